Background: an optimization exercise with open tools, aiming at small area, a short achievable clock period and few clock cycles. Do not read the settings as production practice.
Where RTL was checked, it was by simulation tests only, not by an equivalence proof against the original.
Order is by start time. A run may have started before the one above it ended, and the first run may already hold edits.
Some runs may be left out. An edit can pass the tests and still lose a function that they never use.
For runs 3 to 10, 13, 14, 17, 18, 22, 23 and 26, only the layout was checked, not whether the RTL still works.

[design/flow/run.sh]
#!/bin/bash
# synth_recipe.tcl (not shown) runs the flow's synth.tcl, then flattens the netlist and writes it again
# the make line also repeats each setting of config.mk as NAME=value (left out here)
make -C /OpenROAD-flow-scripts/flow DESIGN_CONFIG=/design/flow/config.mk WORK_HOME=/design/flow/orfs CLKGATE_MAP_FILE= SYNTH_SCRIPT=/design/flow/synth_recipe.tcl finish
[design/flow/config.mk]
export PLATFORM = sky130hd
export DESIGN_NAME = batbot_codec
export DESIGN_NICKNAME = batbot_codec
export VERILOG_FILES = /design/flow/design.v
export SDC_FILE = /design/flow/constraint.sdc
export NUM_CORES = 4
export LEC_CHECK = 0
export CAP_MARGIN = 20
export CORE_MARGIN = 2
export CORE_UTILIZATION = 25
export PLACE_DENSITY = 0.5
export SLEW_MARGIN = 20
[design/flow/design.v]
module batbot_codec (
    input  wire       clk,
    input  wire       rst,           
    input  wire       rx_valid,
    input  wire [7:0] rx_data,
    input  wire       rx_last,
    output wire       rx_ready,
    output wire       tx_valid,
    output wire [7:0] tx_data,
    output wire       tx_last,
    input  wire       tx_ready,
    input  wire [3:0] enc_a,
    input  wire [3:0] enc_b
);
    localparam N_ACT     = 4;
    localparam MAX_FRAME = 32;
    localparam [13:0] CPR_GEAR = 14'd3500;         
    localparam [7:0] CODE_SUCCESS   = 8'h00;
    localparam [7:0] CODE_INSTR_ERR = 8'h02;
    localparam [7:0] CODE_CRC_ERR   = 8'h03;
    localparam [7:0] CODE_ID_ERR    = 8'h04;
    localparam [7:0] CODE_PARAM_ERR = 8'h05;
    localparam [7:0] STATUS_OPCODE  = 8'h01;
    localparam [3:0] S_IDLE   = 4'd0,    
                     S_DECODE = 4'd1,
                     S_VCRC   = 4'd2,    
                     S_VCHK   = 4'd3,
                     S_OPC    = 4'd4,
                     S_MID    = 4'd5,
                     S_NPC    = 4'd6,
                     S_EXEC   = 4'd7,
                     S_DIV    = 4'd8,    
                     S_BUILD  = 4'd9,
                     S_TXCRC  = 4'd10,   
                     S_EMIT   = 4'd11;
    function [15:0] crc_table;
        input [7:0] index;
        integer b;
        reg [15:0] c;
        begin
            c = {index, 8'h00};
            for (b = 0; b < 8; b = b + 1)
                c = c[15] ? ((c << 1) ^ 16'h8005) : (c << 1);
            crc_table = c;
        end
    endfunction
    function [15:0] crc_update;
        input [15:0] accum;
        input [7:0]  data;
        begin
            crc_update = {accum[7:0], 8'h00} ^ crc_table(accum[15:8] ^ data);
        end
    endfunction
    function signed [15:0] quad_delta;
        input [3:0] index;
        begin
            case (index)
                4'd1, 4'd7, 4'd8, 4'd14: quad_delta = -16'sd1;
                4'd2, 4'd4, 4'd11, 4'd13: quad_delta = 16'sd1;
                default:                  quad_delta = 16'sd0;
            endcase
        end
    endfunction
    reg  [3:0]  stage;
    reg  [7:0]  rx_buf [0:MAX_FRAME-1];
    reg  [5:0]  rx_len;                  
    reg         rx_over;
    reg  [7:0]  tx_buf [0:MAX_FRAME-1];
    reg  [5:0]  tx_len;
    reg  [5:0]  tx_idx;
    reg  [7:0]  f_len, f_id, f_op;
    reg  [5:0]  idx;                     
    reg  [15:0] crc;
    reg  [7:0]  result;
    reg  [15:0] angle;                   
    reg  [23:0] div_num;
    reg  [23:0] div_quo;
    reg  [12:0] div_rem;
    reg  [4:0]  div_cnt;
    reg         div_neg;
    reg  signed [15:0] ticks [0:N_ACT-1];
    reg  [1:0]         phase [0:N_ACT-1];
    integer k;
    wire [7:0] f_np = f_len - 8'd4;
    wire [8:0] rx_l3 = {1'b0, rx_buf[2]} + 9'd3;
    reg        np_ok;
    always @(*) begin
        case (f_op)
            8'd0:    np_ok = 1'b1;
            8'd1:    np_ok = (f_np == 8'd0);
            8'd2:    np_ok = (f_np == 8'd0);
            8'd3:    np_ok = (f_np == 8'd1);
            8'd4:    np_ok = (f_np == 8'd6);
            8'd5:    np_ok = (f_np == 8'd0);
            8'd6:    np_ok = (f_np == 8'd2);
            default: np_ok = 1'b0;
        endcase
    end
    wire signed [15:0] sel_ticks = ticks[f_id[1:0]];
    wire signed [24:0] prod      = sel_ticks * 25'sd360;
    wire        [24:0] prod_abs  = prod[24] ? -prod : prod;
    wire [13:0] div_trial = {div_rem, div_num[23]} - CPR_GEAR[13:0];
    assign rx_ready = (stage == S_IDLE);
    assign tx_valid = (stage == S_EMIT);
    assign tx_data  = tx_buf[tx_idx[4:0]];
    assign tx_last  = (stage == S_EMIT) && (tx_idx == tx_len - 6'd1);
    always @(posedge clk) begin
        if (rst) begin
            stage   <= S_IDLE;
            rx_len  <= 6'd0;
            rx_over <= 1'b0;
            tx_len  <= 6'd0;
            tx_idx  <= 6'd0;
        end else begin
            case (stage)
            S_IDLE: begin
                if (rx_valid) begin
                    if (rx_len < MAX_FRAME) begin
                        rx_buf[rx_len[4:0]] <= rx_data;
                        rx_len <= rx_len + 6'd1;
                    end else begin
                        rx_over <= 1'b1;
                    end
                    if (rx_last)
                        stage <= S_DECODE;
                end
            end
            S_DECODE: begin
                if (rx_over || rx_len < 6'd6 ||
                    rx_buf[0] != 8'hFF || rx_buf[1] != 8'h00 ||
                    rx_l3 > MAX_FRAME || rx_buf[2] < 8'd4 ||
                    rx_l3 != {3'b000, rx_len}) begin
                    rx_len  <= 6'd0;
                    rx_over <= 1'b0;
                    stage   <= S_IDLE;
                end else begin
                    f_len <= rx_buf[2];
                    f_id  <= rx_buf[3];
                    f_op  <= rx_buf[4];
                    crc   <= 16'h0000;
                    idx   <= 6'd2;
                    stage <= S_VCRC;
                end
            end
            S_VCRC: begin
                crc <= crc_update(crc, rx_buf[idx[4:0]]);
                idx <= idx + 6'd1;
                if (idx == f_len[5:0])
                    stage <= S_VCHK;
            end
            S_VCHK: begin
                if (crc != {rx_buf[f_len[4:0] + 5'd1], rx_buf[f_len[4:0] + 5'd2]}) begin
                    result <= CODE_CRC_ERR;
                    stage  <= S_BUILD;
                end else begin
                    stage  <= S_OPC;
                end
            end
            S_OPC: begin
                if (f_op > 8'd6) begin
                    result <= CODE_INSTR_ERR;
                    stage  <= S_BUILD;
                end else begin
                    stage  <= S_MID;
                end
            end
            S_MID: begin
                if (f_id >= N_ACT) begin
                    result <= CODE_ID_ERR;
                    stage  <= S_BUILD;
                end else begin
                    stage  <= S_NPC;
                end
            end
            S_NPC: begin
                if (!np_ok) begin
                    result <= CODE_PARAM_ERR;
                    stage  <= S_BUILD;
                end else begin
                    stage  <= S_EXEC;
                end
            end
            S_EXEC: begin
                result <= CODE_SUCCESS;
                case (f_op)
                    8'd0: begin                      
                        stage  <= S_BUILD;
                    end
                    8'd2: begin                      
                        div_num <= prod_abs[23:0];
                        div_neg <= prod[24];
                        div_rem <= 13'd0;
                        div_quo <= 24'd0;
                        div_cnt <= 5'd0;
                        stage   <= S_DIV;
                    end
                    default: begin                   
                        stage  <= S_BUILD;
                    end
                endcase
            end
            S_DIV: begin
                if (!div_trial[13]) begin
                    div_rem <= div_trial[12:0];
                    div_quo <= {div_quo[22:0], 1'b1};
                end else begin
                    div_rem <= {div_rem[11:0], div_num[23]};
                    div_quo <= {div_quo[22:0], 1'b0};
                end
                div_num <= {div_num[22:0], 1'b0};
                div_cnt <= div_cnt + 5'd1;
                if (div_cnt == 5'd23)
                    stage <= S_BUILD;
            end
            S_BUILD: begin
                tx_buf[0] <= 8'hFF;
                tx_buf[1] <= 8'h00;
                tx_buf[3] <= f_id;
                if (result != CODE_SUCCESS) begin
                    tx_buf[2] <= 8'd5;
                    tx_buf[4] <= STATUS_OPCODE;
                    tx_buf[5] <= result;
                    f_len     <= 8'd5;
                end else if (f_op == 8'd0) begin
                    tx_buf[2] <= f_len;
                    tx_buf[4] <= f_op;
                    for (k = 5; k < MAX_FRAME; k = k + 1)
                        tx_buf[k] <= rx_buf[k];
                end else if (f_op == 8'd2) begin
                    tx_buf[2] <= 8'd6;
                    tx_buf[4] <= f_op;
                    tx_buf[5] <= angle[15:8];
                    tx_buf[6] <= angle[7:0];
                    f_len     <= 8'd6;
                end else begin
                    tx_buf[2] <= 8'd5;
                    tx_buf[4] <= f_op;
                    tx_buf[5] <= CODE_SUCCESS;
                    f_len     <= 8'd5;
                end
                crc   <= 16'h0000;
                idx   <= 6'd2;
                stage <= S_TXCRC;
            end
            S_TXCRC: begin
                if (idx <= f_len[5:0]) begin
                    crc <= crc_update(crc, tx_buf[idx[4:0]]);
                    idx <= idx + 6'd1;
                end else begin
                    tx_buf[f_len[4:0] + 5'd1] <= crc[15:8];
                    tx_buf[f_len[4:0] + 5'd2] <= crc[7:0];
                    tx_len <= f_len[5:0] + 6'd3;
                    tx_idx <= 6'd0;
                    stage  <= S_EMIT;
                end
            end
            S_EMIT: begin
                if (tx_ready) begin
                    tx_idx <= tx_idx + 6'd1;
                    if (tx_idx == tx_len - 6'd1) begin
                        rx_len  <= 6'd0;
                        rx_over <= 1'b0;
                        stage   <= S_IDLE;
                    end
                end
            end
            default: stage <= S_IDLE;
            endcase
        end
    end
    always @(*) begin
        angle = div_neg ? -div_quo[15:0] : div_quo[15:0];
    end
    reg  [1:0] enc_prev [0:N_ACT-1];     
    integer i;
    always @(posedge clk) begin
        for (i = 0; i < N_ACT; i = i + 1) begin
            enc_prev[i] <= {enc_a[i], enc_b[i]};
            if (rst) begin
                ticks[i] <= 16'sd0;
                phase[i] <= 2'b00;
            end else if (stage == S_EXEC && f_op == 8'd5 && f_id == i[7:0]) begin
                ticks[i] <= 16'sd0;
                phase[i] <= 2'b00;
            end else if ({enc_a[i], enc_b[i]} != enc_prev[i]) begin
                ticks[i] <= ticks[i] + quad_delta({phase[i], enc_a[i], enc_b[i]});
                phase[i] <= {enc_a[i], enc_b[i]};
            end
        end
    end
endmodule
[design/flow/constraint.sdc]
create_clock -name core_clock -period 10.0 [get_ports {clk}]
set_input_delay 2.0000 -clock core_clock [delete_from_list [all_inputs] [get_ports {clk}]]
set_output_delay 2.0000 -clock core_clock [all_outputs]
set_load 0.01 [all_outputs]
==> results of run 1 <==
[routing by layer]
layer | up-vias | routed length [um] | GRT usage (%) | part of all wire [%]
met3 | 324 | 16800 | 3.81 | 9.5
met2 | 1946 | 79500 | 27.7 | 45
met4 | 4 | 10000 | 9.30 | 5.6
met5 | - | 123 | 0.397 | 0.069
li1 | 14863 | - | - | -
met1 | 17387 | 71300 | 23.9 | 40
[area by class of cell]
class | count | area, um^2
Clock inverter | 55 | 549
Fill cell | 19326 | 135000
Inverter | 94 | 353
Multi-Input combinational cell | 2828 | 25200
Clock buffer | 101 | 2240
Sequential cell | 730 | 20800
Tap cell | 2495 | 3120
Timing Repair Buffer | 98 | 843
[worst min-delay path by stage]
stage / start / to / slack (ns)
floorplan: rx_over / rx_over / 0.44
global placement: ticks[2][15] / ticks[2][15] / 0.47
detailed placement: ticks[3][15] / ticks[3][15] / 0.48
CTS: ticks[2][3] / ticks[2][3] / 0.49
global route: rx_buf[3][7] / f_id[7] / 0.51
finish: ticks[2][15] / ticks[2][15] / 0.49
[metrics by stage]
step	hold slack, ns	util [%]	setup WS (ns)
after floorplan	0.438	-	3.79
after global placement	0.473	26.7	2.97
after detailed placement	0.484	26.7	2.91
after CTS	0.493	28.2	2.85
after global routing	0.508	28.2	2.81
final	0.489	28.2	3.21
[worst max-delay path: stages (launching register included)]
cell,delay (ns)
sky130_fd_sc_hd__edfxtp_1,0.97
sky130_fd_sc_hd__mux4_2,0.49
sky130_fd_sc_hd__ha_1,0.33
sky130_fd_sc_hd__ha_1,0.28
sky130_fd_sc_hd__ha_1,0.28
sky130_fd_sc_hd__inv_1,0.05
sky130_fd_sc_hd__fa_1,0.49
sky130_fd_sc_hd__inv_1,0.04
sky130_fd_sc_hd__ha_1,0.31
sky130_fd_sc_hd__a21o_1,0.19
sky130_fd_sc_hd__a21oi_1,0.32
sky130_fd_sc_hd__o21a_1,0.19
sky130_fd_sc_hd__o211ai_1,0.13
sky130_fd_sc_hd__a41oi_1,0.33
sky130_fd_sc_hd__o21ai_0,0.16
sky130_fd_sc_hd__o31a_1,0.26
sky130_fd_sc_hd__xnor2_1,0.73
sky130_fd_sc_hd__inv_1,0.44
sky130_fd_sc_hd__nand2_1,0.17
sky130_fd_sc_hd__xnor2_1,0.08
sky130_fd_sc_hd__mux2_2,0.27
[placed cells by master (no fill, tap or decap), drive strengths merged, types with 70 or more instances in the layout]
master	synthesis	layout
o21ai	73	73
clkbuf	182	101
ha	157	157
mux4	371	371
edfxtp	617	617
dfxtp	113	113
inv	94	100
xnor2	169	169
nand2	208	208
buf	95	70
a21oi	372	372
nand3	106	106
mux2i	318	318
nor2	471	471
[flip-flops by register name, indices dropped and copies added, names as in the netlist, 13 cells and up, named ones only]
signal   count
crc         16
div_num     21
div_rem     13
tx_buf     256
rx_buf     256
ticks       64
div_quo     16
[kinds of logic (layout without fill, tap and decap cells)]
family	count (synthesis)	count (layout)
flip-flops	730	730
XOR/XNOR	225	225
AND/OR/NAND/NOR	1007	1007
adder cells (fa/ha/maj)	189	189
buffers and inverters	371	348
AO/OA/AOI/OAI	699	699
multiplexers	708	708
==> flow_results.org, run 1 <==
** STA
- Setup repair after global routing left no endpoint under its margin.
- Final-report hold violation count :: 0
- Final setup skew :: 0.0220 ns
- After routing, the total negative slack on setup checks comes to 0 ns.
- Derived from the worst setup path, the maximum achievable clock frequency is 147 MHz.
- At the pin with the least slew margin, the transition time is 1.18 ns.
- Setup-violating endpoint count in the final report :: 0
- The worst pin sits at a relative slew slack of 21.5%.
- Final number of max-transition violations :: 0
- Portion of the clock cycle consumed by the worst path in the final layout :: 67.9%
- Counting I/O delays and the setup requirement, the final critical path takes 6.79 ns.

** Placement
- Total placed cells including tap cells :: 6244
- The placed instances occupy a cell area of 50300 um^2.
- The wire-length estimate of the detail-placed layout is 130000 um.
- Weighted congestion at the end of routability-driven global placement :: 0.962
- Port buffer count :: 31

** Setup path
- Category of the critical setup timing path :: reg2reg
- For the worst setup path, the data required time is 10.45 ns.
- Critical Path End Type :: flop
- Worst setup SP type :: flop
- Worst flop-to-flop path startpoint :: f_id[0]
- Measured in cells, the most critical reg-to-reg path has a length of 20.
- Data on the critical path arrives at its endpoint at 7.24 ns.
- Register-to-register setup slack :: 3.21 ns
- In this run the critical register-to-register path is captured at div_num[15].
- In this run the worst path has a maximum fanout of 20.
- Tracing the worst setup path back leads to its startpoint at f_id[0].
- Capturing element of the worst setup path :: div_num[15]

** Floorplanning
- The die is 440 um wide.
- Number of core rows :: 159
- Area enclosed by the die boundary :: 193000 um^2
- After floorplanning, the core was sized to cover 188000 um^2.
- Effective utilization at floorplan :: 25.2%
- Overall die height :: 440 um
- Pin placement for this block handled 32 I/O pins.

** Drt
- Using the TritonRoute via totals, the vias-per-cell ratio works out to 5.39.
- Final routed wire length divided by cell count :: 27.8 um
- For this block, the via count after detailed routing is 34.5k.
- Final wirelength :: 178000 um
- The first routing iteration left 4366 violations.
- For this run, the detailed router's first-pass iteration total came to 6.
- Remaining design rule violation count :: 0
- The count of nets left with antenna violations once routing finished came out at 0.

** Clock tree
- Clock sink total :: 730
- Hold_buf cts :: 0
- Post-CTS timing repair inserted 0 buffers for setup.
- Clock latency on the worst-skew pair, taken at its later pin, is 0.72 ns.
- Root buf cell :: sky130_fd_sc_hd__clkbuf_16
- In this run, CTS created clock tree buffers numbering 84.
- After clock tree synthesis, the clock-pin slew on the worst setup and hold paths is 0.06 ns.
- Counting along the longest clock path gives a buffer depth of 3.
- In this run the number of H-tree levels came out at 3.
- TritonCTS clock tree :: done
- The number of gates resized after CTS was 0.

** Logic synthesis
- Main flop type after synthesis :: sky130_fd_sc_hd__edfxtp_1
- Async set-reset flop share out of synthesis :: 0%
- Library cell with the highest instance count after synthesis :: sky130_fd_sc_hd__edfxtp_1
- XOR/XNOR Fraction of Synth Area :: 4.24%
- Cell taking the most area after synthesis :: sky130_fd_sc_hd__edfxtp_1
- Fraction of synthesized area in multiplexers :: 24.8%
- Post-synthesis compound-gate area fraction :: 8.87%
- Yosys warns :: 4
- Of the total synthesized cell area, the portion taken by AND, OR, NAND and NOR gates is 9.46%.
- Number of flops mapped to enable cells by yosys :: 617
- The share of the Yosys chip area taken by registers is 43.8%.
- In this run the biggest area consumer among cell types represents 39.0% of the synthesized area.
- Combinational family with the most area after synthesis :: multiplexers
- Mean instance size in the synthesized netlist :: 12.1 um^2
- Number of instances in the synthesized netlist :: 3929
- Cell area after synthesis :: 47500 um^2
- The synthesized netlist contains 82 unique library cells.
- Ranked by total cell area, the synthesized netlist is headed by sky130_fd_sc_hd__edfxtp_1 39%, sky130_fd_sc_hd__mux4_2 17%, sky130_fd_sc_hd__mux2i_1 6.7%.
- Counting flops and latches in the post-synthesis netlist gives 730.
- Synthesized-area fraction occupied by adder cells :: 5.49%
- Ranked by instance count, the synthesized netlist is headed by 617 x sky130_fd_sc_hd__edfxtp_1, 471 x sky130_fd_sc_hd__nor2_1, 371 x sky130_fd_sc_hd__a21oi_1.
- The number of nets handed over by synthesis was 4139.

** Worst hold path
- Number of instances on the worst hold path :: 2
- Path class of the lowest-slack min-delay path :: reg2reg

** Layout
- The post-route netlist has 16.3% of its cells at a drive strength greater than 1.
- The finished layout holds 6401 standard cells, fillers aside.
- Area growth from synthesis to layout :: 11.9%
- Final net count :: 4046
- Antenna fix cells :: 0
- Area of all placed cells without fillers :: 53100 um^2

** Global routing
- Global routing finished with a remaining overflow of 0.
- Entering global routing, the biggest net connects 92 pins.
- Total Routing Usage GR :: 18.0%
- The number of antenna violations at the first check in global routing came to 1.
- Via count of the first global-routing pass :: 32.9k
- The first global-routing pass estimated 251000 um of wire.

** Run
- Max-cap violations in this run came to 0.

** Run status
- Run status :: no timing/DRC/antenna violations
Testbench counts, summed over its fixed seeds: cycles 79,735.
Power of run 1 is not shown: the default activity estimate is doubtful for this run.
==> run 2, diff against run 1 <==
==> design/flow/design.v (replaced) <==
module batbot_codec (
    input  wire       clk,
    input  wire       rst,           
    input  wire       rx_valid,
    input  wire [7:0] rx_data,
    input  wire       rx_last,
    output wire       rx_ready,
    output wire       tx_valid,
    output wire [7:0] tx_data,
    output wire       tx_last,
    input  wire       tx_ready,
    input  wire [3:0] enc_a,
    input  wire [3:0] enc_b
);
    localparam RB   = 5;             
    localparam RCAP = 32;            
    localparam FB   = 2;             
    localparam FDEP = 4;             
    localparam [1:0] T_ERR = 2'd0, T_SHORT = 2'd1, T_ANGLE = 2'd2, T_ECHO = 2'd3;
    function [15:0] crc_table;
        input [7:0] index;
        integer b;
        reg [15:0] c;
        begin
            c = {index, 8'h00};
            for (b = 0; b < 8; b = b + 1)
                c = c[15] ? ((c << 1) ^ 16'h8005) : (c << 1);
            crc_table = c;
        end
    endfunction
    function [15:0] crc_update;
        input [15:0] accum;
        input [7:0]  data;
        begin
            crc_update = {accum[7:0], 8'h00} ^ crc_table(accum[15:8] ^ data);
        end
    endfunction
    function [15:0] quad_delta;
        input [3:0] index;
        begin
            case (index)
                4'd1, 4'd7, 4'd8, 4'd14:  quad_delta = 16'hFFFF;
                4'd2, 4'd4, 4'd11, 4'd13: quad_delta = 16'h0001;
                default:                  quad_delta = 16'h0000;
            endcase
        end
    endfunction
    reg        rx_ready_r;
    reg        in_v;
    reg  [7:0] in_d;
    reg        in_last;
    assign rx_ready = rx_ready_r;
    wire take = rx_valid & rx_ready_r;
    wire consume;
    reg  [2:0]  pos;         
    reg  [4:0]  cnt;         
    reg         bad;         
    reg  [4:0]  flen;
    reg  [7:0]  fid;
    reg  [2:0]  fop;
    reg         op_bad;
    reg         np_ok;
    reg         is_echo;
    reg  [15:0] crc;
    reg         crc_hi_ok;
    reg  [7:0]  ring [0:RCAP-1];
    reg  [RB:0] wp, cp, rp;              
    wire [RB:0] ring_cnt = wp - rp;
    wire        ring_full = (ring_cnt == RCAP);
    reg  [1:0]  f_typ [0:FDEP-1];
    reg  [7:0]  f_id  [0:FDEP-1];
    reg  [4:0]  f_dat [0:FDEP-1];
    reg  [FB:0] f_wr, f_rd;
    wire [FB:0] f_cnt  = f_wr - f_rd;
    wire        f_full = (f_cnt == FDEP);
    wire        f_has  = (f_wr != f_rd);
    wire p_param  = (pos == 3'd5) && (cnt != 5'd0);
    wire p_write  = p_param && is_echo && !bad;
    wire stall    = (in_last && f_full) || (p_write && ring_full);
    assign consume = in_v && !stall;
    wire done     = consume && in_last;
    wire fr_ok    = !bad && (pos >= 3'd3) && (cnt == 5'd1);
    wire crc_ok   = crc_hi_ok && (in_d == crc[7:0]);
    wire id_bad   = (fid[7:2] != 6'd0);
    wire [2:0] status = !crc_ok ? 3'd3 : op_bad ? 3'd2 : id_bad ? 3'd4 : !np_ok ? 3'd5 : 3'd0;
    wire ok       = (status == 3'd0);
    wire push     = done && fr_ok;
    wire commit   = push && ok && is_echo;
    wire        setzero;
    wire [1:0]  setzero_id;
    reg  [1:0]  es [0:3];
    reg  [1:0]  ep [0:3];
    reg  [1:0]  ph [0:3];
    reg  [15:0] ticks [0:3];
    integer i;
    always @(posedge clk) begin
        for (i = 0; i < 4; i = i + 1) begin
            es[i] <= {enc_a[i], enc_b[i]};
            ep[i] <= rst ? {enc_a[i], enc_b[i]} : es[i];
            if (rst || (setzero && setzero_id == i)) begin
                ticks[i] <= 16'd0;
                ph[i]    <= 2'b00;
            end else if (es[i] != ep[i]) begin
                ticks[i] <= ticks[i] + quad_delta({ph[i], es[i]});
                ph[i]    <= es[i];
            end
        end
    end
    wire [15:0] crc_in  = (pos == 3'd2) ? 16'h0000 : crc;
    wire [15:0] crc_nx  = crc_update(crc_in, in_d);
    reg         np_calc;
    always @(*) begin
        case (in_d)
            8'd0:    np_calc = 1'b1;
            8'd1:    np_calc = (flen == 5'd4);
            8'd2:    np_calc = (flen == 5'd4);
            8'd3:    np_calc = (flen == 5'd5);
            8'd4:    np_calc = (flen == 5'd10);
            8'd5:    np_calc = (flen == 5'd4);
            8'd6:    np_calc = (flen == 5'd6);
            default: np_calc = 1'b0;
        endcase
    end
    wire        in_v_n    = take | (in_v & ~consume);
    wire        in_last_n = take ? rx_last : in_last;
    wire [FB:0] f_wr_n    = f_wr + {{FB{1'b0}}, push};
    wire [FB:0] f_cnt_n   = f_wr_n - f_rd;
    wire [RB:0] wp_n      = (done && !commit) ? cp : (wp + {{RB{1'b0}}, (consume && p_write)});
    wire [RB:0] ring_cnt_n = wp_n - rp;
    wire [2:0]  pos_n     = !consume ? pos : done ? 3'd0 : (pos == 3'd5) ? pos : pos + 3'd1;
    wire        echo_n    = (consume && pos == 3'd4) ? (in_d == 8'd0) : is_echo;
    wire        hold_n    = in_v_n & in_last_n & (f_cnt_n == FDEP);
    wire        rblk_n    = echo_n & (pos_n == 3'd5) & (ring_cnt_n >= RCAP);
    always @(posedge clk) begin
        if (rst) begin
            in_v       <= 1'b0;
            rx_ready_r <= 1'b0;
            pos        <= 3'd0;
            bad        <= 1'b0;
            wp         <= 0;
            cp         <= 0;
        end else begin
            in_v       <= in_v_n;
            rx_ready_r <= ~hold_n & ~rblk_n;
            if (consume) begin
                pos <= pos_n;
                case (pos)
                    3'd0: bad <= (in_d != 8'hFF);
                    3'd1: bad <= bad | (in_d != 8'h00);
                    3'd2: bad <= bad | (in_d < 8'd4) | (in_d > 8'd29);
                    default: if (cnt == 5'd0) bad <= 1'b1;
                endcase
                if (done) bad <= 1'b0;
            end
            wp <= wp_n;
            if (commit) cp <= wp_n;
        end
        if (take) begin
            in_d    <= rx_data;
            in_last <= rx_last;
        end
        if (consume) begin
            if (pos == 3'd2) begin
                flen <= in_d[4:0];
                cnt  <= in_d[4:0];
            end else if (pos >= 3'd3 && cnt != 5'd0) begin
                cnt  <= cnt - 5'd1;
            end
            if (pos == 3'd2 || (pos >= 3'd3 && cnt >= 5'd3))
                crc <= crc_nx;
            if (cnt == 5'd2)
                crc_hi_ok <= (in_d == crc[15:8]);
            if (pos == 3'd3)
                fid <= in_d;
            if (pos == 3'd4) begin
                fop     <= in_d[2:0];
                op_bad  <= (in_d > 8'd6);
                is_echo <= (in_d == 8'd0);
                np_ok   <= np_calc;
            end
        end
        if (consume && p_write)
            ring[wp[RB-1:0]] <= in_d;
    end
    wire        pop;
    wire [1:0]  push_typ = !ok ? T_ERR : is_echo ? T_ECHO : (fop == 3'd2) ? T_ANGLE : T_SHORT;
    wire [4:0]  push_dat = !ok ? {2'd0, status} : is_echo ? flen : {2'd0, fop};
    always @(posedge clk) begin
        if (rst)
            f_wr <= 0;
        else
            f_wr <= f_wr_n;
        if (push) begin
            f_typ[f_wr[FB-1:0]] <= push_typ;
            f_id [f_wr[FB-1:0]] <= fid;
            f_dat[f_wr[FB-1:0]] <= push_dat;
        end
    end
    reg         tx_valid_r;
    reg  [7:0]  tx_data_r;
    reg         tx_last_r;
    reg  [4:0]  tp;
    reg  [15:0] tcrc;
    assign tx_valid = tx_valid_r;
    assign tx_data  = tx_data_r;
    assign tx_last  = tx_last_r;
    wire [1:0]  h_typ = f_typ[f_rd[FB-1:0]];
    wire [7:0]  h_id  = f_id [f_rd[FB-1:0]];
    wire [4:0]  h_dat = f_dat[f_rd[FB-1:0]];
    wire        h_echo = (h_typ == T_ECHO);
    wire [4:0]  h_len = h_echo ? h_dat[4:0] : (h_typ == T_ANGLE) ? 5'd6 : 5'd5;
    wire        h_wait;
    wire        h_last = (tp == h_len + 5'd2);
    wire        h_ring = h_echo && (tp >= 5'd5);
    reg  [7:0]  tbyte;
    always @(*) begin
        case (tp)
            5'd0: tbyte = 8'hFF;
            5'd1: tbyte = 8'h00;
            5'd2: tbyte = {3'd0, h_len};
            5'd3: tbyte = h_id;
            5'd4: tbyte = (h_typ == T_ERR) ? 8'h01 : (h_typ == T_SHORT) ? {5'd0, h_dat[2:0]} :
                          (h_typ == T_ANGLE) ? 8'h02 : 8'h00;
            5'd5: tbyte = (h_typ == T_ERR) ? {5'd0, h_dat[2:0]} : (h_typ == T_SHORT) ? 8'h00 :
                          vout[15:8];
            5'd6: tbyte = (h_typ == T_ANGLE) ? vout[7:0] : tcrc[15:8];
            5'd7: tbyte = (h_typ == T_ANGLE) ? tcrc[15:8] : tcrc[7:0];
            default: tbyte = tcrc[7:0];
        endcase
        if (h_ring)
            tbyte = ring[rp[RB-1:0]];
    end
    reg         dbusy;
    reg  [2:0]  dcnt;
    reg         dneg;
    reg  [7:0]  drem;
    reg  [11:0] dq;
    wire [FB-1:0] n_idx   = f_rd[FB-1:0] + 1'b1;
    wire        cand_head = f_has && (tp == 5'd0) && (h_typ == T_ANGLE);
    wire        cand_next = (f_cnt >= 2) && (tp != 5'd0) && (f_typ[n_idx] == T_ANGLE);
    wire        dgo       = !dbusy && (cand_head || cand_next);
    wire [1:0]  did       = cand_head ? h_id[1:0] : f_id[n_idx][1:0];
    wire [15:0] tsel = ticks[did];
    wire [15:0] tu   = tsel[15] ? ~tsel : tsel;
    wire [19:0] x18  = {tu, 4'd0} + {3'd0, tu, 1'b0} + (tsel[15] ? 20'd18 : 20'd0);
    wire [8:0]  r1   = {drem, dq[11]};
    wire        g1   = (r1 >= 9'd175);
    wire [7:0]  r1s  = g1 ? (r1 - 9'd175) : r1[7:0];
    wire [8:0]  r2   = {r1s, dq[10]};
    wire        g2   = (r2 >= 9'd175);
    wire [7:0]  r2s  = g2 ? (r2 - 9'd175) : r2[7:0];
    wire [15:0] vout = dneg ? (16'd0 - {4'd0, dq}) : {4'd0, dq};
    assign h_wait = (h_typ == T_ANGLE) && (tp == 5'd5) && (!dbusy || dcnt != 3'd0);
    wire adv  = !tx_valid_r || tx_ready;
    wire load = adv && f_has && !h_wait;
    assign pop = load && h_last;
    assign setzero    = load && (tp == 5'd0) && (h_typ == T_SHORT) && (h_dat[2:0] == 3'd5);
    assign setzero_id = h_id[1:0];
    always @(posedge clk) begin
        if (rst) begin
            dbusy <= 1'b0;
            dcnt  <= 3'd0;
        end else if (dgo) begin
            dbusy <= 1'b1;
            drem  <= x18[19:12];
            dq    <= x18[11:0];
            dneg  <= tsel[15];
            dcnt  <= 3'd6;
        end else begin
            if (dcnt != 3'd0) begin
                drem <= r2s;
                dq   <= {dq[9:0], g1, g2};
                dcnt <= dcnt - 3'd1;
            end
            if (load && (tp == 5'd6) && (h_typ == T_ANGLE))
                dbusy <= 1'b0;
        end
    end
    always @(posedge clk) begin
        if (rst) begin
            tx_valid_r <= 1'b0;
            tp         <= 5'd0;
            f_rd       <= 0;
            rp         <= 0;
        end else if (adv) begin
            tx_valid_r <= load;
            if (load) begin
                tx_data_r <= tbyte;
                tx_last_r <= h_last;
                tp        <= h_last ? 5'd0 : tp + 5'd1;
                if (pop) f_rd <= f_rd + 1'b1;
                if (h_ring) rp <= rp + 1'b1;
                if (tp >= 5'd2 && tp <= h_len && !h_echo)
                    tcrc <= crc_update((tp == 5'd2) ? 16'h0000 : tcrc, tbyte);
            end
        end
    end
endmodule
==> run 2 against run 1 <==
Global-route usage is 6.3 points lower; final cell count is 38% lower; routed wire length is 61% lower; via count is 48% lower; worst hold slack better by 0.00066 ns; non-clock buffer count is 39 lower; first-iteration DRC count is 73% lower; core utilization is 0.57 points higher; sequential cell count is 183 lower; die area is 39% lower; critical path type unchanged; critical endpoint is now drem[6]; largest cell class is now sequential cells; highest routed layer is now met4.
==> flow_results.org, run 2 <==
** Logic synthesis
- In this run the cell area of the synthesized design comes to 28700 um^2.
- Post-synth net total :: 2529
- The synthesized design spends more area on one cell type than any other, namely sky130_fd_sc_hd__edfxtp_1.
- The synthesized design contains 411 enable-type register cells.
- Ranked by total cell area, the synthesized netlist is headed by sky130_fd_sc_hd__edfxtp_1 43%, sky130_fd_sc_hd__dfxtp_1 9.5%, sky130_fd_sc_hd__ha_1 6.4%.
- Number of distinct library cell variants in the gate-level netlist after synthesis :: 96
- Async set-reset flop share out of synthesis :: 0%
- Synthesis inferred 547 register bits.
- By instance count, the leading cell after synthesis is sky130_fd_sc_hd__edfxtp_1.
- Sequential cells were found to cover 52.5% of the synthesized design area.
- Commonest cells in the netlist :: 411 x sky130_fd_sc_hd__edfxtp_1, 180 x sky130_fd_sc_hd__nor2_1, 164 x sky130_fd_sc_hd__nand2_1, 164 x sky130_fd_sc_hd__xnor2_1, 147 x sky130_fd_sc_hd__ha_1
- The average instance in the mapped netlist occupies 12.2 um^2.
- Main flop type after synthesis :: sky130_fd_sc_hd__edfxtp_1
- Area share of the largest cell type after synthesis :: 43.0%
- Number of instances in the synthesized netlist :: 2356
- Yosys warns :: 5

** Setup path
- Arrival time worst endpoint :: 7.20 ns
- Category of the critical setup timing path :: reg2reg
- Critical Path End Type :: flop
- In this run the register-to-register setup slack is 3.16 ns.
- The largest individual stage delay along the critical path comes from the cell sky130_fd_sc_hd__mux4_2.
- Max FO, Critical Path :: 31
- The critical path ends at drem[6].
- Number of cell instances on the worst register-to-register path :: 18
- Req. time, crit path :: 10.36 ns
- STA classifies the critical path startpoint as a flop.
- Critical Path, Cell by Cell :: mux4_2, nor2b_4, nand3_1, nand2_2, mux2_2, o21ai_4, xnor2_1, ha_1, ha_1, and3_1, nand3_1, mux2_2, a32oi_1, nand4_1, a31oi_1, o31ai_1, o311ai_1, a211oi_1
- In this design, the stage delay of the slowest critical-path cell is 0.77 ns.
- In this run the critical register-to-register path is captured at drem[6].

** Clock tree
- The number of clock buffers added by TritonCTS is 66.
- The root buffer cell chosen for the clock tree is sky130_fd_sc_hd__clkbuf_16.
- Once the clock tree was built, the resizer swapped 0 gates to a different size.
- Clock sink total :: 547
- After clock tree synthesis, the clock-pin slew on the worst setup and hold paths is 0.06 ns.
- TritonCTS clock tree :: done
- Clock latency (worst-skew pair) :: 0.64 ns
- The clock passes through at most 3 buffers.
- H-tree level count :: 3
- Post-CTS Setup Bufs :: 0
- In this run, post-CTS hold repair placed 0 buffers.

** Drt
- The detailed router finished its first iteration with 1162 violations.
- The count of nets left with antenna violations once routing finished came out at 0.
- The routed design has 69200 um of wire.
- Per-cell via count in the routed design :: 4.57
- The pre-antenna-repair detailed-routing pass consisted of 5 iterations.
- Final routed wire length divided by cell count :: 17.5 um
- Remaining design rule violation count :: 0
- Number of vias after detailed routing :: 18.0k

** Floorplanning
- Horizontal extent of the die :: 343 um
- The die covers 117000 um^2.
- The region available for standard cell placement spans 114000 um^2.
- Effective utilization at floorplan :: 25.1%
- 32 I/O pins were placed.
- Number of core rows :: 124
- Overall die height :: 343 um

** STA
- Final setup skew :: 0.0496 ns
- After layout, the worst setup slack is 3.16 ns.
- Final number of max-transition violations :: 0
- Setup-violating endpoint count in the final report :: 0
- Maximum achievable frequency :: 146 MHz
- For the final routed database, the setup TNS stands at 0 ns.
- Transition time of the tightest slew-check pin :: 1.05 ns
- Hold is met by 0.490 ns.
- The final critical path takes up 68.4% of the cycle.
- Final-report hold violation count :: 0
- The worst pin sits at a relative slew slack of 30.0%.
- The worst path needs 6.84 ns of the cycle, external delays included.
- Setup repair after global routing left no endpoint under its margin.

** Run
- Maximum Capacitance Violations :: 0

** Layout
- The repair_antennas step left the layout with diodes totalling 0.
- Leaving out fill and tap cells, the most frequent cell in the layout is sky130_fd_sc_hd__edfxtp_1.
- The register with the most flip-flops in the layout has 256 of them.
- In the layout the commonest cells are 411 x sky130_fd_sc_hd__edfxtp_1, 180 x sky130_fd_sc_hd__nor2_1, 164 x sky130_fd_sc_hd__xnor2_1.
- The final layout contains 2557 nets.
- The post-route netlist has 10.8% of its cells at a drive strength greater than 1.
- Area growth from synthesis to layout :: 14.5%
- Counting the fill cells in the layout gives 11.6k.

** Global routing
- GRT overflow :: 0
- The via count of the first global-routing pass was 17.8k.
- Global-route wire length before repair :: 107000 um
- Maximum number of pins on one net before global-route repair :: 52
- Antenna violations before repair :: 0
- Total Routing Usage GR :: 11.7%

** Placement
- Detailed placement ended at an HPWL of 46300 um.
- Pre-CTS setup slack :: 2.48 ns
- Port buffer count :: 31
- At the end of routability-driven placement, the weighted congestion stood at 0.796.

** Worst hold path
- Path class of the lowest-slack min-delay path :: reg2reg

** Run status
- Run status :: no timing/DRC/antenna violations
## run 2: cell count changes in the layout (fill, tap and decap cells not counted), moves of 45 or more
cell,before,now
sky130_fd_sc_hd__edfxtp_1,617,411
sky130_fd_sc_hd__nand2_1,208,163
sky130_fd_sc_hd__mux2i_1,318,89
sky130_fd_sc_hd__nor2_1,471,180
sky130_fd_sc_hd__mux4_2,368,75
sky130_fd_sc_hd__a21oi_1,370,122
## run 2: metal layers
metal / share of wire (%) / routed length [um] / vias up / global-route usage [%]
li1: - / - / 8859 / -
met5: 0 / 0 / - / 0
met1: 49 / 33800 / 8875 / 16.4
met3: 3.5 / 2440 / 74 / 1.96
met2: 46 / 31700 / 240 / 18.5
met4: 1.8 / 1250 / 0 / 3.44
## run 2: worst min-delay path by stage
stage / startpoint / to / slack (ns) / cells after the start
global route: ticks[2][7] / ticks[2][7] / 0.52 / 2
finish: cp[4] / cp[4] / 0.49 / 2
floorplan: cp[1] / cp[1] / 0.45 / 2
detailed placement: cp[4] / cp[4] / 0.48 / 2
CTS: cp[4] / cp[4] / 0.50 / 2
global placement: cp[3] / cp[3] / 0.47 / 2
## run 2: final cells by class
class / count / area, um^2 / area share, %
inverters: 77 / 289 / 0.881
well taps: 1512 / 1890 / 5.76
repair buffers: 59 / 515 / 1.57
clock inverters: 34 / 417 / 1.27
flip-flops and latches: 547 / 15100 / 45.9
clock buffers: 84 / 1770 / 5.39
multi-input cells: 1633 / 12900 / 39.2
## run 2: cells by family (layout without fill, tap and decap cells)
group | Yosys count | in the layout | share of synthesized area, %
AO/OA/AOI/OAI | 426 | 426 | 10.0
XOR/XNOR | 232 | 232 | 7.27
adder cells (fa/ha/maj) | 152 | 152 | 6.76
buffers and inverters | 176 | 254 | 2.71
flip-flops | 547 | 547 | 52.5
multiplexers | 183 | 183 | 9.89
AND/OR/NAND/NOR | 640 | 640 | 10.8
## run 2: critical path: cells and delay by family (launching register included)
family	cells	cell delay, ns
fa+ha+maj	2	0.69
flops	1	0.67
xor+xnor	1	0.21
simple gates	6	1.89
mux	3	1.49
compound gates	6	1.64
## run 2: metrics by stage
stage / util [%] / area [um^2] / std cells
finish: 28.8 / 32800 / 3946
global route: 28.8 / 32800 / 3946
global placement: 26.9 / 30600 / 3828
detailed placement: 26.9 / 30600 / 3828
CTS: 28.8 / 32800 / 3946
floorplan: - / 28700 / 2356
Testbench counts for the RTL of run 2, summed over its fixed seeds: cycles 17,586.
Power of run 2 is not shown: the default activity estimate is doubtful for this run.
==> run 3, diff against run 2 <==
==> design/flow/design.v (replaced) <==
module batbot_codec (
    input  wire       clk,
    input  wire       rst,           
    input  wire       rx_valid,
    input  wire [7:0] rx_data,
    input  wire       rx_last,
    output wire       rx_ready,
    output wire       tx_valid,
    output wire [7:0] tx_data,
    output wire       tx_last,
    input  wire       tx_ready,
    input  wire [3:0] enc_a,
    input  wire [3:0] enc_b
);
    localparam RB   = 5;             
    localparam RCAP = 25;            
    localparam FB   = 2;             
    localparam FDEP = 4;             
    localparam [1:0] T_ERR = 2'd0, T_SHORT = 2'd1, T_ANGLE = 2'd2, T_ECHO = 2'd3;
    function [15:0] crc_table;
        input [7:0] index;
        integer b;
        reg [15:0] c;
        begin
            c = {index, 8'h00};
            for (b = 0; b < 8; b = b + 1)
                c = c[15] ? ((c << 1) ^ 16'h8005) : (c << 1);
            crc_table = c;
        end
    endfunction
    function [15:0] crc_update;
        input [15:0] accum;
        input [7:0]  data;
        begin
            crc_update = {accum[7:0], 8'h00} ^ crc_table(accum[15:8] ^ data);
        end
    endfunction
    function [15:0] quad_delta;
        input [3:0] index;
        begin
            case (index)
                4'd1, 4'd7, 4'd8, 4'd14:  quad_delta = 16'hFFFF;
                4'd2, 4'd4, 4'd11, 4'd13: quad_delta = 16'h0001;
                default:                  quad_delta = 16'h0000;
            endcase
        end
    endfunction
    function [RB-1:0] rinc;
        input [RB-1:0] p;
        rinc = (p == RCAP - 1) ? {RB{1'b0}} : p + 1'b1;
    endfunction
    reg        rx_ready_r;
    reg        in_v;
    reg  [7:0] in_d;
    reg        in_last;
    assign rx_ready = rx_ready_r;
    wire take = rx_valid & rx_ready_r;
    reg  [2:0]  pos;         
    reg  [4:0]  cnt;         
    reg         bad;         
    reg  [4:0]  flen;
    reg  [7:0]  fid;
    reg  [2:0]  fop;
    reg         op_bad;
    reg         np_ok;
    reg         is_echo;
    reg  [15:0] crc;
    reg         crc_hi_ok;
    reg  [7:0]    ring [0:RCAP-1];
    reg  [RB-1:0] wp, cp, rp;            
    reg  [RB:0]   rcnt;                  
    reg  [RB:0]   ccnt;                  
    wire          ring_full = (rcnt == RCAP);
    wire          rd_ring;
    reg  [1:0]  f_typ [0:FDEP-1];
    reg  [7:0]  f_id  [0:FDEP-1];
    reg  [4:0]  f_dat [0:FDEP-1];
    reg  [FB:0] f_wr, f_rd;
    wire [FB:0] f_cnt  = f_wr - f_rd;
    wire        f_full = (f_cnt == FDEP);
    wire        f_has  = (f_wr != f_rd);
    wire p_param  = (pos == 3'd5) && (cnt >= 5'd3);
    wire p_write  = p_param && is_echo && !bad;
    wire stall    = (in_last && f_full) || (p_write && ring_full);
    wire consume  = in_v && !stall;
    wire done     = consume && in_last;
    wire fr_ok    = !bad && (pos >= 3'd3) && (cnt == 5'd1);
    wire crc_ok   = crc_hi_ok && (in_d == crc[7:0]);
    wire id_bad   = (fid[7:2] != 6'd0);
    wire [2:0] status = !crc_ok ? 3'd3 : op_bad ? 3'd2 : id_bad ? 3'd4 : !np_ok ? 3'd5 : 3'd0;
    wire ok       = crc_ok && !op_bad && !id_bad && np_ok;
    wire push     = done && fr_ok;
    wire commit   = push && ok && is_echo;
    wire wr_ring  = consume && p_write;
    wire discard  = done && !commit;
    wire        setzero;
    wire [1:0]  setzero_id;
    reg  [1:0]  es [0:3];
    reg  [1:0]  ep [0:3];
    reg  [1:0]  ph [0:3];
    reg  [15:0] ticks [0:3];
    integer i;
    always @(posedge clk) begin
        for (i = 0; i < 4; i = i + 1) begin
            es[i] <= {enc_a[i], enc_b[i]};
            ep[i] <= rst ? {enc_a[i], enc_b[i]} : es[i];
            if (rst || (setzero && setzero_id == i)) begin
                ticks[i] <= 16'd0;
                ph[i]    <= 2'b00;
            end else if (es[i] != ep[i]) begin
                ticks[i] <= ticks[i] + quad_delta({ph[i], es[i]});
                ph[i]    <= es[i];
            end
        end
    end
    wire [15:0] crc_in  = (pos == 3'd2) ? 16'h0000 : crc;
    wire [15:0] crc_nx  = crc_update(crc_in, in_d);
    reg         np_calc;
    always @(*) begin
        case (in_d)
            8'd0:    np_calc = 1'b1;
            8'd1:    np_calc = (flen == 5'd4);
            8'd2:    np_calc = (flen == 5'd4);
            8'd3:    np_calc = (flen == 5'd5);
            8'd4:    np_calc = (flen == 5'd10);
            8'd5:    np_calc = (flen == 5'd4);
            8'd6:    np_calc = (flen == 5'd6);
            default: np_calc = 1'b0;
        endcase
    end
    wire [2:0]  pos_n = done ? 3'd0 : (pos == 3'd5) ? pos : pos + 3'd1;
    wire [4:0]  cnt_n = (pos == 3'd2) ? in_d[4:0] : (cnt != 5'd0) ? cnt - 5'd1 : cnt;
    wire        in_v_n    = take | (in_v & ~consume);
    wire        in_last_n = take ? rx_last : in_last;
    wire        f_full_n  = f_full | ((f_cnt == FDEP - 1) & push);
    wire        hold_n    = in_v_n & in_last_n & f_full_n;
    wire        r_full_n  = ring_full | ((rcnt == RCAP - 1) & wr_ring);
    wire        echo_pn   = consume ? ((pos == 3'd4) ? (in_d == 8'd0) : (pos == 3'd5) & is_echo & (cnt_n >= 5'd3))
                                    : (pos == 3'd5) & is_echo & (cnt >= 5'd3);
    wire        rblk_n    = echo_pn & r_full_n;
    wire [RB:0] rcnt_a = discard ? ccnt : wr_ring ? rcnt + 1'b1 : rcnt;
    wire [RB:0] ccnt_a = commit ? (wr_ring ? rcnt + 1'b1 : rcnt) : ccnt;
    always @(posedge clk) begin
        if (rst) begin
            in_v       <= 1'b0;
            rx_ready_r <= 1'b0;
            pos        <= 3'd0;
            bad        <= 1'b0;
            wp         <= 0;
            cp         <= 0;
            rcnt       <= 0;
            ccnt       <= 0;
        end else begin
            in_v       <= in_v_n;
            rx_ready_r <= ~hold_n & ~rblk_n;
            if (consume) begin
                pos <= pos_n;
                case (pos)
                    3'd0: bad <= (in_d != 8'hFF);
                    3'd1: bad <= bad | (in_d != 8'h00);
                    3'd2: bad <= bad | (in_d < 8'd4) | (in_d > 8'd29);
                    default: if (cnt == 5'd0) bad <= 1'b1;
                endcase
                if (done) bad <= 1'b0;
            end
            if (discard)
                wp <= cp;
            else if (wr_ring)
                wp <= rinc(wp);
            if (commit)
                cp <= wr_ring ? rinc(wp) : wp;
            rcnt <= rd_ring ? rcnt_a - 1'b1 : rcnt_a;
            ccnt <= rd_ring ? ccnt_a - 1'b1 : ccnt_a;
        end
        if (take) begin
            in_d    <= rx_data;
            in_last <= rx_last;
        end
        if (consume) begin
            cnt <= cnt_n;
            if (pos == 3'd2)
                flen <= in_d[4:0];
            if (pos == 3'd2 || (pos >= 3'd3 && cnt >= 5'd3))
                crc <= crc_nx;
            if (cnt == 5'd2)
                crc_hi_ok <= (in_d == crc[15:8]);
            if (pos == 3'd3)
                fid <= in_d;
            if (pos == 3'd4) begin
                fop     <= in_d[2:0];
                op_bad  <= (in_d > 8'd6);
                is_echo <= (in_d == 8'd0);
                np_ok   <= np_calc;
            end
        end
        if (wr_ring)
            ring[wp] <= in_d;
    end
    wire        pop;
    wire [1:0]  push_typ = !ok ? T_ERR : is_echo ? T_ECHO : (fop == 3'd2) ? T_ANGLE : T_SHORT;
    wire [4:0]  push_dat = !ok ? {2'd0, status} : is_echo ? flen : {2'd0, fop};
    always @(posedge clk) begin
        if (rst)
            f_wr <= 0;
        else if (push)
            f_wr <= f_wr + 1'b1;
        if (push) begin
            f_typ[f_wr[FB-1:0]] <= push_typ;
            f_id [f_wr[FB-1:0]] <= fid;
            f_dat[f_wr[FB-1:0]] <= push_dat;
        end
    end
    reg         tx_valid_r;
    reg  [7:0]  tx_data_r;
    reg         tx_last_r;
    reg  [4:0]  tp;
    reg  [15:0] tcrc;
    reg         tc_in;           
    reg         tc_first;        
    assign tx_valid = tx_valid_r;
    assign tx_data  = tx_data_r;
    assign tx_last  = tx_last_r;
    wire [1:0]  h_typ  = f_typ[f_rd[FB-1:0]];
    wire [7:0]  h_id   = f_id [f_rd[FB-1:0]];
    wire [4:0]  h_dat  = f_dat[f_rd[FB-1:0]];
    wire        h_echo = (h_typ == T_ECHO);
    wire [4:0]  h_len  = h_echo ? h_dat : (h_typ == T_ANGLE) ? 5'd6 : 5'd5;
    wire        h_crch = (tp == h_len + 5'd1);
    wire        h_last = (tp == h_len + 5'd2);
    wire        h_ring = h_echo && (tp >= 5'd5) && !h_crch && !h_last;
    wire        h_wait;
    wire [15:0] tcrc_nx = crc_update(tc_first ? 16'h0000 : tcrc, tx_data_r);
    reg         dbusy;
    reg  [1:0]  dph;             
    reg  [2:0]  dcnt;
    reg         dneg;
    reg  [7:0]  drem;
    reg  [11:0] dq;
    wire [FB-1:0] n_idx   = f_rd[FB-1:0] + 1'b1;
    wire        cand_head = f_has && (tp == 5'd0) && (h_typ == T_ANGLE);
    wire        cand_next = (f_cnt >= 2) && (tp != 5'd0) && (f_typ[n_idx] == T_ANGLE);
    wire        dgo       = !dbusy && (cand_head || cand_next);
    wire [1:0]  did       = cand_head ? h_id[1:0] : f_id[n_idx][1:0];
    wire [15:0] tsel = {drem[3:0], dq};
    wire [15:0] tu   = tsel[15] ? ~tsel : tsel;
    wire [19:0] x18  = {tu, 4'd0} + {3'd0, tu, 1'b0} + (tsel[15] ? 20'd18 : 20'd0);
    wire [10:0] b2   = {1'b0, drem, dq[11], dq[10]};
    wire [10:0] s1   = b2 - 11'd175;
    wire [10:0] s2   = b2 - 11'd350;
    wire [10:0] s3   = b2 - 11'd525;
    wire        ge1  = !s1[10];
    wire        ge2  = !s2[10];
    wire        ge3  = !s3[10];
    wire [7:0]  rnx  = ge3 ? s3[7:0] : ge2 ? s2[7:0] : ge1 ? s1[7:0] : b2[7:0];
    wire [1:0]  qd   = ge3 ? 2'd3 : ge2 ? 2'd2 : ge1 ? 2'd1 : 2'd0;
    wire [15:0] vout = dneg ? (16'd0 - {4'd0, dq}) : {4'd0, dq};
    assign h_wait = (h_typ == T_ANGLE) && (tp == 5'd5) && (!dbusy || dph != 2'd2 || dcnt != 3'd0);
    reg  [7:0]  tbyte;
    always @(*) begin
        case (tp)
            5'd0: tbyte = 8'hFF;
            5'd1: tbyte = 8'h00;
            5'd2: tbyte = {3'd0, h_len};
            5'd3: tbyte = h_id;
            5'd4: tbyte = (h_typ == T_ERR) ? 8'h01 : (h_typ == T_SHORT) ? {5'd0, h_dat[2:0]} :
                          (h_typ == T_ANGLE) ? 8'h02 : 8'h00;
            default: tbyte = h_crch ? tcrc_nx[15:8] :
                             h_last ? tcrc[7:0] :
                             h_echo ? ring[rp] :
                             (tp == 5'd6) ? vout[7:0] :
                             (h_typ == T_ERR) ? {5'd0, h_dat[2:0]} :
                             (h_typ == T_SHORT) ? 8'h00 : vout[15:8];
        endcase
    end
    wire adv  = !tx_valid_r || tx_ready;
    wire load = adv && f_has && !h_wait;
    assign pop     = load && h_last;
    assign rd_ring = load && h_ring;
    assign setzero    = f_has && (tp == 5'd0) && (h_typ == T_SHORT) && (h_dat[2:0] == 3'd5);
    assign setzero_id = h_id[1:0];
    always @(posedge clk) begin
        if (rst) begin
            dbusy <= 1'b0;
            dph   <= 2'd0;
        end else begin
            if (dgo) begin
                dbusy <= 1'b1;
                dph   <= 2'd1;
                {drem, dq} <= {4'd0, ticks[did]};
            end else if (dph == 2'd1) begin
                dph   <= 2'd2;
                drem  <= x18[19:12];
                dq    <= x18[11:0];
                dneg  <= tsel[15];
                dcnt  <= 3'd6;
            end else if (dcnt != 3'd0) begin
                drem  <= rnx;
                dq    <= {dq[9:0], qd};
                dcnt  <= dcnt - 3'd1;
            end
            if (load && (tp == 5'd6) && (h_typ == T_ANGLE))
                dbusy <= 1'b0;
        end
    end
    always @(posedge clk) begin
        if (rst) begin
            tx_valid_r <= 1'b0;
            tp         <= 5'd0;
            f_rd       <= 0;
            rp         <= 0;
            tc_in      <= 1'b0;
        end else if (adv) begin
            tx_valid_r <= load;
            if (load) begin
                tx_data_r <= tbyte;
                tx_last_r <= h_last;
                tp        <= h_last ? 5'd0 : tp + 5'd1;
                tc_in     <= (tp >= 5'd2) && (tp <= h_len);
                tc_first  <= (tp == 5'd2);
                if (tc_in)
                    tcrc <= tcrc_nx;
                if (pop)
                    f_rd <= f_rd + 1'b1;
                if (h_ring)
                    rp <= rinc(rp);
            end
        end
    end
endmodule
--- a/design/flow/config.mk
+++ b/design/flow/config.mk
@@ -9,4 +9,5 @@
 export CORE_MARGIN = 2
 export CORE_UTILIZATION = 25
 export PLACE_DENSITY = 0.5
+export SETUP_SLACK_MARGIN = 5
 export SLEW_MARGIN = 20
==> run 3 against run 2 <==
Register-to-register slack improved by 2.5 ns; still clean; sequential cell count decreased by 43; final cell count decreased by 2.6%; clock-buffer cell count increased by 9; critical endpoint is now tx_data_r[3]; die area decreased by 5.2%; sequential share of layout area decreased by 1.7 points; first-iteration DRC count decreased by 2.0%; fmax increased by 57%; non-clock buffer count decreased by 4; area after synthesis decreased by 5.3%; cell area decreased by 5.7%; global-route usage about the same.
==> flow_results.org, run 3 <==
** STA
- Final setup skew :: 0.0744 ns
- At the pin with the least slew margin, the transition time is 1.03 ns.
- Adding up every negative setup slack in the final design gives 0 ns.
- Final-report hold violation count :: 0
- The worst path uses 43.5% of the clock period.
- Worst slew margin relative to its limit :: 31.0%
- Setup repair after global routing missed its margin :: no
- The number of pins with negative max-slew slack in the final report is 0.
- Setup-violating endpoint count in the final report :: 0
- The clock period could shrink to 4.35 ns.
- Static timing analysis puts the maximum clock frequency at 230 MHz.

** Layout
- Measured on the finished design, the core utilization comes to 28.8%.
- Final net count :: 2570
- Share of cells above drive strength 1 :: 9.71%
- Leaving out fill and tap cells, the most frequent cell in the layout is sky130_fd_sc_hd__edfxtp_1.
- In the layout the commonest cells are 359 x sky130_fd_sc_hd__edfxtp_1, 225 x sky130_fd_sc_hd__nor2_1, 223 x sky130_fd_sc_hd__nand2_1.
- Area growth from synthesis to layout :: 14.0%
- Antenna fix cells :: 0
- The register with the most flip-flops in the layout has 200 of them.

** Global routing
- Global-route track usage on met1 :: 16.0%
- Entering global routing, the biggest net connects 61 pins.
- Antenna violations before repair :: 2
- After global routing, the most crowded layer is met2.
- Global-route wire length before repair :: 103000 um
- Global routing consumed, on the met3 layer, 1.96% of the routing resources.
- Met2 Track Usage GR :: 19.2%
- The via count of the first global-routing pass is 18.0k.
- Total Routing Usage GR :: 11.7%
- Summed over all layers, the global routing overflow is 0.

** Clock tree
- Clock sink total :: 504
- Post-CTS Setup Bufs :: 0
- H-tree level count :: 2
- Counting the buffers created by CTS gives 59.
- TritonCTS clock tree :: done
- Maximum buffer depth of the clock tree :: 3
- For this design, the CTS-stage hold fixing added 0 buffers.
- Clock latency (worst-skew pair) :: 0.68 ns
- Root buf cell :: sky130_fd_sc_hd__clkbuf_16
- Register clock-pin slew on the reported worst setup and hold paths :: 0.06 ns
- # resized after CTS :: 0

** Floorplanning
- Horizontal extent of the die :: 334 um
- Effective utilization at floorplan :: 25.3%
- The initialized floorplan defines 120 standard-cell rows.
- Overall die height :: 334 um
- The region available for standard cell placement spans 107000 um^2.
- The die covers 111000 um^2.
- Pin placement for this block handled 32 I/O pins.

** Logic synthesis
- By instance count, the leading cell after synthesis is sky130_fd_sc_hd__edfxtp_1.
- Number of distinct library cell variants in the gate-level netlist after synthesis :: 82
- Cell area after synthesis :: 27200 um^2
- Yosys warns :: 5
- For this run, the leading register cell type out of synthesis is sky130_fd_sc_hd__edfxtp_1.
- Register area share after synthesis :: 50.4%
- Post-synth net total :: 2562
- Number of flops mapped to enable cells by yosys :: 359
- Async set-reset flop share out of synthesis :: 0%
- In the synthesized netlist, the cells that appear most often are 359 x sky130_fd_sc_hd__edfxtp_1, 227 x sky130_fd_sc_hd__nor2_1, 223 x sky130_fd_sc_hd__nand2_1.
- The synthesized design devotes to its leading area cell type 39.7% of total area.
- Number of instances in the synthesized netlist :: 2383
- By area the synthesized netlist is led by sky130_fd_sc_hd__edfxtp_1 40%, sky130_fd_sc_hd__dfxtp_1 11%, sky130_fd_sc_hd__ha_1 7.0%.
- sky130_fd_sc_hd__edfxtp_1 takes more of the synthesized area than any other cell.
- A synthesized cell averages 11.4 um^2.
- Flop and latch count out of synthesis :: 504

** Placement
- Routability-driven placement finished with a final weighted congestion of 0.794.
- Port buffer count :: 31
- Half-perimeter wire length after detailed placement :: 44400 um

** Setup path
- On the critical path, the stage with the largest delay is an instance of sky130_fd_sc_hd__dfxtp_1.
- The worst setup path is launched from a flop.
- For this run, the slowest stage of the critical path takes 0.83 ns.
- The critical path goes through mux4_2, and2_1, nand2_1, ha_1, xnor2_1, a21oi_1, mux2_2, mux2i_1, nand4bb_1, clkinv_1, nor2_1, a22oi_1, o21ai_1.
- In this run the worst setup path terminates at tx_data_r[3].
- Category of the critical setup timing path :: reg2reg
- Req. time, crit path :: 10.47 ns
- The setup check on the worst reg-to-reg path leaves a slack of 5.65 ns.
- Capture instance of the worst register-to-register path :: tx_data_r[3]
- Max FO, Critical Path :: 21
- At the worst endpoint, the arrival time is 4.83 ns.
- Number of cell instances on the worst register-to-register path :: 13
- Critical Path End Type :: flop

** Drt
- Initial drt markers :: 1139
- In the routed layout, each cell is associated on average with a via count of 4.64.
- Final wirelength :: 65500 um
- Remaining design rule violation count :: 0
- In this run the remaining antenna-violating nets after routing total 0.
- After detailed routing, the average wire length per cell comes to 17.0 um.
- First-pass DRT Iterations :: 7
- Number of vias after detailed routing :: 17.8k

** Run
- Across the run, the number of max-cap violations was 0.

** Worst hold path
- The min-delay analysis places its worst path in the category reg2reg.

** Run status
- Run status :: no timing/DRC/antenna violations
## run 3: cell types whose count changed in the layout (fill, tap and decap cells not counted), moves of 11 or more
cell / delta
sky130_fd_sc_hd__nand2_1: +60
sky130_fd_sc_hd__edfxtp_1: -52
sky130_fd_sc_hd__nor2_1: +45
sky130_fd_sc_hd__a21oi_1: +35
sky130_fd_sc_hd__nand3_1: -34
sky130_fd_sc_hd__o21ai_0: +23
sky130_fd_sc_hd__mux2i_1: -19
sky130_fd_sc_hd__o211ai_1: +16
sky130_fd_sc_hd__a22oi_1: -14
sky130_fd_sc_hd__o21bai_1: -14
sky130_fd_sc_hd__dfxtp_1: +11
## run 3: logic make-up (layout without fill, tap and decap cells)
| group | count (synthesis) | in the layout | share of synthesized area, % |
|---|---|---|---|
| AO/OA/AOI/OAI | 454 | 454 | 10.5 |
| XOR/XNOR | 220 | 220 | 7.22 |
| adder cells (fa/ha/maj) | 158 | 158 | 7.42 |
| buffers and inverters | 179 | 238 | 2.80 |
| flip-flops | 504 | 504 | 50.4 |
| multiplexers | 166 | 166 | 9.68 |
| AND/OR/NAND/NOR | 702 | 702 | 12.0 |
## run 3: per-layer routing
layer | part of all wire [%] | vias up
li1 | - | 8773
met1 | 48 | 8734
met2 | 47 | 248
met3 | 3.7 | 81
met4 | 1.9 | 2
met5 | 0.017 | -
## run 3: layout make-up
class,count,area (um^2)
Fill cell,11017,76400
Tap cell,1403,1760
Sequential cell,504,13700
Timing Repair Buffer,55,485
Inverter,71,267
Clock buffer,93,1760
Multi-Input combinational cell,1700,12700
Clock inverter,19,277
## run 3: worst max-delay path, delay by kind of cell, from the launching register on
family,cells,cell delay (ns)
simple gates,4,1.21
mux,3,1.01
flops,1,0.83
buf+inv,1,0.35
compound gates,3,0.32
fa+ha+maj,1,0.25
xor+xnor,1,0.23
## run 3: worst min path at each step
stage / to / from / slack [ns] / cells after the start
after floorplan: ticks[2][0] / ticks[2][0] / 0.45 / 2
after detailed placement: ticks[2][3] / ticks[2][3] / 0.47 / 2
after CTS: ticks[2][3] / ticks[2][3] / 0.48 / 2
after global routing: ticks[1][3] / ticks[1][3] / 0.50 / 2
after global placement: ticks[2][9] / ticks[2][9] / 0.46 / 2
final: ticks[2][9] / ticks[2][9] / 0.47 / 2
## run 3: through the flow
step / cell area [um^2] / instances / hold slack (ns) / setup WS, ns
finish: 31000 / 3845 / 0.475 / 5.65
global route: 31000 / 3845 / 0.497 / 5.18
CTS: 31000 / 3845 / 0.479 / 5.66
detailed placement: 28900 / 3733 / 0.469 / 5.15
global placement: 28900 / 3733 / 0.462 / 5.23
floorplan: 27200 / 2383 / 0.446 / 5.99
Power of run 3 is not shown: the default activity estimate is doubtful for this run.
==> run 4, diff against run 3 <==
--- a/design/flow/config.mk
+++ b/design/flow/config.mk
@@ -9,5 +9,4 @@
 export CORE_MARGIN = 2
 export CORE_UTILIZATION = 25
 export PLACE_DENSITY = 0.5
-export SETUP_SLACK_MARGIN = 5
 export SLEW_MARGIN = 20
==> run 4 against run 3 <==
Still clean; setup slack is the same; area after synthesis is the same; worst hold slack is the same; sequential share of layout area is the same; synthesized cell count is the same; routed wire length is the same; largest cell class unchanged.
==> flow_results.org, run 4 <==
** Floorplanning
- Placeable core region :: 107000 um^2
- Number of core rows :: 120
- The die covers 111000 um^2.
- From left edge to right edge, the die measures 334 um.
- Overall die height :: 334 um
- Number of top-level pins :: 32
- For this configuration, the core starts out at a cell density of 25.3%.

** Setup path
- In this design, the stage delay of the slowest critical-path cell is 0.83 ns.
- Together, buffers and inverters on the worst path number 1.
- STA classifies the critical path endpoint as a flop.
- Arrival time worst endpoint :: 4.83 ns
- On the critical path the largest part of the delay comes from simple AND/OR/NAND/NOR gates.
- The worst setup path is launched from a flop.
- Along the worst path, the maximum fanout reaches 21.
- Library cell contributing the largest single delay on the critical path :: sky130_fd_sc_hd__dfxtp_1
- The critical path goes through mux4_2, and2_1, nand2_1, ha_1, xnor2_1, a21oi_1, mux2_2, mux2i_1, nand4bb_1, clkinv_1, nor2_1, a22oi_1, o21ai_1.
- For the worst flop-to-flop path, the logic depth is 13.
- Counting buffers and inverters, the worst setup path is 13 cells deep.
- Req. time, crit path :: 10.47 ns
- The critical path in this run is classified as reg2reg.

** Layout
- Top library cells by usage in the layout, fill and taps aside :: 359 x sky130_fd_sc_hd__edfxtp_1, 225 x sky130_fd_sc_hd__nor2_1, 223 x sky130_fd_sc_hd__nand2_1
- Count of filler cells inserted in the layout :: 11.0k
- Most common cell after layout, fill and taps aside :: sky130_fd_sc_hd__edfxtp_1
- Final net count :: 2570
- Antenna fix cells :: 0
- Share of cells above drive strength 1 :: 9.71%
- Relative to the synthesized area, the layout overhead comes to 14.0%.
- The register with the most flip-flops in the layout has 200 of them.

** Global routing
- Antenna violations before repair :: 2
- Entering global routing, the biggest net connects 61 pins.
- Via count of the first global-routing pass :: 18.0k
- Global-route wire length before repair :: 103000 um
- Total Routing Usage GR :: 11.7%
- After global routing the overflow that remains totals 0.

** Run status
- The flow ran to the end and the layout has no timing, DRC or antenna violations.

** Clock tree
- For the worst-skew pair, the clock arrives at the later sink with an insertion delay of 0.68 ns.
- Register clock-pin slew on the reported worst setup and hold paths :: 0.06 ns
- Counting along the longest clock path gives a buffer depth of 3.
- Inserted Clock Buffers :: 59
- Post-CTS repair changed the size of 0 cells.
- TritonCTS built the clock tree.
- The H-tree was split into 2 levels.
- Clock sink total :: 504
- Hold_buf cts :: 0
- The root buffer cell chosen for the clock tree is sky130_fd_sc_hd__clkbuf_16.
- Post-CTS timing repair inserted 0 buffers for setup.

** Logic synthesis
- Counting flops and latches in the post-synthesis netlist gives 504.
- Top cells by area in the synthesized netlist :: sky130_fd_sc_hd__edfxtp_1 40%, sky130_fd_sc_hd__dfxtp_1 11%, sky130_fd_sc_hd__ha_1 7.0%
- Library cell with the highest instance count after synthesis :: sky130_fd_sc_hd__edfxtp_1
- Counting instances in the post-synthesis netlist gives the leading cell types as 359 x sky130_fd_sc_hd__edfxtp_1, 227 x sky130_fd_sc_hd__nor2_1, 223 x sky130_fd_sc_hd__nand2_1.
- Number of flops mapped to enable cells by yosys :: 359
- In this run the biggest area consumer among cell types represents 39.7% of the synthesized area.
- After synthesis the cells add up to 27200 um^2.
- Main flop type after synthesis :: sky130_fd_sc_hd__edfxtp_1
- The Yosys step of the flow raised 5 warnings.
- Number of distinct library cell variants in the gate-level netlist after synthesis :: 82
- Mean instance size in the synthesized netlist :: 11.4 um^2
- Counting every net in the synthesized netlist gives 2562.
- Number of instances in the synthesized netlist :: 2383
- Sequential cells were found to cover 50.4% of the synthesized design area.
- Cell taking the most area after synthesis :: sky130_fd_sc_hd__edfxtp_1
- In the synthesized netlist the async set-or-reset flop fraction comes to 0%.

** Drt
- The routed layout has 17.8k vias.
- After detailed routing, the number of vias per cell comes to 4.64.
- First-pass DRT Iterations :: 7
- Once detail routing completed, the nets flagged for antenna violations numbered 0.
- Final routed wire length divided by cell count :: 17.0 um
- The detailed router finished its first iteration with 1139 violations.
- Remaining design rule violation count :: 0
- Final wirelength :: 65500 um

** Placement
- Weighted congestion at the end of routability-driven global placement :: 0.794
- During placement, the flow inserted port buffers numbering 31.
- Half-perimeter wire length after detailed placement :: 44400 um

** STA
- Transition time of the tightest slew-check pin :: 1.03 ns
- Final-report hold violation count :: 0
- For the final routed database, the setup TNS stands at 0 ns.
- Setup repair after global routing left no endpoint under its margin.
- The worst pin sits at a relative slew slack of 31.0%.
- Final number of max-transition violations :: 0
- Dividing the final minimum period by the clock period gives 43.5%.
- Maximum achievable frequency :: 230 MHz
- The worst path needs 4.35 ns of the cycle, external delays included.
- Final setup skew :: 0.0744 ns
- Setup-violating endpoint count in the final report :: 0

** Worst hold path
- Along the worst hold path, the cell count comes to 2.
- Path class of the lowest-slack min-delay path :: reg2reg

** Run
- Maximum Capacitance Violations :: 0
## run 4: cell families after synthesis
group,share of synthesized area (%)
buffers and inverters,2.80
adders and majority gates,7.42
xor gates and xnor gates,7.22
muxes,9.68
AOI/OAI and AO/OA,10.5
and+or+nand+nor,12.0
DFF,50.4
## run 4: cell type report
class / count / area, um^2 / share of cell area [%]
Clock inverter: 19 / 277 / 0.893
Sequential cell: 504 / 13700 / 44.2
Multi-Input combinational cell: 1700 / 12700 / 41.1
Clock buffer: 93 / 1760 / 5.67
Inverter: 71 / 267 / 0.861
Timing Repair Buffer: 55 / 485 / 1.57
Tap cell: 1403 / 1760 / 5.67
## run 4: metal layers
layer  up-vias  global-route usage (%)  wire (um)
li1       8773                       -          -
met1      8734                    16.0      31400
met2       248                    19.2      30500
met3        81                    1.96       2400
met4         2                    2.99       1270
met5         -                       0         11
## run 4: worst reg2reg max path, stage by stage, from the launching register on
cell	delay [ns]
sky130_fd_sc_hd__dfxtp_1	0.83
sky130_fd_sc_hd__mux4_2	0.63
sky130_fd_sc_hd__and2_1	0.38
sky130_fd_sc_hd__nand2_1	0.13
sky130_fd_sc_hd__ha_1	0.25
sky130_fd_sc_hd__xnor2_1	0.23
sky130_fd_sc_hd__a21oi_1	0.06
sky130_fd_sc_hd__mux2_2	0.26
sky130_fd_sc_hd__mux2i_1	0.12
sky130_fd_sc_hd__nand4bb_1	0.27
sky130_fd_sc_hd__clkinv_1	0.35
sky130_fd_sc_hd__nor2_1	0.44
sky130_fd_sc_hd__a22oi_1	0.12
sky130_fd_sc_hd__o21ai_1	0.14
## run 4: worst paths after layout
kind                  end  slack (ns)   startpoint
max          tx_data_r[3]        5.65         flop
min           ticks[2][9]        0.47  ticks[2][9]
max reg2reg  tx_data_r[3]        5.65         flop
min reg2reg   ticks[2][9]        0.47  ticks[2][9]
## run 4: through the flow
step	instances	setup WS [ns]	hold WS, ns	util, %	instance area, um^2
global placement	3733	5.23	0.462	26.9	28900
floorplan	2383	5.99	0.446	-	27200
global route	3845	5.18	0.497	28.8	31000
detailed placement	3733	5.15	0.469	26.9	28900
finish	3845	5.65	0.475	28.8	31000
CTS	3845	5.66	0.479	28.8	31000
Power of run 4 is not shown: the default activity estimate is doubtful for this run.
==> run 5, diff against run 4 <==
--- a/design/flow/design.v
+++ b/design/flow/design.v
@@ -73,12 +73,10 @@
     wire          ring_full = (rcnt == RCAP);
     wire          rd_ring;
     reg  [1:0]  f_typ [0:FDEP-1];
-    reg  [7:0]  f_id  [0:FDEP-1];
-    reg  [4:0]  f_dat [0:FDEP-1];
-    reg  [FB:0] f_wr, f_rd;
-    wire [FB:0] f_cnt  = f_wr - f_rd;
+    reg  [9:0]  f_inf [0:FDEP-1];
+    reg  [FB:0] f_cnt;
     wire        f_full = (f_cnt == FDEP);
-    wire        f_has  = (f_wr != f_rd);
+    wire        f_has  = (f_cnt != 0);
     wire p_param  = (pos == 3'd5) && (cnt >= 5'd3);
     wire p_write  = p_param && is_echo && !bad;
     wire stall    = (in_last && f_full) || (p_write && ring_full);
@@ -98,6 +96,7 @@
     reg  [1:0]  es [0:3];
     reg  [1:0]  ep [0:3];
     reg  [1:0]  ph [0:3];
+    reg  [3:0]  ev_up, ev_dn;        
     reg  [15:0] ticks [0:3];
     integer i;
     always @(posedge clk) begin
@@ -105,11 +104,20 @@
             es[i] <= {enc_a[i], enc_b[i]};
             ep[i] <= rst ? {enc_a[i], enc_b[i]} : es[i];
             if (rst || (setzero && setzero_id == i)) begin
-                ticks[i] <= 16'd0;
                 ph[i]    <= 2'b00;
-            end else if (es[i] != ep[i]) begin
-                ticks[i] <= ticks[i] + quad_delta({ph[i], es[i]});
-                ph[i]    <= es[i];
+                ev_up[i] <= 1'b0;
+                ev_dn[i] <= 1'b0;
+                ticks[i] <= 16'd0;
+            end else begin
+                ev_up[i] <= 1'b0;
+                ev_dn[i] <= 1'b0;
+                if (es[i] != ep[i]) begin
+                    ph[i]    <= es[i];
+                    ev_up[i] <= (quad_delta({ph[i], es[i]}) == 16'h0001);
+                    ev_dn[i] <= (quad_delta({ph[i], es[i]}) == 16'hFFFF);
+                end
+                if (ev_up[i] | ev_dn[i])
+                    ticks[i] <= ticks[i] + {{15{ev_dn[i]}}, 1'b1};
             end
         end
     end
@@ -198,36 +206,47 @@
     end
     wire        pop;
     wire [1:0]  push_typ = !ok ? T_ERR : is_echo ? T_ECHO : (fop == 3'd2) ? T_ANGLE : T_SHORT;
-    wire [4:0]  push_dat = !ok ? {2'd0, status} : is_echo ? flen : {2'd0, fop};
+    wire [1:0]  st2      = status[2] ? {1'b1, status[0]} : {1'b0, status[0]};
+    wire [9:0]  push_inf = !ok ? {st2, fid} : is_echo ? {3'd0, flen, fid[1:0]} :
+                           {5'd0, fop, fid[1:0]};
+    wire [FB:0] f_wi     = pop ? f_cnt - 1'b1 : f_cnt;
+    integer k;
     always @(posedge clk) begin
         if (rst)
-            f_wr <= 0;
-        else if (push)
-            f_wr <= f_wr + 1'b1;
-        if (push) begin
-            f_typ[f_wr[FB-1:0]] <= push_typ;
-            f_id [f_wr[FB-1:0]] <= fid;
-            f_dat[f_wr[FB-1:0]] <= push_dat;
+            f_cnt <= 0;
+        else
+            f_cnt <= f_cnt + push - pop;
+        for (k = 0; k < FDEP; k = k + 1) begin
+            if (push && f_wi == k) begin
+                f_typ[k] <= push_typ;
+                f_inf[k] <= push_inf;
+            end else if (pop && k < FDEP - 1) begin
+                f_typ[k] <= f_typ[k + 1];
+                f_inf[k] <= f_inf[k + 1];
+            end
         end
     end
     reg         tx_valid_r;
     reg  [7:0]  tx_data_r;
     reg         tx_last_r;
-    reg  [4:0]  tp;
+    reg  [2:0]  tp;              
+    reg  [4:0]  tleft;           
     reg  [15:0] tcrc;
     reg         tc_in;           
     reg         tc_first;        
     assign tx_valid = tx_valid_r;
     assign tx_data  = tx_data_r;
     assign tx_last  = tx_last_r;
-    wire [1:0]  h_typ  = f_typ[f_rd[FB-1:0]];
-    wire [7:0]  h_id   = f_id [f_rd[FB-1:0]];
-    wire [4:0]  h_dat  = f_dat[f_rd[FB-1:0]];
+    wire [1:0]  h_typ  = f_typ[0];
+    wire [9:0]  h_inf  = f_inf[0];
     wire        h_echo = (h_typ == T_ECHO);
-    wire [4:0]  h_len  = h_echo ? h_dat : (h_typ == T_ANGLE) ? 5'd6 : 5'd5;
-    wire        h_crch = (tp == h_len + 5'd1);
-    wire        h_last = (tp == h_len + 5'd2);
-    wire        h_ring = h_echo && (tp >= 5'd5) && !h_crch && !h_last;
+    wire        h_ang  = (h_typ == T_ANGLE);
+    wire [7:0]  h_id   = (h_typ == T_ERR) ? h_inf[7:0] : {6'd0, h_inf[1:0]};
+    wire [4:0]  h_len  = h_echo ? h_inf[6:2] : h_ang ? 5'd6 : 5'd5;
+    wire        h_body = (tp == 3'd5);
+    wire        h_crch = h_body && (tleft == 5'd2);
+    wire        h_last = h_body && (tleft == 5'd1);
+    wire        h_ring = h_echo && h_body && (tleft >= 5'd3);
     wire        h_wait;
     wire [15:0] tcrc_nx = crc_update(tc_first ? 16'h0000 : tcrc, tx_data_r);
     reg         dbusy;
@@ -236,11 +255,10 @@
     reg         dneg;
     reg  [7:0]  drem;
     reg  [11:0] dq;
-    wire [FB-1:0] n_idx   = f_rd[FB-1:0] + 1'b1;
-    wire        cand_head = f_has && (tp == 5'd0) && (h_typ == T_ANGLE);
-    wire        cand_next = (f_cnt >= 2) && (tp != 5'd0) && (f_typ[n_idx] == T_ANGLE);
+    wire        cand_head = f_has && (tp == 3'd0) && h_ang;
+    wire        cand_next = (f_cnt >= 2) && (tp != 3'd0) && (f_typ[1] == T_ANGLE);
     wire        dgo       = !dbusy && (cand_head || cand_next);
-    wire [1:0]  did       = cand_head ? h_id[1:0] : f_id[n_idx][1:0];
+    wire [1:0]  did       = cand_head ? h_inf[1:0] : f_inf[1][1:0];
     wire [15:0] tsel = {drem[3:0], dq};
     wire [15:0] tu   = tsel[15] ? ~tsel : tsel;
     wire [19:0] x18  = {tu, 4'd0} + {3'd0, tu, 1'b0} + (tsel[15] ? 20'd18 : 20'd0);
@@ -254,30 +272,29 @@
     wire [7:0]  rnx  = ge3 ? s3[7:0] : ge2 ? s2[7:0] : ge1 ? s1[7:0] : b2[7:0];
     wire [1:0]  qd   = ge3 ? 2'd3 : ge2 ? 2'd2 : ge1 ? 2'd1 : 2'd0;
     wire [15:0] vout = dneg ? (16'd0 - {4'd0, dq}) : {4'd0, dq};
-    assign h_wait = (h_typ == T_ANGLE) && (tp == 5'd5) && (!dbusy || dph != 2'd2 || dcnt != 3'd0);
+    assign h_wait = h_ang && h_body && (tleft == 5'd4) && (!dbusy || dph != 2'd2 || dcnt != 3'd0);
     reg  [7:0]  tbyte;
     always @(*) begin
         case (tp)
-            5'd0: tbyte = 8'hFF;
-            5'd1: tbyte = 8'h00;
-            5'd2: tbyte = {3'd0, h_len};
-            5'd3: tbyte = h_id;
-            5'd4: tbyte = (h_typ == T_ERR) ? 8'h01 : (h_typ == T_SHORT) ? {5'd0, h_dat[2:0]} :
-                          (h_typ == T_ANGLE) ? 8'h02 : 8'h00;
-            default: tbyte = h_crch ? tcrc_nx[15:8] :
-                             h_last ? tcrc[7:0] :
+            3'd0: tbyte = 8'hFF;
+            3'd1: tbyte = 8'h00;
+            3'd2: tbyte = {3'd0, h_len};
+            3'd3: tbyte = h_id;
+            3'd4: tbyte = (h_typ == T_ERR) ? 8'h01 : (h_typ == T_SHORT) ? {5'd0, h_inf[4:2]} :
+                          h_ang ? 8'h02 : 8'h00;
+            default: tbyte = (tleft == 5'd2) ? tcrc_nx[15:8] :
+                             (tleft == 5'd1) ? tcrc[7:0] :
                              h_echo ? ring[rp] :
-                             (tp == 5'd6) ? vout[7:0] :
-                             (h_typ == T_ERR) ? {5'd0, h_dat[2:0]} :
-                             (h_typ == T_SHORT) ? 8'h00 : vout[15:8];
+                             h_ang ? ((tleft == 5'd4) ? vout[15:8] : vout[7:0]) :
+                             (h_typ == T_ERR) ? {5'd0, h_inf[9], ~h_inf[9], h_inf[8]} : 8'h00;
         endcase
     end
     wire adv  = !tx_valid_r || tx_ready;
     wire load = adv && f_has && !h_wait;
     assign pop     = load && h_last;
     assign rd_ring = load && h_ring;
-    assign setzero    = f_has && (tp == 5'd0) && (h_typ == T_SHORT) && (h_dat[2:0] == 3'd5);
-    assign setzero_id = h_id[1:0];
+    assign setzero    = f_has && (tp == 3'd0) && (h_typ == T_SHORT) && (h_inf[4:2] == 3'd5);
+    assign setzero_id = h_inf[1:0];
     always @(posedge clk) begin
         if (rst) begin
             dbusy <= 1'b0;
@@ -298,15 +315,14 @@
                 dq    <= {dq[9:0], qd};
                 dcnt  <= dcnt - 3'd1;
             end
-            if (load && (tp == 5'd6) && (h_typ == T_ANGLE))
+            if (load && h_ang && h_body && (tleft == 5'd3))
                 dbusy <= 1'b0;
         end
     end
     always @(posedge clk) begin
         if (rst) begin
             tx_valid_r <= 1'b0;
-            tp         <= 5'd0;
-            f_rd       <= 0;
+            tp         <= 3'd0;
             rp         <= 0;
             tc_in      <= 1'b0;
         end else if (adv) begin
@@ -314,13 +330,18 @@
             if (load) begin
                 tx_data_r <= tbyte;
                 tx_last_r <= h_last;
-                tp        <= h_last ? 5'd0 : tp + 5'd1;
-                tc_in     <= (tp >= 5'd2) && (tp <= h_len);
-                tc_first  <= (tp == 5'd2);
+                tc_in     <= ((tp >= 3'd2) && (tp <= 3'd4)) || (h_body && (tleft >= 5'd3));
+                tc_first  <= (tp == 3'd2);
                 if (tc_in)
                     tcrc <= tcrc_nx;
-                if (pop)
-                    f_rd <= f_rd + 1'b1;
+                if (tp == 3'd4)
+                    tleft <= h_len - 5'd2;
+                else if (h_body)
+                    tleft <= tleft - 5'd1;
+                if (h_last)
+                    tp <= 3'd0;
+                else if (!h_body)
+                    tp <= tp + 3'd1;
                 if (h_ring)
                     rp <= rinc(rp);
             end
==> run 5 against run 4 <==
Area after synthesis down 0.66%; critical path type is now in2reg; routed wire length is 0.87% lower; via count decreased by 0.88%.
==> flow_results.org, run 5 <==
** Run status
- The run finished with no timing, DRC or antenna violations.

** Drt
- Summed over all nets, wire length on met2 after detailed routing comes to 30000 um.
- Highest Signal Layer :: met4
- Remaining design rule violation count :: 0
- Final wirelength :: 65000 um
- Final routed wire length divided by cell count :: 17.0 um
- Initial drt markers :: 1070
- Met3 wirelength from detailed routing :: 2080 um
- The routed layout has 17.7k vias.
- Dividing the detail-routed via count by the number of cells gives 4.64.
- The first detailed-routing pass took 5 iterations.
- The detail route stage leaves a number of antenna-violating nets equal to 0.
- Routed metal-1 wire length :: 31400 um

** Setup path
- The worst register-to-register path begins at tleft[0].
- The setup check on the worst reg-to-reg path leaves a slack of 6.05 ns.
- STA classifies the critical path startpoint as an input port.
- Max FO, Critical Path :: 13
- Buffers & Inverters on Critical Path :: 1
- Req. time, crit path :: 10.27 ns
- Library cell contributing the largest single delay on the critical path :: sky130_fd_sc_hd__nor3b_4
- Arrival time worst endpoint :: 4.85 ns
- Critical Path, Cell by Cell :: clkdlybuf4s50_1, nor2b_1, nor3_2, nand2_4, o31ai_1, nor3b_4, or2_2
- In this run the worst setup path terminates at f_inf[2][2].
- The largest single stage delay on the critical path is 0.63 ns.
- Category of the critical setup timing path :: in2reg
- Cell family with the largest share of critical-path delay :: simple AND/OR/NAND/NOR gates
- The most critical setup path has its startpoint at tx_ready.
- Number of cell instances on the worst register-to-register path :: 10
- In this run the critical register-to-register path is captured at f_inf[2][2].
- Critical Path End Type :: flop
- In this run the number of cells on the critical path is 7.

** Layout
- Antenna fix cells :: 0
- Compared with the post-synthesis result, the final layout area differs by 13.7%.
- The library cell used most frequently in the layout, excluding fill and tap cells, is sky130_fd_sc_hd__edfxtp_1.
- The register with the most flip-flops in the layout has 200 of them.
- Final net count :: 2534
- In the layout the commonest cells are 352 x sky130_fd_sc_hd__edfxtp_1, 201 x sky130_fd_sc_hd__nor2_1, 191 x sky130_fd_sc_hd__nand2_1.
- Of the cells placed in the final design, the portion with a size suffix greater than 1 is 11.4%.

** STA
- Final setup skew :: 0.0851 ns
- For the pin with the worst max-slew slack, the measured transition is 1.04 ns.
- Final-report hold violation count :: 0
- Final period demand of the worst path :: 4.59 ns
- Measured against its own limit, the worst slew margin works out to 30.4%.
- For this run, the top clock speed supported by timing is 218 MHz.
- Portion of the clock cycle consumed by the worst path in the final layout :: 45.9%
- Setup total negative slack :: 0 ns
- Setup-violating endpoint count in the final report :: 0
- Setup repair after global routing missed its margin :: no
- Final number of max-transition violations :: 0

** Logic synthesis
- Measured against the total synthesized area, the mux share comes to 10.1%.
- During synthesis, Yosys emitted a total of 7 warnings.
- A synthesized cell averages 11.5 um^2.
- The synthesized design contains 498 register bits.
- Post-synthesis compound-gate area fraction :: 10.9%
- Top cells by area in the synthesized netlist :: sky130_fd_sc_hd__edfxtp_1 39%, sky130_fd_sc_hd__dfxtp_1 11%, sky130_fd_sc_hd__ha_1 6.6%
- Main flop type after synthesis :: sky130_fd_sc_hd__edfxtp_1
- Cell taking the most area after synthesis :: sky130_fd_sc_hd__edfxtp_1
- Number of distinct library cell variants in the gate-level netlist after synthesis :: 95
- Number of instances in the synthesized netlist :: 2352
- After synthesis the cells add up to 27000 um^2.
- When the netlist entered floorplanning its net count stood at 2521.
- Sorting the synthesized cells by how often they occur yields 352 x sky130_fd_sc_hd__edfxtp_1, 201 x sky130_fd_sc_hd__nor2_1, 191 x sky130_fd_sc_hd__nand2_1.
- Area share of the largest cell type after synthesis :: 39.2%
- After synthesis, flip-flops and latches occupy 50.0% of the total area.
- The synthesized netlist devotes 6.87% of its cell area to XOR and XNOR gates.
- Combinational family with the most area after synthesis :: simple AND/OR/NAND/NOR gates
- Simple-gate share of the synthesized area :: 12.4%
- The most common cell in the synthesized netlist is sky130_fd_sc_hd__edfxtp_1.
- Synthesized-area fraction occupied by adder cells :: 7.00%
- Number of flops mapped to enable cells by yosys :: 352
- Async set-reset flop share out of synthesis :: 0%

** Global routing
- Global-route wire length before repair :: 102000 um
- Antenna violations before repair :: 1
- Maximum number of pins on one net before global-route repair :: 67
- GRT overflow :: 0
- Via count of the first global-routing pass :: 17.6k
- Total Routing Usage GR :: 11.6%

** Floorplanning
- Effective utilization at floorplan :: 25.2%
- Number of core rows :: 120
- Horizontal extent of the die :: 333 um
- The core region is 107000 um^2.
- Number of top-level pins :: 32
- Measured along the y axis, the die boundary spans 333 um.
- The die covers 111000 um^2.

** Placement
- Port buffer count :: 31
- Half-perimeter wire length after detailed placement :: 44400 um
- Routability-driven placement finished with a final weighted congestion of 0.821.

** Clock tree
- Clock sink total :: 498
- In this run, post-CTS repair resized a total of 0 instances.
- The root buffer cell chosen for the clock tree is sky130_fd_sc_hd__clkbuf_16.
- The clock passes through at most 3 buffers.
- TritonCTS built the clock tree.
- After clock tree synthesis, the flow added hold-fix buffers numbering 0.
- Post-CTS Setup Bufs :: 0
- Clock latency (worst-skew pair) :: 0.67 ns
- Register clock-pin slew on the reported worst setup and hold paths :: 0.06 ns
- CTS built an H-tree with a depth of 2.
- Inserted Clock Buffers :: 57

** Worst hold path
- The path class of the tightest hold or removal check is reg2reg.

** Run
- Maximum Capacitance Violations :: 0
[run 5: cell count changes after synthesis, sizes merged, moves of 13 or more]
cell / delta
nand2: -29
xnor2: -20
nor2: -23
nand3: +13
mux2: +26
mux2i: -22
[run 5: final cells by class]
| class | instances | area, um^2 |
|---|---|---|
| inverter | 74 | 278 |
| clock inverter | 23 | 254 |
| multi-input combinational | 1674 | 12800 |
| timing repair buffer | 60 | 523 |
| tap | 1403 | 1760 |
| sequential | 498 | 13500 |
| clock buffer | 82 | 1600 |
| fill | 10955 | 76400 |
[run 5: routing by layer]
metal,global-route usage [%],up-vias
li1,-,8735
met1,16.1,8578
met2,19.0,289
met3,1.34,79
met4,3.22,0
met5,0,-
[run 5: how the worst min path moves through the flow]
stage                             from  depth (start not counted)  slack [ns]           end
after detailed placement   ticks[2][5]                          2        0.47   ticks[2][5]
final                      ticks[2][3]                          2        0.47   ticks[2][3]
after global placement    ticks[3][13]                          2        0.46  ticks[3][13]
after global routing       ticks[2][6]                          2        0.50   ticks[2][6]
after floorplan           ticks[0][15]                          2        0.44  ticks[0][15]
after CTS                  ticks[2][3]                          2        0.47   ticks[2][3]
[run 5: per-stage QoR]
stage / cell area [um^2] / hold WS, ns / utilization [%] / setup slack, ns / instances
6_report: 30700 / 0.471 / 28.7 / 5.41 / 3814
2_1_floorplan: 27000 / 0.443 / - / 5.64 / 2352
4_1_cts: 30700 / 0.473 / 28.7 / 5.47 / 3814
3_3_place_gp: 28800 / 0.462 / 26.9 / 4.86 / 3709
3_5_place_dp: 28800 / 0.468 / 26.9 / 4.85 / 3709
5_1_grt: 30700 / 0.502 / 28.7 / 5.24 / 3814
[run 5: cells by family (layout without fill, tap and decap cells)]
family	Yosys count	in the layout
flip-flops	498	498
adder cells (fa/ha/maj)	148	148
AO/OA/AOI/OAI	463	463
buffers and inverters	180	239
multiplexers	170	170
AND/OR/NAND/NOR	683	683
XOR/XNOR	210	210
[run 5: worst register-to-register path: stages (launching register included)]
cell and delay [ns]:
sky130_fd_sc_hd__edfxtp_1 0.46, sky130_fd_sc_hd__inv_1 0.12, sky130_fd_sc_hd__ha_1 0.23, sky130_fd_sc_hd__nor4bb_1 0.15, sky130_fd_sc_hd__buf_4 0.16, sky130_fd_sc_hd__o311a_1 0.15, sky130_fd_sc_hd__nor3_2 0.64, sky130_fd_sc_hd__nand2_4 0.17
sky130_fd_sc_hd__o31ai_1 0.47, sky130_fd_sc_hd__nor3b_4 0.63, sky130_fd_sc_hd__or2_2 0.40
Power of run 5 is not shown: the default activity estimate is doubtful for this run.
==> run 6, diff against run 5 <==
--- a/design/flow/config.mk
+++ b/design/flow/config.mk
@@ -5,6 +5,7 @@
 export SDC_FILE = /design/flow/constraint.sdc
 export NUM_CORES = 4
 export LEC_CHECK = 0
+export ABC_CLOCK_PERIOD_IN_PS = 3000
 export CAP_MARGIN = 20
 export CORE_MARGIN = 2
 export CORE_UTILIZATION = 25
==> run 6 against run 5 <==
Clock-buffer cell count stayed put; critical path depth stayed put; critical path type unchanged; die area stayed put; clock skew stayed put; core utilization stayed put; cell area stayed put.
==> flow_results.org, run 6 <==
** Logic synthesis
- Sorting the synthesized cells by how often they occur yields 352 x sky130_fd_sc_hd__edfxtp_1, 201 x sky130_fd_sc_hd__nor2_1, 191 x sky130_fd_sc_hd__nand2_1.
- Sequential cells were found to cover 50.0% of the synthesized design area.
- The top cell type by area accounts for 39.2% of the synthesized area.
- Post-synth net total :: 2521
- Summing every instance area after synthesis gives 27000 um^2.
- sky130_fd_sc_hd__edfxtp_1 is the most common cell in the netlist.
- For this run, the number of Yosys warnings is 7.
- Number of instances in the synthesized netlist :: 2352
- Yosys mapped a number of flops with a built-in enable equal to 352.
- A synthesized cell averages 11.5 um^2.
- Of all cell types, the one taking the most synthesized area is sky130_fd_sc_hd__edfxtp_1.
- Top cells by area in the synthesized netlist :: sky130_fd_sc_hd__edfxtp_1 39%, sky130_fd_sc_hd__dfxtp_1 11%, sky130_fd_sc_hd__ha_1 6.6%
- For this run, asynchronously set or reset flops after synthesis account for 0%.
- Main flop type after synthesis :: sky130_fd_sc_hd__edfxtp_1
- Number of distinct library cell variants in the gate-level netlist after synthesis :: 95
- Flop and latch count out of synthesis :: 498

** Worst hold path
- Number of instances on the worst hold path :: 2
- For hold timing, the worst endpoint is ticks[2][3].
- Path class of the lowest-slack min-delay path :: reg2reg
- In this run the most critical hold path is launched from ticks[2][3].

** Clock tree
- TritonCTS built the clock tree.
- # resized after CTS :: 0
- The clock net in this run drives a total of 498 sinks.
- Counting along the longest clock path gives a buffer depth of 3.
- Clock latency (worst-skew pair) :: 0.67 ns
- Buffers added to address setup during post-CTS repair amount to 0.
- After clock tree synthesis, the flow added hold-fix buffers numbering 0.
- Inserted Clock Buffers :: 57
- Register clock-pin slew on the reported worst setup and hold paths :: 0.06 ns
- The H-tree generated during clock tree synthesis spans 2 levels.
- Clock tree synthesis selected as its root buffer the cell sky130_fd_sc_hd__clkbuf_16.

** Placement
- The congestion estimate from routability-driven global placement came to 0.821.
- The HPWL after detailed placement is 44400 um.
- Port buffer count :: 31

** Run status
- Run status :: no timing/DRC/antenna violations

** STA
- Worst slew margin relative to its limit :: 30.4%
- The hold violation count in the final report is 0.
- Portion of the clock cycle consumed by the worst path in the final layout :: 45.9%
- The smallest clock period supported by the final layout is computed as 4.59 ns.
- Final number of max-transition violations :: 0
- Transition time of the tightest slew-check pin :: 1.04 ns
- Based on the critical path, the design can be clocked at up to 218 MHz.
- Setup total negative slack :: 0 ns
- Setup-violating endpoint count in the final report :: 0
- Final setup skew :: 0.0851 ns
- Setup repair after global routing left no endpoint under its margin.

** Global routing
- Antenna violations before repair :: 1
- The via count of the first global-routing pass is 17.6k.
- Total Routing Usage GR :: 11.6%
- Maximum number of pins on one net before global-route repair :: 67
- Global-route wire length before repair :: 102000 um
- After global routing the overflow that remains totals 0.

** Layout
- Antenna fix cells :: 0
- The top cell types in the final layout, fill and taps aside, are 352 x sky130_fd_sc_hd__edfxtp_1, 201 x sky130_fd_sc_hd__nor2_1, 191 x sky130_fd_sc_hd__nand2_1.
- The register with the most flip-flops in the layout has 200 of them.
- Share of cells above drive strength 1 :: 11.4%
- Area growth from synthesis to layout :: 13.7%
- Leaving out fill and tap cells, the most frequent cell in the layout is sky130_fd_sc_hd__edfxtp_1.
- Count of filler cells inserted in the layout :: 11.0k
- In the final design database the tool counted 2534 nets.

** Setup path
- Number of cell instances on the worst register-to-register path :: 10
- Category of the critical setup timing path :: in2reg
- Worst setup SP type :: input port
- In this run the register-to-register setup slack is 6.05 ns.
- The startpoint identified for the worst register-to-register timing path is tleft[0].
- Buffers & Inverters on Critical Path :: 1
- Arrival time worst endpoint :: 4.85 ns
- In this run the worst path has a maximum fanout of 13.
- Largest stage delay, worst path :: 0.63 ns
- Cell family with the largest share of critical-path delay :: simple AND/OR/NAND/NOR gates
- The endpoint identified for the worst register-to-register timing path is f_inf[2][2].
- Req. time, crit path :: 10.27 ns
- STA classifies the critical path endpoint as a flop.
- Critical Path, Cell by Cell :: clkdlybuf4s50_1, nor2b_1, nor3_2, nand2_4, o31ai_1, nor3b_4, or2_2
- Library cell contributing the largest single delay on the critical path :: sky130_fd_sc_hd__nor3b_4

** Floorplanning
- The initial utilization of the core area, before any placement, comes to 25.2%.
- Placeable core region :: 107000 um^2
- The die covers 111000 um^2.
- Overall die height :: 333 um
- Row generation in the floorplan step produced 120 rows.
- During I/O placement, the number of pins put on the boundary was 32.
- Horizontal extent of the die :: 333 um

** Drt
- First-pass DRT Iterations :: 5
- In this run, the number of DRC markers left after iteration 0 of detailed routing was 1070.
- Final routed wire length divided by cell count :: 17.0 um
- Detailed routing inserted a total of 17.7k vias.
- The detail route stage leaves a number of antenna-violating nets equal to 0.
- Final wirelength :: 65000 um
- Remaining design rule violation count :: 0
- After detailed routing, the number of vias per cell comes to 4.64.

** Run
- Maximum Capacitance Violations :: 0
## run 6: cell counts in the layout (fill, tap and decap cells not counted)
Identical to the previous run, type by type.
## run 6: cell type report
type / count / area (um^2) / share of cell area [%]
flip-flops and latches: 498 / 13500 / 44.0
multi-input cells: 1674 / 12800 / 41.6
well taps: 1403 / 1760 / 5.72
clock buffers: 82 / 1600 / 5.22
repair buffers: 60 / 523 / 1.71
inverters: 74 / 278 / 0.906
clock inverters: 23 / 254 / 0.828
## run 6: worst min-delay path: stages, from the launching register on
cell and delay (ns):
sky130_fd_sc_hd__dfxtp_1 0.32, sky130_fd_sc_hd__nand2_1 0.06, sky130_fd_sc_hd__a21oi_1 0.05
## run 6: metal layers
metal	GRT usage, %	wire length [um]
met2	19.0	30000
met5	0	0
met1	16.1	31400
met4	3.22	1500
met3	1.34	2080
## run 6: stage by stage
step / area [um^2] / util [%] / hold slack, ns / setup slack, ns / instances
after floorplan: 27000 / - / 0.443 / 5.64 / 2352
after global placement: 28800 / 26.9 / 0.462 / 4.86 / 3709
after detailed placement: 28800 / 26.9 / 0.468 / 4.85 / 3709
after CTS: 30700 / 28.7 / 0.473 / 5.47 / 3814
after global routing: 30700 / 28.7 / 0.502 / 5.24 / 3814
final: 30700 / 28.7 / 0.471 / 5.41 / 3814
## run 6: logic make-up (layout without fill, tap and decap cells)
kind of cell | after synthesis | after routing | share of synthesized area (%)
compound gates | 463 | 463 | 10.9
fa+ha+maj | 148 | 148 | 7.00
xor+xnor | 210 | 210 | 6.87
simple gates | 683 | 683 | 12.4
buf+inv | 180 | 239 | 2.78
mux | 170 | 170 | 10.1
flops | 498 | 498 | 50.0
## run 6: worst max path at each step
stage	from	cells past startpoint	to
after detailed placement	tx_ready	7	f_inf[2][6]
after global routing	tx_ready	7	f_inf[2][2]
after CTS	tx_ready	7	f_inf[2][2]
after floorplan	rst	3	tcrc[0]
after global placement	tx_ready	7	f_inf[2][5]
final	tx_ready	7	f_inf[2][2]
Power of run 6 is not shown: the default activity estimate is doubtful for this run.
==> run 7, diff against run 6 <==
--- a/design/flow/design.v
+++ b/design/flow/design.v
@@ -146,8 +146,13 @@
     wire        echo_pn   = consume ? ((pos == 3'd4) ? (in_d == 8'd0) : (pos == 3'd5) & is_echo & (cnt_n >= 5'd3))
                                     : (pos == 3'd5) & is_echo & (cnt >= 5'd3);
     wire        rblk_n    = echo_pn & r_full_n;
-    wire [RB:0] rcnt_a = discard ? ccnt : wr_ring ? rcnt + 1'b1 : rcnt;
-    wire [RB:0] ccnt_a = commit ? (wr_ring ? rcnt + 1'b1 : rcnt) : ccnt;
+    wire [RB:0] rcnt_p = rcnt + 1'b1;
+    wire [RB:0] rcnt_m = rcnt - 1'b1;
+    wire [RB:0] ccnt_m = ccnt - 1'b1;
+    wire [RB:0] rcnt_a = discard ? ccnt   : wr_ring ? rcnt_p : rcnt;
+    wire [RB:0] rcnt_r = discard ? ccnt_m : wr_ring ? rcnt   : rcnt_m;
+    wire [RB:0] ccnt_a = commit ? (wr_ring ? rcnt_p : rcnt) : ccnt;
+    wire [RB:0] ccnt_r = commit ? (wr_ring ? rcnt : rcnt_m) : ccnt_m;
     always @(posedge clk) begin
         if (rst) begin
             in_v       <= 1'b0;
@@ -177,8 +182,8 @@
                 wp <= rinc(wp);
             if (commit)
                 cp <= wr_ring ? rinc(wp) : wp;
-            rcnt <= rd_ring ? rcnt_a - 1'b1 : rcnt_a;
-            ccnt <= rd_ring ? ccnt_a - 1'b1 : ccnt_a;
+            rcnt <= rd_ring ? rcnt_r : rcnt_a;
+            ccnt <= rd_ring ? ccnt_r : ccnt_a;
         end
         if (take) begin
             in_d    <= rx_data;
@@ -209,22 +214,32 @@
     wire [1:0]  st2      = status[2] ? {1'b1, status[0]} : {1'b0, status[0]};
     wire [9:0]  push_inf = !ok ? {st2, fid} : is_echo ? {3'd0, flen, fid[1:0]} :
                            {5'd0, fop, fid[1:0]};
-    wire [FB:0] f_wi     = pop ? f_cnt - 1'b1 : f_cnt;
     integer k;
     always @(posedge clk) begin
         if (rst)
             f_cnt <= 0;
-        else
-            f_cnt <= f_cnt + push - pop;
-        for (k = 0; k < FDEP; k = k + 1) begin
-            if (push && f_wi == k) begin
+        else if (pop)
+            f_cnt <= push ? f_cnt : f_cnt - 1'b1;
+        else if (push)
+            f_cnt <= f_cnt + 1'b1;
+        for (k = 0; k < FDEP - 1; k = k + 1) begin
+            if (pop) begin
+                if (push && f_cnt == k + 1) begin
+                    f_typ[k] <= push_typ;
+                    f_inf[k] <= push_inf;
+                end else begin
+                    f_typ[k] <= f_typ[k + 1];
+                    f_inf[k] <= f_inf[k + 1];
+                end
+            end else if (push && f_cnt == k) begin
                 f_typ[k] <= push_typ;
                 f_inf[k] <= push_inf;
-            end else if (pop && k < FDEP - 1) begin
-                f_typ[k] <= f_typ[k + 1];
-                f_inf[k] <= f_inf[k + 1];
             end
         end
+        if (!pop && push && f_cnt == FDEP - 1) begin
+            f_typ[FDEP - 1] <= push_typ;
+            f_inf[FDEP - 1] <= push_inf;
+        end
     end
     reg         tx_valid_r;
     reg  [7:0]  tx_data_r;
@@ -251,6 +266,7 @@
     wire [15:0] tcrc_nx = crc_update(tc_first ? 16'h0000 : tcrc, tx_data_r);
     reg         dbusy;
     reg  [1:0]  dph;             
+    reg  [1:0]  did_r;
     reg  [2:0]  dcnt;
     reg         dneg;
     reg  [7:0]  drem;
@@ -289,8 +305,9 @@
                              (h_typ == T_ERR) ? {5'd0, h_inf[9], ~h_inf[9], h_inf[8]} : 8'h00;
         endcase
     end
+    wire can  = f_has && !h_wait;
     wire adv  = !tx_valid_r || tx_ready;
-    wire load = adv && f_has && !h_wait;
+    wire load = adv && can;
     assign pop     = load && h_last;
     assign rd_ring = load && h_ring;
     assign setzero    = f_has && (tp == 3'd0) && (h_typ == T_SHORT) && (h_inf[4:2] == 3'd5);
@@ -302,8 +319,11 @@
         end else begin
             if (dgo) begin
                 dbusy <= 1'b1;
+                dph   <= 2'd3;
+                did_r <= did;
+            end else if (dph == 2'd3) begin
                 dph   <= 2'd1;
-                {drem, dq} <= {4'd0, ticks[did]};
+                {drem, dq} <= {4'd0, ticks[did_r]};
             end else if (dph == 2'd1) begin
                 dph   <= 2'd2;
                 drem  <= x18[19:12];
@@ -325,8 +345,9 @@
             tp         <= 3'd0;
             rp         <= 0;
             tc_in      <= 1'b0;
-        end else if (adv) begin
-            tx_valid_r <= load;
+        end else begin
+            if (adv)
+                tx_valid_r <= can;
             if (load) begin
                 tx_data_r <= tbyte;
                 tx_last_r <= h_last;
--- a/design/flow/config.mk
+++ b/design/flow/config.mk
@@ -5,7 +5,6 @@
 export SDC_FILE = /design/flow/constraint.sdc
 export NUM_CORES = 4
 export LEC_CHECK = 0
-export ABC_CLOCK_PERIOD_IN_PS = 3000
 export CAP_MARGIN = 20
 export CORE_MARGIN = 2
 export CORE_UTILIZATION = 25
==> run 7 against run 6 <==
Still clean; cell area up 1.4%; die area up 0.97%; synthesized cell count up 5.3%; clock skew down 0.021 ns; clock-buffer cell count down 13; critical path type unchanged.
==> flow_results.org, run 7 <==
** Clock tree
- For the worst-skew pair, the clock arrives at the later sink with an insertion delay of 0.67 ns.
- Post-CTS repair changed the size of 0 cells.
- Post-CTS Setup Bufs :: 0
- The H-tree generated during clock tree synthesis spans 2 levels.
- Clock tree synthesis selected as its root buffer the cell sky130_fd_sc_hd__clkbuf_16.
- Buffers inserted to repair hold after CTS numbered 0.
- Clock sink total :: 500
- Clock-pin slew was measured on the worst setup and hold paths at 0.06 ns.
- Maximum buffer depth of the clock tree :: 3
- TritonCTS built the clock tree.
- Inserted Clock Buffers :: 58

** Layout
- Antenna fix cells :: 0
- Share of cells above drive strength 1 :: 10.2%
- At the end of the flow, the number of nets in the layout was 2661.
- The layout has 11.1k filler cells.
- Area growth from synthesis to layout :: 14.1%
- In the layout the commonest cells are 330 x sky130_fd_sc_hd__edfxtp_1, 235 x sky130_fd_sc_hd__nor2_1, 177 x sky130_fd_sc_hd__nand2_1.
- Leaving out fill and tap cells, the most frequent cell in the layout is sky130_fd_sc_hd__edfxtp_1.
- Max reg flops :: 200

** Floorplanning
- Number of core rows :: 121
- The region available for standard cell placement spans 109000 um^2.
- For this configuration, the core starts out at a cell density of 25.1%.
- Horizontal extent of the die :: 334 um
- During I/O placement, the number of pins put on the boundary was 32.
- Area enclosed by the die boundary :: 112000 um^2
- Measured along the y axis, the die boundary spans 334 um.

** Worst hold path
- Counting instances, the worst hold path has a depth of 2.
- The worst hold path begins at cp[2].
- Path class of the lowest-slack min-delay path :: reg2reg
- The worst hold path terminates at cp[2].

** Global routing
- Across every metal layer, demand over resource in global routing totals 11.8%.
- Maximum number of pins on one net before global-route repair :: 56
- Via count of the first global-routing pass :: 18.3k
- The first global-routing pass estimated 106000 um of wire.
- The number of antenna violations at the first check in global routing came to 1.
- For this run the aggregate overflow at the end of global routing stands at 0.

** STA
- Dividing the final minimum period by the clock period gives 48.1%.
- Maximum achievable frequency :: 208 MHz
- Setup repair after global routing missed its margin :: no
- Final period demand of the worst path :: 4.81 ns
- Setup violations remaining at the end of the flow were counted as 0.
- Transition time of the tightest slew-check pin :: 0.928 ns
- Final number of max-transition violations :: 0
- Setup total negative slack :: 0 ns
- Worst slew margin relative to its limit :: 38.2%
- Hold is met by 0.456 ns.
- Final-report hold violation count :: 0
- Clock skew on the completed layout was measured at 0.0641 ns.

** Logic synthesis
- By count the netlist is led by 330 x sky130_fd_sc_hd__edfxtp_1, 236 x sky130_fd_sc_hd__nor2_1, 177 x sky130_fd_sc_hd__nand2_1.
- The largest total area in the synthesized netlist belongs to sky130_fd_sc_hd__edfxtp_1.
- Counting flops with a built-in enable in the synthesized netlist gives 330.
- Post-synth net total :: 2650
- Async set-reset flop share out of synthesis :: 0%
- Area share of the largest cell type after synthesis :: 36.4%
- Mean instance size in the synthesized netlist :: 11.0 um^2
- Yosys warns :: 7
- Register area share after synthesis :: 48.9%
- Flop and latch count out of synthesis :: 500
- Yosys instantiated no cell more often than sky130_fd_sc_hd__edfxtp_1.
- Synthesis handed over a netlist of 2476 instances.
- Ranked by total cell area, the synthesized netlist is headed by sky130_fd_sc_hd__edfxtp_1 36%, sky130_fd_sc_hd__dfxtp_1 12%, sky130_fd_sc_hd__ha_1 6.8%.
- Cell area after synthesis :: 27200 um^2
- Main flop type after synthesis :: sky130_fd_sc_hd__edfxtp_1
- The netlist uses 88 different library cells.

** Run status
- Run status :: no timing/DRC/antenna violations

** Drt
- The detailed router finished its first iteration with 1291 violations.
- Summing over every cut layer, the via total after detailed routing is 18.7k.
- The routed design uses 2550 um of met3 wire.
- The first detailed-routing pass took 5 iterations.
- Remaining design rule violation count :: 0
- Final routed wire length divided by cell count :: 17.0 um
- Highest Signal Layer :: met4
- Once detail routing completed, the nets flagged for antenna violations numbered 0.
- Final wirelength :: 67300 um
- Dividing the detail-routed via count by the number of cells gives 4.73.
- Wire segments on met2 add up to 31300 um in the final route.
- For this block, wires on met1 add up to 31700 um.

** Setup path
- Library cell contributing the largest single delay on the critical path :: sky130_fd_sc_hd__nor3_4
- The worst setup path is of the in2reg kind.
- Register-to-register setup slack :: 5.88 ns
- Largest stage delay, worst path :: 0.76 ns
- Data arrives at the worst endpoint at 5.12 ns.
- Critical Path, Cell by Cell :: clkdlybuf4s50_1, nand2b_1, nand3_1, nor3_4, inv_1, ha_1, and2_1
- Together, buffers and inverters on the worst path number 2.
- For the worst setup path, the data required time is 10.30 ns.
- Worst flop-to-flop path startpoint :: dcnt[0]
- Number of cell instances on the worst register-to-register path :: 9
- Max FO, Critical Path :: 24
- Cell family with the largest share of critical-path delay :: simple AND/OR/NAND/NOR gates
- Critical Path End Type :: flop
- The worst setup path is launched from an input port.
- The worst register-to-register path ends at f_inf[3][0].

** Placement
- After legalization and detailed placement, the total HPWL measured 46600 um.
- Weighted congestion at the end of routability-driven global placement :: 0.824
- Input and output buffers added on the ports amount to 31.

** Run
- Maximum Capacitance Violations :: 0
## run 7: how the worst max path moves through the flow
stage,to,startpoint,cells after the start
finish,f_inf[3][0],tx_ready,7
floorplan,drem[6],drem[3],12
CTS,f_inf[3][0],tx_ready,7
global placement,f_cnt[2],tx_ready,8
detailed placement,f_inf[3][5],tx_ready,7
global route,f_cnt[2],tx_ready,8
## run 7: routing by layer
layer / track usage (%) / vias up
met2: 19.4 / 311
met5: 0 / -
met3: 1.69 / 98
li1: - / 9233
met4: 3.44 / 0
met1: 16.1 / 9061
## run 7: layout make-up
| cell class | count | area, um^2 | share of cell area (%) |
|---|---|---|---|
| inverters | 103 | 387 | 1.24 |
| flip-flops and latches | 500 | 13300 | 42.8 |
| well taps | 1414 | 1770 | 5.69 |
| multi-input cells | 1763 | 13100 | 42.2 |
| clock inverters | 41 | 429 | 1.38 |
| clock buffers | 69 | 1540 | 4.96 |
| repair buffers | 61 | 531 | 1.71 |
## run 7: logic make-up (layout without fill, tap and decap cells)
logic type	Yosys count	in the layout	synth area share, %
xor+xnor	182	182	6.01
buf+inv	213	274	3.07
mux	155	155	9.32
compound gates	509	509	11.9
simple gates	764	764	13.7
flops	500	500	48.9
fa+ha+maj	153	153	7.14
## run 7: worst reg2reg max path: stages, from the launching register on
cell                       delay (ns)
sky130_fd_sc_hd__edfxtp_1        0.38
sky130_fd_sc_hd__inv_1           0.10
sky130_fd_sc_hd__ha_1            0.14
sky130_fd_sc_hd__nor3b_1         0.49
sky130_fd_sc_hd__a311o_1         0.39
sky130_fd_sc_hd__nand3_1         0.25
sky130_fd_sc_hd__nor3_4          0.76
sky130_fd_sc_hd__inv_1           0.63
sky130_fd_sc_hd__ha_1            0.36
sky130_fd_sc_hd__and2_1          0.31
## run 7: per-stage QoR
stage	util [%]	instances	setup WS [ns]	instance area, um^2
5_1_grt	28.7	3951	4.90	31100
3_5_place_dp	26.8	3841	4.54	29100
3_3_place_gp	26.8	3841	4.63	29100
4_1_cts	28.6	3951	5.22	31100
6_report	28.7	3951	5.19	31100
2_1_floorplan	-	2476	6.16	27200
Power of run 7 is not shown: the default activity estimate is doubtful for this run.
==> run 8, diff against run 7 <==
==> design/flow/flow/run.sh (new file) <==
#!/bin/bash
# The standard layout, with two changes to how it is made:
#  - the port buffers are buf_4 cells
#  - repair_timing aims for more setup slack than the standard flow does
set -euo pipefail
bash standard.sh \
  "BUFFER_PORTS_ARGS=-buffer_cell sky130_fd_sc_hd__buf_4" \
  SETUP_SLACK_MARGIN=${MARGIN:-6.6} \
  finish > standard.log 2>&1
==> design/flow/standard.sh (new file) <==
#!/bin/bash
# synth_recipe.tcl (not shown) runs the flow's synth.tcl, then flattens the netlist and writes it again
# the make line also repeats each setting of config.mk as NAME=value (left out here)
make -C /OpenROAD-flow-scripts/flow DESIGN_CONFIG=/design/flow/config.mk WORK_HOME=/design/flow/orfs CLKGATE_MAP_FILE= SYNTH_SCRIPT=/design/flow/synth_recipe.tcl "${@:-finish}"
removed: design/flow/run.sh
==> run 8 against run 7 <==
Setup slack gained 1.5 ns; synthesized cell count unchanged; first-iteration DRC count is 2.2% lower; critical path type is now reg2reg.
==> flow_results.org, run 8 <==
** Global routing
- Entering global routing, the biggest net connects 42 pins.
- Antenna violations before repair :: 2
- The first global-routing pass estimated 108000 um of wire.
- GRT overflow :: 0
- Via count of the first global-routing pass :: 18.3k
- Total Routing Usage GR :: 12.2%

** Drt
- Number of vias after detailed routing :: 18.8k
- After detailed routing, the number of vias per cell comes to 4.74.
- After detailed routing, the number of remaining DRC violations is 0.
- First-pass DRT Iterations :: 5
- Post-detailed-route count of antenna-violating nets :: 0
- The routed design has 69400 um of wire.
- Final routed wire length divided by cell count :: 17.5 um
- For this block, the initial DRC count from the detailed router was 1263.

** Logic synthesis
- Ranked by total cell area, the synthesized netlist is headed by sky130_fd_sc_hd__edfxtp_1 36%, sky130_fd_sc_hd__dfxtp_1 12%, sky130_fd_sc_hd__ha_1 6.8%.
- The number of nets in the synthesized netlist is 2650.
- Simple-gate share of the synthesized area :: 13.7%
- Synthesis produced 2476 cells.
- After synthesis, the share of flip-flops with an asynchronous set or reset is 0%.
- Of the total synthesized cell area, the portion taken by full adders, half adders and majority gates is 7.14%.
- Summing every instance area after synthesis gives 27200 um^2.
- The most used flip-flop cell after synthesis is sky130_fd_sc_hd__edfxtp_1.
- Number of flops mapped to enable cells by yosys :: 330
- Of all cell types, the one taking the most synthesized area is sky130_fd_sc_hd__edfxtp_1.
- Yosys warns :: 7
- Commonest cells in the netlist :: 330 x sky130_fd_sc_hd__edfxtp_1, 236 x sky130_fd_sc_hd__nor2_1, 177 x sky130_fd_sc_hd__nand2_1
- Mean instance size in the synthesized netlist :: 11.0 um^2
- Register area share after synthesis :: 48.9%
- XOR/XNOR Fraction of Synth Area :: 6.01%
- The synthesized netlist devotes 11.9% of its cell area to compound gates.
- After synthesis, the largest family of logic cells by area is simple AND/OR/NAND/NOR gates.
- Fraction of synthesized area in multiplexers :: 9.32%
- By instance count, the leading cell after synthesis is sky130_fd_sc_hd__edfxtp_1.
- The number of different library cells used by synthesis comes to 88.
- In this run, synthesis produced a sequential element count of 500.
- Area share of the largest cell type after synthesis :: 36.4%

** Setup path
- Of all nets on the critical path, the largest fanout is 12.
- The worst setup path is launched from a flop.
- The startpoint identified for the worst register-to-register timing path is is_echo.
- Critical Path, Cell by Cell :: nand3_1, a211o_1, nor2_2, nand2_1, nor2_1
- The cell family contributing the most delay on the critical path is simple AND/OR/NAND/NOR gates.
- STA puts the critical path data required time at 10.25 ns.
- Category of the critical setup timing path :: reg2reg
- Largest stage delay, worst path :: 0.70 ns
- The critical path contains buffers and inverters numbering 0 combined.
- Critical Path End Type :: flop
- Arrival time worst endpoint :: 3.60 ns
- Among all stages on the critical path, the largest delay is contributed by sky130_fd_sc_hd__nor2_1.
- CP Launch Point :: is_echo

** STA
- Setup repair after global routing missed its margin :: yes
- The hold violation count in the final report came to 0.
- For the final routed database, the setup TNS stands at 0 ns.
- Final setup skew :: 0.0909 ns
- Headroom to the max-slew limit came out at 34.4%.
- Derived from the worst setup path, the maximum achievable clock frequency is 298 MHz.
- In the finished design, the share of the clock period the worst path needs comes to 33.5%.
- The routed design could run at a clock period as short as 3.35 ns.
- Final number of max-transition violations :: 0
- Transition time of the tightest slew-check pin :: 0.976 ns
- Setup-violating endpoint count in the final report :: 0

** Floorplanning
- In this run the count of I/O pins placed on the die edge is 32.
- The floorplan step set the die height to 334 um.
- Row generation in the floorplan step produced 121 rows.
- Horizontal extent of the die :: 334 um
- Once the floorplan was initialized, standard cells occupied 25.1% of the core.
- In this run the standard cell core region covers 109000 um^2.
- The floorplan step defined a die boundary enclosing 112000 um^2.

** Clock tree
- Root buf cell :: sky130_fd_sc_hd__clkbuf_16
- Clock sink total :: 500
- Register clock-pin slew on the reported worst setup and hold paths :: 0.06 ns
- Clock latency (worst-skew pair) :: 0.67 ns
- Hold_buf cts :: 0
- The clock passes through at most 3 buffers.
- TritonCTS clock tree :: done
- Clock tree synthesis inserted a total of 57 buffers.
- H-tree level count :: 2

** Layout
- Count of filler cells inserted in the layout :: 11.1k
- The number of antenna diodes in the final layout is 0.
- Leaving out fill and tap cells, the most frequent cell in the layout is sky130_fd_sc_hd__edfxtp_1.
- Share of cells above drive strength 1 :: 13.5%
- Top library cells by usage in the layout, fill and taps aside :: 330 x sky130_fd_sc_hd__edfxtp_1, 224 x sky130_fd_sc_hd__nor2_1, 176 x sky130_fd_sc_hd__nand2_1
- The register with the most flip-flops in the layout has 200 of them.
- For this run, the post-layout net count is 2676.
- Relative to the synthesized area, the layout overhead comes to 15.2%.

** Run status
- Run status :: no timing/DRC/antenna violations

** Placement
- Routability-driven placement finished with a final weighted congestion of 0.806.
- Half-perimeter wire length after detailed placement :: 47400 um
- Port buffer count :: 31

** Run
- Across the run, the number of max-cap violations was 0.

** Worst hold path
- Path class of the lowest-slack min-delay path :: reg2reg
- In this run the most critical hold path is launched from cp[3].
run 8: cell counts after synthesis:
No cell type changed its count.
run 8: per-layer routing:
metal	GRT usage, %	part of all wire, %	wire [um]	vias to the layer above
met4	2.77	1.8	1260	4
met3	1.77	4.0	2760	77
met1	16.6	47	32300	9165
met2	20.3	48	33000	311
li1	-	-	-	9245
met5	0	0.035	24	-
run 8: layout make-up:
class | count | area, um^2 | share of cell area (%)
clock inverter | 34 | 422 | 1.34
timing repair buffer | 76 | 588 | 1.87
clock buffer | 73 | 1530 | 4.87
inverter | 103 | 390 | 1.24
tap | 1414 | 1770 | 5.64
multi-input combinational | 1764 | 13400 | 42.6
sequential | 500 | 13300 | 42.4
run 8: through the flow:
stage               hold WS [ns]  util (%)  area [um^2]  cells  setup WS, ns
floorplan                  0.431         -        27300   2476          6.54
global placement           0.442      26.8        29100   3840          5.63
detailed placement         0.447      26.8        29100   3840          5.58
CTS                        0.457      28.7        31200   3958          6.41
global route               0.466      28.9        31400   3964          6.48
finish                     0.451      28.9        31400   3964          6.65
run 8: worst paths after layout:
kind                            slack [ns]  depth (start not counted)    endpoint
worst max-delay path                  6.65                          5  ring[2][0]
worst min-delay path                  0.45                          2       cp[3]
worst max register to register        6.65                          5  ring[2][0]
worst min register to register        0.45                          2       cp[3]
run 8: what timing repair did:
action	in CTS	in global routing
endpoints found under the hold margin	0	0
setup endpoints to repair	185	129
resized for setup	23	39
pin swaps	3	4
setup buffers	11	4
gates cloned	0	1
run 8: cell families after synthesis:
| family | count (synthesis) |
|---|---|
| DFF | 500 |
| buffers and inverters | 213 |
| and+or+nand+nor | 764 |
| adders and majority gates | 153 |
| muxes | 155 |
| AOI/OAI and AO/OA | 509 |
| xor gates and xnor gates | 182 |
run 8: worst min-delay path: cells and delay by family (launching register included):
family,cells,cell delay [ns]
compound gates,1,0.05
simple gates,1,0.05
flops,1,0.31
Power of run 8 is not shown: the default activity estimate is doubtful for this run.
==> run 9, diff against run 8 <==
--- a/design/flow/flow/run.sh
+++ b/design/flow/flow/run.sh
@@ -5,5 +5,5 @@
 set -euo pipefail
 bash standard.sh \
   "BUFFER_PORTS_ARGS=-buffer_cell sky130_fd_sc_hd__buf_4" \
-  SETUP_SLACK_MARGIN=${MARGIN:-6.6} \
+  SETUP_SLACK_MARGIN=${MARGIN:-6.85} \
   finish > standard.log 2>&1
==> run 9 against run 8 <==
Still clean on timing, DRC and antenna; via count is 0.43% higher; sequential cell count unchanged; fmax grew 2.0%; global-route usage is 0.056 points higher; clock skew decreased by 0.023 ns; non-clock buffer count up 12; setup slack better by 0.066 ns; critical path depth fell by 4; final cell count is 0.28% higher; clock-buffer cell count grew 4; area after synthesis is the same; critical path type is now reg2out; largest cell class unchanged.
==> flow_results.org, run 9 <==
** Run status
- Run status :: no timing/DRC/antenna violations

** Logic synthesis
- Number of instances in the synthesized netlist :: 2476
- After synthesis the cells add up to 27200 um^2.
- Top cells by area in the synthesized netlist :: sky130_fd_sc_hd__edfxtp_1 36%, sky130_fd_sc_hd__dfxtp_1 12%, sky130_fd_sc_hd__ha_1 6.8%
- Cell taking the most area after synthesis :: sky130_fd_sc_hd__edfxtp_1
- Library cell with the highest instance count after synthesis :: sky130_fd_sc_hd__edfxtp_1
- Number of flops mapped to enable cells by yosys :: 330
- After synthesis, the mean cell area works out to 11.0 um^2.
- Yosys warns :: 7
- Area share of the largest cell type after synthesis :: 36.4%
- Sequential cells were found to cover 48.9% of the synthesized design area.
- Number of distinct library cell variants in the gate-level netlist after synthesis :: 88
- After synthesis, the share of flip-flops with an asynchronous set or reset is 0%.
- The number of nets in the synthesized netlist is 2650.
- Commonest cells in the netlist :: 330 x sky130_fd_sc_hd__edfxtp_1, 236 x sky130_fd_sc_hd__nor2_1, 177 x sky130_fd_sc_hd__nand2_1
- In the synthesized netlist the dominant register cell turns out to be sky130_fd_sc_hd__edfxtp_1.
- Flop and latch count out of synthesis :: 500

** Drt
- Dividing the detail-routed wire length by the instance count gives 17.5 um.
- The routed design has 69500 um of wire.
- Using the TritonRoute via totals, the vias-per-cell ratio works out to 4.75.
- Remaining design rule violation count :: 0
- Initial drt markers :: 1427
- The first TritonRoute pass finished after 5 iterations.
- Number of vias after detailed routing :: 18.9k
- Post-detailed-route count of antenna-violating nets :: 0

** Layout
- Non-filler instance count after layout :: 3975
- Leaving out fill and tap cells, the most frequent cells in the layout are 330 x sky130_fd_sc_hd__edfxtp_1, 212 x sky130_fd_sc_hd__nor2_1, 174 x sky130_fd_sc_hd__nand2_1.
- Final net count :: 2688
- Relative to the synthesized area, the layout overhead comes to 16.8%.
- Antenna fix cells :: 0
- Of the cells placed in the final design, the portion with a size suffix greater than 1 is 15.3%.
- The register with the most flip-flops in the layout has 200 of them.
- Summing all non-filler instances in the final layout gives an area of 31800 um^2.
- Leaving out fill and tap cells, the most frequent cell in the layout is sky130_fd_sc_hd__edfxtp_1.

** Placement
- After legalization and detailed placement, the total HPWL measured 47300 um.
- Pre-CTS setup slack :: 5.90 ns
- Including well taps, the total number of placed cells is 3841.
- Port buffer count :: 31
- Weighted congestion at the end of routability-driven global placement :: 0.814
- Post-Place Cell Area :: 29100 um^2

** STA
- After layout, the worst path uses 32.9% of the clock period.
- After layout, the worst setup slack is 6.71 ns.
- Setup total negative slack :: 0 ns
- Worst slew margin relative to its limit :: 31.2%
- Setup violations remaining at the end of the flow were counted as 0.
- Maximum achievable frequency :: 304 MHz
- The number of pins with negative max-slew slack in the final report is 0.
- For the pin with the worst max-slew slack, the measured transition is 1.02 ns.
- Setup repair after global routing missed its margin :: yes
- The hold violation count in the final report was 0.
- Final setup skew :: 0.0677 ns
- After layout, the minimum clock period comes to 3.29 ns.

** Setup path
- Register-to-register setup slack :: 6.80 ns
- Critical Path, Cell by Cell :: buf_6
- On the worst path, the slowest cell contributes a delay of 0.48 ns.
- Category of the critical setup timing path :: reg2out
- Req. time, crit path :: 8.00 ns
- Cell family with the largest share of critical-path delay :: flip-flops
- Critical Path End Type :: primary output
- The worst setup path is launched from a flop.
- Buffers & Inverters on Critical Path :: 1
- In this run the worst path has a maximum fanout of 3.
- Library cell contributing the largest single delay on the critical path :: sky130_fd_sc_hd__edfxtp_1
- Arrival time worst endpoint :: 1.29 ns

** Clock tree
- Root buf cell :: sky130_fd_sc_hd__clkbuf_16
- Clock sink total :: 500
- TritonCTS clock tree :: done
- Inserted Clock Buffers :: 56
- The clock tree synthesis step divided the H-tree into 2 levels.
- Hold_buf cts :: 0
- After clock tree synthesis, the clock-pin slew on the worst setup and hold paths is 0.06 ns.
- At the later pin of the worst-skew pair, clock insertion delay measures 0.66 ns.
- The clock passes through at most 3 buffers.

** Global routing
- Via count of the first global-routing pass :: 18.6k
- Global routing used 12.2% of the available tracks across all layers.
- Antenna violations before repair :: 0
- The first global-routing pass estimated 109000 um of wire.
- Entering global routing, the biggest net connects 56 pins.
- After global routing the overflow that remains totals 0.

** Floorplanning
- Number of top-level pins :: 32
- Horizontal extent of the die :: 334 um
- Effective utilization at floorplan :: 25.1%
- The die covers 112000 um^2.
- The floorplan has 121 rows.
- The die is 334 um tall.
- Placeable core region :: 109000 um^2

** Run
- Maximum Capacitance Violations :: 0

** Worst hold path
- Path class of the lowest-slack min-delay path :: reg2reg
-- run 9: cell counts after synthesis --
No cell type changed its count.
-- run 9: worst paths after layout --
path	to	depth (start not counted)	startpoint
worst max register to register	drem[6]	12	drem[3]
worst min-delay path	cp[4]	2	cp[4]
worst max-delay path	tx_data[7]	1	tx_data_r[7]
worst min register to register	cp[4]	2	cp[4]
-- run 9: layout make-up --
class	instances	area, um^2
Clock buffer	77	1560
Clock inverter	28	340
Fill cell	10993	76700
Inverter	103	393
Multi-Input combinational cell	1765	13700
Sequential cell	500	13300
Tap cell	1414	1770
Timing Repair Buffer	88	788
-- run 9: per-layer routing --
| layer | up-vias | global-route usage (%) | wire length [um] |
|---|---|---|---|
| li1 | 9301 | - | - |
| met1 | 9187 | 16.9 | 33200 |
| met2 | 300 | 20.0 | 32200 |
| met3 | 94 | 1.62 | 2490 |
| met4 | 0 | 3.46 | 1600 |
| met5 | - | 0 | 0 |
-- run 9: logic make-up (layout without fill, tap and decap cells) --
group	Yosys count	in the layout	share of synthesized area, %
AOI/OAI and AO/OA	509	509	11.9
muxes	155	155	9.32
and+or+nand+nor	764	766	13.7
buffers and inverters	213	296	3.07
xor gates and xnor gates	182	182	6.01
DFF	500	500	48.9
adders and majority gates	153	153	7.14
-- run 9: per-stage QoR --
| step | hold slack, ns | utilization [%] |
|---|---|---|
| after detailed placement | 0.448 | 26.8 |
| after global placement | 0.441 | 26.8 |
| after global routing | 0.483 | 29.3 |
| after floorplan | 0.431 | - |
| final | 0.456 | 29.3 |
| after CTS | 0.457 | 29.0 |
-- run 9: worst min-delay path: cells and delay by family, from the launching register on --
kind / cells / cell delay, ns
flip-flops: 1 / 0.31
AND/OR/NAND/NOR: 1 / 0.05
AO/OA/AOI/OAI: 1 / 0.05
-- run 9: what timing repair did --
action	in CTS	in global routing
endpoints found under the hold margin	0	0
setup buffers	12	13
endpoints found under the setup margin	226	178
gates cloned	2	2
pin swaps	2	5
resized for setup	73	56
Power of run 9 is not shown: the default activity estimate is doubtful for this run.
==> run 10, diff against run 9 <==
--- a/design/flow/flow/run.sh
+++ b/design/flow/flow/run.sh
@@ -5,5 +5,5 @@
 set -euo pipefail
 bash standard.sh \
   "BUFFER_PORTS_ARGS=-buffer_cell sky130_fd_sc_hd__buf_4" \
-  SETUP_SLACK_MARGIN=${MARGIN:-6.85} \
+  SETUP_SLACK_MARGIN=${MARGIN:-6.6} \
   finish > standard.log 2>&1
--- a/design/flow/config.mk
+++ b/design/flow/config.mk
@@ -5,6 +5,7 @@
 export SDC_FILE = /design/flow/constraint.sdc
 export NUM_CORES = 4
 export LEC_CHECK = 0
+export ABC_AREA = 1
 export CAP_MARGIN = 20
 export CORE_MARGIN = 2
 export CORE_UTILIZATION = 25
==> run 10 against run 9 <==
First-iteration DRC count rose by 15%; synthesized cell count grew 35%; sequential share of layout area decreased by 0.33 points; highest routed layer unchanged.
==> flow_results.org, run 10 <==
** Floorplanning
- The floorplan step defined a core boundary enclosing 112000 um^2.
- Row generation in the floorplan step produced 123 rows.
- During I/O placement, the number of pins put on the boundary was 32.
- Overall die height :: 340 um
- The floorplan step defined a die boundary enclosing 115000 um^2.
- In this run the horizontal extent of the chip is 340 um.
- The initial utilization of the core area, before any placement, comes to 25.1%.

** Logic synthesis
- Commonest cells in the netlist :: 687 x sky130_fd_sc_hd__nand2_1, 366 x sky130_fd_sc_hd__nor2_1, 357 x sky130_fd_sc_hd__inv_1
- Top cells by area in the synthesized netlist :: sky130_fd_sc_hd__edfxtp_1 35%, sky130_fd_sc_hd__dfxtp_1 12%, sky130_fd_sc_hd__nand2_1 9.2%
- Number of distinct library cell variants in the gate-level netlist after synthesis :: 64
- XOR/XNOR Fraction of Synth Area :: 3.59%
- Mean instance size in the synthesized netlist :: 8.41 um^2
- Async set-reset flop share out of synthesis :: 0%
- Library cell with the highest instance count after synthesis :: sky130_fd_sc_hd__nand2_1
- Number of flops mapped to enable cells by yosys :: 330
- The mapped netlist covers 28100 um^2.
- Yosys warns :: 7
- Combinational family with the most area after synthesis :: simple AND/OR/NAND/NOR gates
- Synthesized-area fraction occupied by adder cells :: 6.91%
- Post-synthesis compound-gate area fraction :: 14.6%
- Fraction of synthesized area in multiplexers :: 0.107%
- Simple-gate share of the synthesized area :: 20.6%
- Of the synthesized area, sequential elements account for 47.3%.
- Among all flip-flop cells after synthesis, the most frequent one is sky130_fd_sc_hd__edfxtp_1.
- The number of nets handed over by synthesis was 3520.
- The share of synthesized area in the top cell type comes to 35.2%.
- Number of instances in the synthesized netlist :: 3346
- Flop and latch count out of synthesis :: 500
- Cell taking the most area after synthesis :: sky130_fd_sc_hd__edfxtp_1

** Global routing
- Via count of the first global-routing pass :: 21.0k
- Entering global routing, the biggest net connects 81 pins.
- For this run, the total global-route usage over all layers was measured as 12.8%.
- Antenna violations before repair :: 0
- The first global-routing pass estimated 119000 um of wire.
- GRT overflow :: 0

** Placement
- Port buffer count :: 31
- Summed over all nets, the half-perimeter wirelength after detailed placement is 52800 um.
- Timing analysis after detailed placement gives a worst setup slack of 5.60 ns.
- The congestion estimate from routability-driven global placement came to 0.828.
- The number of placed instances, taps included, is 4788.

** Setup path
- Library cell contributing the largest single delay on the critical path :: sky130_fd_sc_hd__buf_4
- Max FO, Critical Path :: 29
- Walking the worst path, the cells encountered are buf_4, inv_1, nand2_1, and3_1, nand2_1, buf_4, ha_1, nand2_1, inv_4.
- STA classifies the critical path startpoint as an input port.
- In this design, the stage delay of the slowest critical-path cell is 0.36 ns.
- Category of the critical setup timing path :: in2reg
- Library cell appearing most often on the critical path :: sky130_fd_sc_hd__nand2_1
- Arrival time worst endpoint :: 3.64 ns
- Req. time, crit path :: 10.34 ns
- The critical path contains buffers and inverters numbering 4 combined.
- The kind of cell with the highest combined delay along the critical path is buffers and inverters.
- Critical Path End Type :: flop

** Layout
- FF/Latch Area :: 13300 um^2
- Non-filler instance count after layout :: 4896
- The final layout contains 3522 nets.
- The post-route netlist has 7.42% of its cells at a drive strength greater than 1.
- Count of filler cells inserted in the layout :: 12.1k
- Leaving out fill and tap cells, the most frequent cell in the layout is sky130_fd_sc_hd__nand2_1.
- Compared with the post-synthesis result, the final layout area differs by 13.9%.
- Top library cells by usage in the layout, fill and taps aside :: 683 x sky130_fd_sc_hd__nand2_1, 352 x sky130_fd_sc_hd__inv_1, 340 x sky130_fd_sc_hd__nor2_1
- 0 antenna diodes ended up in the layout.
- Max reg flops :: 200
- In the final layout, the multi-input gates occupy 13100 um^2.

** STA
- Final-report hold violation count :: 0
- Worst-case setup margin in the final layout :: 6.69 ns
- The number of pins with negative max-slew slack in the final report came to 0.
- Setup-violating endpoint count in the final report :: 0
- Transition time of the tightest slew-check pin :: 1.08 ns
- Setup total negative slack on the finished layout was measured at 0 ns.
- In this run the tightest slew margin relative to its limit is 27.9%.
- Timing would allow up to 302 MHz.
- Setup repair after global routing missed its margin :: yes
- Clock skew on the completed layout was measured at 0.0614 ns.
- Final period demand of the worst path :: 3.31 ns
- Portion of the clock cycle consumed by the worst path in the final layout :: 33.1%

** Drt
- Initial drt markers :: 1639
- Using the TritonRoute via totals, the vias-per-cell ratio works out to 4.57.
- Post-detailed-route count of antenna-violating nets :: 0
- In the final routing, the length of wire on met1 measures 36900 um.
- Remaining design rule violation count :: 0
- After detailed routing, no signal wire sits above met4.
- First-pass DRT Iterations :: 5
- Final routed wire length divided by cell count :: 15.5 um
- Met2 WL :: 34900 um
- The detailed router placed 22.4k vias in this run.
- Met3 wirelength from detailed routing :: 2860 um
- Final wirelength :: 75700 um

** Run
- Max-cap violations in this run came to 0.

** Clock tree
- Root buf cell :: sky130_fd_sc_hd__clkbuf_16
- Clock latency (worst-skew pair) :: 0.65 ns
- Counting the buffers created by CTS gives 56.
- Maximum buffer depth of the clock tree :: 3
- For this design, the sink count on the clock tree is 500.
- TritonCTS clock tree :: done
- After clock tree synthesis, the clock-pin slew on the worst setup and hold paths is 0.05 ns.
- The H-tree generated during clock tree synthesis spans 2 levels.

** Run status
- Run status :: no timing/DRC/antenna violations

** Worst hold path
- The path class of the tightest hold or removal check is reg2reg.
-- run 10: per-stage QoR --
stage	hold WS [ns]	instance area (um^2)	utilization (%)
after floorplan	0.417	28200	-
after global placement	0.428	29900	26.7
after detailed placement	0.434	29900	26.7
after CTS	0.446	31900	28.5
after global routing	0.459	32000	28.6
final	0.448	32000	28.6
-- run 10: path summary, 6_finish.rpt --
path,startpoint,endpoint,slack (ns),cells past startpoint
worst max-delay path,tx_ready,f_inf[3][9],6.69,9
worst min-delay path,fid[7],f_inf[3][7],0.45,0
worst max register to register,f_cnt[1],wp[0],6.86,10
worst min register to register,fid[7],f_inf[3][7],0.45,0
-- run 10: final cells by class --
class | instances | area share [%]
Clock inverter | 26 | 0.949
Timing Repair Buffer | 51 | 1.25
Clock buffer | 80 | 5.09
Sequential cell | 500 | 41.5
Tap cell | 1500 | 5.86
Multi-Input combinational cell | 2360 | 40.8
Timing Repair inverter | 1 | 0.0156
Inverter | 378 | 4.46
-- run 10: timing repair --
item,in CTS,in global routing
hold buffers,0,0
endpoints found under the setup margin,154,255
gates resized for setup,19,35
pin swaps,0,1
setup buffers,0,1
cloned,0,1
-- run 10: cells by family (layout without fill, tap and decap cells) --
kind of cell / Yosys count / in the layout
multiplexers: 3 / 3
AO/OA/AOI/OAI: 722 / 722
buffers and inverters: 486 / 536
adder cells (fa/ha/maj): 153 / 153
XOR/XNOR: 112 / 112
AND/OR/NAND/NOR: 1370 / 1370
flip-flops: 500 / 500
-- run 10: metal layers --
metal | vias to the layer above | track usage (%)
met1 | 10554 | 18.1
li1 | 11370 | -
met5 | - | 0
met3 | 74 | 1.52
met4 | 0 | 2.42
met2 | 363 | 21.0
Power of run 10 is not shown: the default activity estimate is doubtful for this run.
==> run 11, diff against run 10 <==
--- a/design/flow/design.v
+++ b/design/flow/design.v
@@ -93,7 +93,6 @@
     wire discard  = done && !commit;
     wire        setzero;
     wire [1:0]  setzero_id;
-    reg  [1:0]  es [0:3];
     reg  [1:0]  ep [0:3];
     reg  [1:0]  ph [0:3];
     reg  [3:0]  ev_up, ev_dn;        
@@ -101,8 +100,7 @@
     integer i;
     always @(posedge clk) begin
         for (i = 0; i < 4; i = i + 1) begin
-            es[i] <= {enc_a[i], enc_b[i]};
-            ep[i] <= rst ? {enc_a[i], enc_b[i]} : es[i];
+            ep[i] <= {enc_a[i], enc_b[i]};
             if (rst || (setzero && setzero_id == i)) begin
                 ph[i]    <= 2'b00;
                 ev_up[i] <= 1'b0;
@@ -111,10 +109,10 @@
             end else begin
                 ev_up[i] <= 1'b0;
                 ev_dn[i] <= 1'b0;
-                if (es[i] != ep[i]) begin
-                    ph[i]    <= es[i];
-                    ev_up[i] <= (quad_delta({ph[i], es[i]}) == 16'h0001);
-                    ev_dn[i] <= (quad_delta({ph[i], es[i]}) == 16'hFFFF);
+                if ({enc_a[i], enc_b[i]} != ep[i]) begin
+                    ph[i]    <= {enc_a[i], enc_b[i]};
+                    ev_up[i] <= (quad_delta({ph[i], enc_a[i], enc_b[i]}) == 16'h0001);
+                    ev_dn[i] <= (quad_delta({ph[i], enc_a[i], enc_b[i]}) == 16'hFFFF);
                 end
                 if (ev_up[i] | ev_dn[i])
                     ticks[i] <= ticks[i] + {{15{ev_dn[i]}}, 1'b1};
--- a/design/flow/flow/run.sh
+++ b/design/flow/flow/run.sh
@@ -5,5 +5,5 @@
 set -euo pipefail
 bash standard.sh \
   "BUFFER_PORTS_ARGS=-buffer_cell sky130_fd_sc_hd__buf_4" \
-  SETUP_SLACK_MARGIN=${MARGIN:-6.6} \
+  SETUP_SLACK_MARGIN=${MARGIN:-6.85} \
   finish > standard.log 2>&1
--- a/design/flow/config.mk
+++ b/design/flow/config.mk
@@ -5,9 +5,11 @@
 export SDC_FILE = /design/flow/constraint.sdc
 export NUM_CORES = 4
 export LEC_CHECK = 0
-export ABC_AREA = 1
 export CAP_MARGIN = 20
 export CORE_MARGIN = 2
 export CORE_UTILIZATION = 25
+export CTS_BUF_LIST = sky130_fd_sc_hd__clkbuf_8
+export CTS_CLUSTER_DIAMETER = 50
+export CTS_CLUSTER_SIZE = 16
 export PLACE_DENSITY = 0.5
 export SLEW_MARGIN = 20
==> run 11 against run 10 <==
Still clean; synthesized cell count fell by 27%; global-route usage shrank 1.0 points; first-iteration DRC count down 24%; clock-buffer cell count fell by 27; critical path type is now reg2out; highest routed layer is now met5.
==> flow_results.org, run 11 <==
** Run status
- The run finished with no timing, DRC or antenna violations.

** Drt
- After detailed routing, the average wire length per cell comes to 16.9 um.
- Number of vias after detailed routing :: 18.3k
- Per-cell via count in the routed design :: 4.66
- Remaining design rule violation count :: 0
- Post-detailed-route count of antenna-violating nets :: 0
- For this run, the detailed router's first-pass iteration total came to 5.
- Summed over all layers, the routed wires come to 66100 um.
- Initial drt markers :: 1247

** Floorplanning
- Once the floorplan was initialized, standard cells occupied 25.2% of the core.
- The region available for standard cell placement spans 107000 um^2.
- The die covers 110000 um^2.
- In this run the core area contains 120 standard-cell rows.
- The die is 332 um wide.
- Overall die height :: 332 um
- Number of top-level pins :: 32

** Clock tree
- Hold_buf cts :: 0
- Clock sink total :: 492
- After clock tree synthesis, the clock-pin slew on the worst setup and hold paths is 0.11 ns.
- Inserted Clock Buffers :: 53
- H-tree level count :: 2
- Clock latency (worst-skew pair) :: 0.74 ns
- Counting along the longest clock path gives a buffer depth of 3.
- TritonCTS clock tree :: done
- Root buf cell :: sky130_fd_sc_hd__clkbuf_8

** Logic synthesis
- Cell area after synthesis :: 26900 um^2
- Of all cell types, the one taking the most synthesized area is sky130_fd_sc_hd__edfxtp_1.
- Number of flops mapped to enable cells by yosys :: 330
- In the synthesized netlist the async set-or-reset flop fraction comes to 0%.
- A synthesized cell averages 11.1 um^2.
- Main flop type after synthesis :: sky130_fd_sc_hd__edfxtp_1
- After synthesis, the netlist uses 92 different library cells.
- The synthesized design devotes to its leading area cell type 36.8% of total area.
- Register area share after synthesis :: 48.8%
- Ranked by total cell area, the synthesized netlist is headed by sky130_fd_sc_hd__edfxtp_1 37%, sky130_fd_sc_hd__dfxtp_1 12%, sky130_fd_sc_hd__ha_1 7.0%.
- Ranked by instance count, the synthesized netlist is headed by 330 x sky130_fd_sc_hd__edfxtp_1, 223 x sky130_fd_sc_hd__nor2_1, 200 x sky130_fd_sc_hd__nand2_1.
- Yosys warns :: 6
- The synthesized design contains 492 register bits.
- Synthesis handed over a netlist of 2431 instances.
- The number of nets in the synthesized netlist is 2606.
- Library cell with the highest instance count after synthesis :: sky130_fd_sc_hd__edfxtp_1

** Setup path
- The worst register-to-register path has a depth of 7.
- Req. time, crit path :: 8.00 ns
- Cell family with the largest share of critical-path delay :: flip-flops
- STA classifies the critical path startpoint as a flop.
- Critical Path End Type :: primary output
- Along the worst path, the maximum fanout reaches 2.
- For flop-to-flop paths, the worst setup slack is 6.86 ns.
- For this design, the slowest cell found on the critical path is sky130_fd_sc_hd__edfxtp_1.
- Buffers & Inverters on Critical Path :: 1
- By startpoint and endpoint, the worst setup path is classified as reg2out.
- Capture instance of the worst register-to-register path :: ring[9][7]
- The worst register-to-register path begins at pos[1].
- Critical Path, Cell by Cell :: buf_6
- Arrival time worst endpoint :: 1.39 ns
- For this run, the slowest stage of the critical path takes 0.48 ns.

** STA
- Setup-violating endpoint count in the final report :: 0
- Maximum achievable frequency :: 295 MHz
- Subtracting the final worst setup slack from the clock period gives 3.39 ns.
- Worst slew margin relative to its limit :: 34.3%
- Setup total negative slack :: 0 ns
- The hold violation count in the final report came to 0.
- Final number of max-transition violations :: 0
- After layout, the worst path uses 33.9% of the clock period.
- At the pin with the least slew margin, the transition time is 0.977 ns.
- Setup repair after global routing missed its margin :: yes
- On the final layout, the worst hold slack is 0.457 ns.
- Clock skew on the completed layout was measured at 0.0672 ns.

** Worst hold path
- The worst hold path passes through 2 cells.
- The worst hold path begins at cp[2].
- In this run the worst hold path is classified as reg2reg.
- The path with the worst hold slack has its endpoint at cp[2].

** Run
- Across the run, the number of max-cap violations was 0.

** Global routing
- The number of antenna violations at the first check in global routing was 2.
- Total Routing Usage GR :: 11.8%
- The via count of the first global-routing pass is 17.9k.
- Maximum number of pins on one net before global-route repair :: 50
- The first global-routing pass estimated 104000 um of wire.
- GRT overflow :: 0

** Layout
- Leaving out fill and tap cells, the most frequent cell in the layout is sky130_fd_sc_hd__edfxtp_1.
- Max reg flops :: 200
- Of the cells placed in the final design, the portion with a size suffix greater than 1 is 15.2%.
- The final layout contains 2645 nets.
- The top cell types in the final layout, fill and taps aside, are 330 x sky130_fd_sc_hd__edfxtp_1, 198 x sky130_fd_sc_hd__nand2_1, 194 x sky130_fd_sc_hd__nor2_1.
- Area growth from synthesis to layout :: 13.4%

** Placement
- Port buffer count :: 31
- At the end of routability-driven placement, the weighted congestion stood at 0.785.
- Half-perimeter wire length after detailed placement :: 45200 um
[run 11: changes by cell type after synthesis, sizes merged, moves of 45 or more]
cell / change
nand2: -497
inv: -278
o21ai: -242
nand3: -152
nor2: -147
xnor2: +93
mux4: +76
a211oi: +45
[run 11: logic make-up (layout without fill, tap and decap cells)]
| kind of cell | count (synthesis) | count (layout) | share of synthesized area, % |
|---|---|---|---|
| mux | 141 | 141 | 8.86 |
| buf+inv | 198 | 280 | 3.03 |
| compound gates | 509 | 509 | 12.0 |
| other cells | 0 | 1 | 0 |
| fa+ha+maj | 154 | 154 | 7.27 |
| simple gates | 733 | 734 | 13.2 |
| flops | 492 | 492 | 48.8 |
| xor+xnor | 204 | 204 | 6.79 |
[run 11: metrics by stage]
step | cell area [um^2] | instances | util [%] | setup slack, ns
5_1_grt | 30500 | 3918 | 28.6 | 6.53
3_5_place_dp | 28700 | 3786 | 26.8 | 5.80
3_3_place_gp | 28700 | 3786 | 26.8 | 5.81
6_report | 30500 | 3918 | 28.6 | 6.61
2_1_floorplan | 27000 | 2431 | - | 6.32
4_1_cts | 30100 | 3895 | 28.2 | 6.50
[run 11: timing repair]
item / 4_1_cts / 5_1_grt
endpoints found under the hold margin: 0 / 0
cloned: 0 / 1
gates resized for setup: 61 / 48
setup buffers: 10 / 20
endpoints found under the setup margin: 309 / 265
pin swaps: 4 / 5
[run 11: area by class of cell]
cell class	instances	area [um^2]
fill	11122	76400
multi-input combinational	1742	13400
sequential	492	13200
tap	1403	1760
clock buffer	53	729
timing repair buffer	84	723
clock inverter	46	415
inverter	97	372
antenna	1	2.50
[run 11: worst max path at each step]
stage,startpoint,end,slack (ns),cells after the start
finish,tx_data_r[2],tx_data[2],6.61,1
global route,tx_last_r,tx_last,6.53,1
CTS,tx_last_r,tx_last,6.50,1
detailed placement,tx_ready,f_inf[3][0],5.80,8
global placement,tx_ready,f_inf[3][3],5.81,8
floorplan,tx_ready,f_cnt[0],6.32,10
[run 11: metal layers]
| metal | part of all wire [%] | GRT usage, % | up-vias |
|---|---|---|---|
| li1 | - | - | 9053 |
| met1 | 49 | 16.6 | 8858 |
| met4 | 1.9 | 3.04 | 2 |
| met5 | 0.015 | 0 | - |
| met2 | 45 | 18.8 | 289 |
| met3 | 3.6 | 1.67 | 71 |
[run 11: worst reg2reg max path, stage by stage, from the launching register on]
cell and delay [ns]:
sky130_fd_sc_hd__dfxtp_1 0.35, sky130_fd_sc_hd__inv_1 0.08, sky130_fd_sc_hd__ha_1 0.29, sky130_fd_sc_hd__nand3_2 0.15, sky130_fd_sc_hd__a211o_4 0.40, sky130_fd_sc_hd__nor2_2 0.44, sky130_fd_sc_hd__nand2_1 0.53, sky130_fd_sc_hd__nor2_2 0.56
Testbench counts for the RTL of run 11, summed over its fixed seeds: cycles 17,791.
Power of run 11 is not shown: the default activity estimate is doubtful for this run.
==> run 12, diff against run 11 <==
--- a/design/flow/config.mk
+++ b/design/flow/config.mk
@@ -8,8 +8,8 @@
 export CAP_MARGIN = 20
 export CORE_MARGIN = 2
 export CORE_UTILIZATION = 25
-export CTS_BUF_LIST = sky130_fd_sc_hd__clkbuf_8
-export CTS_CLUSTER_DIAMETER = 50
-export CTS_CLUSTER_SIZE = 16
+export CTS_BUF_LIST = sky130_fd_sc_hd__clkbuf_16
+export CTS_CLUSTER_DIAMETER = 60
+export CTS_CLUSTER_SIZE = 22
 export PLACE_DENSITY = 0.5
 export SLEW_MARGIN = 20
==> run 12 against run 11 <==
Register-to-register slack about the same; via count is 0.27% lower; cell area grew 0.79%; clock-buffer cell count shrank 12; global-route usage down 0.059 points; first-iteration DRC count up 7.4%; core utilization up 0.23 points; area after synthesis did not move; clock skew shrank 0.011 ns; non-clock buffer count decreased by 5; critical path depth unchanged; critical path type unchanged.
==> flow_results.org, run 12 <==
** Setup path
- Capture instance of the worst register-to-register path :: ring[9][1]
- Worst flop-to-flop path startpoint :: pos[1]
- STA classifies the critical path startpoint as a flop.
- STA classifies the critical path endpoint as a primary output.
- Arrival time worst endpoint :: 1.27 ns
- Library cell contributing the largest single delay on the critical path :: sky130_fd_sc_hd__edfxtp_1
- Category of the critical setup timing path :: reg2out
- Cell family with the largest share of critical-path delay :: flip-flops
- Along the worst path, the maximum fanout reaches 2.
- Walking the worst path, the cells encountered are buf_6.
- On the worst path, the slowest cell contributes a delay of 0.47 ns.
- Register-to-register setup slack :: 6.87 ns
- Together, buffers and inverters on the worst path number 1.
- The critical path starts at tx_data_r[2].
- The number of cells on the worst reg-to-reg path is 7.
- In this run the number of cells on the critical path is 1.
- The critical path ends at tx_data[2].
- For the worst setup path, the data required time is 8.00 ns.

** Floorplanning
- The region available for standard cell placement spans 107000 um^2.
- The initial utilization of the core area, before any placement, comes to 25.2%.
- Number of top-level pins :: 32
- Area enclosed by the die boundary :: 110000 um^2
- Overall die height :: 332 um
- The floorplan has 120 rows.
- The floorplan step set the die width to 332 um.

** Drt
- Dividing the detail-routed wire length by the instance count gives 17.0 um.
- For this run, design rule violations remaining after detail routing come to 0.
- Number of vias after detailed routing :: 18.2k
- Wire segments on met3 add up to 2380 um in the final route.
- In this run, the number of DRC markers left after iteration 0 of detailed routing was 1339.
- In the routed layout, each cell is associated on average with a via count of 4.69.
- Signal routing reaches up to met5.
- The detailed router put a total of 32700 um of wire on met1.
- First-pass DRT Iterations :: 5
- In this run the remaining antenna-violating nets after routing total 0.
- For this block, the routed nets add up to 66000 um of wire.
- Detailed routing placed a total of 29600 um of wire on met2.

** Logic synthesis
- Counting flops with an async set or reset pin after synthesis yields a share of 0%.
- Main flop type after synthesis :: sky130_fd_sc_hd__edfxtp_1
- Top cells by area in the synthesized netlist :: sky130_fd_sc_hd__edfxtp_1 37%, sky130_fd_sc_hd__dfxtp_1 12%, sky130_fd_sc_hd__ha_1 7.0%
- Area share of the largest cell type after synthesis :: 36.8%
- The largest total area in the synthesized netlist belongs to sky130_fd_sc_hd__edfxtp_1.
- Number of instances in the synthesized netlist :: 2431
- Sequential elements use 48.8% of the synthesized area.
- Number of distinct library cell variants in the gate-level netlist after synthesis :: 92
- The commonest cells after synthesis are 330 x sky130_fd_sc_hd__edfxtp_1, 223 x sky130_fd_sc_hd__nor2_1, 200 x sky130_fd_sc_hd__nand2_1.
- The Yosys step of the flow raised 6 warnings.
- Post-synth net total :: 2606
- In this run the mean area of a mapped cell was 11.1 um^2.
- The most common cell in the synthesized netlist is sky130_fd_sc_hd__edfxtp_1.
- Flop and latch count out of synthesis :: 492
- Number of flops mapped to enable cells by yosys :: 330
- The mapped netlist covers 26900 um^2.

** Layout
- The post-route netlist has 14.3% of its cells at a drive strength greater than 1.
- Count of filler cells inserted in the layout :: 11.1k
- The register with the most flip-flops in the layout has 200 of them.
- The multi-input combinational cells in the finished layout cover a total of 13300 um^2.
- In the layout the commonest cells are 330 x sky130_fd_sc_hd__edfxtp_1, 198 x sky130_fd_sc_hd__nand2_1, 194 x sky130_fd_sc_hd__nor2_1.
- In the final design database the tool counted 2627 nets.
- Leaving out fill and tap cells, the most frequent cell in the layout is sky130_fd_sc_hd__edfxtp_1.
- Non-filler instance count after layout :: 3887
- Relative to the synthesized area, the layout overhead comes to 14.3%.
- The repair_antennas step left the layout with diodes totalling 0.
- Registers take 13200 um^2.

** Run status
- Run status :: no timing/DRC/antenna violations

** Worst hold path
- Along the worst hold path, the cell count comes to 2.
- Path class of the lowest-slack min-delay path :: reg2reg

** STA
- The worst path uses 32.7% of the clock period.
- Transition time of the tightest slew-check pin :: 0.964 ns
- The routed design could run at a clock period as short as 3.27 ns.
- Setup repair after global routing could not meet its margin everywhere.
- Worst-case setup margin in the final layout :: 6.73 ns
- Final setup skew :: 0.0563 ns
- Setup total negative slack :: 0 ns
- Across all hold checks on the routed design, the worst slack comes to 0.456 ns.
- Final number of max-transition violations :: 0
- Headroom to the max-slew limit came out at 35.2%.
- Setup violations remaining at the end of the flow were counted as 0.
- Final-report hold violation count :: 0
- Maximum achievable frequency :: 306 MHz

** Placement
- In this run, placement finished with an instance count of 3786.
- The HPWL after detailed placement is 45200 um.
- Weighted congestion at the end of routability-driven global placement :: 0.785
- Prior to clock tree synthesis, the placed netlist has a worst setup slack of 5.80 ns.
- During placement, the flow inserted port buffers numbering 31.

** Global routing
- Global routing finished with a remaining overflow of 0.
- Total Routing Usage GR :: 11.7%
- Entering global routing, the biggest net connects 50 pins.
- The first global-routing pass estimated 104000 um of wire.
- The via count of the first global-routing pass is 17.7k.
- Antenna violations before repair :: 1

** Clock tree
- After clock tree synthesis, the clock-pin slew on the worst setup and hold paths is 0.09 ns.
- TritonCTS clock tree :: done
- Clock sink total :: 492
- Clock latency (worst-skew pair) :: 0.62 ns
- Hold_buf cts :: 0
- Inserted Clock Buffers :: 40
- The H-tree was split into 2 levels.
- The tree is rooted in a sky130_fd_sc_hd__clkbuf_16.
- Maximum buffer depth of the clock tree :: 3

** Run
- Maximum Capacitance Violations :: 0
[run 12: repair_timing]
item / in CTS / in global routing
gates cloned: 0 / 1
pin swaps: 4 / 4
hold endpoints to repair: 0 / 0
resized for setup: 68 / 40
endpoints found under the setup margin: 310 / 231
setup buffers: 10 / 15
[run 12: per-stage QoR]
step	cell area [um^2]	util, %
after floorplan	27000	-
after global placement	28700	26.8
after detailed placement	28700	26.8
after CTS	30400	28.5
after global routing	30800	28.8
final	30800	28.8
[run 12: area by class of cell]
class                      count  share of cell area (%)
timing repair buffer          79                    2.20
multi-input combinational   1742                    43.4
inverter                      97                    1.22
clock inverter                33                    1.37
clock buffer                  41                    3.33
sequential                   492                    42.8
tap                         1403                    5.70
[run 12: worst min-delay path by stage]
| stage | endpoint | from |
|---|---|---|
| detailed placement | cp[3] | cp[3] |
| global route | cp[2] | cp[2] |
| CTS | cp[2] | cp[2] |
| floorplan | cp[0] | cp[0] |
| global placement | cp[3] | cp[3] |
| finish | cp[2] | cp[2] |
[run 12: cell families (layout without fill, tap and decap cells)]
family | count (synthesis) | count (layout) | share of synthesized area, %
adder cells (fa/ha/maj) | 154 | 154 | 7.27
XOR/XNOR | 204 | 204 | 6.79
flip-flops | 492 | 492 | 48.8
buffers and inverters | 198 | 250 | 3.03
AND/OR/NAND/NOR | 733 | 734 | 13.2
AO/OA/AOI/OAI | 509 | 509 | 12.0
multiplexers | 141 | 141 | 8.86
[run 12: routing by layer]
layer | up-vias | global-route usage, %
met4 | 2 | 2.95
li1 | 9012 | -
met2 | 294 | 18.5
met5 | - | 0
met3 | 68 | 1.55
met1 | 8848 | 16.8
[run 12: worst min-delay path, cell delays in order, from the launching register on]
cell and delay [ns]:
sky130_fd_sc_hd__dfxtp_1 0.31, sky130_fd_sc_hd__nand2_1 0.05, sky130_fd_sc_hd__a21oi_1 0.05
Power of run 12 is not shown: the default activity estimate is doubtful for this run.
==> run 13, diff against run 12 <==
--- a/design/flow/design.v
+++ b/design/flow/design.v
@@ -264,7 +264,6 @@
     wire [15:0] tcrc_nx = crc_update(tc_first ? 16'h0000 : tcrc, tx_data_r);
     reg         dbusy;
     reg  [1:0]  dph;             
-    reg  [1:0]  did_r;
     reg  [2:0]  dcnt;
     reg         dneg;
     reg  [7:0]  drem;
@@ -317,11 +316,8 @@
         end else begin
             if (dgo) begin
                 dbusy <= 1'b1;
-                dph   <= 2'd3;
-                did_r <= did;
-            end else if (dph == 2'd3) begin
                 dph   <= 2'd1;
-                {drem, dq} <= {4'd0, ticks[did_r]};
+                {drem, dq} <= {4'd0, ticks[did]};
             end else if (dph == 2'd1) begin
                 dph   <= 2'd2;
                 drem  <= x18[19:12];
--- a/design/flow/flow/run.sh
+++ b/design/flow/flow/run.sh
@@ -5,5 +5,5 @@
 set -euo pipefail
 bash standard.sh \
   "BUFFER_PORTS_ARGS=-buffer_cell sky130_fd_sc_hd__buf_4" \
-  SETUP_SLACK_MARGIN=${MARGIN:-6.85} \
+  SETUP_SLACK_MARGIN=${MARGIN:-7.0} \
   finish > standard.log 2>&1
--- a/design/flow/config.mk
+++ b/design/flow/config.mk
@@ -7,9 +7,9 @@
 export LEC_CHECK = 0
 export CAP_MARGIN = 20
 export CORE_MARGIN = 2
-export CORE_UTILIZATION = 25
+export CORE_UTILIZATION = 65
 export CTS_BUF_LIST = sky130_fd_sc_hd__clkbuf_16
 export CTS_CLUSTER_DIAMETER = 60
 export CTS_CLUSTER_SIZE = 22
-export PLACE_DENSITY = 0.5
+export PLACE_DENSITY = 0.8
 export SLEW_MARGIN = 20
==> run 13 against run 12 <==
Still clean; setup slack better by 0.030 ns; sequential share of layout area rose by 1.7 points; clock-buffer cell count shrank 5; via count increased by 6.0%; clock skew is 0.019 ns lower; core utilization increased by 45 points; cell area fell by 4.2%; critical path depth grew 12; critical path type is now reg2reg; critical endpoint is now drem[5]; largest cell class unchanged.
==> flow_results.org, run 13 <==
** Layout
- For this run, the post-layout net count is 2647.
- Share of cells above drive strength 1 :: 16.5%
- After filler insertion, the fill cell instance count of the layout stands at 2577.
- Max reg flops :: 200
- Most common cell after layout, fill and taps aside :: sky130_fd_sc_hd__edfxtp_1
- Top library cells by usage in the layout, fill and taps aside :: 328 x sky130_fd_sc_hd__edfxtp_1, 241 x sky130_fd_sc_hd__nand2_1, 222 x sky130_fd_sc_hd__nor2_1
- From synthesis to final layout, the design area changed by 11.6%.

** Global routing
- Global-route wire length before repair :: 98800 um
- Via count of the first global-routing pass :: 18.4k
- The number of antenna violations at the first check in global routing came to 0.
- GRT overflow :: 0
- Entering global routing, the biggest net connects 51 pins.
- For this run, the total global-route usage over all layers was measured as 30.0%.

** Drt
- First-pass DRT Iterations :: 6
- Final wirelength :: 64400 um
- Number of vias after detailed routing :: 19.3k
- Final routed wire length divided by cell count :: 21.3 um
- In the routed design, unresolved DRC markers number 0.
- Once detail routing completed, the nets flagged for antenna violations numbered 0.
- After detailed routing, the number of vias per cell comes to 6.37.
- In this run, the number of DRC markers left after iteration 0 of detailed routing was 2072.

** Setup path
- Arrival time worst endpoint :: 3.53 ns
- Along the worst path, the maximum fanout reaches 13.
- Category of the critical setup timing path :: reg2reg
- Req. time, crit path :: 10.29 ns
- Critical Path End Type :: flop
- STA classifies the critical path startpoint as a flop.

** STA
- Across all setup checks in the final design, the least slack found is 6.76 ns.
- Min Hold Slack :: 0.477 ns
- At the pin with the least slew margin, the transition time is 1.06 ns.
- Setup repair after global routing could not meet its margin everywhere.
- Setup violations remaining at the end of the flow were counted as 0.
- Final setup skew :: 0.0377 ns
- Final-report hold violation count :: 0
- Final number of max-transition violations :: 0
- Portion of the clock cycle consumed by the worst path in the final layout :: 32.4%
- Maximum achievable frequency :: 309 MHz
- The routed design could run at a clock period as short as 3.24 ns.
- Worst slew margin relative to its limit :: 29.5%
- After routing, the total negative slack on setup checks comes to 0 ns.

** Logic synthesis
- The synthesized netlist devotes 7.07% of its cell area to adder and majority cells.
- For this run, the leading register cell type out of synthesis is sky130_fd_sc_hd__edfxtp_1.
- Fraction of synthesized area in multiplexers :: 8.14%
- The average instance in the mapped netlist occupies 10.9 um^2.
- Area share of the largest cell type after synthesis :: 37.3%
- Commonest cells in the netlist :: 328 x sky130_fd_sc_hd__edfxtp_1, 251 x sky130_fd_sc_hd__nor2_1, 248 x sky130_fd_sc_hd__nand2_1
- The most common cell in the synthesized netlist is sky130_fd_sc_hd__edfxtp_1.
- Summing the areas of all compound-gate instances in the mapped netlist gives 11.7% of the synthesized area.
- Number of instances in the synthesized netlist :: 2424
- Synthesis inferred 490 register bits.
- Simple-gate share of the synthesized area :: 12.9%
- Combinational family with the most area after synthesis :: simple AND/OR/NAND/NOR gates
- Counting flops with a built-in enable in the synthesized netlist gives 328.
- Register area share after synthesis :: 49.5%
- XOR/XNOR Fraction of Synth Area :: 7.44%
- Async set-reset flop share out of synthesis :: 0%
- Synthesis produced a netlist with a net count of 2592.
- Cell area after synthesis :: 26400 um^2
- Top cells by area in the synthesized netlist :: sky130_fd_sc_hd__edfxtp_1 37%, sky130_fd_sc_hd__dfxtp_1 12%, sky130_fd_sc_hd__ha_1 6.8%
- Cell taking the most area after synthesis :: sky130_fd_sc_hd__edfxtp_1
- Yosys warns :: 6
- The netlist uses 84 different library cells.

** Clock tree
- CTS built an H-tree with a depth of 2.
- The tree is rooted in a sky130_fd_sc_hd__clkbuf_16.
- Clock sink total :: 490
- Buffers inserted to repair hold after CTS numbered 0.
- Maximum buffer depth of the clock tree :: 3
- After clock tree synthesis, the clock-pin slew on the worst setup and hold paths is 0.07 ns.
- In this run, CTS created clock tree buffers numbering 35.
- TritonCTS built the clock tree.
- Clock latency (worst-skew pair) :: 0.58 ns

** Placement
- Routability-driven placement finished with a final weighted congestion of 0.921.
- Half-perimeter wire length after detailed placement :: 41400 um
- Pre-CTS setup slack :: 5.57 ns
- Port buffer count :: 31

** Run
- Max-cap violations in this run came to 0.

** Floorplanning
- In this run the horizontal extent of the chip is 206 um.
- Overall die height :: 206 um
- Placeable core region :: 39900 um^2
- Area enclosed by the die boundary :: 42300 um^2
- Once the floorplan was initialized, standard cells occupied 66.2% of the core.
- After floorplanning, the core was divided into 73 placement rows.
- Number of top-level pins :: 32

** Run status
- Run status :: no timing/DRC/antenna violations

** Worst hold path
- In this run the worst hold path is classified as reg2reg.
-- run 13: cell types whose count changed after synthesis, sizes merged, moves of 17 or more --
| cell | change |
|---|---|
| a21oi | +37 |
| clkbuf | +21 |
| nand2 | +48 |
| nand3 | -24 |
| nor2 | +28 |
| nor3 | -23 |
| o21ai | +17 |
| o31ai | -17 |
-- run 13: cells by family (layout without fill, tap and decap cells) --
logic type                 count (synthesis)  count (layout)
adders and majority gates                147             147
muxes                                    120             120
DFF                                      490             490
xor gates and xnor gates                 223             223
buffers and inverters                    197             269
AOI/OAI and AO/OA                        505             506
and+or+nand+nor                          742             748
other                                      0               1
-- run 13: path summary, 6_finish.rpt --
| path | startpoint | slack, ns | cells after the start | endpoint |
|---|---|---|---|---|
| worst min-delay path | ticks[2][4] | 0.48 | 2 | ticks[2][4] |
| worst min register to register | ticks[2][4] | 0.48 | 2 | ticks[2][4] |
| worst max register to register | drem[3] | 6.76 | 13 | drem[5] |
| worst max-delay path | drem[3] | 6.76 | 13 | drem[5] |
-- run 13: through the flow --
step,instance area [um^2],std cells,util [%]
global placement,27100,2887,68.0
CTS,28900,2997,72.4
finish,29500,3029,73.9
detailed placement,27100,2887,68.0
floorplan,26700,2424,-
global route,29500,3028,73.9
-- run 13: repair_timing --
action                                  CTS  global route
endpoints found under the hold margin     0             0
setup buffers                            44            28
endpoints found under the setup margin  247           309
resized for setup                        67            79
pin swaps                                22            18
cloned                                    5             3
-- run 13: layer usage --
| metal | part of all wire [%] | track usage (%) | routed length [um] |
|---|---|---|---|
| met1 | 40 | 40.3 | 25900 |
| met3 | 8.6 | 4.78 | 5540 |
| met5 | 0 | 0 | 0 |
| met2 | 49 | 51.2 | 31600 |
| met4 | 2.1 | 7.35 | 1350 |
-- run 13: critical path, stage by stage, from the launching register on --
cell	delay, ns
sky130_fd_sc_hd__edfxtp_1	0.43
sky130_fd_sc_hd__buf_4	0.17
sky130_fd_sc_hd__bufbuf_16	0.28
sky130_fd_sc_hd__o22ai_2	0.17
sky130_fd_sc_hd__ha_1	0.27
sky130_fd_sc_hd__buf_4	0.16
sky130_fd_sc_hd__a311oi_2	0.25
sky130_fd_sc_hd__buf_4	0.16
sky130_fd_sc_hd__a211oi_2	0.07
sky130_fd_sc_hd__o31a_1	0.28
sky130_fd_sc_hd__or3_1	0.34
sky130_fd_sc_hd__a31oi_2	0.21
sky130_fd_sc_hd__xnor2_1	0.14
sky130_fd_sc_hd__nor2_1	0.05
-- run 13: layout make-up --
| cell class | instances | area (um^2) | area share, % |
|---|---|---|---|
| multi-input combinational | 1744 | 13200 | 44.7 |
| sequential | 490 | 13100 | 44.5 |
| timing repair buffer | 125 | 1100 | 3.73 |
| clock buffer | 36 | 901 | 3.06 |
| tap | 525 | 657 | 2.23 |
| inverter | 83 | 334 | 1.13 |
| clock inverter | 25 | 194 | 0.658 |
| antenna | 1 | 2.50 | 0.00849 |
Power of run 13 is not shown: the default activity estimate is doubtful for this run.
==> run 14, diff against run 13 <==
--- a/design/flow/flow/run.sh
+++ b/design/flow/flow/run.sh
@@ -5,5 +5,5 @@
 set -euo pipefail
 bash standard.sh \
   "BUFFER_PORTS_ARGS=-buffer_cell sky130_fd_sc_hd__buf_4" \
-  SETUP_SLACK_MARGIN=${MARGIN:-7.0} \
+  SETUP_SLACK_MARGIN=${MARGIN:-6.85} \
   finish > standard.log 2>&1
--- a/design/flow/config.mk
+++ b/design/flow/config.mk
@@ -7,9 +7,9 @@
 export LEC_CHECK = 0
 export CAP_MARGIN = 20
 export CORE_MARGIN = 2
-export CORE_UTILIZATION = 65
+export CORE_UTILIZATION = 50
 export CTS_BUF_LIST = sky130_fd_sc_hd__clkbuf_16
 export CTS_CLUSTER_DIAMETER = 60
 export CTS_CLUSTER_SIZE = 22
-export PLACE_DENSITY = 0.8
+export PLACE_DENSITY = 0.65
 export SLEW_MARGIN = 20
==> run 14 against run 13 <==
Still clean on timing, DRC and antenna; final cell count up 4.9%; fmax down 2.4%; setup slack got worse by 0.080 ns; synthesized cell count did not move; worst hold slack worse by 0.0016 ns; die area up 29%; area after synthesis did not move; clock skew grew 0.0033 ns; sequential cell count is the same; clock-buffer cell count increased by 6; critical path type unchanged; critical endpoint unchanged.
==> flow_results.org, run 14 <==
** Run status
- Run status :: no timing/DRC/antenna violations

** STA
- Setup repair after global routing missed its margin :: yes
- Setup-violating endpoint count in the final report :: 0
- Final number of max-transition violations :: 0
- For the pin with the worst max-slew slack, the measured transition is 1.10 ns.
- Setup total negative slack :: 0 ns
- Final setup skew :: 0.0410 ns
- Static timing analysis puts the maximum clock frequency at 301 MHz.
- On the final layout, the worst hold slack is 0.476 ns.
- Worst slew margin relative to its limit :: 25.7%
- The worst path uses 33.2% of the clock period.
- The hold violation count in the final report is 0.
- The routed design could run at a clock period as short as 3.32 ns.

** Logic synthesis
- Summing the areas of all compound-gate instances in the mapped netlist gives 11.7% of the synthesized area.
- Commonest cells in the netlist :: 328 x sky130_fd_sc_hd__edfxtp_1, 251 x sky130_fd_sc_hd__nor2_1, 248 x sky130_fd_sc_hd__nand2_1
- After synthesis, the largest family of logic cells by area is simple AND/OR/NAND/NOR gates.
- Synthesized-area fraction occupied by adder cells :: 7.07%
- The netlist uses 84 different library cells.
- Among all flip-flop cells after synthesis, the most frequent one is sky130_fd_sc_hd__edfxtp_1.
- Cell taking the most area after synthesis :: sky130_fd_sc_hd__edfxtp_1
- In the synthesized netlist, mux cells make up 8.14% of the area.
- Library cell with the highest instance count after synthesis :: sky130_fd_sc_hd__edfxtp_1
- Of the synthesized area, sequential elements account for 49.5%.
- For this run, the number of Yosys warnings is 6.
- Mean instance size in the synthesized netlist :: 10.9 um^2
- The cell count after synthesis came out at 2424.
- The cell area that synthesis handed to floorplanning was 26400 um^2.
- XOR/XNOR Fraction of Synth Area :: 7.44%
- Counting flops and latches in the post-synthesis netlist gives 490.
- Top cells by area in the synthesized netlist :: sky130_fd_sc_hd__edfxtp_1 37%, sky130_fd_sc_hd__dfxtp_1 12%, sky130_fd_sc_hd__ha_1 6.8%
- Of all flip-flops after synthesis, the portion carrying an async set or reset was 0%.
- Yosys mapped a number of flops with a built-in enable equal to 328.
- In this run the biggest area consumer among cell types represents 37.3% of the synthesized area.
- Of the total synthesized cell area, the portion taken by AND, OR, NAND and NOR gates is 12.9%.
- Post-synth net total :: 2592

** Drt
- Initial drt markers :: 1511
- Per-cell via count in the routed design :: 5.74
- After detailed routing, the total wire length is 61000 um.
- Final routed wire length divided by cell count :: 19.2 um
- First-pass DRT Iterations :: 5
- Once detail routing completed, the nets flagged for antenna violations numbered 0.
- After detailed routing, the number of remaining DRC violations is 0.
- Number of vias after detailed routing :: 18.2k

** Setup path
- CP Launch Point :: drem[3]
- Max FO, Critical Path :: 13
- In this run the critical register-to-register path is launched from drem[3].
- Data on the critical path is required at its endpoint by 10.32 ns.
- Library cell contributing the largest single delay on the critical path :: sky130_fd_sc_hd__edfxtp_1
- Critical Path, Cell by Cell :: buf_4, bufbuf_16, xor2_1, ha_1, ha_1, o21ai_0, nand2b_1, inv_1, a211oi_2, o31a_1, or3_1, a31oi_1, xnor2_1, nor2_1
- Cell family with the largest share of critical-path delay :: adder cells
- Worst setup SP type :: flop
- The largest single stage delay on the critical path is 0.44 ns.
- Critical Path End Type :: flop
- Arrival time worst endpoint :: 3.63 ns
- Counting stages on the worst path, the most repeated cell is sky130_fd_sc_hd__ha_1.
- The critical path contains buffers and inverters numbering 3 combined.
- By startpoint and endpoint, the worst setup path is classified as reg2reg.

** Clock tree
- Clock latency (worst-skew pair) :: 0.60 ns
- The tree is rooted in a sky130_fd_sc_hd__clkbuf_16.
- In this run, post-CTS hold repair placed 0 buffers.
- TritonCTS clock tree :: done
- Maximum buffer depth of the clock tree :: 3
- The number of clock buffers added by TritonCTS is 39.
- Clock tree synthesis found a total of 490 sinks.
- Clock-pin slew was measured on the worst setup and hold paths at 0.07 ns.
- The H-tree was split into 2 levels.

** Floorplanning
- The die is 234 um tall.
- Number of top-level pins :: 32
- Placeable core region :: 52400 um^2
- Area enclosed by the die boundary :: 54700 um^2
- The die is 234 um wide.
- Effective utilization at floorplan :: 50.4%
- Number of core rows :: 84

** Placement
- Weighted congestion at the end of routability-driven global placement :: 0.900
- Half-perimeter wire length after detailed placement :: 40500 um
- Port buffer count :: 31

** Layout
- Antenna fix cells :: 0
- Of the cells placed in the final design, the portion with a size suffix greater than 1 is 15.1%.
- Final net count :: 2626
- Top library cells by usage in the layout, fill and taps aside :: 328 x sky130_fd_sc_hd__edfxtp_1, 242 x sky130_fd_sc_hd__nand2_1, 224 x sky130_fd_sc_hd__nor2_1
- Cells fill 56.2% of the core in the end.
- The register with the most flip-flops in the layout has 200 of them.
- Area growth from synthesis to layout :: 11.5%
- The library cell used most frequently in the layout, excluding fill and tap cells, is sky130_fd_sc_hd__edfxtp_1.

** Worst hold path
- Path class of the lowest-slack min-delay path :: reg2reg
- Worst min-delay path startpoint :: ticks[2][8]

** Global routing
- Antenna violations before repair :: 0
- Via count of the first global-routing pass :: 17.4k
- The first global-routing pass estimated 95300 um of wire.
- GRT overflow :: 0
- Total Routing Usage GR :: 22.1%
- Entering global routing, the biggest net connects 51 pins.

** Run
- The tool flagged a number of max-cap violations equal to 0.
## run 14: cell counts after synthesis
Identical to the previous run, type by type.
## run 14: area by class of cell
class	instances	area (um^2)
sequential	490	13100
clock buffer	42	1050
timing repair buffer	103	897
fill	4351	23000
inverter	83	317
multi-input combinational	1741	12900
tap	688	861
clock inverter	30	325
## run 14: metrics by stage
step / cells / setup WS [ns] / cell area [um^2]
final: 3177 / 6.68 / 29500
after floorplan: 2424 / 6.45 / 26600
after global placement: 3050 / 5.61 / 27300
after CTS: 3156 / 6.73 / 29100
after global routing: 3177 / 6.53 / 29500
after detailed placement: 3050 / 5.56 / 27300
## run 14: per-layer routing
layer | track usage (%) | share of wire (%) | vias to the layer above | wire length, um
li1 | - | - | 8842 | -
met1 | 31.7 | 46 | 8911 | 28300
met2 | 36.0 | 47 | 419 | 28600
met3 | 2.64 | 4.8 | 76 | 2920
met4 | 5.30 | 2.0 | 0 | 1200
met5 | 0 | 0 | - | 0
## run 14: what timing repair did
| action | 4_1_cts | 5_1_grt |
|---|---|---|
| pin swaps | 12 | 10 |
| hold endpoints to repair | 0 | 0 |
| gates cloned | 4 | 1 |
| setup endpoints to repair | 134 | 303 |
| gates resized for setup | 33 | 61 |
| setup buffers | 30 | 20 |
## run 14: worst paths after layout
check                 to  slack (ns)  cells past startpoint
max              drem[5]        6.68                     14
min          ticks[2][8]        0.48                      2
max reg2reg      drem[5]        6.68                     14
min reg2reg  ticks[2][8]        0.48                      2
## run 14: worst min-delay path: stages (launching register included)
cell,delay (ns)
sky130_fd_sc_hd__dfxtp_1,0.33
sky130_fd_sc_hd__nand2_1,0.06
sky130_fd_sc_hd__a21oi_1,0.05
## run 14: cells by family (layout without fill, tap and decap cells)
kind of cell,count (synthesis),after routing
buffers and inverters,197,258
XOR/XNOR,223,223
adder cells (fa/ha/maj),147,147
flip-flops,490,490
AO/OA/AOI/OAI,505,506
AND/OR/NAND/NOR,742,745
multiplexers,120,120
Power of run 14 is not shown: the default activity estimate is doubtful for this run.
==> run 15, diff against run 14 <==
--- a/design/flow/design.v
+++ b/design/flow/design.v
@@ -264,6 +264,7 @@
     wire [15:0] tcrc_nx = crc_update(tc_first ? 16'h0000 : tcrc, tx_data_r);
     reg         dbusy;
     reg  [1:0]  dph;             
+    reg  [1:0]  did_r;
     reg  [2:0]  dcnt;
     reg         dneg;
     reg  [7:0]  drem;
@@ -316,8 +317,11 @@
         end else begin
             if (dgo) begin
                 dbusy <= 1'b1;
+                dph   <= 2'd3;
+                did_r <= did;
+            end else if (dph == 2'd3) begin
                 dph   <= 2'd1;
-                {drem, dq} <= {4'd0, ticks[did]};
+                {drem, dq} <= {4'd0, ticks[did_r]};
             end else if (dph == 2'd1) begin
                 dph   <= 2'd2;
                 drem  <= x18[19:12];
==> run 15 against run 14 <==
Still clean; clock skew down 0.015 ns; sequential cell count up 2; register-to-register slack better by 0.21 ns; clock-buffer cell count down 2; cell area up 1.6%; final cell count unchanged; fmax up 4.3%; worst hold slack worse by 0.010 ns; critical path type is now reg2out.
==> flow_results.org, run 15 <==
** Setup path
- The critical path is of the reg2out type.
- Number of cell instances on the worst register-to-register path :: 11
- Among all stages on the critical path, the largest delay is contributed by sky130_fd_sc_hd__edfxtp_1.
- Critical Path, Cell by Cell :: buf_6
- Critical Path End Type :: primary output
- Buffers & Inverters on Critical Path :: 1
- Worst flop-to-flop path startpoint :: drem[3]
- Max FO, Critical Path :: 2
- STA puts the critical path data required time at 8.00 ns.
- At the worst endpoint, the arrival time is 1.18 ns.
- Total stage count of the critical path :: 1
- Capture instance of the worst register-to-register path :: drem[7]
- Capturing element of the worst setup path :: tx_data[0]
- Largest stage delay, worst path :: 0.45 ns
- The cell family contributing the most delay on the critical path is flip-flops.
- STA classifies the critical path startpoint as a flop.
- CP Launch Point :: tx_data_r[0]
- In this run the register-to-register setup slack is 6.89 ns.

** STA
- After layout, the minimum clock period comes to 3.18 ns.
- Portion of the clock cycle consumed by the worst path in the final layout :: 31.8%
- The number of pins with negative max-slew slack in the final report is 0.
- Transition time of the tightest slew-check pin :: 1.06 ns
- Setup total negative slack :: 0 ns
- Maximum achievable frequency :: 314 MHz
- Headroom to the max-slew limit came out at 28.8%.
- Final-report hold violation count :: 0
- Setup repair after global routing could not meet its margin everywhere.
- Setup-violating endpoint count in the final report :: 0
- On the final layout, the worst clock skew is 0.0259 ns.

** Run status
- Run status :: no timing/DRC/antenna violations

** Clock tree
- H-tree level count :: 2
- Register clock-pin slew on the reported worst setup and hold paths :: 0.09 ns
- Root buf cell :: sky130_fd_sc_hd__clkbuf_16
- TritonCTS built the clock tree.
- Clock latency on the worst-skew pair, taken at its later pin, is 0.60 ns.
- Counting every sink on the clock net gives 492.
- Inserted Clock Buffers :: 39
- After clock tree synthesis, the flow added hold-fix buffers numbering 0.
- Maximum buffer depth of the clock tree :: 3

** Floorplanning
- Number of core rows :: 85
- Area enclosed by the die boundary :: 55700 um^2
- For this configuration, the core starts out at a cell density of 50.3%.
- Placeable core region :: 53500 um^2
- Measured along the y axis, the die boundary spans 236 um.
- Measured along the x axis, the die boundary spans 236 um.
- Number of top-level pins :: 32

** Global routing
- After global routing the overflow that remains totals 0.
- Antenna violations before repair :: 0
- After global routing, the most crowded layer is met2.
- For this run, the total global-route usage over all layers was measured as 22.7%.
- Global-route wire length before repair :: 101000 um
- Via count of the first global-routing pass :: 18.2k
- For met3 alone, demand over resource in global routing was 2.31%.
- Global-route track usage on met1 :: 30.3%
- Entering global routing, the biggest net connects 50 pins.
- Met2 Track Usage GR :: 38.8%

** Logic synthesis
- Mean instance size in the synthesized netlist :: 11.1 um^2
- Synthesis inferred 492 register bits.
- Counting distinct cell types in the post-synthesis netlist gives 92.
- Library cell with the highest instance count after synthesis :: sky130_fd_sc_hd__edfxtp_1
- Register area share after synthesis :: 48.8%
- Commonest cells in the netlist :: 330 x sky130_fd_sc_hd__edfxtp_1, 223 x sky130_fd_sc_hd__nor2_1, 200 x sky130_fd_sc_hd__nand2_1
- Area share of the largest cell type after synthesis :: 36.8%
- After synthesis the cells add up to 26900 um^2.
- For this run, the number of Yosys warnings is 6.
- Sorting the synthesized cells by area gives the leading types as sky130_fd_sc_hd__edfxtp_1 37%, sky130_fd_sc_hd__dfxtp_1 12%, sky130_fd_sc_hd__ha_1 7.0%.
- The cell count after synthesis came out at 2431.
- The number of nets in the synthesized netlist is 2606.
- In the synthesized netlist the async set-or-reset flop fraction comes to 0%.
- Yosys mapped a number of flops with a built-in enable equal to 330.
- In the synthesized netlist the dominant register cell turns out to be sky130_fd_sc_hd__edfxtp_1.
- Cell taking the most area after synthesis :: sky130_fd_sc_hd__edfxtp_1

** Drt
- Post-detailed-route count of antenna-violating nets :: 0
- The detailed router placed 18.8k vias in this run.
- First-pass DRT Iterations :: 6
- For this run, design rule violations remaining after detail routing come to 0.
- In the routed layout, each cell is associated on average with a via count of 5.91.
- Final routed wire length divided by cell count :: 20.0 um
- After detailed routing, the total wire length is 63600 um.
- Initial drt markers :: 1611

** Layout
- The repair_antennas step left the layout with diodes totalling 0.
- The library cells used most frequently in the layout, excluding fill and tap cells, are 330 x sky130_fd_sc_hd__edfxtp_1, 201 x sky130_fd_sc_hd__nor2_1, 196 x sky130_fd_sc_hd__nand2_1.
- Max reg flops :: 200
- The library cell used most frequently in the layout, excluding fill and tap cells, is sky130_fd_sc_hd__edfxtp_1.
- The area growth from synthesis to layout is 11.3%.
- For this run, the post-layout net count is 2628.
- Share of cells above drive strength 1 :: 14.3%

** Placement
- Input and output buffers added on the ports amount to 31.
- Half-perimeter wire length after detailed placement :: 43000 um
- Weighted congestion at the end of routability-driven global placement :: 0.884

** Worst hold path
- Path class of the lowest-slack min-delay path :: reg2reg
- Worst min-delay path startpoint :: cp[3]

** Run
- Maximum Capacitance Violations :: 0
## run 15: final cells by class
cell class,count,area (um^2)
clock buffer,40,1000
inverter,97,369
fill,4445,23500
tap,696,871
clock inverter,29,410
timing repair buffer,81,698
sequential,492,13200
multi-input combinational,1742,13400
## run 15: cells by family (layout without fill, tap and decap cells)
| kind of cell | count (synthesis) | in the layout | share of synthesized area [%] |
|---|---|---|---|
| AND/OR/NAND/NOR | 733 | 734 | 13.2 |
| AO/OA/AOI/OAI | 509 | 509 | 12.0 |
| flip-flops | 492 | 492 | 48.8 |
| XOR/XNOR | 204 | 204 | 6.79 |
| buffers and inverters | 198 | 247 | 3.03 |
| adder cells (fa/ha/maj) | 154 | 154 | 7.27 |
| multiplexers | 141 | 141 | 8.86 |
## run 15: metal layers
layer / vias up / share of wire [%]
met5: - / 0
met4: 0 / 2.7
met3: 93 / 4.3
met2: 439 / 50
met1: 9234 / 43
li1: 9016 / -
## run 15: timing repair
item | 4_1_cts | 5_1_grt
setup buffers | 19 | 10
gates cloned | 0 | 1
resized for setup | 39 | 70
pin swaps | 4 | 11
endpoints found under the setup margin | 225 | 322
## run 15: how the worst min path moves through the flow
stage,cells past startpoint,to
final,2,cp[3]
after global routing,2,ticks[2][6]
after CTS,2,cp[3]
after detailed placement,2,cp[3]
after global placement,2,cp[0]
after floorplan,2,cp[0]
## run 15: through the flow
step	instances	worst slack [ns]	utilization, %	area [um^2]	hold slack [ns]
final	3177	6.82	56.0	30000	0.465
after CTS	3165	6.75	55.2	29500	0.465
after floorplan	2431	6.32	-	27000	0.436
after global routing	3177	6.75	56.0	30000	0.493
after detailed placement	3077	5.44	51.9	27800	0.452
after global placement	3077	5.49	51.9	27800	0.445
Testbench counts for the RTL of run 15, summed over its fixed seeds: cycles 17,791.
Power of run 15 is not shown: the default activity estimate is doubtful for this run.
==> run 16, diff against run 15 <==
--- a/design/flow/flow/run.sh
+++ b/design/flow/flow/run.sh
@@ -5,5 +5,5 @@
 set -euo pipefail
 bash standard.sh \
   "BUFFER_PORTS_ARGS=-buffer_cell sky130_fd_sc_hd__buf_4" \
-  SETUP_SLACK_MARGIN=${MARGIN:-6.85} \
+  SETUP_SLACK_MARGIN=${MARGIN:-7.0} \
   finish > standard.log 2>&1
--- a/design/flow/config.mk
+++ b/design/flow/config.mk
@@ -7,9 +7,9 @@
 export LEC_CHECK = 0
 export CAP_MARGIN = 20
 export CORE_MARGIN = 2
-export CORE_UTILIZATION = 50
+export CORE_UTILIZATION = 65
 export CTS_BUF_LIST = sky130_fd_sc_hd__clkbuf_16
 export CTS_CLUSTER_DIAMETER = 60
 export CTS_CLUSTER_SIZE = 22
-export PLACE_DENSITY = 0.65
+export PLACE_DENSITY = 0.8
 export SLEW_MARGIN = 20
==> run 16 against run 15 <==
Still clean on timing, DRC and antenna; register-to-register slack is essentially flat; global-route usage grew 7.0 points; clock-buffer cell count shrank 2; worst hold slack gained 0.0092 ns; final cell count shrank 3.6%; core utilization grew 19 points; critical path type unchanged; critical endpoint is now tx_data[7]; largest cell class unchanged.
==> flow_results.org, run 16 <==
** Run status
- The flow ran to the end and the layout has no timing, DRC or antenna violations.

** Layout
- Counting the fill cells in the layout gives 2523.
- The register with the most flip-flops in the layout has 200 of them.
- After routing the design area is 30500 um^2.
- In the layout the commonest cells are 330 x sky130_fd_sc_hd__edfxtp_1, 193 x sky130_fd_sc_hd__nor2_1, 190 x sky130_fd_sc_hd__nand2_1.
- Most common cell after layout, fill and taps aside :: sky130_fd_sc_hd__edfxtp_1
- Final net count :: 2676
- Antenna fix cells :: 0
- The area growth from synthesis to layout is 13.2%.
- Share of cells above drive strength 1 :: 18.1%

** Setup path
- Data on the critical path arrives at its endpoint at 1.17 ns.
- The signal on the critical path passes through buf_6.
- Category of the critical setup timing path :: reg2out
- Of all nets on the critical path, the largest fanout is 2.
- In this run the worst setup path begins at tx_data_r[7].
- Buffers & Inverters on Critical Path :: 1
- The worst setup path is launched from a flop.
- On the critical path, the stage with the largest delay is an instance of sky130_fd_sc_hd__edfxtp_1.
- STA classifies the critical path endpoint as a primary output.
- Worst flop-to-flop path startpoint :: drem[3]
- For this run, the slowest stage of the critical path takes 0.44 ns.
- Req. time, crit path :: 8.00 ns
- The kind of cell with the highest combined delay along the critical path is flip-flops.

** Logic synthesis
- Yosys warns :: 6
- The share of the Yosys chip area taken by registers is 48.8%.
- The synthesized design devotes to its leading area cell type 36.8% of total area.
- For this run, asynchronously set or reset flops after synthesis account for 0%.
- Synthesis inferred 492 register bits.
- Fraction of synthesized area in multiplexers :: 8.86%
- Number of distinct library cell variants in the gate-level netlist after synthesis :: 92
- Summing the areas of all compound-gate instances in the mapped netlist gives 12.0% of the synthesized area.
- After synthesis, the mean cell area works out to 11.1 um^2.
- Cell area after synthesis :: 26900 um^2
- The number of nets in the synthesized netlist is 2606.
- Number of instances in the synthesized netlist :: 2431
- XOR/XNOR Fraction of Synth Area :: 6.79%
- Synthesized-area fraction occupied by adder cells :: 7.27%
- In the synthesized netlist, the cells that appear most often are 330 x sky130_fd_sc_hd__edfxtp_1, 223 x sky130_fd_sc_hd__nor2_1, 200 x sky130_fd_sc_hd__nand2_1.
- Among all flip-flop cells after synthesis, the most frequent one is sky130_fd_sc_hd__edfxtp_1.
- Sorting the synthesized cells by area gives the leading types as sky130_fd_sc_hd__edfxtp_1 37%, sky130_fd_sc_hd__dfxtp_1 12%, sky130_fd_sc_hd__ha_1 7.0%.
- Of the total synthesized cell area, the portion taken by AND, OR, NAND and NOR gates is 13.2%.
- Cell taking the most area after synthesis :: sky130_fd_sc_hd__edfxtp_1
- Counting flops with a built-in enable in the synthesized netlist gives 330.
- After synthesis, the largest family of logic cells by area is simple AND/OR/NAND/NOR gates.
- Among all cell types in the netlist, the one instantiated most often is sky130_fd_sc_hd__edfxtp_1.

** STA
- Of the available clock period, the critical path in the final layout requires 31.7%.
- The worst pin sits at a relative slew slack of 27.5%.
- The worst path meets setup with 6.83 ns of slack.
- Setup violations remaining at the end of the flow were counted as 0.
- The number of pins with negative max-slew slack in the final report was 0.
- For this run, the top clock speed supported by timing is 316 MHz.
- Setup repair after global routing missed its margin :: yes
- The hold violation count in the final report came to 0.
- Final period demand of the worst path :: 3.17 ns
- Transition time of the tightest slew-check pin :: 1.08 ns
- Final setup skew :: 0.0288 ns
- Min Hold Slack :: 0.475 ns
- Summed over all failing endpoints, the final setup total negative slack is 0 ns.

** Clock tree
- Clock latency (worst-skew pair) :: 0.60 ns
- In this run the deepest clock path goes through 3 buffers.
- In this run the clock root is driven by a sky130_fd_sc_hd__clkbuf_16.
- Clock sink total :: 492
- Inserted Clock Buffers :: 37
- TritonCTS clock tree :: done
- Clock-pin slew was measured on the worst setup and hold paths at 0.07 ns.
- The H-tree generated during clock tree synthesis spans 2 levels.
- Hold_buf cts :: 0

** Placement
- At the placement stage, the worst setup path has a slack of 5.45 ns.
- Post-Place Cell Area :: 27600 um^2
- Half-perimeter wire length after detailed placement :: 43200 um
- Input and output buffers added on the ports amount to 31.
- Weighted congestion at the end of routability-driven global placement :: 0.926

** Drt
- Remaining design rule violation count :: 0
- In the routed layout, each cell is associated on average with a via count of 6.54.
- Detailed routing inserted a total of 20.0k vias.
- In this run, the number of DRC markers left after iteration 0 of detailed routing was 2324.
- Post-detailed-route count of antenna-violating nets :: 0
- Summed over all layers, the routed wires come to 67200 um.
- First-pass DRT Iterations :: 6
- Final routed wire length divided by cell count :: 21.9 um

** Floorplanning
- Measured along the x axis, the die boundary spans 208 um.
- Overall die height :: 208 um
- The initial utilization of the core area, before any placement, comes to 65.9%.
- Number of top-level pins :: 32
- The die covers 43100 um^2.
- Number of core rows :: 74
- After floorplanning, the core was sized to cover 40800 um^2.

** Global routing
- The number of antenna violations at the first check in global routing was 1.
- For this run the aggregate overflow at the end of global routing stands at 0.
- Global routing consumed, over all layers together, 29.7% of the routing resources.
- The first global-routing pass estimated 103000 um of wire.
- Maximum number of pins on one net before global-route repair :: 50
- Via count of the first global-routing pass :: 19.0k

** Worst hold path
- The startpoint identified for the worst hold timing path is ticks[1][9].
- In this run the worst hold path is classified as reg2reg.

** Run
- The tool flagged a number of max-cap violations equal to 0.
run 16: cell counts after synthesis:
No cell type changed its count.
run 16: cell families after synthesis:
kind of cell | after synthesis
AOI/OAI and AO/OA | 509
xor gates and xnor gates | 204
adders and majority gates | 154
buffers and inverters | 198
DFF | 492
muxes | 141
and+or+nand+nor | 733
run 16: metrics by stage:
stage / utilization [%] / cells
global placement: 67.5 / 2911
CTS: 72.7 / 3021
floorplan: - / 2431
global route: 74.6 / 3062
finish: 74.6 / 3062
detailed placement: 67.5 / 2911
run 16: per-layer routing:
layer	vias to the layer above	part of all wire, %	GRT usage [%]	routed length, um
met1	9761	40	41.8	27100
met2	985	48	47.9	32200
met5	-	0.019	0	13
met3	154	8.8	4.51	5940
met4	2	2.9	9.24	1920
li1	9109	-	-	-
run 16: repair_timing:
item	4_1_cts	5_1_grt
cloned	1	5
pin swaps	31	44
setup buffers	41	36
resized for setup	119	92
setup endpoints to repair	339	231
run 16: path summary, 6_finish.rpt:
kind,to,slack [ns],cells past startpoint
worst max-delay path,tx_data[7],6.83,1
worst min-delay path,ticks[1][9],0.47,2
worst max register to register,drem[5],6.88,12
worst min register to register,ticks[1][9],0.47,2
run 16: area by class of cell:
type / instances / area (um^2) / area share, %
Sequential cell: 492 / 13200 / 43.2
Timing Repair Buffer: 129 / 1150 / 3.78
Inverter: 97 / 384 / 1.26
Tap cell: 532 / 666 / 2.18
Clock inverter: 30 / 317 / 1.04
Multi-Input combinational cell: 1744 / 13800 / 45.4
Clock buffer: 38 / 951 / 3.12
Power of run 16 is not shown: the default activity estimate is doubtful for this run.
==> run 17, diff against run 16 <==
--- a/design/flow/design.v
+++ b/design/flow/design.v
@@ -273,7 +273,7 @@
     wire        cand_next = (f_cnt >= 2) && (tp != 3'd0) && (f_typ[1] == T_ANGLE);
     wire        dgo       = !dbusy && (cand_head || cand_next);
     wire [1:0]  did       = cand_head ? h_inf[1:0] : f_inf[1][1:0];
-    wire [15:0] tsel = {drem[3:0], dq};
+    wire [15:0] tsel = ticks[did_r];
     wire [15:0] tu   = tsel[15] ? ~tsel : tsel;
     wire [19:0] x18  = {tu, 4'd0} + {3'd0, tu, 1'b0} + (tsel[15] ? 20'd18 : 20'd0);
     wire [10:0] b2   = {1'b0, drem, dq[11], dq[10]};
@@ -320,9 +320,6 @@
                 dph   <= 2'd3;
                 did_r <= did;
             end else if (dph == 2'd3) begin
-                dph   <= 2'd1;
-                {drem, dq} <= {4'd0, ticks[did_r]};
-            end else if (dph == 2'd1) begin
                 dph   <= 2'd2;
                 drem  <= x18[19:12];
                 dq    <= x18[11:0];
--- a/design/flow/flow/run.sh
+++ b/design/flow/flow/run.sh
@@ -5,5 +5,5 @@
 set -euo pipefail
 bash standard.sh \
   "BUFFER_PORTS_ARGS=-buffer_cell sky130_fd_sc_hd__buf_4" \
-  SETUP_SLACK_MARGIN=${MARGIN:-7.0} \
+  SETUP_SLACK_MARGIN=${MARGIN:-6.85} \
   finish > standard.log 2>&1
--- a/design/flow/config.mk
+++ b/design/flow/config.mk
@@ -7,9 +7,9 @@
 export LEC_CHECK = 0
 export CAP_MARGIN = 20
 export CORE_MARGIN = 2
-export CORE_UTILIZATION = 65
+export CORE_UTILIZATION = 50
 export CTS_BUF_LIST = sky130_fd_sc_hd__clkbuf_16
 export CTS_CLUSTER_DIAMETER = 60
 export CTS_CLUSTER_SIZE = 22
-export PLACE_DENSITY = 0.8
+export PLACE_DENSITY = 0.65
 export SLEW_MARGIN = 20
==> run 17 against run 16 <==
Critical path type is now reg2reg; clock skew up 0.0033 ns; synthesized cell count fell by 1.4%; cell area down 2.5%.
==> flow_results.org, run 17 <==
** Logic synthesis
- Register area share after synthesis :: 49.5%
- Counting distinct cell types in the post-synthesis netlist gives 96.
- The most common cell in the synthesized netlist is sky130_fd_sc_hd__edfxtp_1.
- For this run, the number of Yosys warnings is 6.
- Mean instance size in the synthesized netlist :: 11.1 um^2
- The commonest cells after synthesis are 330 x sky130_fd_sc_hd__edfxtp_1, 220 x sky130_fd_sc_hd__nor2_1, 206 x sky130_fd_sc_hd__nand2_1.
- For this run, the leading register cell type out of synthesis is sky130_fd_sc_hd__edfxtp_1.
- Area share of the largest cell type after synthesis :: 37.3%
- Async set-reset flop share out of synthesis :: 0%
- Top cells by area in the synthesized netlist :: sky130_fd_sc_hd__edfxtp_1 37%, sky130_fd_sc_hd__dfxtp_1 12%, sky130_fd_sc_hd__ha_1 6.5%
- After synthesis the netlist holds a flip-flop and latch count of 492.
- Synthesis handed over a netlist of 2398 instances.
- After synthesis the cells add up to 26600 um^2.
- Number of flops mapped to enable cells by yosys :: 330
- Post-synth net total :: 2561
- Cell taking the most area after synthesis :: sky130_fd_sc_hd__edfxtp_1

** Placement
- After detailed placement, the total cell area comes to 27600 um^2.
- Half-perimeter wire length after detailed placement :: 41400 um
- Port buffer count :: 31
- Weighted congestion at the end of routability-driven global placement :: 0.885

** Layout
- Top library cells by usage in the layout, fill and taps aside :: 330 x sky130_fd_sc_hd__edfxtp_1, 204 x sky130_fd_sc_hd__nand2_1, 204 x sky130_fd_sc_hd__nor2_1
- Max reg flops :: 200
- Final net count :: 2604
- Share of cells above drive strength 1 :: 15.4%
- Area growth from synthesis to layout :: 11.8%
- Count of filler cells inserted in the layout :: 4370
- Most common cell after layout, fill and taps aside :: sky130_fd_sc_hd__edfxtp_1
- Antenna fix cells :: 0
- Area of all placed cells without fillers :: 29700 um^2

** Setup path
- Library cell contributing the largest single delay on the critical path :: sky130_fd_sc_hd__mux4_2
- Buffers & Inverters on Critical Path :: 1
- The worst setup path is of the reg2reg kind.
- Req. time, crit path :: 10.30 ns
- Walking the worst path, the cells encountered are mux4_2, buf_6, xor2_2, ha_4, ha_4, a21o_1, a41oi_4, o21ai_2, a221o_1, a31oi_1, o32ai_1.
- Arrival time worst endpoint :: 3.66 ns
- Library cell appearing most often on the critical path :: sky130_fd_sc_hd__ha_4
- The worst setup path is captured at a flop.
- Largest stage delay, worst path :: 0.67 ns
- Cell family with the largest share of critical-path delay :: compound AO/OA/AOI/OAI gates
- Max FO, Critical Path :: 5
- Worst setup SP type :: flop

** Drt
- Final wirelength :: 61200 um
- Remaining design rule violation count :: 0
- Dividing the detail-routed via count by the number of cells gives 5.87.
- First-pass DRT Iterations :: 7
- Initial drt markers :: 1269
- The routed layout has 18.6k vias.
- Final routed wire length divided by cell count :: 19.4 um
- Post-detailed-route count of antenna-violating nets :: 0

** Floorplanning
- The die is 235 um tall.
- The floorplan has 84 rows.
- Horizontal extent of the die :: 235 um
- Number of top-level pins :: 32
- Placeable core region :: 52600 um^2
- Area enclosed by the die boundary :: 55000 um^2
- Effective utilization at floorplan :: 50.6%

** Clock tree
- Counting the buffers created by CTS gives 41.
- H-tree level count :: 2
- In this run the clock root is driven by a sky130_fd_sc_hd__clkbuf_16.
- The clock drives 492 sinks.
- Hold_buf cts :: 0
- Clock latency (worst-skew pair) :: 0.58 ns
- TritonCTS clock tree :: done
- The clock passes through at most 3 buffers.
- After clock tree synthesis, the clock-pin slew on the worst setup and hold paths is 0.09 ns.

** Global routing
- The via count of the first global-routing pass was 17.8k.
- Global routing used 21.9% of the available tracks.
- Entering global routing, the biggest net connects 51 pins.
- The first global-routing pass estimated 98000 um of wire.
- GRT overflow :: 0
- Antenna violations before repair :: 0

** STA
- Portion of the clock cycle consumed by the worst path in the final layout :: 33.6%
- The hold violation count in the final report came to 0.
- Final number of max-transition violations :: 0
- Static timing analysis puts the maximum clock frequency at 298 MHz.
- The tightest hold path in the finished design has a slack of 0.465 ns.
- Transition time of the tightest slew-check pin :: 0.955 ns
- Setup repair after global routing missed its margin :: yes
- Final period demand of the worst path :: 3.36 ns
- For the final routed database, the setup TNS stands at 0 ns.
- In this run the tightest slew margin relative to its limit is 35.8%.
- Setup-violating endpoint count in the final report :: 0
- For the final database, setup skew stands at 0.0322 ns.

** Run status
- The run finished with no timing, DRC or antenna violations.

** Run
- Maximum Capacitance Violations :: 0

** Worst hold path
- Path class of the lowest-slack min-delay path :: reg2reg
## run 17: per-stage QoR
step           util [%]  std cells  setup WS [ns]
6_report           56.6       3160           6.64
5_1_grt            56.6       3160           6.53
4_1_cts            56.0       3140           6.65
3_5_place_dp       52.5       3033           5.51
3_3_place_gp       52.5       3033           5.61
2_1_floorplan         -       2398           6.61
## run 17: cell type report
type                       instances  area (um^2)  share of cell area (%)
multi-input combinational       1707        13100                    44.0
tap                              688          861                    2.90
timing repair buffer              98          841                    2.83
inverter                         101          384                    1.29
clock inverter                    31          305                    1.03
sequential                       492        13200                    44.3
clock buffer                      43         1080                    3.62
## run 17: kinds of logic after synthesis
family	synth area share, %
multiplexers	8.58
AND/OR/NAND/NOR	13.2
AO/OA/AOI/OAI	11.8
XOR/XNOR	6.96
flip-flops	49.5
adder cells (fa/ha/maj)	6.79
buffers and inverters	3.19
## run 17: worst register-to-register path, delay by kind of cell, from the launching register on
kind	cells	cell delay [ns]
compound gates	6	1.14
xor+xnor	1	0.17
fa+ha+maj	2	0.49
buf+inv	1	0.17
flops	1	0.46
mux	1	0.67
## run 17: repair_timing
action,4_1_cts,5_1_grt
setup endpoints to repair,351,137
cloned,3,1
setup buffers,30,19
pin swaps,10,19
resized for setup,42,46
## run 17: worst paths after layout
path                 start      end  slack (ns)  cells after the start
setup / recovery  did_r[0]  drem[3]        6.64                     11
hold / removal       cp[4]    cp[4]        0.46                      2
setup reg to reg  did_r[0]  drem[3]        6.64                     11
hold reg to reg      cp[4]    cp[4]        0.46                      2
## run 17: metal layers
metal | vias up | routed length (um) | track usage, %
li1 | 8940 | - | -
met1 | 9062 | 28000 | 30.7
met2 | 462 | 29100 | 36.2
met3 | 96 | 2710 | 2.49
met4 | 0 | 1430 | 5.91
met5 | - | 0 | 0
Power of run 17 is not shown: the default activity estimate is doubtful for this run.
==> run 18, diff against run 17 <==
--- a/design/flow/config.mk
+++ b/design/flow/config.mk
@@ -10,6 +10,6 @@
 export CORE_UTILIZATION = 50
 export CTS_BUF_LIST = sky130_fd_sc_hd__clkbuf_16
 export CTS_CLUSTER_DIAMETER = 60
-export CTS_CLUSTER_SIZE = 22
+export CTS_CLUSTER_SIZE = 32
 export PLACE_DENSITY = 0.65
 export SLEW_MARGIN = 20
==> run 18 against run 17 <==
Register-to-register slack hardly changed; worst hold slack worse by 0.00098 ns; final cell count hardly changed; cell area about the same; core utilization rose by 0.052 points; clock skew increased by 0.0050 ns; global-route usage barely moved; fmax is essentially flat; sequential share of layout area about the same; area after synthesis is the same; critical path depth did not move; synthesized cell count unchanged.
==> flow_results.org, run 18 <==
** Run status
- The run finished with no timing, DRC or antenna violations.

** Logic synthesis
- Counting instances in the post-synthesis netlist gives the leading cell types as 330 x sky130_fd_sc_hd__edfxtp_1, 220 x sky130_fd_sc_hd__nor2_1, 206 x sky130_fd_sc_hd__nand2_1.
- Cell area after synthesis :: 26600 um^2
- Counting every net in the synthesized netlist gives 2561.
- Library cell with the highest instance count after synthesis :: sky130_fd_sc_hd__edfxtp_1
- XOR/XNOR Fraction of Synth Area :: 6.96%
- Number of instances in the synthesized netlist :: 2398
- Measured against the total synthesized area, the mux share comes to 8.58%.
- Yosys warns :: 6
- The synthesized netlist devotes 11.8% of its cell area to compound gates.
- After synthesis, the largest family of logic cells by area is simple AND/OR/NAND/NOR gates.
- Dividing the synthesized area by the synthesized cell count gives 11.1 um^2.
- The synthesized netlist devotes 13.2% of its cell area to simple gates.
- Of all cell types, the one taking the most synthesized area is sky130_fd_sc_hd__edfxtp_1.
- Number of flops mapped to enable cells by yosys :: 330
- Of the total synthesized cell area, the portion taken by full adders, half adders and majority gates is 6.79%.
- Async set-reset flop share out of synthesis :: 0%
- Top cells by area in the synthesized netlist :: sky130_fd_sc_hd__edfxtp_1 37%, sky130_fd_sc_hd__dfxtp_1 12%, sky130_fd_sc_hd__ha_1 6.5%
- Register area share after synthesis :: 49.5%
- Among all flip-flop cells after synthesis, the most frequent one is sky130_fd_sc_hd__edfxtp_1.
- Flop and latch count out of synthesis :: 492
- Summed over its instances, the top area cell type makes up 37.3% of the synthesized netlist area.
- Yosys mapped the design onto 96 distinct sky130hd cell types.

** Floorplanning
- Horizontal extent of the die :: 235 um
- Number of core rows :: 84
- Overall die height :: 235 um
- The initial utilization of the core area, before any placement, comes to 50.6%.
- The total area inside the core boundary comes to 52600 um^2.
- In this run the count of I/O pins placed on the die edge is 32.
- Area enclosed by the die boundary :: 55000 um^2

** Drt
- For this run, design rule violations remaining after detail routing come to 0.
- First-pass DRT Iterations :: 5
- Using the TritonRoute via totals, the vias-per-cell ratio works out to 5.87.
- The count of nets left with antenna violations once routing finished came out at 0.
- After detailed routing, the total wire length is 61000 um.
- Initial drt markers :: 1327
- Number of vias after detailed routing :: 18.6k
- Final routed wire length divided by cell count :: 19.3 um

** Setup path
- At the worst endpoint, the required time is 10.31 ns.
- CP Launch Point :: did_r[0]
- In this run the critical register-to-register path is launched from did_r[0].
- The number of buffers and inverters on the critical path is 1.
- Worst setup SP type :: flop
- Max FO, Critical Path :: 5
- For this run, the slowest stage of the critical path takes 0.67 ns.
- Library cell appearing most often on the critical path :: sky130_fd_sc_hd__ha_4
- Arrival time worst endpoint :: 3.66 ns
- Category of the critical setup timing path :: reg2reg
- Critical Path End Type :: flop
- Cell family with the largest share of critical-path delay :: compound AO/OA/AOI/OAI gates
- Total stage count of the critical path :: 11
- Library cell contributing the largest single delay on the critical path :: sky130_fd_sc_hd__mux4_2
- Counting cells, the worst reg-to-reg path comes to 11.
- Walking the worst path, the cells encountered are mux4_2, buf_6, xor2_2, ha_4, ha_4, a21o_1, a41oi_4, o21ai_2, a221o_1, a31oi_1, o32ai_1.

** Clock tree
- Clock tree synthesis inserted a total of 40 buffers.
- Clock latency (worst-skew pair) :: 0.60 ns
- In this run the deepest clock path goes through 3 buffers.
- TritonCTS clock tree :: done
- Hold repair after CTS inserted 0 buffers.
- H-tree level count :: 2
- Counting every sink on the clock net gives 492.
- The tree is rooted in a sky130_fd_sc_hd__clkbuf_16.
- Clock-pin slew was measured on the worst setup and hold paths at 0.10 ns.

** Placement
- Port buffer count :: 31
- Detailed placement ended at an HPWL of 41400 um.
- At the end of routability-driven placement, the weighted congestion stood at 0.885.

** STA
- The routed design could run at a clock period as short as 3.36 ns.
- Portion of the clock cycle consumed by the worst path in the final layout :: 33.6%
- Static timing analysis puts the maximum clock frequency at 298 MHz.
- Setup repair after global routing missed its margin :: yes
- Transition time of the tightest slew-check pin :: 0.913 ns
- Worst slew margin relative to its limit :: 38.6%
- For the final routed database, the setup TNS stands at 0 ns.
- Min Hold Slack :: 0.464 ns
- Setup violations remaining at the end of the flow were counted as 0.
- Final number of max-transition violations :: 0
- Final-report hold violation count :: 0
- The clock arrives with 0.0372 ns of skew.

** Global routing
- Global routing consumed, on the met3 layer, 2.73% of the routing resources.
- After global routing, the most crowded layer is met2.
- For this run, global-route usage on met1 was measured as 30.5%.
- Met2 Track Usage GR :: 36.3%
- Global routing used 21.9% of the available tracks across all layers.
- Antenna violations before repair :: 0
- GRT overflow :: 0
- The via count of the first global-routing pass came to 17.8k.
- Maximum number of pins on one net before global-route repair :: 51
- The first global-routing pass estimated 97900 um of wire.

** Worst hold path
- Path class of the lowest-slack min-delay path :: reg2reg
- Counting instances, the worst hold path has a depth of 2.
- Worst min-delay path startpoint :: cp[4]

** Layout
- Area of the multi-input gates :: 13100 um^2
- Count of filler cells inserted in the layout :: 4366
- From synthesis to final layout, the design area changed by 11.9%.
- Cells with a size suffix above 1 make up 15.4% of the layout.
- In the final layout, flip-flops and latches occupy 13200 um^2.
- Most common cell after layout, fill and taps aside :: sky130_fd_sc_hd__edfxtp_1
- In the final design database the tool counted 2604 nets.
- The number of antenna diodes in the final layout is 0.
- Top library cells by usage in the layout, fill and taps aside :: 330 x sky130_fd_sc_hd__edfxtp_1, 204 x sky130_fd_sc_hd__nand2_1, 204 x sky130_fd_sc_hd__nor2_1
- Max reg flops :: 200

** Run
- Across the run, the number of max-cap violations was 0.
-- run 18: what timing repair did --
item,in CTS,in global routing
cloned,3,1
endpoints found under the setup margin,353,136
pin swaps,10,19
setup buffers,30,20
gates resized for setup,42,44
-- run 18: area by class of cell --
class / instances / area share (%)
clock buffers: 42 / 3.53
clock inverters: 32 / 1.20
inverters: 101 / 1.29
multi-input cells: 1707 / 44.0
flip-flops and latches: 492 / 44.3
well taps: 688 / 2.89
repair buffers: 99 / 2.85
-- run 18: routing by layer --
metal	vias to the layer above	wire, um	share of wire (%)
met4	0	1370	2.2
met5	-	0	0
met2	463	29000	47
met1	9078	27800	46
met3	89	2910	4.8
li1	8940	-	-
-- run 18: per-stage QoR --
stage / setup WS [ns] / utilization, % / instance area, um^2 / std cells
2_1_floorplan: 6.61 / - / 26900 / 2398
3_3_place_gp: 5.61 / 52.5 / 27600 / 3033
3_5_place_dp: 5.51 / 52.5 / 27600 / 3033
4_1_cts: 6.65 / 56.0 / 29400 / 3140
5_1_grt: 6.53 / 56.6 / 29800 / 3161
6_report: 6.64 / 56.6 / 29800 / 3161
-- run 18: logic make-up after synthesis --
group,after synthesis
AO/OA/AOI/OAI,497
AND/OR/NAND/NOR,729
multiplexers,132
adder cells (fa/ha/maj),142
buffers and inverters,203
flip-flops,492
XOR/XNOR,203
-- run 18: worst paths after layout --
| kind | slack, ns | to |
|---|---|---|
| max | 6.64 | drem[3] |
| min | 0.46 | cp[4] |
| max reg2reg | 6.64 | drem[3] |
| min reg2reg | 0.46 | cp[4] |
-- run 18: worst register-to-register path, cell delays in order (launching register included) --
cell and delay (ns):
sky130_fd_sc_hd__edfxtp_1 0.46, sky130_fd_sc_hd__mux4_2 0.67, sky130_fd_sc_hd__buf_6 0.17, sky130_fd_sc_hd__xor2_2 0.17, sky130_fd_sc_hd__ha_4 0.28, sky130_fd_sc_hd__ha_4 0.21, sky130_fd_sc_hd__a21o_1 0.20, sky130_fd_sc_hd__a41oi_4 0.26
sky130_fd_sc_hd__o21ai_2 0.11, sky130_fd_sc_hd__a221o_1 0.34, sky130_fd_sc_hd__a31oi_1 0.14, sky130_fd_sc_hd__o32ai_1 0.09
Power of run 18 is not shown: the default activity estimate is doubtful for this run.
==> run 19, diff against run 18 <==
--- a/design/flow/design.v
+++ b/design/flow/design.v
@@ -273,7 +273,7 @@
     wire        cand_next = (f_cnt >= 2) && (tp != 3'd0) && (f_typ[1] == T_ANGLE);
     wire        dgo       = !dbusy && (cand_head || cand_next);
     wire [1:0]  did       = cand_head ? h_inf[1:0] : f_inf[1][1:0];
-    wire [15:0] tsel = ticks[did_r];
+    wire [15:0] tsel = {drem[3:0], dq};
     wire [15:0] tu   = tsel[15] ? ~tsel : tsel;
     wire [19:0] x18  = {tu, 4'd0} + {3'd0, tu, 1'b0} + (tsel[15] ? 20'd18 : 20'd0);
     wire [10:0] b2   = {1'b0, drem, dq[11], dq[10]};
@@ -320,6 +320,9 @@
                 dph   <= 2'd3;
                 did_r <= did;
             end else if (dph == 2'd3) begin
+                dph   <= 2'd1;
+                {drem, dq} <= {4'd0, ticks[did_r]};
+            end else if (dph == 2'd1) begin
                 dph   <= 2'd2;
                 drem  <= x18[19:12];
                 dq    <= x18[11:0];
--- a/design/flow/config.mk
+++ b/design/flow/config.mk
@@ -8,8 +8,8 @@
 export CAP_MARGIN = 20
 export CORE_MARGIN = 2
 export CORE_UTILIZATION = 50
-export CTS_BUF_LIST = sky130_fd_sc_hd__clkbuf_16
-export CTS_CLUSTER_DIAMETER = 60
-export CTS_CLUSTER_SIZE = 32
+export CTS_BUF_LIST = sky130_fd_sc_hd__clkbuf_8
+export CTS_CLUSTER_DIAMETER = 45
+export CTS_CLUSTER_SIZE = 18
 export PLACE_DENSITY = 0.65
 export SLEW_MARGIN = 20
==> run 19 against run 18 <==
Cell area rose by 1.4%; die area rose by 1.2%; non-clock buffer count fell by 13; final cell count rose by 2.5%; fmax rose by 3.2%; clock-buffer cell count rose by 32; register-to-register slack improved by 0.21 ns.
==> flow_results.org, run 19 <==
** Layout
- Area of the multi-input gates :: 13500 um^2
- Area growth from synthesis to layout :: 12.1%
- Final net count :: 2663
- Share of cells above drive strength 1 :: 16.8%
- Most common cell after layout, fill and taps aside :: sky130_fd_sc_hd__edfxtp_1
- Once layout is complete, the cells apart from fillers number 3241.
- The finished cells cover 30200 um^2.
- The sequential cells in the finished layout cover a total of 13200 um^2.
- Max reg flops :: 200
- Count of filler cells inserted in the layout :: 4459
- Top library cells by usage in the layout, fill and taps aside :: 330 x sky130_fd_sc_hd__edfxtp_1, 199 x sky130_fd_sc_hd__nand2_1, 195 x sky130_fd_sc_hd__nor2_1

** STA
- Setup total negative slack :: 0 ns
- For the final database, setup skew stands at 0.0623 ns.
- Final-report hold violation count :: 0
- Transition time of the tightest slew-check pin :: 1.05 ns
- Static timing analysis puts the maximum clock frequency at 307 MHz.
- In the finished design, the share of the clock period the worst path needs comes to 32.5%.
- Min Hold Slack :: 0.466 ns
- Setup repair after global routing could not meet its margin everywhere.
- Worst slew margin relative to its limit :: 29.5%
- Setup violations remaining at the end of the flow were counted as 0.
- The clock period could shrink to 3.25 ns.
- Final number of max-transition violations :: 0

** Setup path
- Buffers & Inverters on Critical Path :: 1
- Library cell contributing the largest single delay on the critical path :: sky130_fd_sc_hd__edfxtp_1
- Category of the critical setup timing path :: reg2out
- Req. time, crit path :: 8.00 ns
- Critical Path End Type :: primary output
- Cell family with the largest share of critical-path delay :: flip-flops
- In this run the worst path has a maximum fanout of 3.
- STA classifies the critical path startpoint as a flop.
- Critical Path, Cell by Cell :: buf_6
- Largest stage delay, worst path :: 0.46 ns
- Arrival time worst endpoint :: 1.25 ns

** Placement
- Once placement finished, the instance area stood at 27800 um^2.
- The congestion estimate from routability-driven global placement came to 0.884.
- During placement, the flow inserted port buffers numbering 31.
- Total placed cells including tap cells :: 3077
- The HPWL after detailed placement is 43000 um.

** Clock tree
- Maximum buffer depth of the clock tree :: 3
- TritonCTS created 68 clock buffers.
- After clock tree synthesis, the clock-pin slew on the worst setup and hold paths is 0.09 ns.
- TritonCTS built the clock tree.
- The clock tree synthesis step divided the H-tree into 3 levels.
- Clock latency on the worst-skew pair, taken at its later pin, is 0.68 ns.
- Root buf cell :: sky130_fd_sc_hd__clkbuf_8
- Clock sink total :: 492
- Hold_buf cts :: 0

** Floorplanning
- Number of core rows :: 85
- Horizontal extent of the die :: 236 um
- The floorplan step set the die height to 236 um.
- In this run the count of I/O pins placed on the die edge is 32.
- Area enclosed by the die boundary :: 55700 um^2
- Placeable core region :: 53500 um^2
- The initial utilization of the core area, before any placement, comes to 50.3%.

** Drt
- In the routed design, unresolved DRC markers number 0.
- Initial drt markers :: 1539
- Dividing the detail-routed via count by the number of cells gives 5.86.
- Final wirelength :: 64200 um
- The count of nets left with antenna violations once routing finished came out at 0.
- Final routed wire length divided by cell count :: 19.8 um
- First-pass DRT Iterations :: 6
- The detailed router placed 19.0k vias in this run.

** Logic synthesis
- In this run, synthesis produced a sequential element count of 492.
- Number of flops mapped to enable cells by yosys :: 330
- sky130_fd_sc_hd__edfxtp_1 is the most common cell in the netlist.
- For this run, the number of Yosys warnings is 6.
- In the synthesized netlist the dominant register cell turns out to be sky130_fd_sc_hd__edfxtp_1.
- The synthesized design devotes to its leading area cell type 36.8% of total area.
- Register area share after synthesis :: 48.8%
- Number of instances in the synthesized netlist :: 2431
- After synthesis the cells add up to 26900 um^2.
- In the synthesized netlist, the cells that appear most often are 330 x sky130_fd_sc_hd__edfxtp_1, 223 x sky130_fd_sc_hd__nor2_1, 200 x sky130_fd_sc_hd__nand2_1.
- Post-synth net total :: 2606
- Ranked by total cell area, the synthesized netlist is headed by sky130_fd_sc_hd__edfxtp_1 37%, sky130_fd_sc_hd__dfxtp_1 12%, sky130_fd_sc_hd__ha_1 7.0%.
- Summed over all instances, the cell type with the most area after synthesis is sky130_fd_sc_hd__edfxtp_1.
- Async set-reset flop share out of synthesis :: 0%
- Number of distinct library cell variants in the gate-level netlist after synthesis :: 92
- Mean instance size in the synthesized netlist :: 11.1 um^2

** Worst hold path
- In this run the worst hold path is classified as reg2reg.

** Global routing
- Global-route wire length before repair :: 101000 um
- Entering global routing, the biggest net connects 50 pins.
- Via count of the first global-routing pass :: 18.5k
- Antenna violations before repair :: 1
- Global routing used 22.9% of the available tracks across all layers.
- GRT overflow :: 0

** Run
- Maximum Capacitance Violations :: 0

** Run status
- The run finished with no timing, DRC or antenna violations.
-- run 19: cell count changes in the layout (fill, tap and decap cells not counted), sizes merged, moves of 7 or more --
cell,previous run,this run
mux2i,40,47
buf,99,86
clkbuf,42,74
ha,138,150
nand2,207,200
a31oi,33,22
a21oi,147,167
clkinv,8,17
and3,26,13
a211oi,40,47
nor3,55,67
o21ai,117,98
a211o,2,10
-- run 19: stage by stage --
step | utilization [%] | setup WS, ns
2_1_floorplan | - | 6.32
3_5_place_dp | 51.9 | 5.44
5_1_grt | 56.4 | 6.68
6_report | 56.4 | 6.75
4_1_cts | 55.5 | 6.68
3_3_place_gp | 51.9 | 5.49
-- run 19: cell families after synthesis --
| group | count (synthesis) | synth area share, % |
|---|---|---|
| compound gates | 509 | 12.0 |
| xor+xnor | 204 | 6.79 |
| buf+inv | 198 | 3.03 |
| fa+ha+maj | 154 | 7.27 |
| mux | 141 | 8.86 |
| simple gates | 733 | 13.2 |
| flops | 492 | 48.8 |
-- run 19: cell type report --
class                           instances  share of cell area (%)
Multi-Input combinational cell       1743                    44.7
Sequential cell                       492                    43.6
Clock buffer                           74                    3.38
Tap cell                              696                    2.89
Timing Repair Buffer                   86                    2.50
Clock inverter                         52                    1.72
Inverter                               97                    1.22
Antenna cell                            1                 0.00829
-- run 19: layer usage --
metal | GRT usage, % | share of wire (%) | vias to the layer above
met4 | 7.39 | 2.4 | 0
met5 | 0 | 0 | -
li1 | - | - | 9104
met3 | 3.29 | 4.9 | 107
met1 | 30.2 | 43 | 9278
met2 | 38.9 | 49 | 510
-- run 19: path summary, 6_finish.rpt --
| kind | cells past startpoint | slack [ns] | endpoint | from |
|---|---|---|---|---|
| min | 2 | 0.47 | cp[2] | cp[2] |
| min reg2reg | 2 | 0.47 | cp[2] | cp[2] |
| max | 1 | 6.75 | tx_data[4] | tx_data_r[4] |
| max reg2reg | 7 | 6.85 | ring[18][6] | pos[1] |
-- run 19: timing repair --
item                       CTS  global route
pin swaps                    4            14
hold endpoints to repair     0             0
gates cloned                 1             1
setup endpoints to repair  230           290
gates resized for setup     44            68
setup buffers               18            17
Testbench counts for the RTL of run 19, summed over its fixed seeds: cycles 17,791.
Power of run 19 is not shown: the default activity estimate is doubtful for this run.
==> run 20, diff against run 19 <==
--- a/design/flow/config.mk
+++ b/design/flow/config.mk
@@ -8,8 +8,8 @@
 export CAP_MARGIN = 20
 export CORE_MARGIN = 2
 export CORE_UTILIZATION = 50
-export CTS_BUF_LIST = sky130_fd_sc_hd__clkbuf_8
-export CTS_CLUSTER_DIAMETER = 45
-export CTS_CLUSTER_SIZE = 18
+export CTS_BUF_LIST = sky130_fd_sc_hd__clkbuf_16
+export CTS_CLUSTER_DIAMETER = 110
+export CTS_CLUSTER_SIZE = 32
 export PLACE_DENSITY = 0.65
 export SLEW_MARGIN = 20
==> run 20 against run 19 <==
Non-clock buffer count decreased by 4; worst hold slack improved by 0.0057 ns; critical path type unchanged; critical path depth stayed put; setup slack gained 0.059 ns; global-route usage decreased by 0.77 points; sequential cell count unchanged; clock skew down 0.040 ns; critical endpoint is now tx_data[0]; first-iteration DRC count fell by 0.19%.
==> flow_results.org, run 20 <==
** Run status
- The run finished with no timing, DRC or antenna violations.

** Logic synthesis
- By count the netlist is led by 330 x sky130_fd_sc_hd__edfxtp_1, 223 x sky130_fd_sc_hd__nor2_1, 200 x sky130_fd_sc_hd__nand2_1.
- Main flop type after synthesis :: sky130_fd_sc_hd__edfxtp_1
- For this run, the register share of the synthesized area comes to 48.8%.
- Post-synth net total :: 2606
- Number of distinct library cell variants in the gate-level netlist after synthesis :: 92
- Synthesis produced a netlist whose cell count is 2431.
- Cell area after synthesis :: 26900 um^2
- In the post-synthesis netlist, the cell with the most instances is sky130_fd_sc_hd__edfxtp_1.
- Flop and latch count out of synthesis :: 492
- Yosys printed 6 warnings.
- Async set-reset flop share out of synthesis :: 0%
- Mean instance size in the synthesized netlist :: 11.1 um^2
- Summed over its instances, the top area cell type makes up 36.8% of the synthesized netlist area.
- The largest total area in the synthesized netlist belongs to sky130_fd_sc_hd__edfxtp_1.
- In the post-synthesis netlist, the biggest area contributors are sky130_fd_sc_hd__edfxtp_1 37%, sky130_fd_sc_hd__dfxtp_1 12%, sky130_fd_sc_hd__ha_1 7.0%.
- Number of flops mapped to enable cells by yosys :: 330

** STA
- Final setup skew :: 0.0220 ns
- Setup total negative slack :: 0 ns
- Final-report hold violation count :: 0
- Setup slack closes at 6.81 ns.
- The number of pins with negative max-slew slack in the final report is 0.
- Setup repair after global routing missed its margin :: yes
- Portion of the clock cycle consumed by the worst path in the final layout :: 31.9%
- The worst path in the final design needs a cycle of 3.19 ns, including I/O delays and setup.
- Transition time of the tightest slew-check pin :: 1.03 ns
- For this run, the top clock speed supported by timing is 313 MHz.
- Setup-violating endpoint count in the final report :: 0
- Worst slew margin relative to its limit :: 30.9%

** Layout
- FF/Latch Area :: 13200 um^2
- Most common cell after layout, fill and taps aside :: sky130_fd_sc_hd__edfxtp_1
- Top library cells by usage in the layout, fill and taps aside :: 330 x sky130_fd_sc_hd__edfxtp_1, 202 x sky130_fd_sc_hd__nor2_1, 196 x sky130_fd_sc_hd__nand2_1
- Antenna fix cells :: 0
- Final design utilization :: 54.7%
- Of the cells placed in the final design, the portion with a size suffix greater than 1 is 13.3%.
- Final net count :: 2610
- Count of filler cells inserted in the layout :: 4509
- Compared with the post-synthesis result, the final layout area differs by 8.73%.
- The register with the most flip-flops in the layout has 200 of them.
- Area of all placed cells without fillers :: 29300 um^2
- Area of the multi-input gates :: 13500 um^2

** Global routing
- The number of antenna violations at the first check in global routing was 0.
- For this run the aggregate overflow at the end of global routing stands at 0.
- Via count of the first global-routing pass :: 17.9k
- Maximum number of pins on one net before global-route repair :: 50
- Total Routing Usage GR :: 22.1%
- The first global-routing pass estimated 99100 um of wire.

** Floorplanning
- In this run the standard cell core region covers 53500 um^2.
- For this design the top-level I/O count stands at 32.
- Effective utilization at floorplan :: 50.3%
- Area enclosed by the die boundary :: 55700 um^2
- The initialized floorplan defines 85 standard-cell rows.
- Overall die height :: 236 um
- Horizontal extent of the die :: 236 um

** Setup path
- On the worst path, the slowest cell contributes a delay of 0.46 ns.
- The signal on the critical path passes through buf_6.
- The worst setup path is of the reg2out kind.
- Along the worst path, the maximum fanout reaches 2.
- Register-to-register setup slack :: 6.84 ns
- Data on the critical path arrives at its endpoint at 1.19 ns.
- Cell family with the largest share of critical-path delay :: flip-flops
- STA puts the critical path data required time at 8.00 ns.
- Buffers & Inverters on Critical Path :: 1
- Worst setup SP type :: flop
- Critical Path End Type :: primary output
- Library cell contributing the largest single delay on the critical path :: sky130_fd_sc_hd__edfxtp_1

** Clock tree
- Clock latency (worst-skew pair) :: 0.58 ns
- After clock tree synthesis, the clock-pin slew on the worst setup and hold paths is 0.12 ns.
- Inserted Clock Buffers :: 20
- Root buf cell :: sky130_fd_sc_hd__clkbuf_16
- H-tree level count :: 1
- For this design, the sink count on the clock tree is 492.
- The clock passes through at most 3 buffers.
- Hold_buf cts :: 0
- TritonCTS clock tree :: done

** Placement
- Input and output buffers added on the ports amount to 31.
- Pre-CTS setup slack :: 5.44 ns
- Routability-driven placement finished with a final weighted congestion of 0.884.
- Summing all placed instances gives a cell area of 27800 um^2.
- Half-perimeter wire length after detailed placement :: 43000 um

** Drt
- The first routing iteration left 1536 violations.
- After detailed routing, the number of remaining DRC violations is 0.
- The detail route stage leaves a number of antenna-violating nets equal to 0.
- Final routed wire length divided by cell count :: 20.0 um
- The routed layout has 18.6k vias.
- Final wirelength :: 62900 um
- Per-cell via count in the routed design :: 5.93
- The first TritonRoute pass finished after 5 iterations.

** Run
- Max-cap violations in this run came to 0.

** Worst hold path
- Path class of the lowest-slack min-delay path :: reg2reg
==> run 20: changes by cell type in the layout (fill, tap and decap cells not counted), sizes merged <==
cell | previous run | this run
buf | 86 | 81
bufinv | 4 | 0
clkbuf | 74 | 22
clkinv | 17 | 4
clkinvlp | 7 | 0
diode | 1 | 0
inv | 121 | 108
nor4 | 12 | 11
==> run 20: cell type report <==
class	count	area share, %
well taps	696	2.97
inverters	97	1.26
multi-input cells	1742	46.1
repair buffers	82	2.54
clock buffers	21	1.80
flip-flops and latches	492	45.0
clock inverters	15	0.368
==> run 20: repair_timing <==
action,4_1_cts,5_1_grt
gates cloned,0,2
gates resized for setup,38,75
setup buffers,20,9
pin swaps,4,20
hold endpoints to repair,0,0
endpoints found under the setup margin,216,300
==> run 20: logic make-up after synthesis <==
logic type / count (synthesis) / share of synthesized area (%)
AOI/OAI and AO/OA: 509 / 12.0
xor gates and xnor gates: 204 / 6.79
adders and majority gates: 154 / 7.27
buffers and inverters: 198 / 3.03
DFF: 492 / 48.8
muxes: 141 / 8.86
and+or+nand+nor: 733 / 13.2
==> run 20: path summary, 6_finish.rpt <==
| path | from | end | depth (start not counted) |
|---|---|---|---|
| worst max-delay path | tx_data_r[0] | tx_data[0] | 1 |
| worst min-delay path | cp[3] | cp[3] | 2 |
| worst max register to register | pos[0] | ring[9][6] | 6 |
| worst min register to register | cp[3] | cp[3] | 2 |
==> run 20: through the flow <==
stage          hold slack [ns]  std cells
5_1_grt                  0.500       3145
2_1_floorplan            0.436       2431
4_1_cts                  0.469       3133
6_report                 0.471       3145
3_3_place_gp             0.445       3077
3_5_place_dp             0.452       3077
==> run 20: metal layers <==
layer	global-route usage, %	share of wire [%]	vias up
met5	0	0	-
met4	4.83	2.2	0
met3	2.08	3.6	67
met2	38.5	50	383
met1	30.1	44	9237
li1	-	-	8956
Power of run 20 is not shown: the default activity estimate is doubtful for this run.
==> run 21, diff against run 20 <==
--- a/design/flow/flow/run.sh
+++ b/design/flow/flow/run.sh
@@ -5,5 +5,5 @@
 set -euo pipefail
 bash standard.sh \
   "BUFFER_PORTS_ARGS=-buffer_cell sky130_fd_sc_hd__buf_4" \
-  SETUP_SLACK_MARGIN=${MARGIN:-6.85} \
+  SETUP_SLACK_MARGIN=${MARGIN:-6.95} \
   finish > standard.log 2>&1
--- a/design/flow/config.mk
+++ b/design/flow/config.mk
@@ -9,7 +9,7 @@
 export CORE_MARGIN = 2
 export CORE_UTILIZATION = 50
 export CTS_BUF_LIST = sky130_fd_sc_hd__clkbuf_16
-export CTS_CLUSTER_DIAMETER = 110
-export CTS_CLUSTER_SIZE = 32
+export CTS_CLUSTER_DIAMETER = 60
+export CTS_CLUSTER_SIZE = 22
 export PLACE_DENSITY = 0.65
 export SLEW_MARGIN = 20
==> run 21 against run 20 <==
Still clean on timing, DRC and antenna; worst hold slack got worse by 0.011 ns; fmax barely moved; sequential share of layout area fell by 1.9 points; synthesized cell count did not move; cell area rose by 4.5%; critical path depth did not move; sequential cell count did not move; via count rose by 1.5%.
==> flow_results.org, run 21 <==
** Logic synthesis
- Number of distinct library cell variants in the gate-level netlist after synthesis :: 92
- Number of instances in the synthesized netlist :: 2431
- Number of flops mapped to enable cells by yosys :: 330
- The commonest cells after synthesis are 330 x sky130_fd_sc_hd__edfxtp_1, 223 x sky130_fd_sc_hd__nor2_1, 200 x sky130_fd_sc_hd__nand2_1.
- Of all flip-flops after synthesis, the portion carrying an async set or reset was 0%.
- Area share of the largest cell type after synthesis :: 36.8%
- Synthesis produced a netlist with a net count of 2606.
- Library cell with the highest instance count after synthesis :: sky130_fd_sc_hd__edfxtp_1
- Flop and latch count out of synthesis :: 492
- Cell area after synthesis :: 26900 um^2
- Each instance of the synthesized netlist takes up on average 11.1 um^2.
- Of all cell types, the one taking the most synthesized area is sky130_fd_sc_hd__edfxtp_1.
- The Yosys step of the flow raised 6 warnings.
- In the synthesized netlist the dominant register cell turns out to be sky130_fd_sc_hd__edfxtp_1.
- After synthesis, the cell types taking the most area are sky130_fd_sc_hd__edfxtp_1 37%, sky130_fd_sc_hd__dfxtp_1 12%, sky130_fd_sc_hd__ha_1 7.0%.
- Register area share after synthesis :: 48.8%

** Run status
- The run finished with no timing, DRC or antenna violations.

** Placement
- OpenSTA, run right after detailed placement, puts the worst setup slack at 5.47 ns.
- After detailed placement, the total cell area comes to 27800 um^2.
- Half-perimeter wire length after detailed placement :: 42600 um
- Weighted congestion at the end of routability-driven global placement :: 0.873
- Input and output buffers added on the ports amount to 31.

** Clock tree
- For this design, the sink count on the clock tree is 492.
- The clock reaches the later pin of the worst-skew pair after 0.60 ns.
- The H-tree was split into 2 levels.
- Inserted Clock Buffers :: 44
- Root buf cell :: sky130_fd_sc_hd__clkbuf_16
- Clock-pin slew was measured on the worst setup and hold paths at 0.08 ns.
- Maximum buffer depth of the clock tree :: 3
- TritonCTS built the clock tree.

** Layout
- Area of all placed cells without fillers :: 30600 um^2
- Leaving out fill and tap cells, the most frequent cell in the layout is sky130_fd_sc_hd__edfxtp_1.
- From synthesis to final layout, the design area changed by 13.6%.
- Counting the fill cells in the layout gives 4371.
- In the final layout, the share of cells above drive strength 1 is 16.5%.
- Top library cells by usage in the layout, fill and taps aside :: 330 x sky130_fd_sc_hd__edfxtp_1, 203 x sky130_fd_sc_hd__nor2_1, 197 x sky130_fd_sc_hd__nand2_1
- For this run, the post-layout net count is 2663.
- The register with the most flip-flops in the layout has 200 of them.

** Drt
- The detailed router finished its first iteration with 1403 violations.
- Remaining design rule violation count :: 0
- Final wirelength :: 63300 um
- Per-cell via count in the routed design :: 5.87
- The first detailed-routing pass took 5 iterations.
- Post-detailed-route count of antenna-violating nets :: 0
- Final routed wire length divided by cell count :: 19.7 um
- For this block, the via count after detailed routing is 18.9k.

** STA
- The hold violation count in the final report is 0.
- After layout, the worst path uses 31.9% of the clock period.
- Setup total negative slack on the finished layout was measured at 0 ns.
- Setup repair after global routing missed its margin :: yes
- Final period demand of the worst path :: 3.19 ns
- At the pin with the least slew margin, the transition time is 1.01 ns.
- Derived from the worst setup path, the maximum achievable clock frequency is 313 MHz.
- Min Hold Slack :: 0.461 ns
- Setup-violating endpoint count in the final report :: 0
- Worst-case setup margin in the final layout :: 6.81 ns
- Final setup skew :: 0.0272 ns
- Worst slew margin relative to its limit :: 32.4%
- The number of pins with negative max-slew slack in the final report came to 0.

** Floorplanning
- The die is 236 um wide.
- Number of core rows :: 85
- Number of top-level pins :: 32
- For this configuration, the core starts out at a cell density of 50.3%.
- Placeable core region :: 53500 um^2
- Measured along the y axis, the die boundary spans 236 um.
- The floorplan step defined a die boundary enclosing 55700 um^2.

** Setup path
- Data on the critical path is required at its endpoint by 8.00 ns.
- For the worst setup path, the data arrival time is 1.19 ns.
- The worst setup path is captured at a primary output.
- Counting cells, the worst reg-to-reg path comes to 12.
- Together, buffers and inverters on the worst path number 1.
- Worst setup SP type :: flop
- The critical path in this run is classified as reg2out.
- For this run, the slowest stage of the critical path takes 0.45 ns.
- Library cell contributing the largest single delay on the critical path :: sky130_fd_sc_hd__edfxtp_1
- The kind of cell with the highest combined delay along the critical path is flip-flops.
- Total stage count of the critical path :: 1
- Critical Path, Cell by Cell :: buf_6
- Max FO, Critical Path :: 2

** Global routing
- Via count of the first global-routing pass :: 18.5k
- Global-route wire length before repair :: 99600 um
- Maximum number of pins on one net before global-route repair :: 50
- GRT overflow :: 0
- Antenna violations before repair :: 4
- Total Routing Usage GR :: 22.4%

** Worst hold path
- Number of instances on the worst hold path :: 2
- In this run the worst hold path is classified as reg2reg.

** Run
- The tool flagged a number of max-cap violations equal to 0.
==> run 21: cell counts after synthesis <==
No cell type changed its count.
==> run 21: cells by family after synthesis <==
family          Yosys count  synth area share, %
flops                   492                 48.8
xor+xnor                204                 6.79
simple gates            733                 13.2
fa+ha+maj               154                 7.27
compound gates          509                 12.0
mux                     141                 8.86
buf+inv                 198                 3.03
==> run 21: final cells by class <==
cell class / count / area [um^2] / share of cell area [%]
Multi-Input combinational cell: 1742 / 13600 / 44.4
Timing Repair inverter: 1 / 11.3 / 0.0368
Inverter: 97 / 390 / 1.28
Timing Repair Buffer: 110 / 986 / 3.22
Tap cell: 696 / 871 / 2.85
Clock inverter: 37 / 449 / 1.47
Sequential cell: 492 / 13200 / 43.0
Antenna cell: 1 / 2.50 / 0.00818
Clock buffer: 45 / 1130 / 3.68
==> run 21: repair_timing <==
item	4_1_cts	5_1_grt
hold buffers	0	0
pin swaps	15	23
cloned	1	3
setup endpoints to repair	242	171
resized for setup	72	74
setup buffers	23	31
==> run 21: final timing paths <==
kind / startpoint / end / slack, ns
worst min-delay path: cp[0] / cp[0] / 0.46
worst max register to register: drem[3] / drem[6] / 6.98
worst min register to register: cp[0] / cp[0] / 0.46
worst max-delay path: tx_data_r[7] / tx_data[7] / 6.81
==> run 21: routing by layer <==
| layer | GRT usage (%) | vias to the layer above | wire (um) |
|---|---|---|---|
| li1 | - | 9094 | - |
| met1 | 28.8 | 9193 | 27300 |
| met2 | 37.8 | 480 | 30500 |
| met3 | 3.67 | 143 | 3060 |
| met4 | 8.70 | 4 | 2420 |
| met5 | 0 | - | 26 |
==> run 21: metrics by stage <==
stage | std cells | util (%)
2_1_floorplan | 2431 | -
3_3_place_gp | 3080 | 52.0
3_5_place_dp | 3080 | 52.0
4_1_cts | 3186 | 55.9
5_1_grt | 3220 | 57.2
6_report | 3221 | 57.2
Power of run 21 is not shown: the default activity estimate is doubtful for this run.
==> run 22, diff against run 21 <==
--- a/design/flow/design.v
+++ b/design/flow/design.v
@@ -68,8 +68,8 @@
     reg         crc_hi_ok;
     reg  [7:0]    ring [0:RCAP-1];
     reg  [RB-1:0] wp, cp, rp;            
-    reg  [RB:0]   rcnt;                  
-    reg  [RB:0]   ccnt;                  
+    reg  [RB-1:0] rcnt;                  
+    reg  [RB-1:0] ccnt;                  
     wire          ring_full = (rcnt == RCAP);
     wire          rd_ring;
     reg  [1:0]  f_typ [0:FDEP-1];
@@ -144,13 +144,13 @@
     wire        echo_pn   = consume ? ((pos == 3'd4) ? (in_d == 8'd0) : (pos == 3'd5) & is_echo & (cnt_n >= 5'd3))
                                     : (pos == 3'd5) & is_echo & (cnt >= 5'd3);
     wire        rblk_n    = echo_pn & r_full_n;
-    wire [RB:0] rcnt_p = rcnt + 1'b1;
-    wire [RB:0] rcnt_m = rcnt - 1'b1;
-    wire [RB:0] ccnt_m = ccnt - 1'b1;
-    wire [RB:0] rcnt_a = discard ? ccnt   : wr_ring ? rcnt_p : rcnt;
-    wire [RB:0] rcnt_r = discard ? ccnt_m : wr_ring ? rcnt   : rcnt_m;
-    wire [RB:0] ccnt_a = commit ? (wr_ring ? rcnt_p : rcnt) : ccnt;
-    wire [RB:0] ccnt_r = commit ? (wr_ring ? rcnt : rcnt_m) : ccnt_m;
+    wire [RB-1:0] rcnt_p = rcnt + 1'b1;
+    wire [RB-1:0] rcnt_m = rcnt - 1'b1;
+    wire [RB-1:0] ccnt_m = ccnt - 1'b1;
+    wire [RB-1:0] rcnt_a = discard ? ccnt   : wr_ring ? rcnt_p : rcnt;
+    wire [RB-1:0] rcnt_r = discard ? ccnt_m : wr_ring ? rcnt   : rcnt_m;
+    wire [RB-1:0] ccnt_a = commit ? (wr_ring ? rcnt_p : rcnt) : ccnt;
+    wire [RB-1:0] ccnt_r = commit ? (wr_ring ? rcnt : rcnt_m) : ccnt_m;
     always @(posedge clk) begin
         if (rst) begin
             in_v       <= 1'b0;
@@ -240,7 +240,8 @@
         end
     end
     reg         tx_valid_r;
-    reg  [7:0]  tx_data_r;
+    reg  [7:0]  tx_data_r;       
+    reg  [7:0]  tx_hold;         
     reg         tx_last_r;
     reg  [2:0]  tp;              
     reg  [4:0]  tleft;           
@@ -261,7 +262,7 @@
     wire        h_last = h_body && (tleft == 5'd1);
     wire        h_ring = h_echo && h_body && (tleft >= 5'd3);
     wire        h_wait;
-    wire [15:0] tcrc_nx = crc_update(tc_first ? 16'h0000 : tcrc, tx_data_r);
+    wire [15:0] tcrc_nx = crc_update(tc_first ? 16'h0000 : tcrc, tx_hold);
     reg         dbusy;
     reg  [1:0]  dph;             
     reg  [1:0]  did_r;
@@ -337,6 +338,8 @@
                 dbusy <= 1'b0;
         end
     end
+    always @(posedge clk)
+        tx_data_r <= load ? tbyte : tx_hold;
     always @(posedge clk) begin
         if (rst) begin
             tx_valid_r <= 1'b0;
@@ -347,7 +350,7 @@
             if (adv)
                 tx_valid_r <= can;
             if (load) begin
-                tx_data_r <= tbyte;
+                tx_hold   <= tbyte;
                 tx_last_r <= h_last;
                 tc_in     <= ((tp >= 3'd2) && (tp <= 3'd4)) || (h_body && (tleft >= 5'd3));
                 tc_first  <= (tp == 3'd2);
--- a/design/flow/flow/run.sh
+++ b/design/flow/flow/run.sh
@@ -5,5 +5,5 @@
 set -euo pipefail
 bash standard.sh \
   "BUFFER_PORTS_ARGS=-buffer_cell sky130_fd_sc_hd__buf_4" \
-  SETUP_SLACK_MARGIN=${MARGIN:-6.95} \
+  SETUP_SLACK_MARGIN=${MARGIN:-6.85} \
   finish > standard.log 2>&1
==> run 22 against run 21 <==
Clock skew increased by 0.0041 ns; cell area fell by 2.3%; sequential cell count increased by 6; highest routed layer is now met4; critical path depth increased by 6; register-to-register slack worse by 0.09 ns; synthesized cell count down 0.45%; global-route usage grew 0.30 points.
==> flow_results.org, run 22 <==
** Run status
- The flow ran to the end and the layout has no timing, DRC or antenna violations.

** Logic synthesis
- Fraction of synthesized area in multiplexers :: 8.39%
- After synthesis, the most frequently instantiated cells are 330 x sky130_fd_sc_hd__edfxtp_1, 244 x sky130_fd_sc_hd__nor2_1, 220 x sky130_fd_sc_hd__nand2_1.
- The Yosys step of the flow raised 6 warnings.
- Summing the areas of all and, or, nand and nor instances in the mapped netlist gives 12.6% of the synthesized area.
- In this run the biggest area consumer among cell types represents 37.3% of the synthesized area.
- Number of distinct library cell variants in the gate-level netlist after synthesis :: 75
- Main flop type after synthesis :: sky130_fd_sc_hd__edfxtp_1
- After Yosys synthesis, XOR and XNOR cells account for 6.75% of the synthesized area.
- Post-synthesis compound-gate area fraction :: 12.0%
- Top cells by area in the synthesized netlist :: sky130_fd_sc_hd__edfxtp_1 37%, sky130_fd_sc_hd__dfxtp_1 13%, sky130_fd_sc_hd__ha_1 7.0%
- The synthesized design contains 330 enable-type register cells.
- Register area share after synthesis :: 50.0%
- Flop and latch count out of synthesis :: 498
- Async set-reset flop share out of synthesis :: 0%
- By area, the combinational part of the netlist is dominated by simple AND/OR/NAND/NOR gates.
- sky130_fd_sc_hd__edfxtp_1 is the most common cell in the netlist.
- The synthesized design spends more area on one cell type than any other, namely sky130_fd_sc_hd__edfxtp_1.
- Of the total synthesized cell area, the portion taken by full adders, half adders and majority gates is 7.33%.
- After synthesis, the mean cell area works out to 11.0 um^2.
- In this run the cell area of the synthesized design comes to 26500 um^2.
- Number of instances in the synthesized netlist :: 2420
- Post-synth net total :: 2594

** Global routing
- Global-route wire length before repair :: 97900 um
- The via count of the first global-routing pass came to 17.8k.
- GRT overflow :: 0
- For this run, the total global-route usage over all layers was measured as 22.7%.
- The number of antenna violations at the first check in global routing is 0.
- Entering global routing, the biggest net connects 42 pins.

** Clock tree
- At the later pin of the worst-skew pair, clock insertion delay measures 0.60 ns.
- TritonCTS built the clock tree.
- The tree is rooted in a sky130_fd_sc_hd__clkbuf_16.
- In this run, post-CTS hold repair placed 0 buffers.
- The tree built by TritonCTS fans out to 498 sinks.
- Inserted Clock Buffers :: 42
- Maximum buffer depth of the clock tree :: 3
- Clock-pin slew was measured on the worst setup and hold paths at 0.08 ns.
- The clock tree synthesis step divided the H-tree into 2 levels.

** Setup path
- The worst register-to-register path ends at ring[16][4].
- Of all nets on the critical path, the largest fanout is 16.
- Traced cell by cell, the critical path runs through ha_1, and3_1, o21ai_0, nor4b_2, buf_4, nand2_1, nor2_1.
- Number of cell instances on the worst register-to-register path :: 7
- Req. time, crit path :: 10.22 ns
- In this design, the stage delay of the slowest critical-path cell is 0.77 ns.
- The worst setup path is captured at a flop.
- Library cell contributing the largest single delay on the critical path :: sky130_fd_sc_hd__nor2_1
- Arrival time worst endpoint :: 3.32 ns
- Category of the critical setup timing path :: reg2reg
- STA classifies the critical path startpoint as a flop.
- For flop-to-flop paths, the worst setup slack is 6.89 ns.
- Worst flop-to-flop path startpoint :: pos[0]

** STA
- Final-report hold violation count :: 0
- Setup total negative slack :: 0 ns
- Worst-case setup margin in the final layout :: 6.89 ns
- Clock skew on the completed layout was measured at 0.0313 ns.
- Setup violations remaining at the end of the flow were counted as 0.
- Final period demand of the worst path :: 3.11 ns
- Final number of max-transition violations :: 0
- Setup repair after global routing missed its margin :: yes
- Measured against its own limit, the worst slew margin works out to 29.7%.
- Maximum achievable frequency :: 322 MHz
- Transition time of the tightest slew-check pin :: 1.05 ns
- Portion of the clock cycle consumed by the worst path in the final layout :: 31.1%

** Floorplanning
- Number of core rows :: 84
- From left edge to right edge, the die measures 234 um.
- The core region is 52600 um^2.
- Area enclosed by the die boundary :: 54900 um^2
- Measured along the y axis, the die boundary spans 234 um.
- Once the floorplan was initialized, standard cells occupied 50.5% of the core.
- 32 I/O pins were placed.

** Drt
- After detailed routing, the number of vias per cell comes to 5.88.
- In the final routing, the length of wire on met1 measures 28100 um.
- For this run, design rule violations remaining after detail routing come to 0.
- Signal routing reaches up to met4.
- After detailed routing, the average wire length per cell comes to 19.8 um.
- Final wirelength :: 62600 um
- Met2 WL :: 29600 um
- The first routing iteration left 1635 violations.
- Post-detailed-route count of antenna-violating nets :: 0
- Number of vias after detailed routing :: 18.6k
- Met3 wirelength from detailed routing :: 3110 um
- First-pass DRT Iterations :: 7

** Placement
- Port buffer count :: 31
- Weighted congestion at the end of routability-driven global placement :: 0.895
- Half-perimeter wire length after detailed placement :: 41900 um
- Pre-CTS setup slack :: 5.64 ns

** Layout
- Area growth from synthesis to layout :: 12.6%
- Share of cells above drive strength 1 :: 14.1%
- The register with the most flip-flops in the layout has 200 of them.
- Count of filler cells inserted in the layout :: 4326
- The top cell types in the final layout, fill and taps aside, are 330 x sky130_fd_sc_hd__edfxtp_1, 226 x sky130_fd_sc_hd__nor2_1, 215 x sky130_fd_sc_hd__nand2_1.
- Most common cell after layout, fill and taps aside :: sky130_fd_sc_hd__edfxtp_1
- Antenna fix cells :: 0
- At the end of the flow, the number of nets in the layout was 2616.

** Worst hold path
- The path with the worst hold slack has its endpoint at wp[2].
- The worst hold path passes through 2 cells.
- The startpoint identified for the worst hold timing path is cp[2].
- Path class of the lowest-slack min-delay path :: reg2reg

** Run
- The tool flagged a number of max-cap violations equal to 0.
run 22: critical path: cells and delay by family (launching register included):
family	cells	cell delay (ns)
AND/OR/NAND/NOR	4	1.53
flip-flops	1	0.42
adder cells (fa/ha/maj)	1	0.31
buffers and inverters	1	0.28
AO/OA/AOI/OAI	1	0.18
run 22: logic make-up (layout without fill, tap and decap cells):
| group | count (synthesis) | in the layout |
|---|---|---|
| simple gates | 725 | 727 |
| fa+ha+maj | 153 | 153 |
| buf+inv | 196 | 249 |
| mux | 126 | 126 |
| compound gates | 519 | 519 |
| flops | 498 | 498 |
| xor+xnor | 203 | 203 |
run 22: area by class of cell:
| cell class | count | area, um^2 | area share [%] |
|---|---|---|---|
| Tap cell | 688 | 861 | 2.88 |
| Clock buffer | 45 | 1130 | 3.77 |
| Inverter | 93 | 355 | 1.19 |
| Timing Repair Buffer | 79 | 737 | 2.47 |
| Multi-Input combinational cell | 1728 | 13200 | 44.1 |
| Clock inverter | 32 | 338 | 1.13 |
| Sequential cell | 498 | 13300 | 44.5 |
run 22: worst max-delay path by stage:
stage | cells after the start | end | from
final | 7 | ring[16][4] | pos[0]
after global routing | 8 | ring[19][3] | pos[1]
after global placement | 9 | f_cnt[2] | tx_ready
after floorplan | 8 | rcnt[2] | tx_ready
after detailed placement | 9 | f_cnt[2] | tx_ready
after CTS | 1 | tx_last | tx_last_r
run 22: metal layers:
metal | vias to the layer above | track usage [%]
met3 | 100 | 3.34
met2 | 461 | 36.9
met5 | - | 0
met1 | 9079 | 31.4
met4 | 0 | 7.17
li1 | 8954 | -
run 22: repair_timing:
| action | CTS | global route |
|---|---|---|
| cloned | 3 | 1 |
| resized for setup | 43 | 71 |
| setup buffers | 13 | 12 |
| setup endpoints to repair | 147 | 280 |
| pin swaps | 11 | 17 |
run 22: through the flow:
| step | util [%] | area (um^2) | cells | hold slack [ns] |
|---|---|---|---|---|
| floorplan | - | 26700 | 2420 | 0.426 |
| global placement | 52.4 | 27500 | 3057 | 0.438 |
| detailed placement | 52.4 | 27500 | 3057 | 0.442 |
| CTS | 56.0 | 29400 | 3150 | 0.455 |
| global route | 56.9 | 29900 | 3163 | 0.469 |
| finish | 56.9 | 29900 | 3163 | 0.453 |
Power of run 22 is not shown: the default activity estimate is doubtful for this run.
==> run 23, diff against run 22 <==
--- a/design/flow/flow/run.sh
+++ b/design/flow/flow/run.sh
@@ -5,5 +5,5 @@
 set -euo pipefail
 bash standard.sh \
   "BUFFER_PORTS_ARGS=-buffer_cell sky130_fd_sc_hd__buf_4" \
-  SETUP_SLACK_MARGIN=${MARGIN:-6.85} \
+  SETUP_SLACK_MARGIN=${MARGIN:-6.95} \
   finish > standard.log 2>&1
==> run 23 against run 22 <==
Setup slack worse by 0.075 ns; cell area fell by 0.21%; clock skew increased by 0.0059 ns; sequential share of layout area up 0.11 points; non-clock buffer count rose by 2; largest cell class unchanged.
==> flow_results.org, run 23 <==
** STA
- Setup violations remaining at the end of the flow were counted as 0.
- Setup repair after global routing missed its margin :: yes
- The hold violation count in the final report was 0.
- At the pin with the least slew margin, the transition time is 0.971 ns.
- Portion of the clock cycle consumed by the worst path in the final layout :: 31.8%
- Final number of max-transition violations :: 0
- For the finished layout, the period the worst path requires is 3.18 ns.
- Based on the critical path, the design can be clocked at up to 314 MHz.
- Final setup skew :: 0.0372 ns
- For the final routed database, the setup TNS stands at 0 ns.
- Worst slew margin relative to its limit :: 35.2%

** Global routing
- The first global-routing pass estimated 96500 um of wire.
- The via count of the first global-routing pass was 17.7k.
- The number of antenna violations at the first check in global routing came to 0.
- Maximum number of pins on one net before global-route repair :: 42
- GRT overflow :: 0
- Global routing used 22.1% of the available tracks.

** Setup path
- The startpoint identified for the worst register-to-register timing path is drem[3].
- Register-to-register setup slack :: 6.82 ns
- Category of the critical setup timing path :: reg2reg
- The worst setup path is captured at a flop.
- Max FO, Critical Path :: 6
- Data on the critical path arrives at its endpoint at 3.63 ns.
- CP Launch Point :: drem[3]
- Worst setup SP type :: flop
- Req. time, crit path :: 10.44 ns

** Clock tree
- TritonCTS built the clock tree.
- The H-tree was split into 2 levels.
- Root buf cell :: sky130_fd_sc_hd__clkbuf_16
- In this run, CTS created clock tree buffers numbering 40.
- Clock latency (worst-skew pair) :: 0.59 ns
- Maximum buffer depth of the clock tree :: 3
- The clock net in this run drives a total of 498 sinks.
- Register clock-pin slew on the reported worst setup and hold paths :: 0.09 ns

** Placement
- Input and output buffers added on the ports amount to 31.
- Post-Place Cell Area :: 27500 um^2
- Detailed placement ended at an HPWL of 41400 um.
- Routability-driven placement finished with a final weighted congestion of 0.884.
- Including well taps, the total number of placed cells is 3057.

** Layout
- Antenna fix cells :: 0
- The top cell types in the final layout, fill and taps aside, are 330 x sky130_fd_sc_hd__edfxtp_1, 215 x sky130_fd_sc_hd__nor2_1, 214 x sky130_fd_sc_hd__nand2_1.
- Final net count :: 2616
- The post-route netlist has 14.8% of its cells at a drive strength greater than 1.
- The register with the most flip-flops in the layout has 200 of them.
- Final design utilization :: 56.7%
- Leaving out fill and tap cells, the most frequent cell in the layout is sky130_fd_sc_hd__edfxtp_1.
- After routing the design area is 29800 um^2.
- The finished layout holds 3160 standard cells, fillers aside.
- Counting the fill cells in the layout gives 4352.
- Area growth from synthesis to layout :: 12.4%

** Logic synthesis
- Cell taking the most area after synthesis :: sky130_fd_sc_hd__edfxtp_1
- When the netlist entered floorplanning its net count stood at 2594.
- Area share of the largest cell type after synthesis :: 37.3%
- The netlist uses 75 different library cells.
- Counting flops and latches in the post-synthesis netlist gives 498.
- Sequential elements use 50.0% of the synthesized area.
- Async set-reset flop share out of synthesis :: 0%
- The Yosys step of the flow raised 6 warnings.
- A synthesized cell averages 11.0 um^2.
- Number of flops mapped to enable cells by yosys :: 330
- Synthesis produced 2420 cells.
- Commonest cells in the netlist :: 330 x sky130_fd_sc_hd__edfxtp_1, 244 x sky130_fd_sc_hd__nor2_1, 220 x sky130_fd_sc_hd__nand2_1
- Yosys instantiated no cell more often than sky130_fd_sc_hd__edfxtp_1.
- The synthesized netlist occupies a cell area of 26500 um^2.
- Top cells by area in the synthesized netlist :: sky130_fd_sc_hd__edfxtp_1 37%, sky130_fd_sc_hd__dfxtp_1 13%, sky130_fd_sc_hd__ha_1 7.0%
- For this run, the leading register cell type out of synthesis is sky130_fd_sc_hd__edfxtp_1.

** Floorplanning
- Placeable core region :: 52600 um^2
- In this run the vertical extent of the chip is 234 um.
- Horizontal extent of the die :: 234 um
- The die covers 54900 um^2.
- Number of top-level pins :: 32
- Number of core rows :: 84
- The initial utilization of the core area, before any placement, comes to 50.5%.

** Worst hold path
- Path class of the lowest-slack min-delay path :: reg2reg
- The worst hold path begins at cp[2].

** Drt
- Post-detailed-route count of antenna-violating nets :: 0
- Final routed wire length divided by cell count :: 19.4 um
- Per-cell via count in the routed design :: 5.87
- Final wirelength :: 61300 um
- Summing over every cut layer, the via total after detailed routing is 18.5k.
- Before antenna repair, the detailed router went through 6 iterations.
- Remaining design rule violation count :: 0
- Initial drt markers :: 1525

** Run status
- The run finished with no timing, DRC or antenna violations.

** Run
- Maximum Capacitance Violations :: 0
-- run 23: cells by family after synthesis --
family                   after synthesis  synth area share [%]
buffers and inverters                196                  2.86
AND/OR/NAND/NOR                      725                  12.6
XOR/XNOR                             203                  6.75
adder cells (fa/ha/maj)              153                  7.33
flip-flops                           498                  50.0
AO/OA/AOI/OAI                        519                  12.0
multiplexers                         126                  8.39
-- run 23: final cells by class --
type | count | area [um^2] | area share, %
clock buffers | 41 | 1030 | 3.44
clock inverters | 31 | 315 | 1.06
inverters | 93 | 355 | 1.19
multi-input cells | 1728 | 13200 | 44.3
flip-flops and latches | 498 | 13300 | 44.6
well taps | 688 | 861 | 2.89
repair buffers | 81 | 759 | 2.55
-- run 23: metal layers --
layer	GRT usage, %	vias up	routed length [um]
met5	0	-	0
met4	5.42	0	1160
met3	2.42	79	2980
met2	36.8	463	29400
met1	31.2	9071	27800
li1	-	8929	-
-- run 23: stage by stage --
step                      hold WS [ns]  setup slack (ns)
after floorplan                  0.426              6.60
after detailed placement         0.454              5.67
after global placement           0.435              5.72
after CTS                        0.462              6.86
final                            0.462              6.82
after global routing             0.481              6.66
-- run 23: worst max-delay path: stages, from the launching register on --
cell                        delay, ns
sky130_fd_sc_hd__edfxtp_1        0.51
sky130_fd_sc_hd__clkbuf_16       0.23
sky130_fd_sc_hd__xor2_4          0.25
sky130_fd_sc_hd__ha_4            0.25
sky130_fd_sc_hd__ha_4            0.28
sky130_fd_sc_hd__and2_4          0.16
sky130_fd_sc_hd__nand4_1         0.17
sky130_fd_sc_hd__a21oi_2         0.21
sky130_fd_sc_hd__o211ai_1        0.16
sky130_fd_sc_hd__a21boi_2        0.25
sky130_fd_sc_hd__o31ai_4         0.09
sky130_fd_sc_hd__or4_1           0.41
sky130_fd_sc_hd__nand3_1         0.10
-- run 23: what timing repair did --
item | in CTS | in global routing
hold buffers | 0 | 0
pin swaps | 8 | 17
gates cloned | 2 | 3
setup endpoints to repair | 210 | 310
resized for setup | 57 | 86
setup buffers | 13 | 13
-- run 23: final timing paths --
check                 end  depth (start not counted)
hold / removal      wp[2]                          2
hold reg to reg     wp[2]                          2
setup / recovery  drem[6]                         12
setup reg to reg  drem[6]                         12
Power of run 23 is not shown: the default activity estimate is doubtful for this run.
==> run 24, diff against run 23 <==
==> design/flow/design.v: back to that of run 11 <==
--- a/design/flow/flow/run.sh
+++ b/design/flow/flow/run.sh
@@ -5,5 +5,5 @@
 set -euo pipefail
 bash standard.sh \
   "BUFFER_PORTS_ARGS=-buffer_cell sky130_fd_sc_hd__buf_4" \
-  SETUP_SLACK_MARGIN=${MARGIN:-6.95} \
+  SETUP_SLACK_MARGIN=${MARGIN:-6.85} \
   finish > standard.log 2>&1
--- a/design/flow/config.mk
+++ b/design/flow/config.mk
@@ -7,9 +7,9 @@
 export LEC_CHECK = 0
 export CAP_MARGIN = 20
 export CORE_MARGIN = 2
-export CORE_UTILIZATION = 50
+export CORE_UTILIZATION = 58
 export CTS_BUF_LIST = sky130_fd_sc_hd__clkbuf_16
 export CTS_CLUSTER_DIAMETER = 60
 export CTS_CLUSTER_SIZE = 22
-export PLACE_DENSITY = 0.65
+export PLACE_DENSITY = 0.72
 export SLEW_MARGIN = 20
==> run 24 against run 23 <==
Final cell count shrank 2.1%; global-route usage grew 4.0 points; clock-buffer cell count shrank 1; critical path type is now reg2out; cell area is essentially flat.
==> flow_results.org, run 24 <==
** Run status
- The flow ran to the end and the layout has no timing, DRC or antenna violations.

** Logic synthesis
- The most used flip-flop cell after synthesis is sky130_fd_sc_hd__edfxtp_1.
- By area the synthesized netlist is led by sky130_fd_sc_hd__edfxtp_1 37%, sky130_fd_sc_hd__dfxtp_1 12%, sky130_fd_sc_hd__ha_1 7.0%.
- Yosys warns :: 6
- Number of distinct library cell variants in the gate-level netlist after synthesis :: 92
- Cell area after synthesis :: 26900 um^2
- After synthesis, the share of flip-flops with an asynchronous set or reset is 0%.
- Counting every net in the synthesized netlist gives 2606.
- Register area share after synthesis :: 48.8%
- Library cell with the highest instance count after synthesis :: sky130_fd_sc_hd__edfxtp_1
- Number of flops mapped to enable cells by yosys :: 330
- Flop and latch count out of synthesis :: 492
- Cell taking the most area after synthesis :: sky130_fd_sc_hd__edfxtp_1
- Area share of the largest cell type after synthesis :: 36.8%
- Sorting the synthesized cells by how often they occur yields 330 x sky130_fd_sc_hd__edfxtp_1, 223 x sky130_fd_sc_hd__nor2_1, 200 x sky130_fd_sc_hd__nand2_1.
- Averaged over all synthesized cells, the footprint is 11.1 um^2.
- After technology mapping, the gate count stands at 2431.

** Floorplanning
- During I/O placement, the number of pins put on the boundary was 32.
- The core region is 45600 um^2.
- Once the floorplan was initialized, standard cells occupied 59.1% of the core.
- From bottom edge to top edge, the die measures 219 um.
- From left edge to right edge, the die measures 219 um.
- The die covers 48200 um^2.
- Number of core rows :: 78

** Placement
- Total placed cells including tap cells :: 2981
- Once detailed placement completed, the half-perimeter wirelength came to 42600 um.
- Port buffer count :: 31
- Weighted congestion at the end of routability-driven global placement :: 0.901

** Layout
- Leaving out fill and tap cells, the most frequent cell in the layout is sky130_fd_sc_hd__edfxtp_1.
- Area growth from synthesis to layout :: 10.7%
- Once layout is complete, the cells apart from fillers number 3094.
- The number of antenna diodes in the final layout is 0.
- After the last flow step, the layout net total stands at 2637.
- Max reg flops :: 200
- The post-route netlist has 14.4% of its cells at a drive strength greater than 1.
- Top library cells by usage in the layout, fill and taps aside :: 330 x sky130_fd_sc_hd__edfxtp_1, 206 x sky130_fd_sc_hd__nor2_1, 197 x sky130_fd_sc_hd__nand2_1

** Drt
- In the routed design, unresolved DRC markers number 0.
- Using the TritonRoute via totals, the vias-per-cell ratio works out to 6.12.
- Final wirelength :: 63300 um
- After detailed routing, the average wire length per cell comes to 20.5 um.
- Summing over every cut layer, the via total after detailed routing is 18.9k.
- The detail route stage leaves a number of antenna-violating nets equal to 0.
- The detailed router finished its first iteration with 1587 violations.
- The first detailed-routing pass ran for 6 iterations.

** Clock tree
- The H-tree was split into 2 levels.
- TritonCTS built the clock tree.
- Register clock-pin slew on the reported worst setup and hold paths :: 0.09 ns
- After clock tree synthesis, the flow added hold-fix buffers numbering 0.
- For this design, the sink count on the clock tree is 492.
- Inserted Clock Buffers :: 40
- The cell sitting at the root of the clock tree is a sky130_fd_sc_hd__clkbuf_16.
- Clock latency (worst-skew pair) :: 0.60 ns
- Maximum buffer depth of the clock tree :: 3

** STA
- Final number of max-transition violations :: 0
- Setup total negative slack :: 0 ns
- For this run, the top clock speed supported by timing is 312 MHz.
- Measured against its own limit, the worst slew margin works out to 32.3%.
- At the pin with the least slew margin, the transition time is 1.01 ns.
- For the final database, setup skew stands at 0.0490 ns.
- Setup violations remaining at the end of the flow were counted as 0.
- Setup repair after global routing could not meet its margin everywhere.
- Final-report hold violation count :: 0
- The worst path needs 3.20 ns of the cycle, external delays included.
- Of the available clock period, the critical path in the final layout requires 32.0%.

** Setup path
- Along the worst path, the maximum fanout reaches 2.
- Critical Path, Cell by Cell :: buf_6
- Cell family with the largest share of critical-path delay :: flip-flops
- Arrival time worst endpoint :: 1.20 ns
- The largest individual stage delay along the critical path comes from the cell sky130_fd_sc_hd__edfxtp_1.
- At the worst endpoint, the required time is 8.00 ns.
- Buffers & Inverters on Critical Path :: 1
- Worst setup SP type :: flop
- The critical path is of the reg2out type.
- Largest stage delay, worst path :: 0.45 ns
- Critical Path End Type :: primary output

** Global routing
- Antenna violations before repair :: 0
- Summed over all layers, the global routing overflow is 0.
- Via count of the first global-routing pass :: 18.3k
- Total Routing Usage GR :: 26.1%
- The first global-routing pass estimated 98900 um of wire.
- Maximum number of pins on one net before global-route repair :: 50

** Worst hold path
- The tightest min-delay check is of the reg2reg type.

** Run
- Across the run, the number of max-cap violations was 0.
run 24: cell count changes after synthesis, sizes merged, moves of 13 or more:
cell	delta
a211oi	+16
nor2	-20
clkbuf	-17
a21oi	-16
nor2b	+13
nand2	-20
buf	+15
o21ai	-20
nor3	+21
run 24: what timing repair did:
action	CTS	global route
setup buffers	14	25
setup endpoints to repair	210	229
endpoints found under the hold margin	0	0
pin swaps	1	16
resized for setup	41	50
run 24: cell families (layout without fill, tap and decap cells):
logic type | after synthesis | count (layout) | share of synthesized area [%]
and+or+nand+nor | 733 | 733 | 13.2
AOI/OAI and AO/OA | 509 | 509 | 12.0
DFF | 492 | 492 | 48.8
xor gates and xnor gates | 204 | 204 | 6.79
buffers and inverters | 198 | 261 | 3.03
adders and majority gates | 154 | 154 | 7.27
muxes | 141 | 141 | 8.86
run 24: final timing paths:
kind                     start          end  depth (start not counted)  slack, ns
hold reg to reg          cp[2]        cp[2]                          2       0.47
setup / recovery  tx_data_r[1]   tx_data[1]                          1       6.80
hold / removal           cp[2]        cp[2]                          2       0.47
setup reg to reg        pos[1]  ring[12][7]                          6       6.85
run 24: metrics by stage:
step / util [%] / setup slack, ns / instance area, um^2 / hold WS [ns]
after global placement: 60.7 / 5.91 / 27700 / 0.443
after CTS: 64.4 / 6.77 / 29300 / 0.471
after detailed placement: 60.7 / 5.83 / 27700 / 0.458
after global routing: 65.4 / 6.68 / 29800 / 0.495
final: 65.4 / 6.80 / 29800 / 0.471
after floorplan: - / 6.32 / 27000 / 0.436
run 24: layout make-up:
cell class | count | area (um^2)
Sequential cell | 492 | 13200
Clock inverter | 34 | 400
Multi-Input combinational cell | 1741 | 13400
Inverter | 97 | 372
Tap cell | 600 | 751
Timing Repair Buffer | 90 | 766
Clock buffer | 40 | 1000
Fill cell | 3392 | 15800
run 24: layer usage:
| metal | share of wire, % | track usage (%) | vias to the layer above |
|---|---|---|---|
| li1 | - | - | 9043 |
| met1 | 42 | 34.4 | 9198 |
| met2 | 50 | 45.1 | 584 |
| met3 | 5.1 | 3.37 | 114 |
| met4 | 3.0 | 7.97 | 0 |
| met5 | 0 | 0 | - |
Testbench counts for the RTL of run 24, summed over its fixed seeds: cycles 17,791.
Power of run 24 is not shown: the default activity estimate is doubtful for this run.
==> run 25, diff against run 24 <==
--- a/design/flow/config.mk
+++ b/design/flow/config.mk
@@ -7,9 +7,9 @@
 export LEC_CHECK = 0
 export CAP_MARGIN = 20
 export CORE_MARGIN = 2
-export CORE_UTILIZATION = 58
+export CORE_UTILIZATION = 40
 export CTS_BUF_LIST = sky130_fd_sc_hd__clkbuf_16
 export CTS_CLUSTER_DIAMETER = 60
 export CTS_CLUSTER_SIZE = 22
-export PLACE_DENSITY = 0.72
+export PLACE_DENSITY = 0.55
 export SLEW_MARGIN = 20
==> run 25 against run 24 <==
Core utilization fell by 20 points; worst hold slack worse by 0.0069 ns; setup slack improved by 0.031 ns; fmax increased by 0.97%.
==> flow_results.org, run 25 <==
** Logic synthesis
- Counting flops with an async set or reset pin after synthesis yields a share of 0%.
- Summed over all instances, the cell type with the most area after synthesis is sky130_fd_sc_hd__edfxtp_1.
- In the post-synthesis netlist, the biggest area contributors are sky130_fd_sc_hd__edfxtp_1 37%, sky130_fd_sc_hd__dfxtp_1 12%, sky130_fd_sc_hd__ha_1 7.0%.
- Sequential cells were found to cover 48.8% of the synthesized design area.
- Number of flops mapped to enable cells by yosys :: 330
- Number of distinct library cell variants in the gate-level netlist after synthesis :: 92
- Yosys instantiated no cell more often than sky130_fd_sc_hd__edfxtp_1.
- Mean instance size in the synthesized netlist :: 11.1 um^2
- By count the netlist is led by 330 x sky130_fd_sc_hd__edfxtp_1, 223 x sky130_fd_sc_hd__nor2_1, 200 x sky130_fd_sc_hd__nand2_1.
- Synthesis produced a netlist with a net count of 2606.
- Synthesized-area fraction occupied by adder cells :: 7.27%
- Combinational family with the most area after synthesis :: simple AND/OR/NAND/NOR gates
- Main flop type after synthesis :: sky130_fd_sc_hd__edfxtp_1
- The synthesized netlist devotes 13.2% of its cell area to simple gates.
- Fraction of synthesized area in multiplexers :: 8.86%
- Area share of the largest cell type after synthesis :: 36.8%
- Summing the areas of all compound-gate instances in the mapped netlist gives 12.0% of the synthesized area.
- XOR/XNOR Fraction of Synth Area :: 6.79%
- Flop and latch count out of synthesis :: 492
- Yosys warns :: 6
- After technology mapping, the gate count stands at 2431.
- Cell area after synthesis :: 26900 um^2

** Global routing
- After global routing the overflow that remains totals 0.
- Entering global routing, the biggest net connects 50 pins.
- The first global-routing pass estimated 104000 um of wire.
- Global routing used 18.7% of the available tracks across all layers.
- The via count of the first global-routing pass is 18.5k.
- The number of antenna violations at the first check in global routing is 0.

** Drt
- Across all layers, the routed design uses 18.6k vias.
- Remaining design rule violation count :: 0
- After detailed routing, the average wire length per cell comes to 19.6 um.
- Per-cell via count in the routed design :: 5.52
- First-pass DRT Iterations :: 5
- The detailed router finished its first iteration with 1076 violations.
- Post-detailed-route count of antenna-violating nets :: 0
- For this block, the routed nets add up to 65900 um of wire.

** Floorplanning
- The floorplan step set the die width to 263 um.
- The die covers 69400 um^2.
- Effective utilization at floorplan :: 40.2%
- For this design the top-level I/O count stands at 32.
- The die is 263 um tall.
- The region available for standard cell placement spans 66900 um^2.
- Number of core rows :: 95

** Placement
- Input and output buffers added on the ports amount to 31.
- The wire-length estimate of the detail-placed layout is 45300 um.
- Weighted congestion at the end of routability-driven global placement :: 0.857
- Pre-CTS setup slack :: 5.38 ns

** STA
- Worst slew margin relative to its limit :: 39.0%
- Maximum achievable frequency :: 315 MHz
- The worst path uses 31.7% of the clock period.
- Setup violations remaining at the end of the flow were counted as 0.
- Min Hold Slack :: 0.464 ns
- Final number of max-transition violations :: 0
- Setup repair after global routing missed its margin :: yes
- Final setup skew :: 0.0348 ns
- Setup total negative slack :: 0 ns
- Final period demand of the worst path :: 3.17 ns
- The hold violation count in the final report was 0.
- Across all setup checks in the final design, the least slack found is 6.83 ns.
- Transition time of the tightest slew-check pin :: 0.912 ns

** Setup path
- The number of buffers and inverters on the critical path is 1.
- The slowest stage of the critical path is the sky130_fd_sc_hd__edfxtp_1 cell.
- Cell family with the largest share of critical-path delay :: flip-flops
- The worst setup path is of the reg2out kind.
- In this design, the stage delay of the slowest critical-path cell is 0.45 ns.
- Max FO, Critical Path :: 2
- The worst setup path is launched from a flop.
- Critical Path End Type :: primary output
- STA puts the critical path data required time at 8.00 ns.
- The signal on the critical path passes through buf_6.
- Arrival time worst endpoint :: 1.17 ns

** Clock tree
- Hold_buf cts :: 0
- The clock passes through at most 3 buffers.
- Clock latency (worst-skew pair) :: 0.60 ns
- TritonCTS clock tree :: done
- Register clock-pin slew on the reported worst setup and hold paths :: 0.08 ns
- Clock sink total :: 492
- Root buf cell :: sky130_fd_sc_hd__clkbuf_16
- In this run the number of H-tree levels came out at 2.
- Inserted Clock Buffers :: 45

** Layout
- Most common cell after layout, fill and taps aside :: sky130_fd_sc_hd__edfxtp_1
- Final net count :: 2637
- Across the whole layout, storage elements account for 13200 um^2.
- In the layout the commonest cells are 330 x sky130_fd_sc_hd__edfxtp_1, 204 x sky130_fd_sc_hd__nor2_1, 198 x sky130_fd_sc_hd__nand2_1.
- Relative to the synthesized area, the layout overhead comes to 12.4%.
- The number of antenna diodes in the final layout is 0.
- The layout has 6196 filler cells.
- In the final layout, the multi-input gates occupy 13300 um^2.
- Of the cells placed in the final design, the portion with a size suffix greater than 1 is 14.5%.
- Max reg flops :: 200

** Run
- Max-cap violations in this run came to 0.

** Run status
- The flow ran to the end and the layout has no timing, DRC or antenna violations.

** Worst hold path
- Path class of the lowest-slack min-delay path :: reg2reg
[run 25: path summary, 6_finish.rpt]
check | from | to | slack [ns] | cells after the start
min | cp[3] | cp[3] | 0.46 | 2
min reg2reg | cp[3] | cp[3] | 0.46 | 2
max reg2reg | drem[3] | drem[7] | 6.84 | 13
max | tx_data_r[0] | tx_data[0] | 6.83 | 1
[run 25: through the flow]
stage	utilization (%)	instances	instance area [um^2]
5_1_grt	45.2	3368	30300
3_5_place_dp	41.9	3256	28000
4_1_cts	44.7	3354	29900
6_report	45.2	3368	30300
2_1_floorplan	-	2431	27000
3_3_place_gp	41.9	3255	28000
[run 25: routing by layer]
layer	wire, um	track usage, %
met1	30000	24.7
met2	32400	32.5
met3	2130	2.08
met4	1390	4.91
met5	0	0
[run 25: tightest hold or removal path: cells and delay by family (launching register included)]
kind | cells | cell delay, ns
simple gates | 1 | 0.05
flops | 1 | 0.32
compound gates | 1 | 0.05
[run 25: cell type report]
| type | count | share of cell area (%) |
|---|---|---|
| clock buffer | 46 | 3.81 |
| clock inverter | 34 | 1.37 |
| inverter | 97 | 1.23 |
| multi-input combinational | 1742 | 44.1 |
| sequential | 492 | 43.5 |
| tap | 873 | 3.61 |
| timing repair buffer | 84 | 2.39 |
[run 25: what timing repair did]
item	in CTS	in global routing
setup buffers	17	13
setup endpoints to repair	206	246
pin swaps	2	7
gates resized for setup	42	48
gates cloned	1	1
[run 25: logic make-up (layout without fill, tap and decap cells)]
logic type | Yosys count | count (layout)
and+or+nand+nor | 733 | 734
AOI/OAI and AO/OA | 509 | 509
muxes | 141 | 141
xor gates and xnor gates | 204 | 204
buffers and inverters | 198 | 261
adders and majority gates | 154 | 154
DFF | 492 | 492
Power of run 25 is not shown: the default activity estimate is doubtful for this run.
==> run 26, diff against run 25 <==
--- a/design/flow/design.v
+++ b/design/flow/design.v
@@ -138,7 +138,7 @@
     wire [4:0]  cnt_n = (pos == 3'd2) ? in_d[4:0] : (cnt != 5'd0) ? cnt - 5'd1 : cnt;
     wire        in_v_n    = take | (in_v & ~consume);
     wire        in_last_n = take ? rx_last : in_last;
-    wire        f_full_n  = f_full | ((f_cnt == FDEP - 1) & push);
+    wire        f_full_n  = (f_full & !pop) | ((f_cnt == FDEP - 1) & push & !pop);
     wire        hold_n    = in_v_n & in_last_n & f_full_n;
     wire        r_full_n  = ring_full | ((rcnt == RCAP - 1) & wr_ring);
     wire        echo_pn   = consume ? ((pos == 3'd4) ? (in_d == 8'd0) : (pos == 3'd5) & is_echo & (cnt_n >= 5'd3))
@@ -263,6 +263,7 @@
     wire        h_wait;
     wire [15:0] tcrc_nx = crc_update(tc_first ? 16'h0000 : tcrc, tx_data_r);
     reg         dbusy;
+    reg  [7:0]  vlo;             
     reg  [1:0]  dph;             
     reg  [1:0]  did_r;
     reg  [2:0]  dcnt;
@@ -299,7 +300,7 @@
             default: tbyte = (tleft == 5'd2) ? tcrc_nx[15:8] :
                              (tleft == 5'd1) ? tcrc[7:0] :
                              h_echo ? ring[rp] :
-                             h_ang ? ((tleft == 5'd4) ? vout[15:8] : vout[7:0]) :
+                             h_ang ? ((tleft == 5'd4) ? vout[15:8] : vlo) :
                              (h_typ == T_ERR) ? {5'd0, h_inf[9], ~h_inf[9], h_inf[8]} : 8'h00;
         endcase
     end
@@ -310,6 +311,9 @@
     assign rd_ring = load && h_ring;
     assign setzero    = f_has && (tp == 3'd0) && (h_typ == T_SHORT) && (h_inf[4:2] == 3'd5);
     assign setzero_id = h_inf[1:0];
+    always @(posedge clk)
+        if (load && h_ang && h_body && (tleft == 5'd4))
+            vlo <= vout[7:0];
     always @(posedge clk) begin
         if (rst) begin
             dbusy <= 1'b0;
@@ -333,7 +337,7 @@
                 dq    <= {dq[9:0], qd};
                 dcnt  <= dcnt - 3'd1;
             end
-            if (load && h_ang && h_body && (tleft == 5'd3))
+            if (load && h_ang && h_body && (tleft == 5'd4))
                 dbusy <= 1'b0;
         end
     end
--- a/design/flow/config.mk
+++ b/design/flow/config.mk
@@ -7,9 +7,9 @@
 export LEC_CHECK = 0
 export CAP_MARGIN = 20
 export CORE_MARGIN = 2
-export CORE_UTILIZATION = 40
+export CORE_UTILIZATION = 50
 export CTS_BUF_LIST = sky130_fd_sc_hd__clkbuf_16
 export CTS_CLUSTER_DIAMETER = 60
 export CTS_CLUSTER_SIZE = 22
-export PLACE_DENSITY = 0.55
+export PLACE_DENSITY = 0.65
 export SLEW_MARGIN = 20
==> run 26 against run 25 <==
Still clean; area after synthesis grew 0.11%; cell area shrank 0.31%; synthesized cell count fell by 0.95%; sequential cell count grew 8; die area shrank 20%; worst hold slack worse by 0.015 ns; routed wire length decreased by 4.1%; fmax decreased by 0.71%; setup slack lost 0.023 ns; clock-buffer cell count shrank 2; global-route usage is 3.4 points higher; largest cell class is now sequential cells; highest routed layer is now met5.
==> flow_results.org, run 26 <==
** Floorplanning
- Effective utilization at floorplan :: 50.3%
- Horizontal extent of the die :: 236 um
- Number of top-level pins :: 32
- Placeable core region :: 53600 um^2
- From bottom edge to top edge, the die measures 236 um.
- The floorplan step defined a die boundary enclosing 55800 um^2.
- Number of core rows :: 85

** Drt
- The count of nets left with antenna violations once routing finished came out at 0.
- Dividing the detail-routed wire length by the instance count gives 19.9 um.
- For this block, the routed nets add up to 63200 um of wire.
- After the first detailed-routing iteration, the DRC count stood at 1519.
- Remaining design rule violation count :: 0
- First-pass DRT Iterations :: 5
- Per-cell via count in the routed design :: 5.95
- Number of vias after detailed routing :: 18.9k

** Setup path
- For this run, the slowest stage of the critical path takes 0.46 ns.
- Cell family with the largest share of critical-path delay :: flip-flops
- Worst setup SP type :: flop
- Buffers & Inverters on Critical Path :: 1
- Library cell contributing the largest single delay on the critical path :: sky130_fd_sc_hd__edfxtp_1
- Arrival time worst endpoint :: 1.19 ns
- By startpoint and endpoint, the worst setup path is classified as reg2out.
- Critical Path, Cell by Cell :: buf_6
- Along the worst path, the maximum fanout reaches 3.
- The worst setup path is captured at a primary output.
- Req. time, crit path :: 8.00 ns

** Global routing
- Via count of the first global-routing pass :: 18.0k
- The first global-routing pass estimated 98100 um of wire.
- The number of antenna violations at the first check in global routing is 1.
- GRT overflow :: 0
- Global routing used 22.1% of the available tracks across all layers.
- Entering global routing, the biggest net connects 42 pins.

** Logic synthesis
- Library cell with the highest instance count after synthesis :: sky130_fd_sc_hd__edfxtp_1
- Area share of the largest cell type after synthesis :: 37.7%
- Number of flops mapped to enable cells by yosys :: 338
- The cell count after synthesis came out at 2408.
- Post-synth net total :: 2582
- Commonest cells in the netlist :: 338 x sky130_fd_sc_hd__edfxtp_1, 218 x sky130_fd_sc_hd__nor2_1, 197 x sky130_fd_sc_hd__nand2_1
- Of all flip-flops after synthesis, the portion carrying an async set or reset was 0%.
- Top cells by area in the synthesized netlist :: sky130_fd_sc_hd__edfxtp_1 38%, sky130_fd_sc_hd__dfxtp_1 12%, sky130_fd_sc_hd__ha_1 6.9%
- A synthesized cell averages 11.2 um^2.
- Cell area after synthesis :: 27000 um^2
- Sequential elements use 49.7% of the synthesized area.
- Main flop type after synthesis :: sky130_fd_sc_hd__edfxtp_1
- The largest total area in the synthesized netlist belongs to sky130_fd_sc_hd__edfxtp_1.
- After synthesis, the netlist uses 81 different library cells.
- Yosys warns :: 6
- Counting flops and latches in the post-synthesis netlist gives 500.

** STA
- Transition time of the tightest slew-check pin :: 0.987 ns
- Maximum achievable frequency :: 313 MHz
- Portion of the clock cycle consumed by the worst path in the final layout :: 31.9%
- Setup-violating endpoint count in the final report :: 0
- Clock skew on the completed layout was measured at 0.0346 ns.
- Final period demand of the worst path :: 3.19 ns
- Summed over all failing endpoints, the final setup total negative slack is 0 ns.
- Setup repair after global routing missed its margin :: yes
- The number of pins with negative max-slew slack in the final report is 0.
- In this run the tightest slew margin relative to its limit is 33.7%.
- Final-report hold violation count :: 0

** Clock tree
- TritonCTS clock tree :: done
- The H-tree generated during clock tree synthesis spans 2 levels.
- Clock tree synthesis selected as its root buffer the cell sky130_fd_sc_hd__clkbuf_16.
- After clock tree synthesis, the clock-pin slew on the worst setup and hold paths is 0.08 ns.
- Inserted Clock Buffers :: 43
- The clock passes through at most 3 buffers.
- Clock tree synthesis found a total of 500 sinks.
- At the later pin of the worst-skew pair, clock insertion delay measures 0.60 ns.
- Hold_buf cts :: 0

** Layout
- Max reg flops :: 200
- The top cell types in the final layout, fill and taps aside, are 338 x sky130_fd_sc_hd__edfxtp_1, 215 x sky130_fd_sc_hd__nor2_1, 196 x sky130_fd_sc_hd__nand2_1.
- Count of filler cells inserted in the layout :: 4453
- Compared with the post-synthesis result, the final layout area differs by 11.9%.
- Antenna fix cells :: 0
- Most common cell after layout, fill and taps aside :: sky130_fd_sc_hd__edfxtp_1
- In the final design database the tool counted 2616 nets.
- The post-route netlist has 14.2% of its cells at a drive strength greater than 1.

** Run status
- Run status :: no timing/DRC/antenna violations

** Worst hold path
- Path class of the lowest-slack min-delay path :: reg2reg

** Placement
- Half-perimeter wire length after detailed placement :: 42800 um
- During placement, the flow inserted port buffers numbering 31.
- At the end of routability-driven placement, the weighted congestion stood at 0.904.

** Run
- The tool flagged a number of max-cap violations equal to 0.
-- run 26: changes by cell type in the layout (fill, tap and decap cells not counted), sizes merged, moves of 9 or more --
cell	change
o21ai	+15
nand3	-9
inv	+12
a31oi	+11
and3	+10
a21oi	-33
a211oi	-9
-- run 26: timing repair --
item	CTS	global route
resized for setup	33	48
setup endpoints to repair	106	167
pin swaps	9	8
cloned	1	0
setup buffers	22	16
-- run 26: cells by family (layout without fill, tap and decap cells) --
family	Yosys count	after routing	synth area share, %
buf+inv	207	275	3.10
simple gates	717	718	13.0
flops	500	500	49.7
mux	134	134	8.55
compound gates	501	501	11.9
xor+xnor	196	196	6.52
fa+ha+maj	153	153	7.21
-- run 26: area by class of cell --
type	count	area (um^2)	share of cell area (%)
Sequential cell	500	13400	44.5
Multi-Input combinational cell	1702	13200	43.8
Clock buffer	44	1100	3.65
Tap cell	696	871	2.89
Timing Repair Buffer	91	753	2.50
Clock inverter	36	433	1.44
Inverter	104	393	1.30
-- run 26: routing by layer --
metal  share of wire, %  vias up  wire length, um  track usage (%)
met5              0.021        -               13                0
met4                2.1        2             1340             5.79
met3                5.1       82             3220             3.02
met2                 47      497            29500             35.4
met1                 46     9291            29100             31.8
li1                   -     9006                -                -
-- run 26: final timing paths --
kind / start / endpoint / slack, ns / cells after the start
max: tx_data_r[3] / tx_data[3] / 6.81 / 1
min: cp[2] / wp[2] / 0.45 / 2
max reg2reg: drem[3] / dq[10] / 6.87 / 12
min reg2reg: cp[2] / wp[2] / 0.45 / 2
-- run 26: stage by stage --
step	cells	setup slack [ns]	instance area (um^2)	util [%]	hold slack (ns)
after floorplan	2408	6.54	27100	-	0.432
after global placement	3053	5.53	27900	52.0	0.441
after detailed placement	3053	5.48	27900	52.0	0.446
after CTS	3156	6.75	29700	55.5	0.437
after global routing	3173	6.76	30200	56.3	0.477
final	3173	6.81	30200	56.3	0.449
Power of run 26 is not shown: the default activity estimate is doubtful for this run.

[separate check: timing with driven ports]
The flow's constraints put no driver on any port. The routed layouts listed below were extracted and timed again, unchanged, in two steps. Step 1 sets driving cells, clkbuf_16 on the clock port and buf_2 on the other inputs (assumed; they add their load-dependent delay and slew). Step 2 adds t to the input delays and takes it off the output delays; t is the mean of the earliest and latest rising clock arrival at the registers after step 1. Input paths then give back, and output paths get back, about the clock's delay inside the block. Slacks: ideal ports / drivers / drivers and shift; pairs: ideal ports / drivers.
run | shift t [ns] | slack for setup (ns) | hold slack, ns | latest minus earliest clock arrival (ns) | cell pins on the clock port's net
run 1 | 0.782 | 3.210 / 3.210 / 3.210 | 0.489 / 0.489 / 0.489 | 0.025 / 0.024 | 1
run 2 | 0.682 | 3.156 / 3.156 / 3.156 | 0.490 / 0.490 / 0.490 | 0.053 / 0.053 | 1
run 3 | 0.715 | 5.647 / 5.647 / 5.045 | 0.475 / 0.475 / 0.475 | 0.074 / 0.074 | 1
run 4 | 0.715 | 5.647 / 5.647 / 5.045 | 0.475 / 0.475 / 0.475 | 0.074 / 0.074 | 1
run 5 | 0.686 | 5.413 / 5.443 / 4.757 | 0.471 / 0.471 / 0.471 | 0.085 / 0.085 | 1
run 6 | 0.686 | 5.413 / 5.443 / 4.757 | 0.471 / 0.471 / 0.471 | 0.085 / 0.085 | 1
run 7 | 0.699 | 5.186 / 5.218 / 4.519 | 0.456 / 0.456 / 0.456 | 0.070 / 0.070 | 1
run 8 | 0.685 | 6.647 / 6.647 / 6.009 | 0.451 / 0.451 / 0.451 | 0.092 / 0.092 | 1
run 9 | 0.682 | 6.714 / 6.654 / 6.337 | 0.456 / 0.456 / 0.456 | 0.071 / 0.071 | 1
run 10 | 0.683 | 6.694 / 6.649 / 6.057 | 0.448 / 0.448 / 0.448 | 0.065 / 0.064 | 1
run 11 | 0.760 | 6.612 / 6.552 / 6.188 | 0.457 / 0.457 / 0.457 | 0.070 / 0.071 | 1
run 12 | 0.648 | 6.733 / 6.671 / 6.246 | 0.456 / 0.456 / 0.456 | 0.060 / 0.060 | 1
run 13 | 0.625 | 6.763 / 6.763 / 6.249 | 0.477 / 0.477 / 0.477 | 0.039 / 0.039 | 1
run 14 | 0.643 | 6.682 / 6.682 / 6.177 | 0.476 / 0.476 / 0.476 | 0.041 / 0.041 | 1
run 15 | 0.639 | 6.818 / 6.762 / 6.308 | 0.465 / 0.465 / 0.465 | 0.028 / 0.028 | 1
run 16 | 0.638 | 6.833 / 6.778 / 6.235 | 0.475 / 0.475 / 0.475 | 0.031 / 0.030 | 1
run 17 | 0.629 | 6.641 / 6.641 / 6.348 | 0.465 / 0.465 / 0.465 | 0.041 / 0.041 | 1
run 18 | 0.634 | 6.642 / 6.642 / 6.355 | 0.464 / 0.464 / 0.464 | 0.045 / 0.044 | 1
run 19 | 0.715 | 6.746 / 6.686 / 6.210 | 0.466 / 0.466 / 0.466 | 0.070 / 0.069 | 1
run 20 | 0.627 | 6.805 / 6.746 / 6.298 | 0.471 / 0.471 / 0.471 | 0.023 / 0.023 | 1
run 21 | 0.641 | 6.806 / 6.751 / 6.310 | 0.461 / 0.461 / 0.461 | 0.030 / 0.030 | 1
run 22 | 0.643 | 6.891 / 6.837 / 6.292 | 0.453 / 0.453 / 0.453 | 0.033 / 0.033 | 1
run 23 | 0.629 | 6.815 / 6.815 / 6.420 | 0.462 / 0.462 / 0.462 | 0.038 / 0.039 | 1
run 24 | 0.635 | 6.798 / 6.740 / 6.230 | 0.471 / 0.471 / 0.471 | 0.050 / 0.050 | 1
run 25 | 0.639 | 6.829 / 6.771 / 6.288 | 0.464 / 0.464 / 0.464 | 0.035 / 0.035 | 1
run 26 | 0.648 | 6.806 / 6.742 / 6.289 | 0.449 / 0.449 / 0.449 | 0.041 / 0.040 | 1
After both steps every run listed still meets setup and hold. For run 7, which loses most, drivers alone change the setup slack by +0.032 ns; drivers and shift together by -0.667 ns.
